This design comes from an exercise in tuning for small area, a short achievable clock period and few clock cycles per item on the open sky130 flow, not from production work.
RTL that was checked went through simulation tests only; none was proved equivalent to the original.
Order is by start time. A run may have started before the one above it ended, and the first run may already hold edits.
Some runs may be left out. An edit can pass the tests and still lose a function that they never use.
Function not checked in runs 2 to 6, 12, 20, 21, 24, 26 and 29: the RTL went through the layout flow alone.
Power is estimated from default activity; no workload was simulated.

$ cat design/flow/run.sh
#!/bin/bash
# synth_recipe.tcl (not shown) runs the flow's synth.tcl, then flattens the netlist and writes it again
# the make line also repeats each setting of config.mk as NAME=value (left out here)
make -C /OpenROAD-flow-scripts/flow DESIGN_CONFIG=/design/flow/config.mk WORK_HOME=/design/flow/orfs CLKGATE_MAP_FILE= SYNTH_SCRIPT=/design/flow/synth_recipe.tcl finish
$ cat design/flow/design.v
module gsm7_alpha (
    input  wire        clk,
    input  wire        rst,           
    input  wire        cmd_valid,
    output wire        cmd_ready,
    input  wire [2:0]  cmd_op,
    input  wire [15:0] cmd_len,
    input  wire        in_valid,
    output wire        in_ready,
    input  wire [31:0] in_data,
    output reg         out_valid,
    input  wire        out_ready,
    output reg  [20:0] out_data,
    output reg         res_valid,
    input  wire        res_ready,
    output reg  [7:0]  res_err,
    output reg  [15:0] res_count
);
    localparam [2:0] OP_ENC_STRICT  = 3'd0,
                     OP_ENC_REPLACE = 3'd1,
                     OP_ENC_IGNORE  = 3'd2,
                     OP_ENC_OTHER   = 3'd3,
                     OP_VALID       = 3'd4,
                     OP_DECODE      = 3'd5;
    localparam [7:0] ERR_OK                 = 8'h00,
                     ERR_INVALID_CHARACTER  = 8'h01,
                     ERR_UNSUPPORTED_POLICY = 8'h02,
                     ERR_BAD_OPCODE         = 8'h10,
                     ERR_IN_LEN             = 8'h12,
                     ERR_INPUT_RANGE        = 8'h13,
                     ERR_UNMAPPED_BYTE      = 8'h14;
    localparam [15:0] IN_CAP   = 16'd1024;
    localparam [6:0]  ESC      = 7'h1B;
    localparam [6:0]  QMARK    = 7'h3F;
    localparam [20:0] FALLBACK = 21'h000A0;
    localparam [2:0] S_IDLE   = 3'd0,
                     S_RUN    = 3'd1,    
                     S_DRAIN  = 3'd2,    
                     S_TAIL   = 3'd3,    
                     S_RESULT = 3'd4;    
    function automatic [20:0] basic_dec(input [7:0] c);
        case (c)
            8'h00: basic_dec = 21'h00040;
            8'h01: basic_dec = 21'h000A3;
            8'h02: basic_dec = 21'h00024;
            8'h03: basic_dec = 21'h000A5;
            8'h04: basic_dec = 21'h000E8;
            8'h05: basic_dec = 21'h000E9;
            8'h06: basic_dec = 21'h000F9;
            8'h07: basic_dec = 21'h000EC;
            8'h08: basic_dec = 21'h000F2;
            8'h09: basic_dec = 21'h000C7;
            8'h0A: basic_dec = 21'h0000A;
            8'h0B: basic_dec = 21'h000D8;
            8'h0C: basic_dec = 21'h000F8;
            8'h0D: basic_dec = 21'h0000D;
            8'h0E: basic_dec = 21'h000C5;
            8'h0F: basic_dec = 21'h000E5;
            8'h10: basic_dec = 21'h00394;
            8'h11: basic_dec = 21'h0005F;
            8'h12: basic_dec = 21'h003A6;
            8'h13: basic_dec = 21'h00393;
            8'h14: basic_dec = 21'h0039B;
            8'h15: basic_dec = 21'h003A9;
            8'h16: basic_dec = 21'h003A0;
            8'h17: basic_dec = 21'h003A8;
            8'h18: basic_dec = 21'h003A3;
            8'h19: basic_dec = 21'h00398;
            8'h1A: basic_dec = 21'h0039E;
            8'h1C: basic_dec = 21'h000C6;
            8'h1D: basic_dec = 21'h000E6;
            8'h1E: basic_dec = 21'h000DF;
            8'h1F: basic_dec = 21'h000C9;
            8'h20: basic_dec = 21'h00020;
            8'h21: basic_dec = 21'h00021;
            8'h22: basic_dec = 21'h00022;
            8'h23: basic_dec = 21'h00023;
            8'h24: basic_dec = 21'h000A4;
            8'h25: basic_dec = 21'h00025;
            8'h26: basic_dec = 21'h00026;
            8'h27: basic_dec = 21'h00027;
            8'h28: basic_dec = 21'h00028;
            8'h29: basic_dec = 21'h00029;
            8'h2A: basic_dec = 21'h0002A;
            8'h2B: basic_dec = 21'h0002B;
            8'h2C: basic_dec = 21'h0002C;
            8'h2D: basic_dec = 21'h0002D;
            8'h2E: basic_dec = 21'h0002E;
            8'h2F: basic_dec = 21'h0002F;
            8'h30: basic_dec = 21'h00030;
            8'h31: basic_dec = 21'h00031;
            8'h32: basic_dec = 21'h00032;
            8'h33: basic_dec = 21'h00033;
            8'h34: basic_dec = 21'h00034;
            8'h35: basic_dec = 21'h00035;
            8'h36: basic_dec = 21'h00036;
            8'h37: basic_dec = 21'h00037;
            8'h38: basic_dec = 21'h00038;
            8'h39: basic_dec = 21'h00039;
            8'h3A: basic_dec = 21'h0003A;
            8'h3B: basic_dec = 21'h0003B;
            8'h3C: basic_dec = 21'h0003C;
            8'h3D: basic_dec = 21'h0003D;
            8'h3E: basic_dec = 21'h0003E;
            8'h3F: basic_dec = 21'h0003F;
            8'h40: basic_dec = 21'h000A1;
            8'h41: basic_dec = 21'h00041;
            8'h42: basic_dec = 21'h00042;
            8'h43: basic_dec = 21'h00043;
            8'h44: basic_dec = 21'h00044;
            8'h45: basic_dec = 21'h00045;
            8'h46: basic_dec = 21'h00046;
            8'h47: basic_dec = 21'h00047;
            8'h48: basic_dec = 21'h00048;
            8'h49: basic_dec = 21'h00049;
            8'h4A: basic_dec = 21'h0004A;
            8'h4B: basic_dec = 21'h0004B;
            8'h4C: basic_dec = 21'h0004C;
            8'h4D: basic_dec = 21'h0004D;
            8'h4E: basic_dec = 21'h0004E;
            8'h4F: basic_dec = 21'h0004F;
            8'h50: basic_dec = 21'h00050;
            8'h51: basic_dec = 21'h00051;
            8'h52: basic_dec = 21'h00052;
            8'h53: basic_dec = 21'h00053;
            8'h54: basic_dec = 21'h00054;
            8'h55: basic_dec = 21'h00055;
            8'h56: basic_dec = 21'h00056;
            8'h57: basic_dec = 21'h00057;
            8'h58: basic_dec = 21'h00058;
            8'h59: basic_dec = 21'h00059;
            8'h5A: basic_dec = 21'h0005A;
            8'h5B: basic_dec = 21'h000C4;
            8'h5C: basic_dec = 21'h000D6;
            8'h5D: basic_dec = 21'h000D1;
            8'h5E: basic_dec = 21'h000DC;
            8'h5F: basic_dec = 21'h000A7;
            8'h60: basic_dec = 21'h000BF;
            8'h61: basic_dec = 21'h00061;
            8'h62: basic_dec = 21'h00062;
            8'h63: basic_dec = 21'h00063;
            8'h64: basic_dec = 21'h00064;
            8'h65: basic_dec = 21'h00065;
            8'h66: basic_dec = 21'h00066;
            8'h67: basic_dec = 21'h00067;
            8'h68: basic_dec = 21'h00068;
            8'h69: basic_dec = 21'h00069;
            8'h6A: basic_dec = 21'h0006A;
            8'h6B: basic_dec = 21'h0006B;
            8'h6C: basic_dec = 21'h0006C;
            8'h6D: basic_dec = 21'h0006D;
            8'h6E: basic_dec = 21'h0006E;
            8'h6F: basic_dec = 21'h0006F;
            8'h70: basic_dec = 21'h00070;
            8'h71: basic_dec = 21'h00071;
            8'h72: basic_dec = 21'h00072;
            8'h73: basic_dec = 21'h00073;
            8'h74: basic_dec = 21'h00074;
            8'h75: basic_dec = 21'h00075;
            8'h76: basic_dec = 21'h00076;
            8'h77: basic_dec = 21'h00077;
            8'h78: basic_dec = 21'h00078;
            8'h79: basic_dec = 21'h00079;
            8'h7A: basic_dec = 21'h0007A;
            8'h7B: basic_dec = 21'h000E4;
            8'h7C: basic_dec = 21'h000F6;
            8'h7D: basic_dec = 21'h000F1;
            8'h7E: basic_dec = 21'h000FC;
            8'h7F: basic_dec = 21'h000E0;
            default: basic_dec = 21'h00000;
        endcase
    endfunction
    function automatic [20:0] ext_dec(input [7:0] c);
        case (c)
            8'h0A: ext_dec = 21'h0000C;
            8'h14: ext_dec = 21'h0005E;
            8'h28: ext_dec = 21'h0007B;
            8'h29: ext_dec = 21'h0007D;
            8'h2F: ext_dec = 21'h0005C;
            8'h3C: ext_dec = 21'h0005B;
            8'h3D: ext_dec = 21'h0007E;
            8'h3E: ext_dec = 21'h0005D;
            8'h40: ext_dec = 21'h0007C;
            8'h65: ext_dec = 21'h020AC;
            default: ext_dec = 21'h00000;
        endcase
    endfunction
    function automatic [7:0] basic_enc(input [20:0] u);
        case (u)
            21'h0000A: basic_enc = {1'b1, 7'h0A};
            21'h0000D: basic_enc = {1'b1, 7'h0D};
            21'h00020: basic_enc = {1'b1, 7'h20};
            21'h00021: basic_enc = {1'b1, 7'h21};
            21'h00022: basic_enc = {1'b1, 7'h22};
            21'h00023: basic_enc = {1'b1, 7'h23};
            21'h00024: basic_enc = {1'b1, 7'h02};
            21'h00025: basic_enc = {1'b1, 7'h25};
            21'h00026: basic_enc = {1'b1, 7'h26};
            21'h00027: basic_enc = {1'b1, 7'h27};
            21'h00028: basic_enc = {1'b1, 7'h28};
            21'h00029: basic_enc = {1'b1, 7'h29};
            21'h0002A: basic_enc = {1'b1, 7'h2A};
            21'h0002B: basic_enc = {1'b1, 7'h2B};
            21'h0002C: basic_enc = {1'b1, 7'h2C};
            21'h0002D: basic_enc = {1'b1, 7'h2D};
            21'h0002E: basic_enc = {1'b1, 7'h2E};
            21'h0002F: basic_enc = {1'b1, 7'h2F};
            21'h00030: basic_enc = {1'b1, 7'h30};
            21'h00031: basic_enc = {1'b1, 7'h31};
            21'h00032: basic_enc = {1'b1, 7'h32};
            21'h00033: basic_enc = {1'b1, 7'h33};
            21'h00034: basic_enc = {1'b1, 7'h34};
            21'h00035: basic_enc = {1'b1, 7'h35};
            21'h00036: basic_enc = {1'b1, 7'h36};
            21'h00037: basic_enc = {1'b1, 7'h37};
            21'h00038: basic_enc = {1'b1, 7'h38};
            21'h00039: basic_enc = {1'b1, 7'h39};
            21'h0003A: basic_enc = {1'b1, 7'h3A};
            21'h0003B: basic_enc = {1'b1, 7'h3B};
            21'h0003C: basic_enc = {1'b1, 7'h3C};
            21'h0003D: basic_enc = {1'b1, 7'h3D};
            21'h0003E: basic_enc = {1'b1, 7'h3E};
            21'h0003F: basic_enc = {1'b1, 7'h3F};
            21'h00040: basic_enc = {1'b1, 7'h00};
            21'h00041: basic_enc = {1'b1, 7'h41};
            21'h00042: basic_enc = {1'b1, 7'h42};
            21'h00043: basic_enc = {1'b1, 7'h43};
            21'h00044: basic_enc = {1'b1, 7'h44};
            21'h00045: basic_enc = {1'b1, 7'h45};
            21'h00046: basic_enc = {1'b1, 7'h46};
            21'h00047: basic_enc = {1'b1, 7'h47};
            21'h00048: basic_enc = {1'b1, 7'h48};
            21'h00049: basic_enc = {1'b1, 7'h49};
            21'h0004A: basic_enc = {1'b1, 7'h4A};
            21'h0004B: basic_enc = {1'b1, 7'h4B};
            21'h0004C: basic_enc = {1'b1, 7'h4C};
            21'h0004D: basic_enc = {1'b1, 7'h4D};
            21'h0004E: basic_enc = {1'b1, 7'h4E};
            21'h0004F: basic_enc = {1'b1, 7'h4F};
            21'h00050: basic_enc = {1'b1, 7'h50};
            21'h00051: basic_enc = {1'b1, 7'h51};
            21'h00052: basic_enc = {1'b1, 7'h52};
            21'h00053: basic_enc = {1'b1, 7'h53};
            21'h00054: basic_enc = {1'b1, 7'h54};
            21'h00055: basic_enc = {1'b1, 7'h55};
            21'h00056: basic_enc = {1'b1, 7'h56};
            21'h00057: basic_enc = {1'b1, 7'h57};
            21'h00058: basic_enc = {1'b1, 7'h58};
            21'h00059: basic_enc = {1'b1, 7'h59};
            21'h0005A: basic_enc = {1'b1, 7'h5A};
            21'h0005F: basic_enc = {1'b1, 7'h11};
            21'h00061: basic_enc = {1'b1, 7'h61};
            21'h00062: basic_enc = {1'b1, 7'h62};
            21'h00063: basic_enc = {1'b1, 7'h63};
            21'h00064: basic_enc = {1'b1, 7'h64};
            21'h00065: basic_enc = {1'b1, 7'h65};
            21'h00066: basic_enc = {1'b1, 7'h66};
            21'h00067: basic_enc = {1'b1, 7'h67};
            21'h00068: basic_enc = {1'b1, 7'h68};
            21'h00069: basic_enc = {1'b1, 7'h69};
            21'h0006A: basic_enc = {1'b1, 7'h6A};
            21'h0006B: basic_enc = {1'b1, 7'h6B};
            21'h0006C: basic_enc = {1'b1, 7'h6C};
            21'h0006D: basic_enc = {1'b1, 7'h6D};
            21'h0006E: basic_enc = {1'b1, 7'h6E};
            21'h0006F: basic_enc = {1'b1, 7'h6F};
            21'h00070: basic_enc = {1'b1, 7'h70};
            21'h00071: basic_enc = {1'b1, 7'h71};
            21'h00072: basic_enc = {1'b1, 7'h72};
            21'h00073: basic_enc = {1'b1, 7'h73};
            21'h00074: basic_enc = {1'b1, 7'h74};
            21'h00075: basic_enc = {1'b1, 7'h75};
            21'h00076: basic_enc = {1'b1, 7'h76};
            21'h00077: basic_enc = {1'b1, 7'h77};
            21'h00078: basic_enc = {1'b1, 7'h78};
            21'h00079: basic_enc = {1'b1, 7'h79};
            21'h0007A: basic_enc = {1'b1, 7'h7A};
            21'h000A1: basic_enc = {1'b1, 7'h40};
            21'h000A3: basic_enc = {1'b1, 7'h01};
            21'h000A4: basic_enc = {1'b1, 7'h24};
            21'h000A5: basic_enc = {1'b1, 7'h03};
            21'h000A7: basic_enc = {1'b1, 7'h5F};
            21'h000BF: basic_enc = {1'b1, 7'h60};
            21'h000C4: basic_enc = {1'b1, 7'h5B};
            21'h000C5: basic_enc = {1'b1, 7'h0E};
            21'h000C6: basic_enc = {1'b1, 7'h1C};
            21'h000C7: basic_enc = {1'b1, 7'h09};
            21'h000C9: basic_enc = {1'b1, 7'h1F};
            21'h000D1: basic_enc = {1'b1, 7'h5D};
            21'h000D6: basic_enc = {1'b1, 7'h5C};
            21'h000D8: basic_enc = {1'b1, 7'h0B};
            21'h000DC: basic_enc = {1'b1, 7'h5E};
            21'h000DF: basic_enc = {1'b1, 7'h1E};
            21'h000E0: basic_enc = {1'b1, 7'h7F};
            21'h000E4: basic_enc = {1'b1, 7'h7B};
            21'h000E5: basic_enc = {1'b1, 7'h0F};
            21'h000E6: basic_enc = {1'b1, 7'h1D};
            21'h000E8: basic_enc = {1'b1, 7'h04};
            21'h000E9: basic_enc = {1'b1, 7'h05};
            21'h000EC: basic_enc = {1'b1, 7'h07};
            21'h000F1: basic_enc = {1'b1, 7'h7D};
            21'h000F2: basic_enc = {1'b1, 7'h08};
            21'h000F6: basic_enc = {1'b1, 7'h7C};
            21'h000F8: basic_enc = {1'b1, 7'h0C};
            21'h000F9: basic_enc = {1'b1, 7'h06};
            21'h000FC: basic_enc = {1'b1, 7'h7E};
            21'h00393: basic_enc = {1'b1, 7'h13};
            21'h00394: basic_enc = {1'b1, 7'h10};
            21'h00398: basic_enc = {1'b1, 7'h19};
            21'h0039B: basic_enc = {1'b1, 7'h14};
            21'h0039E: basic_enc = {1'b1, 7'h1A};
            21'h003A0: basic_enc = {1'b1, 7'h16};
            21'h003A3: basic_enc = {1'b1, 7'h18};
            21'h003A6: basic_enc = {1'b1, 7'h12};
            21'h003A8: basic_enc = {1'b1, 7'h17};
            21'h003A9: basic_enc = {1'b1, 7'h15};
            default: basic_enc = 8'h00;
        endcase
    endfunction
    function automatic [7:0] ext_enc(input [20:0] u);
        case (u)
            21'h0000C: ext_enc = {1'b1, 7'h0A};
            21'h0005B: ext_enc = {1'b1, 7'h3C};
            21'h0005C: ext_enc = {1'b1, 7'h2F};
            21'h0005D: ext_enc = {1'b1, 7'h3E};
            21'h0005E: ext_enc = {1'b1, 7'h14};
            21'h0007B: ext_enc = {1'b1, 7'h28};
            21'h0007C: ext_enc = {1'b1, 7'h40};
            21'h0007D: ext_enc = {1'b1, 7'h29};
            21'h0007E: ext_enc = {1'b1, 7'h3D};
            21'h020AC: ext_enc = {1'b1, 7'h65};
            default: ext_enc = 8'h00;
        endcase
    endfunction
    function automatic [7:0] repl_enc(input [20:0] u);
        case (u)
            21'h000E7: repl_enc = {1'b1, 7'h09};
            21'h00391: repl_enc = {1'b1, 7'h41};
            21'h00392: repl_enc = {1'b1, 7'h42};
            21'h00395: repl_enc = {1'b1, 7'h45};
            21'h00396: repl_enc = {1'b1, 7'h5A};
            21'h00397: repl_enc = {1'b1, 7'h48};
            21'h00399: repl_enc = {1'b1, 7'h49};
            21'h0039A: repl_enc = {1'b1, 7'h4B};
            21'h0039C: repl_enc = {1'b1, 7'h4D};
            21'h0039D: repl_enc = {1'b1, 7'h4E};
            21'h0039F: repl_enc = {1'b1, 7'h4F};
            21'h003A1: repl_enc = {1'b1, 7'h50};
            21'h003A4: repl_enc = {1'b1, 7'h54};
            21'h003A5: repl_enc = {1'b1, 7'h59};
            21'h003A7: repl_enc = {1'b1, 7'h58};
            default: repl_enc = 8'h00;
        endcase
    endfunction
    reg  [2:0]  state;
    reg  [2:0]  op;
    reg  [15:0] remaining;    
    reg  [15:0] count;        
    reg  [15:0] len;
    reg         esc;          
    reg         all_alpha;    
    reg         pend;         
    reg  [6:0]  pend_code;
    wire out_free = !out_valid || out_ready;
    wire [31:0] u       = in_data;
    wire        is_scalar = (u <= 32'h0010FFFF) && !(u >= 32'h0000D800 && u <= 32'h0000DFFF);
    wire [7:0]  b_enc   = basic_enc(u[20:0]);
    wire [7:0]  x_enc   = ext_enc(u[20:0]);
    wire [7:0]  r_enc   = repl_enc(u[20:0]);
    wire        b_hit   = is_scalar && b_enc[7];
    wire        x_hit   = is_scalar && x_enc[7];
    wire        r_hit   = is_scalar && r_enc[7];
    wire        is_byte = (u <= 32'h000000FF);
    wire [20:0] d_basic = basic_dec(u[7:0]);
    wire [20:0] d_ext   = ext_dec(u[7:0]);
    wire        d_ext_hit = is_byte && (u[7:0] == 8'h0A || u[7:0] == 8'h14 || u[7:0] == 8'h28 ||
                                        u[7:0] == 8'h29 || u[7:0] == 8'h2F || u[7:0] == 8'h3C ||
                                        u[7:0] == 8'h3D || u[7:0] == 8'h3E || u[7:0] == 8'h40 ||
                                        u[7:0] == 8'h65);
    wire is_decode = (op == OP_DECODE);
    wire is_valid_op = (op == OP_VALID);
    wire dec_keep = is_decode && esc && is_byte && !d_ext_hit;
    reg        step_emit;
    reg [20:0] step_data;
    reg        step_fault;
    reg [7:0]  step_err;
    reg        step_pend;
    reg [6:0]  step_pend_code;
    reg        step_esc;
    always @(*) begin
        step_emit      = 1'b0;
        step_data      = 21'd0;
        step_fault     = 1'b0;
        step_err       = ERR_OK;
        step_pend      = 1'b0;
        step_pend_code = 7'd0;
        step_esc       = esc;
        if (is_decode) begin
            if (!is_byte) begin
                step_fault = 1'b1;
                step_err   = ERR_INPUT_RANGE;
            end else if (esc) begin
                step_emit = 1'b1;
                step_data = d_ext_hit ? d_ext : FALLBACK;
                step_esc  = 1'b0;
            end else if (u[7:0] == {1'b0, ESC}) begin
                step_esc  = 1'b1;
            end else if (u[7]) begin
                step_fault = 1'b1;
                step_err   = ERR_UNMAPPED_BYTE;
            end else begin
                step_emit = 1'b1;
                step_data = d_basic;
            end
        end else if (is_valid_op) begin
            if (!is_scalar) begin
                step_fault = 1'b1;
                step_err   = ERR_INPUT_RANGE;
            end
        end else begin
            if (!is_scalar) begin
                step_fault = 1'b1;
                step_err   = ERR_INPUT_RANGE;
            end else if (b_hit) begin
                step_emit = 1'b1;
                step_data = {14'd0, b_enc[6:0]};
            end else if (x_hit) begin
                step_emit      = 1'b1;
                step_data      = {14'd0, ESC};
                step_pend      = 1'b1;
                step_pend_code = x_enc[6:0];
            end else begin
                case (op)
                    OP_ENC_STRICT: begin
                        step_fault = 1'b1;
                        step_err   = ERR_INVALID_CHARACTER;
                    end
                    OP_ENC_REPLACE: begin
                        step_emit = 1'b1;
                        step_data = {14'd0, r_hit ? r_enc[6:0] : QMARK};
                    end
                    OP_ENC_IGNORE: begin
                    end
                    default: begin
                        step_fault = 1'b1;
                        step_err   = ERR_UNSUPPORTED_POLICY;
                    end
                endcase
            end
        end
    end
    assign cmd_ready = (state == S_IDLE);
    assign in_ready  = (state == S_DRAIN) ||
                       (state == S_RUN && !pend && out_free && !dec_keep);
    wire run_step  = (state == S_RUN) && !pend && out_free && in_valid;
    wire in_fire   = in_valid && in_ready;
    wire last_elem = (remaining == 16'd1);
    always @(posedge clk) begin
        if (rst) begin
            state     <= S_IDLE;
            op        <= 3'd0;
            remaining <= 16'd0;
            count     <= 16'd0;
            len       <= 16'd0;
            esc       <= 1'b0;
            all_alpha <= 1'b1;
            pend      <= 1'b0;
            pend_code <= 7'd0;
            out_valid <= 1'b0;
            out_data  <= 21'd0;
            res_valid <= 1'b0;
            res_err   <= ERR_OK;
            res_count <= 16'd0;
        end else begin
            if (out_valid && out_ready)
                out_valid <= 1'b0;
            case (state)
                S_IDLE: begin
                    if (cmd_valid) begin
                        op        <= cmd_op;
                        len       <= cmd_len;
                        remaining <= cmd_len;
                        count     <= 16'd0;
                        esc       <= 1'b0;
                        all_alpha <= 1'b1;
                        pend      <= 1'b0;
                        res_err   <= ERR_OK;
                        if (cmd_op > OP_DECODE) begin
                            res_err <= ERR_BAD_OPCODE;
                            state   <= S_RESULT;
                        end else if (cmd_len > IN_CAP) begin
                            res_err <= ERR_IN_LEN;
                            state   <= S_RESULT;
                        end else if (cmd_len == 16'd0) begin
                            state   <= S_RESULT;
                        end else begin
                            state   <= S_RUN;
                        end
                    end
                end
                S_RUN: begin
                    if (pend) begin
                        if (out_free) begin
                            out_valid <= 1'b1;
                            out_data  <= {14'd0, pend_code};
                            count     <= count + 16'd1;
                            pend      <= 1'b0;
                            if (remaining == 16'd0)
                                state <= S_RESULT;
                        end
                    end else if (run_step) begin
                        if (step_fault) begin
                            res_err   <= step_err;
                            remaining <= remaining - 16'd1;
                            state     <= last_elem ? S_RESULT : S_DRAIN;
                        end else begin
                            if (step_emit) begin
                                out_valid <= 1'b1;
                                out_data  <= step_data;
                                count     <= count + 16'd1;
                            end
                            esc       <= step_esc;
                            pend      <= step_pend;
                            pend_code <= step_pend_code;
                            if (is_valid_op && !(b_hit || x_hit))
                                all_alpha <= 1'b0;
                            if (!dec_keep) begin
                                remaining <= remaining - 16'd1;
                                if (last_elem && !step_pend)
                                    state <= (is_decode && step_esc) ? S_TAIL : S_RESULT;
                            end
                        end
                    end
                end
                S_DRAIN: begin
                    if (in_fire) begin
                        remaining <= remaining - 16'd1;
                        if (last_elem)
                            state <= S_RESULT;
                    end
                end
                S_TAIL: begin
                    if (out_free) begin
                        out_valid <= 1'b1;
                        out_data  <= FALLBACK;
                        count     <= count + 16'd1;
                        state     <= S_RESULT;
                    end
                end
                S_RESULT: begin
                    if (!res_valid && !(out_valid && !out_ready)) begin
                        res_valid <= 1'b1;
                        if (res_err != ERR_OK)
                            res_count <= 16'd0;
                        else if (is_valid_op)
                            res_count <= {15'd0, all_alpha && (len != 16'd0)};
                        else
                            res_count <= count;
                    end
                    if (res_valid && res_ready) begin
                        res_valid <= 1'b0;
                        state     <= S_IDLE;
                    end
                end
                default: state <= S_IDLE;
            endcase
        end
    end
endmodule
$ cat design/flow/config.mk
export PLATFORM = sky130hd
export DESIGN_NAME = gsm7_alpha
export DESIGN_NICKNAME = gsm7_alpha
export VERILOG_FILES = /design/flow/design.v
export SDC_FILE = /design/flow/constraint.sdc
export NUM_CORES = 4
export LEC_CHECK = 0
export CAP_MARGIN = 20
export CORE_MARGIN = 2
export CORE_UTILIZATION = 40
export SLEW_MARGIN = 20
$ cat design/flow/constraint.sdc
create_clock -name core_clock -period 8.0 [get_ports {clk}]
set_input_delay 1.6000 -clock core_clock [delete_from_list [all_inputs] [get_ports {clk}]]
set_output_delay 1.6000 -clock core_clock [all_outputs]
set_load 0.01 [all_outputs]
==> summary.txt, run 1 <==
Route
  • Iter 0 DRT Violations: 1,321
  • Routed WL: 39,500 um
  • DRC: 0
  • DR vias: 11,000
  • Vias per cell: 6.81
  • DR pass1 iterations: 6
  • Post-route ant nets: 0
  • DR WL/cell: 24.4 um

Clock network
  • Resized cells post-CTS: 0
  • H-Tree Depth: 3
  • Clock transition at the registers of the reported paths: 0.06 ns
  • CTS hold repair buffers: 0
  • CTS tree: built
  • # clock sinks: 96
  • Post-CTS Repair Setup Buffers: 0
  • Total CTS buffers: 9
  • Worst-skew pair later-pin latency: 0.35 ns
  • Max clock buf depth: 2
  • Clk root buf: clkbuf_16

GRT
  • Pin count of the biggest net entering global routing: 97
  • Initial antenna violation count: 0
  • First-pass GRT wire length: 60,200 um
  • Tot GR Track Use: 32.0%
  • Global route total overflow: 0
  • Vias in the first global route: 10,000

Setup path
  • Crit end category: output pin
  • Worst path depth: 12
  • Max Fanout on Critical Path: 24
  • Slowest library cell on the worst path: clkdlybuf4s50_1
  • Delay-heaviest family, CP: buffers and inverters
  • CP Launch Type: input port
  • CP peak stage delay: 0.76 ns
  • Worst Path Required: 6.40 ns
  • Bufs and invs on worst path: 4
  • Critical Path AT: 5.42 ns
  • Worst Path Class, Setup: in -> out
  • Worst Reg2Reg Path Length in Cells: 10
  • Critical-path cell list: clkdlybuf4s50_1 > inv_1 > ha_1 > buf_4 > and3b_1 > a2bb2oi_1 > nand4_1 > nor2_1 > nand2_1 > a41oi_1 > nor2_1 > clkdlybuf4s50_1

Worst hold path
  • Hold path depth: 2
  • Hold WC Path Type: reg -> reg

STA
  • Layout Skew: 0.00799 ns
  • Worst-Margin Slew: 1.08 ns
  • RSZ-0062 raised after global routing: no
  • Crit share post-route: 87.7%
  • Slew Limit Fails: 0
  • Min cycle time layout: 7.02 ns
  • Setup TNS: 0 ns
  • WHS: 0.451 ns
  • Fmax: 0.142 GHz
  • Max_slew headroom: 27.4%
  • Setup violators final: 0
  • Final Hold Fails: 0

Logic synthesis
  • EDFF count, synth: 0
  • Synth top area cells: dfxtp_1, nand2_1, a21oi_1
  • Main flop type after synthesis: dfxtp_1
  • Cells after Synth: 1,317
  • Post-synth ARST share: 0%
  • Netlist Area Pre-Place: 9090 um^2
  • Flop and latch count out of synthesis: 96
  • Area leader, netlist: dfxtp_1
  • Post-synthesis sequential area ratio: 21.1%
  • Netlist cell types: 100
  • Syn Area/Cell: 6.90 um^2
  • Syn. warnings: 1
  • Post-synth top area share: 21.1%

Pwr
  • Peak supply drop: 92.7 uV
  • LEAKAGE: 3.36 nW
  • Power per cell area: 141 nW/um^2

Finish
  • Synth-to-layout area growth: 13.5%
  • Ratio of cells with drive above 1 in the final layout: 6.59%
  • Filler cells: 2,346
  • Post-layout nets: 1,398
  • N_diodes: 0

Die
  • Die W: 155 um
  • Std-Cell Rows: 55
  • Core area: 22,500 um^2
  • # IOs: 106
  • Starting Density: 40.4%
  • Die ar.: 24,000 um^2
  • Die height: 155 um

Placed design
  • Dpl hpwl: 29,300 um
  • IO Port Bufs: 91
  • Routability cong.: 1.06

Job
  • Max-Cap Viols: 0

Status
  • Status: finished clean
-- final timing paths --
path	from	endpoint	slack [ns]
worst min-delay path	pend_code[4]	pend_code[4]	0.45
worst min register to register	pend_code[4]	pend_code[4]	0.45
worst max register to register	state[0]	remaining[8]	3.96
worst max-delay path	in_data[0]	in_ready	0.98
-- report_power, final --
part	switching, mW	total [mW]	leakage, nW	internal [mW]
Combinational	0.310	0.471	2.45	0.161
Clock	0.188	0.440	0.139	0.252
Sequential	0.0332	0.542	0.781	0.509
-- area by class of cell --
class,count,area [um^2],area share [%]
Inverter,28,105,1.02
Timing Repair Buffer,121,1120,10.8
Multi-Input combinational cell,1074,6520,63.2
Clock inverter,4,53.8,0.521
Sequential cell,96,1920,18.6
Clock buffer,12,246,2.39
Tap cell,285,357,3.45
-- sequential cells by signal, indices dropped and copies added, names as in the netlist, 3 cells and up --
| register | count |
|---|---|
| pend_code | 7 |
| op | 3 |
| remaining | 16 |
| out_data | 10 |
| res_err | 4 |
| res_count | 16 |
| state | 3 |
| len | 16 |
| count | 16 |
-- tightest hold or removal path: stages, from the launching register on --
cell     delay [ns]
dfxtp_1        0.31
nand2_1        0.05
a21oi_1        0.05
-- cells in the final DEF (no fill, tap or decap), types with 9 or more instances in the layout --
cell / count
nand2_1: 154
a21oi_1: 114
nor2_1: 106
dfxtp_1: 96
clkdlybuf4s50_1: 87
o21ai_0: 68
nand3_1: 56
nor3_1: 44
nor4_1: 33
buf_4: 31
a22oi_1: 29
a211oi_1: 29
o22ai_1: 27
nand4_1: 27
inv_1: 26
o211ai_1: 24
nand2b_1: 22
a31oi_1: 17
nor2b_1: 16
and3_1: 16
and2_1: 14
conb_1: 14
o32ai_1: 13
mux2i_1: 12
nand3b_1: 11
ha_1: 11
or4_1: 10
o21ai_1: 10
a221oi_1: 10
o31ai_1: 10
a311oi_1: 9
clkbuf_16: 9
-- layer usage --
layer,GRT usage [%],share of wire (%)
met5,0,0
met4,14.6,4.7
met3,4.65,8.2
met2,51.7,45
met1,42.4,42
-- cell usage after synthesis, types with 6 or more instances --
cell / count
buf_4: 19
o311ai_0: 6
and2_1: 14
mux2i_1: 12
o31ai_1: 10
nor2_1: 106
o22ai_1: 27
nor4_1: 33
nand3_1: 56
a22oi_1: 29
o21ai_1: 11
nor2b_1: 16
clkbuf_1: 72
or4_1: 10
or3_1: 7
nor4b_1: 6
a311oi_1: 9
buf_2: 30
nand2b_1: 22
o211ai_1: 24
o21a_1: 8
dfxtp_1: 96
nand2_1: 154
nor3b_1: 7
a221oi_1: 10
inv_1: 26
a21oi_1: 115
nand3b_1: 11
a211oi_1: 29
and3_1: 16
ha_1: 11
nand4_1: 27
o32ai_1: 13
nor3_1: 44
a31oi_1: 17
o221ai_1: 6
o2111ai_1: 6
o21ai_0: 68
buf_1: 8
-- kinds of logic after synthesis --
| family | count (synthesis) | synth area share, % |
|---|---|---|
| AOI/OAI and AO/OA | 455 | 33.6 |
| xor gates and xnor gates | 3 | 0.289 |
| adders and majority gates | 11 | 1.51 |
| buffers and inverters | 160 | 8.05 |
| DFF | 96 | 21.1 |
| muxes | 18 | 2.19 |
| other | 1 | 0.0412 |
| and+or+nand+nor | 573 | 33.1 |
-- metrics by stage --
| step | area (um^2) | power (mW) | util (%) | setup slack, ns | std cells |
|---|---|---|---|---|---|
| floorplan | 9140 | 0.848 | - | 2.60 | 1330 |
| global placement | 10000 | 1.01 | 44.5 | 1.21 | 1604 |
| detailed placement | 10000 | 1.01 | 44.5 | 1.10 | 1604 |
| CTS | 10300 | 1.45 | 45.8 | 1.10 | 1620 |
| global route | 10300 | 1.52 | 45.9 | 0.800 | 1620 |
| finish | 10300 | 1.45 | 45.9 | 0.980 | 1620 |
Testbench counts, summed over its fixed seeds: cycles 38,350, items 35,725.
==> run 2: changes to the inputs <==
==> design/flow/design.v (replaced) <==
module gsm7_alpha (
    input  wire        clk,
    input  wire        rst,           
    input  wire        cmd_valid,
    output wire        cmd_ready,
    input  wire [2:0]  cmd_op,
    input  wire [15:0] cmd_len,
    input  wire        in_valid,
    output wire        in_ready,
    input  wire [31:0] in_data,
    output reg         out_valid,
    input  wire        out_ready,
    output wire [20:0] out_data,
    output reg         res_valid,
    input  wire        res_ready,
    output wire [7:0]  res_err,
    output wire [15:0] res_count
);
    reg         idle;         
    reg         inr;          
    reg         is_dec, is_val;
    reg  [1:0]  pol;          
    reg         imm_op, imm_len;    
    reg  [10:0] rem;          
    reg         esc, half, flt, alla;
    reg         r_v, s_v;
    reg  [11:0] r_e, s_e;
    reg  [13:0] od;
    reg  [4:0]  err;          
    reg  [11:0] cnt;
    assign cmd_ready = idle;
    assign in_ready  = inr;
    assign out_data  = {7'd0, od};
    assign res_err   = {3'd0, err};
    assign res_count = {4'd0, cnt};
    wire acc = in_valid && inr;
    wire in_scalar = (in_data[31:21] == 11'd0) && !(in_data[20] && in_data[19:16] != 4'd0) &&
                     !(in_data[20:16] == 5'd0 && in_data[15:11] == 5'b11011);
    wire in_lo  = (in_data[31:8] == 24'd0);
    wire in_eur = (in_data == 32'h000020AC);
    wire in_gk  = (in_data[31:7] == 25'd7) || in_eur;
    wire in_bad = is_dec ? !in_lo : !in_scalar;
    wire in_xd  = in_lo && (in_data[7:0] == 8'h0A || in_data[7:0] == 8'h14 || in_data[7:0] == 8'h28 ||
                            in_data[7:0] == 8'h29 || in_data[7:0] == 8'h2F || in_data[7:0] == 8'h3C ||
                            in_data[7:0] == 8'h3D || in_data[7:0] == 8'h3E || in_data[7:0] == 8'h40 ||
                            in_data[7:0] == 8'h65);
    wire in_xe  = in_eur || (in_lo && (in_data[7:0] == 8'h0C || in_data[7:0] == 8'h5B || in_data[7:0] == 8'h5C ||
                                       in_data[7:0] == 8'h5D || in_data[7:0] == 8'h5E || in_data[7:0] == 8'h7B ||
                                       in_data[7:0] == 8'h7C || in_data[7:0] == 8'h7D || in_data[7:0] == 8'h7E));
    wire in_x   = is_dec ? in_xd : in_xe;
    wire [11:0] in_e = {in_x, in_bad, in_lo, in_gk, in_data[7] && !in_eur, in_data[6:0]};
    wire        r_x   = r_e[11];
    wire        r_bad = r_e[10];
    wire [7:0]  b     = r_e[7:0];
    wire [12:0] t_i = {is_dec, esc, half, r_e[9:0]};
    wire [15:0] t_y;
    wire t_000_;
    wire t_001_;
    wire t_002_;
    wire t_003_;
    wire t_004_;
    wire t_005_;
    wire t_006_;
    wire t_007_;
    wire t_008_;
    wire t_009_;
    wire t_010_;
    wire t_011_;
    wire t_012_;
    wire t_013_;
    wire t_014_;
    wire t_015_;
    wire t_016_;
    wire t_017_;
    wire t_018_;
    wire t_019_;
    wire t_020_;
    wire t_021_;
    wire t_022_;
    wire t_023_;
    wire t_024_;
    wire t_025_;
    wire t_026_;
    wire t_027_;
    wire t_028_;
    wire t_029_;
    wire t_030_;
    wire t_031_;
    wire t_032_;
    wire t_033_;
    wire t_034_;
    wire t_035_;
    wire t_036_;
    wire t_037_;
    wire t_038_;
    wire t_039_;
    wire t_040_;
    wire t_041_;
    wire t_042_;
    wire t_043_;
    wire t_044_;
    wire t_045_;
    wire t_046_;
    wire t_047_;
    wire t_048_;
    wire t_049_;
    wire t_050_;
    wire t_051_;
    wire t_052_;
    wire t_053_;
    wire t_054_;
    wire t_055_;
    wire t_056_;
    wire t_057_;
    wire t_058_;
    wire t_059_;
    wire t_060_;
    wire t_061_;
    wire t_062_;
    wire t_063_;
    wire t_064_;
    wire t_065_;
    wire t_066_;
    wire t_067_;
    wire t_068_;
    wire t_069_;
    wire t_070_;
    wire t_071_;
    wire t_072_;
    wire t_073_;
    wire t_074_;
    wire t_075_;
    wire t_076_;
    wire t_077_;
    wire t_078_;
    wire t_079_;
    wire t_080_;
    wire t_081_;
    wire t_082_;
    wire t_083_;
    wire t_084_;
    wire t_085_;
    wire t_086_;
    wire t_087_;
    wire t_088_;
    wire t_089_;
    wire t_090_;
    wire t_091_;
    wire t_092_;
    wire t_093_;
    wire t_094_;
    wire t_095_;
    wire t_096_;
    wire t_097_;
    wire t_098_;
    wire t_099_;
    wire t_100_;
    wire t_101_;
    wire t_102_;
    wire t_103_;
    wire t_104_;
    wire t_105_;
    wire t_106_;
    wire t_107_;
    wire t_108_;
    wire t_109_;
    wire t_110_;
    wire t_111_;
    wire t_112_;
    wire t_113_;
    wire t_114_;
    wire t_115_;
    wire t_116_;
    wire t_117_;
    wire t_118_;
    wire t_119_;
    wire t_120_;
    wire t_121_;
    wire t_122_;
    wire t_123_;
    wire t_124_;
    wire t_125_;
    wire t_126_;
    wire t_127_;
    wire t_128_;
    wire t_129_;
    wire t_130_;
    wire t_131_;
    wire t_132_;
    wire t_133_;
    wire t_134_;
    wire t_135_;
    wire t_136_;
    wire t_137_;
    wire t_138_;
    wire t_139_;
    wire t_140_;
    wire t_141_;
    wire t_142_;
    wire t_143_;
    wire t_144_;
    wire t_145_;
    wire t_146_;
    wire t_147_;
    wire t_148_;
    wire t_149_;
    wire t_150_;
    wire t_151_;
    wire t_152_;
    wire t_153_;
    wire t_154_;
    wire t_155_;
    wire t_156_;
    wire t_157_;
    wire t_158_;
    wire t_159_;
    wire t_160_;
    wire t_161_;
    wire t_162_;
    wire t_163_;
    wire t_164_;
    wire t_165_;
    wire t_166_;
    wire t_167_;
    wire t_168_;
    wire t_169_;
    wire t_170_;
    wire t_171_;
    wire t_172_;
    wire t_173_;
    wire t_174_;
    wire t_175_;
    wire t_176_;
    wire t_177_;
    wire t_178_;
    wire t_179_;
    wire t_180_;
    wire t_181_;
    wire t_182_;
    wire t_183_;
    wire t_184_;
    wire t_185_;
    wire t_186_;
    wire t_187_;
    wire t_188_;
    wire t_189_;
    wire t_190_;
    wire t_191_;
    wire t_192_;
    wire t_193_;
    wire t_194_;
    wire t_195_;
    wire t_196_;
    wire t_197_;
    wire t_198_;
    wire t_199_;
    wire t_200_;
    wire t_201_;
    wire t_202_;
    wire t_203_;
    wire t_204_;
    wire t_205_;
    wire t_206_;
    wire t_207_;
    wire t_208_;
    wire t_209_;
    wire t_210_;
    wire t_211_;
    wire t_212_;
    wire t_213_;
    wire t_214_;
    wire t_215_;
    wire t_216_;
    wire t_217_;
    wire t_218_;
    wire t_219_;
    wire t_220_;
    wire t_221_;
    wire t_222_;
    wire t_223_;
    wire t_224_;
    wire t_225_;
    wire t_226_;
    wire t_227_;
    wire t_228_;
    wire t_229_;
    wire t_230_;
    wire t_231_;
    wire t_232_;
    wire t_233_;
    wire t_234_;
    wire t_235_;
    wire t_236_;
    wire t_237_;
    wire t_238_;
    wire t_239_;
    wire t_240_;
    wire t_241_;
    wire t_242_;
    wire t_243_;
    wire t_244_;
    wire t_245_;
    wire t_246_;
    wire t_247_;
    wire t_248_;
    wire t_249_;
    wire t_250_;
    wire t_251_;
    wire t_252_;
    wire t_253_;
    wire t_254_;
    wire t_255_;
    wire t_256_;
    wire t_257_;
    wire t_258_;
    wire t_259_;
    wire t_260_;
    wire t_261_;
    wire t_262_;
    wire t_263_;
    wire t_264_;
    wire t_265_;
    wire t_266_;
    wire t_267_;
    wire t_268_;
    wire t_269_;
    wire t_270_;
    wire t_271_;
    wire t_272_;
    wire t_273_;
    wire t_274_;
    wire t_275_;
    wire t_276_;
    wire t_277_;
    wire t_278_;
    wire t_279_;
    wire t_280_;
    wire t_281_;
    wire t_282_;
    wire t_283_;
    wire t_284_;
    wire t_285_;
    wire t_286_;
    wire t_287_;
    wire t_288_;
    wire t_289_;
    wire t_290_;
    wire t_291_;
    wire t_292_;
    wire t_293_;
    wire t_294_;
    wire t_295_;
    wire t_296_;
    wire t_297_;
    wire t_298_;
    wire t_299_;
    wire t_300_;
    wire t_301_;
    wire t_302_;
    wire t_303_;
    wire t_304_;
    wire t_305_;
    wire t_306_;
    wire t_307_;
    wire t_308_;
    wire t_309_;
    wire t_310_;
    wire t_311_;
    wire t_312_;
    wire t_313_;
    wire t_314_;
    wire t_315_;
    wire t_316_;
    wire t_317_;
    wire t_318_;
    wire t_319_;
    wire t_320_;
    wire t_321_;
    wire t_322_;
    wire t_323_;
    wire t_324_;
    wire t_325_;
    wire t_326_;
    wire t_327_;
    wire t_328_;
    wire t_329_;
    wire t_330_;
    wire t_331_;
    wire t_332_;
    wire t_333_;
    wire t_334_;
    wire t_335_;
    wire t_336_;
    wire t_337_;
    wire t_338_;
    wire t_339_;
    wire t_340_;
    wire t_341_;
    wire t_342_;
    wire t_343_;
    wire t_344_;
    wire t_345_;
    wire t_346_;
    wire t_347_;
    wire t_348_;
    assign t_155_ = t_i[8] | ~(t_i[9]);
    assign t_165_ = t_i[5] & ~(t_155_);
    assign t_176_ = ~t_i[7];
    assign t_187_ = ~t_i[1];
    assign t_197_ = t_i[3] & t_i[0];
    assign t_207_ = t_197_ & ~(t_187_);
    assign t_218_ = ~t_i[4];
    assign t_229_ = t_i[3] & t_i[2];
    assign t_239_ = t_229_ & ~(t_218_);
    assign t_250_ = ~((t_207_ & t_i[4]) | t_239_);
    assign t_261_ = t_i[1] & ~(t_i[0]);
    assign t_271_ = t_i[4] & ~(t_i[3]);
    assign t_282_ = t_i[2] & t_i[0];
    assign t_288_ = ~t_282_;
    assign t_289_ = t_i[3] & ~(t_i[1]);
    assign t_290_ = ~((t_289_ & t_288_) | (t_271_ & t_261_));
    assign t_291_ = ~(t_i[4] & t_i[2]);
    assign t_292_ = t_291_ | t_176_;
    assign t_293_ = t_i[3] | t_i[0];
    assign t_294_ = t_i[4] | t_i[1];
    assign t_295_ = ~(t_294_ | t_293_);
    assign t_296_ = t_i[4] & t_i[0];
    assign t_297_ = ~t_296_;
    assign t_298_ = ~(t_i[3] | t_i[2]);
    assign t_299_ = t_298_ & ~(t_i[1]);
    assign t_300_ = t_299_ & ~(t_297_);
    assign t_301_ = ~(t_300_ | t_295_);
    assign t_302_ = ~((t_292_ | t_290_) & t_301_);
    assign t_303_ = ~((t_250_ & t_176_) | t_302_);
    assign t_304_ = ~t_i[6];
    assign t_305_ = ~t_298_;
    assign t_306_ = ~((t_207_ & t_i[4]) | t_295_);
    assign t_307_ = ~(t_306_ | t_305_);
    assign t_308_ = t_307_ | t_304_;
    assign t_309_ = t_i[7] & t_i[6];
    assign t_310_ = t_309_ | ~(t_308_);
    assign t_311_ = t_310_ & ~(t_303_);
    assign t_312_ = t_i[7] & ~(t_i[6]);
    assign t_313_ = ~(t_312_ & t_i[2]);
    assign t_314_ = ~(t_313_ | t_306_);
    assign t_315_ = ~((t_314_ | t_311_) & t_165_);
    assign t_316_ = ~(t_312_ & t_i[0]);
    assign t_317_ = t_165_ & ~(t_316_);
    assign t_318_ = t_317_ | ~(t_315_);
    assign t_319_ = ~(t_i[2] | t_i[1]);
    assign t_320_ = t_i[2] & t_i[1];
    assign t_321_ = ~(t_320_ | t_319_);
    assign t_322_ = ~t_i[3];
    assign t_323_ = t_218_ ? t_322_ : t_229_;
    assign t_324_ = t_323_ & ~(t_321_);
    assign t_325_ = t_i[9] | ~(t_i[8]);
    assign t_326_ = t_325_ | t_i[6];
    assign t_327_ = t_i[7] & ~(t_326_);
    assign t_328_ = ~(t_i[6] | t_i[5]);
    assign t_329_ = ~(t_328_ & t_i[4]);
    assign t_330_ = t_329_ | ~(t_327_);
    assign t_331_ = ~(t_i[0] | t_i[1]);
    assign t_332_ = ~t_331_;
    assign t_333_ = t_i[0] & ~(t_i[2]);
    assign t_334_ = t_i[2] & ~(t_i[0]);
    assign t_335_ = ~(t_334_ | t_333_);
    assign t_336_ = ~((t_335_ | t_187_) & (t_332_ | t_229_));
    assign t_337_ = t_i[5] & ~(t_i[0]);
    assign t_338_ = ~(t_289_ & t_176_);
    assign t_339_ = t_337_ & ~(t_338_);
    assign t_340_ = ~(t_i[5] | t_i[1]);
    assign t_341_ = ~t_340_;
    assign t_342_ = t_i[7] & ~(t_i[3]);
    assign t_343_ = ~((t_342_ & t_341_) | t_339_);
    assign t_344_ = t_i[2] & ~(t_261_);
    assign t_345_ = t_i[5] & ~(t_i[4]);
    assign t_346_ = t_291_ | t_i[5];
    assign t_347_ = t_i[0] & ~(t_294_);
    assign t_348_ = t_347_ | ~(t_346_);
    assign t_000_ = ~((t_345_ & t_344_) | t_348_);
    assign t_001_ = t_000_ | t_326_;
    assign t_002_ = ~((t_001_ | t_343_) & (t_336_ | t_330_));
    assign t_003_ = ~t_339_;
    assign t_004_ = t_308_ | t_155_;
    assign t_005_ = ~((t_003_ & t_303_) | t_004_);
    assign t_006_ = t_005_ | t_002_;
    assign t_007_ = ~((t_324_ & t_318_) | t_006_);
    assign t_008_ = ~(t_345_ & t_327_);
    assign t_009_ = ~t_319_;
    assign t_010_ = ~t_i[0];
    assign t_011_ = t_i[2] | ~(t_i[1]);
    assign t_012_ = t_011_ | t_i[4];
    assign t_013_ = t_010_ & ~(t_012_);
    assign t_014_ = ~((t_009_ & t_i[3]) | t_013_);
    assign t_015_ = ~t_014_;
    assign t_016_ = ~((t_008_ & t_007_) | t_015_);
    assign t_017_ = t_176_ & ~(t_155_);
    assign t_018_ = ~t_017_;
    assign t_019_ = t_197_ & ~(t_i[2]);
    assign t_020_ = t_331_ | t_320_;
    assign t_021_ = ~((t_020_ | t_019_) & t_218_);
    assign t_022_ = ~t_i[2];
    assign t_023_ = ~(t_i[4] | t_i[3]);
    assign t_024_ = t_023_ & ~(t_022_);
    assign t_025_ = t_024_ | t_239_;
    assign t_026_ = t_025_ | t_300_;
    assign t_027_ = t_021_ & ~(t_026_);
    assign t_028_ = t_i[2] & ~(t_i[4]);
    assign t_029_ = ~(t_028_ | t_207_);
    assign t_030_ = t_027_ & ~(t_029_);
    assign t_031_ = ~t_i[5];
    assign t_032_ = ~(t_013_ | t_300_);
    assign t_033_ = ~((t_295_ | t_031_) & t_032_);
    assign t_034_ = t_033_ | t_307_;
    assign t_035_ = ~(t_034_ | t_030_);
    assign t_036_ = ~t_035_;
    assign t_037_ = t_i[3] & ~(t_i[4]);
    assign t_038_ = t_i[4] & t_i[3];
    assign t_039_ = t_038_ & ~(t_304_);
    assign t_040_ = ~((t_i[2] | t_i[0]) & t_039_);
    assign t_041_ = t_017_ & ~(t_040_);
    assign t_042_ = t_i[0] & ~(t_321_);
    assign t_043_ = t_041_ & ~(t_042_);
    assign t_044_ = ~t_043_;
    assign t_045_ = t_i[6] & ~(t_i[5]);
    assign t_046_ = ~((t_045_ & t_044_) | (t_037_ & t_036_));
    assign t_047_ = ~((t_344_ | t_340_) & (t_322_ | t_010_));
    assign t_048_ = t_038_ & ~(t_047_);
    assign t_049_ = t_294_ | t_i[5];
    assign t_050_ = t_019_ & ~(t_049_);
    assign t_051_ = t_050_ | t_024_;
    assign t_052_ = t_295_ & ~(t_031_);
    assign t_053_ = t_207_ & ~(t_346_);
    assign t_054_ = t_053_ | t_052_;
    assign t_055_ = t_054_ | t_051_;
    assign t_056_ = t_055_ | t_048_;
    assign t_057_ = t_155_ | ~(t_309_);
    assign t_058_ = t_056_ & ~(t_057_);
    assign t_059_ = t_i[0] & ~(t_i[3]);
    assign t_060_ = ~((t_059_ & t_218_) | t_176_);
    assign t_061_ = t_060_ & ~(t_290_);
    assign t_062_ = t_i[6] & ~(t_061_);
    assign t_063_ = ~(t_060_ & t_304_);
    assign t_064_ = ~(t_063_ & t_165_);
    assign t_065_ = ~(t_i[5] | t_i[3]);
    assign t_066_ = ~(t_065_ & t_010_);
    assign t_067_ = ~(t_197_ & t_i[5]);
    assign t_068_ = ~((t_067_ & t_066_) | t_i[2]);
    assign t_069_ = ~((t_068_ | t_330_) & (t_064_ | t_062_));
    assign t_070_ = t_069_ | t_058_;
    assign t_071_ = t_315_ & ~(t_070_);
    assign t_072_ = ~((t_046_ | t_018_) & t_071_);
    assign t_073_ = ~(t_072_ | t_016_);
    assign t_y[14] = ~t_073_;
    assign t_074_ = t_i[5] & t_i[2];
    assign t_075_ = t_i[4] & ~(t_i[6]);
    assign t_076_ = t_i[0] & t_i[1];
    assign t_077_ = ~((t_075_ | t_074_) & t_076_);
    assign t_078_ = t_058_ & ~(t_077_);
    assign t_079_ = ~t_328_;
    assign t_080_ = t_187_ & ~(t_038_);
    assign t_081_ = t_080_ & ~(t_022_);
    assign t_082_ = ~t_321_;
    assign t_083_ = ~((t_082_ & t_296_) | t_024_);
    assign t_084_ = t_083_ & ~(t_081_);
    assign t_085_ = t_084_ | t_079_;
    assign t_086_ = t_i[3] & ~(t_i[0]);
    assign t_087_ = ~(t_086_ & t_017_);
    assign t_088_ = ~(t_043_ | t_002_);
    assign t_089_ = ~((t_087_ | t_085_) & t_088_);
    assign t_y[15] = t_089_ | t_078_;
    assign t_090_ = t_i[11] | ~(t_i[12]);
    assign t_091_ = t_090_ | t_207_;
    assign t_092_ = t_091_ | t_329_;
    assign t_y[8] = t_027_ & ~(t_092_);
    assign t_093_ = ~t_i[11];
    assign t_094_ = t_308_ | ~(t_250_);
    assign t_095_ = ~((t_035_ | t_i[6]) & t_094_);
    assign t_096_ = t_i[5] & t_i[3];
    assign t_097_ = ~t_096_;
    assign t_098_ = ~((t_066_ | t_218_) & t_097_);
    assign t_099_ = ~(t_i[7] | t_i[6]);
    assign t_100_ = ~t_099_;
    assign t_101_ = t_098_ & ~(t_100_);
    assign t_102_ = t_187_ & ~(t_028_);
    assign t_103_ = t_i[4] & ~(t_i[2]);
    assign t_104_ = t_102_ & ~(t_103_);
    assign t_105_ = t_i[4] | ~(t_i[6]);
    assign t_106_ = t_176_ & ~(t_105_);
    assign t_107_ = ~(t_066_ | t_009_);
    assign t_108_ = ~((t_107_ & t_106_) | (t_104_ & t_101_));
    assign t_109_ = t_334_ & ~(t_038_);
    assign t_110_ = t_320_ & ~(t_109_);
    assign t_111_ = ~(t_110_ & t_083_);
    assign t_112_ = t_101_ & ~(t_111_);
    assign t_113_ = ~t_013_;
    assign t_114_ = ~t_106_;
    assign t_115_ = ~t_074_;
    assign t_116_ = ~(t_059_ & t_187_);
    assign t_117_ = t_116_ | t_115_;
    assign t_118_ = t_i[7] | ~(t_i[3]);
    assign t_119_ = t_118_ | ~(t_328_);
    assign t_120_ = ~((t_119_ | t_113_) & (t_117_ | t_114_));
    assign t_121_ = ~(t_120_ | t_112_);
    assign t_122_ = ~((t_121_ & t_108_) | t_093_);
    assign t_123_ = t_i[12] & ~(t_122_);
    assign t_124_ = ~t_123_;
    assign t_125_ = ~t_i[12];
    assign t_126_ = t_094_ | t_125_;
    assign t_y[7] = ~((t_126_ & t_124_) | (t_095_ & t_093_));
    assign t_127_ = t_i[10] | ~(t_y[15]);
    assign t_128_ = ~((t_127_ | t_y[14]) & t_125_);
    assign t_129_ = ~(t_108_ & t_i[11]);
    assign t_130_ = ~(t_129_ | t_112_);
    assign t_131_ = ~(t_053_ | t_308_);
    assign t_132_ = ~((t_027_ | t_079_) & t_093_);
    assign t_133_ = ~((t_132_ | t_131_) & t_i[12]);
    assign t_y[6] = ~((t_133_ | t_130_) & (t_128_ | t_007_));
    assign t_134_ = t_073_ & ~(t_y[15]);
    assign t_135_ = t_i[8] & ~(t_337_);
    assign t_136_ = ~(t_096_ | t_065_);
    assign t_137_ = ~(t_136_ & t_135_);
    assign t_138_ = t_337_ ^ t_321_;
    assign t_139_ = ~(t_138_ & t_041_);
    assign t_140_ = t_139_ & t_137_;
    assign t_141_ = ~t_140_;
    assign t_142_ = t_i[5] & ~(t_i[6]);
    assign t_143_ = ~((t_142_ & t_036_) | t_141_);
    assign t_144_ = ~((t_143_ | t_i[7]) & t_315_);
    assign t_145_ = ~(t_144_ | t_134_);
    assign t_146_ = t_187_ & ~(t_334_);
    assign t_147_ = t_122_ & ~(t_146_);
    assign t_148_ = ~((t_086_ & t_i[1]) | t_333_);
    assign t_149_ = t_148_ | t_023_;
    assign t_150_ = ~t_038_;
    assign t_151_ = ~t_102_;
    assign t_152_ = ~((t_146_ | t_150_) & (t_151_ | t_293_));
    assign t_153_ = t_149_ & ~(t_152_);
    assign t_154_ = t_030_ | ~(t_153_);
    assign t_156_ = ~((t_154_ & t_304_) | t_131_);
    assign t_157_ = t_i[11] | t_i[5];
    assign t_158_ = ~((t_157_ | t_156_) & t_i[12]);
    assign t_y[5] = ~((t_158_ | t_147_) & (t_145_ | t_128_));
    assign t_159_ = ~((t_331_ & t_322_) | t_i[6]);
    assign t_160_ = ~((t_159_ & t_148_) | t_207_);
    assign t_161_ = ~((t_160_ | t_142_) & t_i[4]);
    assign t_162_ = t_319_ & ~(t_304_);
    assign t_163_ = t_162_ & t_052_;
    assign t_164_ = t_093_ & ~(t_163_);
    assign t_166_ = t_328_ & ~(t_282_);
    assign t_167_ = t_218_ & ~(t_298_);
    assign t_168_ = ~(t_167_ & t_166_);
    assign t_169_ = ~((t_168_ | t_160_) & t_164_);
    assign t_170_ = t_169_ | ~(t_161_);
    assign t_171_ = t_130_ | ~(t_170_);
    assign t_172_ = ~(t_134_ | t_128_);
    assign t_173_ = ~((t_218_ | t_i[8]) & (t_022_ | t_187_));
    assign t_174_ = t_067_ & ~(t_176_);
    assign t_175_ = t_174_ & t_173_;
    assign t_177_ = t_i[6] & ~(t_291_);
    assign t_178_ = t_177_ | t_333_;
    assign t_179_ = ~((t_178_ | t_317_) & (t_175_ | t_058_));
    assign t_180_ = ~t_327_;
    assign t_181_ = t_031_ & ~(t_336_);
    assign t_182_ = ~(t_261_ & t_i[4]);
    assign t_183_ = t_142_ | ~(t_105_);
    assign t_184_ = ~(t_183_ | t_162_);
    assign t_185_ = t_184_ & t_182_;
    assign t_186_ = ~(t_096_ | t_086_);
    assign t_188_ = t_185_ & ~(t_186_);
    assign t_189_ = t_218_ & ~(t_293_);
    assign t_190_ = ~((t_189_ & t_309_) | (t_176_ & t_i[4]));
    assign t_191_ = ~((t_190_ | t_188_) & (t_181_ | t_180_));
    assign t_192_ = t_179_ & ~(t_191_);
    assign t_y[4] = ~((t_192_ & t_172_) | (t_171_ & t_i[12]));
    assign t_193_ = ~((t_185_ & t_012_) | t_322_);
    assign t_194_ = t_163_ | ~(t_085_);
    assign t_195_ = ~((t_194_ | t_193_) & t_093_);
    assign t_196_ = ~(t_i[5] & t_i[8]);
    assign t_198_ = ~(t_175_ | t_058_);
    assign t_199_ = ~((t_177_ | t_118_) & t_198_);
    assign t_200_ = ~(t_299_ | t_207_);
    assign t_201_ = ~((t_200_ & t_141_) | (t_199_ & t_196_));
    assign t_y[3] = ~((t_201_ & t_172_) | (t_195_ & t_123_));
    assign t_202_ = t_207_ & ~(t_i[5]);
    assign t_203_ = ~((t_043_ | t_i[7]) & t_202_);
    assign t_204_ = t_271_ | t_261_;
    assign t_205_ = t_204_ | t_347_;
    assign t_206_ = t_114_ & ~(t_205_);
    assign t_208_ = ~(t_099_ | t_340_);
    assign t_209_ = ~((t_100_ | t_341_) & t_293_);
    assign t_210_ = ~((t_209_ | t_208_) & (t_206_ | t_312_));
    assign t_211_ = ~t_312_;
    assign t_212_ = t_177_ & ~(t_187_);
    assign t_213_ = t_212_ | t_i[8];
    assign t_214_ = ~((t_213_ & t_096_) | t_163_);
    assign t_215_ = t_294_ | t_i[0];
    assign t_216_ = ~((t_215_ | t_211_) & t_214_);
    assign t_217_ = ~((t_210_ & t_i[2]) | t_216_);
    assign t_219_ = ~(t_217_ & t_203_);
    assign t_220_ = t_179_ & ~(t_219_);
    assign t_221_ = t_096_ & t_309_;
    assign t_222_ = t_220_ & ~(t_221_);
    assign t_223_ = ~t_142_;
    assign t_224_ = t_i[1] ? t_037_ : t_038_;
    assign t_225_ = t_223_ & ~(t_224_);
    assign t_226_ = t_225_ & t_094_;
    assign t_227_ = ~(t_056_ | t_040_);
    assign t_228_ = t_i[2] & ~(t_227_);
    assign t_230_ = t_228_ | t_226_;
    assign t_231_ = t_340_ & ~(t_291_);
    assign t_232_ = t_231_ | t_109_;
    assign t_233_ = t_077_ & ~(t_232_);
    assign t_234_ = ~((t_049_ | t_197_) & t_233_);
    assign t_235_ = ~((t_234_ & t_226_) | t_090_);
    assign t_236_ = ~((t_235_ & t_230_) | (t_122_ & t_343_));
    assign t_y[2] = ~((t_236_ & t_128_) | (t_222_ & t_172_));
    assign t_237_ = ~(t_197_ & t_i[4]);
    assign t_238_ = ~((t_237_ & t_166_) | (t_223_ & t_239_));
    assign t_240_ = ~((t_238_ & t_164_) | t_068_);
    assign t_241_ = t_i[1] & ~(t_i[3]);
    assign t_242_ = t_241_ & ~(t_103_);
    assign t_243_ = t_029_ & ~(t_242_);
    assign t_244_ = ~((t_243_ | t_079_) & (t_056_ | t_040_));
    assign t_245_ = t_129_ & ~(t_244_);
    assign t_246_ = ~((t_240_ | t_i[1]) & t_245_);
    assign t_247_ = ~((t_036_ | t_i[6]) & t_187_);
    assign t_248_ = t_040_ & ~(t_i[7]);
    assign t_249_ = ~((t_047_ & t_327_) | t_317_);
    assign t_251_ = t_065_ | t_010_;
    assign t_252_ = ~((t_097_ & t_i[2]) | t_251_);
    assign t_253_ = ~t_037_;
    assign t_254_ = t_197_ | ~(t_294_);
    assign t_255_ = t_i[5] & ~(t_i[2]);
    assign t_256_ = ~t_255_;
    assign t_257_ = ~((t_256_ & t_i[3]) | (t_254_ & t_253_));
    assign t_258_ = ~((t_231_ | t_i[7]) & t_i[6]);
    assign t_259_ = ~((t_258_ | t_257_) & (t_252_ | t_249_));
    assign t_260_ = ~((t_248_ & t_247_) | t_259_);
    assign t_y[1] = ~((t_260_ & t_172_) | (t_246_ & t_i[12]));
    assign t_262_ = t_309_ | t_i[0];
    assign t_263_ = t_165_ & ~(t_319_);
    assign t_264_ = ~((t_263_ & t_262_) | (t_042_ & t_i[3]));
    assign t_265_ = ~((t_180_ & t_i[4]) | t_264_);
    assign t_266_ = ~((t_305_ | t_297_) & t_214_);
    assign t_267_ = t_266_ | t_265_;
    assign t_268_ = ~((t_340_ & t_i[4]) | t_176_);
    assign t_269_ = t_i[0] & ~(t_268_);
    assign t_270_ = ~((t_115_ & t_i[0]) | t_320_);
    assign t_272_ = t_140_ ? t_269_ : t_270_;
    assign t_273_ = t_272_ | t_267_;
    assign t_274_ = ~((t_220_ & t_058_) | t_273_);
    assign t_275_ = t_337_ | t_125_;
    assign t_276_ = t_275_ | t_255_;
    assign t_277_ = ~((t_226_ | t_010_) & t_131_);
    assign t_278_ = ~((t_231_ | t_048_) & (t_322_ | t_022_));
    assign t_279_ = ~((t_298_ | t_i[5]) & t_i[0]);
    assign t_280_ = t_271_ | t_i[5];
    assign t_281_ = t_059_ | ~(t_320_);
    assign t_283_ = t_304_ & ~(t_347_);
    assign t_284_ = ~((t_281_ | t_280_) & t_283_);
    assign t_285_ = t_279_ & ~(t_284_);
    assign t_286_ = ~((t_285_ & t_278_) | t_i[11]);
    assign t_287_ = ~((t_286_ & t_277_) | (t_276_ & t_124_));
    assign t_y[0] = ~((t_274_ & t_172_) | t_287_);
    assign t_y[13] = t_122_ & ~(t_126_);
    assign t_y[12:9] = { 3'h0, t_y[8] };
    wire [1:0]  cls   = t_y[15:14];
    wire [13:0] t_d   = t_y[13:0];
    wire can_out = !out_valid || out_ready;
    wire pe      = r_v && !res_valid;
    reg        s_emit, s_fault;
    reg [4:0]  s_err;
    reg        s_esc, s_half, s_alla;
    always @(*) begin
        s_emit  = 1'b0;
        s_fault = 1'b0;
        s_err   = 5'd0;
        s_esc   = esc;
        s_half  = half;
        s_alla  = alla;
        if (flt) begin
        end else if (r_bad) begin
            s_fault = 1'b1;
            s_err   = 5'h13;
        end else if (is_dec) begin
            if (esc) begin
                s_emit = 1'b1;
                s_esc  = 1'b0;
            end else if (b == 8'h1B) begin
                s_esc = 1'b1;
            end else if (b[7]) begin
                s_fault = 1'b1;
                s_err   = 5'h14;
            end else begin
                s_emit = 1'b1;
            end
        end else if (is_val) begin
            s_alla = alla && cls[1] != cls[0];
        end else if (cls == 2'd1) begin
            s_emit = 1'b1;
        end else if (cls == 2'd2) begin
            s_emit = 1'b1;
            s_half = !half;
        end else begin
            case (pol)
                2'd0: begin s_fault = 1'b1; s_err = 5'h01; end
                2'd1: s_emit = 1'b1;
                2'd2: ;
                default: begin s_fault = 1'b1; s_err = 5'h02; end
            endcase
        end
    end
    wire s_keep = !flt && !r_bad && (is_dec ? (esc && !r_x) : (!is_val && r_x && !half));
    wire go    = pe && can_out;
    wire cons  = go && !s_keep;
    wire emitg = go && s_emit;
    wire drained = (rem == 11'd0) && !r_v && !s_v;
    wire tail    = !idle && is_dec && esc && !flt && drained;
    wire tail_go = tail && can_out;
    wire fin     = !idle && drained && !tail && !res_valid && can_out;
    wire r_v_n = cons ? (s_v || acc) : (r_v || acc);
    wire s_v_n = cons ? (s_v && acc) : (s_v || (r_v && acc));
    wire rem1  = (rem == 11'd1);
    always @(posedge clk) begin
        if (acc && (!r_v || (cons && !s_v)))
            r_e <= in_e;
        else if (cons && s_v)
            r_e <= s_e;
        if (acc && r_v && (!cons || s_v))
            s_e <= in_e;
        if (emitg)
            od <= t_d;
        else if (tail_go)
            od <= 14'h00A0;
        if (rst) begin
            idle      <= 1'b1;
            inr       <= 1'b0;
            is_dec    <= 1'b0;
            is_val    <= 1'b0;
            pol       <= 2'd0;
            imm_op    <= 1'b0;
            imm_len   <= 1'b0;
            rem       <= 11'd0;
            esc       <= 1'b0;
            half      <= 1'b0;
            flt       <= 1'b0;
            alla      <= 1'b1;
            r_v       <= 1'b0;
            s_v       <= 1'b0;
            out_valid <= 1'b0;
            res_valid <= 1'b0;
            err       <= 5'd0;
            cnt       <= 12'd0;
        end else begin
            r_v <= r_v_n;
            s_v <= s_v_n;
            if (acc) rem <= rem - 11'd1;
            if (emitg || tail_go)
                out_valid <= 1'b1;
            else if (out_ready)
                out_valid <= 1'b0;
            if (go) begin
                esc  <= s_esc;
                half <= s_half;
                alla <= s_alla;
                if (s_fault) begin
                    flt <= 1'b1;
                    err <= s_err;
                end
            end
            if (tail_go)
                esc <= 1'b0;
            if (res_valid && res_ready) begin
                res_valid <= 1'b0;
                cnt       <= 12'd0;
                err       <= 5'd0;
            end else if (go && s_fault) begin
                cnt <= 12'd0;
            end else if (go && is_val && !flt && !r_bad) begin
                cnt <= {11'd0, s_alla};
            end else if (emitg || tail_go) begin
                cnt <= cnt + 12'd1;
            end
            if (fin) begin
                res_valid <= 1'b1;
                idle      <= 1'b1;
                if (imm_op)       err <= 5'h10;
                else if (imm_len) err <= 5'h12;
            end
            if (idle && cmd_valid) begin
                idle    <= 1'b0;
                is_dec  <= (cmd_op == 3'd5);
                is_val  <= (cmd_op == 3'd4);
                pol     <= cmd_op[1:0];
                imm_op  <= (cmd_op[2:1] == 2'b11);
                imm_len <= (cmd_len > 16'd1024);
                esc     <= 1'b0;
                half    <= 1'b0;
                flt     <= 1'b0;
                alla    <= 1'b1;
                if (cmd_op[2:1] == 2'b11 || cmd_len > 16'd1024) begin
                    rem <= 11'd0;
                    inr <= 1'b0;
                end else begin
                    rem <= cmd_len[10:0];
                    inr <= (cmd_len != 16'd0);
                end
            end else begin
                inr <= (rem != 11'd0) && !(rem1 && acc) && !(r_v_n && s_v_n);
            end
        end
    end
endmodule
==> run 2 against run 1 <==
Still clean. Maximum frequency is 40% higher. Hold slack improved by 0.024 ns. Clock skew is essentially flat. Sequential cell count is 18 lower. Critical path type is now reg -> reg. Critical endpoint is now cnt[4]. Largest power group unchanged. Highest routed layer unchanged.
==> summary.txt, run 2 <==
Logic synthesis
  • Netlist Area Pre-Place: 6010 um^2 (-34%)
  • Syn Area/Cell: 7.87 um^2 (+14%)
  • Post-synthesis sequential area ratio: 31.6% (+10 points)
  • Flop and latch count out of synthesis: 78 (-19%)
  • Post-synth ARST share: 0% (unchanged)
  • Cells after Synth: 764 (-42%)
  • Syn. warnings: 1 (unchanged)
  • Post-synth top area share: 17.0% (-4.2 points)
  • Area leader, netlist: edfxtp_1
  • EDFF count, synth: 34 (+34)
  • List of most frequent post-synthesis cells: nand2_1, nor2_1, a21oi_1
  • Netlist cell types: 79 (-21%)
  • Synth top area cells: edfxtp_1, dfxtp_1, a21oi_1
  • Main flop type after synthesis: dfxtp_1

Die
  • Die height: 127 um (-18%)
  • Starting Density: 41.2% (+0.80 points)
  • Std-Cell Rows: 44 (-20%)
  • Core area: 14,600 um^2 (-35%)
  • Die ar.: 16,000 um^2 (-33%)
  • Die W: 127 um (-18%)
  • # IOs: 106 (unchanged)

GRT
  • Pin count of the biggest net entering global routing: 49 (-49%)
  • First-pass GRT wire length: 30,100 um (-50%)
  • Initial antenna violation count: 0 (unchanged)
  • Tot GR Track Use: 23.2% (-8.8 points)
  • Vias in the first global route: 5,764 (-42%)
  • Global route total overflow: 0 (unchanged)

STA
  • Slew Limit Fails: 0 (unchanged)
  • Min cycle time layout: 5.00 ns (-2.02 ns)
  • Worst-Margin Slew: 0.960 ns (-0.125 ns)
  • Layout Skew: 0.00793 ns (-0.0000569 ns)
  • Fmax: 0.200 GHz (+40%)
  • RSZ-0062 raised after global routing: no
  • Crit share post-route: 62.6% (-25 points)
  • Setup violators final: 0 (unchanged)
  • Setup TNS: 0 ns (unchanged)
  • Max_slew headroom: 35.8% (+8.3 points)
  • Final Hold Fails: 0 (unchanged)

Placed design
  • IO Port Bufs: 88 (-3.3%)
  • Placed Cells: 999 (-38%)
  • Dpl hpwl: 13,800 um (-53%)
  • Routability cong.: 0.973 (-8.5%)
  • DP Area: 6950 um^2 (-31%)

Setup path
  • CP Launch Type: register
  • Worst Path Required: 8.22 ns (+1.82 ns)
  • Bufs and invs on worst path: 4 (unchanged)
  • CP peak stage delay: 0.49 ns (-0.27 ns)
  • Crit end category: register
  • Slowest library cell on the worst path: nand4b_1
  • Critical Path AT: 5.23 ns (-0.19 ns)
  • Worst Path Class, Setup: reg -> reg
  • Delay-heaviest family, CP: simple AND/OR/NAND/NOR gates
  • Max Fanout on Critical Path: 38 (+58%)
  • Critical-path cell list: buf_4 > clkinv_1 > ha_1 > nand4b_1 > o2111ai_1 > nand3_1 > nor4_1 > nand2_1 > inv_1 > ha_1 > nor3_1 > o21bai_1 > and4b_1 > nor2_1 > inv_1 > nand4_1 > xor2_1 > nor2_1

Finish
  • Ratio of cells with drive above 1 in the final layout: 6.50% (-0.094 points)
  • Final core utilization: 49.7% (+3.9 points)
  • Post-layout nets: 901 (-36%)
  • Most common cell after layout, fill and taps aside: clkdlybuf4s50_1
  • Top Registers: cnt x12, r_e x12, s_e x12
  • Synth-to-layout area growth: 20.7%
  • Post-Layout Cell Count: 1,015 (-37%)
  • N_diodes: 0 (unchanged)
  • Post-route cell area: 7260 um^2 (-30%)
  • Most frequent cells in the layout: clkdlybuf4s50_1, nor2_1, nand2_1

Clock network
  • Max clock buf depth: 2 (unchanged)
  • # clock sinks: 78 (-19%)
  • CTS tree: built
  • Post-CTS Repair Setup Buffers: 0 (unchanged)
  • Resized cells post-CTS: 0 (unchanged)
  • Clock transition at the registers of the reported paths: 0.06 ns (about the same)
  • Worst-skew pair later-pin latency: 0.34 ns (about the same)
  • Total CTS buffers: 9 (unchanged)
  • Clk root buf: clkbuf_16
  • H-Tree Depth: 3 (unchanged)
  • CTS hold repair buffers: 0 (unchanged)

Pwr
  • Peak supply drop: 108 uV (+17%)
  • LEAKAGE: 2.56 nW (-24%)
  • Power per cell area: 159 nW/um^2 (+13%)

Route
  • DRC: 0 (unchanged)
  • Post-route ant nets: 0 (unchanged)
  • DR WL/cell: 18.6 um (-24%)
  • DR vias: 6,297 (-43%)
  • DR pass1 iterations: 5 (-1)
  • Routed WL: 18,900 um (-52%)
  • Iter 0 DRT Violations: 755 (-43%)
  • Vias per cell: 6.20 (-8.9%)

Job
  • Max-Cap Viols: 0 (unchanged)

Worst hold path
  • Hold WC Path Type: reg -> reg

Status
  • Status: finished clean
-- run 2: logic make-up after synthesis --
logic type	after synthesis	share of synthesized area, %
AO/OA/AOI/OAI	231	25.2
XOR/XNOR	14	2.04
adder cells (fa/ha/maj)	19	3.91
buffers and inverters	93	7.22
flip-flops	78	31.6
multiplexers	14	2.52
other	1	0.0624
AND/OR/NAND/NOR	314	27.5
-- run 2: path summary, 6_finish.rpt --
check,start,end,slack [ns],cells after the start
max,r_e[0],cnt[4],3.00,18
min,rem[9],rem[9],0.47,2
min reg2reg,rem[9],rem[9],0.47,2
max reg2reg,r_e[0],cnt[4],3.00,18
-- run 2: worst min-delay path: stages, from the launching register on --
cell	delay, ns
dfxtp_1	0.31
nand2_1	0.06
o32ai_1	0.06
-- run 2: layout make-up --
cell class                      instances  area, um^2
Sequential cell                        78        1900
Tap cell                              184         230
Fill cell                            1421        7330
Clock inverter                          7        78.8
Inverter                               27         101
Clock buffer                            9         225
Multi-Input combinational cell        609        3740
Timing Repair Buffer                  101         978
-- run 2: through the flow --
step | hold slack, ns | power (mW) | setup slack [ns]
2_1_floorplan | 0.440 | 0.636 | 3.95
3_3_place_gp | 0.451 | 0.729 | 3.01
3_5_place_dp | 0.465 | 0.728 | 3.10
4_1_cts | 0.478 | 1.15 | 3.10
5_1_grt | 0.502 | 1.21 | 2.64
6_report | 0.474 | 1.15 | 3.00
-- run 2: routing by layer --
metal / up-vias / GRT usage, % / routed length (um)
li1: 2953 / - / -
met1: 2943 / 31.9 / 7950
met2: 351 / 35.4 / 8500
met3: 50 / 4.26 / 1730
met4: 0 / 10.6 / 693
met5: - / 0 / 0
-- run 2: power breakdown --
part	internal, mW	switching (mW)
combinational	0.110	0.167
sequential	0.433	0.0151
clock	0.247	0.178
total	0.790	0.361
==> run 3: changes to the inputs <==
--- a/design/flow/config.mk
+++ b/design/flow/config.mk
@@ -9,3 +9,4 @@
 export CORE_MARGIN = 2
 export CORE_UTILIZATION = 40
+export SETUP_SLACK_MARGIN = 4.5
 export SLEW_MARGIN = 20
==> run 3 against run 2 <==
Clock skew shrank 0.00062 ns. Hold slack lost 0.0019 ns. Clock power shrank 11%. Maximum frequency grew 29%. Cell count grew 8.6%. Final area grew 23%. Sequential share of layout area shrank 4.8 points. Sequential power is essentially flat. Total power grew 4.7%. Setup slack gained 1.1 ns. First-iteration DRC count grew 4.9%. Sequential cell count is the same. Largest cell class unchanged.
==> summary.txt, run 3 <==
Clock network
  • CTS tree: built
  • Clock transition at the registers of the reported paths: 0.06 ns (about the same)
  • H-Tree Depth: 3 (unchanged)
  • # clock sinks: 78 (unchanged)
  • Clk root buf: clkbuf_16
  • Worst-skew pair later-pin latency: 0.34 ns (about the same)
  • Max clock buf depth: 2 (unchanged)
  • Total CTS buffers: 9 (unchanged)
  • CTS hold repair buffers: 0 (unchanged)

Logic synthesis
  • Post-synthesis sequential area ratio: 31.6% (unchanged)
  • Netlist cell types: 79 (unchanged)
  • Compound-Gate Fraction of Synth Area: 25.2% (unchanged)
  • Cells after Synth: 764 (unchanged)
  • Post-synthesis xor/xnor area fraction: 2.04% (unchanged)
  • Netlist Area Pre-Place: 6010 um^2 (unchanged)
  • Syn. warnings: 1 (unchanged)
  • Simple-gate share of the synthesized area: 27.5% (unchanged)
  • EDFF count, synth: 34 (unchanged)
  • Area leader, netlist: edfxtp_1
  • Flop and latch count out of synthesis: 78 (unchanged)
  • Adder-Cell Fraction of Synth Area: 3.91% (unchanged)
  • Syn Area/Cell: 7.87 um^2 (unchanged)
  • Post-synth top area share: 17.0% (unchanged)
  • Main flop type after synthesis: dfxtp_1
  • Synth top area cells: edfxtp_1, dfxtp_1, a21oi_1
  • List of most frequent post-synthesis cells: nand2_1, nor2_1, a21oi_1
  • Largest family of logic cells by synthesized area: simple AND/OR/NAND/NOR gates
  • Post-synthesis mux area share: 2.52% (unchanged)
  • Post-synth ARST share: 0% (unchanged)

Finish
  • Final core utilization: 61.0% (+11 points)
  • Post-route cell area: 8900 um^2 (+23%)
  • Multi-input gate area: 4370 um^2 (+17%)
  • Synth-to-layout area growth: 48.1%
  • Post-layout nets: 988 (+9.7%)
  • Top Registers: cnt x12, r_e x12, s_e x12
  • N_diodes: 0 (unchanged)
  • Register Area: 1900 um^2 (unchanged)
  • Ratio of cells with drive above 1 in the final layout: 24.4% (+18 points)
  • Most common cell after layout, fill and taps aside: clkdlybuf4s50_1
  • Filler cells: 1,240 (-13%)
  • Most frequent cells in the layout: clkdlybuf4s50_1, nand2_1, nor2_1
  • Post-Layout Cell Count: 1,102 (+8.6%)

Route
  • Vias per cell: 6.28 (+1.3%)
  • DR vias: 6,926 (+10%)
  • DR pass1 iterations: 6 (+1)
  • Post-route ant nets: 0 (unchanged)
  • DRC: 0 (unchanged)
  • DR WL/cell: 20.0 um (+7.8%)
  • Iter 0 DRT Violations: 792 (+4.9%)
  • Routed WL: 22,100 um (+17%)

Placed design
  • Routability cong.: 0.964 (-0.83%)
  • Setup slack at placement: 3.57 ns (+0.465 ns)
  • Placed Cells: 996 (-0.30%)
  • DP Area: 7030 um^2 (+1.1%)
  • Dpl hpwl: 13,900 um (+1.1%)
  • IO Port Bufs: 88 (unchanged)

Die
  • Std-Cell Rows: 44 (unchanged)
  • # IOs: 106 (unchanged)
  • Core area: 14,600 um^2 (unchanged)
  • Starting Density: 41.2% (unchanged)
  • Die W: 127 um (unchanged)
  • Die height: 127 um (unchanged)
  • Die ar.: 16,000 um^2 (unchanged)

Pwr
  • Design Power: 1.20 mW (+4.7%)
  • Peak supply drop: 97.1 uV (-10%)
  • LEAKAGE: 3.27 nW (+28%)
  • Power per cell area: 135 nW/um^2 (-15%)

STA
  • Worst-Margin Slew: 1.09 ns (+0.127 ns)
  • WHS: 0.473 ns (-0.00192 ns)
  • Crit share post-route: 48.5% (-14 points)
  • Setup TNS: 0 ns (unchanged)
  • Max_slew headroom: 27.5% (-8.3 points)
  • Setup violators final: 0 (unchanged)
  • RSZ-0062 raised after global routing: yes
  • Min cycle time layout: 3.88 ns (-1.13 ns)
  • Layout Skew: 0.00731 ns (-0.000620 ns)
  • Slew Limit Fails: 0 (unchanged)
  • Setup WS post-layout: 4.12 ns (+1.13 ns)
  • Final Hold Fails: 0 (unchanged)
  • Fmax: 0.258 GHz (+29%)

Status
  • Status: finished clean

GRT
  • First-pass GRT wire length: 33,400 um (+11%)
  • Vias in the first global route: 6,352 (+10%)
  • Initial antenna violation count: 0 (unchanged)
  • Global route total overflow: 0 (unchanged)
  • Tot GR Track Use: 26.1% (+2.9 points)
  • Pin count of the biggest net entering global routing: 48 (-2.0%)

Setup path
  • CP Launch Type: input port
  • Crit end category: register
  • R2R Setup Slk: 4.22 ns (+1.22 ns)
  • Worst Path Class, Setup: in -> reg
  • Worst Path Required: 8.09 ns (-0.13 ns)
  • Critical Path AT: 3.97 ns (-1.26 ns)
  • Max Fanout on Critical Path: 3 (-92%)

Job
  • Max-Cap Viols: 0 (unchanged)

Worst hold path
  • Hold WC Path Type: reg -> reg
run 3: cell counts after synthesis:
Identical to the previous run, type by type.
run 3: what timing repair did:
| action | CTS | global route |
|---|---|---|
| gates resized for setup | 108 | 63 |
| setup buffers | 59 | 21 |
| setup endpoints to repair | 78 | 90 |
| pin swaps | 44 | 31 |
| gates cloned | 8 | 2 |
run 3: cell families (layout without fill, tap and decap cells):
| logic type | count (synthesis) | in the layout |
|---|---|---|
| mux | 14 | 14 |
| xor+xnor | 14 | 14 |
| compound gates | 231 | 231 |
| other cells | 1 | 17 |
| fa+ha+maj | 19 | 19 |
| buf+inv | 93 | 230 |
| simple gates | 314 | 315 |
| flops | 78 | 78 |
run 3: path summary, 6_finish.rpt:
kind / from / endpoint / depth (start not counted)
setup / recovery: in_data[18] / r_e[7] / 7
setup reg to reg: r_e[0] / od[6] / 18
hold reg to reg: rem[9] / rem[9] / 2
hold / removal: rem[9] / rem[9] / 2
run 3: area by class of cell:
| cell class | count | area share, % |
|---|---|---|
| Multi-Input combinational cell | 610 | 49.1 |
| Timing Repair Buffer | 187 | 22.5 |
| Sequential cell | 78 | 21.4 |
| Clock buffer | 11 | 2.74 |
| Tap cell | 184 | 2.59 |
| Inverter | 27 | 1.39 |
| Clock inverter | 5 | 0.365 |
run 3: where the power goes:
group / internal (mW) / total, mW / switching, mW
logic: 0.168 / 0.374 / 0.206
registers: 0.433 / 0.451 / 0.0182
clock network: 0.219 / 0.379 / 0.159
total: 0.821 / 1.20 / 0.383
run 3: worst max-delay path, stage by stage:
cell	delay (ns)
buf_6	0.09
or4_4	0.52
or4_4	0.43
or4_4	0.57
or3_4	0.35
and2_4	0.15
mux2_4	0.25
run 3: metal layers:
metal  vias to the layer above  share of wire (%)  GRT usage (%)
met5                         -                  0              0
met4                         0                4.2           13.7
met3                        89                9.4           5.86
met2                       434                 47           41.3
met1                      3262                 40           33.4
li1                       3141                  -              -
==> run 4: changes to the inputs <==
==> design/flow/design.v (replaced) <==
module gsm7_alpha (
    input  wire        clk,
    input  wire        rst,           
    input  wire        cmd_valid,
    output wire        cmd_ready,
    input  wire [2:0]  cmd_op,
    input  wire [15:0] cmd_len,
    input  wire        in_valid,
    output wire        in_ready,
    input  wire [31:0] in_data,
    output reg         out_valid,
    input  wire        out_ready,
    output wire [20:0] out_data,
    output reg         res_valid,
    input  wire        res_ready,
    output wire [7:0]  res_err,
    output wire [15:0] res_count
);
    reg         idle;         
    reg         inr;          
    reg         is_dec, is_val;
    reg  [1:0]  pol;          
    reg         imm_op, imm_len;    
    reg  [10:0] rem;          
    reg         esc, half, flt, alla;
    reg         r_v, s_v;
    reg  [11:0] r_e, s_e;
    reg  [13:0] od;
    reg  [4:0]  err;          
    reg  [11:0] cnt;
    assign cmd_ready = idle;
    assign in_ready  = inr;
    assign out_data  = {7'd0, od};
    assign res_err   = {3'd0, err};
    assign res_count = {4'd0, cnt};
    wire acc = in_valid && inr;
    wire [11:0] in_e;
    gsm7_alpha_in u_in (.in_data(in_data), .is_dec(is_dec), .in_e(in_e));
    wire        r_x   = r_e[11];
    wire        r_bad = r_e[10];
    wire [7:0]  b     = r_e[7:0];
    wire [12:0] t_i = {is_dec, esc, half, r_e[9:0]};
    wire [15:0] t_y;
    gsm7_alpha_tab u_tab (.t_i(t_i), .t_y(t_y));
    wire [1:0]  cls   = t_y[15:14];
    wire [13:0] t_d   = t_y[13:0];
    wire can_out = !out_valid || out_ready;
    wire pe      = r_v && !res_valid;
    reg        s_emit, s_fault;
    reg [4:0]  s_err;
    reg        s_esc, s_half, s_alla;
    always @(*) begin
        s_emit  = 1'b0;
        s_fault = 1'b0;
        s_err   = 5'd0;
        s_esc   = esc;
        s_half  = half;
        s_alla  = alla;
        if (flt) begin
        end else if (r_bad) begin
            s_fault = 1'b1;
            s_err   = 5'h13;
        end else if (is_dec) begin
            if (esc) begin
                s_emit = 1'b1;
                s_esc  = 1'b0;
            end else if (b == 8'h1B) begin
                s_esc = 1'b1;
            end else if (b[7]) begin
                s_fault = 1'b1;
                s_err   = 5'h14;
            end else begin
                s_emit = 1'b1;
            end
        end else if (is_val) begin
            s_alla = alla && cls[1] != cls[0];
        end else if (cls == 2'd1) begin
            s_emit = 1'b1;
        end else if (cls == 2'd2) begin
            s_emit = 1'b1;
            s_half = !half;
        end else begin
            case (pol)
                2'd0: begin s_fault = 1'b1; s_err = 5'h01; end
                2'd1: s_emit = 1'b1;
                2'd2: ;
                default: begin s_fault = 1'b1; s_err = 5'h02; end
            endcase
        end
    end
    wire s_keep = !flt && !r_bad && (is_dec ? (esc && !r_x) : (!is_val && r_x && !half));
    wire go    = pe && can_out;
    wire cons  = go && !s_keep;
    wire emitg = go && s_emit;
    wire drained = (rem == 11'd0) && !r_v && !s_v;
    wire tail    = !idle && is_dec && esc && !flt && drained;
    wire tail_go = tail && can_out;
    wire fin     = !idle && drained && !tail && !res_valid && can_out;
    wire r_v_n = cons ? (s_v || acc) : (r_v || acc);
    wire s_v_n = cons ? (s_v && acc) : (s_v || (r_v && acc));
    wire rem1  = (rem == 11'd1);
    always @(posedge clk) begin
        if (acc && (!r_v || (cons && !s_v)))
            r_e <= in_e;
        else if (cons && s_v)
            r_e <= s_e;
        if (acc && r_v && (!cons || s_v))
            s_e <= in_e;
        if (tail_go)
            od <= 14'h00A0;
        else if (go)
            od <= t_d;
        if (rst) begin
            idle      <= 1'b1;
            inr       <= 1'b0;
            is_dec    <= 1'b0;
            is_val    <= 1'b0;
            pol       <= 2'd0;
            imm_op    <= 1'b0;
            imm_len   <= 1'b0;
            rem       <= 11'd0;
            esc       <= 1'b0;
            half      <= 1'b0;
            flt       <= 1'b0;
            alla      <= 1'b1;
            r_v       <= 1'b0;
            s_v       <= 1'b0;
            out_valid <= 1'b0;
            res_valid <= 1'b0;
            err       <= 5'd0;
            cnt       <= 12'd0;
        end else begin
            r_v <= r_v_n;
            s_v <= s_v_n;
            if (acc) rem <= rem - 11'd1;
            if (emitg || tail_go)
                out_valid <= 1'b1;
            else if (out_ready)
                out_valid <= 1'b0;
            if (go) begin
                esc  <= s_esc;
                half <= s_half;
                alla <= s_alla;
                if (s_fault) begin
                    flt <= 1'b1;
                    err <= s_err;
                end
            end
            if (tail_go)
                esc <= 1'b0;
            if (res_valid && res_ready) begin
                res_valid <= 1'b0;
                cnt       <= 12'd0;
                err       <= 5'd0;
            end else if (fin && (flt || is_val)) begin
                cnt <= {11'd0, is_val && alla && !flt};
            end else if (out_valid && out_ready) begin
                cnt <= cnt + 12'd1;
            end
            if (fin) begin
                res_valid <= 1'b1;
                idle      <= 1'b1;
                if (imm_op)       err <= 5'h10;
                else if (imm_len) err <= 5'h12;
            end
            if (idle && cmd_valid) begin
                idle    <= 1'b0;
                is_dec  <= (cmd_op == 3'd5);
                is_val  <= (cmd_op == 3'd4);
                pol     <= cmd_op[1:0];
                imm_op  <= (cmd_op[2:1] == 2'b11);
                imm_len <= (cmd_len > 16'd1024);
                esc     <= 1'b0;
                half    <= 1'b0;
                flt     <= 1'b0;
                alla    <= (cmd_len != 16'd0) && (cmd_len <= 16'd1024);
                if (cmd_op[2:1] == 2'b11 || cmd_len > 16'd1024) begin
                    rem <= 11'd0;
                    inr <= 1'b0;
                end else begin
                    rem <= cmd_len[10:0];
                    inr <= (cmd_len != 16'd0);
                end
            end else begin
                inr <= (rem != 11'd0) && !(rem1 && acc) && !(r_v_n && s_v_n);
            end
        end
    end
endmodule
module gsm7_alpha_in (
    input  wire [31:0] in_data,
    input  wire        is_dec,
    output wire [11:0] in_e
);
    wire in_scalar = (in_data[31:21] == 11'd0) && !(in_data[20] && in_data[19:16] != 4'd0) &&
                     !(in_data[20:16] == 5'd0 && in_data[15:11] == 5'b11011);
    wire in_lo  = (in_data[31:8] == 24'd0);
    wire in_eur = (in_data == 32'h000020AC);
    wire in_gk  = (in_data[31:7] == 25'd7) || in_eur;
    wire in_bad = is_dec ? !in_lo : !in_scalar;
    wire in_xd  = in_lo && (in_data[7:0] == 8'h0A || in_data[7:0] == 8'h14 || in_data[7:0] == 8'h28 ||
                            in_data[7:0] == 8'h29 || in_data[7:0] == 8'h2F || in_data[7:0] == 8'h3C ||
                            in_data[7:0] == 8'h3D || in_data[7:0] == 8'h3E || in_data[7:0] == 8'h40 ||
                            in_data[7:0] == 8'h65);
    wire in_xe  = in_eur || (in_lo && (in_data[7:0] == 8'h0C || in_data[7:0] == 8'h5B || in_data[7:0] == 8'h5C ||
                                       in_data[7:0] == 8'h5D || in_data[7:0] == 8'h5E || in_data[7:0] == 8'h7B ||
                                       in_data[7:0] == 8'h7C || in_data[7:0] == 8'h7D || in_data[7:0] == 8'h7E));
    wire in_x   = is_dec ? in_xd : in_xe;
    assign in_e = {in_x, in_bad, in_lo, in_gk, in_data[7] && !in_eur, in_data[6:0]};
endmodule
module gsm7_alpha_tab (
    input  wire [12:0] t_i,
    output wire [15:0] t_y
);
    wire t_000_;
    wire t_001_;
    wire t_002_;
    wire t_003_;
    wire t_004_;
    wire t_005_;
    wire t_006_;
    wire t_007_;
    wire t_008_;
    wire t_009_;
    wire t_010_;
    wire t_011_;
    wire t_012_;
    wire t_013_;
    wire t_014_;
    wire t_015_;
    wire t_016_;
    wire t_017_;
    wire t_018_;
    wire t_019_;
    wire t_020_;
    wire t_021_;
    wire t_022_;
    wire t_023_;
    wire t_024_;
    wire t_025_;
    wire t_026_;
    wire t_027_;
    wire t_028_;
    wire t_029_;
    wire t_030_;
    wire t_031_;
    wire t_032_;
    wire t_033_;
    wire t_034_;
    wire t_035_;
    wire t_036_;
    wire t_037_;
    wire t_038_;
    wire t_039_;
    wire t_040_;
    wire t_041_;
    wire t_042_;
    wire t_043_;
    wire t_044_;
    wire t_045_;
    wire t_046_;
    wire t_047_;
    wire t_048_;
    wire t_049_;
    wire t_050_;
    wire t_051_;
    wire t_052_;
    wire t_053_;
    wire t_054_;
    wire t_055_;
    wire t_056_;
    wire t_057_;
    wire t_058_;
    wire t_059_;
    wire t_060_;
    wire t_061_;
    wire t_062_;
    wire t_063_;
    wire t_064_;
    wire t_065_;
    wire t_066_;
    wire t_067_;
    wire t_068_;
    wire t_069_;
    wire t_070_;
    wire t_071_;
    wire t_072_;
    wire t_073_;
    wire t_074_;
    wire t_075_;
    wire t_076_;
    wire t_077_;
    wire t_078_;
    wire t_079_;
    wire t_080_;
    wire t_081_;
    wire t_082_;
    wire t_083_;
    wire t_084_;
    wire t_085_;
    wire t_086_;
    wire t_087_;
    wire t_088_;
    wire t_089_;
    wire t_090_;
    wire t_091_;
    wire t_092_;
    wire t_093_;
    wire t_094_;
    wire t_095_;
    wire t_096_;
    wire t_097_;
    wire t_098_;
    wire t_099_;
    wire t_100_;
    wire t_101_;
    wire t_102_;
    wire t_103_;
    wire t_104_;
    wire t_105_;
    wire t_106_;
    wire t_107_;
    wire t_108_;
    wire t_109_;
    wire t_110_;
    wire t_111_;
    wire t_112_;
    wire t_113_;
    wire t_114_;
    wire t_115_;
    wire t_116_;
    wire t_117_;
    wire t_118_;
    wire t_119_;
    wire t_120_;
    wire t_121_;
    wire t_122_;
    wire t_123_;
    wire t_124_;
    wire t_125_;
    wire t_126_;
    wire t_127_;
    wire t_128_;
    wire t_129_;
    wire t_130_;
    wire t_131_;
    wire t_132_;
    wire t_133_;
    wire t_134_;
    wire t_135_;
    wire t_136_;
    wire t_137_;
    wire t_138_;
    wire t_139_;
    wire t_140_;
    wire t_141_;
    wire t_142_;
    wire t_143_;
    wire t_144_;
    wire t_145_;
    wire t_146_;
    wire t_147_;
    wire t_148_;
    wire t_149_;
    wire t_150_;
    wire t_151_;
    wire t_152_;
    wire t_153_;
    wire t_154_;
    wire t_155_;
    wire t_156_;
    wire t_157_;
    wire t_158_;
    wire t_159_;
    wire t_160_;
    wire t_161_;
    wire t_162_;
    wire t_163_;
    wire t_164_;
    wire t_165_;
    wire t_166_;
    wire t_167_;
    wire t_168_;
    wire t_169_;
    wire t_170_;
    wire t_171_;
    wire t_172_;
    wire t_173_;
    wire t_174_;
    wire t_175_;
    wire t_176_;
    wire t_177_;
    wire t_178_;
    wire t_179_;
    wire t_180_;
    wire t_181_;
    wire t_182_;
    wire t_183_;
    wire t_184_;
    wire t_185_;
    wire t_186_;
    wire t_187_;
    wire t_188_;
    wire t_189_;
    wire t_190_;
    wire t_191_;
    wire t_192_;
    wire t_193_;
    wire t_194_;
    wire t_195_;
    wire t_196_;
    wire t_197_;
    wire t_198_;
    wire t_199_;
    wire t_200_;
    wire t_201_;
    wire t_202_;
    wire t_203_;
    wire t_204_;
    wire t_205_;
    wire t_206_;
    wire t_207_;
    wire t_208_;
    wire t_209_;
    wire t_210_;
    wire t_211_;
    wire t_212_;
    wire t_213_;
    wire t_214_;
    wire t_215_;
    wire t_216_;
    wire t_217_;
    wire t_218_;
    wire t_219_;
    wire t_220_;
    wire t_221_;
    wire t_222_;
    wire t_223_;
    wire t_224_;
    wire t_225_;
    wire t_226_;
    wire t_227_;
    wire t_228_;
    wire t_229_;
    wire t_230_;
    wire t_231_;
    wire t_232_;
    wire t_233_;
    wire t_234_;
    wire t_235_;
    wire t_236_;
    wire t_237_;
    wire t_238_;
    wire t_239_;
    wire t_240_;
    wire t_241_;
    wire t_242_;
    wire t_243_;
    wire t_244_;
    wire t_245_;
    wire t_246_;
    wire t_247_;
    wire t_248_;
    wire t_249_;
    wire t_250_;
    wire t_251_;
    wire t_252_;
    wire t_253_;
    wire t_254_;
    wire t_255_;
    wire t_256_;
    wire t_257_;
    wire t_258_;
    wire t_259_;
    wire t_260_;
    wire t_261_;
    wire t_262_;
    wire t_263_;
    wire t_264_;
    wire t_265_;
    wire t_266_;
    wire t_267_;
    wire t_268_;
    wire t_269_;
    wire t_270_;
    wire t_271_;
    wire t_272_;
    wire t_273_;
    wire t_274_;
    wire t_275_;
    wire t_276_;
    wire t_277_;
    wire t_278_;
    wire t_279_;
    wire t_280_;
    wire t_281_;
    wire t_282_;
    wire t_283_;
    wire t_284_;
    wire t_285_;
    wire t_286_;
    wire t_287_;
    wire t_288_;
    wire t_289_;
    wire t_290_;
    wire t_291_;
    wire t_292_;
    wire t_293_;
    wire t_294_;
    wire t_295_;
    wire t_296_;
    wire t_297_;
    wire t_298_;
    wire t_299_;
    wire t_300_;
    wire t_301_;
    wire t_302_;
    wire t_303_;
    wire t_304_;
    wire t_305_;
    wire t_306_;
    wire t_307_;
    wire t_308_;
    wire t_309_;
    wire t_310_;
    wire t_311_;
    wire t_312_;
    wire t_313_;
    wire t_314_;
    wire t_315_;
    wire t_316_;
    wire t_317_;
    wire t_318_;
    wire t_319_;
    wire t_320_;
    wire t_321_;
    wire t_322_;
    wire t_323_;
    wire t_324_;
    wire t_325_;
    wire t_326_;
    wire t_327_;
    wire t_328_;
    wire t_329_;
    wire t_330_;
    wire t_331_;
    wire t_332_;
    wire t_333_;
    wire t_334_;
    wire t_335_;
    wire t_336_;
    wire t_337_;
    wire t_338_;
    wire t_339_;
    wire t_340_;
    wire t_341_;
    wire t_342_;
    wire t_343_;
    wire t_344_;
    wire t_345_;
    wire t_346_;
    wire t_347_;
    wire t_348_;
    wire t_349_;
    wire t_350_;
    assign t_155_ = t_i[8] | ~(t_i[9]);
    assign t_165_ = t_i[5] & ~(t_155_);
    assign t_176_ = ~t_i[7];
    assign t_187_ = ~t_i[1];
    assign t_197_ = t_i[3] & t_i[0];
    assign t_207_ = t_197_ & ~(t_187_);
    assign t_218_ = ~t_i[4];
    assign t_229_ = t_i[3] & t_i[2];
    assign t_239_ = t_229_ & ~(t_218_);
    assign t_250_ = ~((t_207_ & t_i[4]) | t_239_);
    assign t_261_ = t_i[1] & ~(t_i[0]);
    assign t_271_ = t_i[4] & ~(t_i[3]);
    assign t_282_ = t_i[2] & t_i[0];
    assign t_290_ = ~t_282_;
    assign t_291_ = t_i[3] & ~(t_i[1]);
    assign t_292_ = ~((t_291_ & t_290_) | (t_271_ & t_261_));
    assign t_293_ = ~(t_i[4] & t_i[2]);
    assign t_294_ = t_293_ | t_176_;
    assign t_295_ = t_i[3] | t_i[0];
    assign t_296_ = t_i[4] | t_i[1];
    assign t_297_ = ~(t_296_ | t_295_);
    assign t_298_ = t_i[4] & t_i[0];
    assign t_299_ = ~t_298_;
    assign t_300_ = ~(t_i[3] | t_i[2]);
    assign t_301_ = t_300_ & ~(t_i[1]);
    assign t_302_ = t_301_ & ~(t_299_);
    assign t_303_ = ~(t_302_ | t_297_);
    assign t_304_ = ~((t_294_ | t_292_) & t_303_);
    assign t_305_ = ~((t_250_ & t_176_) | t_304_);
    assign t_306_ = ~t_i[6];
    assign t_307_ = ~t_300_;
    assign t_308_ = ~((t_207_ & t_i[4]) | t_297_);
    assign t_309_ = ~(t_308_ | t_307_);
    assign t_310_ = t_309_ | t_306_;
    assign t_311_ = t_i[7] & t_i[6];
    assign t_312_ = t_311_ | ~(t_310_);
    assign t_313_ = t_312_ & ~(t_305_);
    assign t_314_ = t_i[7] & ~(t_i[6]);
    assign t_315_ = ~(t_314_ & t_i[2]);
    assign t_316_ = ~(t_315_ | t_308_);
    assign t_317_ = ~((t_316_ | t_313_) & t_165_);
    assign t_318_ = ~(t_314_ & t_i[0]);
    assign t_319_ = t_165_ & ~(t_318_);
    assign t_320_ = t_319_ | ~(t_317_);
    assign t_321_ = ~(t_i[2] | t_i[1]);
    assign t_322_ = t_i[2] & t_i[1];
    assign t_323_ = ~(t_322_ | t_321_);
    assign t_324_ = ~t_i[3];
    assign t_325_ = t_218_ ? t_324_ : t_229_;
    assign t_326_ = t_325_ & ~(t_323_);
    assign t_327_ = t_i[9] | ~(t_i[8]);
    assign t_328_ = t_327_ | t_i[6];
    assign t_329_ = t_i[7] & ~(t_328_);
    assign t_330_ = t_i[6] | t_i[5];
    assign t_331_ = t_330_ | t_218_;
    assign t_332_ = t_331_ | ~(t_329_);
    assign t_333_ = ~(t_i[0] | t_i[1]);
    assign t_334_ = ~t_333_;
    assign t_335_ = t_i[0] & ~(t_i[2]);
    assign t_336_ = t_i[2] & ~(t_i[0]);
    assign t_337_ = ~(t_336_ | t_335_);
    assign t_338_ = ~((t_337_ | t_187_) & (t_334_ | t_229_));
    assign t_339_ = t_i[5] & ~(t_i[0]);
    assign t_340_ = ~(t_291_ & t_176_);
    assign t_341_ = t_339_ & ~(t_340_);
    assign t_342_ = ~(t_i[5] | t_i[1]);
    assign t_343_ = ~t_342_;
    assign t_344_ = t_i[7] & ~(t_i[3]);
    assign t_345_ = ~((t_344_ & t_343_) | t_341_);
    assign t_346_ = t_i[2] & ~(t_261_);
    assign t_347_ = t_i[5] & ~(t_i[4]);
    assign t_348_ = t_293_ | t_i[5];
    assign t_349_ = t_i[0] & ~(t_296_);
    assign t_350_ = t_349_ | ~(t_348_);
    assign t_000_ = ~((t_347_ & t_346_) | t_350_);
    assign t_001_ = t_000_ | t_328_;
    assign t_002_ = ~((t_001_ | t_345_) & (t_338_ | t_332_));
    assign t_003_ = ~t_341_;
    assign t_004_ = t_310_ | t_155_;
    assign t_005_ = ~((t_003_ & t_305_) | t_004_);
    assign t_006_ = t_005_ | t_002_;
    assign t_007_ = ~((t_326_ & t_320_) | t_006_);
    assign t_008_ = ~(t_347_ & t_329_);
    assign t_009_ = ~t_321_;
    assign t_010_ = ~t_i[0];
    assign t_011_ = t_i[2] | ~(t_i[1]);
    assign t_012_ = t_011_ | t_i[4];
    assign t_013_ = t_010_ & ~(t_012_);
    assign t_014_ = ~((t_009_ & t_i[3]) | t_013_);
    assign t_015_ = ~t_014_;
    assign t_016_ = ~((t_008_ & t_007_) | t_015_);
    assign t_017_ = t_176_ & ~(t_155_);
    assign t_018_ = t_197_ & ~(t_i[2]);
    assign t_019_ = t_333_ | t_322_;
    assign t_020_ = ~((t_019_ | t_018_) & t_218_);
    assign t_021_ = ~t_i[2];
    assign t_022_ = ~(t_i[4] | t_i[3]);
    assign t_023_ = t_022_ & ~(t_021_);
    assign t_024_ = t_023_ | t_239_;
    assign t_025_ = t_024_ | t_302_;
    assign t_026_ = t_020_ & ~(t_025_);
    assign t_027_ = t_i[2] & ~(t_i[4]);
    assign t_028_ = ~(t_027_ | t_207_);
    assign t_029_ = t_026_ & ~(t_028_);
    assign t_030_ = ~t_i[5];
    assign t_031_ = ~(t_013_ | t_302_);
    assign t_032_ = ~((t_297_ | t_030_) & t_031_);
    assign t_033_ = t_032_ | t_309_;
    assign t_034_ = ~(t_033_ | t_029_);
    assign t_035_ = ~t_034_;
    assign t_036_ = t_i[3] & ~(t_i[4]);
    assign t_037_ = t_i[4] & t_i[3];
    assign t_038_ = t_037_ & ~(t_306_);
    assign t_039_ = ~((t_i[2] | t_i[0]) & t_038_);
    assign t_040_ = t_017_ & ~(t_039_);
    assign t_041_ = t_i[0] & ~(t_323_);
    assign t_042_ = t_040_ & ~(t_041_);
    assign t_043_ = ~t_042_;
    assign t_044_ = t_i[6] & ~(t_i[5]);
    assign t_045_ = ~((t_044_ & t_043_) | (t_036_ & t_035_));
    assign t_046_ = t_017_ & ~(t_045_);
    assign t_047_ = ~((t_346_ | t_342_) & (t_324_ | t_010_));
    assign t_048_ = t_037_ & ~(t_047_);
    assign t_049_ = t_296_ | t_i[5];
    assign t_050_ = t_018_ & ~(t_049_);
    assign t_051_ = t_050_ | t_023_;
    assign t_052_ = t_297_ & ~(t_030_);
    assign t_053_ = t_207_ & ~(t_348_);
    assign t_054_ = t_053_ | t_052_;
    assign t_055_ = t_054_ | t_051_;
    assign t_056_ = t_055_ | t_048_;
    assign t_057_ = t_311_ & ~(t_155_);
    assign t_058_ = t_057_ & t_056_;
    assign t_059_ = t_i[0] & ~(t_i[3]);
    assign t_060_ = ~((t_059_ & t_218_) | t_176_);
    assign t_061_ = t_060_ & ~(t_292_);
    assign t_062_ = t_i[6] & ~(t_061_);
    assign t_063_ = ~(t_060_ & t_306_);
    assign t_064_ = ~(t_063_ & t_165_);
    assign t_065_ = ~(t_i[5] | t_i[3]);
    assign t_066_ = ~(t_065_ & t_010_);
    assign t_067_ = ~(t_197_ & t_i[5]);
    assign t_068_ = ~((t_067_ & t_066_) | t_i[2]);
    assign t_069_ = ~((t_068_ | t_332_) & (t_064_ | t_062_));
    assign t_070_ = t_069_ | t_058_;
    assign t_071_ = t_317_ & ~(t_070_);
    assign t_072_ = t_071_ & ~(t_046_);
    assign t_073_ = t_072_ & ~(t_016_);
    assign t_y[14] = ~t_073_;
    assign t_074_ = t_i[5] & t_i[2];
    assign t_075_ = t_i[4] & ~(t_i[6]);
    assign t_076_ = t_i[0] & t_i[1];
    assign t_077_ = ~((t_075_ | t_074_) & t_076_);
    assign t_078_ = t_077_ | ~(t_058_);
    assign t_079_ = t_187_ & ~(t_037_);
    assign t_080_ = ~(t_079_ & t_i[2]);
    assign t_081_ = ~t_022_;
    assign t_082_ = ~((t_081_ | t_021_) & (t_323_ | t_299_));
    assign t_083_ = t_082_ | ~(t_080_);
    assign t_084_ = t_083_ & ~(t_330_);
    assign t_085_ = t_i[3] & ~(t_i[0]);
    assign t_086_ = t_085_ & t_017_;
    assign t_087_ = t_042_ | t_002_;
    assign t_088_ = ~((t_086_ & t_084_) | t_087_);
    assign t_y[15] = ~(t_088_ & t_078_);
    assign t_089_ = t_i[11] | ~(t_i[12]);
    assign t_090_ = t_089_ | t_207_;
    assign t_091_ = t_090_ | t_331_;
    assign t_y[8] = t_026_ & ~(t_091_);
    assign t_092_ = ~t_i[11];
    assign t_093_ = t_310_ | ~(t_250_);
    assign t_094_ = ~((t_034_ | t_i[6]) & t_093_);
    assign t_095_ = t_i[5] & t_i[3];
    assign t_096_ = ~t_095_;
    assign t_097_ = ~((t_066_ | t_218_) & t_096_);
    assign t_098_ = ~(t_i[7] | t_i[6]);
    assign t_099_ = ~t_098_;
    assign t_100_ = t_097_ & ~(t_099_);
    assign t_101_ = t_187_ & ~(t_027_);
    assign t_102_ = t_i[4] & ~(t_i[2]);
    assign t_103_ = t_101_ & ~(t_102_);
    assign t_104_ = t_i[4] | ~(t_i[6]);
    assign t_105_ = t_176_ & ~(t_104_);
    assign t_106_ = ~(t_066_ | t_009_);
    assign t_107_ = ~((t_106_ & t_105_) | (t_103_ & t_100_));
    assign t_108_ = ~t_322_;
    assign t_109_ = t_336_ & ~(t_037_);
    assign t_110_ = t_109_ | t_108_;
    assign t_111_ = t_110_ | t_082_;
    assign t_112_ = t_100_ & ~(t_111_);
    assign t_113_ = ~t_013_;
    assign t_114_ = ~t_105_;
    assign t_115_ = ~t_074_;
    assign t_116_ = ~(t_059_ & t_187_);
    assign t_117_ = t_116_ | t_115_;
    assign t_118_ = t_i[7] | ~(t_i[3]);
    assign t_119_ = t_118_ | t_330_;
    assign t_120_ = ~((t_119_ | t_113_) & (t_117_ | t_114_));
    assign t_121_ = ~(t_120_ | t_112_);
    assign t_122_ = ~((t_121_ & t_107_) | t_092_);
    assign t_123_ = t_i[12] & ~(t_122_);
    assign t_124_ = ~t_123_;
    assign t_125_ = ~t_i[12];
    assign t_126_ = t_093_ | t_125_;
    assign t_y[7] = ~((t_126_ & t_124_) | (t_094_ & t_092_));
    assign t_127_ = t_i[10] | ~(t_y[15]);
    assign t_128_ = ~((t_127_ | t_y[14]) & t_125_);
    assign t_129_ = ~(t_107_ & t_i[11]);
    assign t_130_ = ~(t_129_ | t_112_);
    assign t_131_ = ~(t_053_ | t_310_);
    assign t_132_ = ~((t_026_ | t_330_) & t_092_);
    assign t_133_ = ~((t_132_ | t_131_) & t_i[12]);
    assign t_y[6] = ~((t_133_ | t_130_) & (t_128_ | t_007_));
    assign t_134_ = t_073_ & ~(t_y[15]);
    assign t_135_ = t_i[8] & ~(t_339_);
    assign t_136_ = ~(t_095_ | t_065_);
    assign t_137_ = t_136_ & t_135_;
    assign t_138_ = t_339_ | t_323_;
    assign t_139_ = t_339_ & t_323_;
    assign t_140_ = t_138_ & ~(t_139_);
    assign t_141_ = t_140_ & t_040_;
    assign t_142_ = ~(t_141_ | t_137_);
    assign t_143_ = ~t_142_;
    assign t_144_ = t_i[5] & ~(t_i[6]);
    assign t_145_ = ~((t_144_ & t_035_) | t_143_);
    assign t_146_ = ~((t_145_ | t_i[7]) & t_317_);
    assign t_147_ = ~(t_146_ | t_134_);
    assign t_148_ = t_187_ & ~(t_336_);
    assign t_149_ = t_122_ & ~(t_148_);
    assign t_150_ = ~((t_085_ & t_i[1]) | t_335_);
    assign t_151_ = t_150_ | t_022_;
    assign t_152_ = ~t_037_;
    assign t_153_ = ~t_101_;
    assign t_154_ = ~((t_148_ | t_152_) & (t_153_ | t_295_));
    assign t_156_ = t_151_ & ~(t_154_);
    assign t_157_ = t_029_ | ~(t_156_);
    assign t_158_ = ~((t_157_ & t_306_) | t_131_);
    assign t_159_ = t_i[11] | t_i[5];
    assign t_160_ = ~((t_159_ | t_158_) & t_i[12]);
    assign t_y[5] = ~((t_160_ | t_149_) & (t_147_ | t_128_));
    assign t_161_ = ~((t_333_ & t_324_) | t_i[6]);
    assign t_162_ = ~((t_161_ & t_150_) | t_207_);
    assign t_163_ = ~((t_162_ | t_144_) & t_i[4]);
    assign t_164_ = t_321_ & ~(t_306_);
    assign t_166_ = t_164_ & t_052_;
    assign t_167_ = t_092_ & ~(t_166_);
    assign t_168_ = ~(t_330_ | t_282_);
    assign t_169_ = t_218_ & ~(t_300_);
    assign t_170_ = ~(t_169_ & t_168_);
    assign t_171_ = ~((t_170_ | t_162_) & t_167_);
    assign t_172_ = t_171_ | ~(t_163_);
    assign t_173_ = t_130_ | ~(t_172_);
    assign t_174_ = ~(t_134_ | t_128_);
    assign t_175_ = ~((t_218_ | t_i[8]) & t_108_);
    assign t_177_ = t_067_ & ~(t_176_);
    assign t_178_ = t_177_ & t_175_;
    assign t_179_ = t_i[6] & ~(t_293_);
    assign t_180_ = t_179_ | t_335_;
    assign t_181_ = ~((t_180_ | t_319_) & (t_178_ | t_058_));
    assign t_182_ = ~t_329_;
    assign t_183_ = t_030_ & ~(t_338_);
    assign t_184_ = ~(t_261_ & t_i[4]);
    assign t_185_ = t_144_ | ~(t_104_);
    assign t_186_ = ~(t_185_ | t_164_);
    assign t_188_ = t_186_ & t_184_;
    assign t_189_ = ~(t_095_ | t_085_);
    assign t_190_ = t_188_ & ~(t_189_);
    assign t_191_ = t_218_ & ~(t_295_);
    assign t_192_ = ~((t_191_ & t_311_) | (t_176_ & t_i[4]));
    assign t_193_ = ~((t_192_ | t_190_) & (t_183_ | t_182_));
    assign t_194_ = t_181_ & ~(t_193_);
    assign t_y[4] = ~((t_194_ & t_174_) | (t_173_ & t_i[12]));
    assign t_195_ = ~((t_188_ & t_012_) | t_324_);
    assign t_196_ = t_166_ | t_084_;
    assign t_198_ = ~((t_196_ | t_195_) & t_092_);
    assign t_199_ = ~(t_i[5] & t_i[8]);
    assign t_200_ = ~(t_178_ | t_058_);
    assign t_201_ = ~((t_179_ | t_118_) & t_200_);
    assign t_202_ = ~(t_301_ | t_207_);
    assign t_203_ = ~((t_202_ & t_143_) | (t_201_ & t_199_));
    assign t_y[3] = ~((t_203_ & t_174_) | (t_198_ & t_123_));
    assign t_204_ = t_207_ & ~(t_i[5]);
    assign t_205_ = ~((t_042_ | t_i[7]) & t_204_);
    assign t_206_ = t_271_ | t_261_;
    assign t_208_ = t_206_ | t_349_;
    assign t_209_ = t_114_ & ~(t_208_);
    assign t_210_ = ~(t_098_ | t_342_);
    assign t_211_ = ~((t_099_ | t_343_) & t_295_);
    assign t_212_ = ~((t_211_ | t_210_) & (t_209_ | t_314_));
    assign t_213_ = ~t_314_;
    assign t_214_ = t_179_ & ~(t_187_);
    assign t_215_ = t_214_ | t_i[8];
    assign t_216_ = ~((t_215_ & t_095_) | t_166_);
    assign t_217_ = t_296_ | t_i[0];
    assign t_219_ = ~((t_217_ | t_213_) & t_216_);
    assign t_220_ = ~((t_212_ & t_i[2]) | t_219_);
    assign t_221_ = ~(t_220_ & t_205_);
    assign t_222_ = t_181_ & ~(t_221_);
    assign t_223_ = t_095_ & t_311_;
    assign t_224_ = t_222_ & ~(t_223_);
    assign t_225_ = ~t_144_;
    assign t_226_ = t_i[1] ? t_036_ : t_037_;
    assign t_227_ = t_225_ & ~(t_226_);
    assign t_228_ = t_227_ & t_093_;
    assign t_230_ = ~(t_056_ | t_039_);
    assign t_231_ = t_i[2] & ~(t_230_);
    assign t_232_ = t_231_ | t_228_;
    assign t_233_ = t_342_ & ~(t_293_);
    assign t_234_ = t_233_ | t_109_;
    assign t_235_ = t_077_ & ~(t_234_);
    assign t_236_ = ~((t_049_ | t_197_) & t_235_);
    assign t_237_ = ~((t_236_ & t_228_) | t_089_);
    assign t_238_ = ~((t_237_ & t_232_) | (t_122_ & t_345_));
    assign t_y[2] = ~((t_238_ & t_128_) | (t_224_ & t_174_));
    assign t_240_ = ~(t_197_ & t_i[4]);
    assign t_241_ = ~((t_240_ & t_168_) | (t_225_ & t_239_));
    assign t_242_ = ~((t_241_ & t_167_) | t_068_);
    assign t_243_ = t_i[1] & ~(t_i[3]);
    assign t_244_ = t_243_ & ~(t_102_);
    assign t_245_ = t_028_ & ~(t_244_);
    assign t_246_ = ~((t_245_ | t_330_) & (t_056_ | t_039_));
    assign t_247_ = t_129_ & ~(t_246_);
    assign t_248_ = ~((t_242_ | t_i[1]) & t_247_);
    assign t_249_ = ~((t_035_ | t_i[6]) & t_187_);
    assign t_251_ = t_039_ & ~(t_i[7]);
    assign t_252_ = ~((t_047_ & t_329_) | t_319_);
    assign t_253_ = t_065_ | t_010_;
    assign t_254_ = ~((t_096_ & t_i[2]) | t_253_);
    assign t_255_ = ~t_036_;
    assign t_256_ = t_197_ | ~(t_296_);
    assign t_257_ = t_i[5] & ~(t_i[2]);
    assign t_258_ = ~t_257_;
    assign t_259_ = ~((t_258_ & t_i[3]) | (t_256_ & t_255_));
    assign t_260_ = ~((t_233_ | t_i[7]) & t_i[6]);
    assign t_262_ = ~((t_260_ | t_259_) & (t_254_ | t_252_));
    assign t_263_ = ~((t_251_ & t_249_) | t_262_);
    assign t_y[1] = ~((t_263_ & t_174_) | (t_248_ & t_i[12]));
    assign t_264_ = t_311_ | t_i[0];
    assign t_265_ = t_009_ & t_165_;
    assign t_266_ = ~((t_265_ & t_264_) | (t_041_ & t_i[3]));
    assign t_267_ = ~((t_182_ & t_i[4]) | t_266_);
    assign t_268_ = ~((t_307_ | t_299_) & t_216_);
    assign t_269_ = t_268_ | t_267_;
    assign t_270_ = ~((t_342_ & t_i[4]) | t_176_);
    assign t_272_ = t_i[0] & ~(t_270_);
    assign t_273_ = ~((t_115_ & t_i[0]) | t_322_);
    assign t_274_ = t_142_ ? t_272_ : t_273_;
    assign t_275_ = t_274_ | t_269_;
    assign t_276_ = ~((t_222_ & t_058_) | t_275_);
    assign t_277_ = t_339_ | t_125_;
    assign t_278_ = t_277_ | t_257_;
    assign t_279_ = ~((t_228_ | t_010_) & t_131_);
    assign t_280_ = ~((t_233_ | t_048_) & (t_324_ | t_021_));
    assign t_281_ = ~((t_300_ | t_i[5]) & t_i[0]);
    assign t_283_ = t_271_ | t_i[5];
    assign t_284_ = t_059_ | ~(t_322_);
    assign t_285_ = t_306_ & ~(t_349_);
    assign t_286_ = ~((t_284_ | t_283_) & t_285_);
    assign t_287_ = t_281_ & ~(t_286_);
    assign t_288_ = ~((t_287_ & t_280_) | t_i[11]);
    assign t_289_ = ~((t_288_ & t_279_) | (t_278_ & t_124_));
    assign t_y[0] = ~((t_276_ & t_174_) | t_289_);
    assign t_y[13] = t_122_ & ~(t_126_);
    assign t_y[12:9] = { 3'h0, t_y[8] };
endmodule
--- a/design/flow/config.mk
+++ b/design/flow/config.mk
@@ -9,4 +9,3 @@
 export CORE_MARGIN = 2
 export CORE_UTILIZATION = 40
-export SETUP_SLACK_MARGIN = 4.5
 export SLEW_MARGIN = 20
==> run 4 against run 3 <==
Cell count shrank 6.6%. Combinational power shrank 3%. Setup slack lost 0.61 ns. Synthesized cell count grew 3.1%. Maximum frequency shrank 14%. Die area shrank 0.18%. Synthesized area shrank 0.19%. Via count shrank 11%. Core utilization shrank 12 points. Largest cell class unchanged.
==> summary.txt, run 4 <==
Status
  • Status: finished clean

Pwr
  • Sw Ratio: 32.5% (+0.65 points)
  • Peak supply drop: 105 uV (+7.7%)
  • Power per cell area: 168 nW/um^2 (+24%)
  • Switching pwr: 0.390 mW (+1.7%)
  • Combinational Power Share: 30.1% (-1.0 points)
  • LEAKAGE: 2.50 nW (-24%)
  • Flop pwr share: 39.5% (+2.0 points)
  • Clock network power share: 30.4% (-1.1 points)
  • Internal: 0.810 mW (-1.3%)

Placed design
  • IO Port Bufs: 88 (unchanged)
  • Setup slack at placement: 3.52 ns (-0.0459 ns)
  • Routability cong.: 0.996 (+3.3%)
  • Dpl hpwl: 14,400 um (+3.1%)

Die
  • Die W: 126 um (about the same)
  • Die height: 126 um (about the same)
  • Starting Density: 41.1% (-0.077 points)
  • Std-Cell Rows: 44 (unchanged)
  • # IOs: 106 (unchanged)
  • Core area: 14,600 um^2 (unchanged)
  • Die ar.: 16,000 um^2 (-0.18%)

Worst hold path
  • Worst hold start: err[3]
  • Hold path depth: 2 (unchanged)
  • Hold WC Path Type: reg -> reg
  • Hold Path End: err[3]

Finish
  • Filler cells: 1,458 (+18%)
  • Most frequent cells in the layout: clkdlybuf4s50_1, nand2_1, nor2_1
  • Synth-to-layout area growth: 18.8%
  • Most common cell after layout, fill and taps aside: clkdlybuf4s50_1
  • N_diodes: 0 (unchanged)
  • Ratio of cells with drive above 1 in the final layout: 5.80% (-19 points)
  • Post-layout nets: 915 (-7.4%)
  • Top Registers: cnt x12, r_e x12, s_e x12

Clock network
  • Clock transition at the registers of the reported paths: 0.06 ns (about the same)
  • CTS tree: built
  • Total CTS buffers: 9 (unchanged)
  • CTS hold repair buffers: 0 (unchanged)
  • Max clock buf depth: 2 (unchanged)
  • Worst-skew pair later-pin latency: 0.34 ns (about the same)
  • Post-CTS Repair Setup Buffers: 0 (-100%)
  • Clk root buf: clkbuf_16
  • Resized cells post-CTS: 0 (-100%)
  • # clock sinks: 78 (unchanged)
  • H-Tree Depth: 3 (unchanged)

Logic synthesis
  • Syn. warnings: 1 (unchanged)
  • Flop and latch count out of synthesis: 78 (unchanged)
  • Post-synth top area share: 18.0% (+1.0 points)
  • Netlist cell types: 81 (+2.5%)
  • EDFF count, synth: 24 (-29%)
  • Netlist Area Pre-Place: 6000 um^2 (-0.19%)
  • Main flop type after synthesis: dfxtp_1
  • List of most frequent post-synthesis cells: nand2_1, nor2_1, a21oi_1
  • Cells after Synth: 788 (+3.1%)
  • Post-synthesis sequential area ratio: 30.0% (-1.6 points)
  • Most frequent cell after synthesis: nand2_1
  • Post-synth ARST share: 0% (unchanged)
  • Area leader, netlist: dfxtp_1
  • Synth top area cells: dfxtp_1, edfxtp_1, a21oi_1
  • Syn Area/Cell: 7.62 um^2 (-3.2%)

Setup path
  • Slowest library cell on the worst path: nor4_1
  • Worst Path Class, Setup: reg -> reg
  • CP Launch Type: register
  • R2R Setup Slk: 3.51 ns (-0.71 ns)
  • Critical-path cell list: buf_4 > inv_1 > ha_1 > nor2b_1 > nor4_1 > o22ai_1 > a211oi_1 > and2_1 > nand3_1 > ha_1 > nor4_1 > nand2b_1 > a211o_1 > o21ai_0 > nand2_1 > a221oi_1
  • CP peak stage delay: 0.49 ns (-0.08 ns)
  • Worst Path Required: 8.25 ns (+0.16 ns)
  • Bufs and invs on worst path: 2 (+1)
  • Delay-heaviest family, CP: simple AND/OR/NAND/NOR gates
  • Max Fanout on Critical Path: 32 (+29)
  • Crit end category: register
  • Critical Path AT: 4.73 ns (+0.76 ns)
  • R2r startpoint: r_e[2]
  • Worst Reg2Reg Path Length in Cells: 16 (-2)
  • Reg2reg end: err[1]

STA
  • Slew Limit Fails: 0 (unchanged)
  • Max_slew headroom: 37.7% (+10 points)
  • Setup WS post-layout: 3.51 ns (-0.607 ns)
  • Final Hold Fails: 0 (unchanged)
  • Layout Skew: 0.00698 ns (-0.000331 ns)
  • Min cycle time layout: 4.49 ns (+0.607 ns)
  • Crit share post-route: 56.1% (+7.6 points)
  • RSZ-0062 raised after global routing: no
  • Fmax: 0.223 GHz (-14%)
  • Setup TNS: 0 ns (unchanged)
  • Setup violators final: 0 (unchanged)
  • Worst-Margin Slew: 0.927 ns (-0.160 ns)

GRT
  • Global route total overflow: 0 (unchanged)
  • Initial antenna violation count: 0 (unchanged)
  • First-pass GRT wire length: 30,600 um (-8.3%)
  • Pin count of the biggest net entering global routing: 50 (+4.2%)
  • Tot GR Track Use: 23.8% (-2.3 points)
  • Vias in the first global route: 5,680 (-11%)

Route
  • DR vias: 6,155 (-11%)
  • Post-route ant nets: 0 (unchanged)
  • DR WL/cell: 18.8 um (-6.3%)
  • DRC: 0 (unchanged)
  • Vias per cell: 5.98 (-4.8%)
  • Iter 0 DRT Violations: 693 (-13%)
  • Routed WL: 19,300 um (-13%)
  • DR pass1 iterations: 5 (-1)

Job
  • Max-Cap Viols: 0 (unchanged)
run 4: cell count changes after synthesis, moves of 6 or more:
cell / delta
edfxtp_1: -10
clkbuf_1: +7
xor2_1: +6
dfxtp_1: +10
a211oi_1: +12
nor2_1: +13
nand2_1: +14
run 4: through the flow:
step / power [mW] / utilization (%) / std cells / cell area, um^2 / hold slack (ns)
finish: 1.20 / 48.9 / 1029 / 7130 / 0.449
global route: 1.26 / 48.9 / 1029 / 7130 / 0.478
CTS: 1.21 / 48.9 / 1029 / 7130 / 0.447
detailed placement: 0.839 / 47.1 / 1013 / 6880 / 0.438
global placement: 0.837 / 47.1 / 1013 / 6880 / 0.446
floorplan: 0.702 / - / 804 / 6060 / 0.446
run 4: cell families (layout without fill, tap and decap cells):
family / Yosys count / after routing / synth area share (%)
buffers and inverters: 95 / 136 / 7.57
flip-flops: 78 / 78 / 30.0
adder cells (fa/ha/maj): 19 / 19 / 3.92
XOR/XNOR: 19 / 19 / 2.77
AND/OR/NAND/NOR: 332 / 332 / 28.2
multiplexers: 13 / 13 / 2.42
AO/OA/AOI/OAI: 231 / 231 / 25.0
other: 1 / 17 / 0.0625
run 4: power groups by stage:
stage / clock network (mW) / registers [mW] / logic (mW)
3_5_place_dp: 0 / 0.483 / 0.356
4_1_cts: 0.374 / 0.474 / 0.357
5_1_grt: 0.390 / 0.479 / 0.393
6_report: 0.365 / 0.474 / 0.361
3_3_place_gp: 0 / 0.483 / 0.354
2_1_floorplan: 0 / 0.484 / 0.218
run 4: how the worst max path moves through the flow:
| stage | end | cells past startpoint | from |
|---|---|---|---|
| global placement | err[1] | 16 | r_e[2] |
| finish | err[1] | 16 | r_e[2] |
| global route | err[1] | 16 | r_e[2] |
| detailed placement | err[1] | 16 | r_e[2] |
| CTS | err[1] | 16 | r_e[2] |
| floorplan | err[1] | 17 | r_e[2] |
run 4: area by class of cell:
cell class              count  area, um^2  share of cell area, %
clock buffers              11         233                   3.26
flip-flops and latches     78        1800                   25.3
well taps                 184         230                   3.23
inverters                  22        82.6                   1.16
clock inverters             5        26.3                  0.369
multi-input cells         631        3800                   53.4
repair buffers             98         951                   13.3
run 4: routing by layer:
layer | vias to the layer above | track usage [%] | routed length, um
li1 | 2982 | - | -
met1 | 2867 | 31.9 | 8420
met2 | 257 | 37.2 | 8890
met3 | 49 | 4.85 | 1320
met4 | 0 | 10.3 | 693
met5 | - | 0 | 0
run 4: worst reg2reg max path, stage by stage (launching register included):
cell	delay (ns)
edfxtp_1	0.32
buf_4	0.32
inv_1	0.36
ha_1	0.49
nor2b_1	0.12
nor4_1	0.49
o22ai_1	0.14
a211oi_1	0.32
and2_1	0.17
nand3_1	0.10
ha_1	0.23
nor4_1	0.35
nand2b_1	0.11
a211o_1	0.40
o21ai_0	0.21
nand2_1	0.07
a221oi_1	0.22
==> run 5: changes to the inputs <==
--- a/design/flow/config.mk
+++ b/design/flow/config.mk
@@ -10,2 +10,3 @@
 export CORE_UTILIZATION = 40
 export SLEW_MARGIN = 20
+export SYNTH_HIERARCHICAL = 1
==> run 5 against run 4 <==
Combinational power is 16% lower. Clock-buffer cell count is 3 higher. First-iteration DRC count is 6.8% lower. Final area is 7.2% higher. Sequential cell count is 4 higher. Sequential power is 3% higher. Non-clock buffer count is 5 higher. Routed wire length is 3.1% higher. Synthesized cell count is 2.5% higher.
==> summary.txt, run 5 <==
GRT
  • Tot GR Track Use: 23.0% (-0.76 points)
  • Initial antenna violation count: 0 (unchanged)
  • Met2 GRT Util: 36.7% (-0.58 points)
  • Busiest grt layer: met2
  • Met1 Resource Use GR: 30.5% (-1.3 points)
  • GR Util met3: 4.85% (-0.0050 points)
  • Vias in the first global route: 5,886 (+3.6%)
  • Global route total overflow: 0 (unchanged)
  • Pin count of the biggest net entering global routing: 49 (-2.0%)
  • First-pass GRT wire length: 30,900 um (+0.92%)

Clock network
  • Total CTS buffers: 9 (unchanged)
  • Clock transition at the registers of the reported paths: 0.06 ns (about the same)
  • Resized cells post-CTS: 0 (unchanged)
  • Worst-skew pair later-pin latency: 0.34 ns (about the same)
  • CTS tree: built
  • CTS hold repair buffers: 0 (unchanged)
  • Post-CTS Repair Setup Buffers: 0 (unchanged)
  • Clk root buf: clkbuf_16
  • Max clock buf depth: 2 (unchanged)
  • H-Tree Depth: 3 (unchanged)
  • # clock sinks: 82 (+5.1%)

Die
  • Std-Cell Rows: 46 (+4.5%)
  • Core area: 15,800 um^2 (+8.5%)
  • Starting Density: 40.8% (-0.37 points)
  • Die W: 131 um (+3.6%)
  • # IOs: 106 (unchanged)
  • Die ar.: 17,200 um^2 (+7.3%)
  • Die height: 131 um (+3.6%)

Placed design
  • IO Port Bufs: 91 (+3.4%)
  • Placed Cells: 1,067 (+5.3%)
  • Setup slack at placement: 3.52 ns (+0.00261 ns)
  • DP Area: 7320 um^2 (+6.4%)
  • Dpl hpwl: 14,500 um (+0.90%)
  • Routability cong.: 0.930 (-6.7%)

Route
  • DR WL/cell: 18.4 um (-2.1%)
  • Vias per cell: 5.94 (-0.77%)
  • DR vias: 6,428 (+4.4%)
  • DRC: 0 (unchanged)
  • Routed WL: 19,900 um (+3.1%)
  • Post-route ant nets: 0 (unchanged)
  • Iter 0 DRT Violations: 646 (-6.8%)
  • DR pass1 iterations: 6 (+1)

Logic synthesis
  • Syn. warnings: 7 (+6)
  • Post-synth ARST share: 0% (unchanged)
  • Post-synthesis sequential area ratio: 29.2% (-0.86 points)
  • Cells after Synth: 808 (+2.5%)
  • Compound-Gate Fraction of Synth Area: 21.9% (-3.2 points)
  • Main flop type after synthesis: dfxtp_1
  • Synth top area cells: dfxtp_1, edfxtp_1, nor2_1
  • List of most frequent post-synthesis cells: nor2_1, dfxtp_1, nand2_1
  • Adder-Cell Fraction of Synth Area: 3.65% (-0.27 points)
  • Post-synthesis xor/xnor area fraction: 3.26% (+0.48 points)
  • Netlist cell types: 86 (+6.2%)
  • Area leader, netlist: dfxtp_1
  • Most frequent cell after synthesis: nor2_1
  • Largest family of logic cells by synthesized area: simple AND/OR/NAND/NOR gates
  • Post-synth top area share: 18.0% (-0.020 points)
  • Flop and latch count out of synthesis: 82 (+5.1%)
  • Netlist Area Pre-Place: 6450 um^2 (+7.5%)
  • Post-synthesis mux area share: 4.75% (+2.3 points)
  • EDFF count, synth: 24 (unchanged)
  • Syn Area/Cell: 7.99 um^2 (+4.9%)
  • Simple-gate share of the synthesized area: 28.0% (-0.21 points)

Setup path
  • Critical Path AT: 4.80 ns (+0.07 ns)
  • CP Launch Type: register
  • Crit end category: register
  • Worst Path Required: 8.25 ns (about the same)
  • Max Fanout on Critical Path: 30 (-6.3%)
  • Worst Path Class, Setup: reg -> reg

Job
  • Max-Cap Viols: 0 (unchanged)

STA
  • Setup violators final: 0 (unchanged)
  • Slew Limit Fails: 0 (unchanged)
  • Setup WS post-layout: 3.45 ns (-0.0620 ns)
  • WHS: 0.478 ns (+0.0286 ns)
  • Crit share post-route: 56.9% (+0.78 points)
  • Layout Skew: 0.00677 ns (-0.000211 ns)
  • Setup TNS: 0 ns (unchanged)
  • Final Hold Fails: 0 (unchanged)
  • Max_slew headroom: 34.3% (-3.4 points)
  • RSZ-0062 raised after global routing: no
  • Worst-Margin Slew: 0.976 ns (+0.0492 ns)
  • Fmax: 0.220 GHz (-1.4%)
  • Min cycle time layout: 4.55 ns (+0.0620 ns)

Finish
  • Post-route cell area: 7640 um^2 (+7.2%)
  • N_diodes: 0 (unchanged)
  • Most frequent cells in the layout: nor2_1, clkdlybuf4s50_1, nand2_1, dfxtp_1, a21oi_1
  • Multi-input gate area: 4040 um^2 (+6.1%)
  • Ratio of cells with drive above 1 in the final layout: 7.38% (+1.6 points)
  • Filler cells: 1,570 (+7.7%)
  • Most flop-heavy register: od
  • Final core utilization: 48.3% (-0.58 points)
  • Synth-to-layout area growth: 18.5%
  • Post-Layout Cell Count: 1,083 (+5.2%)
  • Register Area: 1880 um^2 (+4.4%)
  • Max reg flops: 14
  • Post-layout nets: 937 (+2.4%)

Status
  • Status: finished clean

Pwr
  • Power per cell area: 160 nW/um^2 (-4.8%)
  • LEAKAGE: 2.70 nW (+8.0%)
  • Design Power: 1.22 mW (+2.0%)
  • Peak supply drop: 97.7 uV (-6.6%)

Worst hold path
  • Hold WC Path Type: reg -> reg
==> run 5: changes by cell type in the layout (fill, tap and decap cells not counted), sizes merged, moves of 6 or more <==
| cell | before | now |
|---|---|---|
| inv | 21 | 31 |
| a21oi | 71 | 42 |
| nand2 | 85 | 58 |
| a22oi | 2 | 16 |
| nor2 | 85 | 92 |
| mux2i | 1 | 16 |
| xnor2 | 7 | 16 |
| nand3 | 18 | 27 |
| o21ai | 44 | 36 |
| and3b | 1 | 7 |
==> run 5: worst max-delay path, cell delays in order (launching register included) <==
cell and delay, ns:
edfxtp_1 0.32, buf_4 0.31, clkinv_1 0.41, ha_1 0.41
a21o_1 0.19, a2111oi_0 0.55, o21a_1 0.23, o31a_1 0.22
nand2b_1 0.18, inv_1 0.06, ha_1 0.21, nor4_1 0.62
a211o_1 0.26, and2_1 0.19, nor2_1 0.06, a311oi_1 0.23
==> run 5: final timing paths <==
path | slack (ns) | cells after the start | start | to
worst min register to register | 0.48 | 2 | pol[1] | pol[1]
worst min-delay path | 0.48 | 2 | pol[1] | pol[1]
worst max-delay path | 3.45 | 15 | r_e[2] | err[0]
worst max register to register | 3.45 | 15 | r_e[2] | err[0]
==> run 5: layout make-up <==
class                      count  area share [%]
clock buffer                  14            4.03
clock inverter                 2           0.180
inverter                      35            1.72
multi-input combinational    631            52.8
sequential                    82            24.6
tap                          216            3.54
timing repair buffer         103            13.1
==> run 5: per-module statistics from Yosys, one instance, submodules excluded <==
module | flip-flops and latches | cell area (um^2) | cells | times used
gsm7_alpha_in | 0 | 462 | 67 | 1
gsm7_alpha | 82 | 3860 | 396 | 1
gsm7_alpha_tab | 0 | 2130 | 345 | 1
==> run 5: cells by family (layout without fill, tap and decap cells) <==
family,Yosys count,count (layout)
DFF,82,82
and+or+nand+nor,337,337
xor gates and xnor gates,24,24
other,2,17
buffers and inverters,110,154
adders and majority gates,19,19
AOI/OAI and AO/OA,205,205
muxes,29,29
==> run 5: power breakdown <==
| group | switching (mW) | internal, mW | total, mW |
|---|---|---|---|
| Clock | 0.167 | 0.267 | 0.433 |
| Combinational | 0.160 | 0.143 | 0.303 |
| Sequential | 0.0242 | 0.464 | 0.488 |
| Total | 0.351 | 0.873 | 1.22 |
==> run 5: layer usage <==
metal,vias to the layer above,share of wire (%)
met3,51,7.2
met5,-,0
li1,3064,-
met1,3055,44
met2,258,46
met4,0,3.1
==> run 6: changes to the inputs <==
--- a/design/flow/config.mk
+++ b/design/flow/config.mk
@@ -6,7 +6,7 @@
 export NUM_CORES = 4
 export LEC_CHECK = 0
+export ABC_AREA = 1
 export CAP_MARGIN = 20
 export CORE_MARGIN = 2
 export CORE_UTILIZATION = 40
 export SLEW_MARGIN = 20
-export SYNTH_HIERARCHICAL = 1
==> run 6 against run 5 <==
Combinational power up 5%. Register-to-register slack better by 0.58 ns. Setup slack better by 0.58 ns. Cell count rose by 7.2%. Clock-buffer cell count is 3 lower. Sequential share of layout area increased by 0.56 points. Synthesized cell count increased by 11%. Sequential cell count is 4 lower. Total power decreased by 4.5%. Non-clock buffer count down 11. Critical path type unchanged. Largest cell class unchanged. Highest routed layer unchanged.
==> summary.txt, run 6 <==
Logic synthesis
  • EDFF count, synth: 24 (unchanged)
  • Main flop type after synthesis: dfxtp_1
  • List of most frequent post-synthesis cells: nand2_1, nor2_1, inv_1
  • Post-synthesis sequential area ratio: 30.2% (+1.0 points)
  • Syn. warnings: 1 (-6)
  • Area leader, netlist: dfxtp_1
  • Netlist cell types: 60 (-30%)
  • Synth top area cells: dfxtp_1, edfxtp_1, nand2_1
  • Most frequent cell after synthesis: nand2_1
  • Flop and latch count out of synthesis: 78 (-4.9%)
  • Netlist Area Pre-Place: 5970 um^2 (-7.5%)
  • Cells after Synth: 895 (+11%)
  • Post-synth top area share: 18.1% (+0.12 points)
  • Syn Area/Cell: 6.67 um^2 (-17%)
  • Post-synth ARST share: 0% (unchanged)

Pwr
  • Clock network power share: 32.4% (-3.0 points)
  • Combinational Power Share: 27.1% (+2.4 points)
  • Peak supply drop: 128 uV (+31%)
  • Sw Ratio: 31.7% (+3.1 points)
  • Switching pwr: 0.371 mW (+5.7%)
  • LEAKAGE: 3.09 nW (+15%)
  • Flop pwr share: 40.5% (+0.6 points)
  • Power per cell area: 163 nW/um^2 (+2.1%)
  • Internal: 0.799 mW (-8.5%)

Finish
  • Top Registers: cnt x12, r_e x12, s_e x12
  • Post-route cell area: 7160 um^2 (-6.4%)
  • Synth-to-layout area growth: 19.9%
  • Post-layout nets: 1,047 (+12%)
  • Most common cell after layout, fill and taps aside: nand2_1
  • Most frequent cells in the layout: nand2_1, nor2_1, inv_1
  • Filler cells: 1,553 (-1.1%)
  • N_diodes: 0 (unchanged)
  • Ratio of cells with drive above 1 in the final layout: 8.50% (+1.1 points)

Setup path
  • Start point of the critical path: r_e[4]
  • Slowest library cell on the worst path: edfxtp_1
  • Critical path's most frequent cell: nand2_1
  • CP Launch Type: register
  • Max Fanout on Critical Path: 15 (-50%)
  • R2r startpoint: r_e[4]
  • Worst Path Required: 8.19 ns (-0.06 ns)
  • Critical-path cell list: inv_2 > nand2_1 > nor2_1 > nor2_1 > nand3_2 > nand3_1 > nand4_1 > nor2_2 > nand2_1 > ha_1 > nor3_1 > inv_1 > nor2_1 > nand2_1 > a21oi_1 > inv_1 > nand2_1 > o21ai_0 > nand2_1 > a21oi_1
  • CP peak stage delay: 0.86 ns (+0.24 ns)
  • Crit end category: register
  • Worst Path Class, Setup: reg -> reg
  • Critical Path AT: 4.16 ns (-0.64 ns)

GRT
  • First-pass GRT wire length: 29,700 um (-4.0%)
  • Global route total overflow: 0 (unchanged)
  • Initial antenna violation count: 0 (unchanged)
  • Vias in the first global route: 6,080 (+3.3%)
  • Pin count of the biggest net entering global routing: 20 (-59%)
  • Tot GR Track Use: 22.7% (-0.36 points)

Clock network
  • CTS hold repair buffers: 0 (unchanged)
  • H-Tree Depth: 3 (unchanged)
  • Max clock buf depth: 2 (unchanged)
  • CTS tree: built
  • # clock sinks: 78 (-4.9%)
  • Post-CTS Repair Setup Buffers: 0 (unchanged)
  • Clk root buf: clkbuf_16
  • Clock transition at the registers of the reported paths: 0.06 ns (about the same)
  • Total CTS buffers: 9 (unchanged)
  • Worst-skew pair later-pin latency: 0.34 ns (about the same)
  • Resized cells post-CTS: 0 (unchanged)

STA
  • Min cycle time layout: 3.97 ns (-0.576 ns)
  • RSZ-0062 raised after global routing: no
  • Worst-Margin Slew: 0.822 ns (-0.154 ns)
  • Slew Limit Fails: 0 (unchanged)
  • Final Hold Fails: 0 (unchanged)
  • Setup TNS: 0 ns (unchanged)
  • Fmax: 0.252 GHz (+15%)
  • Layout Skew: 0.0105 ns (+0.00372 ns)
  • Max_slew headroom: 45.0% (+11 points)
  • Crit share post-route: 49.7% (-7.2 points)
  • Setup violators final: 0 (unchanged)

Placed design
  • Dpl hpwl: 13,700 um (-5.3%)
  • IO Port Bufs: 88 (-3.3%)
  • DP Area: 6880 um^2 (-6.0%)
  • Routability cong.: 1.06 (+14%)

Worst hold path
  • Hold WC Path Type: reg -> reg
  • Worst hold start: od[4]

Die
  • # IOs: 106 (unchanged)
  • Starting Density: 41.1% (+0.29 points)
  • Std-Cell Rows: 44 (-4.3%)
  • Core area: 14,500 um^2 (-8.2%)
  • Die W: 126 um (-3.7%)
  • Die ar.: 15,900 um^2 (-7.3%)
  • Die height: 126 um (-3.7%)

Route
  • Post-route ant nets: 0 (unchanged)
  • Routed WL: 18,100 um (-9.1%)
  • Iter 0 DRT Violations: 498 (-23%)
  • DRC: 0 (unchanged)
  • DR vias: 6,332 (-1.5%)
  • DR WL/cell: 15.6 um (-15%)
  • DR pass1 iterations: 6 (unchanged)
  • Vias per cell: 5.45 (-8.1%)

Status
  • Status: finished clean

Job
  • Max-Cap Viols: 0 (unchanged)
-- run 6: cell types whose count changed in the layout (fill, tap and decap cells not counted), sizes merged, moves of 15 or more --
cell,change
o21ai,+32
a21oi,+17
inv,+90
mux2i,-16
nand2,+142
nand3,+24
nor2b,-15
nand2b,-15
nor2,+29
-- run 6: final timing paths --
kind            end  slack, ns  depth (start not counted)
min           od[4]       0.46                          2
max reg2reg  err[4]       4.03                         20
max          err[4]       4.03                         20
min reg2reg   od[4]       0.46                          2
-- run 6: logic make-up (layout without fill, tap and decap cells) --
family | Yosys count | count (layout) | synth area share (%)
xor+xnor | 4 | 4 | 0.587
buf+inv | 166 | 232 | 12.7
fa+ha+maj | 18 | 18 | 3.77
simple gates | 449 | 449 | 34.8
other cells | 1 | 17 | 0.0628
compound gates | 179 | 179 | 17.8
flops | 78 | 78 | 30.2
-- run 6: layout make-up --
cell class / count / area (um^2) / area share (%)
Sequential cell: 78 / 1800 / 25.2
Inverter: 124 / 468 / 6.54
Tap cell: 184 / 230 / 3.22
Timing Repair Buffer: 92 / 911 / 12.7
Clock buffer: 11 / 244 / 3.41
Multi-Input combinational cell: 667 / 3470 / 48.5
Clock inverter: 5 / 33.8 / 0.472
-- run 6: layer usage --
layer	GRT usage (%)	up-vias	routed length [um]	part of all wire, %
met5	0	-	0	0
met3	4.84	74	1400	7.7
met1	29.1	2823	7810	43
met2	36.3	301	8040	44
li1	-	3134	-	-
met4	11.1	0	859	4.7
-- run 6: power groups by stage --
stage | clock network, mW | logic (mW) | registers, mW
finish | 0.379 | 0.317 | 0.473
global route | 0.404 | 0.351 | 0.478
CTS | 0.389 | 0.314 | 0.473
detailed placement | 0 | 0.313 | 0.481
global placement | 0 | 0.315 | 0.482
floorplan | 0 | 0.190 | 0.482
-- run 6: stage by stage --
step                      utilization, %  worst slack, ns  total power [mW]  hold WS (ns)  instances
after CTS                           49.2             4.20              1.18         0.468       1161
final                               49.2             4.03              1.17         0.465       1161
after global placement              47.3             4.02             0.797         0.451       1145
after detailed placement            47.3             3.93             0.794         0.458       1145
after global routing                49.2             3.65              1.23         0.482       1161
after floorplan                        -             4.85             0.673         0.444        911
-- run 6: critical path, delay by kind of cell, from the launching register on --
| kind | cells | cell delay, ns |
|---|---|---|
| AND/OR/NAND/NOR | 13 | 1.76 |
| buffers and inverters | 3 | 0.56 |
| flip-flops | 1 | 0.86 |
| adder cells (fa/ha/maj) | 1 | 0.22 |
| AO/OA/AOI/OAI | 3 | 0.40 |
==> run 7: changes to the inputs <==
--- a/design/flow/design.v
+++ b/design/flow/design.v
@@ -35,162 +35,4 @@
     assign res_count = {4'd0, cnt};
     wire acc = in_valid && inr;
-    wire [11:0] in_e;
-    gsm7_alpha_in u_in (.in_data(in_data), .is_dec(is_dec), .in_e(in_e));
-    wire        r_x   = r_e[11];
-    wire        r_bad = r_e[10];
-    wire [7:0]  b     = r_e[7:0];
-    wire [12:0] t_i = {is_dec, esc, half, r_e[9:0]};
-    wire [15:0] t_y;
-    gsm7_alpha_tab u_tab (.t_i(t_i), .t_y(t_y));
-    wire [1:0]  cls   = t_y[15:14];
-    wire [13:0] t_d   = t_y[13:0];
-    wire can_out = !out_valid || out_ready;
-    wire pe      = r_v && !res_valid;
-    reg        s_emit, s_fault;
-    reg [4:0]  s_err;
-    reg        s_esc, s_half, s_alla;
-    always @(*) begin
-        s_emit  = 1'b0;
-        s_fault = 1'b0;
-        s_err   = 5'd0;
-        s_esc   = esc;
-        s_half  = half;
-        s_alla  = alla;
-        if (flt) begin
-        end else if (r_bad) begin
-            s_fault = 1'b1;
-            s_err   = 5'h13;
-        end else if (is_dec) begin
-            if (esc) begin
-                s_emit = 1'b1;
-                s_esc  = 1'b0;
-            end else if (b == 8'h1B) begin
-                s_esc = 1'b1;
-            end else if (b[7]) begin
-                s_fault = 1'b1;
-                s_err   = 5'h14;
-            end else begin
-                s_emit = 1'b1;
-            end
-        end else if (is_val) begin
-            s_alla = alla && cls[1] != cls[0];
-        end else if (cls == 2'd1) begin
-            s_emit = 1'b1;
-        end else if (cls == 2'd2) begin
-            s_emit = 1'b1;
-            s_half = !half;
-        end else begin
-            case (pol)
-                2'd0: begin s_fault = 1'b1; s_err = 5'h01; end
-                2'd1: s_emit = 1'b1;
-                2'd2: ;
-                default: begin s_fault = 1'b1; s_err = 5'h02; end
-            endcase
-        end
-    end
-    wire s_keep = !flt && !r_bad && (is_dec ? (esc && !r_x) : (!is_val && r_x && !half));
-    wire go    = pe && can_out;
-    wire cons  = go && !s_keep;
-    wire emitg = go && s_emit;
-    wire drained = (rem == 11'd0) && !r_v && !s_v;
-    wire tail    = !idle && is_dec && esc && !flt && drained;
-    wire tail_go = tail && can_out;
-    wire fin     = !idle && drained && !tail && !res_valid && can_out;
-    wire r_v_n = cons ? (s_v || acc) : (r_v || acc);
-    wire s_v_n = cons ? (s_v && acc) : (s_v || (r_v && acc));
-    wire rem1  = (rem == 11'd1);
-    always @(posedge clk) begin
-        if (acc && (!r_v || (cons && !s_v)))
-            r_e <= in_e;
-        else if (cons && s_v)
-            r_e <= s_e;
-        if (acc && r_v && (!cons || s_v))
-            s_e <= in_e;
-        if (tail_go)
-            od <= 14'h00A0;
-        else if (go)
-            od <= t_d;
-        if (rst) begin
-            idle      <= 1'b1;
-            inr       <= 1'b0;
-            is_dec    <= 1'b0;
-            is_val    <= 1'b0;
-            pol       <= 2'd0;
-            imm_op    <= 1'b0;
-            imm_len   <= 1'b0;
-            rem       <= 11'd0;
-            esc       <= 1'b0;
-            half      <= 1'b0;
-            flt       <= 1'b0;
-            alla      <= 1'b1;
-            r_v       <= 1'b0;
-            s_v       <= 1'b0;
-            out_valid <= 1'b0;
-            res_valid <= 1'b0;
-            err       <= 5'd0;
-            cnt       <= 12'd0;
-        end else begin
-            r_v <= r_v_n;
-            s_v <= s_v_n;
-            if (acc) rem <= rem - 11'd1;
-            if (emitg || tail_go)
-                out_valid <= 1'b1;
-            else if (out_ready)
-                out_valid <= 1'b0;
-            if (go) begin
-                esc  <= s_esc;
-                half <= s_half;
-                alla <= s_alla;
-                if (s_fault) begin
-                    flt <= 1'b1;
-                    err <= s_err;
-                end
-            end
-            if (tail_go)
-                esc <= 1'b0;
-            if (res_valid && res_ready) begin
-                res_valid <= 1'b0;
-                cnt       <= 12'd0;
-                err       <= 5'd0;
-            end else if (fin && (flt || is_val)) begin
-                cnt <= {11'd0, is_val && alla && !flt};
-            end else if (out_valid && out_ready) begin
-                cnt <= cnt + 12'd1;
-            end
-            if (fin) begin
-                res_valid <= 1'b1;
-                idle      <= 1'b1;
-                if (imm_op)       err <= 5'h10;
-                else if (imm_len) err <= 5'h12;
-            end
-            if (idle && cmd_valid) begin
-                idle    <= 1'b0;
-                is_dec  <= (cmd_op == 3'd5);
-                is_val  <= (cmd_op == 3'd4);
-                pol     <= cmd_op[1:0];
-                imm_op  <= (cmd_op[2:1] == 2'b11);
-                imm_len <= (cmd_len > 16'd1024);
-                esc     <= 1'b0;
-                half    <= 1'b0;
-                flt     <= 1'b0;
-                alla    <= (cmd_len != 16'd0) && (cmd_len <= 16'd1024);
-                if (cmd_op[2:1] == 2'b11 || cmd_len > 16'd1024) begin
-                    rem <= 11'd0;
-                    inr <= 1'b0;
-                end else begin
-                    rem <= cmd_len[10:0];
-                    inr <= (cmd_len != 16'd0);
-                end
-            end else begin
-                inr <= (rem != 11'd0) && !(rem1 && acc) && !(r_v_n && s_v_n);
-            end
-        end
-    end
-endmodule
-module gsm7_alpha_in (
-    input  wire [31:0] in_data,
-    input  wire        is_dec,
-    output wire [11:0] in_e
-);
     wire in_scalar = (in_data[31:21] == 11'd0) && !(in_data[20] && in_data[19:16] != 4'd0) &&
                      !(in_data[20:16] == 5'd0 && in_data[15:11] == 5'b11011);
@@ -207,10 +49,10 @@
                                        in_data[7:0] == 8'h7C || in_data[7:0] == 8'h7D || in_data[7:0] == 8'h7E));
     wire in_x   = is_dec ? in_xd : in_xe;
-    assign in_e = {in_x, in_bad, in_lo, in_gk, in_data[7] && !in_eur, in_data[6:0]};
-endmodule
-module gsm7_alpha_tab (
-    input  wire [12:0] t_i,
-    output wire [15:0] t_y
-);
+    wire [11:0] in_e = {in_x, in_bad, in_lo, in_gk, in_data[7] && !in_eur, in_data[6:0]};
+    wire        r_x   = r_e[11];
+    wire        r_bad = r_e[10];
+    wire [7:0]  b     = r_e[7:0];
+    wire [12:0] t_i = {is_dec, esc, half, r_e[9:0]};
+    wire [15:0] t_y;
     wire t_000_;
     wire t_001_;
@@ -928,3 +770,91 @@
     assign t_y[13] = t_122_ & ~(t_126_);
     assign t_y[12:9] = { 3'h0, t_y[8] };
+    wire [1:0]  cls   = t_y[15:14];      
+    wire [13:0] t_d   = t_y[13:0];
+    wire        alpha = cls[1] ^ cls[0];
+    wire        is_enc = !is_dec && !is_val;
+    wire can_out = !out_valid || out_ready;
+    wire pe      = r_v && !res_valid;
+    wire go      = pe && can_out;
+    wire f13  = r_bad;
+    wire f14  = is_dec && !esc && b[7];
+    wire fna  = is_enc && !alpha && (pol[0] == pol[1]);      
+    wire flt_now = go && !flt && (f13 || f14 || fna);
+    wire [4:0] f_code = {f13 || f14, 1'b0, f14 && !f13, f13 || (fna && pol[0]), f13 || (fna && !pol[0])};
+    wire emit = !flt && (is_dec ? (esc || (b != 8'h1B && !b[7])) : (!is_val && (alpha || pol != 2'd2)));
+    wire keep = !flt && !r_bad && (is_dec ? (esc && !r_x) : (!is_val && r_x && !half));
+    wire cons = go && !keep;
+    wire drained = (rem == 11'd0) && !r_v && !s_v;
+    wire tail    = !idle && is_dec && esc && !flt && drained;
+    wire tail_go = tail && can_out;
+    wire fin     = !idle && drained && !tail && !res_valid && can_out;
+    wire r_v_n = cons ? (s_v || acc) : (r_v || acc);
+    wire s_v_n = cons ? (s_v && acc) : (s_v || (r_v && acc));
+    wire rem1  = (rem == 11'd1);
+    wire c_op  = (cmd_op[2:1] == 2'b11);
+    wire c_len = (cmd_len > 16'd1024);
+    always @(posedge clk) begin
+        if (!r_v || cons)
+            r_e <= s_v ? s_e : in_e;
+        if (!s_v || cons)
+            s_e <= in_e;
+        if (go || tail_go)
+            od <= tail ? 14'h00A0 : t_d;
+        if (idle) begin
+            is_dec  <= (cmd_op == 3'd5);
+            is_val  <= (cmd_op == 3'd4);
+            pol     <= cmd_op[1:0];
+            imm_op  <= c_op;
+            imm_len <= c_len;
+            rem     <= (c_op || c_len) ? 11'd0 : cmd_len[10:0];
+            esc     <= 1'b0;
+            half    <= 1'b0;
+            flt     <= 1'b0;
+            alla    <= (cmd_len != 16'd0) && !c_len;
+        end else begin
+            if (acc) rem <= rem - 11'd1;
+            if (go && !flt) begin
+                if (is_dec) esc <= !esc && (b == 8'h1B);
+                half <= r_x && !half;
+                alla <= alla && alpha;
+            end
+            if (flt_now) flt <= 1'b1;
+            if (tail_go) esc <= 1'b0;
+        end
+        if (rst) begin
+            idle      <= 1'b1;
+            inr       <= 1'b0;
+            r_v       <= 1'b0;
+            s_v       <= 1'b0;
+            out_valid <= 1'b0;
+            res_valid <= 1'b0;
+            err       <= 5'd0;
+            cnt       <= 12'd0;
+        end else begin
+            r_v <= r_v_n;
+            s_v <= s_v_n;
+            out_valid <= (go && emit) || tail_go || (out_valid && !out_ready);
+            res_valid <= fin || (res_valid && !res_ready);
+            if (idle)
+                idle <= !cmd_valid;
+            else if (fin)
+                idle <= 1'b1;
+            if (idle)
+                inr <= cmd_valid && !c_op && !c_len && (cmd_len != 16'd0);
+            else
+                inr <= (rem != 11'd0) && !(rem1 && acc) && !(r_v_n && s_v_n);
+            if (res_valid && res_ready)
+                err <= 5'd0;
+            else if (fin && (imm_op || imm_len))
+                err <= {3'b100, imm_len && !imm_op, 1'b0};
+            else if (flt_now)
+                err <= f_code;
+            if (res_valid && res_ready)
+                cnt <= 12'd0;
+            else if (fin && (flt || is_val))
+                cnt <= {11'd0, is_val && alla && !flt};
+            else if (out_valid && out_ready)
+                cnt <= cnt + 12'd1;
+        end
+    end
 endmodule
==> run 7 against run 6 <==
Cell count fell by 6.6%. Global-route usage decreased by 0.53 points. Setup slack better by 0.23 ns. Via count is 7.2% lower. First-iteration DRC count is 15% higher. Core utilization shrank 0.10 points. Final area decreased by 0.96%. Die area decreased by 1.4%. Sequential power decreased by 1%. Largest power group unchanged. Highest routed layer unchanged.
==> summary.txt, run 7 <==
Die
  • Starting Density: 40.8% (-0.29 points)
  • Die ar.: 15,700 um^2 (-1.4%)
  • Std-Cell Rows: 44 (unchanged)
  • Core area: 14,400 um^2 (-0.76%)
  • Die W: 125 um (-0.70%)
  • # IOs: 106 (unchanged)
  • Die height: 125 um (-0.70%)

Logic synthesis
  • Largest family of logic cells by synthesized area: simple AND/OR/NAND/NOR gates
  • Post-synth ARST share: 0% (unchanged)
  • Syn Area/Cell: 7.17 um^2 (+7.6%)
  • Post-synthesis mux area share: 0% (unchanged)
  • Netlist Area Pre-Place: 5880 um^2 (-1.4%)
  • Adder-Cell Fraction of Synth Area: 3.19% (-0.58 points)
  • Compound-Gate Fraction of Synth Area: 16.0% (-1.8 points)
  • Cells after Synth: 820 (-8.4%)
  • Post-synthesis xor/xnor area fraction: 1.04% (+0.46 points)
  • Simple-gate share of the synthesized area: 32.3% (-2.5 points)
  • EDFF count, synth: 52 (+120%)
  • Syn. warnings: 1 (unchanged)
  • Flop and latch count out of synthesis: 77 (-1.3%)
  • Main flop type after synthesis: edfxtp_1
  • List of most frequent post-synthesis cells: nand2_1, inv_1, nor2_1
  • Netlist cell types: 59 (-1.7%)
  • Synth top area cells: edfxtp_1, nand2_1, dfxtp_1
  • Post-synth top area share: 26.6% (+8.4 points)
  • Area leader, netlist: edfxtp_1
  • Post-synthesis sequential area ratio: 35.1% (+4.9 points)
  • Most frequent cell after synthesis: nand2_1

Setup path
  • Delay-heaviest family, CP: compound AO/OA/AOI/OAI gates
  • CP Launch Type: register
  • Slowest library cell on the worst path: edfxtp_1
  • Worst Path Required: 8.27 ns (+0.08 ns)
  • Critical Path AT: 4.01 ns (-0.15 ns)
  • Critical-path cell list: inv_1 > ha_1 > o21ai_0 > nand3_1 > a21oi_2 > nor2_2 > and2_1 > ha_1 > inv_1 > nand3_1 > a21oi_1 > nand2_1 > a22o_1 > a21oi_1
  • Worst Path Class, Setup: reg -> reg
  • Max Fanout on Critical Path: 20 (+5)
  • CP peak stage delay: 0.85 ns (about the same)
  • Bufs and invs on worst path: 2 (-1)
  • Crit end category: register

STA
  • Final Hold Fails: 0 (unchanged)
  • Setup TNS: 0 ns (unchanged)
  • RSZ-0062 raised after global routing: no
  • Fmax: 0.267 GHz (+6.1%)
  • Layout Skew: 0.0122 ns (+0.00169 ns)
  • Setup violators final: 0 (unchanged)
  • Min cycle time layout: 3.74 ns (-0.230 ns)
  • Crit share post-route: 46.8% (-2.9 points)
  • Slew Limit Fails: 0 (unchanged)
  • Worst-Margin Slew: 0.773 ns (-0.0486 ns)
  • Max_slew headroom: 47.9% (+2.9 points)

Route
  • Post-route ant nets: 0 (unchanged)
  • DR WL/cell: 15.9 um (+2.2%)
  • DRC: 0 (unchanged)
  • Vias per cell: 5.42 (-0.63%)
  • Routed WL: 17,300 um (-4.6%)
  • DR pass1 iterations: 6 (unchanged)
  • DR vias: 5,875 (-7.2%)
  • Iter 0 DRT Violations: 572 (+15%)

Clock network
  • Clock transition at the registers of the reported paths: 0.06 ns (about the same)
  • Total CTS buffers: 9 (unchanged)
  • Max clock buf depth: 2 (unchanged)
  • Post-CTS Repair Setup Buffers: 0 (unchanged)
  • CTS tree: built
  • Worst-skew pair later-pin latency: 0.34 ns (about the same)
  • H-Tree Depth: 3 (unchanged)
  • Clk root buf: clkbuf_16
  • # clock sinks: 77 (-1.3%)
  • CTS hold repair buffers: 0 (unchanged)
  • Resized cells post-CTS: 0 (unchanged)

Finish
  • Ratio of cells with drive above 1 in the final layout: 9.00% (+0.50 points)
  • Top Registers: cnt x12, r_e x12, s_e x12
  • Filler cells: 1,459 (-6.1%)
  • Most common cell after layout, fill and taps aside: nand2_1
  • Synth-to-layout area growth: 20.5%
  • Final core utilization: 49.1% (-0.10 points)
  • Post-route cell area: 7090 um^2 (-0.96%)
  • N_diodes: 0 (unchanged)
  • Post-layout nets: 967 (-7.6%)
  • Most frequent cells in the layout: nand2_1, inv_1, clkdlybuf4s50_1

Status
  • Status: finished clean

Pwr
  • Design Power: 1.10 mW (-6.1%)
  • LEAKAGE: 2.97 nW (-3.8%)
  • Power per cell area: 155 nW/um^2 (-5.2%)
  • Peak supply drop: 91.9 uV (-28%)

GRT
  • Vias in the first global route: 5,694 (-6.3%)
  • Initial antenna violation count: 0 (unchanged)
  • Global route total overflow: 0 (unchanged)
  • First-pass GRT wire length: 28,100 um (-5.2%)
  • Pin count of the biggest net entering global routing: 35 (+75%)
  • Tot GR Track Use: 22.2% (-0.53 points)

Placed design
  • IO Port Bufs: 87 (-1.1%)
  • DP Area: 6780 um^2 (-1.4%)
  • Dpl hpwl: 13,300 um (-3.2%)
  • Routability cong.: 1.05 (-1.4%)

Job
  • Max-Cap Viols: 0 (unchanged)

Worst hold path
  • Hold WC Path Type: reg -> reg
-- run 7: changes by cell type after synthesis, moves of 5 or more --
cell,delta
dfxtp_1,-29
nand2_1,-26
nor3_1,-6
nor2_1,-27
nand3_1,+6
o21ai_0,+5
edfxtp_1,+28
a21oi_1,-6
a221oi_1,-6
-- run 7: final cells by class --
| cell class | count | area (um^2) | area share, % |
|---|---|---|---|
| clock inverter | 4 | 25.0 | 0.353 |
| sequential | 77 | 2060 | 29.1 |
| timing repair buffer | 91 | 901 | 12.7 |
| multi-input combinational | 603 | 3160 | 44.6 |
| tap | 184 | 230 | 3.25 |
| inverter | 113 | 425 | 6.00 |
| clock buffer | 12 | 283 | 3.99 |
-- run 7: per-stage QoR --
| stage | instances | hold slack [ns] | worst slack [ns] |
|---|---|---|---|
| after floorplan | 837 | 0.482 | 5.07 |
| after global placement | 1068 | 0.451 | 4.36 |
| after detailed placement | 1068 | 0.455 | 4.31 |
| after CTS | 1084 | 0.464 | 4.35 |
| after global routing | 1084 | 0.496 | 3.94 |
| final | 1084 | 0.460 | 4.26 |
-- run 7: final timing paths --
kind	slack, ns	depth (start not counted)	endpoint	start
hold / removal	0.46	2	err[0]	err[0]
setup / recovery	4.26	14	err[1]	r_e[2]
hold reg to reg	0.46	2	err[0]	err[0]
setup reg to reg	4.26	14	err[1]	r_e[2]
-- run 7: kinds of logic after synthesis --
kind of cell | count (synthesis)
AND/OR/NAND/NOR | 401
other | 1
adder cells (fa/ha/maj) | 15
buffers and inverters | 157
flip-flops | 77
AO/OA/AOI/OAI | 162
XOR/XNOR | 7
-- run 7: report_power, final --
part	leakage [nW]	switching, mW	internal, mW
Combinational	2.08	0.138	0.0828
Sequential	0.739	0.0211	0.446
Clock	0.153	0.159	0.251
Total	2.97	0.318	0.780
-- run 7: per-layer routing --
| metal | global-route usage [%] | wire length [um] | vias to the layer above |
|---|---|---|---|
| met1 | 27.7 | 7270 | 2590 |
| li1 | - | - | 2894 |
| met3 | 5.13 | 1490 | 66 |
| met4 | 12.4 | 777 | 0 |
| met5 | 0 | 0 | - |
| met2 | 35.4 | 7730 | 325 |
-- run 7: tightest hold or removal path, delay by kind of cell (launching register included) --
kind / cells / cell delay (ns)
DFF: 1 / 0.31
and+or+nand+nor: 1 / 0.06
AOI/OAI and AO/OA: 1 / 0.05
Testbench counts for the RTL of run 7, summed over its fixed seeds: cycles 38,358, items 35,725.
==> run 8: changes to the inputs <==
--- a/design/flow/config.mk
+++ b/design/flow/config.mk
@@ -10,3 +10,4 @@
 export CORE_MARGIN = 2
 export CORE_UTILIZATION = 40
+export SETUP_SLACK_MARGIN = 5
 export SLEW_MARGIN = 20
==> run 8 against run 7 <==
Clock-buffer cell count did not move. Synthesized area did not move. Synthesized cell count did not move. Setup slack improved by 0.77 ns. Largest power group unchanged. Clock skew fell by 0.0019 ns.
==> summary.txt, run 8 <==
Route
  • Post-route ant nets: 0 (unchanged)
  • Routed WL: 19,200 um (+11%)
  • DRC: 0 (unchanged)
  • DR WL/cell: 16.8 um (+5.7%)
  • Iter 0 DRT Violations: 749 (+31%)
  • DR vias: 6,337 (+7.9%)
  • DR pass1 iterations: 7 (+1)
  • Vias per cell: 5.57 (+2.7%)

Finish
  • Post-route cell area: 8060 um^2 (+14%)
  • Filler cells: 1,379 (-5.5%)
  • Post-layout nets: 1,021 (+5.6%)
  • Most common cell after layout, fill and taps aside: nand2_1
  • Most frequent cells in the layout: nand2_1, inv_1, nor2_1
  • Synth-to-layout area growth: 37.0%
  • N_diodes: 0 (unchanged)
  • Top Registers: cnt x12, r_e x12, s_e x12
  • Ratio of cells with drive above 1 in the final layout: 22.0% (+13 points)

Pwr
  • LEAKAGE: 3.54 nW (+19%)
  • Power per cell area: 143 nW/um^2 (-7.5%)
  • Peak supply drop: 91.0 uV (-1.1%)

STA
  • Worst-Margin Slew: 0.604 ns (-0.169 ns)
  • Setup TNS: 0 ns (unchanged)
  • Layout Skew: 0.0103 ns (-0.00190 ns)
  • Min cycle time layout: 2.97 ns (-0.768 ns)
  • Setup violators final: 0 (unchanged)
  • Fmax: 0.336 GHz (+26%)
  • Slew Limit Fails: 0 (unchanged)
  • Final Hold Fails: 0 (unchanged)
  • Max_slew headroom: 59.7% (+12 points)
  • Crit share post-route: 37.2% (-9.6 points)
  • RSZ-0062 raised after global routing: yes

Setup path
  • Critical-path cell list: buf_12 > ha_2 > inv_2 > nand3_1 > nand2_1 > nand2_2 > nand4_1 > a21oi_1 > nand3_2 > nand2_2 > and2_4 > ha_4 > inv_2 > nand3_2 > a21oi_2 > nand2_1 > a22o_1 > a21oi_1
  • Slowest library cell on the worst path: edfxtp_1
  • CP Launch Type: register
  • Delay-heaviest family, CP: simple AND/OR/NAND/NOR gates
  • Max Fanout on Critical Path: 6 (-70%)
  • Crit end category: register
  • Bufs and invs on worst path: 3 (+1)
  • Critical Path AT: 3.24 ns (-0.77 ns)
  • CP peak stage delay: 0.49 ns (-0.36 ns)
  • Worst Path Required: 8.27 ns (about the same)
  • Worst Path Class, Setup: reg -> reg

Logic synthesis
  • Main flop type after synthesis: edfxtp_1
  • Cells after Synth: 820 (unchanged)
  • Flop and latch count out of synthesis: 77 (unchanged)
  • Syn. warnings: 1 (unchanged)
  • Area leader, netlist: edfxtp_1
  • Most frequent cell after synthesis: nand2_1
  • Post-synth top area share: 26.6% (unchanged)
  • Syn Area/Cell: 7.17 um^2 (unchanged)
  • Synth top area cells: edfxtp_1, nand2_1, dfxtp_1
  • EDFF count, synth: 52 (unchanged)
  • Netlist Area Pre-Place: 5880 um^2 (unchanged)
  • Netlist cell types: 59 (unchanged)
  • Post-synth ARST share: 0% (unchanged)
  • List of most frequent post-synthesis cells: nand2_1, inv_1, nor2_1
  • Post-synthesis sequential area ratio: 35.1% (unchanged)

GRT
  • First-pass GRT wire length: 29,600 um (+5.4%)
  • Tot GR Track Use: 23.3% (+1.2 points)
  • Global route total overflow: 0 (unchanged)
  • Vias in the first global route: 6,015 (+5.6%)
  • Initial antenna violation count: 0 (unchanged)
  • Pin count of the biggest net entering global routing: 23 (-34%)

Clock network
  • Clock transition at the registers of the reported paths: 0.06 ns (about the same)
  • H-Tree Depth: 3 (unchanged)
  • CTS tree: built
  • Max clock buf depth: 2 (unchanged)
  • Worst-skew pair later-pin latency: 0.34 ns (about the same)
  • Total CTS buffers: 9 (unchanged)
  • Clk root buf: clkbuf_16
  • # clock sinks: 77 (unchanged)

Die
  • Starting Density: 40.8% (unchanged)
  • Std-Cell Rows: 44 (unchanged)
  • Core area: 14,400 um^2 (unchanged)
  • Die ar.: 15,700 um^2 (unchanged)
  • # IOs: 106 (unchanged)
  • Die height: 125 um (unchanged)
  • Die W: 125 um (unchanged)

Worst hold path
  • Hold WC Path Type: reg -> reg

Placed design
  • IO Port Bufs: 87 (unchanged)
  • Dpl hpwl: 13,300 um (unchanged)
  • DP Area: 6780 um^2 (unchanged)
  • Routability cong.: 1.05 (unchanged)

Status
  • Status: finished clean

Job
  • Max-Cap Viols: 0 (unchanged)
run 8: final cells by class:
cell class              count  area (um^2)  share of cell area [%]
clock inverters             4         25.0                   0.311
well taps                 184          230                    2.86
flip-flops and latches     77         2060                    25.6
inverters                 113          445                    5.53
repair buffers            145         1460                    18.1
clock buffers              12          283                    3.51
multi-input cells         603         3550                    44.1
run 8: cells by family after synthesis:
| kind of cell | after synthesis | share of synthesized area, % |
|---|---|---|
| xor+xnor | 7 | 1.04 |
| buf+inv | 157 | 12.3 |
| simple gates | 401 | 32.3 |
| flops | 77 | 35.1 |
| fa+ha+maj | 15 | 3.19 |
| other cells | 1 | 0.0638 |
| compound gates | 162 | 16.0 |
run 8: metrics by stage:
stage | hold WS (ns) | power [mW] | worst slack, ns | util (%) | cells
finish | 0.462 | 1.15 | 5.03 | 55.9 | 1138
global placement | 0.451 | 0.694 | 4.36 | 47.0 | 1068
global route | 0.504 | 1.21 | 4.90 | 55.9 | 1138
detailed placement | 0.455 | 0.689 | 4.31 | 47.0 | 1068
CTS | 0.464 | 1.12 | 4.96 | 51.7 | 1110
floorplan | 0.482 | 0.615 | 5.07 | - | 837
run 8: what timing repair did:
item,CTS,global route
resized for setup,56,104
hold buffers,0,0
pin swaps,20,43
gates cloned,1,2
setup buffers,25,26
endpoints found under the setup margin,64,43
run 8: tightest hold or removal path, stage by stage, from the launching register on:
cell and delay, ns:
dfxtp_1 0.31, nand2_1 0.06, a21oi_1 0.05
run 8: worst paths after layout:
check	startpoint	endpoint	slack (ns)	depth (start not counted)
setup / recovery	r_e[0]	err[1]	5.03	18
hold / removal	err[0]	err[0]	0.46	2
setup reg to reg	r_e[0]	err[1]	5.03	18
hold reg to reg	err[0]	err[0]	0.46	2
run 8: routing by layer:
metal / part of all wire [%] / wire length [um] / vias to the layer above / GRT usage [%]
met5: 0 / 0 / - / 0
met3: 9.6 / 1840 / 105 / 5.82
li1: - / - / 3009 / -
met4: 5.5 / 1050 / 0 / 14.0
met1: 39 / 7500 / 2821 / 28.6
met2: 46 / 8780 / 402 / 37.2
run 8: report_power, final:
| part | switching (mW) | internal, mW |
|---|---|---|
| clock | 0.159 | 0.251 |
| sequential | 0.0125 | 0.446 |
| combinational | 0.172 | 0.114 |
==> run 9: changes to the inputs <==
==> design/flow/flow/run.sh (new file) <==
#!/bin/bash
# The standard layout (standard.sh), with plain buf_1 cells as the port buffers
# instead of the default choice (repair_timing resizes them where timing needs it).
set -euo pipefail
bash standard.sh BUFFER_PORTS_ARGS="-buffer_cell sky130_fd_sc_hd__buf_1" finish > standard.log 2>&1
==> design/flow/standard.sh (new file) <==
#!/bin/bash
# synth_recipe.tcl (not shown) runs the flow's synth.tcl, then flattens the netlist and writes it again
# the make line also repeats each setting of config.mk as NAME=value (left out here)
make -C /OpenROAD-flow-scripts/flow DESIGN_CONFIG=/design/flow/config.mk WORK_HOME=/design/flow/orfs CLKGATE_MAP_FILE= SYNTH_SCRIPT=/design/flow/synth_recipe.tcl "${@:-finish}"
removed: design/flow/run.sh
==> run 9 against run 8 <==
Sequential cell count stayed put. Register-to-register slack got worse by 0.05 ns. Global-route usage is 1.0 points lower. Core utilization decreased by 4.8 points. Total power fell by 2.5%. Non-clock buffer count grew 2. Clock-buffer cell count decreased by 3. Critical path depth is 7 lower. Combinational power shrank 7%.
==> summary.txt, run 9 <==
Logic synthesis
  • Post-synthesis mux area share: 0% (unchanged)
  • Adder-Cell Fraction of Synth Area: 3.19% (unchanged)
  • EDFF count, synth: 52 (unchanged)
  • List of most frequent post-synthesis cells: nand2_1, inv_1, nor2_1
  • Cells after Synth: 820 (unchanged)
  • Compound-Gate Fraction of Synth Area: 16.0% (unchanged)
  • Flop and latch count out of synthesis: 77 (unchanged)
  • Post-synthesis xor/xnor area fraction: 1.04% (unchanged)
  • Simple-gate share of the synthesized area: 32.3% (unchanged)
  • Post-synthesis sequential area ratio: 35.1% (unchanged)
  • Post-synth ARST share: 0% (unchanged)
  • Post-synth top area share: 26.6% (unchanged)
  • Netlist Area Pre-Place: 5880 um^2 (unchanged)
  • Syn. warnings: 1 (unchanged)
  • Main flop type after synthesis: edfxtp_1
  • Largest family of logic cells by synthesized area: simple AND/OR/NAND/NOR gates
  • Area leader, netlist: edfxtp_1
  • Syn Area/Cell: 7.17 um^2 (unchanged)
  • Netlist cell types: 59 (unchanged)
  • Most frequent cell after synthesis: nand2_1
  • Synth top area cells: edfxtp_1, nand2_1, dfxtp_1

Route
  • DR WL/cell: 16.5 um (-1.8%)
  • DR pass1 iterations: 9 (+2)
  • Vias per cell: 5.67 (+1.8%)
  • Post-route ant nets: 0 (unchanged)
  • Iter 0 DRT Violations: 923 (+23%)
  • Routed WL: 18,800 um (-1.7%)
  • DRC: 0 (unchanged)
  • DR vias: 6,461 (+2.0%)

Die
  • Core area: 14,400 um^2 (unchanged)
  • Die height: 125 um (unchanged)
  • Die W: 125 um (unchanged)
  • Die ar.: 15,700 um^2 (unchanged)
  • Std-Cell Rows: 44 (unchanged)
  • # IOs: 106 (unchanged)
  • Starting Density: 40.8% (unchanged)

Finish
  • Most frequent cells in the layout: nand2_1, inv_1, buf_1
  • N_diodes: 0 (unchanged)
  • Ratio of cells with drive above 1 in the final layout: 20.3% (-1.7 points)
  • Top Registers: cnt x12, r_e x12, s_e x12
  • Most common cell after layout, fill and taps aside: nand2_1
  • Filler cells: 1,392 (+0.94%)
  • Post-layout nets: 1,023 (+0.20%)
  • Synth-to-layout area growth: 25.3%

Pwr
  • Design Power: 1.13 mW (-2.5%)
  • Power per cell area: 153 nW/um^2 (+6.7%)
  • LEAKAGE: 3.08 nW (-13%)
  • Peak supply drop: 108 uV (+19%)

Clock network
  • Max clock buf depth: 2 (unchanged)
  • # clock sinks: 77 (unchanged)
  • Total CTS buffers: 9 (unchanged)
  • Clk root buf: clkbuf_16
  • Clock transition at the registers of the reported paths: 0.06 ns (about the same)
  • CTS tree: built
  • Worst-skew pair later-pin latency: 0.35 ns (about the same)
  • H-Tree Depth: 3 (unchanged)
  • CTS hold repair buffers: 0 (unchanged)

GRT
  • Global route total overflow: 0 (unchanged)
  • Tot GR Track Use: 22.3% (-1.0 points)
  • Vias in the first global route: 5,873 (-2.4%)
  • Initial antenna violation count: 0 (unchanged)
  • First-pass GRT wire length: 28,400 um (-4.2%)
  • Pin count of the biggest net entering global routing: 34 (+48%)

Job
  • Max-Cap Viols: 0 (unchanged)

STA
  • Worst-Margin Slew: 1.04 ns (+0.432 ns)
  • Setup violators final: 0 (unchanged)
  • Min cycle time layout: 3.02 ns (+0.0469 ns)
  • Layout Skew: 0.0103 ns (+0.0000439 ns)
  • Setup WS post-layout: 4.98 ns (-0.0469 ns)
  • Crit share post-route: 37.8% (+0.59 points)
  • RSZ-0062 raised after global routing: no
  • Fmax: 0.331 GHz (-1.6%)
  • Final Hold Fails: 0 (unchanged)
  • Max_slew headroom: 30.3% (-29 points)
  • Slew Limit Fails: 0 (unchanged)
  • Setup TNS: 0 ns (unchanged)

Setup path
  • Worst Path Class, Setup: reg -> reg
  • Worst Path Required: 8.10 ns (-0.17 ns)
  • Crit end category: register
  • CP Launch Type: register
  • Critical Path AT: 3.12 ns (-0.12 ns)
  • R2R Setup Slk: 4.98 ns (-0.05 ns)
  • Max Fanout on Critical Path: 8 (+2)

Placed design
  • Dpl hpwl: 12,800 um (-4.0%)
  • IO Port Bufs: 87 (unchanged)
  • Routability cong.: 1.04 (-1.1%)
  • Setup slack at placement: 4.36 ns (+0.0459 ns)

Status
  • Status: finished clean

Worst hold path
  • Hold WC Path Type: reg -> reg
-- run 9: final timing paths --
kind	from	to	depth (start not counted)
setup / recovery	r_e[2]	od[4]	11
hold / removal	err[0]	err[0]	2
setup reg to reg	r_e[2]	od[4]	11
hold reg to reg	err[0]	err[0]	2
-- run 9: cell families after synthesis --
group / Yosys count
compound gates: 162
xor+xnor: 7
fa+ha+maj: 15
buf+inv: 157
flops: 77
other cells: 1
simple gates: 401
-- run 9: critical path, stage by stage, from the launching register on --
cell and delay (ns):
edfxtp_1 0.46, clkinvlp_4 0.29, ha_4 0.27, nand2_1 0.07
inv_1 0.05, nor4_1 0.88, o21ai_0 0.21, nand2_1 0.11
and3_1 0.18, nand4_1 0.12, nand2_1 0.09, inv_1 0.04
-- run 9: area by class of cell --
type / count / area (um^2) / share of cell area, %
clock buffer: 9 / 225 / 3.06
clock inverter: 7 / 65.1 / 0.883
inverter: 113 / 457 / 6.20
multi-input combinational: 603 / 3510 / 47.6
sequential: 77 / 2060 / 28.0
tap: 184 / 230 / 3.12
timing repair buffer: 147 / 821 / 11.1
-- run 9: stage by stage --
step	utilization, %	cells	hold slack [ns]	instance area [um^2]
3_5_place_dp	43.1	1066	0.467	6220
2_1_floorplan	-	837	0.482	5940
5_1_grt	51.1	1140	0.496	7370
6_report	51.1	1140	0.472	7370
4_1_cts	46.5	1105	0.476	6700
3_3_place_gp	43.1	1066	0.457	6220
-- run 9: power breakdown --
group | switching, mW | total [mW] | internal [mW]
clock network | 0.161 | 0.400 | 0.240
registers | 0.0133 | 0.459 | 0.446
logic | 0.173 | 0.267 | 0.0940
-- run 9: repair_timing --
action,in CTS,in global routing
endpoints found under the setup margin,13,17
setup buffers,23,34
pin swaps,1,25
cloned,0,1
resized for setup,6,100
-- run 9: routing by layer --
| metal | GRT usage, % | wire [um] | vias up |
|---|---|---|---|
| li1 | - | - | 3013 |
| met5 | 0 | 0 | - |
| met3 | 6.20 | 2140 | 137 |
| met4 | 11.4 | 1170 | 0 |
| met1 | 28.5 | 7350 | 2846 |
| met2 | 34.7 | 8190 | 465 |
==> run 10: changes to the inputs <==
==> design/flow/run.sh (new file) <==
#!/bin/bash
# synth_recipe.tcl (not shown) runs the flow's synth.tcl, then flattens the netlist and writes it again
# the make line also repeats each setting of config.mk as NAME=value (left out here)
make -C /OpenROAD-flow-scripts/flow DESIGN_CONFIG=/design/flow/config.mk WORK_HOME=/design/flow/orfs CLKGATE_MAP_FILE= SYNTH_SCRIPT=/design/flow/synth_recipe.tcl finish
--- a/design/flow/config.mk
+++ b/design/flow/config.mk
@@ -10,4 +10,6 @@
 export CORE_MARGIN = 2
 export CORE_UTILIZATION = 40
+export CTS_BUF_LIST = sky130_fd_sc_hd__clkbuf_8
+export CTS_CLUSTER_SIZE = 40
 export SETUP_SLACK_MARGIN = 5
 export SLEW_MARGIN = 20
removed: design/flow/flow/run.sh
removed: design/flow/standard.sh
==> run 10 against run 9 <==
Critical path depth up 7. Hold slack worse by 0.0074 ns. Register-to-register slack better by 0.05 ns. Core utilization up 4.0 points. Synthesized cell count unchanged. Sequential power about the same. Critical endpoint is now err[1]. Largest cell class unchanged.
==> summary.txt, run 10 <==
Logic synthesis
  • Most frequent cell after synthesis: nand2_1
  • Syn Area/Cell: 7.17 um^2 (unchanged)
  • EDFF count, synth: 52 (unchanged)
  • List of most frequent post-synthesis cells: nand2_1, inv_1, nor2_1
  • Netlist Area Pre-Place: 5880 um^2 (unchanged)
  • Synth top area cells: edfxtp_1, nand2_1, dfxtp_1
  • Cells after Synth: 820 (unchanged)
  • Main flop type after synthesis: edfxtp_1
  • Post-synth top area share: 26.6% (unchanged)
  • Post-synthesis sequential area ratio: 35.1% (unchanged)
  • Post-synth ARST share: 0% (unchanged)
  • Netlist cell types: 59 (unchanged)
  • Flop and latch count out of synthesis: 77 (unchanged)
  • Area leader, netlist: edfxtp_1
  • Syn. warnings: 1 (unchanged)

Placed design
  • IO Port Bufs: 87 (unchanged)
  • Dpl hpwl: 13,300 um (+4.2%)
  • DP Area: 6780 um^2 (+9.0%)
  • Routability cong.: 1.05 (+1.1%)

Setup path
  • Critical Path AT: 3.27 ns (+0.15 ns)
  • Max Fanout on Critical Path: 6 (-2)
  • Worst Reg2Reg Path Length in Cells: 18 (+7)
  • R2r startpoint: r_e[0]
  • Worst Path Class, Setup: reg -> reg
  • Crit end category: register
  • CP Launch Type: register
  • R2R Setup Slk: 5.03 ns (+0.05 ns)
  • Worst Path Required: 8.29 ns (+0.19 ns)
  • Reg2reg end: err[1]

Clock network
  • Clock transition at the registers of the reported paths: 0.08 ns (+0.02 ns)
  • CTS tree: built
  • Max clock buf depth: 2 (unchanged)
  • Clk root buf: clkbuf_8
  • # clock sinks: 77 (unchanged)
  • Worst-skew pair later-pin latency: 0.36 ns (about the same)
  • H-Tree Depth: 3 (unchanged)
  • Total CTS buffers: 9 (unchanged)

Route
  • Iter 0 DRT Violations: 660 (-28%)
  • Vias per cell: 5.66 (-0.13%)
  • DRC: 0 (unchanged)
  • DR WL/cell: 17.0 um (+2.8%)
  • DR pass1 iterations: 8 (-1)
  • DR vias: 6,441 (-0.31%)
  • Routed WL: 19,300 um (+2.6%)
  • Post-route ant nets: 0 (unchanged)

GRT
  • GR Util met3: 5.82% (-0.39 points)
  • Pin count of the biggest net entering global routing: 23 (-32%)
  • Met1 Resource Use GR: 28.5% (about the same)
  • Met2 GRT Util: 37.3% (+2.7 points)
  • Vias in the first global route: 6,011 (+2.3%)
  • Global route total overflow: 0 (unchanged)
  • First-pass GRT wire length: 29,600 um (+4.3%)
  • Busiest grt layer: met2
  • Tot GR Track Use: 23.3% (+0.97 points)
  • Initial antenna violation count: 0 (unchanged)

STA
  • Setup violators final: 0 (unchanged)
  • Layout Skew: 0.0157 ns (+0.00536 ns)
  • Final Hold Fails: 0 (unchanged)
  • RSZ-0062 raised after global routing: yes
  • Worst-Margin Slew: 0.613 ns (-0.423 ns)
  • Max_slew headroom: 59.1% (+29 points)
  • Slew Limit Fails: 0 (unchanged)
  • Crit share post-route: 37.2% (-0.57 points)
  • Fmax: 0.336 GHz (+1.5%)
  • Setup TNS: 0 ns (unchanged)
  • Min cycle time layout: 2.97 ns (-0.0458 ns)

Pwr
  • Design Power: 1.06 mW (-5.6%)
  • Power per cell area: 134 nW/um^2 (-12%)
  • LEAKAGE: 3.48 nW (+13%)
  • Peak supply drop: 106 uV (-2.2%)

Finish
  • Post-layout nets: 1,021 (-0.20%)
  • Filler cells: 1,387 (-0.36%)
  • Most frequent cells in the layout: nand2_1, inv_1, nor2_1
  • Synth-to-layout area growth: 35.1%
  • Register Area: 2070 um^2 (+0.36%)
  • Multi-input gate area: 3530 um^2 (+0.54%)
  • N_diodes: 0 (unchanged)
  • Most common cell after layout, fill and taps aside: nand2_1
  • Post-route cell area: 7950 um^2 (+7.8%)
  • Ratio of cells with drive above 1 in the final layout: 22.1% (+1.8 points)
  • Top Registers: cnt x12, r_e x12, s_e x12

Die
  • Starting Density: 40.8% (unchanged)
  • Core area: 14,400 um^2 (unchanged)
  • Std-Cell Rows: 44 (unchanged)
  • # IOs: 106 (unchanged)
  • Die W: 125 um (unchanged)
  • Die ar.: 15,700 um^2 (unchanged)
  • Die height: 125 um (unchanged)

Worst hold path
  • Hold Path End: err[0]
  • Worst hold start: err[0]
  • Hold WC Path Type: reg -> reg
  • Hold path depth: 2 (unchanged)

Status
  • Status: finished clean

Job
  • Max-Cap Viols: 0 (unchanged)
run 10: per-stage QoR:
step | std cells | util, % | setup WS (ns) | hold slack (ns)
2_1_floorplan | 837 | - | 5.07 | 0.482
3_3_place_gp | 1068 | 47.0 | 4.36 | 0.451
3_5_place_dp | 1068 | 47.0 | 4.31 | 0.455
4_1_cts | 1109 | 50.9 | 4.96 | 0.467
5_1_grt | 1138 | 55.1 | 4.86 | 0.507
6_report | 1138 | 55.1 | 5.03 | 0.465
run 10: final cells by class:
type / instances / area share [%]
timing repair buffer: 145 / 18.4
tap: 184 / 2.90
clock inverter: 7 / 1.12
multi-input combinational: 603 / 44.4
clock buffer: 9 / 1.56
inverter: 113 / 5.61
sequential: 77 / 26.0
run 10: worst max-delay path by stage:
stage,startpoint,to,slack (ns),depth (start not counted)
final,r_e[0],err[1],5.03,18
after global routing,r_e[6],err[1],4.86,18
after CTS,r_e[2],err[1],4.96,22
after detailed placement,out_ready,inr,4.31,9
after global placement,cmd_len[1],rem[4],4.36,9
after floorplan,cmd_len[13],rem[4],5.07,6
run 10: what timing repair did:
| item | CTS | global route |
|---|---|---|
| gates resized for setup | 45 | 109 |
| pin swaps | 15 | 42 |
| setup buffers | 24 | 27 |
| endpoints found under the setup margin | 37 | 43 |
| hold buffers | 0 | 0 |
| gates cloned | 1 | 2 |
run 10: where the power goes:
group          total (mW)  switching [mW]  internal, mW
clock               0.317           0.143         0.174
sequential          0.458          0.0126         0.445
combinational       0.288           0.173         0.115
total                1.06           0.329         0.734
run 10: critical path, stage by stage (launching register included):
cell and delay (ns):
edfxtp_1 0.49, buf_12 0.18, ha_2 0.17, inv_2 0.03
nand3_1 0.06, nand2_1 0.08, nand2_2 0.08, nand4_1 0.21
a21oi_1 0.30, nand3_2 0.12, nand2_2 0.09, and2_4 0.15
ha_4 0.19, inv_2 0.07, nand3_2 0.10, a21oi_2 0.21
nand2_1 0.07, a22o_1 0.20, a21oi_1 0.11
run 10: metal layers:
layer	vias up	share of wire, %
met5	-	0
met4	0	5.9
met3	116	10
met2	442	45
met1	2872	38
li1	3011	-
run 10: cells by family after synthesis:
logic type	synth area share, %
adders and majority gates	3.19
DFF	35.1
AOI/OAI and AO/OA	16.0
buffers and inverters	12.3
other	0.0638
and+or+nand+nor	32.3
xor gates and xnor gates	1.04
==> run 11: changes to the inputs <==
==> design/flow/flow/run.sh (new file) <==
#!/bin/bash
# The standard layout (standard.sh), with plain buf_1 cells as the port buffers
# (repair_timing resizes them where timing needs it) and a tighter timing-repair target.
set -euo pipefail
bash standard.sh BUFFER_PORTS_ARGS="-buffer_cell sky130_fd_sc_hd__buf_1" SETUP_SLACK_MARGIN=5.5 finish > standard.log 2>&1
==> design/flow/standard.sh (new file) <==
#!/bin/bash
# synth_recipe.tcl (not shown) runs the flow's synth.tcl, then flattens the netlist and writes it again
# the make line also repeats each setting of config.mk as NAME=value (left out here)
make -C /OpenROAD-flow-scripts/flow DESIGN_CONFIG=/design/flow/config.mk WORK_HOME=/design/flow/orfs CLKGATE_MAP_FILE= SYNTH_SCRIPT=/design/flow/synth_recipe.tcl "${@:-finish}"
--- a/design/flow/config.mk
+++ b/design/flow/config.mk
@@ -10,6 +10,4 @@
 export CORE_MARGIN = 2
 export CORE_UTILIZATION = 40
-export CTS_BUF_LIST = sky130_fd_sc_hd__clkbuf_8
-export CTS_CLUSTER_SIZE = 40
 export SETUP_SLACK_MARGIN = 5
 export SLEW_MARGIN = 20
removed: design/flow/run.sh
==> run 11 against run 10 <==
Still clean. Total power is 9.9% higher. Maximum frequency is 4.2% higher. Sequential share of layout area is 1.3 points lower.
==> summary.txt, run 11 <==
Finish
  • Most frequent cells in the layout: nand2_1, inv_1, buf_4
  • N_diodes: 0 (unchanged)
  • Most common cell after layout, fill and taps aside: nand2_1
  • Synth-to-layout area growth: 43.8%
  • Post-layout nets: 1,076 (+5.4%)
  • Final core utilization: 58.6% (+3.5 points)
  • Ratio of cells with drive above 1 in the final layout: 35.6% (+13 points)
  • Top Registers: cnt x12, r_e x12, s_e x12
  • Post-Layout Cell Count: 1,193 (+4.8%)

Pwr
  • LEAKAGE: 3.60 nW (+3.4%)
  • Switching pwr: 0.383 mW (+16%)
  • Sw Ratio: 32.7% (+1.8 points)
  • Flop pwr share: 39.0% (-4.1 points)
  • Clock network power share: 33.4% (+3.5 points)
  • Internal: 0.786 mW (+7.0%)
  • Peak supply drop: 93.2 uV (-12%)
  • Combinational Power Share: 27.6% (+0.5 points)
  • Power per cell area: 138 nW/um^2 (+3.3%)

Route
  • Post-route ant nets: 0 (unchanged)
  • Routed WL: 20,500 um (+6.2%)
  • Vias per cell: 5.58 (-1.5%)
  • Iter 0 DRT Violations: 774 (+17%)
  • DR pass1 iterations: 6 (-2)
  • DR WL/cell: 17.2 um (+1.3%)
  • DR vias: 6,653 (+3.3%)
  • DRC: 0 (unchanged)

Setup path
  • Max Fanout on Critical Path: 7 (+1)
  • Worst Path Class, Setup: reg -> reg
  • Crit end category: register
  • Worst Path Required: 8.28 ns (about the same)
  • Worst Reg2Reg Path Length in Cells: 20 (+2)
  • Critical Path AT: 3.14 ns (-0.13 ns)
  • R2R Setup Slk: 5.15 ns (+0.12 ns)
  • Reg2reg end: err[1]
  • R2r startpoint: r_e[1]
  • CP Launch Type: register

Logic synthesis
  • Post-synth top area share: 26.6% (unchanged)
  • Cells after Synth: 820 (unchanged)
  • Main flop type after synthesis: edfxtp_1
  • Most frequent cell after synthesis: nand2_1
  • List of most frequent post-synthesis cells: nand2_1, inv_1, nor2_1
  • Area leader, netlist: edfxtp_1
  • Syn Area/Cell: 7.17 um^2 (unchanged)
  • Netlist cell types: 59 (unchanged)
  • Flop and latch count out of synthesis: 77 (unchanged)
  • Post-synthesis sequential area ratio: 35.1% (unchanged)
  • EDFF count, synth: 52 (unchanged)
  • Synth top area cells: edfxtp_1, nand2_1, dfxtp_1
  • Post-synth ARST share: 0% (unchanged)
  • Netlist Area Pre-Place: 5880 um^2 (unchanged)
  • Syn. warnings: 1 (unchanged)

GRT
  • Pin count of the biggest net entering global routing: 34 (+48%)
  • Tot GR Track Use: 25.4% (+2.1 points)
  • Initial antenna violation count: 0 (unchanged)
  • First-pass GRT wire length: 32,000 um (+8.1%)
  • Vias in the first global route: 6,264 (+4.2%)
  • Global route total overflow: 0 (unchanged)

Placed design
  • Routability cong.: 0.997 (-4.8%)
  • IO Port Bufs: 87 (unchanged)
  • Dpl hpwl: 13,300 um (-0.25%)
  • Placed Cells: 1,067 (-0.094%)

Clock network
  • CTS tree: built
  • H-Tree Depth: 3 (unchanged)
  • Clk root buf: clkbuf_16
  • Clock transition at the registers of the reported paths: 0.07 ns (about the same)
  • Worst-skew pair later-pin latency: 0.35 ns (about the same)
  • CTS hold repair buffers: 0 (unchanged)
  • # clock sinks: 77 (unchanged)
  • Max clock buf depth: 2 (unchanged)
  • Total CTS buffers: 9 (unchanged)

Die
  • Core area: 14,400 um^2 (unchanged)
  • Std-Cell Rows: 44 (unchanged)
  • # IOs: 106 (unchanged)
  • Die ar.: 15,700 um^2 (unchanged)
  • Die W: 125 um (unchanged)
  • Die height: 125 um (unchanged)
  • Starting Density: 40.8% (unchanged)

Worst hold path
  • Hold path depth: 2 (unchanged)
  • Hold WC Path Type: reg -> reg
  • Hold Path End: err[0]
  • Worst hold start: err[0]

STA
  • RSZ-0062 raised after global routing: yes
  • Slew Limit Fails: 0 (unchanged)
  • Min cycle time layout: 2.85 ns (-0.121 ns)
  • Layout Skew: 0.0102 ns (-0.00547 ns)
  • Crit share post-route: 35.7% (-1.5 points)
  • Max_slew headroom: 52.6% (-6.4 points)
  • Setup TNS: 0 ns (unchanged)
  • Final Hold Fails: 0 (unchanged)
  • Setup violators final: 0 (unchanged)
  • Fmax: 0.350 GHz (+4.2%)
  • Worst-Margin Slew: 0.709 ns (+0.0961 ns)

Status
  • Status: finished clean

Job
  • Max-Cap Viols: 0 (unchanged)
run 11: per-layer routing:
metal | GRT usage (%) | part of all wire, % | routed length [um]
met5 | 0 | 0 | 0
met1 | 32.8 | 39 | 8010
met4 | 13.1 | 6.1 | 1260
met2 | 39.9 | 45 | 9310
met3 | 5.56 | 9.6 | 1960
run 11: cell type report:
type / instances / area (um^2)
multi-input cells: 603 / 3910
clock buffers: 9 / 225
inverters: 113 / 488
well taps: 184 / 230
flip-flops and latches: 77 / 2090
clock inverters: 7 / 55.1
repair buffers: 200 / 1460
fillers: 1312 / 5970
run 11: repair_timing:
item | 4_1_cts | 5_1_grt
setup endpoints to repair | 98 | 90
pin swaps | 52 | 53
gates resized for setup | 144 | 96
gates cloned | 3 | 0
setup buffers | 83 | 24
run 11: kinds of logic after synthesis:
kind of cell    share of synthesized area (%)
fa+ha+maj                                3.19
xor+xnor                                 1.04
compound gates                           16.0
flops                                    35.1
simple gates                             32.3
buf+inv                                  12.3
other cells                            0.0638
run 11: worst max-delay path by stage:
stage,slack [ns],end,startpoint
final,5.15,err[1],r_e[1]
after global routing,5.06,err[1],r_e[1]
after CTS,5.26,err[2],r_e[2]
after detailed placement,4.57,err[1],r_e[2]
after global placement,4.59,err[1],r_e[5]
after floorplan,5.15,r_e[10],in_data[22]
run 11: per-stage QoR:
| stage | instance area (um^2) | total power, mW | hold slack [ns] | setup slack, ns |
|---|---|---|---|---|
| 4_1_cts | 7940 | 1.14 | 0.463 | 5.26 |
| 5_1_grt | 8460 | 1.22 | 0.486 | 5.06 |
| 3_3_place_gp | 6440 | 0.680 | 0.452 | 4.59 |
| 2_1_floorplan | 6160 | 0.621 | 0.480 | 5.15 |
| 6_report | 8460 | 1.17 | 0.464 | 5.15 |
| 3_5_place_dp | 6440 | 0.676 | 0.450 | 4.57 |
run 11: power groups by stage:
stage / clock network [mW] / registers [mW] / logic, mW
2_1_floorplan: 0 / 0.465 / 0.157
3_3_place_gp: 0 / 0.475 / 0.205
3_5_place_dp: 0 / 0.475 / 0.201
4_1_cts: 0.398 / 0.457 / 0.283
5_1_grt: 0.416 / 0.458 / 0.345
6_report: 0.390 / 0.456 / 0.323
run 11: worst max-delay path: stages (launching register included):
cell and delay, ns:
edfxtp_1 0.37, buf_6 0.16, buf_4 0.14, buf_4 0.14, nand2_4 0.09, nor2_2 0.06, nor2_1 0.13, nand4_2 0.18
nand2_2 0.13, inv_2 0.06, nor2_4 0.11, nand2_4 0.06, nor2_4 0.11, and2_4 0.15, ha_4 0.19, inv_4 0.07
nand3_4 0.09, a21oi_4 0.16, nand2_1 0.07, a22o_1 0.18, a21oi_1 0.13
==> run 12: changes to the inputs <==
==> design/flow/design.v (replaced) <==
module gsm7_alpha (
    input  wire        clk,
    input  wire        rst,           
    input  wire        cmd_valid,
    output wire        cmd_ready,
    input  wire [2:0]  cmd_op,
    input  wire [15:0] cmd_len,
    input  wire        in_valid,
    output wire        in_ready,
    input  wire [31:0] in_data,
    output reg         out_valid,
    input  wire        out_ready,
    output wire [20:0] out_data,
    output reg         res_valid,
    input  wire        res_ready,
    output wire [7:0]  res_err,
    output wire [15:0] res_count
);
    reg         idle;         
    reg         inr;          
    reg         is_dec, is_val;
    reg  [1:0]  pol;          
    reg         imm_op, imm_len;    
    reg  [10:0] rem;          
    reg         esc, half, flt, alla;
    reg         r_v, s_v;
    reg  [11:0] r_e, s_e;
    reg  [13:0] od;
    reg  [4:0]  err;          
    reg  [11:0] cnt;
    assign cmd_ready = idle;
    assign in_ready  = inr;
    assign out_data  = {7'd0, od};
    assign res_err   = {3'd0, err};
    assign res_count = {4'd0, cnt};
    wire acc = in_valid && inr;
    wire [4:0]  i_f;
    wire i_000_;
    wire i_001_;
    wire i_002_;
    wire i_003_;
    wire i_004_;
    wire i_005_;
    wire i_006_;
    wire i_007_;
    wire i_008_;
    wire i_009_;
    wire i_010_;
    wire i_011_;
    wire i_012_;
    wire i_013_;
    wire i_014_;
    wire i_015_;
    wire i_016_;
    wire i_017_;
    wire i_018_;
    wire i_019_;
    wire i_020_;
    wire i_021_;
    wire i_022_;
    wire i_023_;
    wire i_024_;
    wire i_025_;
    wire i_026_;
    wire i_027_;
    wire i_028_;
    wire i_029_;
    wire i_030_;
    wire i_031_;
    wire i_032_;
    wire i_033_;
    wire i_034_;
    wire i_035_;
    wire i_036_;
    wire i_037_;
    wire i_038_;
    wire i_039_;
    wire i_040_;
    wire i_041_;
    wire i_042_;
    wire i_043_;
    wire i_044_;
    wire i_045_;
    wire i_046_;
    wire i_047_;
    wire i_048_;
    wire i_049_;
    wire i_050_;
    wire i_051_;
    wire i_052_;
    wire i_053_;
    wire i_054_;
    wire i_055_;
    wire i_056_;
    wire i_057_;
    wire i_058_;
    wire i_059_;
    wire i_060_;
    wire i_061_;
    wire i_062_;
    wire i_063_;
    wire i_064_;
    wire i_065_;
    wire i_066_;
    wire i_067_;
    wire i_068_;
    wire i_069_;
    wire i_070_;
    wire i_071_;
    wire i_072_;
    wire i_in_bad;
    wire i_in_gk;
    wire i_in_lo;
    wire i_in_x;
    assign i_014_ = ~(in_data[31] | in_data[29]);
    assign i_015_ = i_014_ & ~(in_data[30]);
    assign i_016_ = in_data[26] | in_data[24];
    assign i_017_ = in_data[28] | in_data[27];
    assign i_018_ = i_017_ | i_016_;
    assign i_019_ = in_data[23] | in_data[21];
    assign i_020_ = in_data[25] | in_data[22];
    assign i_021_ = i_020_ | i_019_;
    assign i_022_ = i_021_ | i_018_;
    assign i_023_ = i_015_ & ~(i_022_);
    assign i_024_ = ~in_data[20];
    assign i_025_ = ~(in_data[16] | in_data[17]);
    assign i_026_ = in_data[18] | in_data[19];
    assign i_027_ = i_025_ & ~(i_026_);
    assign i_028_ = ~(i_027_ & i_024_);
    assign i_029_ = in_data[10] | in_data[11];
    assign i_030_ = in_data[15] | in_data[12];
    assign i_031_ = i_030_ | in_data[14];
    assign i_032_ = i_031_ | i_029_;
    assign i_033_ = i_032_ | i_028_;
    assign i_034_ = i_023_ & ~(i_033_);
    assign i_035_ = ~(i_034_ & in_data[7]);
    assign i_036_ = ~in_data[5];
    assign i_037_ = in_data[6] | ~(in_data[3]);
    assign i_038_ = i_037_ | i_036_;
    assign i_039_ = in_data[9] | in_data[8];
    assign i_040_ = i_039_ | ~(in_data[13]);
    assign i_041_ = ~(in_data[4] | in_data[1]);
    assign i_042_ = in_data[2] & ~(in_data[0]);
    assign i_043_ = ~(i_042_ & i_041_);
    assign i_044_ = i_043_ | i_040_;
    assign i_045_ = i_044_ | i_038_;
    assign i_046_ = i_045_ | i_035_;
    assign i_f[0] = i_046_ & in_data[7];
    assign i_047_ = i_039_ | in_data[13];
    assign i_in_lo = i_034_ & ~(i_047_);
    assign i_048_ = ~in_data[4];
    assign i_049_ = ~in_data[1];
    assign i_050_ = ~in_data[6];
    assign i_051_ = in_data[3] | in_data[1];
    assign i_052_ = ~((i_051_ | i_050_) & (i_037_ | i_049_));
    assign i_053_ = ~in_data[2];
    assign i_054_ = i_036_ ? in_data[0] : i_053_;
    assign i_055_ = i_054_ | i_042_;
    assign i_056_ = i_052_ & ~(i_055_);
    assign i_057_ = in_data[2] & ~(i_056_);
    assign i_058_ = in_data[1] & in_data[0];
    assign i_059_ = in_data[4] & ~(i_058_);
    assign i_060_ = ~i_059_;
    assign i_061_ = ~(in_data[5] | in_data[0]);
    assign i_062_ = ~(i_061_ & i_050_);
    assign i_063_ = i_062_ & ~(i_053_);
    assign i_064_ = ~((i_041_ | in_data[6]) & in_data[3]);
    assign i_065_ = ~((i_063_ & i_060_) | i_064_);
    assign i_066_ = i_065_ | in_data[4];
    assign i_067_ = i_066_ & ~(i_038_);
    assign i_068_ = i_051_ | i_048_;
    assign i_069_ = ~(i_068_ | i_062_);
    assign i_070_ = i_069_ | i_056_;
    assign i_071_ = ~((i_070_ | i_067_) & (i_057_ | i_048_));
    assign i_072_ = i_058_ & ~(i_048_);
    assign i_000_ = i_072_ | in_data[2];
    assign i_001_ = ~((i_000_ & i_065_) | is_dec);
    assign i_002_ = in_data[7] | ~(i_in_lo);
    assign i_003_ = i_002_ | i_001_;
    assign i_in_x = ~((i_003_ & i_046_) | (i_071_ & is_dec));
    assign i_004_ = ~(in_data[12] & in_data[11]);
    assign i_005_ = in_data[15] & ~(in_data[13]);
    assign i_006_ = ~(i_005_ & in_data[14]);
    assign i_007_ = i_006_ | i_004_;
    assign i_008_ = i_007_ | i_028_;
    assign i_009_ = ~is_dec;
    assign i_010_ = ~((i_027_ | i_024_) & i_009_);
    assign i_011_ = i_023_ & ~(i_010_);
    assign i_in_bad = ~((i_011_ & i_008_) | i_in_lo);
    assign i_012_ = ~(in_data[9] & in_data[8]);
    assign i_013_ = i_012_ | in_data[13];
    assign i_in_gk = ~((i_013_ & i_045_) | i_035_);
    assign i_f[4:1] = { i_in_x, i_in_bad, i_in_lo, i_in_gk };
    wire [11:0] in_e = {i_f, in_data[6:0]};
    wire        r_x   = r_e[11];
    wire        r_bad = r_e[10];
    wire [7:0]  b     = r_e[7:0];
    wire [12:0] t_i = {is_dec, esc, half, r_e[9:0]};
    wire [15:0] t_y;
    wire t_000_;
    wire t_001_;
    wire t_002_;
    wire t_003_;
    wire t_004_;
    wire t_005_;
    wire t_006_;
    wire t_007_;
    wire t_008_;
    wire t_009_;
    wire t_010_;
    wire t_011_;
    wire t_012_;
    wire t_013_;
    wire t_014_;
    wire t_015_;
    wire t_016_;
    wire t_017_;
    wire t_018_;
    wire t_019_;
    wire t_020_;
    wire t_021_;
    wire t_022_;
    wire t_023_;
    wire t_024_;
    wire t_025_;
    wire t_026_;
    wire t_027_;
    wire t_028_;
    wire t_029_;
    wire t_030_;
    wire t_031_;
    wire t_032_;
    wire t_033_;
    wire t_034_;
    wire t_035_;
    wire t_036_;
    wire t_037_;
    wire t_038_;
    wire t_039_;
    wire t_040_;
    wire t_041_;
    wire t_042_;
    wire t_043_;
    wire t_044_;
    wire t_045_;
    wire t_046_;
    wire t_047_;
    wire t_048_;
    wire t_049_;
    wire t_050_;
    wire t_051_;
    wire t_052_;
    wire t_053_;
    wire t_054_;
    wire t_055_;
    wire t_056_;
    wire t_057_;
    wire t_058_;
    wire t_059_;
    wire t_060_;
    wire t_061_;
    wire t_062_;
    wire t_063_;
    wire t_064_;
    wire t_065_;
    wire t_066_;
    wire t_067_;
    wire t_068_;
    wire t_069_;
    wire t_070_;
    wire t_071_;
    wire t_072_;
    wire t_073_;
    wire t_074_;
    wire t_075_;
    wire t_076_;
    wire t_077_;
    wire t_078_;
    wire t_079_;
    wire t_080_;
    wire t_081_;
    wire t_082_;
    wire t_083_;
    wire t_084_;
    wire t_085_;
    wire t_086_;
    wire t_087_;
    wire t_088_;
    wire t_089_;
    wire t_090_;
    wire t_091_;
    wire t_092_;
    wire t_093_;
    wire t_094_;
    wire t_095_;
    wire t_096_;
    wire t_097_;
    wire t_098_;
    wire t_099_;
    wire t_100_;
    wire t_101_;
    wire t_102_;
    wire t_103_;
    wire t_104_;
    wire t_105_;
    wire t_106_;
    wire t_107_;
    wire t_108_;
    wire t_109_;
    wire t_110_;
    wire t_111_;
    wire t_112_;
    wire t_113_;
    wire t_114_;
    wire t_115_;
    wire t_116_;
    wire t_117_;
    wire t_118_;
    wire t_119_;
    wire t_120_;
    wire t_121_;
    wire t_122_;
    wire t_123_;
    wire t_124_;
    wire t_125_;
    wire t_126_;
    wire t_127_;
    wire t_128_;
    wire t_129_;
    wire t_130_;
    wire t_131_;
    wire t_132_;
    wire t_133_;
    wire t_134_;
    wire t_135_;
    wire t_136_;
    wire t_137_;
    wire t_138_;
    wire t_139_;
    wire t_140_;
    wire t_141_;
    wire t_142_;
    wire t_143_;
    wire t_144_;
    wire t_145_;
    wire t_146_;
    wire t_147_;
    wire t_148_;
    wire t_149_;
    wire t_150_;
    wire t_151_;
    wire t_152_;
    wire t_153_;
    wire t_154_;
    wire t_155_;
    wire t_156_;
    wire t_157_;
    wire t_158_;
    wire t_159_;
    wire t_160_;
    wire t_161_;
    wire t_162_;
    wire t_163_;
    wire t_164_;
    wire t_165_;
    wire t_166_;
    wire t_167_;
    wire t_168_;
    wire t_169_;
    wire t_170_;
    wire t_171_;
    wire t_172_;
    wire t_173_;
    wire t_174_;
    wire t_175_;
    wire t_176_;
    wire t_177_;
    wire t_178_;
    wire t_179_;
    wire t_180_;
    wire t_181_;
    wire t_182_;
    wire t_183_;
    wire t_184_;
    wire t_185_;
    wire t_186_;
    wire t_187_;
    wire t_188_;
    wire t_189_;
    wire t_190_;
    wire t_191_;
    wire t_192_;
    wire t_193_;
    wire t_194_;
    wire t_195_;
    wire t_196_;
    wire t_197_;
    wire t_198_;
    wire t_199_;
    wire t_200_;
    wire t_201_;
    wire t_202_;
    wire t_203_;
    wire t_204_;
    wire t_205_;
    wire t_206_;
    wire t_207_;
    wire t_208_;
    wire t_209_;
    wire t_210_;
    wire t_211_;
    wire t_212_;
    wire t_213_;
    wire t_214_;
    wire t_215_;
    wire t_216_;
    wire t_217_;
    wire t_218_;
    wire t_219_;
    wire t_220_;
    wire t_221_;
    wire t_222_;
    wire t_223_;
    wire t_224_;
    wire t_225_;
    wire t_226_;
    wire t_227_;
    wire t_228_;
    wire t_229_;
    wire t_230_;
    wire t_231_;
    wire t_232_;
    wire t_233_;
    wire t_234_;
    wire t_235_;
    wire t_236_;
    wire t_237_;
    wire t_238_;
    wire t_239_;
    wire t_240_;
    wire t_241_;
    wire t_242_;
    wire t_243_;
    wire t_244_;
    wire t_245_;
    wire t_246_;
    wire t_247_;
    wire t_248_;
    wire t_249_;
    wire t_250_;
    wire t_251_;
    wire t_252_;
    wire t_253_;
    wire t_254_;
    wire t_255_;
    wire t_256_;
    wire t_257_;
    wire t_258_;
    wire t_259_;
    wire t_260_;
    wire t_261_;
    wire t_262_;
    wire t_263_;
    wire t_264_;
    wire t_265_;
    wire t_266_;
    wire t_267_;
    wire t_268_;
    wire t_269_;
    wire t_270_;
    wire t_271_;
    wire t_272_;
    wire t_273_;
    wire t_274_;
    wire t_275_;
    wire t_276_;
    wire t_277_;
    wire t_278_;
    wire t_279_;
    wire t_280_;
    wire t_281_;
    wire t_282_;
    wire t_283_;
    wire t_284_;
    wire t_285_;
    wire t_286_;
    wire t_287_;
    wire t_288_;
    wire t_289_;
    wire t_290_;
    wire t_291_;
    wire t_292_;
    wire t_293_;
    wire t_294_;
    wire t_295_;
    wire t_296_;
    wire t_297_;
    wire t_298_;
    wire t_299_;
    wire t_300_;
    wire t_301_;
    wire t_302_;
    wire t_303_;
    wire t_304_;
    wire t_305_;
    wire t_306_;
    wire t_307_;
    wire t_308_;
    wire t_309_;
    wire t_310_;
    wire t_311_;
    wire t_312_;
    wire t_313_;
    wire t_314_;
    wire t_315_;
    wire t_316_;
    wire t_317_;
    wire t_318_;
    wire t_319_;
    wire t_320_;
    wire t_321_;
    wire t_322_;
    wire t_323_;
    wire t_324_;
    assign t_155_ = ~t_i[7];
    assign t_165_ = ~t_i[2];
    assign t_176_ = ~(t_i[3] | t_i[0]);
    assign t_186_ = ~(t_i[4] | t_i[1]);
    assign t_197_ = ~(t_186_ & t_176_);
    assign t_207_ = t_165_ & ~(t_197_);
    assign t_217_ = ~(t_207_ & t_155_);
    assign t_228_ = ~t_i[1];
    assign t_238_ = ~t_i[0];
    assign t_249_ = t_i[3] & t_i[2];
    assign t_260_ = t_238_ & ~(t_249_);
    assign t_262_ = t_228_ & ~(t_260_);
    assign t_263_ = t_i[0] | ~(t_i[4]);
    assign t_264_ = t_263_ | ~(t_262_);
    assign t_265_ = t_i[4] & t_i[3];
    assign t_266_ = t_i[0] & t_i[1];
    assign t_267_ = ~((t_266_ | t_i[2]) & t_265_);
    assign t_268_ = t_i[4] & ~(t_i[3]);
    assign t_269_ = ~(t_i[2] | t_i[1]);
    assign t_270_ = t_i[2] & t_i[1];
    assign t_271_ = ~(t_270_ | t_269_);
    assign t_272_ = t_i[2] & t_i[0];
    assign t_273_ = ~(t_i[2] | t_i[0]);
    assign t_274_ = t_273_ | t_272_;
    assign t_275_ = ~(t_274_ | t_271_);
    assign t_276_ = ~(t_275_ & t_268_);
    assign t_277_ = ~(t_276_ & t_197_);
    assign t_278_ = ~((t_267_ & t_155_) | t_277_);
    assign t_279_ = ~((t_264_ | t_155_) & t_278_);
    assign t_280_ = ~(t_279_ & t_217_);
    assign t_281_ = t_i[4] & ~(t_i[6]);
    assign t_282_ = ~(t_281_ & t_272_);
    assign t_283_ = t_i[9] & ~(t_i[8]);
    assign t_284_ = ~(t_283_ & t_i[5]);
    assign t_285_ = ~((t_282_ & t_280_) | t_284_);
    assign t_286_ = ~((t_i[3] & t_i[1]) | t_i[6]);
    assign t_287_ = ~(t_i[7] | t_i[6]);
    assign t_288_ = ~t_287_;
    assign t_289_ = ~(t_i[5] | t_i[1]);
    assign t_290_ = ~t_289_;
    assign t_291_ = ~((t_290_ & t_288_) | t_176_);
    assign t_292_ = ~((t_290_ | t_288_) & t_291_);
    assign t_293_ = t_i[7] & ~(t_i[6]);
    assign t_294_ = ~t_293_;
    assign t_295_ = t_i[0] & ~(t_i[4]);
    assign t_296_ = t_295_ & ~(t_i[1]);
    assign t_297_ = t_i[1] & ~(t_i[0]);
    assign t_298_ = t_297_ | t_268_;
    assign t_299_ = ~((t_298_ | t_296_) & t_294_);
    assign t_300_ = t_i[7] | ~(t_i[6]);
    assign t_301_ = t_186_ & ~(t_i[0]);
    assign t_302_ = ~t_301_;
    assign t_303_ = ~((t_302_ | t_294_) & (t_300_ | t_i[4]));
    assign t_304_ = t_299_ & ~(t_303_);
    assign t_305_ = ~((t_304_ & t_292_) | t_165_);
    assign t_306_ = t_286_ & ~(t_305_);
    assign t_307_ = t_285_ & ~(t_306_);
    assign t_308_ = t_i[4] & ~(t_i[2]);
    assign t_309_ = t_295_ | ~(t_263_);
    assign t_310_ = ~(t_309_ & t_i[1]);
    assign t_311_ = t_i[2] & ~(t_i[4]);
    assign t_312_ = t_311_ | t_308_;
    assign t_313_ = ~(t_312_ | t_310_);
    assign t_314_ = ~t_313_;
    assign t_315_ = ~t_i[3];
    assign t_316_ = t_i[4] & t_i[1];
    assign t_317_ = ~(t_316_ | t_186_);
    assign t_318_ = t_317_ & ~(t_315_);
    assign t_319_ = t_i[2] & ~(t_318_);
    assign t_320_ = ~((t_319_ & t_314_) | (t_308_ & t_275_));
    assign t_321_ = ~(t_i[0] | t_i[1]);
    assign t_322_ = t_165_ & ~(t_309_);
    assign t_323_ = t_322_ | ~(t_321_);
    assign t_324_ = t_i[0] & ~(t_249_);
    assign t_000_ = t_323_ & ~(t_324_);
    assign t_001_ = ~(t_289_ & t_i[3]);
    assign t_002_ = t_001_ | t_000_;
    assign t_003_ = t_320_ & ~(t_002_);
    assign t_004_ = ~t_i[5];
    assign t_005_ = ~((t_264_ & t_197_) | t_004_);
    assign t_006_ = t_i[4] | t_i[3];
    assign t_007_ = t_i[2] & ~(t_006_);
    assign t_008_ = ~(t_i[4] & t_i[2]);
    assign t_009_ = ~(t_266_ & t_i[3]);
    assign t_010_ = t_004_ & ~(t_009_);
    assign t_011_ = t_010_ & ~(t_008_);
    assign t_012_ = t_011_ | t_007_;
    assign t_013_ = t_012_ | t_005_;
    assign t_014_ = t_013_ | t_003_;
    assign t_015_ = t_i[7] & t_i[6];
    assign t_016_ = t_015_ & t_014_;
    assign t_017_ = t_004_ & ~(t_300_);
    assign t_018_ = ~t_i[4];
    assign t_019_ = t_266_ & ~(t_i[2]);
    assign t_020_ = t_i[2] & ~(t_266_);
    assign t_021_ = ~(t_020_ | t_019_);
    assign t_022_ = ~(t_i[6] | t_i[5]);
    assign t_023_ = ~t_022_;
    assign t_024_ = ~((t_023_ | t_i[0]) & (t_021_ | t_018_));
    assign t_025_ = ~t_024_;
    assign t_026_ = t_i[1] & ~(t_i[3]);
    assign t_027_ = t_i[3] & ~(t_i[1]);
    assign t_028_ = ~((t_027_ | t_026_) & t_238_);
    assign t_029_ = t_186_ | ~(t_272_);
    assign t_030_ = ~(t_029_ & t_006_);
    assign t_031_ = t_028_ & ~(t_030_);
    assign t_032_ = t_i[7] | t_i[4];
    assign t_033_ = t_274_ & ~(t_032_);
    assign t_034_ = ~((t_033_ & t_031_) | (t_025_ & t_017_));
    assign t_035_ = t_295_ & ~(t_i[3]);
    assign t_036_ = ~t_269_;
    assign t_037_ = ~((t_302_ & t_036_) | t_315_);
    assign t_038_ = ~t_i[6];
    assign t_039_ = ~((t_297_ & t_268_) | t_038_);
    assign t_040_ = t_039_ & ~(t_037_);
    assign t_041_ = t_i[5] & ~(t_040_);
    assign t_042_ = ~((t_035_ | t_294_) & t_041_);
    assign t_043_ = ~(t_042_ & t_034_);
    assign t_044_ = ~(t_043_ | t_016_);
    assign t_045_ = t_283_ & ~(t_044_);
    assign t_046_ = ~(t_045_ | t_307_);
    assign t_047_ = ~(t_i[3] | t_i[2]);
    assign t_048_ = ~(t_047_ & t_289_);
    assign t_049_ = t_i[5] & ~(t_i[4]);
    assign t_050_ = t_i[4] & ~(t_i[5]);
    assign t_051_ = t_i[9] | ~(t_i[8]);
    assign t_052_ = t_293_ & ~(t_051_);
    assign t_053_ = ~((t_050_ | t_049_) & t_052_);
    assign t_054_ = t_053_ | ~(t_048_);
    assign t_055_ = t_293_ & ~(t_271_);
    assign t_056_ = ~t_055_;
    assign t_057_ = ~(t_005_ | t_279_);
    assign t_058_ = t_207_ | t_038_;
    assign t_059_ = t_283_ & ~(t_058_);
    assign t_060_ = t_059_ & ~(t_057_);
    assign t_061_ = t_305_ | ~(t_321_);
    assign t_062_ = ~((t_249_ | t_i[5]) & t_297_);
    assign t_063_ = ~((t_i[5] & t_i[3]) | t_019_);
    assign t_064_ = t_063_ & ~(t_053_);
    assign t_065_ = t_287_ & ~(t_051_);
    assign t_066_ = ~((t_065_ & t_301_) | (t_064_ & t_062_));
    assign t_067_ = t_061_ & ~(t_066_);
    assign t_068_ = ~(t_067_ | t_060_);
    assign t_069_ = ~((t_056_ | t_046_) & t_068_);
    assign t_070_ = ~t_069_;
    assign t_071_ = t_315_ & ~(t_273_);
    assign t_072_ = t_i[5] & ~(t_071_);
    assign t_073_ = ~((t_072_ & t_036_) | (t_070_ & t_054_));
    assign t_074_ = t_046_ & ~(t_073_);
    assign t_y[14] = ~t_074_;
    assign t_075_ = ~t_186_;
    assign t_076_ = ~((t_075_ | t_165_) & t_038_);
    assign t_077_ = t_i[7] | ~(t_i[3]);
    assign t_078_ = t_077_ | ~(t_283_);
    assign t_079_ = t_076_ & ~(t_078_);
    assign t_080_ = t_079_ & t_024_;
    assign t_081_ = ~(t_080_ | t_067_);
    assign t_082_ = t_284_ | ~(t_266_);
    assign t_083_ = t_016_ & ~(t_082_);
    assign t_y[15] = t_083_ | ~(t_081_);
    assign t_084_ = t_004_ & ~(t_322_);
    assign t_085_ = ~(t_001_ & t_197_);
    assign t_086_ = ~((t_050_ & t_026_) | t_085_);
    assign t_087_ = t_086_ & ~(t_084_);
    assign t_088_ = t_i[11] | ~(t_i[12]);
    assign t_089_ = t_249_ | ~(t_281_);
    assign t_090_ = ~(t_089_ | t_088_);
    assign t_y[8] = t_090_ & ~(t_087_);
    assign t_091_ = t_267_ & ~(t_058_);
    assign t_092_ = ~t_i[11];
    assign t_093_ = ~((t_296_ & t_249_) | t_087_);
    assign t_094_ = t_091_ | t_207_;
    assign t_095_ = t_093_ & ~(t_094_);
    assign t_096_ = ~t_324_;
    assign t_097_ = ~(t_274_ & t_315_);
    assign t_098_ = t_260_ & ~(t_018_);
    assign t_099_ = ~((t_098_ & t_097_) | (t_096_ & t_i[1]));
    assign t_100_ = t_095_ & ~(t_099_);
    assign t_101_ = ~((t_i[5] & t_i[3]) | t_100_);
    assign t_102_ = ~(t_287_ & t_228_);
    assign t_103_ = ~(t_102_ | t_312_);
    assign t_104_ = t_103_ & ~(t_101_);
    assign t_105_ = ~((t_017_ & t_207_) | t_092_);
    assign t_106_ = t_105_ & ~(t_104_);
    assign t_107_ = t_249_ & ~(t_310_);
    assign t_108_ = t_107_ & ~(t_042_);
    assign t_109_ = t_106_ & ~(t_108_);
    assign t_110_ = ~t_265_;
    assign t_111_ = t_286_ & ~(t_270_);
    assign t_112_ = t_111_ & t_110_;
    assign t_113_ = t_022_ & ~(t_112_);
    assign t_114_ = t_i[2] & ~(t_i[1]);
    assign t_115_ = t_i[6] & ~(t_i[3]);
    assign t_116_ = ~((t_115_ & t_114_) | t_113_);
    assign t_117_ = t_093_ | t_032_;
    assign t_118_ = ~((t_117_ | t_116_) & t_109_);
    assign t_119_ = t_118_ & ~(t_092_);
    assign t_120_ = ~t_119_;
    assign t_121_ = ~((t_120_ | t_091_) & t_i[12]);
    assign t_122_ = t_i[6] & ~(t_091_);
    assign t_123_ = t_092_ & ~(t_122_);
    assign t_124_ = t_095_ | ~(t_123_);
    assign t_y[7] = t_124_ & ~(t_121_);
    assign t_125_ = ~((t_285_ & t_i[6]) | t_069_);
    assign t_126_ = ~t_i[12];
    assign t_127_ = t_i[10] | ~(t_y[15]);
    assign t_128_ = ~((t_127_ | t_y[14]) & t_126_);
    assign t_129_ = ~t_122_;
    assign t_130_ = ~(t_048_ | t_309_);
    assign t_131_ = t_i[6] & ~(t_011_);
    assign t_132_ = ~((t_131_ | t_130_) & (t_129_ | t_i[4]));
    assign t_133_ = ~t_132_;
    assign t_134_ = t_i[3] & ~(t_i[4]);
    assign t_135_ = t_i[2] & ~(t_268_);
    assign t_136_ = ~((t_135_ & t_022_) | t_134_);
    assign t_137_ = t_093_ & ~(t_136_);
    assign t_138_ = t_137_ | t_i[11];
    assign t_139_ = ~((t_138_ | t_133_) & t_i[12]);
    assign t_y[6] = ~((t_139_ | t_109_) & (t_128_ | t_125_));
    assign t_140_ = t_i[0] | ~(t_i[2]);
    assign t_141_ = ~(t_265_ & t_092_);
    assign t_142_ = t_141_ | t_023_;
    assign t_143_ = ~((t_142_ & t_120_) | (t_140_ & t_228_));
    assign t_144_ = t_132_ & ~(t_031_);
    assign t_145_ = t_i[11] | t_i[5];
    assign t_146_ = ~((t_145_ | t_144_) & t_i[12]);
    assign t_147_ = ~t_081_;
    assign t_148_ = t_074_ & ~(t_147_);
    assign t_149_ = t_300_ | ~(t_057_);
    assign t_150_ = ~(t_149_ | t_100_);
    assign t_151_ = ~t_150_;
    assign t_152_ = ~(t_041_ & t_155_);
    assign t_153_ = ~((t_152_ | t_095_) & t_151_);
    assign t_154_ = t_153_ | t_307_;
    assign t_156_ = ~(t_154_ | t_148_);
    assign t_y[5] = ~((t_156_ | t_128_) & (t_146_ | t_143_));
    assign t_157_ = ~(t_148_ | t_128_);
    assign t_158_ = ~((t_273_ & t_i[1]) | t_272_);
    assign t_159_ = ~((t_115_ | t_022_) & t_158_);
    assign t_160_ = t_238_ ? t_i[1] : t_004_;
    assign t_161_ = t_122_ & ~(t_160_);
    assign t_162_ = t_i[8] ? t_004_ : t_i[7];
    assign t_163_ = ~((t_162_ | t_161_) & (t_159_ | t_262_));
    assign t_164_ = t_263_ & ~(t_315_);
    assign t_166_ = t_164_ & ~(t_084_);
    assign t_167_ = t_i[7] & ~(t_111_);
    assign t_168_ = t_167_ & ~(t_166_);
    assign t_169_ = t_i[8] | ~(t_i[7]);
    assign t_170_ = ~(t_169_ | t_115_);
    assign t_171_ = t_165_ ? t_i[0] : t_170_;
    assign t_172_ = t_171_ & t_168_;
    assign t_173_ = ~((t_163_ & t_032_) | t_172_);
    assign t_174_ = ~t_109_;
    assign t_175_ = t_028_ & ~(t_272_);
    assign t_177_ = t_175_ | t_i[6];
    assign t_178_ = ~((t_177_ & t_009_) | (t_038_ & t_i[5]));
    assign t_179_ = t_159_ | t_i[4];
    assign t_180_ = t_178_ & ~(t_179_);
    assign t_181_ = ~((t_122_ & t_049_) | t_088_);
    assign t_182_ = ~((t_178_ | t_018_) & t_181_);
    assign t_183_ = ~((t_182_ | t_180_) & (t_174_ | t_126_));
    assign t_y[4] = ~((t_173_ & t_157_) | t_183_);
    assign t_184_ = t_i[4] | ~(t_i[8]);
    assign t_185_ = ~(t_122_ | t_077_);
    assign t_187_ = t_185_ | t_168_;
    assign t_188_ = ~t_i[8];
    assign t_189_ = t_110_ & ~(t_035_);
    assign t_190_ = ~((t_189_ | t_188_) & t_151_);
    assign t_191_ = t_076_ | t_317_;
    assign t_192_ = ~((t_191_ & t_190_) | (t_187_ & t_184_));
    assign t_193_ = t_122_ | t_022_;
    assign t_194_ = ~((t_273_ & t_i[1]) | t_313_);
    assign t_195_ = ~((t_194_ & t_193_) | t_315_);
    assign t_196_ = ~((t_023_ | t_320_) & t_181_);
    assign t_198_ = ~((t_196_ | t_195_) & (t_118_ | t_126_));
    assign t_y[3] = ~((t_192_ & t_157_) | t_198_);
    assign t_199_ = t_075_ & ~(t_020_);
    assign t_200_ = ~((t_281_ & t_266_) | t_301_);
    assign t_201_ = ~((t_199_ | t_i[3]) & t_200_);
    assign t_202_ = ~((t_201_ & t_004_) | (t_133_ & t_272_));
    assign t_203_ = t_202_ | t_091_;
    assign t_204_ = t_318_ | ~(t_193_);
    assign t_205_ = ~((t_204_ & t_165_) | t_088_);
    assign t_206_ = ~((t_205_ & t_203_) | (t_119_ & t_028_));
    assign t_208_ = ~(t_034_ & t_010_);
    assign t_209_ = ~(t_172_ | t_305_);
    assign t_210_ = t_209_ & t_208_;
    assign t_211_ = t_268_ | t_155_;
    assign t_212_ = t_008_ & ~(t_211_);
    assign t_213_ = t_212_ & t_072_;
    assign t_214_ = t_210_ & ~(t_213_);
    assign t_y[2] = ~((t_214_ & t_157_) | (t_206_ & t_128_));
    assign t_215_ = t_122_ & ~(t_014_);
    assign t_216_ = t_026_ & ~(t_308_);
    assign t_218_ = t_311_ | ~(t_009_);
    assign t_219_ = t_218_ | t_216_;
    assign t_220_ = ~(t_324_ & t_265_);
    assign t_221_ = t_295_ | t_092_;
    assign t_222_ = ~((t_221_ & t_023_) | (t_274_ & t_315_));
    assign t_223_ = ~((t_222_ & t_220_) | t_i[1]);
    assign t_224_ = ~((t_223_ & t_129_) | (t_219_ & t_022_));
    assign t_225_ = t_215_ | ~(t_224_);
    assign t_226_ = t_225_ | t_106_;
    assign t_227_ = t_095_ & ~(t_i[7]);
    assign t_229_ = ~((t_227_ | t_016_) & t_228_);
    assign t_230_ = t_i[1] & ~(t_227_);
    assign t_231_ = ~((t_095_ | t_155_) & t_230_);
    assign t_232_ = t_312_ & ~(t_260_);
    assign t_233_ = ~((t_232_ & t_170_) | (t_000_ & t_i[8]));
    assign t_234_ = ~((t_231_ | t_147_) & t_233_);
    assign t_235_ = t_229_ & ~(t_234_);
    assign t_y[1] = ~((t_235_ & t_157_) | (t_226_ & t_i[12]));
    assign t_236_ = ~(t_268_ & t_228_);
    assign t_237_ = t_i[7] & ~(t_134_);
    assign t_239_ = ~((t_237_ & t_236_) | (t_184_ & t_238_));
    assign t_240_ = ~((t_210_ & t_016_) | t_239_);
    assign t_241_ = ~((t_210_ | t_056_) & t_240_);
    assign t_242_ = t_321_ | t_i[5];
    assign t_243_ = t_242_ | t_165_;
    assign t_244_ = ~t_190_;
    assign t_245_ = t_i[0] & ~(t_114_);
    assign t_246_ = ~((t_036_ & t_188_) | t_i[4]);
    assign t_247_ = ~((t_269_ & t_i[8]) | (t_110_ & t_263_));
    assign t_248_ = t_247_ | t_246_;
    assign t_250_ = ~((t_248_ | t_279_) & (t_245_ | t_244_));
    assign t_251_ = ~((t_250_ & t_243_) | (t_241_ & t_151_));
    assign t_252_ = t_i[0] ? t_165_ : t_i[5];
    assign t_253_ = ~(t_252_ & t_119_);
    assign t_254_ = t_136_ & ~(t_228_);
    assign t_255_ = ~((t_215_ | t_238_) & t_254_);
    assign t_256_ = t_122_ & ~(t_i[4]);
    assign t_257_ = ~((t_256_ | t_i[0]) & (t_112_ | t_023_));
    assign t_258_ = t_257_ & ~(t_100_);
    assign t_259_ = t_092_ & ~(t_258_);
    assign t_261_ = ~((t_259_ & t_255_) | t_126_);
    assign t_y[0] = ~((t_261_ & t_253_) | (t_251_ & t_157_));
    assign t_y[13] = ~(t_121_ | t_120_);
    assign t_y[12:9] = { 3'h0, t_y[8] };
    wire [1:0]  cls   = t_y[15:14];      
    wire [13:0] t_d   = t_y[13:0];
    wire        alpha = cls[1] ^ cls[0];
    wire        is_enc = !is_dec && !is_val;
    wire can_out = !out_valid || out_ready;
    wire pe      = r_v && !res_valid;
    wire go      = pe && can_out;
    wire f13  = r_bad;
    wire f14  = is_dec && !esc && b[7];
    wire fna  = is_enc && !alpha && (pol[0] == pol[1]);      
    wire flt_now = go && !flt && (f13 || f14 || fna);
    wire [4:0] f_code = {f13 || f14, 1'b0, f14 && !f13, f13 || (fna && pol[0]), f13 || (fna && !pol[0])};
    wire emit = !flt && (is_dec ? (esc || (b != 8'h1B && !b[7])) : (!is_val && (alpha || pol != 2'd2)));
    wire keep = !flt && !r_bad && (is_dec ? (esc && !r_x) : (!is_val && r_x && !half));
    wire cons = go && !keep;
    wire drained = (rem == 11'd0) && !r_v && !s_v;
    wire tail    = !idle && is_dec && esc && !flt && drained;
    wire tail_go = tail && can_out;
    wire fin     = !idle && drained && !tail && !res_valid && can_out;
    wire r_v_n = cons ? (s_v || acc) : (r_v || acc);
    wire s_v_n = cons ? (s_v && acc) : (s_v || (r_v && acc));
    wire rem1  = (rem == 11'd1);
    wire c_op  = (cmd_op[2:1] == 2'b11);
    wire c_len = (cmd_len > 16'd1024);
    always @(posedge clk) begin
        if (!r_v || cons)
            r_e <= s_v ? s_e : in_e;
        if (!s_v || cons)
            s_e <= in_e;
        if (go || tail_go)
            od <= tail ? 14'h00A0 : t_d;
        if (idle) begin
            is_dec  <= (cmd_op == 3'd5);
            is_val  <= (cmd_op == 3'd4);
            pol     <= cmd_op[1:0];
            imm_op  <= c_op;
            imm_len <= c_len;
            rem     <= (c_op || c_len) ? 11'd0 : cmd_len[10:0];
            esc     <= 1'b0;
            half    <= 1'b0;
            flt     <= 1'b0;
            alla    <= (cmd_len != 16'd0) && !c_len;
        end else begin
            if (acc) rem <= rem - 11'd1;
            if (go && !flt) begin
                if (is_dec) esc <= !esc && (b == 8'h1B);
                half <= r_x && !half;
                alla <= alla && alpha;
            end
            if (flt_now) flt <= 1'b1;
            if (tail_go) esc <= 1'b0;
        end
        if (rst) begin
            idle      <= 1'b1;
            inr       <= 1'b0;
            r_v       <= 1'b0;
            s_v       <= 1'b0;
            out_valid <= 1'b0;
            res_valid <= 1'b0;
            err       <= 5'd0;
            cnt       <= 12'd0;
        end else begin
            r_v <= r_v_n;
            s_v <= s_v_n;
            out_valid <= (go && emit) || tail_go || (out_valid && !out_ready);
            res_valid <= fin || (res_valid && !res_ready);
            if (idle)
                idle <= !cmd_valid;
            else if (fin)
                idle <= 1'b1;
            if (idle)
                inr <= cmd_valid && !c_op && !c_len && (cmd_len != 16'd0);
            else
                inr <= (rem != 11'd0) && !(rem1 && acc) && !(r_v_n && s_v_n);
            if (res_valid && res_ready)
                err <= 5'd0;
            else if (fin && (imm_op || imm_len))
                err <= {3'b100, imm_len && !imm_op, 1'b0};
            else if (flt_now)
                err <= f_code;
            if (res_valid && res_ready)
                cnt <= 12'd0;
            else if (fin && (flt || is_val))
                cnt <= {11'd0, is_val && alla && !flt};
            else if (out_valid && out_ready)
                cnt <= cnt + 12'd1;
        end
    end
endmodule
==> design/flow/run.sh (new file) <==
#!/bin/bash
# synth_recipe.tcl (not shown) runs the flow's synth.tcl, then flattens the netlist and writes it again
# the make line also repeats each setting of config.mk as NAME=value (left out here)
make -C /OpenROAD-flow-scripts/flow DESIGN_CONFIG=/design/flow/config.mk WORK_HOME=/design/flow/orfs CLKGATE_MAP_FILE= SYNTH_SCRIPT=/design/flow/synth_recipe.tcl finish
--- a/design/flow/config.mk
+++ b/design/flow/config.mk
@@ -10,4 +10,6 @@
 export CORE_MARGIN = 2
 export CORE_UTILIZATION = 40
+export CTS_BUF_LIST = sky130_fd_sc_hd__clkbuf_8
+export CTS_CLUSTER_SIZE = 40
 export SETUP_SLACK_MARGIN = 5
 export SLEW_MARGIN = 20
removed: design/flow/flow/run.sh
removed: design/flow/standard.sh
==> run 12 against run 11 <==
Clock skew increased by 0.011 ns. Non-clock buffer count fell by 39. Setup slack worse by 0.098 ns. Synthesized area is 3.6% lower. Maximum frequency fell by 3.3%. Global-route usage up 0.51 points. Via count decreased by 6.4%. Clock power is 16% lower. Sequential power increased by 1%. Clock-buffer cell count is the same. Combinational power is 14% lower. Core utilization fell by 2.6 points. Highest routed layer unchanged.
==> summary.txt, run 12 <==
Logic synthesis
  • Cells after Synth: 785 (-4.3%)
  • Synth top area cells: edfxtp_1, nand2_1, dfxtp_1
  • Area leader, netlist: edfxtp_1
  • Flop and latch count out of synthesis: 77 (unchanged)
  • Most frequent cell after synthesis: nand2_1
  • Netlist cell types: 56 (-5.1%)
  • Syn Area/Cell: 7.23 um^2 (+0.75%)
  • Post-synth top area share: 27.5% (+0.98 points)
  • EDFF count, synth: 52 (unchanged)
  • Syn. warnings: 1 (unchanged)
  • Main flop type after synthesis: edfxtp_1
  • List of most frequent post-synthesis cells: nand2_1, inv_1, nor2_1
  • Post-synth ARST share: 0% (unchanged)
  • Netlist Area Pre-Place: 5670 um^2 (-3.6%)
  • Post-synthesis sequential area ratio: 36.4% (+1.3 points)

STA
  • Max_slew headroom: 44.6% (-8.1 points)
  • Layout Skew: 0.0215 ns (+0.0113 ns)
  • RSZ-0062 raised after global routing: yes
  • Fmax: 0.339 GHz (-3.3%)
  • Crit share post-route: 36.9% (+1.2 points)
  • Setup TNS: 0 ns (unchanged)
  • Setup violators final: 0 (unchanged)
  • Slew Limit Fails: 0 (unchanged)
  • Worst-Margin Slew: 0.830 ns (+0.121 ns)
  • Min cycle time layout: 2.95 ns (+0.0983 ns)
  • Final Hold Fails: 0 (unchanged)

Die
  • Die W: 123 um (-1.7%)
  • Die height: 123 um (-1.7%)
  • Std-Cell Rows: 43 (-2.3%)
  • # IOs: 106 (unchanged)
  • Starting Density: 40.9% (+0.090 points)
  • Die ar.: 15,100 um^2 (-3.4%)
  • Core area: 13,900 um^2 (-3.8%)

Clock network
  • CTS hold repair buffers: 0 (unchanged)
  • Clk root buf: clkbuf_8
  • Max clock buf depth: 2 (unchanged)
  • Worst-skew pair later-pin latency: 0.37 ns (+0.02 ns)
  • H-Tree Depth: 3 (unchanged)
  • Clock transition at the registers of the reported paths: 0.10 ns (+0.03 ns)
  • # clock sinks: 77 (unchanged)
  • Total CTS buffers: 9 (unchanged)
  • CTS tree: built

Status
  • Status: finished clean

Route
  • DR vias: 6,229 (-6.4%)
  • Post-route ant nets: 0 (unchanged)
  • Iter 0 DRT Violations: 621 (-20%)
  • DR pass1 iterations: 5 (-1)
  • Routed WL: 20,000 um (-2.8%)
  • DR WL/cell: 17.8 um (+3.4%)
  • DRC: 0 (unchanged)
  • Vias per cell: 5.56 (-0.36%)

Finish
  • N_diodes: 0 (unchanged)
  • Most common cell after layout, fill and taps aside: nand2_1
  • Post-layout nets: 1,013 (-5.9%)
  • Ratio of cells with drive above 1 in the final layout: 20.5% (-15 points)
  • Synth-to-layout area growth: 37.1%
  • Post-Layout Cell Count: 1,121 (-6.0%)
  • Most frequent cells in the layout: nand2_1, inv_1, nor2_1
  • Top Registers: cnt x12, r_e x12, s_e x12

Placed design
  • Dpl hpwl: 14,200 um (+7.0%)
  • Placed Cells: 1,033 (-3.2%)
  • Routability cong.: 1.04 (+4.1%)
  • IO Port Bufs: 87 (unchanged)

Setup path
  • CP Launch Type: input port
  • Worst Path Required: 8.22 ns (-0.06 ns)
  • Critical Path AT: 3.18 ns (+0.04 ns)
  • Worst Path Class, Setup: in -> reg
  • Max Fanout on Critical Path: 6 (-1)
  • Crit end category: register

GRT
  • Initial antenna violation count: 0 (unchanged)
  • First-pass GRT wire length: 29,800 um (-6.9%)
  • Vias in the first global route: 5,812 (-7.2%)
  • Pin count of the biggest net entering global routing: 27 (-21%)
  • Tot GR Track Use: 25.9% (+0.51 points)
  • Global route total overflow: 0 (unchanged)

Pwr
  • LEAKAGE: 3.42 nW (-4.9%)
  • Power per cell area: 137 nW/um^2 (-0.71%)
  • Peak supply drop: 90.8 uV (-2.6%)

Job
  • Max-Cap Viols: 0 (unchanged)

Worst hold path
  • Hold WC Path Type: reg -> reg
## run 12: metal layers
layer | part of all wire (%) | vias to the layer above | GRT usage, %
met5 | 0 | - | 0
met4 | 4.5 | 0 | 13.3
met3 | 8.8 | 71 | 5.81
met2 | 46 | 345 | 41.0
met1 | 41 | 2886 | 33.1
li1 | - | 2927 | -
## run 12: what timing repair did
item,in CTS,in global routing
pin swaps,26,29
gates resized for setup,67,69
setup buffers,45,25
cloned,1,1
setup endpoints to repair,49,40
## run 12: area by class of cell
cell class              count  area [um^2]
clock buffers               9          124
clock inverters             7         90.1
fillers                  1299         6100
inverters                 105          422
multi-input cells         582         3320
flip-flops and latches     77         2070
well taps                 180          225
repair buffers            161         1530
## run 12: logic make-up (layout without fill, tap and decap cells)
family,count (synthesis),count (layout),share of synthesized area [%]
buffers and inverters,143,282,11.6
xor gates and xnor gates,4,4,0.618
and+or+nand+nor,396,396,32.1
other,1,18,0.0661
AOI/OAI and AO/OA,144,144,14.9
adders and majority gates,20,20,4.41
DFF,77,77,36.4
## run 12: path summary, 6_finish.rpt
kind / from / to / slack [ns] / depth (start not counted)
setup / recovery: cmd_len[14] / rem[7] / 5.05 / 8
hold / removal: err[4] / err[4] / 0.47 / 2
setup reg to reg: r_e[0] / od[1] / 5.07 / 18
hold reg to reg: err[4] / err[4] / 0.47 / 2
## run 12: critical path: stages
cell and delay [ns]:
clkdlybuf4s50_1 0.40, or4_4 0.51, a21oi_4 0.15, nand2_2 0.08, nor2_4 0.11, buf_6 0.11, buf_12 0.10, a22o_1 0.12
## run 12: power breakdown
part	leakage, nW	switching [mW]	internal (mW)	total [mW]
clock	0.111	0.173	0.153	0.326
combinational	2.57	0.172	0.107	0.279
sequential	0.739	0.0166	0.445	0.462
## run 12: per-stage QoR
stage          utilization [%]  hold slack (ns)  worst slack (ns)  area, um^2  power [mW]
6_report                  56.0            0.469              5.05        7780        1.07
3_5_place_dp              47.4            0.457              4.04        6590       0.698
3_3_place_gp              47.4            0.451              4.14        6590       0.702
4_1_cts                   52.6            0.471              4.95        7300        1.03
5_1_grt                   56.0            0.506              4.92        7780        1.11
2_1_floorplan                -            0.478              5.01        5740       0.613
==> run 13: changes to the inputs <==
--- a/design/flow/design.v
+++ b/design/flow/design.v
@@ -20,10 +20,10 @@
     reg         inr;          
     reg         is_dec, is_val;
-    reg  [1:0]  pol;          
-    reg         imm_op, imm_len;    
+    reg  [1:0]  pol;
     reg  [10:0] rem;          
-    reg         esc, half, flt, alla;
+    reg         st;           
+    reg         flt;          
     reg         r_v, s_v;
-    reg  [11:0] r_e, s_e;
+    reg  [10:0] r_e, s_e;
     reg  [13:0] od;
     reg  [4:0]  err;          
@@ -35,166 +35,118 @@
     assign res_count = {4'd0, cnt};
     wire acc = in_valid && inr;
-    wire [4:0]  i_f;
-    wire i_000_;
-    wire i_001_;
-    wire i_002_;
-    wire i_003_;
-    wire i_004_;
-    wire i_005_;
-    wire i_006_;
-    wire i_007_;
-    wire i_008_;
-    wire i_009_;
-    wire i_010_;
-    wire i_011_;
-    wire i_012_;
-    wire i_013_;
-    wire i_014_;
-    wire i_015_;
-    wire i_016_;
-    wire i_017_;
-    wire i_018_;
-    wire i_019_;
-    wire i_020_;
-    wire i_021_;
-    wire i_022_;
-    wire i_023_;
-    wire i_024_;
-    wire i_025_;
-    wire i_026_;
-    wire i_027_;
-    wire i_028_;
-    wire i_029_;
-    wire i_030_;
-    wire i_031_;
-    wire i_032_;
-    wire i_033_;
-    wire i_034_;
-    wire i_035_;
-    wire i_036_;
-    wire i_037_;
-    wire i_038_;
-    wire i_039_;
-    wire i_040_;
-    wire i_041_;
-    wire i_042_;
-    wire i_043_;
-    wire i_044_;
-    wire i_045_;
-    wire i_046_;
-    wire i_047_;
-    wire i_048_;
-    wire i_049_;
-    wire i_050_;
-    wire i_051_;
-    wire i_052_;
-    wire i_053_;
-    wire i_054_;
-    wire i_055_;
-    wire i_056_;
-    wire i_057_;
-    wire i_058_;
-    wire i_059_;
-    wire i_060_;
-    wire i_061_;
-    wire i_062_;
-    wire i_063_;
-    wire i_064_;
-    wire i_065_;
-    wire i_066_;
-    wire i_067_;
-    wire i_068_;
-    wire i_069_;
-    wire i_070_;
-    wire i_071_;
-    wire i_072_;
+    wire [32:0] i_i = {is_dec, in_data};
+    wire [3:0]  i_f;
+    wire i_00_;
+    wire i_01_;
+    wire i_02_;
+    wire i_03_;
+    wire i_04_;
+    wire i_05_;
+    wire i_06_;
+    wire i_07_;
+    wire i_08_;
+    wire i_09_;
+    wire i_10_;
+    wire i_11_;
+    wire i_12_;
+    wire i_13_;
+    wire i_14_;
+    wire i_15_;
+    wire i_16_;
+    wire i_17_;
+    wire i_18_;
+    wire i_19_;
+    wire i_20_;
+    wire i_21_;
+    wire i_22_;
+    wire i_23_;
+    wire i_24_;
+    wire i_25_;
+    wire i_26_;
+    wire i_27_;
+    wire i_28_;
+    wire i_29_;
+    wire i_30_;
+    wire i_31_;
+    wire i_32_;
+    wire i_33_;
+    wire i_34_;
+    wire i_35_;
+    wire i_36_;
+    wire i_37_;
+    wire i_38_;
+    wire i_39_;
+    wire i_40_;
+    wire i_41_;
+    wire i_42_;
+    wire i_43_;
+    wire i_44_;
+    wire i_45_;
+    wire i_46_;
     wire i_in_bad;
     wire i_in_gk;
     wire i_in_lo;
-    wire i_in_x;
-    assign i_014_ = ~(in_data[31] | in_data[29]);
-    assign i_015_ = i_014_ & ~(in_data[30]);
-    assign i_016_ = in_data[26] | in_data[24];
-    assign i_017_ = in_data[28] | in_data[27];
-    assign i_018_ = i_017_ | i_016_;
-    assign i_019_ = in_data[23] | in_data[21];
-    assign i_020_ = in_data[25] | in_data[22];
-    assign i_021_ = i_020_ | i_019_;
-    assign i_022_ = i_021_ | i_018_;
-    assign i_023_ = i_015_ & ~(i_022_);
-    assign i_024_ = ~in_data[20];
-    assign i_025_ = ~(in_data[16] | in_data[17]);
-    assign i_026_ = in_data[18] | in_data[19];
-    assign i_027_ = i_025_ & ~(i_026_);
-    assign i_028_ = ~(i_027_ & i_024_);
-    assign i_029_ = in_data[10] | in_data[11];
-    assign i_030_ = in_data[15] | in_data[12];
-    assign i_031_ = i_030_ | in_data[14];
-    assign i_032_ = i_031_ | i_029_;
-    assign i_033_ = i_032_ | i_028_;
-    assign i_034_ = i_023_ & ~(i_033_);
-    assign i_035_ = ~(i_034_ & in_data[7]);
-    assign i_036_ = ~in_data[5];
-    assign i_037_ = in_data[6] | ~(in_data[3]);
-    assign i_038_ = i_037_ | i_036_;
-    assign i_039_ = in_data[9] | in_data[8];
-    assign i_040_ = i_039_ | ~(in_data[13]);
-    assign i_041_ = ~(in_data[4] | in_data[1]);
-    assign i_042_ = in_data[2] & ~(in_data[0]);
-    assign i_043_ = ~(i_042_ & i_041_);
-    assign i_044_ = i_043_ | i_040_;
-    assign i_045_ = i_044_ | i_038_;
-    assign i_046_ = i_045_ | i_035_;
-    assign i_f[0] = i_046_ & in_data[7];
-    assign i_047_ = i_039_ | in_data[13];
-    assign i_in_lo = i_034_ & ~(i_047_);
-    assign i_048_ = ~in_data[4];
-    assign i_049_ = ~in_data[1];
-    assign i_050_ = ~in_data[6];
-    assign i_051_ = in_data[3] | in_data[1];
-    assign i_052_ = ~((i_051_ | i_050_) & (i_037_ | i_049_));
-    assign i_053_ = ~in_data[2];
-    assign i_054_ = i_036_ ? in_data[0] : i_053_;
-    assign i_055_ = i_054_ | i_042_;
-    assign i_056_ = i_052_ & ~(i_055_);
-    assign i_057_ = in_data[2] & ~(i_056_);
-    assign i_058_ = in_data[1] & in_data[0];
-    assign i_059_ = in_data[4] & ~(i_058_);
-    assign i_060_ = ~i_059_;
-    assign i_061_ = ~(in_data[5] | in_data[0]);
-    assign i_062_ = ~(i_061_ & i_050_);
-    assign i_063_ = i_062_ & ~(i_053_);
-    assign i_064_ = ~((i_041_ | in_data[6]) & in_data[3]);
-    assign i_065_ = ~((i_063_ & i_060_) | i_064_);
-    assign i_066_ = i_065_ | in_data[4];
-    assign i_067_ = i_066_ & ~(i_038_);
-    assign i_068_ = i_051_ | i_048_;
-    assign i_069_ = ~(i_068_ | i_062_);
-    assign i_070_ = i_069_ | i_056_;
-    assign i_071_ = ~((i_070_ | i_067_) & (i_057_ | i_048_));
-    assign i_072_ = i_058_ & ~(i_048_);
-    assign i_000_ = i_072_ | in_data[2];
-    assign i_001_ = ~((i_000_ & i_065_) | is_dec);
-    assign i_002_ = in_data[7] | ~(i_in_lo);
-    assign i_003_ = i_002_ | i_001_;
-    assign i_in_x = ~((i_003_ & i_046_) | (i_071_ & is_dec));
-    assign i_004_ = ~(in_data[12] & in_data[11]);
-    assign i_005_ = in_data[15] & ~(in_data[13]);
-    assign i_006_ = ~(i_005_ & in_data[14]);
-    assign i_007_ = i_006_ | i_004_;
-    assign i_008_ = i_007_ | i_028_;
-    assign i_009_ = ~is_dec;
-    assign i_010_ = ~((i_027_ | i_024_) & i_009_);
-    assign i_011_ = i_023_ & ~(i_010_);
-    assign i_in_bad = ~((i_011_ & i_008_) | i_in_lo);
-    assign i_012_ = ~(in_data[9] & in_data[8]);
-    assign i_013_ = i_012_ | in_data[13];
-    assign i_in_gk = ~((i_013_ & i_045_) | i_035_);
-    assign i_f[4:1] = { i_in_x, i_in_bad, i_in_lo, i_in_gk };
-    wire [11:0] in_e = {i_f, in_data[6:0]};
-    wire        r_x   = r_e[11];
+    assign i_00_ = ~i_i[20];
+    assign i_01_ = ~(i_i[17] | i_i[16]);
+    assign i_02_ = i_i[19] | i_i[18];
+    assign i_03_ = i_01_ & ~(i_02_);
+    assign i_04_ = ~(i_03_ & i_00_);
+    assign i_05_ = i_i[31] | i_i[29];
+    assign i_06_ = i_05_ | i_i[30];
+    assign i_07_ = i_i[26] | i_i[25];
+    assign i_08_ = i_i[28] | i_i[27];
+    assign i_09_ = i_08_ | i_07_;
+    assign i_10_ = i_i[22] | i_i[21];
+    assign i_11_ = i_i[24] | i_i[23];
+    assign i_12_ = i_11_ | i_10_;
+    assign i_13_ = i_12_ | i_09_;
+    assign i_14_ = i_13_ | i_06_;
+    assign i_15_ = ~(i_14_ | i_04_);
+    assign i_16_ = ~(i_i[3] & i_i[2]);
+    assign i_17_ = i_i[4] | ~(i_i[5]);
+    assign i_18_ = i_17_ | i_16_;
+    assign i_19_ = i_i[15] | i_i[14];
+    assign i_20_ = i_i[0] | i_i[1];
+    assign i_21_ = i_20_ | i_19_;
+    assign i_22_ = i_21_ | i_18_;
+    assign i_23_ = i_i[11] | i_i[10];
+    assign i_24_ = i_i[8] | i_i[9];
+    assign i_25_ = ~(i_24_ | i_23_);
+    assign i_26_ = i_i[6] | ~(i_i[7]);
+    assign i_27_ = i_i[12] | ~(i_i[13]);
+    assign i_28_ = i_27_ | i_26_;
+    assign i_29_ = i_28_ | ~(i_25_);
+    assign i_30_ = ~(i_29_ | i_22_);
+    assign i_31_ = ~(i_30_ & i_15_);
+    assign i_f[0] = i_31_ & i_i[7];
+    assign i_32_ = i_i[13] | i_i[12];
+    assign i_33_ = i_32_ | i_19_;
+    assign i_34_ = i_15_ & ~(i_33_);
+    assign i_in_lo = i_34_ & i_25_;
+    assign i_35_ = ~(i_i[12] & i_i[11]);
+    assign i_36_ = i_i[14] & ~(i_i[13]);
+    assign i_37_ = ~(i_36_ & i_i[15]);
+    assign i_38_ = i_37_ | i_35_;
+    assign i_39_ = i_38_ | i_04_;
+    assign i_40_ = ~i_i[32];
+    assign i_41_ = ~((i_03_ | i_00_) & i_40_);
+    assign i_42_ = ~(i_41_ | i_14_);
+    assign i_in_bad = ~((i_42_ & i_39_) | i_in_lo);
+    assign i_43_ = i_i[9] & i_i[7];
+    assign i_44_ = ~(i_43_ & i_i[8]);
+    assign i_45_ = i_44_ | i_23_;
+    assign i_46_ = i_45_ | ~(i_34_);
+    assign i_in_gk = ~(i_46_ & i_31_);
+    assign i_f[3:1] = { i_in_bad, i_in_lo, i_in_gk };
+    wire [10:0] in_e = {i_f, in_data[6:0]};
     wire        r_bad = r_e[10];
+    wire        r_lo  = r_e[9];
+    wire        r_gk  = r_e[8];
     wire [7:0]  b     = r_e[7:0];
-    wire [12:0] t_i = {is_dec, esc, half, r_e[9:0]};
+    wire        is_enc = !is_dec && !is_val;
+    wire        esc    = st;
+    wire        half   = st;
+    wire        alla   = st;
+    wire [12:0] t_i = {is_dec, st, st, r_e[9:0]};
     wire [15:0] t_y;
     wire t_000_;
@@ -864,5 +816,9 @@
     wire [13:0] t_d   = t_y[13:0];
     wire        alpha = cls[1] ^ cls[0];
-    wire        is_enc = !is_dec && !is_val;
+    wire xd = r_lo && (b == 8'h0A || b == 8'h14 || b == 8'h28 || b == 8'h29 || b == 8'h2F ||
+                       b == 8'h3C || b == 8'h3D || b == 8'h3E || b == 8'h40 || b == 8'h65);
+    wire xe = (r_gk && b == 8'h2C) ||
+              (r_lo && (b == 8'h0C || b == 8'h5B || b == 8'h5C || b == 8'h5D || b == 8'h5E ||
+                        b == 8'h7B || b == 8'h7C || b == 8'h7D || b == 8'h7E));
     wire can_out = !out_valid || out_ready;
     wire pe      = r_v && !res_valid;
@@ -874,8 +830,8 @@
     wire [4:0] f_code = {f13 || f14, 1'b0, f14 && !f13, f13 || (fna && pol[0]), f13 || (fna && !pol[0])};
     wire emit = !flt && (is_dec ? (esc || (b != 8'h1B && !b[7])) : (!is_val && (alpha || pol != 2'd2)));
-    wire keep = !flt && !r_bad && (is_dec ? (esc && !r_x) : (!is_val && r_x && !half));
+    wire keep = !flt && !r_bad && (is_dec ? (esc && !xd) : (!is_val && xe && !half));
     wire cons = go && !keep;
     wire drained = (rem == 11'd0) && !r_v && !s_v;
-    wire tail    = !idle && is_dec && esc && !flt && drained;
+    wire tail    = !idle && is_dec && !is_val && esc && !flt && drained;
     wire tail_go = tail && can_out;
     wire fin     = !idle && drained && !tail && !res_valid && can_out;
@@ -885,4 +841,5 @@
     wire c_op  = (cmd_op[2:1] == 2'b11);
     wire c_len = (cmd_len > 16'd1024);
+    wire c_imm = c_op || c_len;
     always @(posedge clk) begin
         if (!r_v || cons)
@@ -893,23 +850,19 @@
             od <= tail ? 14'h00A0 : t_d;
         if (idle) begin
-            is_dec  <= (cmd_op == 3'd5);
-            is_val  <= (cmd_op == 3'd4);
-            pol     <= cmd_op[1:0];
-            imm_op  <= c_op;
-            imm_len <= c_len;
-            rem     <= (c_op || c_len) ? 11'd0 : cmd_len[10:0];
-            esc     <= 1'b0;
-            half    <= 1'b0;
-            flt     <= 1'b0;
-            alla    <= (cmd_len != 16'd0) && !c_len;
+            is_dec <= (cmd_op == 3'd5) || c_imm;
+            is_val <= (cmd_op == 3'd4) || c_imm;
+            pol    <= c_imm ? {1'b0, !c_op} : cmd_op[1:0];
+            rem    <= c_imm ? 11'd0 : cmd_len[10:0];
+            st     <= (cmd_op == 3'd4) && (cmd_len != 16'd0) && !c_len;
+            flt    <= 1'b0;
         end else begin
             if (acc) rem <= rem - 11'd1;
             if (go && !flt) begin
-                if (is_dec) esc <= !esc && (b == 8'h1B);
-                half <= r_x && !half;
-                alla <= alla && alpha;
+                if (is_dec)      st <= !esc && (b == 8'h1B);
+                else if (is_val) st <= alla && alpha;
+                else             st <= xe && !half;
             end
             if (flt_now) flt <= 1'b1;
-            if (tail_go) esc <= 1'b0;
+            if (tail_go) st <= 1'b0;
         end
         if (rst) begin
@@ -932,11 +885,11 @@
                 idle <= 1'b1;
             if (idle)
-                inr <= cmd_valid && !c_op && !c_len && (cmd_len != 16'd0);
+                inr <= cmd_valid && !c_imm && (cmd_len != 16'd0);
             else
                 inr <= (rem != 11'd0) && !(rem1 && acc) && !(r_v_n && s_v_n);
             if (res_valid && res_ready)
                 err <= 5'd0;
-            else if (fin && (imm_op || imm_len))
-                err <= {3'b100, imm_len && !imm_op, 1'b0};
+            else if (fin && is_dec && is_val)
+                err <= {3'b100, pol[0], 1'b0};
             else if (flt_now)
                 err <= f_code;
@@ -944,5 +897,5 @@
                 cnt <= 12'd0;
             else if (fin && (flt || is_val))
-                cnt <= {11'd0, is_val && alla && !flt};
+                cnt <= {11'd0, is_val && !is_dec && alla && !flt};
             else if (out_valid && out_ready)
                 cnt <= cnt + 12'd1;
==> run 13 against run 12 <==
Global-route usage increased by 0.66 points. Via count shrank 0.32%. Setup slack worse by 0.023 ns. Critical path type is now reg -> out. Sequential share of layout area shrank 0.81 points. Clock skew down 0.0035 ns. Synthesized cell count is 0.89% higher. Cell count decreased by 2.6%. Clock power shrank 7.7%.
==> summary.txt, run 13 <==
Clock network
  • H-Tree Depth: 3 (unchanged)
  • Clk root buf: clkbuf_8
  • Worst-skew pair later-pin latency: 0.36 ns (about the same)
  • CTS hold repair buffers: 0 (unchanged)
  • Clock transition at the registers of the reported paths: 0.09 ns (about the same)
  • CTS tree: built
  • # clock sinks: 71 (-7.8%)
  • Total CTS buffers: 9 (unchanged)
  • Max clock buf depth: 2 (unchanged)

Setup path
  • Worst Path Required: 6.40 ns (-1.82 ns)
  • Slowest library cell on the worst path: clkdlybuf4s50_1
  • Bufs and invs on worst path: 1 (-2)
  • R2r startpoint: r_e[4]
  • CP Launch Type: register
  • Delay-heaviest family, CP: buffers and inverters
  • CP peak stage delay: 0.58 ns (+0.07 ns)
  • Max Fanout on Critical Path: 4 (-2)
  • Start point of the critical path: out_valid
  • Crit end category: output pin
  • Worst Path Class, Setup: reg -> out
  • Critical Path AT: 1.38 ns (-1.80 ns)
  • Critical-path cell list: clkdlybuf4s50_1

Pwr
  • Clock network power share: 25.3% (-5.3 points)
  • Sw Ratio: 38.6% (+4.7 points)
  • LEAKAGE: 3.15 nW (-7.8%)
  • Internal: 0.732 mW (+3.9%)
  • Power per cell area: 161 nW/um^2 (+17%)
  • Flop pwr share: 37.2% (-6.1 points)
  • Combinational Power Share: 37.5% (+11 points)
  • Peak supply drop: 122 uV (+34%)
  • Switching pwr: 0.460 mW (+27%)

STA
  • Min cycle time layout: 2.98 ns (+0.0231 ns)
  • Max_slew headroom: 59.6% (+15 points)
  • Setup TNS: 0 ns (unchanged)
  • Final Hold Fails: 0 (unchanged)
  • Slew Limit Fails: 0 (unchanged)
  • WHS: 0.469 ns (+0.000384 ns)
  • Layout Skew: 0.0180 ns (-0.00355 ns)
  • Setup violators final: 0 (unchanged)
  • Crit share post-route: 37.2% (+0.29 points)
  • Fmax: 0.336 GHz (-0.78%)
  • Worst-Margin Slew: 0.604 ns (-0.226 ns)
  • RSZ-0062 raised after global routing: yes

GRT
  • Tot GR Track Use: 26.5% (+0.66 points)
  • Initial antenna violation count: 0 (unchanged)
  • Met2 GRT Util: 41.0% (-0.046 points)
  • First-pass GRT wire length: 30,100 um (+1.2%)
  • Vias in the first global route: 5,695 (-2.0%)
  • Busiest grt layer: met2
  • Met1 Resource Use GR: 34.3% (+1.2 points)
  • Global route total overflow: 0 (unchanged)
  • GR Util met3: 6.86% (+1.0 points)
  • Pin count of the biggest net entering global routing: 20 (-26%)

Logic synthesis
  • Syn. warnings: 1 (unchanged)
  • Post-synthesis sequential area ratio: 34.5% (-1.9 points)
  • Syn Area/Cell: 6.96 um^2 (-3.6%)
  • Flop and latch count out of synthesis: 71 (-7.8%)
  • List of most frequent post-synthesis cells: nand2_1, inv_1, nor2_1
  • Netlist cell types: 48 (-14%)
  • Area leader, netlist: edfxtp_1
  • Cells after Synth: 792 (+0.89%)
  • Post-synth top area share: 26.1% (-1.4 points)
  • Netlist Area Pre-Place: 5510 um^2 (-2.8%)
  • Main flop type after synthesis: edfxtp_1
  • Post-synth ARST share: 0% (unchanged)
  • Most frequent cell after synthesis: nand2_1
  • EDFF count, synth: 48 (-7.7%)
  • Synth top area cells: edfxtp_1, nand2_1, dfxtp_1

Job
  • Max-Cap Viols: 0 (unchanged)

Finish
  • Most flop-heavy register: cnt
  • Ratio of cells with drive above 1 in the final layout: 19.9% (-0.64 points)
  • Post-layout nets: 990 (-2.3%)
  • Max reg flops: 12
  • Most frequent cells in the layout: nand2_1, inv_1, nor2_1
  • N_diodes: 0 (unchanged)
  • Most common cell after layout, fill and taps aside: nand2_1
  • Synth-to-layout area growth: 34.5%

Die
  • Std-Cell Rows: 42 (-2.3%)
  • Die height: 121 um (-1.4%)
  • Die W: 121 um (-1.4%)
  • Starting Density: 41.3% (+0.45 points)
  • Core area: 13,300 um^2 (-3.8%)
  • Die ar.: 14,700 um^2 (-2.7%)
  • # IOs: 106 (unchanged)

Route
  • DRC: 0 (unchanged)
  • Vias per cell: 5.69 (+2.3%)
  • Post-route ant nets: 0 (unchanged)
  • DR pass1 iterations: 6 (+1)
  • DR WL/cell: 18.0 um (+0.86%)
  • Iter 0 DRT Violations: 550 (-11%)
  • DR vias: 6,209 (-0.32%)
  • Routed WL: 19,600 um (-1.8%)

Worst hold path
  • Worst hold start: err[2]
  • Hold WC Path Type: reg -> reg

Placed design
  • IO Port Bufs: 87 (unchanged)
  • Dpl hpwl: 14,500 um (+2.1%)
  • Routability cong.: 1.07 (+3.0%)

Status
  • Status: finished clean
[run 13: cell types whose count changed after synthesis, moves of 5 or more]
cell | previous run | this run
nand4_1 | 16 | 23
o21ai_0 | 55 | 48
nand2_2 | 10 | 4
a21oi_1 | 39 | 44
buf_2 | 2 | 7
[run 13: layout make-up]
class / count / area, um^2
Clock buffer: 9 / 124
Multi-Input combinational cell: 589 / 3380
Sequential cell: 71 / 1910
Fill cell: 1303 / 5930
Timing Repair inverter: 1 / 7.51
Clock inverter: 7 / 76.3
Timing Repair Buffer: 130 / 1240
Tap cell: 176 / 220
Inverter: 109 / 452
[run 13: repair_timing]
item                       in CTS  in global routing
pin swaps                       7                 29
cloned                          1                  0
hold endpoints to repair        0                  0
setup endpoints to repair      78                 73
gates resized for setup        34                112
setup buffers                  15                 26
[run 13: power by group through the flow]
| stage | logic (mW) | clock network (mW) | registers [mW] |
|---|---|---|---|
| CTS | 0.377 | 0.310 | 0.443 |
| detailed placement | 0.344 | 0 | 0.465 |
| finish | 0.448 | 0.301 | 0.444 |
| floorplan | 0.233 | 0 | 0.445 |
| global placement | 0.358 | 0 | 0.466 |
| global route | 0.477 | 0.324 | 0.447 |
[run 13: path summary, 6_finish.rpt]
| check | to | slack, ns | cells past startpoint |
|---|---|---|---|
| setup / recovery | out_valid | 5.02 | 1 |
| hold / removal | err[2] | 0.47 | 2 |
| setup reg to reg | od[4] | 5.14 | 18 |
| hold reg to reg | err[2] | 0.47 | 2 |
[run 13: through the flow]
| stage | power [mW] | instances | worst slack, ns | instance area [um^2] | utilization [%] |
|---|---|---|---|---|---|
| 2_1_floorplan | 0.678 | 809 | 5.01 | 5590 | - |
| 3_3_place_gp | 0.824 | 1034 | 4.10 | 6450 | 48.3 |
| 6_report | 1.19 | 1092 | 5.02 | 7410 | 55.5 |
| 5_1_grt | 1.25 | 1092 | 4.95 | 7410 | 55.5 |
| 3_5_place_dp | 0.809 | 1034 | 4.07 | 6450 | 48.3 |
| 4_1_cts | 1.13 | 1066 | 4.98 | 6860 | 51.4 |
[run 13: cell families (layout without fill, tap and decap cells)]
kind of cell               count (synthesis)  count (layout)  share of synthesized area [%]
AOI/OAI and AO/OA                        137             137                           14.2
adders and majority gates                 22              22                           4.99
and+or+nand+nor                          406             406                           33.4
DFF                                       71              71                           34.5
xor gates and xnor gates                   6               6                          0.953
other                                      1              18                         0.0680
buffers and inverters                    149             256                           11.9
[run 13: per-layer routing]
| metal | wire, um | share of wire [%] |
|---|---|---|
| met4 | 1170 | 5.9 |
| met2 | 8570 | 44 |
| met1 | 7880 | 40 |
| met3 | 2000 | 10 |
| met5 | 0 | 0 |
==> run 14: changes to the inputs <==
==> design/flow/flow/run.sh (new file) <==
#!/bin/bash
# The standard layout (standard.sh), with plain buf_1 cells as the port buffers
# instead of the default choice (repair_timing resizes them where timing needs it).
set -euo pipefail
bash standard.sh BUFFER_PORTS_ARGS="-buffer_cell sky130_fd_sc_hd__buf_1" finish > standard.log 2>&1
==> design/flow/standard.sh (new file) <==
#!/bin/bash
# synth_recipe.tcl (not shown) runs the flow's synth.tcl, then flattens the netlist and writes it again
# the make line also repeats each setting of config.mk as NAME=value (left out here)
make -C /OpenROAD-flow-scripts/flow DESIGN_CONFIG=/design/flow/config.mk WORK_HOME=/design/flow/orfs CLKGATE_MAP_FILE= SYNTH_SCRIPT=/design/flow/synth_recipe.tcl "${@:-finish}"
removed: design/flow/run.sh
==> run 14 against run 13 <==
Still clean on timing, DRC and antenna. Synthesized cell count did not move. Sequential power about the same. Maximum frequency up 0.15%. Sequential share of layout area increased by 2.9 points. Routed wire length decreased by 7.9%. Hold slack gained 0.0027 ns. Clock-buffer cell count is the same. Via count fell by 2.5%. Final area is 11% lower. Synthesized area unchanged. Sequential cell count is the same.
==> summary.txt, run 14 <==
Route
  • DR WL/cell: 16.6 um (-7.5%)
  • DR pass1 iterations: 9 (+3)
  • Iter 0 DRT Violations: 609 (+11%)
  • Post-route ant nets: 0 (unchanged)
  • Vias per cell: 5.57 (-2.1%)
  • DRC: 0 (unchanged)
  • Routed WL: 18,100 um (-7.9%)
  • DR vias: 6,052 (-2.5%)

Finish
  • Multi-input gate area: 3230 um^2 (-4.4%)
  • Register Area: 1900 um^2 (-0.52%)
  • Synth-to-layout area growth: 20.3%
  • Ratio of cells with drive above 1 in the final layout: 14.8% (-5.1 points)
  • N_diodes: 0 (unchanged)
  • Most flop-heavy register: cnt
  • Most common cell after layout, fill and taps aside: nand2_1
  • Filler cells: 1,353 (+3.8%)
  • Post-layout nets: 985 (-0.51%)
  • Most frequent cells in the layout: nand2_1, inv_1, buf_1
  • Max reg flops: 12 (unchanged)

GRT
  • Tot GR Track Use: 24.0% (-2.6 points)
  • Pin count of the biggest net entering global routing: 27 (+35%)
  • Initial antenna violation count: 0 (unchanged)
  • Vias in the first global route: 5,531 (-2.9%)
  • Global route total overflow: 0 (unchanged)
  • First-pass GRT wire length: 27,500 um (-8.7%)

STA
  • Slew Limit Fails: 0 (unchanged)
  • Crit share post-route: 37.1% (-0.056 points)
  • Max_slew headroom: 57.8% (-1.8 points)
  • Final Hold Fails: 0 (unchanged)
  • WHS: 0.472 ns (+0.00268 ns)
  • Worst-Margin Slew: 0.627 ns (+0.0227 ns)
  • RSZ-0062 raised after global routing: yes
  • Setup TNS: 0 ns (unchanged)
  • Min cycle time layout: 2.97 ns (-0.00447 ns)
  • Fmax: 0.337 GHz (+0.15%)
  • Layout Skew: 0.00993 ns (-0.00804 ns)
  • Setup violators final: 0 (unchanged)

Setup path
  • Delay-heaviest family, CP: simple AND/OR/NAND/NOR gates
  • CP peak stage delay: 0.47 ns (-0.11 ns)
  • Bufs and invs on worst path: 3 (+2)
  • Crit end category: register
  • Critical path's most frequent cell: nand2_1
  • Worst Path Class, Setup: reg -> reg
  • Critical-path cell list: buf_4 > nor2_1 > nand2_1 > nand2_2 > a21oi_4 > inv_2 > nand2_1 > nor2_4 > nand3_2 > nand2_1 > nand4_1 > nand4_1 > nand2_2 > inv_2 > o22ai_1 > nand3_1 > nand2_1
  • Critical Path AT: 3.07 ns (+1.69 ns)
  • Worst Path Required: 8.10 ns (+1.70 ns)
  • Max Fanout on Critical Path: 16 (+12)
  • Slowest library cell on the worst path: edfxtp_1
  • CP Launch Type: register

Logic synthesis
  • List of most frequent post-synthesis cells: nand2_1, inv_1, nor2_1
  • Syn Area/Cell: 6.96 um^2 (unchanged)
  • Netlist cell types: 48 (unchanged)
  • Post-synthesis sequential area ratio: 34.5% (unchanged)
  • Post-synth top area share: 26.1% (unchanged)
  • Most frequent cell after synthesis: nand2_1
  • Area leader, netlist: edfxtp_1
  • Main flop type after synthesis: edfxtp_1
  • Synth top area cells: edfxtp_1, nand2_1, dfxtp_1
  • EDFF count, synth: 48 (unchanged)
  • Flop and latch count out of synthesis: 71 (unchanged)
  • Netlist Area Pre-Place: 5510 um^2 (unchanged)
  • Post-synth ARST share: 0% (unchanged)
  • Syn. warnings: 1 (unchanged)
  • Cells after Synth: 792 (unchanged)

Clock network
  • # clock sinks: 71 (unchanged)
  • Clock transition at the registers of the reported paths: 0.07 ns (-0.02 ns)
  • Clk root buf: clkbuf_8
  • CTS hold repair buffers: 0 (unchanged)
  • Max clock buf depth: 2 (unchanged)
  • Worst-skew pair later-pin latency: 0.36 ns (about the same)
  • Total CTS buffers: 9 (unchanged)
  • H-Tree Depth: 3 (unchanged)
  • CTS tree: built

Pwr
  • Peak supply drop: 92.4 uV (-24%)
  • Internal: 0.670 mW (-8.5%)
  • Combinational Power Share: 38.1% (+0.6 points)
  • Sw Ratio: 38.9% (+0.33 points)
  • Clock network power share: 21.5% (-3.8 points)
  • Switching pwr: 0.427 mW (-7.3%)
  • LEAKAGE: 2.78 nW (-12%)
  • Flop pwr share: 40.5% (+3.3 points)
  • Power per cell area: 165 nW/um^2 (+2.8%)

Job
  • Max-Cap Viols: 0 (unchanged)

Die
  • Die ar.: 14,700 um^2 (unchanged)
  • Std-Cell Rows: 42 (unchanged)
  • Die W: 121 um (unchanged)
  • Die height: 121 um (unchanged)
  • # IOs: 106 (unchanged)
  • Core area: 13,300 um^2 (unchanged)
  • Starting Density: 41.3% (unchanged)

Placed design
  • Dpl hpwl: 12,900 um (-11%)
  • IO Port Bufs: 87 (unchanged)
  • Routability cong.: 1.10 (+2.6%)

Status
  • Status: finished clean

Worst hold path
  • Hold WC Path Type: reg -> reg
run 14: path summary, 6_finish.rpt:
path / start / slack, ns / end / cells past startpoint
worst max-delay path: r_e[2] / 5.03 / od[5] / 17
worst min-delay path: err[2] / 0.47 / err[2] / 2
worst max register to register: r_e[2] / 5.03 / od[5] / 17
worst min register to register: err[2] / 0.47 / err[2] / 2
run 14: routing by layer:
layer / track usage [%] / vias up / wire, um
met3: 6.77 / 109 / 2100
met1: 30.2 / 2640 / 7150
met2: 35.9 / 433 / 7660
met5: 0 / - / 0
li1: - / 2870 / -
met4: 15.4 / 0 / 1160
run 14: layout make-up:
class                           instances  share of cell area (%)
Timing Repair Buffer                  125                    10.3
Clock inverter                          7                   0.491
Timing Repair inverter                  1                   0.113
Tap cell                              176                    3.32
Sequential cell                        71                    28.7
Multi-Input combinational cell        589                    48.7
Inverter                              109                    6.51
Clock buffer                            9                    1.87
run 14: power groups by stage:
stage / clock (mW) / combinational, mW / sequential, mW
final: 0.235 / 0.417 / 0.444
after global routing: 0.260 / 0.446 / 0.446
after CTS: 0.245 / 0.343 / 0.443
after detailed placement: 0 / 0.307 / 0.467
after global placement: 0 / 0.317 / 0.468
after floorplan: 0 / 0.233 / 0.445
run 14: repair_timing:
| action | 4_1_cts | 5_1_grt |
|---|---|---|
| setup endpoints to repair | 38 | 74 |
| pin swaps | 0 | 9 |
| cloned | 0 | 2 |
| setup buffers | 15 | 20 |
| resized for setup | 10 | 67 |
run 14: cell families after synthesis:
kind of cell / count (synthesis) / synth area share [%]
adder cells (fa/ha/maj): 22 / 4.99
buffers and inverters: 149 / 11.9
flip-flops: 71 / 34.5
other: 1 / 0.0680
AO/OA/AOI/OAI: 137 / 14.2
XOR/XNOR: 6 / 0.953
AND/OR/NAND/NOR: 406 / 33.4
run 14: worst reg2reg max path, cell delays in order, from the launching register on:
cell	delay, ns
edfxtp_1	0.47
buf_4	0.26
nor2_1	0.29
nand2_1	0.19
nand2_2	0.13
a21oi_4	0.06
inv_2	0.09
nand2_1	0.09
nor2_4	0.13
nand3_2	0.10
nand2_1	0.10
nand4_1	0.18
nand4_1	0.21
nand2_2	0.10
inv_2	0.08
o22ai_1	0.06
nand3_1	0.10
nand2_1	0.09
run 14: through the flow:
step                      instance area [um^2]  instances  worst slack [ns]  power (mW)  util, %
final                                     6630       1087              5.03        1.10     49.7
after floorplan                           5590        809              5.01       0.678        -
after CTS                                 6210       1065              4.99        1.03     46.5
after global routing                      6630       1087              4.93        1.15     49.7
after global placement                    5900       1034              4.44       0.784     44.2
after detailed placement                  5900       1034              4.45       0.773     44.2
==> run 15: changes to the inputs <==
--- a/design/flow/design.v
+++ b/design/flow/design.v
@@ -857,5 +857,5 @@
             flt    <= 1'b0;
         end else begin
-            if (acc) rem <= rem - 11'd1;
+            rem <= rem - {10'd0, acc};
             if (go && !flt) begin
                 if (is_dec)      st <= !esc && (b == 8'h1B);
@@ -898,6 +898,6 @@
             else if (fin && (flt || is_val))
                 cnt <= {11'd0, is_val && !is_dec && alla && !flt};
-            else if (out_valid && out_ready)
-                cnt <= cnt + 12'd1;
+            else
+                cnt <= cnt + {11'd0, out_valid && out_ready};
         end
     end
--- a/design/flow/config.mk
+++ b/design/flow/config.mk
@@ -9,7 +9,8 @@
 export CAP_MARGIN = 20
 export CORE_MARGIN = 2
-export CORE_UTILIZATION = 40
+export CORE_UTILIZATION = 65
 export CTS_BUF_LIST = sky130_fd_sc_hd__clkbuf_8
 export CTS_CLUSTER_SIZE = 40
+export PLACE_DENSITY = 0.8
 export SETUP_SLACK_MARGIN = 5
 export SLEW_MARGIN = 20
==> run 15 against run 14 <==
Via count grew 4.2%. Critical endpoint is now st. Clock-buffer cell count is the same. Register-to-register slack lost 0.03 ns. Synthesized cell count shrank 1.3%.
==> summary.txt, run 15 <==
Pwr
  • Peak supply drop: 114 uV (+23%)
  • Power per cell area: 181 nW/um^2 (+9.4%)
  • Design Power: 1.16 mW (+5.6%)
  • LEAKAGE: 2.77 nW (-0.23%)

Setup path
  • Crit end category: register
  • CP Launch Type: register
  • Bufs and invs on worst path: 2 (-1)
  • Slowest library cell on the worst path: edfxtp_1
  • R2R Setup Slk: 5.00 ns (-0.03 ns)
  • Worst Path Required: 8.10 ns (about the same)
  • Critical Path AT: 3.10 ns (+0.03 ns)
  • Max Fanout on Critical Path: 4 (-12)
  • Worst Reg2Reg Path Length in Cells: 19 (+2)
  • R2r startpoint: r_e[1]
  • CP peak stage delay: 0.50 ns (+0.03 ns)
  • Worst Path Class, Setup: reg -> reg
  • Reg2reg end: st
  • Worst path depth: 19 (+2)
  • Critical-path cell list: clkinvlp_4 > ha_4 > inv_1 > nand2_2 > nor2_1 > nor2_1 > nand3_2 > o21ai_1 > nand2_1 > nand3_2 > nand2_1 > nand2_2 > nand3_2 > nand2_4 > nand3_4 > nand2_4 > nor3_2 > o21ai_1 > o21ai_1
  • Delay-heaviest family, CP: simple AND/OR/NAND/NOR gates

Finish
  • Most flop-heavy register: cnt
  • Most common cell after layout, fill and taps aside: nand2_1
  • Post-Layout Cell Count: 1,002 (-7.8%)
  • Ratio of cells with drive above 1 in the final layout: 15.6% (+0.79 points)
  • Most frequent cells in the layout: nand2_1, inv_1, nor2_1
  • Max reg flops: 12 (unchanged)
  • N_diodes: 0 (unchanged)
  • Post-layout nets: 972 (-1.3%)
  • Synth-to-layout area growth: 20.2% (about the same)

STA
  • Max_slew headroom: 57.9% (+0.083 points)
  • Layout Skew: 0.0126 ns (+0.00269 ns)
  • Fmax: 0.333 GHz (-1.0%)
  • Slew Limit Fails: 0 (unchanged)
  • Final Hold Fails: 0 (unchanged)
  • Worst-Margin Slew: 0.626 ns (-0.00165 ns)
  • Setup violators final: 0 (unchanged)
  • Crit share post-route: 37.5% (+0.39 points)
  • Min cycle time layout: 3.00 ns (+0.0312 ns)
  • Setup TNS: 0 ns (unchanged)
  • RSZ-0062 raised after global routing: yes

Logic synthesis
  • Syn. warnings: 1 (unchanged)
  • Netlist cell types: 49 (+2.1%)
  • Post-synthesis sequential area ratio: 33.7% (-0.83 points)
  • Flop and latch count out of synthesis: 71 (unchanged)
  • EDFF count, synth: 37 (-23%)
  • Netlist Area Pre-Place: 5320 um^2 (-3.5%)
  • Synth top area cells: edfxtp_1, dfxtp_1, nand2_1
  • List of most frequent post-synthesis cells: nand2_1, nor2_1, inv_1
  • Cells after Synth: 782 (-1.3%)
  • Syn Area/Cell: 6.81 um^2 (-2.2%)
  • Most frequent cell after synthesis: nand2_1
  • Area leader, netlist: edfxtp_1
  • Post-synth top area share: 20.9% (-5.3 points)
  • Post-synth ARST share: 0% (unchanged)
  • Main flop type after synthesis: edfxtp_1

Status
  • Status: finished clean

Placed design
  • Placed Cells: 952 (-7.9%)
  • Dpl hpwl: 12,500 um (-2.8%)
  • Routability cong.: 1.22 (+11%)
  • IO Port Bufs: 87 (unchanged)

Clock network
  • Max clock buf depth: 2 (unchanged)
  • Worst-skew pair later-pin latency: 0.36 ns (about the same)
  • # clock sinks: 71 (unchanged)
  • CTS tree: built
  • H-Tree Depth: 3 (unchanged)
  • CTS hold repair buffers: 0 (unchanged)
  • Clk root buf: clkbuf_8
  • Clock transition at the registers of the reported paths: 0.09 ns (+0.02 ns)
  • Total CTS buffers: 9 (unchanged)

GRT
  • Vias in the first global route: 5,464 (-1.2%)
  • First-pass GRT wire length: 27,000 um (-2.0%)
  • Initial antenna violation count: 0 (unchanged)
  • Tot GR Track Use: 39.6% (+16 points)
  • Global route total overflow: 0 (unchanged)
  • Pin count of the biggest net entering global routing: 27 (unchanged)

Route
  • Routed WL: 18,000 um (-0.53%)
  • DR pass1 iterations: 8 (-1)
  • DR WL/cell: 17.9 um (+7.9%)
  • Vias per cell: 6.30 (+13%)
  • DR vias: 6,309 (+4.2%)
  • Iter 0 DRT Violations: 1,164 (+91%)
  • Post-route ant nets: 0 (unchanged)
  • DRC: 0 (unchanged)

Die
  • Die height: 94.5 um (-22%)
  • # IOs: 106 (unchanged)
  • Starting Density: 65.8% (+24 points)
  • Die ar.: 8930 um^2 (-39%)
  • Core area: 8090 um^2 (-39%)
  • Die W: 94.5 um (-22%)
  • Std-Cell Rows: 33 (-21%)

Worst hold path
  • Hold path depth: 2 (unchanged)
  • Hold WC Path Type: reg -> reg
  • Worst hold start: err[2]
  • Hold Path End: err[2]

Job
  • Max-Cap Viols: 0 (unchanged)
==> run 15: cell count changes after synthesis, sizes merged, moves of 3 or more <==
| cell | change |
|---|---|
| a21oi | -3 |
| dfxtp | +11 |
| edfxtp | -11 |
| inv | -4 |
| nand2 | -5 |
| nand4 | -4 |
| nor2 | +7 |
| nor3 | -4 |
| nor3b | -3 |
| nor4 | -5 |
| o21ai | +3 |
| xor2 | +4 |
==> run 15: how the worst max path moves through the flow <==
stage / start / endpoint
floorplan: cmd_len[15] / is_val
global route: r_e[1] / st
finish: r_e[1] / st
CTS: r_e[0] / st
detailed placement: r_e[1] / st
global placement: r_e[1] / st
==> run 15: report_power, final <==
group          internal [mW]  switching (mW)
Clock                  0.119           0.160
Combinational          0.147           0.296
Sequential             0.412          0.0247
==> run 15: metal layers <==
| layer | up-vias | GRT usage (%) | wire length [um] |
|---|---|---|---|
| met3 | 178 | 11.9 | 2340 |
| met5 | - | 0 | 0 |
| met2 | 535 | 63.7 | 7950 |
| li1 | 2823 | - | - |
| met4 | 0 | 21.7 | 1400 |
| met1 | 2773 | 47.3 | 6280 |
==> run 15: cell type report <==
cell class / count / area [um^2]
flip-flops and latches: 71 / 1800
clock buffers: 9 / 124
repair buffers: 121 / 634
clock inverters: 7 / 62.6
inverters: 107 / 424
fillers: 560 / 1690
well taps: 105 / 131
multi-input cells: 582 / 3230
==> run 15: worst reg2reg max path, delay by kind of cell, from the launching register on <==
family / cells / cell delay [ns]
AOI/OAI and AO/OA: 3 / 0.36
adders and majority gates: 1 / 0.32
buffers and inverters: 2 / 0.28
DFF: 1 / 0.50
and+or+nand+nor: 13 / 1.27
==> run 15: cells by family after synthesis <==
| kind of cell | Yosys count | share of synthesized area [%] |
|---|---|---|
| fa+ha+maj | 23 | 5.41 |
| xor+xnor | 9 | 1.48 |
| other cells | 1 | 0.0705 |
| compound gates | 137 | 14.6 |
| buf+inv | 146 | 12.1 |
| flops | 71 | 33.7 |
| simple gates | 395 | 32.7 |
==> run 15: timing repair <==
action,in CTS,in global routing
pin swaps,0,17
setup endpoints to repair,52,38
resized for setup,3,88
setup buffers,15,19
==> run 15: through the flow <==
step / instance area [um^2] / hold WS [ns] / setup WS, ns / utilization, %
5_1_grt: 6400 / 0.491 / 4.91 / 79.1
2_1_floorplan: 5390 / 0.466 / 5.02 / -
6_report: 6400 / 0.472 / 5.00 / 79.1
3_3_place_gp: 5600 / 0.453 / 4.43 / 69.2
3_5_place_dp: 5600 / 0.463 / 4.39 / 69.2
4_1_cts: 5910 / 0.474 / 4.96 / 73.0
Testbench counts for the RTL of run 15, summed over its fixed seeds: cycles 38,358, items 35,725.
==> run 16: changes to the inputs <==
--- a/design/flow/config.mk
+++ b/design/flow/config.mk
@@ -9,8 +9,7 @@
 export CAP_MARGIN = 20
 export CORE_MARGIN = 2
-export CORE_UTILIZATION = 65
+export CORE_UTILIZATION = 40
 export CTS_BUF_LIST = sky130_fd_sc_hd__clkbuf_8
 export CTS_CLUSTER_SIZE = 40
-export PLACE_DENSITY = 0.8
 export SETUP_SLACK_MARGIN = 5
 export SLEW_MARGIN = 20
==> run 16 against run 15 <==
Register-to-register slack improved by 0.15 ns. Cell count rose by 6.4%. Synthesized cell count did not move. Total power fell by 0.32%. Global-route usage fell by 15 points. Clock power rose by 7.6%. Largest cell class unchanged. Routed wire length fell by 3.2%. Critical path depth rose by 1. Hold slack got worse by 0.0072 ns. Critical path type unchanged. Clock-buffer cell count rose by 1. Combinational power fell by 5.0%.
==> summary.txt, run 16 <==
Finish
  • Most frequent cells in the layout: nand2_1, inv_1, buf_1
  • Most flop-heavy register: cnt
  • Register Area: 1800 um^2 (unchanged)
  • Multi-input gate area: 3180 um^2 (-1.4%)
  • Synth-to-layout area growth: 19.9%
  • Ratio of cells with drive above 1 in the final layout: 14.7% (-0.89 points)
  • N_diodes: 0 (unchanged)
  • Filler cells: 1,388 (+150%)
  • Max reg flops: 12 (unchanged)
  • Final core utilization: 48.6% (-30 points)
  • Most common cell after layout, fill and taps aside: nand2_1
  • Post-Layout Cell Count: 1,066 (+6.4%)
  • Post-route cell area: 6380 um^2 (-0.27%)
  • Post-layout nets: 965 (-0.72%)

Route
  • DR WL/cell: 16.3 um (-9.0%)
  • Iter 0 DRT Violations: 549 (-53%)
  • DR pass1 iterations: 6 (-2)
  • Vias per cell: 5.36 (-15%)
  • DR vias: 5,716 (-9.4%)
  • Routed WL: 17,400 um (-3.2%)
  • Post-route ant nets: 0 (unchanged)
  • DRC: 0 (unchanged)

STA
  • Setup TNS: 0 ns (unchanged)
  • Min cycle time layout: 2.86 ns (-0.146 ns)
  • RSZ-0062 raised after global routing: no
  • Slew Limit Fails: 0 (unchanged)
  • Setup violators final: 0 (unchanged)
  • Final Hold Fails: 0 (unchanged)
  • Setup WS post-layout: 5.14 ns (+0.146 ns)
  • Max_slew headroom: 47.7% (-10 points)
  • Layout Skew: 0.0200 ns (+0.00740 ns)
  • Worst-Margin Slew: 0.782 ns (+0.157 ns)
  • WHS: 0.465 ns (-0.00725 ns)
  • Crit share post-route: 35.7% (-1.8 points)
  • Fmax: 0.350 GHz (+5.1%)

Clock network
  • # clock sinks: 71 (unchanged)
  • Worst-skew pair later-pin latency: 0.36 ns (about the same)
  • CTS tree: built
  • Total CTS buffers: 9 (unchanged)
  • Clk root buf: clkbuf_8
  • H-Tree Depth: 3 (unchanged)
  • Clock transition at the registers of the reported paths: 0.09 ns (about the same)
  • Max clock buf depth: 2 (unchanged)

GRT
  • First-pass GRT wire length: 27,400 um (+1.5%)
  • Global route total overflow: 0 (unchanged)
  • Initial antenna violation count: 0 (unchanged)
  • Tot GR Track Use: 24.5% (-15 points)
  • Vias in the first global route: 5,340 (-2.3%)
  • Pin count of the biggest net entering global routing: 27 (unchanged)

Setup path
  • Worst Path Class, Setup: reg -> reg
  • Critical path's most frequent cell: nand2_1
  • R2R Setup Slk: 5.14 ns (+0.15 ns)
  • CP peak stage delay: 0.40 ns (-0.10 ns)
  • Worst Path Required: 8.09 ns (about the same)
  • Crit end category: register
  • Critical Path AT: 2.95 ns (-0.15 ns)
  • Max Fanout on Critical Path: 19 (+15)
  • Slowest library cell on the worst path: ha_2
  • CP Launch Type: register
  • Critical-path cell list: buf_12 > inv_8 > ha_2 > nand3_2 > a21oi_2 > nand2_1 > nand3_2 > nand2_4 > nand2_1 > nand2_1 > nand2_2 > nand2_2 > nand3_2 > nand2_4 > nand4_1 > nand2_1 > inv_2 > nand2_4 > o21ai_2 > nor2_1

Status
  • Status: finished clean

Logic synthesis
  • Synth top area cells: edfxtp_1, dfxtp_1, nand2_1
  • Syn Area/Cell: 6.81 um^2 (unchanged)
  • Cells after Synth: 782 (unchanged)
  • Post-synth ARST share: 0% (unchanged)
  • List of most frequent post-synthesis cells: nand2_1, nor2_1, inv_1
  • Main flop type after synthesis: edfxtp_1
  • EDFF count, synth: 37 (unchanged)
  • Post-synth top area share: 20.9% (unchanged)
  • Syn. warnings: 1 (unchanged)
  • Flop and latch count out of synthesis: 71 (unchanged)
  • Area leader, netlist: edfxtp_1
  • Post-synthesis sequential area ratio: 33.7% (unchanged)
  • Netlist cell types: 49 (unchanged)
  • Netlist Area Pre-Place: 5320 um^2 (unchanged)
  • Most frequent cell after synthesis: nand2_1

Die
  • Die height: 119 um (+26%)
  • Die ar.: 14,200 um^2 (+60%)
  • Die W: 119 um (+26%)
  • # IOs: 106 (unchanged)
  • Core area: 13,100 um^2 (+62%)
  • Std-Cell Rows: 42 (+27%)
  • Starting Density: 40.5% (-25 points)

Placed design
  • DP Area: 5700 um^2 (+1.7%)
  • Dpl hpwl: 12,800 um (+2.1%)
  • Setup slack at placement: 4.27 ns (-0.116 ns)
  • Routability cong.: 1.06 (-14%)
  • IO Port Bufs: 87 (unchanged)
  • Placed Cells: 1,024 (+7.6%)

Job
  • Max-Cap Viols: 0 (unchanged)

Pwr
  • Peak supply drop: 110 uV (-3.2%)
  • LEAKAGE: 2.73 nW (-1.7%)
  • Power per cell area: 181 nW/um^2 (about the same)
  • Design Power: 1.15 mW (-0.32%)

Worst hold path
  • Hold WC Path Type: reg -> reg
==> run 16: cell counts after synthesis <==
No cell type changed its count.
==> run 16: critical path, delay by kind of cell, from the launching register on <==
kind | cells | cell delay [ns]
and+or+nand+nor | 14 | 1.12
DFF | 1 | 0.38
buffers and inverters | 3 | 0.40
adders and majority gates | 1 | 0.40
AOI/OAI and AO/OA | 2 | 0.29
==> run 16: cells by family after synthesis <==
logic type,synth area share (%)
XOR/XNOR,1.48
AND/OR/NAND/NOR,32.7
adder cells (fa/ha/maj),5.41
other,0.0705
AO/OA/AOI/OAI,14.6
buffers and inverters,12.1
flip-flops,33.7
==> run 16: what timing repair did <==
item / in CTS / in global routing
endpoints found under the setup margin: 52 / 63
hold buffers: 0 / 0
setup buffers: 13 / 13
gates resized for setup: 8 / 74
pin swaps: 0 / 9
==> run 16: per-layer routing <==
metal / wire (um) / share of wire [%] / track usage [%]
met1: 7300 / 42 / 32.1
met4: 1030 / 5.9 / 14.0
met2: 7420 / 43 / 36.9
met5: 0 / 0 / 0
met3: 1650 / 9.5 / 5.89
==> run 16: path summary, 6_finish.rpt <==
check	from	to	depth (start not counted)
min reg2reg	err[2]	err[2]	2
max	r_e[2]	od[0]	20
max reg2reg	r_e[2]	od[0]	20
min	err[2]	err[2]	2
==> run 16: report_power, final <==
part           leakage, nW  switching (mW)  internal, mW
Sequential           0.646          0.0222         0.412
Combinational         1.97           0.285         0.135
Clock                0.109           0.145         0.154
==> run 16: cell type report <==
type	count	area share, %
well taps	176	3.45
clock buffers	10	2.16
inverters	107	6.65
flip-flops and latches	71	28.2
clock inverters	6	1.04
repair buffers	114	8.73
multi-input cells	582	49.8
==> run 17: changes to the inputs <==
==> design/flow/flow/run.sh (replaced) <==
#!/bin/bash
# The standard layout (standard.sh), with plain buf_1 cells as the port buffers
# instead of the default choice (repair_timing resizes them where timing needs it).
set -euo pipefail
bash standard.sh BUFFER_PORTS_ARGS="-buffer_cell sky130_fd_sc_hd__buf_1" SETUP_SLACK_MARGIN=4.7 finish > standard.log 2>&1
==> run 17 against run 16 <==
Largest cell class unchanged. Clock power barely moved. Maximum frequency fell by 6.7%. First-iteration DRC count rose by 8.9%. Clock skew fell by 0.0011 ns. Register-to-register slack got worse by 0.20 ns. Critical endpoint is now od[3]. Highest routed layer unchanged. Cell count fell by 0.66%. Synthesized cell count did not move. Die area did not move.
==> summary.txt, run 17 <==
Status
  • Status: finished clean

Logic synthesis
  • Flop and latch count out of synthesis: 71 (unchanged)
  • Syn Area/Cell: 6.81 um^2 (unchanged)
  • Area leader, netlist: edfxtp_1
  • Syn. warnings: 1 (unchanged)
  • Synth top area cells: edfxtp_1, dfxtp_1, nand2_1
  • Main flop type after synthesis: edfxtp_1
  • Post-synth top area share: 20.9% (unchanged)
  • EDFF count, synth: 37 (unchanged)
  • List of most frequent post-synthesis cells: nand2_1, nor2_1, inv_1
  • Most frequent cell after synthesis: nand2_1
  • Netlist Area Pre-Place: 5320 um^2 (unchanged)
  • Cells after Synth: 782 (unchanged)
  • Post-synth ARST share: 0% (unchanged)
  • Netlist cell types: 49 (unchanged)
  • Post-synthesis sequential area ratio: 33.7% (unchanged)

Setup path
  • Worst Path Required: 8.09 ns (about the same)
  • Slowest library cell on the worst path: edfxtp_1
  • Max Fanout on Critical Path: 19 (unchanged)
  • Bufs and invs on worst path: 4 (+1)
  • Reg2reg end: od[3]
  • Critical-path cell list: buf_8 > inv_4 > ha_1 > inv_1 > nand2_1 > nand2_1 > nand3_1 > nand2_1 > nor2_1 > nor2_1 > nand2_1 > nand2_1 > nand2_1 > nand2_2 > nand3_2 > nand2_2 > nand4_1 > nand2_1 > inv_1 > nand2_1 > nor2_1 > nor3_1
  • R2R Setup Slk: 4.94 ns (-0.20 ns)
  • Start point of the critical path: r_e[2]
  • Worst Reg2Reg Path Length in Cells: 22 (+10%)
  • Crit end category: register
  • Critical Path AT: 3.16 ns (+0.21 ns)
  • R2r startpoint: r_e[2]
  • Delay-heaviest family, CP: simple AND/OR/NAND/NOR gates
  • CP Launch Type: register
  • Critical path's most frequent cell: nand2_1
  • CP peak stage delay: 0.41 ns (about the same)
  • Worst Path Class, Setup: reg -> reg

STA
  • Setup violators final: 0 (unchanged)
  • Min cycle time layout: 3.06 ns (+0.205 ns)
  • Max_slew headroom: 50.3% (+2.6 points)
  • Slew Limit Fails: 0 (unchanged)
  • Setup WS post-layout: 4.94 ns (-0.205 ns)
  • Layout Skew: 0.0189 ns (-0.00111 ns)
  • Fmax: 0.327 GHz (-6.7%)
  • Worst-Margin Slew: 0.739 ns (-0.0435 ns)
  • RSZ-0062 raised after global routing: yes
  • Crit share post-route: 38.3% (+2.6 points)
  • Setup TNS: 0 ns (unchanged)
  • Final Hold Fails: 0 (unchanged)

Die
  • Std-Cell Rows: 42 (unchanged)
  • Die ar.: 14,200 um^2 (unchanged)
  • Core area: 13,100 um^2 (unchanged)
  • Die height: 119 um (unchanged)
  • Starting Density: 40.5% (unchanged)
  • Die W: 119 um (unchanged)
  • # IOs: 106 (unchanged)

Finish
  • Post-layout nets: 958 (-0.73%)
  • Most flop-heavy register: cnt
  • N_diodes: 0 (unchanged)
  • Synth-to-layout area growth: 14.8%
  • Ratio of cells with drive above 1 in the final layout: 8.38% (-6.3 points)
  • Final core utilization: 46.5% (-2.1 points)
  • Post-route cell area: 6110 um^2 (-4.2%)
  • Most frequent cells in the layout: nand2_1, inv_1, nor2_1
  • Max reg flops: 12 (unchanged)
  • Most common cell after layout, fill and taps aside: nand2_1

Route
  • Post-route ant nets: 0 (unchanged)
  • DR vias: 5,706 (-0.17%)
  • DR WL/cell: 16.0 um (-2.1%)
  • Routed WL: 16,900 um (-2.7%)
  • DR pass1 iterations: 6 (unchanged)
  • Vias per cell: 5.39 (+0.48%)
  • Iter 0 DRT Violations: 598 (+8.9%)
  • DRC: 0 (unchanged)

Worst hold path
  • Hold Path End: err[2]
  • Hold path depth: 2 (unchanged)
  • Hold WC Path Type: reg -> reg
  • Worst hold start: err[2]

Pwr
  • LEAKAGE: 2.63 nW (-3.4%)
  • Power per cell area: 183 nW/um^2 (+1.5%)
  • Peak supply drop: 110 uV (-0.46%)

GRT
  • Global route total overflow: 0 (unchanged)
  • First-pass GRT wire length: 26,900 um (-1.7%)
  • Tot GR Track Use: 24.0% (-0.47 points)
  • Vias in the first global route: 5,295 (-0.84%)
  • Initial antenna violation count: 0 (unchanged)
  • Pin count of the biggest net entering global routing: 27 (unchanged)

Placed design
  • Routability cong.: 1.06 (unchanged)
  • Dpl hpwl: 12,800 um (unchanged)
  • IO Port Bufs: 87 (unchanged)
  • Setup slack at placement: 4.27 ns (unchanged)
  • DP Area: 5700 um^2 (unchanged)

Job
  • Max-Cap Viols: 0 (unchanged)

Clock network
  • Max clock buf depth: 2 (unchanged)
  • H-Tree Depth: 3 (unchanged)
  • CTS hold repair buffers: 0 (unchanged)
  • CTS tree: built
  • # clock sinks: 71 (unchanged)
  • Worst-skew pair later-pin latency: 0.36 ns (about the same)
  • Clk root buf: clkbuf_8
  • Clock transition at the registers of the reported paths: 0.09 ns (about the same)
  • Total CTS buffers: 9 (unchanged)
## run 17: through the flow
step                cells  hold WS [ns]  total power [mW]
global placement     1024         0.455             0.796
finish               1059         0.463              1.12
global route         1059         0.480              1.18
CTS                  1044         0.469              1.09
floorplan             799         0.466             0.679
detailed placement   1024         0.455             0.784
## run 17: what timing repair did
| item | 4_1_cts | 5_1_grt |
|---|---|---|
| setup buffers | 4 | 15 |
| setup endpoints to repair | 17 | 29 |
| gates resized for setup | 0 | 17 |
| gates cloned | 0 | 0 |
| pin swaps | 0 | 1 |
## run 17: metal layers
layer  share of wire (%)  global-route usage [%]  up-vias
li1                    -                       -     2790
met1                  43                    31.5     2515
met2                  43                    36.5      309
met3                 9.3                    5.84       92
met4                 5.1                    13.0        0
met5                   0                       0        -
## run 17: how the worst max path moves through the flow
stage	to	slack, ns	cells past startpoint
after floorplan	is_val	5.02	4
after global placement	od[2]	4.30	18
after detailed placement	od[2]	4.27	18
after CTS	od[2]	4.72	17
after global routing	od[3]	4.68	20
final	od[3]	4.94	22
## run 17: kinds of logic (layout without fill, tap and decap cells)
kind of cell             Yosys count  after routing  share of synthesized area (%)
AND/OR/NAND/NOR                  395            395                           32.7
buffers and inverters            146            230                           12.1
AO/OA/AOI/OAI                    137            137                           14.6
flip-flops                        71             71                           33.7
adder cells (fa/ha/maj)           23             23                           5.41
XOR/XNOR                           9              9                           1.48
other                              1             18                         0.0705
## run 17: where the power goes
group	internal, mW	leakage [nW]	switching [mW]
clock network	0.154	0.109	0.144
logic	0.123	1.88	0.264
registers	0.412	0.646	0.0240
total	0.689	2.63	0.432
## run 17: cell type report
cell class / count / area (um^2)
Clock inverter: 6 / 66.3
Inverter: 107 / 413
Timing Repair Buffer: 107 / 488
Fill cell: 1426 / 7030
Multi-Input combinational cell: 582 / 2990
Clock buffer: 10 / 138
Tap cell: 176 / 220
Sequential cell: 71 / 1790
## run 17: worst reg2reg max path, cell delays in order (launching register included)
cell and delay [ns]:
edfxtp_1 0.41, buf_8 0.19, inv_4 0.18, ha_1 0.22
inv_1 0.08, nand2_1 0.08, nand2_1 0.05, nand3_1 0.15
nand2_1 0.08, nor2_1 0.24, nor2_1 0.07, nand2_1 0.06
nand2_1 0.05, nand2_1 0.10, nand2_2 0.07, nand3_2 0.08
nand2_2 0.08, nand4_1 0.08, nand2_1 0.08, inv_1 0.12
nand2_1 0.12, nor2_1 0.14, nor3_1 0.06
==> run 18: changes to the inputs <==
==> design/flow/flow/run.sh (replaced) <==
#!/bin/bash
# The standard layout (standard.sh), with plain buf_1 cells as the port buffers
# instead of the default choice (repair_timing resizes them where timing needs it).
set -euo pipefail
bash standard.sh BUFFER_PORTS_ARGS="-buffer_cell sky130_fd_sc_hd__buf_1" SETUP_SLACK_MARGIN=5.25 finish > standard.log 2>&1
==> run 18 against run 17 <==
Sequential share of layout area down 3.7 points. Cell count up 3.8%. Critical path depth down 3. Synthesized area unchanged. Combinational power up 28%. Maximum frequency up 6.0%. Via count up 6.0%. Total power up 7.6%. Final area up 15%. Critical path type unchanged. Largest power group is now combinational logic.
==> summary.txt, run 18 <==
Worst hold path
  • Hold WC Path Type: reg -> reg

STA
  • Max_slew headroom: 53.7% (+3.4 points)
  • WHS: 0.480 ns (+0.0170 ns)
  • Worst-Margin Slew: 0.688 ns (-0.0509 ns)
  • Min cycle time layout: 2.89 ns (-0.174 ns)
  • Fmax: 0.346 GHz (+6.0%)
  • Final Hold Fails: 0 (unchanged)
  • Slew Limit Fails: 0 (unchanged)
  • Layout Skew: 0.0128 ns (-0.00612 ns)
  • RSZ-0062 raised after global routing: yes
  • Crit share post-route: 36.1% (-2.2 points)
  • Setup TNS: 0 ns (unchanged)
  • Setup violators final: 0 (unchanged)

Logic synthesis
  • Post-synth ARST share: 0% (unchanged)
  • Cells after Synth: 782 (unchanged)
  • Post-synthesis sequential area ratio: 33.7% (unchanged)
  • Post-synth top area share: 20.9% (unchanged)
  • Area leader, netlist: edfxtp_1
  • EDFF count, synth: 37 (unchanged)
  • Netlist Area Pre-Place: 5320 um^2 (unchanged)
  • Largest family of logic cells by synthesized area: simple AND/OR/NAND/NOR gates
  • Syn. warnings: 1 (unchanged)
  • Post-synthesis mux area share: 0% (unchanged)
  • List of most frequent post-synthesis cells: nand2_1, nor2_1, inv_1
  • Most frequent cell after synthesis: nand2_1
  • Synth top area cells: edfxtp_1, dfxtp_1, nand2_1
  • Syn Area/Cell: 6.81 um^2 (unchanged)
  • Simple-gate share of the synthesized area: 32.7% (unchanged)
  • Adder-Cell Fraction of Synth Area: 5.41% (unchanged)
  • Post-synthesis xor/xnor area fraction: 1.48% (unchanged)
  • Main flop type after synthesis: edfxtp_1
  • Netlist cell types: 49 (unchanged)
  • Flop and latch count out of synthesis: 71 (unchanged)
  • Compound-Gate Fraction of Synth Area: 14.6% (unchanged)

Finish
  • Ratio of cells with drive above 1 in the final layout: 23.3% (+15 points)
  • Post-layout nets: 998 (+4.2%)
  • Most common cell after layout, fill and taps aside: nand2_1
  • Synth-to-layout area growth: 31.5%
  • Post-route cell area: 7000 um^2 (+15%)
  • N_diodes: 0 (unchanged)
  • Most flop-heavy register: cnt
  • Most frequent cells in the layout: nand2_1, inv_1, buf_1
  • Max reg flops: 12 (unchanged)

Placed design
  • Dpl hpwl: 13,400 um (+4.7%)
  • IO Port Bufs: 87 (unchanged)
  • Routability cong.: 1.08 (+2.3%)
  • DP Area: 5820 um^2 (+2.0%)

Route
  • Post-Route M1 WL: 7530 um (+4.7%)
  • DR pass1 iterations: 8 (+2)
  • DR vias: 6,050 (+6.0%)
  • Post-route ant nets: 0 (unchanged)
  • Routed WL: 18,700 um (+11%)
  • Vias per cell: 5.51 (+2.2%)
  • Top routing layer in use: met4
  • Met2 Routed Length: 8230 um (+13%)
  • DRC: 0 (unchanged)
  • Iter 0 DRT Violations: 688 (+15%)
  • WL met3: 1880 um (+19%)
  • DR WL/cell: 17.0 um (+6.6%)

Clock network
  • Clock transition at the registers of the reported paths: 0.08 ns (about the same)
  • Worst-skew pair later-pin latency: 0.35 ns (about the same)
  • # clock sinks: 71 (unchanged)
  • H-Tree Depth: 3 (unchanged)
  • Total CTS buffers: 9 (unchanged)
  • CTS tree: built
  • Max clock buf depth: 2 (unchanged)
  • Clk root buf: clkbuf_8

Status
  • Status: finished clean

Setup path
  • Crit end category: register
  • CP peak stage delay: 0.43 ns (+0.02 ns)
  • Critical path's most frequent cell: nand2_1
  • Delay-heaviest family, CP: simple AND/OR/NAND/NOR gates
  • CP Launch Type: register
  • Worst Path Class, Setup: reg -> reg
  • Bufs and invs on worst path: 6 (+2)
  • Critical-path cell list: clkinvlp_4 > buf_4 > buf_4 > nand2_2 > nand3_1 > nand2_1 > nand3_1 > nand2_2 > nand2_1 > a21oi_1 > inv_1 > nor2_4 > inv_2 > nand4_1 > nand2_1 > inv_2 > nand2_4 > nor3_2 > nor2_1
  • Slowest library cell on the worst path: edfxtp_1
  • Worst Path Required: 8.10 ns (about the same)
  • Max Fanout on Critical Path: 6 (-13)
  • Critical Path AT: 2.99 ns (-0.17 ns)

GRT
  • Vias in the first global route: 5,523 (+4.3%)
  • First-pass GRT wire length: 28,800 um (+7.1%)
  • Initial antenna violation count: 0 (unchanged)
  • Tot GR Track Use: 26.2% (+2.1 points)
  • Pin count of the biggest net entering global routing: 27 (unchanged)
  • Global route total overflow: 0 (unchanged)

Pwr
  • Power per cell area: 172 nW/um^2 (-6.1%)
  • Peak supply drop: 107 uV (-2.1%)
  • LEAKAGE: 2.97 nW (+13%)

Die
  • Core area: 13,100 um^2 (unchanged)
  • Std-Cell Rows: 42 (unchanged)
  • Starting Density: 40.5% (unchanged)
  • Die W: 119 um (unchanged)
  • Die height: 119 um (unchanged)
  • Die ar.: 14,200 um^2 (unchanged)
  • # IOs: 106 (unchanged)

Job
  • Max-Cap Viols: 0 (unchanged)
==> run 18: metal layers <==
layer	global-route usage [%]	up-vias
met1	33.9	2707
li1	-	2860
met4	13.1	0
met2	40.6	378
met3	6.42	105
met5	0	-
==> run 18: layout make-up <==
class / instances / area, um^2
inverters: 107 / 428
flip-flops and latches: 71 / 1800
clock buffers: 12 / 165
fillers: 1343 / 6140
multi-input cells: 582 / 3530
well taps: 176 / 220
repair buffers: 147 / 837
clock inverters: 4 / 26.3
==> run 18: report_power, final <==
part	internal (mW)	switching, mW	total (mW)
registers	0.412	0.0252	0.438
logic	0.175	0.321	0.496
clock network	0.138	0.133	0.272
total	0.726	0.480	1.21
==> run 18: repair_timing <==
action | CTS | global route
endpoints found under the setup margin | 63 | 55
resized for setup | 63 | 82
hold buffers | 0 | 0
setup buffers | 47 | 12
pin swaps | 14 | 29
==> run 18: final timing paths <==
path                              from  endpoint  slack, ns  cells past startpoint
worst max-delay path            r_e[1]     od[2]       5.11                     19
worst min register to register  err[0]    err[0]       0.48                      2
worst min-delay path            err[0]    err[0]       0.48                      2
worst max register to register  r_e[1]     od[2]       5.11                     19
==> run 18: logic make-up after synthesis <==
family | count (synthesis)
XOR/XNOR | 9
adder cells (fa/ha/maj) | 23
AND/OR/NAND/NOR | 395
buffers and inverters | 146
other | 1
AO/OA/AOI/OAI | 137
flip-flops | 71
==> run 18: through the flow <==
stage                     std cells  utilization (%)  total power [mW]  setup slack, ns
after floorplan                 799                -             0.683             5.10
after global routing           1099             53.3              1.26             5.03
final                          1099             53.3              1.21             5.11
after detailed placement       1024             44.3             0.796             4.44
after global placement         1024             44.3             0.812             4.37
after CTS                      1087             50.4              1.15             5.25
==> run 18: worst reg2reg max path, delay by kind of cell (launching register included) <==
family | cells | cell delay [ns]
DFF | 1 | 0.43
AOI/OAI and AO/OA | 1 | 0.17
buffers and inverters | 6 | 0.86
and+or+nand+nor | 12 | 1.18
==> run 19: changes to the inputs <==
==> design/flow/flow/run.sh (replaced) <==
#!/bin/bash
# The standard layout (standard.sh), with plain buf_1 cells as the port buffers
# instead of the default choice (repair_timing resizes them where timing needs it).
set -euo pipefail
bash standard.sh BUFFER_PORTS_ARGS="-buffer_cell sky130_fd_sc_hd__buf_1" finish > standard.log 2>&1
--- a/design/flow/config.mk
+++ b/design/flow/config.mk
@@ -11,5 +11,6 @@
 export CORE_UTILIZATION = 40
 export CTS_BUF_LIST = sky130_fd_sc_hd__clkbuf_8
-export CTS_CLUSTER_SIZE = 40
+export CTS_CLUSTER_DIAMETER = 300
+export CTS_CLUSTER_SIZE = 80
 export SETUP_SLACK_MARGIN = 5
 export SLEW_MARGIN = 20
==> run 19 against run 18 <==
Critical path type unchanged. Core utilization shrank 4.7 points. Die area is the same. Still clean. Sequential cell count is the same. Hold slack lost 0.016 ns. Setup slack gained 0.031 ns.
==> summary.txt, run 19 <==
Route
  • DR pass1 iterations: 6 (-2)
  • Iter 0 DRT Violations: 549 (-20%)
  • DR WL/cell: 16.3 um (-4.2%)
  • Routed WL: 17,400 um (-7.1%)
  • Post-route ant nets: 0 (unchanged)
  • DRC: 0 (unchanged)
  • DR vias: 5,716 (-5.5%)
  • Vias per cell: 5.36 (-2.6%)

Logic synthesis
  • Cells after Synth: 782 (unchanged)
  • Syn. warnings: 1 (unchanged)
  • Most frequent cell after synthesis: nand2_1
  • Main flop type after synthesis: edfxtp_1
  • Post-synth top area share: 20.9% (unchanged)
  • Post-synth ARST share: 0% (unchanged)
  • Syn Area/Cell: 6.81 um^2 (unchanged)
  • Post-synthesis sequential area ratio: 33.7% (unchanged)
  • Netlist cell types: 49 (unchanged)
  • Synth top area cells: edfxtp_1, dfxtp_1, nand2_1
  • Area leader, netlist: edfxtp_1
  • Netlist Area Pre-Place: 5320 um^2 (unchanged)
  • Flop and latch count out of synthesis: 71 (unchanged)
  • List of most frequent post-synthesis cells: nand2_1, nor2_1, inv_1
  • EDFF count, synth: 37 (unchanged)

Die
  • Die ar.: 14,200 um^2 (unchanged)
  • Starting Density: 40.5% (unchanged)
  • Core area: 13,100 um^2 (unchanged)
  • Std-Cell Rows: 42 (unchanged)
  • # IOs: 106 (unchanged)
  • Die height: 119 um (unchanged)
  • Die W: 119 um (unchanged)

Finish
  • Synth-to-layout area growth: 19.9%
  • Multi-input gate area: 3180 um^2 (-9.9%)
  • Register Area: 1800 um^2 (unchanged)
  • Post-layout nets: 965 (-3.3%)
  • Most common cell after layout, fill and taps aside: nand2_1
  • Max reg flops: 12 (unchanged)
  • Most frequent cells in the layout: nand2_1, inv_1, buf_1
  • Ratio of cells with drive above 1 in the final layout: 14.7% (-8.6 points)
  • N_diodes: 0 (unchanged)
  • Most flop-heavy register: cnt
  • Final core utilization: 48.6% (-4.7 points)
  • Filler cells: 1,388 (+3.4%)
  • Post-route cell area: 6380 um^2 (-8.9%)

Setup path
  • Max Fanout on Critical Path: 19 (+13)
  • Worst Reg2Reg Path Length in Cells: 20 (+1)
  • R2r startpoint: r_e[2]
  • Critical Path AT: 2.95 ns (-0.04 ns)
  • Crit end category: register
  • R2R Setup Slk: 5.14 ns (+0.03 ns)
  • Worst Path Required: 8.09 ns (about the same)
  • Reg2reg end: od[0]
  • CP Launch Type: register
  • Worst Path Class, Setup: reg -> reg

GRT
  • Initial antenna violation count: 0 (unchanged)
  • Pin count of the biggest net entering global routing: 27 (unchanged)
  • First-pass GRT wire length: 27,400 um (-5.0%)
  • Vias in the first global route: 5,340 (-3.3%)
  • Tot GR Track Use: 24.5% (-1.7 points)
  • Global route total overflow: 0 (unchanged)

Clock network
  • Worst-skew pair later-pin latency: 0.36 ns (about the same)
  • Max clock buf depth: 2 (unchanged)
  • Clock transition at the registers of the reported paths: 0.09 ns (about the same)
  • H-Tree Depth: 3 (unchanged)
  • Clk root buf: clkbuf_8
  • # clock sinks: 71 (unchanged)
  • CTS tree: built
  • Total CTS buffers: 9 (unchanged)
  • CTS hold repair buffers: 0 (unchanged)

Pwr
  • Power per cell area: 181 nW/um^2 (+5.0%)
  • Design Power: 1.15 mW (-4.3%)
  • LEAKAGE: 2.73 nW (-8.2%)
  • Peak supply drop: 110 uV (+2.6%)

Worst hold path
  • Hold Path End: err[2]
  • Worst hold start: err[2]
  • Hold WC Path Type: reg -> reg
  • Hold path depth: 2 (unchanged)

STA
  • Setup TNS: 0 ns (unchanged)
  • Max_slew headroom: 47.7% (-6.0 points)
  • Worst-Margin Slew: 0.782 ns (+0.0944 ns)
  • Min cycle time layout: 2.86 ns (-0.0306 ns)
  • Slew Limit Fails: 0 (unchanged)
  • Layout Skew: 0.0200 ns (+0.00724 ns)
  • RSZ-0062 raised after global routing: no
  • Fmax: 0.350 GHz (+1.1%)
  • WHS: 0.465 ns (-0.0157 ns)
  • Setup violators final: 0 (unchanged)
  • Final Hold Fails: 0 (unchanged)
  • Crit share post-route: 35.7% (-0.38 points)

Status
  • Status: finished clean

Placed design
  • Dpl hpwl: 12,800 um (-4.5%)
  • DP Area: 5700 um^2 (-2.0%)
  • IO Port Bufs: 87 (unchanged)
  • Routability cong.: 1.06 (-2.3%)

Job
  • Max-Cap Viols: 0 (unchanged)
## run 19: changes by cell type in the layout (fill, tap and decap cells not counted), sizes merged
cell / before / now
bufinv: 0 / 1
clkinv: 4 / 3
inv: 106 / 107
buf: 147 / 114
clkbuf: 12 / 10
clkinvlp: 1 / 2
## run 19: layer usage
metal / vias to the layer above / part of all wire [%] / global-route usage [%] / routed length (um)
met5: - / 0 / 0 / 0
met4: 0 / 5.9 / 14.0 / 1030
met3: 87 / 9.5 / 5.89 / 1650
met2: 328 / 43 / 36.9 / 7420
met1: 2500 / 42 / 32.1 / 7300
li1: 2801 / - / - / -
## run 19: layout make-up
cell class                      count  share of cell area, %
Clock inverter                      6                   1.04
Inverter                          107                   6.65
Clock buffer                       10                   2.16
Tap cell                          176                   3.45
Sequential cell                    71                   28.2
Multi-Input combinational cell    582                   49.8
Timing Repair Buffer              114                   8.73
## run 19: kinds of logic after synthesis
kind of cell	synth area share [%]
buf+inv	12.1
xor+xnor	1.48
fa+ha+maj	5.41
compound gates	14.6
simple gates	32.7
other cells	0.0705
flops	33.7
## run 19: worst max path at each step
stage | startpoint | end | slack (ns)
2_1_floorplan | cmd_len[15] | is_val | 5.02
3_3_place_gp | r_e[1] | od[2] | 4.30
3_5_place_dp | r_e[1] | od[2] | 4.27
4_1_cts | r_e[1] | od[2] | 4.99
5_1_grt | r_e[7] | od[2] | 4.98
6_report | r_e[2] | od[0] | 5.14
## run 19: power breakdown
group / switching, mW / leakage (nW) / internal [mW]
combinational: 0.285 / 1.97 / 0.135
sequential: 0.0222 / 0.646 / 0.412
clock: 0.145 / 0.109 / 0.154
total: 0.452 / 2.73 / 0.702
## run 19: metrics by stage
step                      worst slack [ns]  std cells
final                                 5.14       1066
after global routing                  4.98       1066
after CTS                             4.99       1053
after detailed placement              4.27       1024
after global placement                4.30       1024
after floorplan                       5.02        799
## run 19: repair_timing
| action | CTS | global route |
|---|---|---|
| resized for setup | 8 | 74 |
| pin swaps | 0 | 9 |
| setup buffers | 13 | 13 |
| setup endpoints to repair | 52 | 63 |
| gates cloned | 0 | 0 |
## run 19: worst max-delay path: stages (launching register included)
cell and delay [ns]:
edfxtp_1 0.38, buf_12 0.19, inv_8 0.08, ha_2 0.40, nand3_2 0.11, a21oi_2 0.18, nand2_1 0.09, nand3_2 0.10
nand2_4 0.07, nand2_1 0.07, nand2_1 0.06, nand2_2 0.09, nand2_2 0.06, nand3_2 0.09, nand2_4 0.08, nand4_1 0.07
nand2_1 0.09, inv_2 0.13, nand2_4 0.09, o21ai_2 0.11, nor2_1 0.05
==> run 20: changes to the inputs <==
--- a/design/flow/design.v
+++ b/design/flow/design.v
@@ -837,4 +837,5 @@
     wire fin     = !idle && drained && !tail && !res_valid && can_out;
     wire r_v_n = cons ? (s_v || acc) : (r_v || acc);
+    wire r_ld  = !r_v || cons;
     wire s_v_n = cons ? (s_v && acc) : (s_v || (r_v && acc));
     wire rem1  = (rem == 11'd1);
@@ -843,6 +844,5 @@
     wire c_imm = c_op || c_len;
     always @(posedge clk) begin
-        if (!r_v || cons)
-            r_e <= s_v ? s_e : in_e;
+        r_e <= ({11{r_ld && !s_v}} & in_e) | ({11{r_ld && s_v}} & s_e) | ({11{!r_ld}} & r_e);
         if (!s_v || cons)
             s_e <= in_e;
--- a/design/flow/config.mk
+++ b/design/flow/config.mk
@@ -11,6 +11,5 @@
 export CORE_UTILIZATION = 40
 export CTS_BUF_LIST = sky130_fd_sc_hd__clkbuf_8
-export CTS_CLUSTER_DIAMETER = 300
-export CTS_CLUSTER_SIZE = 80
+export CTS_CLUSTER_SIZE = 40
 export SETUP_SLACK_MARGIN = 5
 export SLEW_MARGIN = 20
==> run 20 against run 19 <==
Sequential cell count stayed put. Clock skew shrank 0.0030 ns. Sequential power down 6.0%. Global-route usage rose by 0.15 points. Final area is 1.8% lower. Critical path depth fell by 13. Hold slack got worse by 0.017 ns. Core utilization shrank 1.3 points. Die area up 1.7%. Clock power fell by 11%. Synthesized cell count rose by 2.6%. Combinational power shrank 43%. Critical path type is now in -> reg. Critical endpoint is now is_val.
==> summary.txt, run 20 <==
Logic synthesis
  • Post-synth top area share: 16.6% (-4.2 points)
  • Synth top area cells: dfxtp_1, edfxtp_1, nand2_1
  • List of most frequent post-synthesis cells: nand2_1, inv_1, nor2_1
  • EDFF count, synth: 26 (-30%)
  • Most frequent cell after synthesis: nand2_1
  • Syn. warnings: 1 (unchanged)
  • Post-synthesis sequential area ratio: 31.0% (-2.6 points)
  • Main flop type after synthesis: dfxtp_1
  • Area leader, netlist: dfxtp_1
  • Syn Area/Cell: 6.76 um^2 (-0.75%)
  • Cells after Synth: 802 (+2.6%)
  • Flop and latch count out of synthesis: 71 (unchanged)
  • Netlist cell types: 53 (+8.2%)
  • Post-synth ARST share: 0% (unchanged)
  • Netlist Area Pre-Place: 5420 um^2 (+1.8%)

GRT
  • First-pass GRT wire length: 28,000 um (+2.2%)
  • Global route total overflow: 0 (unchanged)
  • Pin count of the biggest net entering global routing: 27 (unchanged)
  • Tot GR Track Use: 24.6% (+0.15 points)
  • Initial antenna violation count: 0 (unchanged)
  • Vias in the first global route: 5,351 (+0.21%)

Die
  • Starting Density: 40.9% (+0.40 points)
  • Std-Cell Rows: 42 (unchanged)
  • # IOs: 106 (unchanged)
  • Die W: 120 um (+0.86%)
  • Die ar.: 14,500 um^2 (+1.7%)
  • Core area: 13,200 um^2 (+0.80%)
  • Die height: 120 um (+0.86%)

Finish
  • Filler cells: 1,414 (+1.9%)
  • Synth-to-layout area growth: 15.6%
  • Post-layout nets: 974 (+0.93%)
  • Final core utilization: 47.3% (-1.3 points)
  • Post-route cell area: 6260 um^2 (-1.8%)
  • Most flop-heavy register: cnt
  • Most common cell after layout, fill and taps aside: nand2_1
  • Most frequent cells in the layout: nand2_1, inv_1, buf_1
  • Ratio of cells with drive above 1 in the final layout: 12.6% (-2.1 points)
  • N_diodes: 0 (unchanged)
  • Post-Layout Cell Count: 1,075 (+0.84%)
  • Max reg flops: 12 (unchanged)

Route
  • Routed WL: 17,600 um (+1.3%)
  • DR pass1 iterations: 9 (+3)
  • DRC: 0 (unchanged)
  • Post-route ant nets: 0 (unchanged)
  • DR vias: 5,859 (+2.5%)
  • Vias per cell: 5.45 (+1.6%)
  • Iter 0 DRT Violations: 620 (+13%)
  • DR WL/cell: 16.4 um (+0.47%)

STA
  • WHS: 0.448 ns (-0.0170 ns)
  • Max_slew headroom: 64.5% (+17 points)
  • Crit share post-route: 36.7% (+1.0 points)
  • Min cycle time layout: 2.94 ns (+0.0803 ns)
  • Fmax: 0.341 GHz (-2.7%)
  • Worst-Margin Slew: 0.531 ns (-0.251 ns)
  • Setup TNS: 0 ns (unchanged)
  • RSZ-0062 raised after global routing: no
  • Setup violators final: 0 (unchanged)
  • Final Hold Fails: 0 (unchanged)
  • Layout Skew: 0.0170 ns (-0.00302 ns)
  • Slew Limit Fails: 0 (unchanged)

Setup path
  • Slowest library cell on the worst path: or4_4
  • R2r startpoint: r_e[4]
  • CP peak stage delay: 0.54 ns (+0.14 ns)
  • Crit end category: register
  • CP Launch Type: input port
  • Worst Path Class, Setup: in -> reg
  • Worst Reg2Reg Path Length in Cells: 19 (-5.0%)
  • Delay-heaviest family, CP: simple AND/OR/NAND/NOR gates
  • Max Fanout on Critical Path: 3 (-16)
  • Bufs and invs on worst path: 2 (-1)
  • Critical-path cell list: buf_1 > or4_4 > nor4_4 > a21oi_2 > nor2_4 > inv_1 > or2_2
  • Reg2reg end: od[1]
  • Worst Path Required: 8.12 ns (+0.03 ns)
  • Start point of the critical path: cmd_len[1]
  • R2R Setup Slk: 5.16 ns (+0.02 ns)
  • Critical Path AT: 3.05 ns (+0.10 ns)

Job
  • Max-Cap Viols: 0 (unchanged)

Pwr
  • Switching pwr: 0.326 mW (-28%)
  • Clock network power share: 29.0% (+3.1 points)
  • Sw Ratio: 35.6% (-3.5 points)
  • LEAKAGE: 2.70 nW (-1.0%)
  • Flop pwr share: 44.7% (+7.0 points)
  • Combinational Power Share: 26.4% (-10 points)
  • Power per cell area: 146 nW/um^2 (-19%)
  • Peak supply drop: 57.6 uV (-48%)
  • Internal: 0.589 mW (-16%)

Placed design
  • IO Port Bufs: 87 (unchanged)
  • Routability cong.: 1.05 (-0.99%)
  • Placed Cells: 1,041 (+1.7%)
  • DP Area: 5800 um^2 (+1.7%)
  • Dpl hpwl: 13,300 um (+4.0%)

Clock network
  • # clock sinks: 71 (unchanged)
  • Clock transition at the registers of the reported paths: 0.08 ns (about the same)
  • Total CTS buffers: 9 (unchanged)
  • CTS hold repair buffers: 0 (unchanged)
  • H-Tree Depth: 3 (unchanged)
  • CTS tree: built
  • Worst-skew pair later-pin latency: 0.36 ns (about the same)
  • Max clock buf depth: 2 (unchanged)
  • Clk root buf: clkbuf_8

Worst hold path
  • Hold Path End: r_e[2]
  • Hold WC Path Type: reg -> reg
  • Hold path depth: 2 (unchanged)
  • Worst hold start: s_e[2]

Status
  • Status: finished clean
[run 20: cell count changes in the layout (fill, tap and decap cells not counted), sizes merged, moves of 5 or more]
cell	previous run	this run
xor2	6	1
a21oi	43	38
nand3	57	66
nand2	170	182
o211ai	7	13
edfxtp	37	26
nor2	101	85
dfxtp	34	45
inv	107	112
o21ai	58	47
buf	114	106
[run 20: how the worst max path moves through the flow]
| stage | end | cells after the start |
|---|---|---|
| CTS | r_e[1] | 15 |
| floorplan | is_val | 6 |
| detailed placement | is_val | 7 |
| finish | is_val | 7 |
| global placement | is_val | 7 |
| global route | od[0] | 19 |
[run 20: final cells by class]
type	count	area [um^2]	share of cell area (%)
tap	176	220	3.52
timing repair buffer	106	482	7.69
clock inverter	6	42.5	0.679
clock buffer	10	138	2.20
inverter	113	447	7.13
multi-input combinational	593	3230	51.6
sequential	71	1700	27.2
[run 20: logic make-up (layout without fill, tap and decap cells)]
| kind of cell | count (synthesis) | after routing | share of synthesized area, % |
|---|---|---|---|
| buf+inv | 155 | 235 | 12.9 |
| compound gates | 137 | 137 | 15.3 |
| other cells | 1 | 18 | 0.0692 |
| simple gates | 413 | 413 | 35.1 |
| xor+xnor | 2 | 2 | 0.323 |
| fa+ha+maj | 23 | 23 | 5.31 |
| flops | 71 | 71 | 31.0 |
[run 20: timing repair]
item	CTS	global route
resized for setup	20	27
setup buffers	6	12
pin swaps	1	2
cloned	0	0
setup endpoints to repair	55	49
[run 20: worst min-delay path, stage by stage, from the launching register on]
cell	delay, ns
edfxtp_1	0.32
nand2_1	0.05
o221ai_1	0.05
[run 20: per-layer routing]
| metal | share of wire [%] | track usage, % | wire, um |
|---|---|---|---|
| met5 | 0 | 0 | 0 |
| met2 | 44 | 37.5 | 7710 |
| met1 | 43 | 33.3 | 7610 |
| met4 | 4.3 | 12.4 | 751 |
| met3 | 8.8 | 4.76 | 1560 |
[run 20: power groups by stage]
stage	Sequential (mW)	Combinational (mW)	Clock, mW
floorplan	0.407	0.158	0
global placement	0.422	0.214	0
detailed placement	0.422	0.209	0
CTS	0.412	0.216	0.276
global route	0.410	0.262	0.289
finish	0.408	0.241	0.265
[run 20: through the flow]
step                      setup WS, ns  power (mW)
after global placement            4.08       0.636
after CTS                         4.87       0.905
after detailed placement          3.99       0.631
after floorplan                   4.81       0.565
after global routing              4.97       0.961
final                             5.06       0.915
==> run 21: changes to the inputs <==
==> design/flow/flow/run.sh (replaced) <==
#!/bin/bash
# The standard layout (standard.sh), with plain buf_1 cells as the port buffers
# instead of the default choice (repair_timing resizes them where timing needs it).
set -euo pipefail
bash standard.sh BUFFER_PORTS_ARGS="-buffer_cell sky130_fd_sc_hd__buf_1" SETUP_SLACK_MARGIN=5.3 finish > standard.log 2>&1
==> run 21 against run 20 <==
Final area is 17% higher. Clock-buffer cell count is 1 higher. Clock power is 11% higher. Still clean. Register-to-register slack better by 0.14 ns. Combinational power is 27% higher. Non-clock buffer count is 41 higher. Highest routed layer unchanged. Via count is 3.6% higher. Synthesized area stayed put. Hold slack better by 0.00059 ns.
==> summary.txt, run 21 <==
Status
  • Status: finished clean

Logic synthesis
  • Netlist Area Pre-Place: 5420 um^2 (unchanged)
  • Post-synth top area share: 16.6% (unchanged)
  • Syn. warnings: 1 (unchanged)
  • Area leader, netlist: dfxtp_1
  • List of most frequent post-synthesis cells: nand2_1, inv_1, nor2_1
  • Cells after Synth: 802 (unchanged)
  • Flop and latch count out of synthesis: 71 (unchanged)
  • Post-synth ARST share: 0% (unchanged)
  • Main flop type after synthesis: dfxtp_1
  • EDFF count, synth: 26 (unchanged)
  • Netlist cell types: 53 (unchanged)
  • Syn Area/Cell: 6.76 um^2 (unchanged)
  • Most frequent cell after synthesis: nand2_1
  • Synth top area cells: dfxtp_1, edfxtp_1, nand2_1
  • Post-synthesis sequential area ratio: 31.0% (unchanged)

Worst hold path
  • Hold WC Path Type: reg -> reg
  • Hold path depth: 2 (unchanged)

Finish
  • Max reg flops: 12 (unchanged)
  • Post-layout nets: 1,016 (+4.3%)
  • Final core utilization: 55.1% (+7.8 points)
  • Most common cell after layout, fill and taps aside: nand2_1
  • Synth-to-layout area growth: 34.7%
  • Most flop-heavy register: cnt
  • N_diodes: 0 (unchanged)
  • Ratio of cells with drive above 1 in the final layout: 26.6% (+14 points)
  • Most frequent cells in the layout: nand2_1, inv_1, buf_1

GRT
  • Vias in the first global route: 5,775 (+7.9%)
  • Initial antenna violation count: 0 (unchanged)
  • Pin count of the biggest net entering global routing: 18 (-33%)
  • First-pass GRT wire length: 29,400 um (+5.2%)
  • Tot GR Track Use: 26.0% (+1.4 points)
  • Global route total overflow: 0 (unchanged)

Pwr
  • Peak supply drop: 86.8 uV (+51%)
  • LEAKAGE: 3.09 nW (+15%)
  • Power per cell area: 137 nW/um^2 (-5.9%)

Clock network
  • Total CTS buffers: 9 (unchanged)
  • CTS tree: built
  • Worst-skew pair later-pin latency: 0.37 ns (about the same)
  • Clk root buf: clkbuf_8
  • Clock transition at the registers of the reported paths: 0.08 ns (about the same)
  • # clock sinks: 71 (unchanged)
  • H-Tree Depth: 3 (unchanged)
  • Max clock buf depth: 2 (unchanged)

Route
  • Routed WL: 18,700 um (+6.3%)
  • Iter 0 DRT Violations: 587 (-5.3%)
  • DR vias: 6,070 (+3.6%)
  • Post-route ant nets: 0 (unchanged)
  • DRC: 0 (unchanged)
  • DR WL/cell: 16.8 um (+2.3%)
  • DR pass1 iterations: 8 (-1)
  • Vias per cell: 5.43 (-0.29%)

Die
  • Starting Density: 40.9% (unchanged)
  • Die height: 120 um (unchanged)
  • Die W: 120 um (unchanged)
  • Core area: 13,200 um^2 (unchanged)
  • # IOs: 106 (unchanged)
  • Std-Cell Rows: 42 (unchanged)
  • Die ar.: 14,500 um^2 (unchanged)

Setup path
  • Worst Path Class, Setup: in -> reg
  • Slowest library cell on the worst path: or4_4
  • Worst Path Required: 8.13 ns (about the same)
  • Worst Reg2Reg Path Length in Cells: 13 (-6)
  • Critical-path cell list: buf_1 > or4_4 > nor3_2 > a21oi_2 > nor2_4 > inv_2 > or2_4
  • CP peak stage delay: 0.55 ns (about the same)
  • Max Fanout on Critical Path: 2 (-1)
  • Crit end category: register
  • Critical Path AT: 3.03 ns (-0.02 ns)
  • CP Launch Type: input port

STA
  • Min cycle time layout: 2.90 ns (-0.0398 ns)
  • Layout Skew: 0.0145 ns (-0.00248 ns)
  • Final Hold Fails: 0 (unchanged)
  • Setup TNS: 0 ns (unchanged)
  • RSZ-0062 raised after global routing: yes
  • Worst-Margin Slew: 0.652 ns (+0.121 ns)
  • Fmax: 0.345 GHz (+1.4%)
  • Setup violators final: 0 (unchanged)
  • Setup WS post-layout: 5.10 ns (+0.0398 ns)
  • Max_slew headroom: 56.1% (-8.4 points)
  • Slew Limit Fails: 0 (unchanged)
  • Crit share post-route: 36.2% (-0.50 points)

Job
  • Max-Cap Viols: 0 (unchanged)

Placed design
  • IO Port Bufs: 87 (unchanged)
  • Dpl hpwl: 13,200 um (-0.81%)
  • Setup slack at placement: 3.78 ns (-0.208 ns)
  • Routability cong.: 1.02 (-2.3%)
run 21: cell count changes in the layout (fill, tap and decap cells not counted), moves of 11 or more:
| cell | change |
|---|---|
| nor2_1 | -14 |
| buf_4 | +28 |
| ha_1 | -11 |
| nand2_1 | -20 |
| nand3_2 | +11 |
| nand3_1 | -14 |
run 21: cell families (layout without fill, tap and decap cells):
family | after synthesis | in the layout | synth area share (%)
DFF | 71 | 71 | 31.0
and+or+nand+nor | 413 | 414 | 35.1
AOI/OAI and AO/OA | 137 | 137 | 15.3
xor gates and xnor gates | 2 | 2 | 0.323
buffers and inverters | 155 | 276 | 12.9
other | 1 | 18 | 0.0692
adders and majority gates | 23 | 23 | 5.31
run 21: repair_timing:
action,CTS,global route
endpoints found under the setup margin,67,78
pin swaps,5,38
setup buffers,31,26
resized for setup,77,99
gates cloned,1,1
hold buffers,0,0
run 21: worst paths after layout:
path                     from  endpoint  slack [ns]
setup / recovery  cmd_len[15]    is_val        5.10
hold / removal         s_e[5]    r_e[5]        0.45
setup reg to reg       r_e[2]     od[0]        5.30
hold reg to reg        s_e[5]    r_e[5]        0.45
run 21: through the flow:
| step | cells | total power, mW | hold slack, ns | instance area (um^2) |
|---|---|---|---|---|
| 2_1_floorplan | 819 | 0.567 | 0.429 | 5640 |
| 3_3_place_gp | 1042 | 0.639 | 0.436 | 5920 |
| 3_5_place_dp | 1042 | 0.634 | 0.439 | 5920 |
| 4_1_cts | 1090 | 0.967 | 0.451 | 6690 |
| 5_1_grt | 1117 | 1.05 | 0.465 | 7300 |
| 6_report | 1117 | 1.00 | 0.448 | 7300 |
run 21: critical path: cells and delay by family:
kind,cells,cell delay (ns)
AO/OA/AOI/OAI,1,0.10
buffers and inverters,2,0.12
AND/OR/NAND/NOR,4,1.20
run 21: final cells by class:
cell class,count,area [um^2]
clock inverters,5,48.8
well taps,176,220
fillers,1307,5940
flip-flops and latches,71,1710
multi-input cells,594,3790
repair buffers,147,922
inverters,113,462
clock buffers,11,151
run 21: power by group:
group	total (mW)	internal, mW	switching (mW)
clock network	0.293	0.158	0.135
registers	0.405	0.389	0.0160
logic	0.305	0.113	0.191
total	1.00	0.660	0.342
run 21: per-layer routing:
| layer | global-route usage, % | vias up | wire, um |
|---|---|---|---|
| met5 | 0 | - | 0 |
| met4 | 15.3 | 0 | 930 |
| met3 | 5.42 | 75 | 1500 |
| met2 | 41.2 | 312 | 8620 |
| met1 | 32.6 | 2734 | 7700 |
| li1 | - | 2949 | - |
==> run 22: changes to the inputs <==
--- a/design/flow/design.v
+++ b/design/flow/design.v
@@ -21,4 +21,5 @@
     reg         is_dec, is_val;
     reg  [1:0]  pol;
+    reg         imm, ie1;
     reg  [10:0] rem;          
     reg         st;           
@@ -832,6 +833,6 @@
     wire keep = !flt && !r_bad && (is_dec ? (esc && !xd) : (!is_val && xe && !half));
     wire cons = go && !keep;
-    wire drained = (rem == 11'd0) && !r_v && !s_v;
-    wire tail    = !idle && is_dec && !is_val && esc && !flt && drained;
+    wire drained = ((rem == 11'd0) || imm) && !r_v && !s_v;
+    wire tail    = !idle && is_dec && esc && !flt && drained;
     wire tail_go = tail && can_out;
     wire fin     = !idle && drained && !tail && !res_valid && can_out;
@@ -850,9 +851,11 @@
             od <= tail ? 14'h00A0 : t_d;
         if (idle) begin
-            is_dec <= (cmd_op == 3'd5) || c_imm;
-            is_val <= (cmd_op == 3'd4) || c_imm;
-            pol    <= c_imm ? {1'b0, !c_op} : cmd_op[1:0];
-            rem    <= c_imm ? 11'd0 : cmd_len[10:0];
-            st     <= (cmd_op == 3'd4) && (cmd_len != 16'd0) && !c_len;
+            is_dec <= (cmd_op == 3'd5);
+            is_val <= (cmd_op == 3'd4);
+            pol    <= cmd_op[1:0];
+            imm    <= c_imm;
+            ie1    <= !c_op;
+            rem    <= cmd_len[10:0];
+            st     <= (cmd_op == 3'd4) && (cmd_len != 16'd0);
             flt    <= 1'b0;
         end else begin
@@ -887,9 +890,9 @@
                 inr <= cmd_valid && !c_imm && (cmd_len != 16'd0);
             else
-                inr <= (rem != 11'd0) && !(rem1 && acc) && !(r_v_n && s_v_n);
+                inr <= !imm && (rem != 11'd0) && !(rem1 && acc) && !(r_v_n && s_v_n);
             if (res_valid && res_ready)
                 err <= 5'd0;
-            else if (fin && is_dec && is_val)
-                err <= {3'b100, pol[0], 1'b0};
+            else if (fin && imm)
+                err <= {3'b100, ie1, 1'b0};
             else if (flt_now)
                 err <= f_code;
@@ -897,5 +900,5 @@
                 cnt <= 12'd0;
             else if (fin && (flt || is_val))
-                cnt <= {11'd0, is_val && !is_dec && alla && !flt};
+                cnt <= {11'd0, is_val && !imm && alla && !flt};
             else
                 cnt <= cnt + {11'd0, out_valid && out_ready};
==> design/flow/flow/run.sh (replaced) <==
#!/bin/bash
# The standard layout (standard.sh), with plain buf_1 cells as the port buffers
# instead of the default choice (repair_timing resizes them where timing needs it).
set -euo pipefail
bash standard.sh BUFFER_PORTS_ARGS="-buffer_cell sky130_fd_sc_hd__buf_1" finish > standard.log 2>&1
--- a/design/flow/config.mk
+++ b/design/flow/config.mk
@@ -9,5 +9,5 @@
 export CAP_MARGIN = 20
 export CORE_MARGIN = 2
-export CORE_UTILIZATION = 40
+export CORE_UTILIZATION = 50
 export CTS_BUF_LIST = sky130_fd_sc_hd__clkbuf_8
 export CTS_CLUSTER_SIZE = 40
==> run 22 against run 21 <==
Sequential cell count increased by 2. Core utilization is 4.3 points higher. Total power shrank 8.2%. Clock skew about the same. Sequential share of layout area up 5.5 points. Hold slack improved by 0.012 ns. Synthesized cell count shrank 3.7%. Non-clock buffer count down 39. Combinational power is 35% lower. Critical path type is now reg -> reg. Critical endpoint is now od[0]. Largest cell class unchanged. Highest routed layer unchanged.
==> summary.txt, run 22 <==
Status
  • Status: finished clean

Pwr
  • Sw Ratio: 33.1% (-1.1 points)
  • Clock network power share: 32.0% (+2.7 points)
  • Power per cell area: 150 nW/um^2 (+9.3%)
  • Peak supply drop: 142 uV (+64%)
  • Internal: 0.616 mW (-6.7%)
  • Flop pwr share: 46.6% (+6.2 points)
  • Design Power: 0.920 mW (-8.2%)
  • Switching pwr: 0.304 mW (-11%)
  • Combinational Power Share: 21.4% (-9.0 points)
  • LEAKAGE: 2.56 nW (-17%)

Route
  • DR vias: 5,935 (-2.2%)
  • DR pass1 iterations: 6 (-2)
  • Vias per cell: 5.88 (+8.2%)
  • Post-route ant nets: 0 (unchanged)
  • DRC: 0 (unchanged)
  • Iter 0 DRT Violations: 598 (+1.9%)
  • DR WL/cell: 17.0 um (+1.3%)
  • Routed WL: 17,100 um (-8.5%)

Logic synthesis
  • Syn Area/Cell: 6.91 um^2 (+2.3%)
  • Simple-gate share of the synthesized area: 33.6% (-1.5 points)
  • EDFF count, synth: 28 (+7.7%)
  • Compound-Gate Fraction of Synth Area: 15.0% (-0.27 points)
  • Synth top area cells: dfxtp_1, edfxtp_1, nand2_1
  • Post-synthesis sequential area ratio: 32.7% (+1.6 points)
  • List of most frequent post-synthesis cells: nand2_1, nor2_1, inv_1
  • Most frequent cell after synthesis: nand2_1
  • Post-synthesis xor/xnor area fraction: 1.31% (+0.99 points)
  • Post-synth top area share: 16.9% (+0.27 points)
  • Largest family of logic cells by synthesized area: simple AND/OR/NAND/NOR gates
  • Netlist cell types: 48 (-9.4%)
  • Main flop type after synthesis: dfxtp_1
  • Netlist Area Pre-Place: 5330 um^2 (-1.6%)
  • Area leader, netlist: dfxtp_1
  • Adder-Cell Fraction of Synth Area: 5.40% (+0.085 points)
  • Syn. warnings: 1 (unchanged)
  • Post-synth ARST share: 0% (unchanged)
  • Cells after Synth: 772 (-3.7%)
  • Flop and latch count out of synthesis: 73 (+2.8%)
  • Post-synthesis mux area share: 0% (unchanged)

STA
  • Max_slew headroom: 56.1% (about the same)
  • Final Hold Fails: 0 (unchanged)
  • Setup violators final: 0 (unchanged)
  • Worst-Margin Slew: 0.652 ns (+0.000357 ns)
  • Layout Skew: 0.0146 ns (+0.0000334 ns)
  • Setup TNS: 0 ns (unchanged)
  • Min cycle time layout: 2.91 ns (+0.0141 ns)
  • Crit share post-route: 36.4% (+0.18 points)
  • Fmax: 0.344 GHz (-0.48%)
  • RSZ-0062 raised after global routing: yes
  • Slew Limit Fails: 0 (unchanged)

Clock network
  • # clock sinks: 73 (+2.8%)
  • Worst-skew pair later-pin latency: 0.35 ns (-0.02 ns)
  • Total CTS buffers: 9 (unchanged)
  • Clock transition at the registers of the reported paths: 0.08 ns (about the same)
  • Clk root buf: clkbuf_8
  • Max clock buf depth: 2 (unchanged)
  • CTS tree: built
  • CTS hold repair buffers: 0 (unchanged)
  • H-Tree Depth: 3 (unchanged)

Finish
  • Max reg flops: 12 (unchanged)
  • Most flop-heavy register: cnt
  • Post-layout nets: 948 (-6.7%)
  • Ratio of cells with drive above 1 in the final layout: 11.7% (-15 points)
  • Post-route cell area: 6130 um^2 (-16%)
  • Most frequent cells in the layout: nand2_1, nor2_1, buf_1
  • Most common cell after layout, fill and taps aside: nand2_1
  • Filler cells: 1,022 (-22%)
  • N_diodes: 0 (unchanged)
  • Synth-to-layout area growth: 14.9%

Setup path
  • Worst Path Class, Setup: reg -> reg
  • Start point of the critical path: r_e[1]
  • Worst Reg2Reg Path Length in Cells: 17 (+4)
  • Crit end category: register
  • Reg2reg end: od[0]
  • Crit path capture: od[0]
  • R2r startpoint: r_e[1]
  • R2R Setup Slk: 5.09 ns (-0.21 ns)
  • Worst Path Required: 8.10 ns (-0.03 ns)
  • Max Fanout on Critical Path: 12 (+10)
  • Critical Path AT: 3.01 ns (-0.02 ns)
  • CP Launch Type: register

Placed design
  • DP Area: 5630 um^2 (-4.9%)
  • Routability cong.: 1.08 (+5.6%)
  • IO Port Bufs: 87 (unchanged)
  • Dpl hpwl: 12,800 um (-2.8%)

Die
  • Core area: 10,300 um^2 (-22%)
  • Starting Density: 51.7% (+11 points)
  • # IOs: 106 (unchanged)
  • Die height: 107 um (-11%)
  • Die ar.: 11,500 um^2 (-21%)
  • Std-Cell Rows: 37 (-12%)
  • Die W: 107 um (-11%)

GRT
  • Initial antenna violation count: 0 (unchanged)
  • Global route total overflow: 0 (unchanged)
  • Vias in the first global route: 5,550 (-3.9%)
  • Tot GR Track Use: 29.6% (+3.6 points)
  • Pin count of the biggest net entering global routing: 25 (+7)
  • First-pass GRT wire length: 26,800 um (-8.8%)

Job
  • Max-Cap Viols: 0 (unchanged)

Worst hold path
  • Hold WC Path Type: reg -> reg
[run 22: cell types whose count changed in the layout (fill, tap and decap cells not counted), sizes merged, moves of 3 or more]
cell / delta
nor3: -7
o22ai: -3
clkbuf: -3
a21oi: +4
inv: -13
nand3: -8
nand2: -21
o21ai: +6
nor2: +11
o211ai: +3
buf: -37
xor2: +5
[run 22: cell families after synthesis]
group | Yosys count
fa+ha+maj | 23
other cells | 1
xor+xnor | 8
buf+inv | 139
compound gates | 138
simple gates | 390
flops | 73
[run 22: worst max-delay path: stages (launching register included)]
cell,delay (ns)
dfxtp_4,0.40
inv_6,0.13
ha_2,0.23
inv_1,0.13
nor2_4,0.15
nand2_1,0.11
nand4_1,0.10
o21ai_1,0.17
nor2_2,0.18
nand3_1,0.16
nand3_1,0.20
nand2_1,0.10
o21ai_0,0.09
o21ai_0,0.11
o31ai_1,0.09
nand2_1,0.12
o21ai_1,0.14
nor2_1,0.05
[run 22: layer usage]
layer / share of wire [%] / track usage, % / vias to the layer above / wire length (um)
met4: 5.7 / 17.0 / 0 / 982
met5: 0 / 0 / - / 0
met1: 39 / 37.6 / 2666 / 6740
met3: 12 / 8.47 / 100 / 1990
li1: - / - / 2779 / -
met2: 43 / 44.9 / 390 / 7440
[run 22: layout make-up]
type	instances	area, um^2	area share [%]
Multi-Input combinational cell	577	3110	50.8
Tap cell	136	170	2.78
Inverter	99	393	6.41
Clock inverter	7	76.3	1.25
Timing Repair Buffer	108	482	7.86
Sequential cell	73	1770	28.9
Clock buffer	9	124	2.02
[run 22: worst min-delay path by stage]
stage,start,slack (ns),depth (start not counted),endpoint
after floorplan,s_e[5],0.43,2,r_e[5]
after global placement,s_e[5],0.44,2,r_e[5]
after detailed placement,s_e[5],0.45,2,r_e[5]
after CTS,s_e[5],0.46,2,r_e[5]
after global routing,err[2],0.50,2,err[2]
final,s_e[5],0.46,2,r_e[5]
[run 22: repair_timing]
| action | 4_1_cts | 5_1_grt |
|---|---|---|
| pin swaps | 1 | 2 |
| setup endpoints to repair | 41 | 43 |
| gates cloned | 0 | 0 |
| resized for setup | 20 | 28 |
| setup buffers | 4 | 17 |
[run 22: stage by stage]
| stage | util [%] | cells | setup WS, ns | hold WS, ns |
|---|---|---|---|---|
| 5_1_grt | 59.4 | 1009 | 4.96 | 0.495 |
| 3_3_place_gp | 54.6 | 972 | 4.51 | 0.437 |
| 3_5_place_dp | 54.6 | 972 | 4.41 | 0.445 |
| 4_1_cts | 57.2 | 992 | 4.99 | 0.462 |
| 6_report | 59.4 | 1009 | 5.09 | 0.461 |
| 2_1_floorplan | - | 789 | 5.03 | 0.429 |
[run 22: power by group through the flow]
stage	Sequential, mW	Combinational, mW	Clock [mW]
6_report	0.429	0.197	0.295
5_1_grt	0.432	0.215	0.323
4_1_cts	0.433	0.174	0.302
3_5_place_dp	0.441	0.170	0
3_3_place_gp	0.441	0.171	0
2_1_floorplan	0.425	0.134	0
Testbench counts for the RTL of run 22, summed over its fixed seeds: cycles 38,358, items 35,725.
==> run 23: changes to the inputs <==
--- a/design/flow/config.mk
+++ b/design/flow/config.mk
@@ -9,7 +9,8 @@
 export CAP_MARGIN = 20
 export CORE_MARGIN = 2
-export CORE_UTILIZATION = 50
+export CORE_UTILIZATION = 40
 export CTS_BUF_LIST = sky130_fd_sc_hd__clkbuf_8
 export CTS_CLUSTER_SIZE = 40
+export PLACE_DENSITY = 0.7
 export SETUP_SLACK_MARGIN = 5
 export SLEW_MARGIN = 20
==> run 23 against run 22 <==
Combinational power up 4%. Maximum frequency fell by 2.4%. Sequential cell count stayed put. Global-route usage fell by 4.7 points. Clock skew decreased by 0.0035 ns. Non-clock buffer count decreased by 4. Cell count rose by 3.6%. Via count shrank 1.7%. Routed wire length increased by 3.0%. Synthesized cell count is the same. Critical endpoint is now od[5]. Largest cell class unchanged.
==> summary.txt, run 23 <==
Status
  • Status: finished clean

Die
  • # IOs: 106 (unchanged)
  • Die height: 119 um (+11%)
  • Core area: 13,100 um^2 (+27%)
  • Std-Cell Rows: 42 (+14%)
  • Die ar.: 14,300 um^2 (+24%)
  • Die W: 119 um (+11%)
  • Starting Density: 40.6% (-11 points)

Worst hold path
  • Hold WC Path Type: reg -> reg

GRT
  • Tot GR Track Use: 25.0% (-4.7 points)
  • Initial antenna violation count: 0 (unchanged)
  • Pin count of the biggest net entering global routing: 25 (unchanged)
  • Vias in the first global route: 5,390 (-2.9%)
  • First-pass GRT wire length: 27,900 um (+4.0%)
  • Global route total overflow: 0 (unchanged)

Clock network
  • H-Tree Depth: 3 (unchanged)
  • Max clock buf depth: 2 (unchanged)
  • Total CTS buffers: 9 (unchanged)
  • CTS tree: built
  • CTS hold repair buffers: 0 (unchanged)
  • Worst-skew pair later-pin latency: 0.37 ns (+0.02 ns)
  • # clock sinks: 73 (unchanged)
  • Clock transition at the registers of the reported paths: 0.08 ns (about the same)
  • Clk root buf: clkbuf_8

Setup path
  • Worst Path Required: 8.10 ns (about the same)
  • Critical path's most frequent cell: nand4_1
  • Crit end category: register
  • Slowest library cell on the worst path: dfxtp_4
  • Max Fanout on Critical Path: 12 (unchanged)
  • CP Launch Type: register
  • Bufs and invs on worst path: 4 (+2)
  • Worst Path Class, Setup: reg -> reg
  • CP peak stage delay: 0.38 ns (-0.02 ns)
  • Critical-path cell list: buf_12 > inv_8 > ha_4 > inv_2 > nor2_4 > nand2_2 > nand4_1 > o21ai_2 > nor2_2 > nand3_2 > nand2_1 > nand4_1 > nand4_1 > nand2_1 > inv_1 > o22ai_1 > nand3_1 > nand3_1
  • Critical Path AT: 3.08 ns (+0.07 ns)
  • Delay-heaviest family, CP: simple AND/OR/NAND/NOR gates

STA
  • Max_slew headroom: 54.5% (-1.7 points)
  • Final Hold Fails: 0 (unchanged)
  • Worst-Margin Slew: 0.677 ns (+0.0249 ns)
  • WHS: 0.450 ns (-0.0111 ns)
  • Setup TNS: 0 ns (unchanged)
  • Min cycle time layout: 2.98 ns (+0.0712 ns)
  • Setup violators final: 0 (unchanged)
  • Fmax: 0.335 GHz (-2.4%)
  • Crit share post-route: 37.3% (+0.89 points)
  • Layout Skew: 0.0111 ns (-0.00351 ns)
  • Slew Limit Fails: 0 (unchanged)
  • RSZ-0062 raised after global routing: yes

Finish
  • Filler cells: 1,360 (+33%)
  • Most frequent cells in the layout: nand2_1, nor2_1, buf_1
  • Ratio of cells with drive above 1 in the final layout: 12.2% (+0.51 points)
  • Synth-to-layout area growth: 17.0%
  • N_diodes: 0 (unchanged)
  • Max reg flops: 12 (unchanged)
  • Post-layout nets: 944 (-0.42%)
  • Most common cell after layout, fill and taps aside: nand2_1
  • Most flop-heavy register: cnt

Placed design
  • Dpl hpwl: 13,200 um (+2.7%)
  • Routability cong.: 1.06 (-1.6%)
  • IO Port Bufs: 87 (unchanged)

Route
  • DR vias: 5,835 (-1.7%)
  • DRC: 0 (unchanged)
  • Vias per cell: 5.58 (-5.1%)
  • DR WL/cell: 16.9 um (-0.54%)
  • Post-route ant nets: 0 (unchanged)
  • Routed WL: 17,700 um (+3.0%)
  • DR pass1 iterations: 8 (+2)
  • Iter 0 DRT Violations: 732 (+22%)

Logic synthesis
  • Synth top area cells: dfxtp_1, edfxtp_1, nand2_1
  • Post-synthesis sequential area ratio: 32.7% (unchanged)
  • Syn. warnings: 1 (unchanged)
  • EDFF count, synth: 28 (unchanged)
  • Area leader, netlist: dfxtp_1
  • Post-synth ARST share: 0% (unchanged)
  • Syn Area/Cell: 6.91 um^2 (unchanged)
  • Cells after Synth: 772 (unchanged)
  • List of most frequent post-synthesis cells: nand2_1, nor2_1, inv_1
  • Main flop type after synthesis: dfxtp_1
  • Netlist Area Pre-Place: 5330 um^2 (unchanged)
  • Post-synth top area share: 16.9% (unchanged)
  • Netlist cell types: 48 (unchanged)
  • Most frequent cell after synthesis: nand2_1
  • Flop and latch count out of synthesis: 73 (unchanged)

Pwr
  • Peak supply drop: 143 uV (+0.35%)
  • Power per cell area: 153 nW/um^2 (+1.8%)
  • LEAKAGE: 2.58 nW (+0.91%)

Job
  • Max-Cap Viols: 0 (unchanged)
==> run 23: cell type report <==
cell class | instances | area [um^2] | area share (%)
Inverter | 99 | 395 | 6.34
Tap cell | 176 | 220 | 3.53
Clock buffer | 9 | 124 | 1.99
Clock inverter | 7 | 93.8 | 1.50
Multi-Input combinational cell | 577 | 3150 | 50.5
Timing Repair Buffer | 104 | 488 | 7.82
Sequential cell | 73 | 1770 | 28.3
==> run 23: logic make-up after synthesis <==
kind of cell | count (synthesis) | synth area share, %
buffers and inverters | 139 | 12.0
xor gates and xnor gates | 8 | 1.31
other | 1 | 0.0703
adders and majority gates | 23 | 5.40
AOI/OAI and AO/OA | 138 | 15.0
and+or+nand+nor | 390 | 33.6
DFF | 73 | 32.7
==> run 23: power by group <==
group / internal, mW / switching (mW) / leakage [nW]
Combinational: 0.0664 / 0.137 / 1.82
Clock: 0.175 / 0.145 / 0.113
Sequential: 0.405 / 0.0241 / 0.649
==> run 23: metrics by stage <==
step | worst slack (ns) | std cells | instance area, um^2 | power (mW) | utilization, %
6_report | 5.02 | 1045 | 6240 | 0.953 | 47.5
5_1_grt | 4.95 | 1045 | 6240 | 0.999 | 47.5
2_1_floorplan | 5.03 | 789 | 5400 | 0.560 | -
4_1_cts | 5.00 | 1038 | 6030 | 0.943 | 45.9
3_3_place_gp | 4.03 | 1014 | 5700 | 0.617 | 43.4
3_5_place_dp | 4.17 | 1014 | 5700 | 0.615 | 43.4
==> run 23: worst min-delay path: cells and delay by family (launching register included) <==
kind / cells / cell delay [ns]
flops: 1 / 0.32
compound gates: 1 / 0.05
simple gates: 1 / 0.05
==> run 23: worst paths after layout <==
check | cells after the start | to | from | slack, ns
setup / recovery | 18 | od[5] | r_e[1] | 5.02
hold / removal | 2 | r_e[5] | s_e[5] | 0.45
setup reg to reg | 18 | od[5] | r_e[1] | 5.02
hold reg to reg | 2 | r_e[5] | s_e[5] | 0.45
==> run 23: timing repair <==
action | in CTS | in global routing
gates resized for setup | 22 | 40
pin swaps | 1 | 5
setup buffers | 8 | 6
cloned | 0 | 1
endpoints found under the setup margin | 41 | 40
==> run 23: routing by layer <==
layer | part of all wire, % | vias up | track usage (%)
met5 | 0 | - | 0
met4 | 4.7 | 0 | 12.2
met3 | 11 | 77 | 6.18
met2 | 43 | 371 | 37.6
met1 | 41 | 2629 | 33.3
li1 | - | 2758 | -
==> run 24: changes to the inputs <==
--- a/design/flow/design.v
+++ b/design/flow/design.v
@@ -814,6 +814,8 @@
     assign t_y[13] = ~(t_121_ | t_120_);
     assign t_y[12:9] = { 3'h0, t_y[8] };
-    wire [1:0]  cls   = t_y[15:14];      
-    wire [13:0] t_d   = t_y[13:0];
+    reg [15:0] tq;
+    always @(posedge clk) tq <= t_y;
+    wire [1:0]  cls   = tq[15:14];      
+    wire [13:0] t_d   = tq[13:0];
     wire        alpha = cls[1] ^ cls[0];
     wire xd = r_lo && (b == 8'h0A || b == 8'h14 || b == 8'h28 || b == 8'h29 || b == 8'h2F ||
--- a/design/flow/config.mk
+++ b/design/flow/config.mk
@@ -12,5 +12,4 @@
 export CTS_BUF_LIST = sky130_fd_sc_hd__clkbuf_8
 export CTS_CLUSTER_SIZE = 40
-export PLACE_DENSITY = 0.7
 export SETUP_SLACK_MARGIN = 5
 export SLEW_MARGIN = 20
==> run 24 against run 23 <==
Clock-buffer cell count stayed put. Critical path type is now in -> reg. Total power increased by 8.4%. Largest cell class unchanged. Sequential cell count grew 12. Combinational power down 2%. Still clean. Sequential share of layout area up 2.5 points.
==> summary.txt, run 24 <==
Placed design
  • Dpl hpwl: 13,300 um (+1.2%)
  • DP Area: 6180 um^2 (+8.5%)
  • IO Port Bufs: 87 (unchanged)
  • Routability cong.: 1.06 (+0.20%)
  • Placed Cells: 1,066 (+5.1%)

Clock network
  • H-Tree Depth: 3 (unchanged)
  • # clock sinks: 85 (+16%)
  • Clock transition at the registers of the reported paths: 0.09 ns (about the same)
  • Clk root buf: clkbuf_8
  • CTS tree: built
  • Worst-skew pair later-pin latency: 0.37 ns (about the same)
  • Total CTS buffers: 9 (unchanged)
  • Max clock buf depth: 2 (unchanged)

GRT
  • Vias in the first global route: 5,384 (-0.11%)
  • Pin count of the biggest net entering global routing: 25 (unchanged)
  • Initial antenna violation count: 0 (unchanged)
  • First-pass GRT wire length: 27,500 um (-1.5%)
  • Tot GR Track Use: 21.9% (-3.0 points)
  • Global route total overflow: 0 (unchanged)

Logic synthesis
  • Largest family of logic cells by synthesized area: simple AND/OR/NAND/NOR gates
  • Adder-Cell Fraction of Synth Area: 5.56% (+0.16 points)
  • Simple-gate share of the synthesized area: 32.6% (-1.0 points)
  • Post-synth ARST share: 0% (unchanged)
  • Cells after Synth: 818 (+6.0%)
  • Post-synth top area share: 19.5% (+2.6 points)
  • Synth top area cells: dfxtp_1, edfxtp_1, nand2_1
  • Netlist cell types: 49 (+2.1%)
  • Post-synthesis xor/xnor area fraction: 1.20% (-0.12 points)
  • Most frequent cell after synthesis: nand2_1
  • Compound-Gate Fraction of Synth Area: 14.0% (-0.95 points)
  • Syn. warnings: 1 (unchanged)
  • Netlist Area Pre-Place: 5860 um^2 (+9.8%)
  • Main flop type after synthesis: dfxtp_1
  • Post-synthesis sequential area ratio: 33.8% (+1.2 points)
  • Flop and latch count out of synthesis: 85 (+16%)
  • Post-synthesis mux area share: 0.171% (+0.17 points)
  • Area leader, netlist: dfxtp_1
  • List of most frequent post-synthesis cells: nand2_1, inv_1, nor2_1
  • EDFF count, synth: 28 (unchanged)
  • Syn Area/Cell: 7.16 um^2 (+3.6%)

Die
  • Core area: 14,400 um^2 (+9.8%)
  • Die W: 125 um (+4.6%)
  • Die ar.: 15,600 um^2 (+9.5%)
  • # IOs: 106 (unchanged)
  • Starting Density: 40.6% (about the same)
  • Std-Cell Rows: 44 (+4.8%)
  • Die height: 125 um (+4.6%)

Setup path
  • Critical Path AT: 3.18 ns (+0.10 ns)
  • Worst Path Required: 8.30 ns (+0.20 ns)
  • R2R Setup Slk: 5.23 ns (+0.21 ns)
  • Worst Path Class, Setup: in -> reg
  • Critical-path cell list: buf_1 > nand2_1 > inv_1 > ha_1 > ha_1 > nand2_1 > nor3_1 > nand3_1 > or2_2 > a21oi_1
  • CP Launch Type: input port
  • Worst Reg2Reg Path Length in Cells: 19 (+1)
  • Max Fanout on Critical Path: 4 (-8)
  • Delay-heaviest family, CP: simple AND/OR/NAND/NOR gates
  • R2r startpoint: r_e[3]
  • Bufs and invs on worst path: 2 (-2)
  • Crit end category: register
  • Reg2reg end: tq[4]
  • CP peak stage delay: 0.39 ns (about the same)
  • Slowest library cell on the worst path: nor3_1

STA
  • WHS: 0.463 ns (+0.0133 ns)
  • Layout Skew: 0.0105 ns (-0.000570 ns)
  • Final Hold Fails: 0 (unchanged)
  • Fmax: 0.347 GHz (+3.5%)
  • Crit share post-route: 36.0% (-1.3 points)
  • Slew Limit Fails: 0 (unchanged)
  • Setup violators final: 0 (unchanged)
  • Max_slew headroom: 52.3% (-2.1 points)
  • Worst-Margin Slew: 0.706 ns (+0.0286 ns)
  • Setup TNS: 0 ns (unchanged)
  • Min cycle time layout: 2.88 ns (-0.102 ns)
  • RSZ-0062 raised after global routing: no

Finish
  • Top Registers: cnt x12, tq x12
  • Post-route cell area: 6470 um^2 (+3.7%)
  • Most frequent cells in the layout: nand2_1, inv_1, nor2_1
  • Post-layout nets: 982 (+4.0%)
  • N_diodes: 0 (unchanged)
  • Filler cells: 1,520 (+12%)
  • Multi-input gate area: 3200 um^2 (+1.7%)
  • Synth-to-layout area growth: 10.4%
  • Register Area: 2000 um^2 (+13%)
  • Ratio of cells with drive above 1 in the final layout: 10.6% (-1.6 points)
  • Post-Layout Cell Count: 1,088 (+4.1%)
  • Most common cell after layout, fill and taps aside: nand2_1

Route
  • Routed WL: 17,200 um (-2.6%)
  • DRC: 0 (unchanged)
  • Iter 0 DRT Violations: 486 (-34%)
  • DR WL/cell: 15.8 um (-6.5%)
  • Vias per cell: 5.29 (-5.3%)
  • DR vias: 5,756 (-1.4%)
  • DR pass1 iterations: 5 (-3)
  • Post-route ant nets: 0 (unchanged)

Pwr
  • Peak supply drop: 110 uV (-23%)
  • LEAKAGE: 2.79 nW (+7.8%)
  • Power per cell area: 160 nW/um^2 (+4.6%)

Status
  • Status: finished clean

Worst hold path
  • Hold path depth: 2 (unchanged)
  • Hold Path End: r_e[8]
  • Worst hold start: s_e[8]
  • Hold WC Path Type: reg -> reg

Job
  • Max-Cap Viols: 0 (unchanged)
## run 24: report_power, final
group | internal [mW] | switching [mW]
Sequential | 0.469 | 0.0243
Clock | 0.177 | 0.162
Combinational | 0.0635 | 0.137
## run 24: worst max-delay path by stage
stage / from / endpoint / cells past startpoint
finish: out_ready / cnt[10] / 10
global route: r_e[3] / tq[4] / 19
CTS: out_ready / cnt[10] / 10
detailed placement: out_ready / cnt[10] / 10
global placement: out_ready / cnt[10] / 10
floorplan: out_ready / cnt[10] / 9
## run 24: worst register-to-register path, cell delays in order (launching register included)
cell	delay (ns)
dfxtp_2	0.66
inv_4	0.20
ha_1	0.33
inv_1	0.04
nand2_1	0.07
nand3_1	0.14
nor2_1	0.22
nor2_1	0.09
nand2_1	0.11
inv_1	0.05
nand2_1	0.06
nand2_1	0.05
nand2_1	0.09
nand2_2	0.06
nand3_2	0.07
nand2_2	0.07
nand3_2	0.08
nand3_2	0.12
nor2_1	0.13
nor2_1	0.05
## run 24: cell families after synthesis
logic type	Yosys count
xor+xnor	8
buf+inv	153
fa+ha+maj	26
mux	1
other cells	1
compound gates	135
simple gates	409
flops	85
## run 24: layout make-up
| type | instances | area share, % |
|---|---|---|
| timing repair buffer | 95 | 5.98 |
| tap | 184 | 3.56 |
| clock inverter | 7 | 1.53 |
| sequential | 85 | 30.9 |
| clock buffer | 9 | 1.92 |
| inverter | 111 | 6.66 |
| multi-input combinational | 597 | 49.5 |
## run 24: repair_timing
item,in CTS,in global routing
setup buffers,0,6
setup endpoints to repair,30,8
hold buffers,0,0
gates resized for setup,5,4
## run 24: stage by stage
| stage | power [mW] | utilization (%) | worst slack (ns) |
|---|---|---|---|
| finish | 1.03 | 44.8 | 5.12 |
| global route | 1.09 | 44.8 | 5.00 |
| CTS | 1.04 | 44.4 | 5.12 |
| detailed placement | 0.696 | 42.9 | 4.72 |
| global placement | 0.700 | 42.9 | 4.77 |
| floorplan | 0.640 | - | 5.05 |
## run 24: layer usage
metal  up-vias  track usage [%]  part of all wire [%]
met1      2594             28.7                    44
met5         -                0                     0
met2       275             33.8                    44
li1       2842                -                     -
met3        45             5.48                   8.1
met4         0             10.8                   3.8
==> run 25: changes to the inputs <==
--- a/design/flow/design.v
+++ b/design/flow/design.v
@@ -814,8 +814,6 @@
     assign t_y[13] = ~(t_121_ | t_120_);
     assign t_y[12:9] = { 3'h0, t_y[8] };
-    reg [15:0] tq;
-    always @(posedge clk) tq <= t_y;
-    wire [1:0]  cls   = tq[15:14];      
-    wire [13:0] t_d   = tq[13:0];
+    wire [1:0]  cls   = t_y[15:14];      
+    wire [13:0] t_d   = t_y[13:0];
     wire        alpha = cls[1] ^ cls[0];
     wire xd = r_lo && (b == 8'h0A || b == 8'h14 || b == 8'h28 || b == 8'h29 || b == 8'h2F ||
==> run 25 against run 24 <==
Register-to-register slack worse by 0.11 ns. Combinational power is 2% higher. Critical endpoint is now od[2]. Critical path depth up 12. Largest power group unchanged. Global-route usage rose by 1.9 points. Still clean. Total power is 8.2% lower. Routed wire length shrank 0.84%. Cell count shrank 3.8%. First-iteration DRC count rose by 36%. Sequential share of layout area is 2.5 points lower.
==> summary.txt, run 25 <==
GRT
  • Initial antenna violation count: 0 (unchanged)
  • Tot GR Track Use: 23.8% (+1.9 points)
  • Pin count of the biggest net entering global routing: 24 (-4.0%)
  • Vias in the first global route: 5,189 (-3.6%)
  • First-pass GRT wire length: 26,700 um (-3.0%)
  • Global route total overflow: 0 (unchanged)

Logic synthesis
  • Netlist Area Pre-Place: 5330 um^2 (-8.9%)
  • Post-synth top area share: 16.9% (-2.6 points)
  • Main flop type after synthesis: dfxtp_1
  • Post-synthesis mux area share: 0% (-0.17 points)
  • Flop and latch count out of synthesis: 73 (-14%)
  • Adder-Cell Fraction of Synth Area: 5.40% (-0.16 points)
  • Synth top area cells: dfxtp_1, edfxtp_1, nand2_1
  • Netlist cell types: 48 (-2.0%)
  • Largest family of logic cells by synthesized area: simple AND/OR/NAND/NOR gates
  • Post-synth ARST share: 0% (unchanged)
  • Cells after Synth: 772 (-5.6%)
  • Post-synthesis sequential area ratio: 32.7% (-1.2 points)
  • Area leader, netlist: dfxtp_1
  • List of most frequent post-synthesis cells: nand2_1, nor2_1, inv_1
  • Post-synthesis xor/xnor area fraction: 1.31% (+0.12 points)
  • Syn. warnings: 1 (unchanged)
  • Most frequent cell after synthesis: nand2_1
  • Compound-Gate Fraction of Synth Area: 15.0% (+0.95 points)
  • EDFF count, synth: 28 (unchanged)
  • Simple-gate share of the synthesized area: 33.6% (+1.0 points)
  • Syn Area/Cell: 6.91 um^2 (-3.5%)

Die
  • Starting Density: 40.6% (about the same)
  • Die ar.: 14,300 um^2 (-8.7%)
  • Std-Cell Rows: 42 (-4.5%)
  • # IOs: 106 (unchanged)
  • Die height: 119 um (-4.4%)
  • Die W: 119 um (-4.4%)
  • Core area: 13,100 um^2 (-8.9%)

STA
  • Setup TNS: 0 ns (unchanged)
  • Fmax: 0.347 GHz (-0.12%)
  • Layout Skew: 0.00923 ns (-0.00125 ns)
  • Setup violators final: 0 (unchanged)
  • Setup WS post-layout: 5.12 ns (-0.00351 ns)
  • RSZ-0062 raised after global routing: yes
  • Worst-Margin Slew: 0.784 ns (+0.0787 ns)
  • WHS: 0.464 ns (+0.00101 ns)
  • Final Hold Fails: 0 (unchanged)
  • Crit share post-route: 36.0% (+0.044 points)
  • Min cycle time layout: 2.88 ns (+0.00351 ns)
  • Slew Limit Fails: 0 (unchanged)
  • Max_slew headroom: 47.3% (-5.1 points)

Placed design
  • IO Port Bufs: 87 (unchanged)
  • Dpl hpwl: 12,800 um (-4.2%)
  • DP Area: 5700 um^2 (-7.7%)
  • Routability cong.: 1.10 (+3.4%)
  • Setup slack at placement: 4.48 ns (-0.237 ns)
  • Placed Cells: 1,015 (-4.8%)

Finish
  • Post-Layout Cell Count: 1,047 (-3.8%)
  • N_diodes: 0 (unchanged)
  • Most flop-heavy register: cnt
  • Final core utilization: 47.4% (+2.5 points)
  • Max reg flops: 12
  • Most frequent cells in the layout: nand2_1, nor2_1, buf_1
  • Most common cell after layout, fill and taps aside: nand2_1
  • Ratio of cells with drive above 1 in the final layout: 11.5% (+0.86 points)
  • Post-layout nets: 946 (-3.7%)
  • Synth-to-layout area growth: 16.7%
  • Filler cells: 1,388 (-8.7%)
  • Post-route cell area: 6220 um^2 (-3.8%)

Setup path
  • Crit end category: register
  • Critical Path AT: 3.01 ns (-0.17 ns)
  • Worst Path Required: 8.13 ns (-0.17 ns)
  • CP Launch Type: register
  • Worst Path Class, Setup: reg -> reg
  • Max Fanout on Critical Path: 12 (+8)

Pwr
  • Power per cell area: 152 nW/um^2 (-4.6%)
  • LEAKAGE: 2.59 nW (-7.2%)
  • Design Power: 0.949 mW (-8.2%)
  • Peak supply drop: 171 uV (+55%)

Clock network
  • Clock transition at the registers of the reported paths: 0.08 ns (about the same)
  • H-Tree Depth: 3 (unchanged)
  • Clk root buf: clkbuf_8
  • Total CTS buffers: 9 (unchanged)
  • CTS tree: built
  • Worst-skew pair later-pin latency: 0.37 ns (about the same)
  • Max clock buf depth: 2 (unchanged)
  • # clock sinks: 73 (-14%)

Job
  • Max-Cap Viols: 0 (unchanged)

Route
  • Post-route ant nets: 0 (unchanged)
  • DR vias: 5,795 (+0.68%)
  • DR pass1 iterations: 6 (+1)
  • DRC: 0 (unchanged)
  • DR WL/cell: 16.3 um (+3.0%)
  • Vias per cell: 5.53 (+4.6%)
  • Routed WL: 17,100 um (-0.84%)
  • Iter 0 DRT Violations: 661 (+36%)

Worst hold path
  • Hold WC Path Type: reg -> reg

Status
  • Status: finished clean
==> run 25: cell types whose count changed after synthesis, moves of 5 or more <==
cell / change
nand2_1: -15
a21oi_1: +13
dfxtp_1: -12
a31oi_1: -9
nor3_1: -8
buf_6: -7
inv_1: -7
nand2_2: -7
nand4_1: +7
buf_4: +5
nand3_1: +5
nor2_4: -5
==> run 25: critical path, cell delays in order, from the launching register on <==
cell,delay [ns]
dfxtp_4,0.37
buf_12,0.15
inv_8,0.11
ha_1,0.24
inv_1,0.08
nand2_1,0.06
nand2_1,0.04
nand3_1,0.07
nand2_1,0.12
nor2_1,0.26
nor2_1,0.10
nand2_1,0.06
nand2_1,0.05
nand2_1,0.10
nand2_1,0.07
nand3_1,0.09
nand2_2,0.08
nand4_1,0.07
nand2_1,0.08
inv_2,0.09
nand2_1,0.11
nor3_1,0.17
nor2_1,0.07
==> run 25: power breakdown <==
| part | total [mW] | internal (mW) | switching [mW] |
|---|---|---|---|
| logic | 0.204 | 0.0673 | 0.137 |
| clock network | 0.320 | 0.176 | 0.144 |
| registers | 0.424 | 0.404 | 0.0199 |
==> run 25: timing repair <==
item	4_1_cts	5_1_grt
endpoints found under the setup margin	40	43
pin swaps	1	4
cloned	0	1
gates resized for setup	18	39
setup buffers	5	10
hold buffers	0	0
==> run 25: final timing paths <==
kind	start	end	slack [ns]	cells after the start
max	r_e[1]	od[2]	5.12	22
min	s_e[5]	r_e[5]	0.46	2
max reg2reg	r_e[1]	od[2]	5.12	22
min reg2reg	s_e[5]	r_e[5]	0.46	2
==> run 25: cell families (layout without fill, tap and decap cells) <==
| kind of cell | count (synthesis) | count (layout) |
|---|---|---|
| DFF | 73 | 73 |
| buffers and inverters | 139 | 221 |
| other | 1 | 18 |
| and+or+nand+nor | 390 | 390 |
| adders and majority gates | 23 | 23 |
| xor gates and xnor gates | 8 | 8 |
| AOI/OAI and AO/OA | 138 | 138 |
==> run 25: final cells by class <==
class / count / area (um^2) / share of cell area (%)
Timing Repair Buffer: 106 / 512 / 8.22
Tap cell: 176 / 220 / 3.54
Multi-Input combinational cell: 577 / 3110 / 49.9
Clock inverter: 7 / 95.1 / 1.53
Inverter: 99 / 398 / 6.39
Sequential cell: 73 / 1770 / 28.4
Clock buffer: 9 / 124 / 1.99
==> run 25: routing by layer <==
metal | share of wire [%] | vias to the layer above | track usage (%)
met1 | 40 | 2562 | 30.9
met2 | 43 | 371 | 35.3
met3 | 11 | 87 | 7.14
li1 | - | 2775 | -
met4 | 5.2 | 0 | 12.6
met5 | 0 | - | 0
Testbench counts for the RTL of run 25, summed over its fixed seeds: cycles 38,358, items 35,725.
==> run 26: changes to the inputs <==
--- a/design/flow/design.v
+++ b/design/flow/design.v
@@ -814,6 +814,8 @@
     assign t_y[13] = ~(t_121_ | t_120_);
     assign t_y[12:9] = { 3'h0, t_y[8] };
-    wire [1:0]  cls   = t_y[15:14];      
-    wire [13:0] t_d   = t_y[13:0];
+    reg [15:0] tq;
+    always @(posedge clk) tq <= t_y;
+    wire [1:0]  cls   = tq[15:14];      
+    wire [13:0] t_d   = tq[13:0];
     wire        alpha = cls[1] ^ cls[0];
     wire xd = r_lo && (b == 8'h0A || b == 8'h14 || b == 8'h28 || b == 8'h29 || b == 8'h2F ||
==> design/flow/flow/run.sh (replaced) <==
#!/bin/bash
# The standard layout (standard.sh), with plain buf_1 cells as the port buffers
# instead of the default choice (repair_timing resizes them where timing needs it).
set -euo pipefail
bash standard.sh BUFFER_PORTS_ARGS="-buffer_cell sky130_fd_sc_hd__buf_1" SETUP_SLACK_MARGIN=5.4 finish > standard.log 2>&1
==> run 26 against run 25 <==
Routed wire length is 4.4% higher. Largest cell class unchanged. Global-route usage is 1.2 points lower. Synthesized cell count is 6.0% higher. Largest power group unchanged. Register-to-register slack better by 0.38 ns. Critical path type is now in -> reg. Maximum frequency is 13% higher. Synthesized area is 9.8% higher. Sequential share of layout area is 0.69 points higher. Clock skew is 0.0030 ns higher. Critical path depth is 10 lower.
==> summary.txt, run 26 <==
Finish
  • Most common cell after layout, fill and taps aside: nand2_1
  • Most frequent cells in the layout: nand2_1, inv_1, nor2_1, buf_1, nand3_1
  • Ratio of cells with drive above 1 in the final layout: 17.3% (+5.8 points)
  • Post-layout nets: 999 (+5.6%)
  • Top Registers: cnt x12, tq x12
  • Post-route cell area: 6920 um^2 (+11%)
  • Final core utilization: 48.0% (+0.57 points)
  • N_diodes: 0 (unchanged)
  • Synth-to-layout area growth: 18.1%

Job
  • Max-Cap Viols: 0 (unchanged)

STA
  • Max_slew headroom: 43.2% (-4.0 points)
  • Layout Skew: 0.0123 ns (+0.00303 ns)
  • Worst-Margin Slew: 0.840 ns (+0.0559 ns)
  • Slew Limit Fails: 0 (unchanged)
  • Setup TNS: 0 ns (unchanged)
  • Final Hold Fails: 0 (unchanged)
  • Setup violators final: 0 (unchanged)
  • RSZ-0062 raised after global routing: yes
  • Min cycle time layout: 2.55 ns (-0.329 ns)
  • Crit share post-route: 31.9% (-4.1 points)
  • Fmax: 0.391 GHz (+13%)

Clock network
  • Clk root buf: clkbuf_8
  • # clock sinks: 85 (+16%)
  • Worst-skew pair later-pin latency: 0.37 ns (about the same)
  • H-Tree Depth: 3 (unchanged)
  • CTS tree: built
  • Total CTS buffers: 9 (unchanged)
  • Max clock buf depth: 2 (unchanged)
  • Clock transition at the registers of the reported paths: 0.08 ns (about the same)
  • CTS hold repair buffers: 0 (unchanged)

Pwr
  • LEAKAGE: 2.95 nW (+14%)
  • Peak supply drop: 86.9 uV (-49%)
  • Design Power: 1.05 mW (+10%)
  • Power per cell area: 151 nW/um^2 (-0.76%)

Logic synthesis
  • Simple-gate share of the synthesized area: 32.6% (-1.0 points)
  • Most frequent cell after synthesis: nand2_1
  • Post-synth top area share: 19.5% (+2.6 points)
  • List of most frequent post-synthesis cells: nand2_1, inv_1, nor2_1
  • Post-synthesis sequential area ratio: 33.8% (+1.2 points)
  • Post-synth ARST share: 0% (unchanged)
  • EDFF count, synth: 28 (unchanged)
  • Compound-Gate Fraction of Synth Area: 14.0% (-0.95 points)
  • Adder-Cell Fraction of Synth Area: 5.56% (+0.16 points)
  • Largest family of logic cells by synthesized area: simple AND/OR/NAND/NOR gates
  • Netlist cell types: 49 (+2.1%)
  • Flop and latch count out of synthesis: 85 (+16%)
  • Synth top area cells: dfxtp_1, edfxtp_1, nand2_1
  • Area leader, netlist: dfxtp_1
  • Main flop type after synthesis: dfxtp_1
  • Cells after Synth: 818 (+6.0%)
  • Post-synthesis xor/xnor area fraction: 1.20% (-0.12 points)
  • Post-synthesis mux area share: 0.171% (+0.17 points)
  • Syn Area/Cell: 7.16 um^2 (+3.6%)
  • Syn. warnings: 1 (unchanged)
  • Netlist Area Pre-Place: 5860 um^2 (+9.8%)

Die
  • # IOs: 106 (unchanged)
  • Die W: 125 um (+4.6%)
  • Std-Cell Rows: 44 (+4.8%)
  • Starting Density: 40.6% (about the same)
  • Die ar.: 15,600 um^2 (+9.5%)
  • Die height: 125 um (+4.6%)
  • Core area: 14,400 um^2 (+9.8%)

Setup path
  • Max Fanout on Critical Path: 4 (-8)
  • R2r startpoint: r_e[1]
  • CP Launch Type: input port
  • Slowest library cell on the worst path: nor2_2
  • Critical Path AT: 2.80 ns (-0.21 ns)
  • Critical-path cell list: buf_2 > nand2_8 > inv_4 > ha_4 > ha_4 > nand2_2 > nor2_2 > nand2_1 > nor2_1 > nand2_1 > nand2_1 > a31oi_1
  • Start point of the critical path: in_valid
  • Worst Path Class, Setup: in -> reg
  • Worst Path Required: 8.24 ns (+0.11 ns)
  • Critical path's most frequent cell: nand2_1
  • Crit end category: register
  • CP peak stage delay: 0.15 ns (-0.22 ns)

Route
  • DRC: 0 (unchanged)
  • Routed WL: 17,800 um (+4.4%)
  • DR pass1 iterations: 5 (-1)
  • DR WL/cell: 16.1 um (-1.1%)
  • Post-route ant nets: 0 (unchanged)
  • DR vias: 5,887 (+1.6%)
  • Vias per cell: 5.33 (-3.7%)
  • Iter 0 DRT Violations: 546 (-17%)

Placed design
  • Routability cong.: 1.03 (-6.0%)
  • IO Port Bufs: 87 (unchanged)
  • DP Area: 6370 um^2 (+12%)
  • Dpl hpwl: 13,500 um (+5.4%)

Worst hold path
  • Worst hold start: s_e[8]
  • Hold WC Path Type: reg -> reg

GRT
  • Pin count of the biggest net entering global routing: 20 (-17%)
  • Initial antenna violation count: 0 (unchanged)
  • Global route total overflow: 0 (unchanged)
  • Vias in the first global route: 5,430 (+4.6%)
  • Tot GR Track Use: 22.6% (-1.2 points)
  • First-pass GRT wire length: 28,200 um (+5.6%)

Status
  • Status: finished clean
[run 26: cells by family (layout without fill, tap and decap cells)]
group	after synthesis	after routing
xor gates and xnor gates	8	8
muxes	1	1
adders and majority gates	26	26
and+or+nand+nor	409	409
DFF	85	85
AOI/OAI and AO/OA	135	135
other	1	18
buffers and inverters	153	239
[run 26: worst paths after layout]
check,endpoint,slack [ns],cells past startpoint
worst max-delay path,rem[10],5.45,12
worst min-delay path,r_e[8],0.46,2
worst max register to register,tq[5],5.50,14
worst min register to register,r_e[8],0.46,2
[run 26: repair_timing]
item                                    in CTS  in global routing
pin swaps                                    0                  3
gates resized for setup                     23                 29
endpoints found under the setup margin      67                 55
gates cloned                                 0                  0
setup buffers                                6                 17
[run 26: through the flow]
| stage | setup slack (ns) | cells | hold WS [ns] |
|---|---|---|---|
| after floorplan | 5.32 | 835 | 0.431 |
| after global placement | 4.79 | 1066 | 0.437 |
| after detailed placement | 4.81 | 1066 | 0.442 |
| after CTS | 5.39 | 1088 | 0.465 |
| after global routing | 5.34 | 1105 | 0.486 |
| final | 5.45 | 1105 | 0.460 |
[run 26: layout make-up]
cell class / count / area, um^2
clock buffers: 9 / 124
clock inverters: 7 / 90.1
fillers: 1500 / 7510
inverters: 111 / 445
multi-input cells: 597 / 3470
flip-flops and latches: 85 / 2010
well taps: 184 / 230
repair buffers: 112 / 542
[run 26: metal layers]
layer | vias to the layer above | share of wire [%] | track usage [%] | wire length [um]
met5 | - | 0 | 0 | 0
met4 | 0 | 3.9 | 9.22 | 696
met3 | 56 | 8.5 | 4.96 | 1520
met2 | 298 | 44 | 35.4 | 7810
met1 | 2638 | 44 | 30.2 | 7780
li1 | 2895 | - | - | -
[run 26: worst max-delay path: cells and delay by family]
kind	cells	cell delay, ns
and+or+nand+nor	7	0.65
buffers and inverters	2	0.20
adders and majority gates	2	0.28
AOI/OAI and AO/OA	1	0.06
[run 26: power breakdown]
group	internal (mW)	switching [mW]	total [mW]
clock	0.175	0.157	0.331
combinational	0.0746	0.152	0.227
sequential	0.469	0.0190	0.488
total	0.719	0.328	1.05
==> run 27: changes to the inputs <==
--- a/design/flow/design.v
+++ b/design/flow/design.v
@@ -814,8 +814,6 @@
     assign t_y[13] = ~(t_121_ | t_120_);
     assign t_y[12:9] = { 3'h0, t_y[8] };
-    reg [15:0] tq;
-    always @(posedge clk) tq <= t_y;
-    wire [1:0]  cls   = tq[15:14];      
-    wire [13:0] t_d   = tq[13:0];
+    wire [1:0]  cls   = t_y[15:14];      
+    wire [13:0] t_d   = t_y[13:0];
     wire        alpha = cls[1] ^ cls[0];
     wire xd = r_lo && (b == 8'h0A || b == 8'h14 || b == 8'h28 || b == 8'h29 || b == 8'h2F ||
==> design/flow/flow/run.sh (replaced) <==
#!/bin/bash
# The standard layout (standard.sh), with plain buf_1 cells as the port buffers
# instead of the default choice (repair_timing resizes them where timing needs it).
set -euo pipefail
bash standard.sh BUFFER_PORTS_ARGS="-buffer_cell sky130_fd_sc_hd__buf_1" finish > standard.log 2>&1
--- a/design/flow/config.mk
+++ b/design/flow/config.mk
@@ -14,2 +14,3 @@
 export SETUP_SLACK_MARGIN = 5
 export SLEW_MARGIN = 20
+export TNS_END_PERCENT = 0
==> run 27 against run 26 <==
Die area decreased by 8.7%. Routed wire length decreased by 5.6%. Setup slack got worse by 0.42 ns. Sequential cell count decreased by 12. Still clean. Critical path depth increased by 7. Cell count decreased by 5.7%. Hold slack improved by 0.0043 ns. Clock-buffer cell count unchanged. Sequential power decreased by 13%. Clock power decreased by 3%. Core utilization decreased by 1.7 points.
==> summary.txt, run 27 <==
STA
  • Max_slew headroom: 54.9% (+12 points)
  • Setup violators final: 0 (unchanged)
  • Final Hold Fails: 0 (unchanged)
  • Layout Skew: 0.00828 ns (-0.00399 ns)
  • Fmax: 0.336 GHz (-14%)
  • Min cycle time layout: 2.98 ns (+0.424 ns)
  • Worst-Margin Slew: 0.671 ns (-0.169 ns)
  • RSZ-0062 raised after global routing: yes
  • Crit share post-route: 37.2% (+5.3 points)
  • Setup TNS: 0 ns (unchanged)
  • Slew Limit Fails: 0 (unchanged)

Status
  • Status: finished clean

Placed design
  • IO Port Bufs: 87 (unchanged)
  • Dpl hpwl: 12,800 um (-5.1%)
  • Routability cong.: 1.10 (+6.4%)

Logic synthesis
  • Netlist cell types: 48 (-2.0%)
  • Flop and latch count out of synthesis: 73 (-14%)
  • Post-synth ARST share: 0% (unchanged)
  • Post-synth top area share: 16.9% (-2.6 points)
  • Syn Area/Cell: 6.91 um^2 (-3.5%)
  • Synth top area cells: dfxtp_1, edfxtp_1, nand2_1
  • Netlist Area Pre-Place: 5330 um^2 (-8.9%)
  • Most frequent cell after synthesis: nand2_1
  • Main flop type after synthesis: dfxtp_1
  • List of most frequent post-synthesis cells: nand2_1, nor2_1, inv_1
  • Syn. warnings: 1 (unchanged)
  • EDFF count, synth: 28 (unchanged)
  • Post-synthesis sequential area ratio: 32.7% (-1.2 points)
  • Area leader, netlist: dfxtp_1
  • Cells after Synth: 772 (-5.6%)

GRT
  • Global route total overflow: 0 (unchanged)
  • Vias in the first global route: 5,205 (-4.1%)
  • Tot GR Track Use: 23.8% (+1.2 points)
  • Pin count of the biggest net entering global routing: 24 (+20%)
  • Initial antenna violation count: 0 (unchanged)
  • First-pass GRT wire length: 26,600 um (-5.5%)

Die
  • Std-Cell Rows: 42 (-4.5%)
  • # IOs: 106 (unchanged)
  • Die W: 119 um (-4.4%)
  • Starting Density: 40.6% (about the same)
  • Core area: 13,100 um^2 (-8.9%)
  • Die height: 119 um (-4.4%)
  • Die ar.: 14,300 um^2 (-8.7%)

Pwr
  • Combinational Power Share: 20.8% (-0.9 points)
  • Power per cell area: 155 nW/um^2 (+2.5%)
  • Flop pwr share: 45.1% (-1.6 points)
  • Switching pwr: 0.299 mW (-8.8%)
  • Peak supply drop: 170 uV (+96%)
  • Clock network power share: 34.1% (+2.4 points)
  • LEAKAGE: 2.53 nW (-14%)
  • Internal: 0.643 mW (-10%)
  • Sw Ratio: 31.7% (+0.40 points)
  • Design Power: 0.942 mW (-9.9%)

Finish
  • Multi-input gate area: 3060 um^2 (-12%)
  • Most flop-heavy register: cnt
  • Most frequent cells in the layout: nand2_1, nor2_1, buf_1
  • Register Area: 1760 um^2 (-13%)
  • N_diodes: 0 (unchanged)
  • Filler cells: 1,400 (-6.7%)
  • Max reg flops: 12
  • Synth-to-layout area growth: 14.0%
  • Most common cell after layout, fill and taps aside: nand2_1
  • Ratio of cells with drive above 1 in the final layout: 9.47% (-7.8 points)
  • Post-layout nets: 941 (-5.8%)

Route
  • Iter 0 DRT Violations: 692 (+27%)
  • Vias per cell: 5.50 (+3.3%)
  • Routed WL: 16,800 um (-5.6%)
  • DR WL/cell: 16.1 um (about the same)
  • DR pass1 iterations: 7 (+2)
  • DRC: 0 (unchanged)
  • DR vias: 5,732 (-2.6%)
  • Post-route ant nets: 0 (unchanged)

Setup path
  • R2r startpoint: r_e[4]
  • Slowest library cell on the worst path: dfxtp_1
  • Delay-heaviest family, CP: simple AND/OR/NAND/NOR gates
  • Critical Path AT: 3.11 ns (+0.31 ns)
  • R2R Setup Slk: 5.02 ns (-0.48 ns)
  • Worst Reg2Reg Path Length in Cells: 19 (+5)
  • Reg2reg end: od[2]
  • Max Fanout on Critical Path: 17 (+13)
  • Worst Path Required: 8.13 ns (-0.11 ns)
  • CP Launch Type: register
  • Critical-path cell list: buf_6 > inv_6 > ha_1 > nand2_1 > nand3_1 > nand2_1 > nand3_1 > nand2_1 > nand2_1 > a21oi_1 > inv_1 > nor2_2 > inv_2 > nand4_1 > nand2_1 > inv_2 > nand2_1 > nor3_1 > nor2_1
  • Bufs and invs on worst path: 5 (+3)
  • CP peak stage delay: 0.33 ns (+0.18 ns)
  • Critical path's most frequent cell: nand2_1
  • Worst Path Class, Setup: reg -> reg
  • Crit end category: register

Worst hold path
  • Hold Path End: r_e[5]
  • Worst hold start: s_e[5]
  • Hold WC Path Type: reg -> reg
  • Hold path depth: 2 (unchanged)

Clock network
  • CTS tree: built
  • Clock transition at the registers of the reported paths: 0.08 ns (about the same)
  • Clk root buf: clkbuf_8
  • # clock sinks: 73 (-14%)
  • CTS hold repair buffers: 0 (unchanged)
  • H-Tree Depth: 3 (unchanged)
  • Worst-skew pair later-pin latency: 0.37 ns (about the same)
  • Max clock buf depth: 2 (unchanged)
  • Total CTS buffers: 9 (unchanged)

Job
  • Max-Cap Viols: 0 (unchanged)
-- run 27: changes by cell type after synthesis, moves of 8 or more --
cell     previous run  this run
nor3_1             28        20
nand2_1           170       155
a31oi_1            17         8
dfxtp_1            57        45
a21oi_1            28        41
-- run 27: worst max path at each step --
stage               startpoint  endpoint  slack (ns)  cells past startpoint
floorplan            out_ready   cnt[11]        5.03                     12
global route            r_e[1]    s_e[1]        4.82                     11
finish                  r_e[4]     od[2]        5.02                     19
CTS                     r_e[1]     od[1]        4.98                     19
detailed placement   out_ready    r_e[6]        4.48                      7
global placement     out_ready    r_e[2]        4.45                      7
-- run 27: kinds of logic (layout without fill, tap and decap cells) --
logic type	Yosys count	after routing	share of synthesized area, %
buffers and inverters	139	216	12.0
other	1	18	0.0703
and+or+nand+nor	390	390	33.6
DFF	73	73	32.7
adders and majority gates	23	23	5.40
AOI/OAI and AO/OA	138	138	15.0
xor gates and xnor gates	8	8	1.31
-- run 27: per-layer routing --
layer / routed length (um) / vias to the layer above / track usage [%]
met5: 0 / - / 0
li1: - / 2764 / -
met2: 7160 / 367 / 35.4
met1: 6860 / 2519 / 30.9
met4: 873 / 0 / 12.6
met3: 1910 / 82 / 6.94
-- run 27: power groups by stage --
stage / registers, mW / logic [mW] / clock network (mW)
2_1_floorplan: 0.425 / 0.134 / 0
3_3_place_gp: 0.435 / 0.183 / 0
3_5_place_dp: 0.434 / 0.179 / 0
4_1_cts: 0.426 / 0.183 / 0.331
5_1_grt: 0.428 / 0.214 / 0.344
6_report: 0.425 / 0.196 / 0.321
-- run 27: stage by stage --
step / setup WS, ns / cell area [um^2] / std cells / hold slack, ns / utilization, %
2_1_floorplan: 5.03 / 5400 / 789 / 0.429 / -
3_3_place_gp: 4.45 / 5700 / 1015 / 0.441 / 43.4
3_5_place_dp: 4.48 / 5700 / 1015 / 0.447 / 43.4
4_1_cts: 4.98 / 6000 / 1036 / 0.472 / 45.6
5_1_grt: 4.82 / 6080 / 1042 / 0.492 / 46.3
6_report: 5.02 / 6080 / 1042 / 0.465 / 46.3
-- run 27: layout make-up --
cell class / instances / share of cell area, %
clock inverter: 7 / 1.56
timing repair buffer: 101 / 7.23
clock buffer: 9 / 2.04
tap: 176 / 3.62
multi-input combinational: 577 / 50.3
inverter: 99 / 6.38
sequential: 73 / 28.9
-- run 27: worst min-delay path: cells and delay by family, from the launching register on --
kind,cells,cell delay (ns)
AOI/OAI and AO/OA,1,0.06
DFF,1,0.33
and+or+nand+nor,1,0.05
-- run 27: repair_timing --
action                                  4_1_cts  5_1_grt
setup buffers                                 5        6
gates cloned                                  0        0
pin swaps                                     1        0
gates resized for setup                      16       12
endpoints found under the setup margin       40       43
Testbench counts for the RTL of run 27, summed over its fixed seeds: cycles 38,358, items 35,725.
==> run 28: changes to the inputs <==
==> design/flow/flow/run.sh (replaced) <==
#!/bin/bash
# The standard layout (standard.sh), with plain buf_1 cells as the port buffers
# instead of the default choice (repair_timing resizes them where timing needs it).
set -euo pipefail
bash standard.sh BUFFER_PORTS_ARGS="-buffer_cell sky130_fd_sc_hd__buf_1" SKIP_GATE_CLONING=1 finish > standard.log 2>&1
--- a/design/flow/config.mk
+++ b/design/flow/config.mk
@@ -14,3 +14,2 @@
 export SETUP_SLACK_MARGIN = 5
 export SLEW_MARGIN = 20
-export TNS_END_PERCENT = 0
==> run 28 against run 27 <==
Register-to-register slack improved by 0.099 ns. Die area is the same. Sequential cell count did not move. Non-clock buffer count up 4. Clock-buffer cell count did not move. Cell count is 0.38% higher. Core utilization rose by 0.83 points. Total power increased by 0.51%. Setup slack gained 0.099 ns. Via count grew 1.5%. Clock skew grew 0.00087 ns. Largest cell class unchanged.
==> summary.txt, run 28 <==
Finish
  • Synth-to-layout area growth: 16.0%
  • Final core utilization: 47.1% (+0.83 points)
  • Most common cell after layout, fill and taps aside: nand2_1
  • Post-route cell area: 6190 um^2 (+1.8%)
  • N_diodes: 0 (unchanged)
  • Most flop-heavy register: cnt
  • Max reg flops: 12 (unchanged)
  • Ratio of cells with drive above 1 in the final layout: 11.0% (+1.6 points)
  • Most frequent cells in the layout: nand2_1, nor2_1, buf_1
  • Post-layout nets: 945 (+0.43%)

Setup path
  • Crit end category: register
  • R2r startpoint: r_e[4]
  • Bufs and invs on worst path: 5 (unchanged)
  • Worst path depth: 17 (-2)
  • CP Launch Type: register
  • Delay-heaviest family, CP: simple AND/OR/NAND/NOR gates
  • Crit path capture: od[2]
  • R2R Setup Slk: 5.12 ns (+0.10 ns)
  • CP peak stage delay: 0.33 ns (about the same)
  • Worst Path Class, Setup: reg -> reg
  • Max Fanout on Critical Path: 17 (unchanged)
  • Worst Reg2Reg Path Length in Cells: 17 (-2)
  • Worst Path Required: 8.24 ns (+0.11 ns)
  • Critical Path AT: 3.11 ns (about the same)
  • Slowest library cell on the worst path: dfxtp_1
  • Critical-path cell list: buf_12 > inv_8 > ha_4 > inv_2 > nor2_4 > nand2_2 > nand3_2 > inv_1 > nor2_1 > inv_2 > o21ai_1 > o21ai_0 > a21oi_1 > o21ai_0 > nand2_1 > a31oi_1 > nor2_1
  • Reg2reg end: od[2]
  • Start point of the critical path: r_e[4]

STA
  • Max_slew headroom: 48.6% (-6.2 points)
  • RSZ-0062 raised after global routing: yes
  • Layout Skew: 0.00914 ns (+0.000867 ns)
  • Final Hold Fails: 0 (unchanged)
  • Slew Limit Fails: 0 (unchanged)
  • WHS: 0.463 ns (-0.00173 ns)
  • Setup violators final: 0 (unchanged)
  • Min cycle time layout: 2.88 ns (-0.0989 ns)
  • Worst-Margin Slew: 0.764 ns (+0.0928 ns)
  • Setup WS post-layout: 5.12 ns (+0.0989 ns)
  • Setup TNS: 0 ns (unchanged)
  • Fmax: 0.347 GHz (+3.4%)
  • Crit share post-route: 36.0% (-1.2 points)

Logic synthesis
  • Post-synthesis sequential area ratio: 32.7% (unchanged)
  • Netlist Area Pre-Place: 5330 um^2 (unchanged)
  • Post-synth ARST share: 0% (unchanged)
  • Netlist cell types: 48 (unchanged)
  • Synth top area cells: dfxtp_1, edfxtp_1, nand2_1
  • Post-synth top area share: 16.9% (unchanged)
  • Main flop type after synthesis: dfxtp_1
  • Syn. warnings: 1 (unchanged)
  • Most frequent cell after synthesis: nand2_1
  • Cells after Synth: 772 (unchanged)
  • List of most frequent post-synthesis cells: nand2_1, nor2_1, inv_1
  • Syn Area/Cell: 6.91 um^2 (unchanged)
  • Flop and latch count out of synthesis: 73 (unchanged)
  • Area leader, netlist: dfxtp_1
  • EDFF count, synth: 28 (unchanged)

Route
  • WL met3: 1930 um (+1.2%)
  • Top routing layer in use: met4
  • Post-Route M1 WL: 6920 um (+0.93%)
  • DRC: 0 (unchanged)
  • Routed WL: 17,000 um (+1.3%)
  • Vias per cell: 5.56 (+1.1%)
  • DR WL/cell: 16.3 um (+0.93%)
  • DR vias: 5,820 (+1.5%)
  • Met2 Routed Length: 7340 um (+2.5%)
  • Iter 0 DRT Violations: 676 (-2.3%)
  • DR pass1 iterations: 6 (-1)
  • Post-route ant nets: 0 (unchanged)

GRT
  • First-pass GRT wire length: 26,700 um (+0.18%)
  • Pin count of the biggest net entering global routing: 24 (unchanged)
  • Initial antenna violation count: 0 (unchanged)
  • Vias in the first global route: 5,189 (-0.31%)
  • Tot GR Track Use: 23.8% (unchanged)
  • Global route total overflow: 0 (unchanged)

Placed design
  • Setup slack at placement: 4.48 ns (unchanged)
  • Dpl hpwl: 12,800 um (unchanged)
  • Routability cong.: 1.10 (unchanged)
  • DP Area: 5700 um^2 (unchanged)
  • IO Port Bufs: 87 (unchanged)

Die
  • # IOs: 106 (unchanged)
  • Std-Cell Rows: 42 (unchanged)
  • Die ar.: 14,300 um^2 (unchanged)
  • Die W: 119 um (unchanged)
  • Core area: 13,100 um^2 (unchanged)
  • Die height: 119 um (unchanged)
  • Starting Density: 40.6% (unchanged)

Clock network
  • Max clock buf depth: 2 (unchanged)
  • Clock transition at the registers of the reported paths: 0.08 ns (about the same)
  • CTS tree: built
  • CTS hold repair buffers: 0 (unchanged)
  • Worst-skew pair later-pin latency: 0.37 ns (about the same)
  • Clk root buf: clkbuf_8
  • H-Tree Depth: 3 (unchanged)
  • Total CTS buffers: 9 (unchanged)
  • # clock sinks: 73 (unchanged)

Pwr
  • LEAKAGE: 2.57 nW (+1.5%)
  • Power per cell area: 153 nW/um^2 (-1.3%)
  • Peak supply drop: 170 uV (-0.23%)

Job
  • Max-Cap Viols: 0 (unchanged)

Worst hold path
  • Hold WC Path Type: reg -> reg

Status
  • Status: finished clean
==> run 28: area by class of cell <==
cell class	count	area, um^2
Multi-Input combinational cell	577	3100
Tap cell	176	220
Fill cell	1394	6950
Inverter	99	398
Clock buffer	9	124
Timing Repair Buffer	105	487
Sequential cell	73	1770
Clock inverter	7	95.1
==> run 28: stage by stage <==
step                      total power [mW]  std cells
after floorplan                      0.560        789
after global placement               0.618       1015
after detailed placement             0.613       1015
after CTS                            0.941       1036
after global routing                 0.992       1046
final                                0.947       1046
==> run 28: what timing repair did <==
| item | in CTS | in global routing |
|---|---|---|
| endpoints found under the setup margin | 40 | 43 |
| cloned | 0 | 0 |
| pin swaps | 1 | 2 |
| setup buffers | 5 | 10 |
| resized for setup | 18 | 35 |
==> run 28: how the worst min path moves through the flow <==
| stage | startpoint | to | slack, ns | cells past startpoint |
|---|---|---|---|---|
| 3_3_place_gp | s_e[5] | r_e[5] | 0.44 | 2 |
| 4_1_cts | s_e[5] | r_e[5] | 0.47 | 2 |
| 5_1_grt | err[4] | err[4] | 0.49 | 2 |
| 3_5_place_dp | s_e[5] | r_e[5] | 0.45 | 2 |
| 6_report | s_e[5] | r_e[5] | 0.46 | 2 |
| 2_1_floorplan | s_e[5] | r_e[5] | 0.43 | 2 |
==> run 28: cells by family after synthesis <==
group	count (synthesis)	synth area share, %
simple gates	390	33.6
buf+inv	139	12.0
compound gates	138	15.0
flops	73	32.7
fa+ha+maj	23	5.40
xor+xnor	8	1.31
other cells	1	0.0703
==> run 28: metal layers <==
layer / global-route usage, % / up-vias
li1: - / 2769
met1: 30.9 / 2605
met2: 35.3 / 368
met3: 7.14 / 78
met4: 12.6 / 0
met5: 0 / -
==> run 28: worst register-to-register path: cells and delay by family, from the launching register on <==
family          cells  cell delay (ns)
simple gates        6             0.83
compound gates      5             0.82
buf+inv             5             0.60
flops               1             0.33
fa+ha+maj           1             0.17
==> run 28: where the power goes <==
group          leakage, nW  internal [mW]  total, mW  switching, mW
Clock                0.115          0.176      0.320          0.144
Sequential           0.650          0.404      0.424         0.0196
Combinational         1.81         0.0662      0.203          0.137
==> run 29: changes to the inputs <==
==> design/flow/design.v (replaced) <==
module gsm7_alpha (
    input  wire        clk,
    input  wire        rst,           
    input  wire        cmd_valid,
    output wire        cmd_ready,
    input  wire [2:0]  cmd_op,
    input  wire [15:0] cmd_len,
    input  wire        in_valid,
    output wire        in_ready,
    input  wire [31:0] in_data,
    output reg         out_valid,
    input  wire        out_ready,
    output wire [20:0] out_data,
    output reg         res_valid,
    input  wire        res_ready,
    output wire [7:0]  res_err,
    output wire [15:0] res_count
);
    reg         idle;         
    reg         inr;          
    reg         is_dec, is_val;
    reg  [1:0]  pol;
    reg         imm, ie1;
    reg  [10:0] rem;          
    reg         st;           
    reg         flt;          
    reg         r_v, s_v;
    reg  [10:0] r_e, s_e;
    reg  [13:0] od;
    reg  [4:0]  err;          
    reg  [11:0] cnt;
    assign cmd_ready = idle;
    assign in_ready  = inr;
    assign out_data  = {7'd0, od};
    assign res_err   = {3'd0, err};
    assign res_count = {4'd0, cnt};
    wire acc = in_valid && inr;
    wire [32:0] i_i = {is_dec, in_data};
    wire [3:0]  i_f;
    wire i_00_;
    wire i_01_;
    wire i_02_;
    wire i_03_;
    wire i_04_;
    wire i_05_;
    wire i_06_;
    wire i_07_;
    wire i_08_;
    wire i_09_;
    wire i_10_;
    wire i_11_;
    wire i_12_;
    wire i_13_;
    wire i_14_;
    wire i_15_;
    wire i_16_;
    wire i_17_;
    wire i_18_;
    wire i_19_;
    wire i_20_;
    wire i_21_;
    wire i_22_;
    wire i_23_;
    wire i_24_;
    wire i_25_;
    wire i_26_;
    wire i_27_;
    wire i_28_;
    wire i_29_;
    wire i_30_;
    wire i_31_;
    wire i_32_;
    wire i_33_;
    wire i_34_;
    wire i_35_;
    wire i_36_;
    wire i_37_;
    wire i_38_;
    wire i_39_;
    wire i_40_;
    wire i_41_;
    wire i_42_;
    wire i_43_;
    wire i_44_;
    wire i_45_;
    wire i_46_;
    wire i_in_bad;
    wire i_in_gk;
    wire i_in_lo;
    assign i_00_ = ~i_i[20];
    assign i_01_ = ~(i_i[17] | i_i[16]);
    assign i_02_ = i_i[19] | i_i[18];
    assign i_03_ = i_01_ & ~(i_02_);
    assign i_04_ = ~(i_03_ & i_00_);
    assign i_05_ = i_i[31] | i_i[29];
    assign i_06_ = i_05_ | i_i[30];
    assign i_07_ = i_i[26] | i_i[25];
    assign i_08_ = i_i[28] | i_i[27];
    assign i_09_ = i_08_ | i_07_;
    assign i_10_ = i_i[22] | i_i[21];
    assign i_11_ = i_i[24] | i_i[23];
    assign i_12_ = i_11_ | i_10_;
    assign i_13_ = i_12_ | i_09_;
    assign i_14_ = i_13_ | i_06_;
    assign i_15_ = ~(i_14_ | i_04_);
    assign i_16_ = ~(i_i[3] & i_i[2]);
    assign i_17_ = i_i[4] | ~(i_i[5]);
    assign i_18_ = i_17_ | i_16_;
    assign i_19_ = i_i[15] | i_i[14];
    assign i_20_ = i_i[0] | i_i[1];
    assign i_21_ = i_20_ | i_19_;
    assign i_22_ = i_21_ | i_18_;
    assign i_23_ = i_i[11] | i_i[10];
    assign i_24_ = i_i[8] | i_i[9];
    assign i_25_ = ~(i_24_ | i_23_);
    assign i_26_ = i_i[6] | ~(i_i[7]);
    assign i_27_ = i_i[12] | ~(i_i[13]);
    assign i_28_ = i_27_ | i_26_;
    assign i_29_ = i_28_ | ~(i_25_);
    assign i_30_ = ~(i_29_ | i_22_);
    assign i_31_ = ~(i_30_ & i_15_);
    assign i_f[0] = i_31_ & i_i[7];
    assign i_32_ = i_i[13] | i_i[12];
    assign i_33_ = i_32_ | i_19_;
    assign i_34_ = i_15_ & ~(i_33_);
    assign i_in_lo = i_34_ & i_25_;
    assign i_35_ = ~(i_i[12] & i_i[11]);
    assign i_36_ = i_i[14] & ~(i_i[13]);
    assign i_37_ = ~(i_36_ & i_i[15]);
    assign i_38_ = i_37_ | i_35_;
    assign i_39_ = i_38_ | i_04_;
    assign i_40_ = ~i_i[32];
    assign i_41_ = ~((i_03_ | i_00_) & i_40_);
    assign i_42_ = ~(i_41_ | i_14_);
    assign i_in_bad = ~((i_42_ & i_39_) | i_in_lo);
    assign i_43_ = i_i[9] & i_i[7];
    assign i_44_ = ~(i_43_ & i_i[8]);
    assign i_45_ = i_44_ | i_23_;
    assign i_46_ = i_45_ | ~(i_34_);
    assign i_in_gk = ~(i_46_ & i_31_);
    assign i_f[3:1] = { i_in_bad, i_in_lo, i_in_gk };
    wire [10:0] in_e = {i_f, in_data[6:0]};
    wire        r_bad = r_e[10];
    wire        r_lo  = r_e[9];
    wire        r_gk  = r_e[8];
    wire [7:0]  b     = r_e[7:0];
    wire        is_enc = !is_dec && !is_val;
    wire        esc    = st;
    wire        half   = st;
    wire        alla   = st;
    wire [11:0] t_i = {is_dec, st, r_e[9:0]};
    wire [15:0] t_y;
    wire t_000_;
    wire t_001_;
    wire t_002_;
    wire t_003_;
    wire t_004_;
    wire t_005_;
    wire t_006_;
    wire t_007_;
    wire t_008_;
    wire t_009_;
    wire t_010_;
    wire t_011_;
    wire t_012_;
    wire t_013_;
    wire t_014_;
    wire t_015_;
    wire t_016_;
    wire t_017_;
    wire t_018_;
    wire t_019_;
    wire t_020_;
    wire t_021_;
    wire t_022_;
    wire t_023_;
    wire t_024_;
    wire t_025_;
    wire t_026_;
    wire t_027_;
    wire t_028_;
    wire t_029_;
    wire t_030_;
    wire t_031_;
    wire t_032_;
    wire t_033_;
    wire t_034_;
    wire t_035_;
    wire t_036_;
    wire t_037_;
    wire t_038_;
    wire t_039_;
    wire t_040_;
    wire t_041_;
    wire t_042_;
    wire t_043_;
    wire t_044_;
    wire t_045_;
    wire t_046_;
    wire t_047_;
    wire t_048_;
    wire t_049_;
    wire t_050_;
    wire t_051_;
    wire t_052_;
    wire t_053_;
    wire t_054_;
    wire t_055_;
    wire t_056_;
    wire t_057_;
    wire t_058_;
    wire t_059_;
    wire t_060_;
    wire t_061_;
    wire t_062_;
    wire t_063_;
    wire t_064_;
    wire t_065_;
    wire t_066_;
    wire t_067_;
    wire t_068_;
    wire t_069_;
    wire t_070_;
    wire t_071_;
    wire t_072_;
    wire t_073_;
    wire t_074_;
    wire t_075_;
    wire t_076_;
    wire t_077_;
    wire t_078_;
    wire t_079_;
    wire t_080_;
    wire t_081_;
    wire t_082_;
    wire t_083_;
    wire t_084_;
    wire t_085_;
    wire t_086_;
    wire t_087_;
    wire t_088_;
    wire t_089_;
    wire t_090_;
    wire t_091_;
    wire t_092_;
    wire t_093_;
    wire t_094_;
    wire t_095_;
    wire t_096_;
    wire t_097_;
    wire t_098_;
    wire t_099_;
    wire t_100_;
    wire t_101_;
    wire t_102_;
    wire t_103_;
    wire t_104_;
    wire t_105_;
    wire t_106_;
    wire t_107_;
    wire t_108_;
    wire t_109_;
    wire t_110_;
    wire t_111_;
    wire t_112_;
    wire t_113_;
    wire t_114_;
    wire t_115_;
    wire t_116_;
    wire t_117_;
    wire t_118_;
    wire t_119_;
    wire t_120_;
    wire t_121_;
    wire t_122_;
    wire t_123_;
    wire t_124_;
    wire t_125_;
    wire t_126_;
    wire t_127_;
    wire t_128_;
    wire t_129_;
    wire t_130_;
    wire t_131_;
    wire t_132_;
    wire t_133_;
    wire t_134_;
    wire t_135_;
    wire t_136_;
    wire t_137_;
    wire t_138_;
    wire t_139_;
    wire t_140_;
    wire t_141_;
    wire t_142_;
    wire t_143_;
    wire t_144_;
    wire t_145_;
    wire t_146_;
    wire t_147_;
    wire t_148_;
    wire t_149_;
    wire t_150_;
    wire t_151_;
    wire t_152_;
    wire t_153_;
    wire t_154_;
    wire t_155_;
    wire t_156_;
    wire t_157_;
    wire t_158_;
    wire t_159_;
    wire t_160_;
    wire t_161_;
    wire t_162_;
    wire t_163_;
    wire t_164_;
    wire t_165_;
    wire t_166_;
    wire t_167_;
    wire t_168_;
    wire t_169_;
    wire t_170_;
    wire t_171_;
    wire t_172_;
    wire t_173_;
    wire t_174_;
    wire t_175_;
    wire t_176_;
    wire t_177_;
    wire t_178_;
    wire t_179_;
    wire t_180_;
    wire t_181_;
    wire t_182_;
    wire t_183_;
    wire t_184_;
    wire t_185_;
    wire t_186_;
    wire t_187_;
    wire t_188_;
    wire t_189_;
    wire t_190_;
    wire t_191_;
    wire t_192_;
    wire t_193_;
    wire t_194_;
    wire t_195_;
    wire t_196_;
    wire t_197_;
    wire t_198_;
    wire t_199_;
    wire t_200_;
    wire t_201_;
    wire t_202_;
    wire t_203_;
    wire t_204_;
    wire t_205_;
    wire t_206_;
    wire t_207_;
    wire t_208_;
    wire t_209_;
    wire t_210_;
    wire t_211_;
    wire t_212_;
    wire t_213_;
    wire t_214_;
    wire t_215_;
    wire t_216_;
    wire t_217_;
    wire t_218_;
    wire t_219_;
    wire t_220_;
    wire t_221_;
    wire t_222_;
    wire t_223_;
    wire t_224_;
    wire t_225_;
    wire t_226_;
    wire t_227_;
    wire t_228_;
    wire t_229_;
    wire t_230_;
    wire t_231_;
    wire t_232_;
    wire t_233_;
    wire t_234_;
    wire t_235_;
    wire t_236_;
    wire t_237_;
    wire t_238_;
    wire t_239_;
    wire t_240_;
    wire t_241_;
    wire t_242_;
    wire t_243_;
    wire t_244_;
    wire t_245_;
    wire t_246_;
    wire t_247_;
    wire t_248_;
    wire t_249_;
    wire t_250_;
    wire t_251_;
    wire t_252_;
    wire t_253_;
    wire t_254_;
    wire t_255_;
    wire t_256_;
    wire t_257_;
    wire t_258_;
    wire t_259_;
    wire t_260_;
    wire t_261_;
    wire t_262_;
    wire t_263_;
    wire t_264_;
    wire t_265_;
    wire t_266_;
    wire t_267_;
    wire t_268_;
    wire t_269_;
    wire t_270_;
    wire t_271_;
    wire t_272_;
    wire t_273_;
    wire t_274_;
    wire t_275_;
    wire t_276_;
    wire t_277_;
    wire t_278_;
    wire t_279_;
    wire t_280_;
    wire t_281_;
    wire t_282_;
    wire t_283_;
    wire t_284_;
    wire t_285_;
    wire t_286_;
    wire t_287_;
    wire t_288_;
    wire t_289_;
    wire t_290_;
    wire t_291_;
    wire t_292_;
    wire t_293_;
    wire t_294_;
    assign t_144_ = ~t_i[7];
    assign t_155_ = t_i[2] & t_i[1];
    assign t_164_ = t_i[3] & ~(t_155_);
    assign t_174_ = t_i[2] & t_i[0];
    assign t_185_ = t_i[0] & t_i[4];
    assign t_195_ = ~((t_185_ & t_i[1]) | t_174_);
    assign t_206_ = ~t_195_;
    assign t_216_ = ~t_i[0];
    assign t_227_ = t_216_ & ~(t_155_);
    assign t_229_ = t_i[1] | ~(t_i[3]);
    assign t_230_ = t_229_ & ~(t_i[4]);
    assign t_231_ = ~((t_230_ & t_227_) | (t_206_ & t_164_));
    assign t_232_ = t_i[6] & ~(t_i[3]);
    assign t_233_ = t_i[3] & ~(t_i[6]);
    assign t_234_ = ~(t_233_ | t_232_);
    assign t_235_ = t_i[2] & ~(t_i[4]);
    assign t_236_ = t_235_ | t_i[0];
    assign t_237_ = t_i[2] & ~(t_i[1]);
    assign t_238_ = ~t_237_;
    assign t_239_ = t_i[4] & ~(t_i[0]);
    assign t_240_ = ~t_239_;
    assign t_241_ = ~((t_240_ | t_238_) & (t_236_ | t_234_));
    assign t_242_ = ~(t_i[2] | t_i[3]);
    assign t_243_ = ~(t_242_ & t_i[0]);
    assign t_244_ = ~t_i[6];
    assign t_245_ = t_244_ & ~(t_229_);
    assign t_246_ = t_i[4] & ~(t_i[2]);
    assign t_247_ = t_246_ | t_235_;
    assign t_248_ = t_245_ & ~(t_247_);
    assign t_249_ = ~t_248_;
    assign t_250_ = ~((t_243_ | t_i[1]) & t_249_);
    assign t_251_ = t_250_ | t_241_;
    assign t_252_ = t_231_ & ~(t_251_);
    assign t_253_ = t_i[8] | ~(t_i[9]);
    assign t_254_ = t_i[6] & t_i[7];
    assign t_255_ = t_254_ & ~(t_253_);
    assign t_256_ = ~t_i[4];
    assign t_257_ = ~(t_i[2] | t_i[0]);
    assign t_258_ = ~(t_i[3] | t_i[1]);
    assign t_259_ = t_258_ & t_257_;
    assign t_260_ = t_256_ & ~(t_259_);
    assign t_261_ = t_i[2] & t_i[3];
    assign t_262_ = t_i[3] & t_i[1];
    assign t_263_ = ~t_262_;
    assign t_264_ = ~((t_263_ | t_216_) & t_i[4]);
    assign t_265_ = ~(t_264_ | t_261_);
    assign t_266_ = ~(t_265_ | t_260_);
    assign t_267_ = t_266_ & ~(t_244_);
    assign t_268_ = t_i[2] & ~(t_i[0]);
    assign t_269_ = t_i[0] & ~(t_i[2]);
    assign t_270_ = ~(t_269_ | t_268_);
    assign t_271_ = ~(t_270_ & t_238_);
    assign t_272_ = t_267_ & ~(t_271_);
    assign t_273_ = t_i[5] | ~(t_i[4]);
    assign t_274_ = ~t_i[3];
    assign t_275_ = t_i[4] | ~(t_i[5]);
    assign t_276_ = t_274_ & ~(t_275_);
    assign t_277_ = t_273_ & ~(t_276_);
    assign t_278_ = t_272_ & ~(t_277_);
    assign t_279_ = ~t_i[1];
    assign t_280_ = ~t_269_;
    assign t_281_ = ~t_i[5];
    assign t_282_ = t_i[4] & ~(t_i[3]);
    assign t_283_ = t_i[3] & ~(t_i[4]);
    assign t_284_ = ~((t_283_ & t_281_) | t_282_);
    assign t_285_ = ~((t_284_ | t_280_) & (t_240_ | t_274_));
    assign t_286_ = t_235_ & ~(t_i[3]);
    assign t_287_ = t_i[1] & ~(t_i[3]);
    assign t_288_ = t_287_ & t_268_;
    assign t_289_ = t_288_ | t_286_;
    assign t_290_ = ~((t_285_ & t_279_) | t_289_);
    assign t_291_ = t_278_ | ~(t_290_);
    assign t_292_ = t_291_ & t_255_;
    assign t_293_ = t_292_ & ~(t_252_);
    assign t_294_ = ~((t_264_ | t_261_) & (t_260_ | t_234_));
    assign t_000_ = ~((t_294_ & t_144_) | t_293_);
    assign t_001_ = t_i[5] & ~(t_000_);
    assign t_002_ = ~((t_i[7] | t_256_) & t_281_);
    assign t_003_ = ~(t_i[2] | t_i[1]);
    assign t_004_ = t_003_ | t_144_;
    assign t_005_ = ~(t_i[1] | t_i[0]);
    assign t_006_ = t_005_ & ~(t_i[6]);
    assign t_007_ = ~t_006_;
    assign t_008_ = ~((t_004_ | t_270_) & t_007_);
    assign t_009_ = ~(t_008_ | t_002_);
    assign t_010_ = t_i[8] | ~(t_i[5]);
    assign t_011_ = t_216_ & ~(t_229_);
    assign t_012_ = ~(t_011_ & t_i[2]);
    assign t_013_ = t_012_ & t_010_;
    assign t_014_ = t_013_ & ~(t_009_);
    assign t_015_ = ~(t_014_ | t_001_);
    assign t_016_ = ~t_015_;
    assign t_017_ = ~(t_i[9] | t_i[6]);
    assign t_018_ = ~(t_017_ & t_i[8]);
    assign t_019_ = t_144_ ? t_281_ : t_273_;
    assign t_020_ = t_019_ | t_018_;
    assign t_021_ = ~t_164_;
    assign t_022_ = ~t_i[2];
    assign t_023_ = ~t_005_;
    assign t_024_ = ~((t_022_ | t_256_) & t_023_);
    assign t_025_ = ~((t_269_ | t_262_) & (t_216_ | t_i[4]));
    assign t_026_ = t_i[1] & t_i[5];
    assign t_027_ = t_244_ & ~(t_026_);
    assign t_028_ = ~((t_240_ | t_238_) & t_027_);
    assign t_029_ = t_025_ & ~(t_028_);
    assign t_030_ = ~((t_024_ | t_021_) & t_029_);
    assign t_031_ = t_i[7] & ~(t_018_);
    assign t_032_ = t_277_ | ~(t_031_);
    assign t_033_ = t_032_ | t_257_;
    assign t_034_ = ~((t_033_ | t_030_) & (t_020_ | t_016_));
    assign t_035_ = ~((t_031_ & t_256_) | t_255_);
    assign t_036_ = t_i[5] & ~(t_174_);
    assign t_037_ = t_256_ & ~(t_036_);
    assign t_038_ = ~((t_257_ | t_i[5]) & t_037_);
    assign t_039_ = t_i[0] & ~(t_283_);
    assign t_040_ = ~t_039_;
    assign t_041_ = ~((t_237_ & t_i[5]) | t_040_);
    assign t_042_ = t_038_ | ~(t_041_);
    assign t_043_ = t_281_ & ~(t_266_);
    assign t_044_ = t_245_ & ~(t_i[0]);
    assign t_045_ = ~((t_044_ & t_043_) | t_267_);
    assign t_046_ = t_144_ & ~(t_253_);
    assign t_047_ = ~(t_046_ & t_271_);
    assign t_048_ = ~((t_047_ | t_045_) & (t_042_ | t_035_));
    assign t_049_ = ~(t_048_ | t_034_);
    assign t_y[15] = ~t_049_;
    assign t_050_ = ~((t_286_ & t_227_) | (t_231_ & t_281_));
    assign t_051_ = t_050_ & t_283_;
    assign t_052_ = ~(t_i[6] | t_i[5]);
    assign t_053_ = ~t_052_;
    assign t_054_ = t_053_ & ~(t_267_);
    assign t_055_ = ~((t_272_ & t_281_) | t_054_);
    assign t_056_ = t_051_ | ~(t_055_);
    assign t_057_ = ~(t_056_ & t_046_);
    assign t_058_ = ~t_i[9];
    assign t_059_ = ~t_050_;
    assign t_060_ = ~((t_059_ & t_i[7]) | t_i[6]);
    assign t_061_ = ~((t_059_ | t_i[7]) & t_060_);
    assign t_062_ = ~(t_261_ | t_242_);
    assign t_063_ = t_062_ | t_i[5];
    assign t_064_ = ~(t_i[0] & t_i[7]);
    assign t_065_ = t_254_ | ~(t_064_);
    assign t_066_ = t_065_ & t_063_;
    assign t_067_ = t_066_ | t_267_;
    assign t_068_ = ~((t_061_ & t_279_) | t_067_);
    assign t_069_ = ~(t_003_ | t_155_);
    assign t_070_ = t_069_ | t_i[6];
    assign t_071_ = t_070_ | ~(t_266_);
    assign t_072_ = t_071_ & ~(t_059_);
    assign t_073_ = t_072_ | t_010_;
    assign t_074_ = t_073_ | t_068_;
    assign t_075_ = t_287_ | ~(t_229_);
    assign t_076_ = ~((t_239_ | t_i[3]) & t_036_);
    assign t_077_ = t_075_ & ~(t_076_);
    assign t_078_ = t_i[2] & ~(t_i[6]);
    assign t_079_ = t_078_ | ~(t_077_);
    assign t_080_ = t_253_ | t_i[6];
    assign t_081_ = t_080_ | t_064_;
    assign t_082_ = t_276_ & ~(t_081_);
    assign t_083_ = t_032_ & ~(t_082_);
    assign t_084_ = ~t_174_;
    assign t_085_ = ~t_036_;
    assign t_086_ = ~((t_085_ & t_279_) | (t_026_ & t_084_));
    assign t_087_ = ~(t_242_ & t_216_);
    assign t_088_ = ~(t_087_ | t_086_);
    assign t_089_ = ~((t_088_ | t_083_) & (t_079_ | t_035_));
    assign t_090_ = ~(t_089_ | t_292_);
    assign t_091_ = ~((t_074_ | t_058_) & t_090_);
    assign t_092_ = t_057_ & ~(t_091_);
    assign t_y[14] = ~t_092_;
    assign t_093_ = t_i[10] & ~(t_i[7]);
    assign t_094_ = ~t_038_;
    assign t_095_ = ~t_185_;
    assign t_096_ = ~((t_237_ & t_274_) | t_235_);
    assign t_097_ = ~((t_096_ | t_262_) & (t_069_ | t_095_));
    assign t_098_ = ~((t_097_ & t_052_) | (t_054_ & t_i[3]));
    assign t_099_ = ~t_098_;
    assign t_100_ = ~t_268_;
    assign t_101_ = t_044_ | t_264_;
    assign t_102_ = ~((t_101_ | t_100_) & (t_249_ | t_216_));
    assign t_103_ = ~(t_075_ | t_234_);
    assign t_104_ = ~((t_103_ & t_094_) | (t_102_ & t_099_));
    assign t_105_ = t_093_ & ~(t_104_);
    assign t_106_ = ~(t_i[0] & t_i[6]);
    assign t_107_ = t_i[11] & ~(t_106_);
    assign t_y[13] = t_107_ & t_105_;
    assign t_108_ = ~t_i[11];
    assign t_109_ = t_093_ & t_248_;
    assign t_110_ = t_109_ & ~(t_281_);
    assign t_111_ = ~(t_110_ | t_105_);
    assign t_112_ = t_111_ & ~(t_108_);
    assign t_113_ = ~t_069_;
    assign t_114_ = ~((t_113_ & t_185_) | (t_i[2] & t_i[4]));
    assign t_115_ = ~((t_114_ | t_063_) & t_244_);
    assign t_116_ = t_115_ ? t_266_ : t_059_;
    assign t_117_ = t_116_ & t_112_;
    assign t_118_ = ~(t_117_ | t_y[13]);
    assign t_y[8] = t_265_ & ~(t_118_);
    assign t_y[7] = ~t_118_;
    assign t_119_ = ~t_112_;
    assign t_120_ = ~t_272_;
    assign t_121_ = t_i[5] | t_i[4];
    assign t_122_ = t_243_ & ~(t_121_);
    assign t_123_ = t_122_ & ~(t_072_);
    assign t_124_ = ~((t_123_ | t_115_) & (t_026_ | t_120_));
    assign t_125_ = t_174_ & ~(t_070_);
    assign t_126_ = t_077_ | ~(t_266_);
    assign t_127_ = t_046_ & ~(t_244_);
    assign t_128_ = ~t_082_;
    assign t_129_ = ~((t_128_ | t_069_) & t_108_);
    assign t_130_ = ~((t_127_ & t_126_) | t_129_);
    assign t_131_ = t_293_ | ~(t_130_);
    assign t_132_ = t_131_ | t_034_;
    assign t_133_ = ~((t_125_ & t_091_) | t_132_);
    assign t_134_ = t_111_ | t_069_;
    assign t_135_ = t_288_ | t_i[5];
    assign t_136_ = ~((t_280_ | t_263_) & (t_229_ | t_i[0]));
    assign t_137_ = ~((t_136_ | t_135_) & (t_052_ | t_294_));
    assign t_138_ = ~((t_052_ & t_294_) | t_137_);
    assign t_139_ = ~(t_030_ | t_259_);
    assign t_140_ = ~((t_139_ | t_101_) & t_i[11]);
    assign t_141_ = t_140_ | t_138_;
    assign t_142_ = t_134_ & ~(t_141_);
    assign t_143_ = t_142_ | t_112_;
    assign t_y[6] = ~((t_143_ | t_133_) & (t_124_ | t_119_));
    assign t_145_ = t_111_ | t_269_;
    assign t_146_ = t_145_ | t_274_;
    assign t_147_ = ~(t_146_ & t_i[5]);
    assign t_148_ = t_139_ | t_108_;
    assign t_149_ = ~(t_148_ | t_272_);
    assign t_150_ = ~((t_092_ & t_049_) | t_i[11]);
    assign t_151_ = t_283_ | t_281_;
    assign t_152_ = ~((t_113_ & t_281_) | t_i[7]);
    assign t_153_ = ~((t_151_ | t_023_) & t_152_);
    assign t_154_ = ~((t_153_ | t_043_) & (t_000_ | t_281_));
    assign t_156_ = t_074_ & ~(t_154_);
    assign t_y[5] = ~((t_156_ & t_150_) | (t_149_ & t_147_));
    assign t_157_ = ~t_155_;
    assign t_158_ = ~t_292_;
    assign t_159_ = ~((t_023_ & t_084_) | t_266_);
    assign t_160_ = t_128_ & ~(t_092_);
    assign t_161_ = ~((t_160_ | t_157_) & (t_159_ | t_158_));
    assign t_162_ = t_150_ & ~(t_161_);
    assign t_y[4] = ~((t_162_ & t_015_) | t_142_);
    assign t_163_ = t_262_ & ~(t_235_);
    assign t_165_ = ~((t_163_ | t_278_) & t_095_);
    assign t_166_ = ~((t_165_ & t_157_) | t_083_);
    assign t_167_ = ~(t_i[2] & t_i[6]);
    assign t_168_ = ~(t_i[8] | t_i[7]);
    assign t_169_ = ~((t_167_ | t_256_) & t_168_);
    assign t_170_ = ~((t_169_ & t_086_) | (t_035_ & t_274_));
    assign t_171_ = ~(t_170_ | t_292_);
    assign t_172_ = t_166_ ? t_170_ : t_171_;
    assign t_173_ = t_165_ & ~(t_099_);
    assign t_y[3] = ~((t_173_ & t_112_) | (t_172_ & t_150_));
    assign t_175_ = ~(t_163_ & t_256_);
    assign t_176_ = t_i[4] & ~(t_i[1]);
    assign t_177_ = ~(t_176_ & t_062_);
    assign t_178_ = ~((t_005_ | t_258_) & t_256_);
    assign t_179_ = ~((t_095_ | t_279_) & t_244_);
    assign t_180_ = ~((t_268_ & t_274_) | t_179_);
    assign t_181_ = ~((t_180_ & t_178_) | (t_084_ & t_i[6]));
    assign t_182_ = t_177_ & ~(t_181_);
    assign t_183_ = t_i[2] & ~(t_109_);
    assign t_184_ = t_055_ ? t_182_ : t_183_;
    assign t_186_ = ~(t_184_ & t_175_);
    assign t_187_ = t_i[11] & ~(t_105_);
    assign t_188_ = ~((t_007_ & t_021_) | (t_144_ & t_i[5]));
    assign t_189_ = t_188_ & ~(t_043_);
    assign t_190_ = ~((t_287_ | t_216_) & t_i[7]);
    assign t_191_ = t_190_ & ~(t_022_);
    assign t_192_ = t_191_ & ~(t_267_);
    assign t_193_ = ~((t_192_ & t_061_) | t_189_);
    assign t_y[2] = ~((t_193_ & t_162_) | (t_187_ & t_186_));
    assign t_194_ = t_055_ ? t_251_ : t_i[1];
    assign t_196_ = ~((t_287_ & t_246_) | t_108_);
    assign t_197_ = ~((t_194_ | t_146_) & t_196_);
    assign t_198_ = ~((t_194_ & t_146_) | t_197_);
    assign t_199_ = t_i[5] | ~(t_i[3]);
    assign t_200_ = ~((t_199_ & t_i[4]) | t_i[2]);
    assign t_201_ = t_200_ & t_292_;
    assign t_202_ = t_150_ & ~(t_201_);
    assign t_203_ = ~t_189_;
    assign t_204_ = ~t_287_;
    assign t_205_ = ~((t_204_ & t_254_) | t_082_);
    assign t_207_ = t_185_ & ~(t_205_);
    assign t_208_ = t_167_ & ~(t_207_);
    assign t_209_ = ~((t_208_ | t_203_) & (t_205_ | t_022_));
    assign t_210_ = ~(t_209_ | t_068_);
    assign t_y[1] = ~((t_210_ & t_202_) | t_198_);
    assign t_211_ = t_153_ | ~(t_267_);
    assign t_212_ = ~((t_254_ & t_235_) | (t_i[3] & t_058_));
    assign t_213_ = ~((t_212_ & t_211_) | (t_155_ & t_281_));
    assign t_214_ = t_144_ & ~(t_213_);
    assign t_215_ = t_282_ | ~(t_155_);
    assign t_217_ = ~((t_215_ & t_177_) | t_053_);
    assign t_218_ = ~((t_204_ | t_058_) & t_041_);
    assign t_219_ = t_218_ | t_285_;
    assign t_220_ = t_219_ | t_217_;
    assign t_221_ = ~((t_220_ | t_214_) & (t_213_ | t_i[0]));
    assign t_222_ = t_216_ & ~(t_217_);
    assign t_223_ = t_222_ & ~(t_272_);
    assign t_224_ = ~((t_287_ & t_i[2]) | t_245_);
    assign t_225_ = ~((t_224_ | t_040_) & (t_078_ | t_263_));
    assign t_226_ = ~((t_225_ & t_055_) | (t_223_ & t_111_));
    assign t_228_ = ~((t_223_ | t_145_) & t_226_);
    assign t_y[0] = ~((t_228_ & t_i[11]) | (t_221_ & t_202_));
    assign t_y[12:9] = { 3'h0, t_y[8] };
    wire [1:0]  cls   = t_y[15:14];      
    wire [13:0] t_d   = t_y[13:0];
    wire        alpha = cls[1] ^ cls[0];
    wire xd = r_lo && (b == 8'h0A || b == 8'h14 || b == 8'h28 || b == 8'h29 || b == 8'h2F ||
                       b == 8'h3C || b == 8'h3D || b == 8'h3E || b == 8'h40 || b == 8'h65);
    wire xe = (r_gk && b == 8'h2C) ||
              (r_lo && (b == 8'h0C || b == 8'h5B || b == 8'h5C || b == 8'h5D || b == 8'h5E ||
                        b == 8'h7B || b == 8'h7C || b == 8'h7D || b == 8'h7E));
    wire can_out = !out_valid || out_ready;
    wire pe      = r_v && !res_valid;
    wire go      = pe && can_out;
    wire f13  = r_bad;
    wire f14  = is_dec && !esc && b[7];
    wire fna  = is_enc && !alpha && (pol[0] == pol[1]);      
    wire flt_now = go && !flt && (f13 || f14 || fna);
    wire [4:0] f_code = {f13 || f14, 1'b0, f14 && !f13, f13 || (fna && pol[0]), f13 || (fna && !pol[0])};
    wire emit = !flt && (is_dec ? (esc || (b != 8'h1B && !b[7])) : (!is_val && (alpha || pol != 2'd2)));
    wire keep = !flt && !r_bad && (is_dec ? (esc && !xd) : (!is_val && xe && !half));
    wire cons = go && !keep;
    wire ovr_a0 = is_dec && esc && !xd;
    wire ovr_1b = !is_dec && xe && !half;
    wire drained = ((rem == 11'd0) || imm) && !r_v && !s_v;
    wire tail    = !idle && is_dec && esc && !flt && drained;
    wire tail_go = tail && can_out;
    wire fin     = !idle && drained && !tail && !res_valid && can_out;
    wire r_v_n = cons ? (s_v || acc) : (r_v || acc);
    wire r_ld  = !r_v || cons;
    wire s_v_n = cons ? (s_v && acc) : (s_v || (r_v && acc));
    wire rem1  = (rem == 11'd1);
    wire c_op  = (cmd_op[2:1] == 2'b11);
    wire c_len = (cmd_len > 16'd1024);
    wire c_imm = c_op || c_len;
    always @(posedge clk) begin
        r_e <= ({11{r_ld && !s_v}} & in_e) | ({11{r_ld && s_v}} & s_e) | ({11{!r_ld}} & r_e);
        if (!s_v || cons)
            s_e <= in_e;
        if (go || tail_go)
            od <= (tail || ovr_a0) ? 14'h00A0 : ovr_1b ? 14'h001B : t_d;
        if (idle) begin
            is_dec <= (cmd_op == 3'd5);
            is_val <= (cmd_op == 3'd4);
            pol    <= cmd_op[1:0];
            imm    <= c_imm;
            ie1    <= !c_op;
            rem    <= cmd_len[10:0];
            st     <= (cmd_op == 3'd4) && (cmd_len != 16'd0);
            flt    <= 1'b0;
        end else begin
            rem <= rem - {10'd0, acc};
            if (go && !flt) begin
                if (is_dec)      st <= !esc && (b == 8'h1B);
                else if (is_val) st <= alla && alpha;
                else             st <= xe && !half;
            end
            if (flt_now) flt <= 1'b1;
            if (tail_go) st <= 1'b0;
        end
        if (rst) begin
            idle      <= 1'b1;
            inr       <= 1'b0;
            r_v       <= 1'b0;
            s_v       <= 1'b0;
            out_valid <= 1'b0;
            res_valid <= 1'b0;
            err       <= 5'd0;
            cnt       <= 12'd0;
        end else begin
            r_v <= r_v_n;
            s_v <= s_v_n;
            out_valid <= (go && emit) || tail_go || (out_valid && !out_ready);
            res_valid <= fin || (res_valid && !res_ready);
            if (idle)
                idle <= !cmd_valid;
            else if (fin)
                idle <= 1'b1;
            if (idle)
                inr <= cmd_valid && !c_imm && (cmd_len != 16'd0);
            else
                inr <= !imm && (rem != 11'd0) && !(rem1 && acc) && !(r_v_n && s_v_n);
            if (res_valid && res_ready)
                err <= 5'd0;
            else if (fin && imm)
                err <= {3'b100, ie1, 1'b0};
            else if (flt_now)
                err <= f_code;
            if (res_valid && res_ready)
                cnt <= 12'd0;
            else if (fin && (flt || is_val))
                cnt <= {11'd0, is_val && !imm && alla && !flt};
            else
                cnt <= cnt + {11'd0, out_valid && out_ready};
        end
    end
endmodule
==> design/flow/flow/run.sh (replaced) <==
#!/bin/bash
# The standard layout (standard.sh), with plain buf_1 cells as the port buffers
# instead of the default choice (repair_timing resizes them where timing needs it).
set -euo pipefail
bash standard.sh BUFFER_PORTS_ARGS="-buffer_cell sky130_fd_sc_hd__buf_1" finish > standard.log 2>&1
==> run 29 against run 28 <==
Clock skew grew 0.0020 ns. Largest power group unchanged. Clock-buffer cell count grew 1. Non-clock buffer count grew 26. Cell count grew 1.1%. Via count shrank 3.0%. Setup slack lost 0.14 ns. Critical path type unchanged. Largest cell class unchanged. Combinational power grew 9%. Total power grew 1.6%. Critical endpoint is now err[2]. Clock power shrank 2%. Synthesized area grew 0.66%.
==> summary.txt, run 29 <==
STA
  • Setup WS post-layout: 4.99 ns (-0.135 ns)
  • Slew Limit Fails: 0 (unchanged)
  • Crit share post-route: 37.7% (+1.7 points)
  • Max_slew headroom: 65.9% (+17 points)
  • WHS: 0.462 ns (-0.000888 ns)
  • RSZ-0062 raised after global routing: yes
  • Worst-Margin Slew: 0.511 ns (-0.253 ns)
  • Final Hold Fails: 0 (unchanged)
  • Setup TNS: 0 ns (unchanged)
  • Layout Skew: 0.0111 ns (+0.00199 ns)
  • Fmax: 0.332 GHz (-4.5%)
  • Setup violators final: 0 (unchanged)
  • Min cycle time layout: 3.01 ns (+0.135 ns)

GRT
  • First-pass GRT wire length: 26,900 um (+0.83%)
  • Initial antenna violation count: 0 (unchanged)
  • Vias in the first global route: 5,142 (-0.91%)
  • Tot GR Track Use: 24.1% (+0.38 points)
  • Global route total overflow: 0 (unchanged)
  • Pin count of the biggest net entering global routing: 26 (+8.3%)

Die
  • Starting Density: 40.7% (+0.10 points)
  • Die ar.: 14,400 um^2 (+0.64%)
  • # IOs: 106 (unchanged)
  • Die height: 120 um (+0.32%)
  • Core area: 13,200 um^2 (+0.40%)
  • Die W: 120 um (+0.32%)
  • Std-Cell Rows: 42 (unchanged)

Route
  • Iter 0 DRT Violations: 472 (-30%)
  • Post-route ant nets: 0 (unchanged)
  • DRC: 0 (unchanged)
  • DR WL/cell: 16.5 um (+1.5%)
  • DR pass1 iterations: 5 (-1)
  • Vias per cell: 5.34 (-4.1%)
  • Routed WL: 17,500 um (+2.6%)
  • DR vias: 5,647 (-3.0%)

Clock network
  • # clock sinks: 73 (unchanged)
  • CTS tree: built
  • Clock transition at the registers of the reported paths: 0.07 ns (about the same)
  • H-Tree Depth: 3 (unchanged)
  • Total CTS buffers: 9 (unchanged)
  • Clk root buf: clkbuf_8
  • Worst-skew pair later-pin latency: 0.37 ns (about the same)
  • Max clock buf depth: 2 (unchanged)

Pwr
  • Power per cell area: 146 nW/um^2 (-4.3%)
  • LEAKAGE: 2.72 nW (+5.9%)
  • Design Power: 0.962 mW (+1.6%)
  • Peak supply drop: 78.6 uV (-54%)

Worst hold path
  • Hold Path End: r_e[4]
  • Hold WC Path Type: reg -> reg
  • Hold path depth: 2 (unchanged)
  • Worst hold start: s_e[4]

Logic synthesis
  • Post-synth top area share: 16.8% (-0.11 points)
  • Cells after Synth: 756 (-2.1%)
  • Most frequent cell after synthesis: nand2_1
  • EDFF count, synth: 28 (unchanged)
  • Post-synth ARST share: 0% (unchanged)
  • Post-synthesis sequential area ratio: 32.4% (-0.21 points)
  • Netlist Area Pre-Place: 5370 um^2 (+0.66%)
  • Syn Area/Cell: 7.10 um^2 (+2.8%)
  • List of most frequent post-synthesis cells: nand2_1, inv_1, nor2_1
  • Main flop type after synthesis: dfxtp_1
  • Netlist cell types: 53 (+10%)
  • Flop and latch count out of synthesis: 73 (unchanged)
  • Synth top area cells: dfxtp_1, edfxtp_1, nand2_1
  • Syn. warnings: 1 (unchanged)
  • Area leader, netlist: dfxtp_1

Finish
  • Post-layout nets: 958 (+1.4%)
  • Most frequent cells in the layout: nand2_1, buf_1, inv_1
  • Post-Layout Cell Count: 1,058 (+1.1%)
  • N_diodes: 0 (unchanged)
  • Most common cell after layout, fill and taps aside: nand2_1
  • Ratio of cells with drive above 1 in the final layout: 19.7% (+8.7 points)
  • Most flop-heavy register: cnt
  • Max reg flops: 12 (unchanged)
  • Synth-to-layout area growth: 22.4%

Setup path
  • Worst Path Class, Setup: reg -> reg
  • Worst Path Required: 8.26 ns (+0.02 ns)
  • Worst Reg2Reg Path Length in Cells: 17 (unchanged)
  • CP Launch Type: register
  • Reg2reg end: err[2]
  • Crit end category: register
  • Critical Path AT: 3.27 ns (+0.16 ns)
  • Max Fanout on Critical Path: 15 (-2)
  • R2r startpoint: r_e[6]
  • R2R Setup Slk: 4.99 ns (-0.14 ns)

Placed design
  • Routability cong.: 1.07 (-2.5%)
  • Placed Cells: 999 (-1.6%)
  • Setup slack at placement: 4.25 ns (-0.232 ns)
  • Dpl hpwl: 13,000 um (+1.7%)
  • IO Port Bufs: 87 (unchanged)

Status
  • Status: finished clean

Job
  • Max-Cap Viols: 0 (unchanged)
run 29: what timing repair did:
| item | 4_1_cts | 5_1_grt |
|---|---|---|
| resized for setup | 37 | 53 |
| endpoints found under the hold margin | 0 | 0 |
| setup buffers | 20 | 23 |
| hold buffers | 0 | 0 |
| pin swaps | 6 | 22 |
| endpoints found under the setup margin | 14 | 15 |
run 29: layout make-up:
| cell class | instances | area (um^2) |
|---|---|---|
| Clock buffer | 10 | 138 |
| Clock inverter | 6 | 75.1 |
| Fill cell | 1367 | 6620 |
| Inverter | 95 | 407 |
| Multi-Input combinational cell | 567 | 3290 |
| Sequential cell | 73 | 1770 |
| Tap cell | 176 | 220 |
| Timing Repair Buffer | 131 | 673 |
run 29: routing by layer:
metal | part of all wire, % | track usage, %
met3 | 8.2 | 5.28
met2 | 44 | 37.3
met1 | 43 | 32.1
met5 | 0 | 0
met4 | 4.7 | 11.3
run 29: per-stage QoR:
stage          utilization [%]  instance area, um^2
2_1_floorplan                -                 5440
3_3_place_gp              43.4                 5720
3_5_place_dp              43.4                 5720
4_1_cts                   47.0                 6210
5_1_grt                   49.8                 6570
6_report                  49.8                 6570
run 29: critical path, stage by stage, from the launching register on:
cell and delay [ns]:
dfxtp_4 0.50, inv_2 0.22, nand2_1 0.12, nand2_1 0.10, nor3_1 0.23, nor3_2 0.08, nand3_2 0.09, nand4_1 0.12
nand4_1 0.14, nand2_2 0.08, a311oi_2 0.26, ha_1 0.29, inv_2 0.06, nand4_1 0.11, a21oi_2 0.25, inv_2 0.10
a21oi_2 0.12, nor2_1 0.05
run 29: where the power goes:
| group | total [mW] | internal (mW) | switching (mW) | leakage (nW) |
|---|---|---|---|---|
| registers | 0.428 | 0.405 | 0.0231 | 0.650 |
| clock network | 0.313 | 0.180 | 0.134 | 0.114 |
| logic | 0.221 | 0.0795 | 0.142 | 1.96 |
run 29: logic make-up (layout without fill, tap and decap cells):
kind of cell / Yosys count / after routing / share of synthesized area, %
other: 1 / 18 / 0.0699
adder cells (fa/ha/maj): 24 / 24 / 5.59
flip-flops: 73 / 73 / 32.4
AO/OA/AOI/OAI: 129 / 129 / 15.7
AND/OR/NAND/NOR: 387 / 387 / 33.0
buffers and inverters: 133 / 242 / 11.7
XOR/XNOR: 9 / 9 / 1.47
run 29: worst max path at each step:
stage	start	cells past startpoint	slack (ns)	end
detailed placement	r_e[0]	18	4.25	err[2]
global route	r_e[6]	17	4.84	err[2]
floorplan	r_e[2]	18	5.02	err[2]
global placement	r_e[0]	17	4.31	err[2]
finish	r_e[6]	17	4.99	err[2]
CTS	r_e[2]	21	5.00	od[5]
==> run 30: changes to the inputs <==
==> design/flow/design.v: back to that of run 22 <==
--- a/design/flow/config.mk
+++ b/design/flow/config.mk
@@ -12,4 +12,5 @@
 export CTS_BUF_LIST = sky130_fd_sc_hd__clkbuf_8
 export CTS_CLUSTER_SIZE = 40
+export GPL_ROUTABILITY_DRIVEN = 0
 export SETUP_SLACK_MARGIN = 5
 export SLEW_MARGIN = 20
==> run 30 against run 29 <==
Largest cell class unchanged. Die area is 0.63% lower. Still clean. Non-clock buffer count shrank 28. Hold slack got worse by 0.0038 ns. Largest power group unchanged. Maximum frequency increased by 4.3%. Core utilization shrank 2.4 points.
==> summary.txt, run 30 <==
STA
  • Setup violators final: 0 (unchanged)
  • Crit share post-route: 36.1% (-1.6 points)
  • Slew Limit Fails: 0 (unchanged)
  • Setup TNS: 0 ns (unchanged)
  • Max_slew headroom: 54.3% (-12 points)
  • Final Hold Fails: 0 (unchanged)
  • Layout Skew: 0.0126 ns (+0.00151 ns)
  • Fmax: 0.346 GHz (+4.3%)
  • Min cycle time layout: 2.89 ns (-0.125 ns)
  • Worst-Margin Slew: 0.680 ns (+0.169 ns)
  • RSZ-0062 raised after global routing: yes

Setup path
  • Critical-path cell list: buf_12 > inv_6 > ha_4 > inv_1 > nor2_4 > nand2_2 > nand3_2 > inv_1 > nor2_1 > inv_2 > o21ai_1 > o21ai_0 > a21oi_1 > o21ai_0 > nand2_1 > a31oi_1 > nor2_1
  • Critical Path AT: 3.11 ns (-0.16 ns)
  • Max Fanout on Critical Path: 17 (+2)
  • Reg2reg end: od[2]
  • Slowest library cell on the worst path: dfxtp_1
  • Worst Reg2Reg Path Length in Cells: 17 (unchanged)
  • R2r startpoint: r_e[4]
  • Worst Path Required: 8.22 ns (-0.04 ns)
  • Crit end category: register
  • Worst Path Class, Setup: reg -> reg
  • CP Launch Type: register
  • Start point of the critical path: r_e[4]
  • Worst path depth: 17 (unchanged)
  • Bufs and invs on worst path: 5 (+2)
  • Crit path capture: od[2]
  • CP peak stage delay: 0.33 ns (-0.17 ns)
  • R2R Setup Slk: 5.11 ns (+0.13 ns)
  • Delay-heaviest family, CP: simple AND/OR/NAND/NOR gates

GRT
  • First-pass GRT wire length: 26,800 um (-0.33%)
  • Global route total overflow: 0 (unchanged)
  • Initial antenna violation count: 0 (unchanged)
  • Pin count of the biggest net entering global routing: 24 (-7.7%)
  • Vias in the first global route: 5,418 (+5.4%)
  • Tot GR Track Use: 23.7% (-0.44 points)

Route
  • Routed WL: 17,000 um (-2.7%)
  • DR WL/cell: 16.3 um (-1.4%)
  • Vias per cell: 5.64 (+5.6%)
  • DRC: 0 (unchanged)
  • Iter 0 DRT Violations: 676 (+43%)
  • DR pass1 iterations: 9 (+4)
  • DR vias: 5,886 (+4.2%)
  • Post-route ant nets: 0 (unchanged)

Die
  • Std-Cell Rows: 42 (unchanged)
  • Core area: 13,100 um^2 (-0.40%)
  • Die height: 119 um (-0.32%)
  • Starting Density: 40.6% (-0.10 points)
  • Die W: 119 um (-0.32%)
  • # IOs: 106 (unchanged)
  • Die ar.: 14,300 um^2 (-0.63%)

Clock network
  • Max clock buf depth: 2 (unchanged)
  • Total CTS buffers: 9 (unchanged)
  • Clk root buf: clkbuf_8
  • # clock sinks: 73 (unchanged)
  • CTS hold repair buffers: 0 (unchanged)
  • Clock transition at the registers of the reported paths: 0.08 ns (about the same)
  • H-Tree Depth: 3 (unchanged)
  • Worst-skew pair later-pin latency: 0.36 ns (about the same)
  • CTS tree: built

Logic synthesis
  • List of most frequent post-synthesis cells: nand2_1, nor2_1, inv_1
  • Area leader, netlist: dfxtp_1
  • Post-synth ARST share: 0% (unchanged)
  • Most frequent cell after synthesis: nand2_1
  • EDFF count, synth: 28 (unchanged)
  • Flop and latch count out of synthesis: 73 (unchanged)
  • Post-synth top area share: 16.9% (+0.11 points)
  • Post-synthesis sequential area ratio: 32.7% (+0.21 points)
  • Netlist Area Pre-Place: 5330 um^2 (-0.65%)
  • Syn. warnings: 1 (unchanged)
  • Cells after Synth: 772 (+2.1%)
  • Netlist cell types: 48 (-9.4%)
  • Synth top area cells: dfxtp_1, edfxtp_1, nand2_1
  • Main flop type after synthesis: dfxtp_1
  • Syn Area/Cell: 6.91 um^2 (-2.7%)

Finish
  • Post-layout nets: 943 (-1.6%)
  • N_diodes: 0 (unchanged)
  • Most flop-heavy register: cnt
  • Most common cell after layout, fill and taps aside: nand2_1
  • Max reg flops: 12 (unchanged)
  • Final core utilization: 47.4% (-2.4 points)
  • Ratio of cells with drive above 1 in the final layout: 12.0% (-7.7 points)
  • Filler cells: 1,368 (+0.073%)
  • Most frequent cells in the layout: nand2_1, inv_1, nor2_1
  • Synth-to-layout area growth: 16.8%

Job
  • Max-Cap Viols: 0 (unchanged)

Worst hold path
  • Hold WC Path Type: reg -> reg

Pwr
  • Peak supply drop: 124 uV (+58%)
  • Power per cell area: 152 nW/um^2 (+4.1%)
  • Design Power: 0.949 mW (-1.4%)
  • LEAKAGE: 2.57 nW (-5.8%)

Status
  • Status: finished clean

Placed design
  • IO Port Bufs: 87 (unchanged)
  • Dpl hpwl: 12,300 um (-5.2%)
==> run 30: cell count changes after synthesis, moves of 10 or more <==
cell,change
o21ai_0,+16
nand2_1,-10
a21oi_1,+10
o211ai_1,+15
nor2_1,+16
o211ai_2,-10
==> run 30: tightest hold or removal path: stages (launching register included) <==
cell,delay [ns]
edfxtp_1,0.32
nand2_1,0.05
o221ai_1,0.05
==> run 30: timing repair <==
action | in CTS | in global routing
resized for setup | 14 | 46
setup endpoints to repair | 40 | 41
pin swaps | 0 | 4
setup buffers | 3 | 11
==> run 30: worst min-delay path by stage <==
stage / cells past startpoint / to / start
2_1_floorplan: 2 / r_e[5] / s_e[5]
3_3_place_gp: 2 / r_e[5] / s_e[5]
3_5_place_dp: 2 / r_e[5] / s_e[5]
4_1_cts: 2 / r_e[5] / s_e[5]
5_1_grt: 2 / r_e[5] / s_e[5]
6_report: 2 / r_e[5] / s_e[5]
==> run 30: final cells by class <==
type,count,area [um^2],share of cell area [%]
tap,176,220,3.54
sequential,73,1770,28.4
timing repair buffer,103,459,7.37
multi-input combinational,577,3180,51.0
clock buffer,9,124,1.99
clock inverter,7,88.8,1.43
inverter,99,390,6.27
==> run 30: through the flow <==
step           setup slack (ns)  std cells  area, um^2  hold WS [ns]
5_1_grt                    4.97       1044        6230         0.494
3_5_place_dp               4.45       1014        5700         0.445
2_1_floorplan              5.03        789        5400         0.429
6_report                   5.11       1044        6230         0.458
3_3_place_gp               4.46       1014        5700         0.436
4_1_cts                    5.01       1033        5960         0.461
==> run 30: power by group <==
group	total [mW]	internal, mW	switching (mW)
logic	0.207	0.0676	0.139
clock network	0.318	0.173	0.145
registers	0.424	0.404	0.0197
==> run 30: metal layers <==
layer / GRT usage (%) / vias to the layer above / part of all wire (%)
li1: - / 2776 / -
met1: 30.1 / 2572 / 40
met2: 35.5 / 413 / 42
met3: 7.33 / 125 / 11
met4: 13.5 / 0 / 6.7
met5: 0 / - / 0
==> run 30: cells by family after synthesis <==
| group | synth area share, % |
|---|---|
| buffers and inverters | 12.0 |
| xor gates and xnor gates | 1.31 |
| adders and majority gates | 5.40 |
| DFF | 32.7 |
| other | 0.0703 |
| AOI/OAI and AO/OA | 15.0 |
| and+or+nand+nor | 33.6 |
Testbench counts for the RTL of run 30, summed over its fixed seeds: cycles 38,358, items 35,725.

static timing again, ports no longer ideal:
In the flow no input, the clock included, has a driving cell. The finished layouts below were timed again as built, in two steps. Step 1 sets driving cells, clkbuf_16 on the clock port and buf_2 on the other inputs (assumed; they add their load-dependent delay and slew). Step 2 also shifts input and output timing later by t, the mid clock arrival at the registers, as if the neighbouring blocks saw the same clock. a / b / c = no drivers / after step 1 / after step 2; a / b = the first two.
| run | t (ns) | setup WS [ns] | hold slack, ns | worst slew at a driven data input, ns |
|---|---|---|---|---|
| run 1 | 0.390 | 0.980 / 0.959 / 0.959 | 0.451 / 0.451 / 0.451 | 0.04 |
| run 2 | 0.379 | 2.995 / 2.995 / 2.995 | 0.474 / 0.474 / 0.474 | 0.04 |
| run 3 | 0.377 | 4.121 / 4.130 / 3.754 | 0.473 / 0.473 / 0.473 | 0.04 |
| run 4 | 0.376 | 3.514 / 3.514 / 3.514 | 0.449 / 0.449 / 0.449 | 0.04 |
| run 5 | 0.383 | 3.452 / 3.452 / 3.452 | 0.478 / 0.478 / 0.478 | 0.04 |
| run 6 | 0.375 | 4.028 / 4.028 / 3.922 | 0.465 / 0.465 / 0.465 | 0.04 |
| run 7 | 0.378 | 4.258 / 4.258 / 4.258 | 0.460 / 0.460 / 0.460 | 0.04 |
| run 8 | 0.378 | 5.026 / 5.021 / 4.714 | 0.462 / 0.462 / 0.462 | 0.04 |
| run 9 | 0.386 | 4.979 / 4.979 / 4.860 | 0.472 / 0.472 / 0.472 | 0.04 |
| run 10 | 0.394 | 5.025 / 5.025 / 4.660 | 0.465 / 0.465 / 0.465 | 0.04 |
| run 11 | 0.384 | 5.146 / 5.146 / 4.879 | 0.464 / 0.464 / 0.464 | 0.07 |
| run 12 | 0.398 | 5.048 / 5.016 / 4.657 | 0.469 / 0.469 / 0.469 | 0.04 |
| run 13 | 0.389 | 5.025 / 4.990 / 4.653 | 0.469 / 0.469 / 0.469 | 0.04 |
| run 14 | 0.386 | 5.029 / 5.029 / 4.668 | 0.472 / 0.472 / 0.472 | 0.05 |
| run 15 | 0.393 | 4.998 / 4.998 / 4.739 | 0.472 / 0.472 / 0.472 | 0.05 |
| run 16 | 0.388 | 5.144 / 5.144 / 4.786 | 0.465 / 0.465 / 0.465 | 0.03 |
| run 17 | 0.389 | 4.939 / 4.939 / 4.662 | 0.463 / 0.463 / 0.463 | 0.03 |
| run 18 | 0.382 | 5.113 / 5.113 / 4.913 | 0.480 / 0.480 / 0.480 | 0.04 |
| run 19 | 0.388 | 5.144 / 5.144 / 4.786 | 0.465 / 0.465 / 0.465 | 0.03 |
| run 20 | 0.388 | 5.063 / 5.079 / 4.692 | 0.448 / 0.448 / 0.448 | 0.03 |
| run 21 | 0.401 | 5.103 / 5.119 / 4.718 | 0.448 / 0.448 / 0.448 | 0.04 |
| run 22 | 0.371 | 5.089 / 5.089 / 4.790 | 0.461 / 0.461 / 0.461 | 0.03 |
| run 23 | 0.397 | 5.018 / 5.018 / 4.711 | 0.450 / 0.450 / 0.450 | 0.04 |
| run 24 | 0.400 | 5.120 / 5.132 / 4.732 | 0.463 / 0.463 / 0.463 | 0.03 |
| run 25 | 0.401 | 5.116 / 5.116 / 4.754 | 0.464 / 0.464 / 0.464 | 0.03 |
| run 26 | 0.401 | 5.446 / 5.411 / 5.055 | 0.460 / 0.460 / 0.460 | 0.03 |
| run 27 | 0.402 | 5.022 / 5.022 / 4.727 | 0.465 / 0.465 / 0.465 | 0.03 |
| run 28 | 0.401 | 5.121 / 5.121 / 4.754 | 0.463 / 0.463 / 0.463 | 0.03 |
| run 29 | 0.399 | 4.986 / 4.986 / 4.833 | 0.462 / 0.462 / 0.462 | 0.03 |
| run 30 | 0.391 | 5.111 / 5.111 / 4.798 | 0.458 / 0.458 / 0.458 | 0.04 |
After both steps setup and hold are still met in every run listed.
